This design comes from an exercise in tuning for small area, a short achievable clock period and few clock cycles on the open sky130 flow, not from production work.
RTL that was checked went through simulation tests only; none was proved equivalent to the original.
Runs are listed by start time; runs that overlapped did not see each other's results, and the first one shown may already differ from the original design.
Not every run is shown, and edits may drop behaviour that the tests do not exercise.
For runs 5 to 7, 12, 13, 15, 17 to 20 and 31, only the layout was checked, not whether the RTL still works.
Power and IR drop assume default switching activity.

File: flow/design.v
module vm_muldiv (
    input  wire        clk,
    input  wire        rst,
    input  wire        start,
    input  wire [1:0]  op,
    input  wire [63:0] a,
    input  wire [63:0] b,
    output reg         done,
    output reg  [63:0] result
);
    localparam OP_MUL = 2'd0, OP_DIV = 2'd1;
    reg        busy;
    reg [1:0]  op_q;
    reg [6:0]  count;
    reg [63:0] x;         
    reg [63:0] y;         
    reg [63:0] acc;       
    reg [64:0] rem;       
    reg        neg_q;
    reg        neg_r;
    wire [63:0] abs_a = a[63] ? (~a + 64'd1) : a;
    wire [63:0] abs_b = b[63] ? (~b + 64'd1) : b;
    wire [64:0] rem_sh  = {rem[63:0], x[63]};
    wire [65:0] rem_sub = {1'b0, rem_sh} - {2'b00, y};
    wire        q_bit   = ~rem_sub[65];
    always @(posedge clk) begin
        if (rst) begin
            busy <= 1'b0;
            done <= 1'b0;
        end else begin
            done <= 1'b0;
            if (start) begin
                busy  <= 1'b1;
                op_q  <= op;
                count <= 7'd64;
                acc   <= 64'd0;
                rem   <= 65'd0;
                if (op == OP_MUL) begin
                    x <= a;
                    y <= b;
                end else begin
                    x <= abs_a;
                    y <= abs_b;
                end
                neg_q <= a[63] ^ b[63];
                neg_r <= a[63];
            end else if (busy) begin
                if (count != 7'd0) begin
                    count <= count - 7'd1;
                    if (op_q == OP_MUL) begin
                        if (y[0])
                            acc <= acc + x;
                        x <= {x[62:0], 1'b0};
                        y <= {1'b0, y[63:1]};
                    end else begin
                        x   <= {x[62:0], 1'b0};
                        acc <= {acc[62:0], q_bit};
                        rem <= q_bit ? rem_sub[64:0] : rem_sh;
                    end
                end else begin
                    busy <= 1'b0;
                    done <= 1'b1;
                    case (op_q)
                        OP_MUL:  result <= acc;
                        OP_DIV:  result <= neg_q ? (~acc + 64'd1) : acc;
                        default: result <= neg_r ? (~rem[63:0] + 64'd1) : rem[63:0];
                    endcase
                end
            end
        end
    end
endmodule
module vm_fpu (
    input  wire        clk,
    input  wire        rst,
    input  wire        start,
    input  wire        op,
    input  wire [63:0] a,
    input  wire [63:0] b,
    output reg         done,
    output reg  [63:0] result
);
    localparam [63:0] QNAN = 64'h7FF8000000000000;
    function [63:0] round_pack;
        input        sign;
        input [13:0] exp;      
        input [55:0] sig;
        reg   [13:0] sh;
        reg   [55:0] s;
        reg          sticky;
        reg   [53:0] m;
        reg          up;
        reg   [62:0] bits;
        begin
            if (!exp[13] && exp >= 14'd2047) begin
                round_pack = {sign, 11'h7FF, 52'd0};
            end else begin
                if (exp[13] || exp == 14'd0) begin
                    sh = 14'd1 - exp;
                    if (sh > 14'd57) begin
                        s = 56'd0;
                        sticky = |sig;
                    end else begin
                        s = sig >> sh[5:0];
                        sticky = |(sig & ~({56{1'b1}} << sh[5:0]));
                    end
                    bits = 63'd0;
                end else begin
                    s = sig;
                    sticky = 1'b0;
                    bits = {exp[10:0] - 11'd1, 52'd0};
                end
                m  = {1'b0, s[55:3]};
                up = s[2] & (s[1] | s[0] | sticky | m[0]);
                m  = m + {53'd0, up};
                bits = bits + {9'd0, m};
                round_pack = {sign, bits};
            end
        end
    endfunction
    function [5:0] lzc64;
        input [63:0] v;
        reg   [63:0] x;
        begin
            x = v;
            lzc64 = 6'd0;
            if (x[63:32] == 32'd0) begin lzc64[5] = 1'b1; x = x << 32; end
            if (x[63:48] == 16'd0) begin lzc64[4] = 1'b1; x = x << 16; end
            if (x[63:56] == 8'd0)  begin lzc64[3] = 1'b1; x = x << 8;  end
            if (x[63:60] == 4'd0)  begin lzc64[2] = 1'b1; x = x << 4;  end
            if (x[63:62] == 2'd0)  begin lzc64[1] = 1'b1; x = x << 2;  end
            if (x[63] == 1'b0)     lzc64[0] = 1'b1;
        end
    endfunction
    function [5:0] lz56;
        input [55:0] v;
        begin
            lz56 = lzc64({v, 8'hFF});
        end
    endfunction
    function [63:0] fadd;
        input [63:0] x;
        input [63:0] y;
        reg        sx, sy, sbig, ssml;
        reg [10:0] ex, ey;
        reg        x_nan, y_nan, x_inf, y_inf, x_zero, y_zero;
        reg [62:0] mag_big, mag_sml;
        reg [10:0] eb, es;
        reg [55:0] mb, ms, ms_sh;
        reg [11:0] d;
        reg        st;
        reg [56:0] sum;
        reg [55:0] sig;
        reg [13:0] e;
        reg [5:0]  lz;
        begin
            sx = x[63]; sy = y[63];
            ex = x[62:52]; ey = y[62:52];
            x_nan  = (ex == 11'h7FF) && (x[51:0] != 52'd0);
            y_nan  = (ey == 11'h7FF) && (y[51:0] != 52'd0);
            x_inf  = (ex == 11'h7FF) && (x[51:0] == 52'd0);
            y_inf  = (ey == 11'h7FF) && (y[51:0] == 52'd0);
            x_zero = (x[62:0] == 63'd0);
            y_zero = (y[62:0] == 63'd0);
            if (x_nan || y_nan || (x_inf && y_inf && (sx != sy))) begin
                fadd = QNAN;
            end else if (x_inf) begin
                fadd = x;
            end else if (y_inf) begin
                fadd = y;
            end else if (x_zero && y_zero) begin
                fadd = {sx & sy, 63'd0};
            end else if (x_zero) begin
                fadd = y;
            end else if (y_zero) begin
                fadd = x;
            end else begin
                if (x[62:0] >= y[62:0]) begin
                    mag_big = x[62:0]; mag_sml = y[62:0]; sbig = sx; ssml = sy;
                end else begin
                    mag_big = y[62:0]; mag_sml = x[62:0]; sbig = sy; ssml = sx;
                end
                eb = (mag_big[62:52] == 11'd0) ? 11'd1 : mag_big[62:52];
                es = (mag_sml[62:52] == 11'd0) ? 11'd1 : mag_sml[62:52];
                mb = {(mag_big[62:52] != 11'd0), mag_big[51:0], 3'b000};
                ms = {(mag_sml[62:52] != 11'd0), mag_sml[51:0], 3'b000};
                d  = {1'b0, eb} - {1'b0, es};
                if (d > 12'd55) begin
                    ms_sh = 56'd0;
                    st = |ms;
                end else begin
                    ms_sh = ms >> d[5:0];
                    st = |(ms & ~({56{1'b1}} << d[5:0]));
                end
                ms_sh[0] = ms_sh[0] | st;
                if (sbig == ssml)
                    sum = {1'b0, mb} + {1'b0, ms_sh};
                else
                    sum = {1'b0, mb} - {1'b0, ms_sh};
                if (sum == 57'd0) begin
                    fadd = 64'd0;
                end else if (sum[56]) begin
                    sig = {sum[56:2], sum[1] | sum[0]};
                    e = {3'd0, eb} + 14'd1;
                    fadd = round_pack(sbig, e, sig);
                end else begin
                    lz  = lz56(sum[55:0]);
                    sig = sum[55:0] << lz;
                    e   = {3'd0, eb} - {8'd0, lz};
                    fadd = round_pack(sbig, e, sig);
                end
            end
        end
    endfunction
    function [5:0] lz53;
        input [52:0] v;
        begin
            lz53 = lzc64({v, 11'h7FF});
        end
    endfunction
    localparam S_IDLE = 2'd0, S_ADD = 2'd1, S_DIV = 2'd2, S_RND = 2'd3;
    reg [1:0]  state;
    reg [63:0] xa, xb;
    reg [52:0] dvs;         
    reg [53:0] r;           
    reg [56:0] q;           
    reg [5:0]  cnt;
    reg        qsign;
    reg [13:0] qexp;
    wire        da_nan  = (a[62:52] == 11'h7FF) && (a[51:0] != 52'd0);
    wire        db_nan  = (b[62:52] == 11'h7FF) && (b[51:0] != 52'd0);
    wire        da_inf  = (a[62:52] == 11'h7FF) && (a[51:0] == 52'd0);
    wire        db_inf  = (b[62:52] == 11'h7FF) && (b[51:0] == 52'd0);
    wire        da_zero = (a[62:0] == 63'd0);
    wire [52:0] da_m    = {(a[62:52] != 11'd0), a[51:0]};
    wire [52:0] db_m    = {(b[62:52] != 11'd0), b[51:0]};
    wire [5:0]  da_lz   = lz53(da_m);
    wire [5:0]  db_lz   = lz53(db_m);
    wire [13:0] da_e    = ((a[62:52] == 11'd0) ? 14'd1 : {3'd0, a[62:52]}) - {8'd0, da_lz};
    wire [13:0] db_e    = ((b[62:52] == 11'd0) ? 14'd1 : {3'd0, b[62:52]}) - {8'd0, db_lz};
    wire        d_sign  = a[63] ^ b[63];
    wire [54:0] r_sub   = {1'b0, r} - {2'b00, dvs};
    wire        r_ge    = ~r_sub[54];
    wire [55:0] q_sig   = q[56] ? {q[56:2], q[1] | q[0] | (r != 54'd0)}
                                : {q[55:1], q[0] | (r != 54'd0)};
    wire [13:0] q_exp   = q[56] ? qexp : qexp - 14'd1;
    always @(posedge clk) begin
        if (rst) begin
            state <= S_IDLE;
            done  <= 1'b0;
        end else begin
            done <= 1'b0;
            case (state)
                S_IDLE: if (start) begin
                    xa <= a;
                    xb <= b;
                    if (!op) begin
                        state <= S_ADD;
                    end else if (da_nan || db_nan || (da_inf && db_inf)) begin
                        result <= QNAN;
                        done   <= 1'b1;
                    end else if (da_inf) begin
                        result <= {d_sign, 11'h7FF, 52'd0};
                        done   <= 1'b1;
                    end else if (db_inf || da_zero) begin
                        result <= {d_sign, 63'd0};
                        done   <= 1'b1;
                    end else begin
                        r     <= {1'b0, da_m << da_lz};
                        dvs   <= db_m << db_lz;
                        q     <= 57'd0;
                        cnt   <= 6'd57;
                        qsign <= d_sign;
                        qexp  <= da_e - db_e + 14'd1023;
                        state <= S_DIV;
                    end
                end
                S_ADD: begin
                    result <= fadd(xa, xb);
                    done   <= 1'b1;
                    state  <= S_IDLE;
                end
                S_DIV: begin
                    q <= {q[55:0], r_ge};
                    r <= {(r_ge ? r_sub[52:0] : r[52:0]), 1'b0};
                    cnt <= cnt - 6'd1;
                    if (cnt == 6'd1)
                        state <= S_RND;
                end
                default: begin
                    result <= round_pack(qsign, q_exp, q_sig);
                    done   <= 1'b1;
                    state  <= S_IDLE;
                end
            endcase
        end
    end
endmodule
module vm_core (
    input  wire        clk,
    input  wire        rst,
    input  wire [15:0] code_len,
    input  wire [16:0] pool_len,
    output wire [15:0] imem_addr,
    input  wire [63:0] imem_data,
    output wire [15:0] cp_index,
    input  wire [1:0]  cp_kind,
    input  wire [63:0] cp_value,
    input  wire [15:0] cp_window,
    input  wire [15:0] cp_nret,
    output reg         emit_valid,
    output reg         emit_ret,
    output reg  [1:0]  emit_tag,
    output reg  [63:0] emit_data,
    output reg         halted,
    output reg  [2:0]  res_kind,
    output reg  [15:0] res_ip,
    output reg  [2:0]  res_depth
);
    localparam RF_SIZE   = 16;
    localparam ENTRY_WIN = 8;
    localparam MAX_DEPTH = 4;
    localparam [1:0] T_INV = 2'd0, T_INT = 2'd1, T_FLT = 2'd2;
    localparam [1:0] K_INT = 2'd0, K_FLT = 2'd1, K_JMP = 2'd2;
    localparam [2:0] R_NORMAL = 3'd0, F_LOAD = 3'd1, F_INDEX = 3'd2,
                     F_TYPE = 3'd3, F_ARITH = 3'd4, F_STACK = 3'd5,
                     F_DECODE = 3'd6;
    localparam [2:0] S_CHECK = 3'd0, S_EXEC = 3'd1, S_MULDIV = 3'd2,
                     S_FPU = 3'd3, S_COPY = 3'd4, S_RETOUT = 3'd5,
                     S_HALT = 3'd6;
    reg [2:0]  state;
    reg [15:0] chk_addr;
    reg [1:0]  rf_tag  [0:RF_SIZE-1];
    reg [63:0] rf_data [0:RF_SIZE-1];
    reg [2:0]  depth;                       
    reg [15:0] fr_ip    [0:MAX_DEPTH-1];
    reg [4:0]  fr_base  [0:MAX_DEPTH-1];
    reg [4:0]  fr_size  [0:MAX_DEPTH-1];
    reg [15:0] fr_nret  [0:MAX_DEPTH-1];
    reg [15:0] fr_retdst[0:MAX_DEPTH-1];
    reg [15:0] fr_cbase [0:MAX_DEPTH-1];
    reg [3:0]  wr_slot;                     
    reg [4:0]  cp_src, cp_dst;              
    reg [4:0]  cp_left;
    wire [1:0]  top    = depth[1:0] - 2'd1;
    wire [1:0]  below  = depth[1:0] - 2'd2;
    wire [15:0] f_ip    = fr_ip[top];
    wire [4:0]  f_base  = fr_base[top];
    wire [4:0]  f_size  = fr_size[top];
    wire [15:0] f_nret  = fr_nret[top];
    wire [15:0] f_retdst= fr_retdst[top];
    wire [15:0] f_cbase = fr_cbase[top];
    wire [4:0]  c_base  = fr_base[below];   
    wire [4:0]  c_size  = fr_size[below];
    assign imem_addr = (state == S_CHECK) ? chk_addr : f_ip;
    wire [63:0] w   = imem_data;
    wire [7:0]  op  = w[7:0];
    wire [55:0] arg = w[63:8];
    wire [23:0] ba  = w[31:8];
    wire [31:0] bb  = w[63:32];
    wire [15:0] ca  = w[23:8];
    wire [15:0] cb  = w[39:24];
    wire [15:0] cc  = w[55:40];
    function legal_op;
        input [7:0] o;
        begin
            case (o)
                8'h00, 8'h01, 8'h02,
                8'h10, 8'h11, 8'h12, 8'h13, 8'h14, 8'h15,
                8'h20, 8'h21, 8'h30, 8'h31,
                8'h40, 8'h41, 8'h42, 8'h44, 8'h45, 8'h46,
                8'h48, 8'h49, 8'h4A, 8'h4C, 8'h4D, 8'h4E,
                8'h50, 8'h51: legal_op = 1'b1;
                default:      legal_op = 1'b0;
            endcase
        end
    endfunction
    wire is_jump  = (op[7:4] == 4'h4) && (op[1:0] != 2'b11);
    wire j_rel    = op[3];
    wire j_const  = op[2];
    wire [1:0] j_cond = op[1:0];
    reg [55:0] cidx;
    always @(*) begin
        if (op == 8'h02)                       cidx = {24'd0, bb};
        else if (op == 8'h50)                  cidx = {40'd0, cc};
        else if (is_jump && j_cond == 2'b00)   cidx = arg;
        else                                   cidx = {24'd0, bb};
    end
    assign cp_index = cidx[15:0];
    wire cidx_bad = (cidx >= {39'd0, pool_len});
    reg chk_cidx;
    always @(*) begin
        case (op)
            8'h02, 8'h45, 8'h46, 8'h4D, 8'h4E: chk_cidx = 1'b1;
            8'h44, 8'h4C, 8'h50:               chk_cidx = 1'b1;
            default:                           chk_cidx = 1'b0;
        endcase
    end
    wire bad_a = ({8'd0, ca} >= {19'd0, f_size});    
    wire bad_b = ({8'd0, cb} >= {19'd0, f_size});
    wire bad_c = ({8'd0, cc} >= {19'd0, f_size});
    wire bad_ba  = ({32'd0, ba} >= {51'd0, f_size});  
    wire bad_arg = (arg >= {51'd0, f_size});          
    wire [3:0] slot_a   = f_base[3:0] + ca[3:0];
    wire [3:0] slot_b   = f_base[3:0] + cb[3:0];
    wire [3:0] slot_c   = f_base[3:0] + cc[3:0];
    wire [3:0] slot_ba  = f_base[3:0] + ba[3:0];
    wire [3:0] slot_arg = f_base[3:0] + arg[3:0];
    wire [1:0]  tag_b   = rf_tag[slot_b];
    wire [1:0]  tag_c   = rf_tag[slot_c];
    wire [1:0]  tag_ba  = rf_tag[slot_ba];
    wire [1:0]  tag_arg = rf_tag[slot_arg];
    wire [63:0] val_b   = rf_data[slot_b];
    wire [63:0] val_c   = rf_data[slot_c];
    wire [63:0] val_ba  = rf_data[slot_ba];
    wire [63:0] val_arg = rf_data[slot_arg];
    reg  [66:0] j_off;
    always @(*) begin
        if (j_const)                 j_off = {{3{cp_value[63]}}, cp_value};
        else if (j_rel && j_cond == 2'b00) j_off = {{11{arg[55]}}, arg};
        else if (j_rel)              j_off = {{35{bb[31]}}, bb};
        else if (j_cond == 2'b00)    j_off = {11'd0, arg};
        else                         j_off = {35'd0, bb};
    end
    wire [66:0] j_basev  = j_rel ? {51'd0, f_ip} + 67'd1 : {51'd0, f_cbase};
    wire [66:0] j_target = j_basev + j_off;
    wire        j_inrange = !j_target[66] && (j_target < {51'd0, code_len});
    wire        j_guard   = (val_ba != 64'd0);
    wire        j_taken   = (j_cond == 2'b00) ||
                            (j_cond == 2'b01 && j_guard) ||
                            (j_cond == 2'b10 && !j_guard);
    wire [16:0] call_args_end = {1'b0, cb} + {1'b0, ca};
    wire        call_entry_bad = cp_value[63] || (cp_value >= {48'd0, code_len});
    wire [16:0] call_nb_end = {12'd0, f_base} + {12'd0, f_size} + {1'b0, cp_window};
    wire [4:0]  call_nb     = f_base + f_size;
    wire [16:0] ret_src_end = {1'b0, cb} + {1'b0, ca};
    wire [16:0] ret_dst_end = {1'b0, f_retdst} + {1'b0, ca};
    wire [63:0] add_res = val_b + val_c;
    wire [63:0] sub_res = val_b - val_c;
    wire [63:0] neg_res = 64'd0 - val_b;
    wire        lt_res  = ($signed(val_b) < $signed(val_c));
    wire fb_nan = (val_b[62:52] == 11'h7FF) && (val_b[51:0] != 52'd0);
    wire fc_nan = (val_c[62:52] == 11'h7FF) && (val_c[51:0] != 52'd0);
    wire f_bothzero = (val_b[62:0] == 63'd0) && (val_c[62:0] == 63'd0);
    reg  flt_res;
    always @(*) begin
        if (fb_nan || fc_nan || f_bothzero)
            flt_res = 1'b0;
        else if (val_b[63] != val_c[63])
            flt_res = val_b[63];
        else if (!val_b[63])
            flt_res = (val_b[62:0] < val_c[62:0]);
        else
            flt_res = (val_b[62:0] > val_c[62:0]);
    end
    reg         md_start;
    reg  [1:0]  md_op;         
    reg  [1:0]  md_op_q;
    wire        md_done;
    wire [63:0] md_result;
    vm_muldiv u_muldiv (
        .clk(clk), .rst(rst), .start(md_start), .op(md_op_q),
        .a(val_b), .b(val_c), .done(md_done), .result(md_result)
    );
    reg         fp_start;
    reg         fp_op_q;
    wire        fp_done;
    wire [63:0] fp_result;
    vm_fpu u_fpu (
        .clk(clk), .rst(rst), .start(fp_start), .op(fp_op_q),
        .a(val_b), .b(val_c), .done(fp_done), .result(fp_result)
    );
    reg  [2:0]  x_fault;       
    reg         x_wr;          
    reg  [3:0]  x_wslot;
    reg  [1:0]  x_wtag;
    reg  [63:0] x_wdata;
    reg         x_emit;
    reg  [15:0] x_next_ip;
    reg         x_halt_normal;  
    reg         x_md, x_fp;    
    reg         x_call, x_ret, x_retout;
    always @(*) begin
        x_fault   = 3'd0;
        x_wr      = 1'b0;
        x_wslot   = slot_a;
        x_wtag    = T_INT;
        x_wdata   = 64'd0;
        x_emit    = 1'b0;
        x_next_ip = f_ip + 16'd1;
        x_halt_normal = 1'b0;
        x_md      = 1'b0;
        x_fp      = 1'b0;
        md_op     = 2'd0;
        x_call    = 1'b0;
        x_ret     = 1'b0;
        x_retout  = 1'b0;
        if (f_ip >= code_len) begin
            x_halt_normal = 1'b1;
        end else if (!legal_op(op)) begin
            x_fault = F_DECODE;
        end else begin
            case (op)
                8'h00: ;  
                8'h01: begin  
                    if (bad_arg) x_fault = F_INDEX;
                    else if (tag_arg != T_INT && tag_arg != T_FLT) x_fault = F_TYPE;
                    else x_emit = 1'b1;
                end
                8'h02: begin  
                    if ({32'd0, ba} >= {51'd0, f_size}) x_fault = F_INDEX;
                    else if (cidx_bad) x_fault = F_INDEX;
                    else if (cp_kind != K_INT && cp_kind != K_FLT) x_fault = F_TYPE;
                    else begin
                        x_wr    = 1'b1;
                        x_wslot = slot_ba;
                        x_wtag  = (cp_kind == K_INT) ? T_INT : T_FLT;
                        x_wdata = cp_value;
                    end
                end
                8'h10, 8'h11, 8'h12, 8'h13, 8'h14, 8'h30: begin
                    if (bad_a || bad_b || bad_c) x_fault = F_INDEX;
                    else if (tag_b != T_INT || tag_c != T_INT) x_fault = F_TYPE;
                    else if ((op == 8'h13 || op == 8'h14) && val_c == 64'd0) x_fault = F_ARITH;
                    else begin
                        case (op)
                            8'h10: begin x_wr = 1'b1; x_wdata = add_res; end
                            8'h11: begin x_wr = 1'b1; x_wdata = sub_res; end
                            8'h30: begin x_wr = 1'b1; x_wdata = {63'd0, lt_res}; end
                            8'h12: begin x_md = 1'b1; md_op = 2'd0; end
                            8'h13: begin x_md = 1'b1; md_op = 2'd1; end
                            default: begin x_md = 1'b1; md_op = 2'd2; end
                        endcase
                    end
                end
                8'h15: begin  
                    if (bad_a || bad_b) x_fault = F_INDEX;
                    else if (tag_b != T_INT) x_fault = F_TYPE;
                    else begin x_wr = 1'b1; x_wdata = neg_res; end
                end
                8'h20, 8'h21, 8'h31: begin
                    if (bad_a || bad_b || bad_c) x_fault = F_INDEX;
                    else if (tag_b != T_FLT || tag_c != T_FLT) x_fault = F_TYPE;
                    else if (op == 8'h21 && val_c[62:0] == 63'd0) x_fault = F_ARITH;
                    else if (op == 8'h31) begin
                        x_wr = 1'b1; x_wdata = {63'd0, flt_res};
                    end else
                        x_fp = 1'b1;
                end
                8'h50: begin  
                    if (ca != 16'd0 && call_args_end > {12'd0, f_size}) x_fault = F_INDEX;
                    else if (cidx_bad) x_fault = F_INDEX;
                    else if (cp_kind != K_JMP) x_fault = F_TYPE;
                    else if (call_entry_bad) x_fault = F_INDEX;
                    else if (ca > cp_window) x_fault = F_INDEX;
                    else if (depth >= MAX_DEPTH) x_fault = F_STACK;
                    else if (call_nb_end > RF_SIZE) x_fault = F_STACK;
                    else x_call = 1'b1;
                end
                8'h51: begin  
                    if (ca != 16'd0 && ret_src_end > {12'd0, f_size}) x_fault = F_INDEX;
                    else if (depth == 3'd1) x_retout = 1'b1;
                    else if (ca != f_nret) x_fault = F_INDEX;
                    else if (ca != 16'd0 && ret_dst_end > {12'd0, c_size}) x_fault = F_INDEX;
                    else x_ret = 1'b1;
                end
                default: begin  
                    if (j_cond != 2'b00 && bad_ba) x_fault = F_INDEX;
                    else if (j_const && cidx_bad) x_fault = F_INDEX;
                    else if (j_cond != 2'b00 && tag_ba != T_INT) x_fault = F_TYPE;
                    else if (j_const && cp_kind != K_JMP) x_fault = F_TYPE;
                    else if (j_taken && !j_inrange) x_fault = F_INDEX;
                    else if (j_taken) x_next_ip = j_target[15:0];
                end
            endcase
        end
    end
    integer k;
    always @(posedge clk) begin
        md_start   <= 1'b0;
        fp_start   <= 1'b0;
        emit_valid <= 1'b0;
        emit_ret   <= 1'b0;
        if (rst) begin
            state     <= S_CHECK;
            chk_addr  <= 16'd0;
            halted    <= 1'b0;
            res_kind  <= R_NORMAL;
            res_ip    <= 16'd0;
            res_depth <= 3'd0;
            depth     <= 3'd1;
            fr_ip[0]    <= 16'd0;
            fr_base[0]  <= 5'd0;
            fr_size[0]  <= ENTRY_WIN;
            fr_cbase[0] <= 16'd0;
            for (k = 0; k < RF_SIZE; k = k + 1)
                rf_tag[k] <= T_INV;
        end else begin
            case (state)
                S_CHECK: begin
                    if (code_len == 16'd0) begin
                        state     <= S_HALT;
                        halted    <= 1'b1;
                        res_kind  <= F_LOAD;
                        res_ip    <= 16'd0;
                        res_depth <= 3'd0;
                    end else if (!legal_op(op) || (chk_cidx && cidx_bad)) begin
                        state     <= S_HALT;
                        halted    <= 1'b1;
                        res_kind  <= F_LOAD;
                        res_ip    <= chk_addr;
                        res_depth <= 3'd0;
                    end else if (chk_addr == code_len - 16'd1) begin
                        state <= S_EXEC;
                    end else begin
                        chk_addr <= chk_addr + 16'd1;
                    end
                end
                S_EXEC: begin
                    if (x_halt_normal) begin
                        state     <= S_HALT;
                        halted    <= 1'b1;
                        res_kind  <= R_NORMAL;
                        res_ip    <= f_ip;
                        res_depth <= depth;
                    end else if (x_fault != 3'd0) begin
                        state     <= S_HALT;
                        halted    <= 1'b1;
                        res_kind  <= x_fault;
                        res_ip    <= f_ip;
                        res_depth <= depth;
                    end else if (x_md) begin
                        md_start <= 1'b1;
                        md_op_q  <= md_op;
                        wr_slot  <= slot_a;
                        state    <= S_MULDIV;
                    end else if (x_fp) begin
                        fp_start <= 1'b1;
                        fp_op_q  <= op[0];
                        wr_slot  <= slot_a;
                        state    <= S_FPU;
                    end else if (x_call) begin
                        for (k = 0; k < RF_SIZE; k = k + 1)
                            if (k >= {27'd0, call_nb} && k < {27'd0, call_nb} + {27'd0, cp_window[4:0]})
                                rf_tag[k] <= T_INV;
                        fr_ip[top]            <= f_ip + 16'd1;
                        fr_ip[depth[1:0]]     <= cp_value[15:0];
                        fr_base[depth[1:0]]   <= call_nb;
                        fr_size[depth[1:0]]   <= cp_window[4:0];
                        fr_nret[depth[1:0]]   <= cp_nret;
                        fr_retdst[depth[1:0]] <= cb;
                        fr_cbase[depth[1:0]]  <= cp_value[15:0];
                        depth   <= depth + 3'd1;
                        cp_src  <= f_base + cb[4:0];
                        cp_dst  <= call_nb;
                        cp_left <= ca[4:0];
                        if (ca != 16'd0)
                            state <= S_COPY;
                    end else if (x_ret) begin
                        depth   <= depth - 3'd1;
                        cp_src  <= f_base + cb[4:0];
                        cp_dst  <= c_base + f_retdst[4:0];
                        cp_left <= ca[4:0];
                        if (ca != 16'd0)
                            state <= S_COPY;
                    end else if (x_retout) begin
                        cp_src  <= f_base + cb[4:0];
                        cp_left <= ca[4:0];
                        if (ca != 16'd0) begin
                            state <= S_RETOUT;
                        end else begin
                            state     <= S_HALT;
                            halted    <= 1'b1;
                            res_kind  <= R_NORMAL;
                            res_ip    <= f_ip;
                            res_depth <= depth;
                        end
                    end else begin
                        if (x_wr) begin
                            rf_tag[x_wslot]  <= x_wtag;
                            rf_data[x_wslot] <= x_wdata;
                        end
                        if (x_emit) begin
                            emit_valid <= 1'b1;
                            emit_tag   <= tag_arg;
                            emit_data  <= val_arg;
                        end
                        fr_ip[top] <= x_next_ip;
                    end
                end
                S_MULDIV: if (md_done) begin
                    rf_tag[wr_slot]  <= T_INT;
                    rf_data[wr_slot] <= md_result;
                    fr_ip[top]       <= f_ip + 16'd1;
                    state            <= S_EXEC;
                end
                S_FPU: if (fp_done) begin
                    rf_tag[wr_slot]  <= T_FLT;
                    rf_data[wr_slot] <= fp_result;
                    fr_ip[top]       <= f_ip + 16'd1;
                    state            <= S_EXEC;
                end
                S_COPY: begin
                    rf_tag[cp_dst[3:0]]  <= rf_tag[cp_src[3:0]];
                    rf_data[cp_dst[3:0]] <= rf_data[cp_src[3:0]];
                    cp_src  <= cp_src + 5'd1;
                    cp_dst  <= cp_dst + 5'd1;
                    cp_left <= cp_left - 5'd1;
                    if (cp_left == 5'd1)
                        state <= S_EXEC;
                end
                S_RETOUT: begin
                    emit_valid <= 1'b1;
                    emit_ret   <= 1'b1;
                    emit_tag   <= rf_tag[cp_src[3:0]];
                    emit_data  <= rf_data[cp_src[3:0]];
                    cp_src  <= cp_src + 5'd1;
                    cp_left <= cp_left - 5'd1;
                    if (cp_left == 5'd1) begin
                        state     <= S_HALT;
                        halted    <= 1'b1;
                        res_kind  <= R_NORMAL;
                        res_ip    <= f_ip;
                        res_depth <= depth;
                    end
                end
                default: ;  
            endcase
        end
    end
endmodule
File: flow/run.sh
#!/bin/bash
# synth_recipe.tcl (not shown) runs the flow's synth.tcl, then flattens the netlist and writes it again
# the make line also repeats each setting of config.mk as NAME=value (left out here)
make -C /OpenROAD-flow-scripts/flow DESIGN_CONFIG=/design/flow/config.mk WORK_HOME=/design/flow/orfs CLKGATE_MAP_FILE= SYNTH_SCRIPT=/design/flow/synth_recipe.tcl finish
File: flow/config.mk
export PLATFORM = sky130hd
export DESIGN_NAME = vm_core
export DESIGN_NICKNAME = vm_core
export VERILOG_FILES = /design/flow/design.v
export SDC_FILE = /design/flow/constraint.sdc
export NUM_CORES = 8
export LEC_CHECK = 0
export CAP_MARGIN = 20
export CORE_MARGIN = 2
export CORE_UTILIZATION = 30
export PLACE_DENSITY = 0.45
export SLEW_MARGIN = 20
File: flow/constraint.sdc
create_clock -name core_clock -period 28.0 [get_ports {clk}]
set_input_delay 5.6000 -clock core_clock [delete_from_list [all_inputs] [get_ports {clk}]]
set_output_delay 5.6000 -clock core_clock [all_outputs]
set_load 0.01 [all_outputs]
==> results of run 1 <==
==> critical path, delay by kind of cell, from the launching register on <==
kind,cells,cell delay [ns]
AOI/OAI and AO/OA,36,11.01
and+or+nand+nor,17,6.46
buffers and inverters,10,2.69
adders and majority gates,4,1.51
muxes,2,1.39
xor gates and xnor gates,3,1.23
DFF,1,0.71
==> cells in the mapped netlist (all sizes together), types with 127 or more instances <==
library cell  instances
inv                 848
buf                 335
nand4               182
o22ai               217
ha                  736
o31ai               127
nor4                241
nand2              1718
mux4               1416
o211ai              188
a21o                138
nor3                510
nand2b              164
a221oi              177
nor2               1651
o21ai              1175
clkbuf             1009
nor2b               136
mux2                153
and2                173
xor2                269
and3                150
or3                 156
a21oi              1485
mux2i               561
nand3               419
a211oi              179
edfxtp             2146
xnor2               584
a31oi               173
==> where the power goes <==
part,leakage (nW),internal [mW],switching [mW]
clock,4.55,2.18,1.61
combinational,50.7,1.58,3.22
sequential,20.4,3.79,0.0820
total,75.6,7.56,4.91
==> metrics by stage <==
stage / instance area, um^2 / power [mW] / hold WS (ns) / instances / utilization
floorplan: 191000 / 6.45 / 0.464 / 19000 / -
global placement: 206000 / 8.58 / 0.440 / 27200 / 0.326
detailed placement: 207000 / 8.57 / 0.448 / 27200 / 0.326
CTS: 216000 / 12.4 / 0.454 / 27700 / 0.341
global route: 216000 / 12.8 / 0.482 / 27700 / 0.341
finish: 216000 / 12.5 / 0.454 / 27800 / 0.342
==> cell families (layout without fill, tap and decap cells) <==
| family | after synthesis | in the layout |
|---|---|---|
| AOI/OAI and AO/OA | 5035 | 5035 |
| xor gates and xnor gates | 853 | 853 |
| adders and majority gates | 774 | 774 |
| DFF | 2204 | 2204 |
| buffers and inverters | 2200 | 2504 |
| other | 0 | 69 |
| muxes | 2130 | 2130 |
| and+or+nand+nor | 5822 | 5822 |
==> cell usage in the layout, fill, tap and decap left out, types with 170 or more instances in the layout <==
master / synthesis / routed
edfxtp_1: 2146 / 2146
nand2_1: 1716 / 1709
nor2_1: 1648 / 1627
a21oi_1: 1480 / 1470
mux4_2: 1416 / 1416
o21ai_0: 1118 / 1062
inv_1: 839 / 820
buf_4: 13 / 786
ha_1: 736 / 727
xnor2_1: 583 / 561
mux2i_1: 560 / 559
nor3_1: 506 / 490
nand3_1: 417 / 415
clkdlybuf4s50_1: 0 / 317
clkbuf_16: 0 / 288
xor2_1: 268 / 260
nor4_1: 232 / 223
o22ai_1: 216 / 215
o211ai_1: 185 / 185
nand4_1: 182 / 182
a211oi_1: 174 / 173
a221oi_1: 173 / 171
a31oi_1: 173 / 170
==> layer usage <==
metal | global-route usage | routed length (um) | vias up | part of all wire
met5 | 0 | 205 | - | 0.00019
met4 | 0.219 | 90600 | 30 | 0.085
met3 | 0.0766 | 109000 | 2724 | 0.10
met2 | 0.471 | 454000 | 11800 | 0.43
met1 | 0.405 | 409000 | 90400 | 0.38
li1 | - | - | 74000 | -
==> path summary, 6_finish.rpt <==
path | from | end | slack, ns
max | u_fpu.xb[50] | u_fpu.result[9] | 2.55
min | res_depth[2] | res_depth[2] | 0.45
max reg2reg | u_fpu.xb[50] | u_fpu.result[9] | 2.55
min reg2reg | res_depth[2] | res_depth[2] | 0.45
==> final cells by class <==
cell class,count,share of cell area
diodes,69,0.000799
clock buffers,327,0.0342
clock inverters,185,0.00905
inverters,856,0.0152
multi-input cells,14600,0.544
flip-flops and latches,2204,0.304
well taps,8379,0.0485
repair buffers,1136,0.0446
==> flow_metrics.env, run 1 <==
export IMPL_outcome="no timing/DRC/antenna violations"
export IMPL_dp_hpwl_um=791000
export IMPL_synthAdderAreaFrac=0.0522
export IMPL_slew_headroom=0.0719
export IMPL_htreeDepth=5
export IMPL_critPathRequiredTime_ns=28.68
export IMPL_vias=179000
export IMPL_crit_path_max_fanout=42
export IMPL_overflow=0
export IMPL_synth_area_um2=191000
export IMPL_fin_ws_ns=2.55
export IMPL_grt_max_degree=153
export IMPL_setup_tns_ns=0
export IMPL_fillCellCount=64400
export IMPL_cap_violations=0
export IMPL_hold_depth=2
export IMPL_slowest_delay_ns=0.95
export IMPL_async_flop_share=0
export IMPL_slew_viol_final=0
export IMPL_synth_net_count=20000
export IMPL_coreArea_um2=633000
export IMPL_drt_wirelength_per_cell_um=38.3
export IMPL_gr_usage_all_layers=0.317
export IMPL_clk_path_buf_depth=4
export IMPL_ys_ff_latch=2204
export IMPL_cts_resized=0
export IMPL_critPathLaunchType="flip-flop"
export IMPL_muxShareOfSynthArea=0.206
export IMPL_critPathKind="flip-flop to flip-flop"
export IMPL_ys_warn_count=3
export IMPL_hold_buffers=0
export IMPL_gp_congestion=1.04
export IMPL_die_area_um2=642000
export IMPL_grt_setup_unrepaired="no"
export IMPL_drc_errors=0
export IMPL_endpoint_kind="flip-flop"
export IMPL_cts_tree="built"
export IMPL_synth_top_area_cell="edfxtp_1"
export IMPL_clock_sinks=2204
export IMPL_final_antenna_net_count=0
export IMPL_cts_setup_buffers=0
export IMPL_crit_top_cell="a21oi_1"
export IMPL_grt_pass1_wl_um=1440000
export IMPL_regMostFlops="rf_data"
export IMPL_fin_nets=20100
export IMPL_vdd_drop_max_uv=79.2
export IMPL_worst_ep_arrival_time_ns=26.12
export IMPL_worstHoldPathType="flip-flop to flip-flop"
export IMPL_insertion_delay_ns=0.99
export IMPL_avgSynthCellArea_um2=10.0
export IMPL_first_global_vias=168000
export IMPL_routed_wl_um=1060000
export IMPL_cts_made_buffers=285
export IMPL_yosys_most_used_dff="edfxtp_1"
export IMPL_pin_count=320
export IMPL_drive_above_1_share=0.165
export IMPL_syn_inst=19000
export IMPL_synth_edf_count=2146
export IMPL_pre_cts_ws_ns=3.82
export IMPL_pwr_density_cell_nw_per_um2=57.7
export IMPL_dr_pass1_iters=7
export IMPL_synth_cell_types=137
export IMPL_setup_violations=0
export IMPL_drt_iter0_markers=28000
export IMPL_vias_per_cell=6.44
export IMPL_cts_reportedPaths_clkPinSlew_ns=0.06
export IMPL_slowest_stage="a222oi_1"
export IMPL_seq_area_um2=65600
export IMPL_numPortBuffers=319
export IMPL_multiInputGateArea_um2=118000
export IMPL_p_leak_nw=75.6
export IMPL_synth_xor_xnor_area_share=0.0393
export IMPL_largest_reg_flops=1024
export IMPL_finClkSkew_ns=0.0560
export IMPL_row_count=292
export IMPL_synth_area_leaders="edfxtp_1 34%, mux4_2 17%, ha_1 4.8%, a21oi_1 3.9%, nand2_1 3.4%"
export IMPL_start_util=0.301
export IMPL_yosysTopAreaCellShare=0.338
export IMPL_fin_crit_sh=0.909
export IMPL_area_growth_pct=13.4
export IMPL_synth_comb_area_leader="multiplexers"
export IMPL_synth_yosys_seq_area_share=0.344
export IMPL_synth_compound_area_frac=0.171
export IMPL_antenna_found_initial=103
export IMPL_worst_r2r_path_depth=72
export IMPL_cts_root_buf="clkbuf_16"
export IMPL_fp_dieW_um=801
export IMPL_hold_violations=0
export IMPL_worstMarginPinSlew_ns=1.38
export IMPL_die_y_um=801
export IMPL_synthSimpleGateAreaFrac=0.144
export IMPL_fmax_mhz=39.3
export IMPL_fin_crit_ns=25.45
Testbench counts, summed over its fixed seeds: cycles 250,602.
==> run 2: changes to the inputs <==
==> flow/design.v (replaced) <==
module vm_muldiv (
    input  wire        clk,
    input  wire        rst,
    input  wire        start,
    input  wire [1:0]  op,
    input  wire [63:0] a,
    input  wire [63:0] b,
    output wire        done,
    output wire [63:0] result
);
    localparam [1:0] S_IDLE = 2'd0, S_PREP = 2'd1, S_ITER = 2'd2, S_FIN = 2'd3;
    reg  [1:0]  state;
    reg         is_mul, is_div;        
    reg         neg;                   
    reg  [63:0] R;                     
    reg  [63:0] D;                     
    reg  [63:0] Q;                     
    reg  [6:0]  cnt;                   
    function [6:0] lzc64;
        input [63:0] v;
        integer i;
        begin
            lzc64 = 7'd64;
            for (i = 0; i < 64; i = i + 1)
                if (v[i]) lzc64 = 7'd63 - i[6:0];
        end
    endfunction
    wire [63:0] abs_a = a[63] ? (64'd0 - a) : a;
    wire [63:0] abs_b = b[63] ? (64'd0 - b) : b;
    wire [6:0]  lza = lzc64(R);
    wire [6:0]  lzb = lzc64(D);
    wire [6:0]  sdiff = lzb - lza;      
    wire        fin = (state == S_FIN);
    wire [63:0] vres = (is_div) ? Q : R;
    wire [63:0] x1 = fin ? 64'd0 : R;
    wire [63:0] y1 = fin ? (neg ? ~vres : vres)
                         : (is_mul ? (Q[0] ? D : 64'd0) : ~D);
    wire        c1 = fin ? neg : !is_mul;
    wire [64:0] t1 = {1'b0, x1} + {1'b0, y1} + {64'd0, c1};
    wire        q1 = t1[64];
    wire [63:0] r1 = (is_mul || q1) ? t1[63:0] : R;
    wire [63:0] y2 = is_mul ? (Q[1] ? {D[62:0], 1'b0} : 64'd0) : ~{1'b0, D[63:1]};
    wire [64:0] t2 = {1'b0, r1} + {1'b0, y2} + {64'd0, !is_mul};
    wire        q2 = t2[64];
    wire [63:0] r2 = (is_mul || q2) ? t2[63:0] : r1;
    assign done   = fin;
    assign result = t1[63:0];
    always @(posedge clk) begin
        if (rst) begin
            state <= S_IDLE;
        end else begin
            case (state)
                S_IDLE: if (start) begin
                    is_mul <= (op == 2'd0);
                    is_div <= (op == 2'd1);
                    neg    <= (op == 2'd2) ? a[63] : (a[63] ^ b[63]);
                    R      <= abs_a;
                    D      <= abs_b;
                    state  <= S_PREP;
                end
                S_PREP: begin
                    if (is_mul) begin
                        if (lza >= lzb) begin
                            Q <= R;
                        end else begin
                            Q <= D;
                            D <= R;
                        end
                        R <= 64'd0;
                        state <= ((lza == 7'd64) || (lzb == 7'd64)) ? S_FIN : S_ITER;
                    end else begin
                        Q <= 64'd0;
                        if (lza > lzb) begin
                            state <= S_FIN;
                        end else begin
                            D   <= D << sdiff[5:0];
                            cnt <= sdiff + 7'd1;
                            state <= S_ITER;
                        end
                    end
                end
                S_ITER: begin
                    if (is_mul) begin
                        R <= r2;
                        D <= {D[61:0], 2'b00};
                        Q <= {2'b00, Q[63:2]};
                        if (Q[63:2] == 62'd0) state <= S_FIN;
                    end else if (cnt == 7'd1) begin
                        R <= r1;
                        Q <= {Q[62:0], q1};
                        state <= S_FIN;
                    end else begin
                        R <= r2;
                        Q <= {Q[61:0], q1, q2};
                        D <= {2'b00, D[63:2]};
                        cnt <= cnt - 7'd2;
                        if (cnt == 7'd2) state <= S_FIN;
                    end
                end
                default: state <= S_IDLE;    
            endcase
        end
    end
endmodule
module vm_fpu (
    input  wire        clk,
    input  wire        rst,
    input  wire        start,
    input  wire        op,
    input  wire [63:0] a,
    input  wire [63:0] b,
    output wire        done,
    output wire [63:0] result
);
    localparam [63:0] QNAN = 64'h7FF8000000000000;
    localparam [2:0] S_IDLE = 3'd0, S_ADD1 = 3'd1, S_ADD2 = 3'd2,
                     S_DSET = 3'd3, S_DIT = 3'd4, S_DFIN = 3'd5;
    function [63:0] round_pack;
        input        sign;
        input [13:0] exp;      
        input [55:0] sig;
        reg   [13:0] sh;
        reg   [55:0] s;
        reg          sticky;
        reg   [53:0] m;
        reg          up;
        reg   [62:0] bits;
        begin
            if (!exp[13] && exp >= 14'd2047) begin
                round_pack = {sign, 11'h7FF, 52'd0};
            end else begin
                if (exp[13] || exp == 14'd0) begin
                    sh = 14'd1 - exp;
                    if (sh > 14'd57) begin
                        s = 56'd0;
                        sticky = |sig;
                    end else begin
                        s = sig >> sh[5:0];
                        sticky = |(sig & ~({56{1'b1}} << sh[5:0]));
                    end
                    bits = 63'd0;
                end else begin
                    s = sig;
                    sticky = 1'b0;
                    bits = {exp[10:0] - 11'd1, 52'd0};
                end
                m  = {1'b0, s[55:3]};
                up = s[2] & (s[1] | s[0] | sticky | m[0]);
                m  = m + {53'd0, up};
                bits = bits + {9'd0, m};
                round_pack = {sign, bits};
            end
        end
    endfunction
    function [5:0] lzc64;
        input [63:0] v;
        reg   [63:0] x;
        begin
            x = v;
            lzc64 = 6'd0;
            if (x[63:32] == 32'd0) begin lzc64[5] = 1'b1; x = x << 32; end
            if (x[63:48] == 16'd0) begin lzc64[4] = 1'b1; x = x << 16; end
            if (x[63:56] == 8'd0)  begin lzc64[3] = 1'b1; x = x << 8;  end
            if (x[63:60] == 4'd0)  begin lzc64[2] = 1'b1; x = x << 4;  end
            if (x[63:62] == 2'd0)  begin lzc64[1] = 1'b1; x = x << 2;  end
            if (x[63] == 1'b0)     lzc64[0] = 1'b1;
        end
    endfunction
    reg  [2:0]  state;
    reg  [63:0] A, B;           
    reg  [53:0] D;              
    reg  [55:0] Q, QM;          
    reg  [13:0] E;              
    reg         sg;             
    reg         spec;           
    reg  [3:0]  cnt;
    wire        sx = A[63], sy = B[63];
    wire [10:0] ex = A[62:52], ey = B[62:52];
    wire        x_nan  = (ex == 11'h7FF) && (A[51:0] != 52'd0);
    wire        y_nan  = (ey == 11'h7FF) && (B[51:0] != 52'd0);
    wire        x_inf  = (ex == 11'h7FF) && (A[51:0] == 52'd0);
    wire        y_inf  = (ey == 11'h7FF) && (B[51:0] == 52'd0);
    wire        x_zero = (A[62:0] == 63'd0);
    wire        y_zero = (B[62:0] == 63'd0);
    reg  [63:0] add_spec;
    reg         add_is_spec;
    always @(*) begin
        add_is_spec = 1'b1;
        add_spec    = 64'd0;
        if (x_nan || y_nan || (x_inf && y_inf && (sx != sy))) add_spec = QNAN;
        else if (x_inf)              add_spec = A;
        else if (y_inf)              add_spec = B;
        else if (x_zero && y_zero)   add_spec = {sx & sy, 63'd0};
        else if (x_zero)             add_spec = B;
        else if (y_zero)             add_spec = A;
        else                         add_is_spec = 1'b0;
    end
    wire        x_ge  = (A[62:0] >= B[62:0]);
    wire [62:0] mag_big = x_ge ? A[62:0] : B[62:0];
    wire [62:0] mag_sml = x_ge ? B[62:0] : A[62:0];
    wire        sbig  = x_ge ? sx : sy;
    wire        ssml  = x_ge ? sy : sx;
    wire [10:0] eb = (mag_big[62:52] == 11'd0) ? 11'd1 : mag_big[62:52];
    wire [10:0] es = (mag_sml[62:52] == 11'd0) ? 11'd1 : mag_sml[62:52];
    wire [55:0] mb = {(mag_big[62:52] != 11'd0), mag_big[51:0], 3'b000};
    wire [55:0] ms = {(mag_sml[62:52] != 11'd0), mag_sml[51:0], 3'b000};
    wire [11:0] dexp = {1'b0, eb} - {1'b0, es};
    wire        d_big = (dexp > 12'd55);
    wire [55:0] ms_shr = ms >> dexp[5:0];
    wire        st_al = d_big ? (|ms) : (|(ms & ~({56{1'b1}} << dexp[5:0])));
    wire [55:0] ms_sh = {(d_big ? 55'd0 : ms_shr[55:1]), (d_big ? 1'b0 : ms_shr[0]) | st_al};
    wire [56:0] asum = (sbig == ssml) ? ({1'b0, mb} + {1'b0, ms_sh})
                                      : ({1'b0, mb} - {1'b0, ms_sh});
    wire [56:0] nsum  = A[56:0];
    wire [5:0]  nlz   = lzc64({nsum[55:0], 8'hFF});
    wire [55:0] nsig  = nsum[56] ? {nsum[56:2], nsum[1] | nsum[0]} : (nsum[55:0] << nlz);
    wire [13:0] nexp  = nsum[56] ? (E + 14'd1) : (E - {8'd0, nlz});
    wire        da_nan  = x_nan, db_nan = y_nan, da_inf = x_inf, db_inf = y_inf;
    wire        da_zero = x_zero;
    wire        d_sign  = sx ^ sy;
    reg  [63:0] div_spec;
    reg         div_is_spec;
    always @(*) begin
        div_is_spec = 1'b1;
        div_spec    = 64'd0;
        if (da_nan || db_nan || (da_inf && db_inf)) div_spec = QNAN;
        else if (da_inf)                           div_spec = {d_sign, 11'h7FF, 52'd0};
        else if (db_inf || da_zero)                div_spec = {d_sign, 63'd0};
        else                                       div_is_spec = 1'b0;
    end
    wire        a_sub = (ex == 11'd0);
    wire        b_sub = (ey == 11'd0);
    wire [52:0] nm_in  = a_sub ? {1'b0, A[51:0]} : {1'b0, B[51:0]};
    wire [5:0]  nm_lz  = lzc64({nm_in, 11'h7FF});
    wire [52:0] nm_out = nm_in << nm_lz;
    function [57+57+56+56-1:0] srt_step;
        input [56:0] s;
        input [56:0] c;
        input [55:0] q;
        input [55:0] qm;
        input [53:0] d;
        reg   [3:0]  y;
        reg   [56:0] s2, c2, yv;
        reg   [56:0] ns, nc;
        reg          qp, qn;
        begin
            y  = s[55:52] + c[55:52];
            qp = !y[3];                      
            qn = y[3] && (y != 4'b1111);     
            s2 = {s[55:0], 1'b0};
            c2 = {c[55:0], 1'b0};
            yv = qp ? ~{3'b000, d} : (qn ? {3'b000, d} : 57'd0);
            ns = s2 ^ c2 ^ yv;
            nc = (((s2 & c2) | (s2 & yv) | (c2 & yv)) << 1) | {56'd0, qp};
            srt_step = {ns, nc,
                        qn ? {qm[54:0], 1'b1} : {q[54:0], qp},
                        qp ? {q[54:0], 1'b0}  : {qm[54:0], !qn}};
        end
    endfunction
    wire [225:0] st1 = srt_step(A[56:0], B[56:0], Q, QM, D);
    wire [225:0] st2 = srt_step(st1[225:169], st1[168:112], st1[111:56], st1[55:0], D);
    wire [225:0] st3 = srt_step(st2[225:169], st2[168:112], st2[111:56], st2[55:0], D);
    wire [225:0] st4 = srt_step(st3[225:169], st3[168:112], st3[111:56], st3[55:0], D);
    wire [56:0] W     = A[56:0] + B[56:0];
    wire        wneg  = W[56];
    wire        wzero = (W == 57'd0);
    wire [56:0] Dx    = {3'b000, D};
    wire        wdzero = ((W ^ Dx) == {(W[55:0] | Dx[55:0]), 1'b0});    
    wire        dsticky = wneg ? !wdzero : !wzero;
    wire [55:0] Qf    = wneg ? QM : Q;
    wire [55:0] dsig  = Qf[55] ? {Qf[55:1], Qf[0] | dsticky} : {Qf[54:0], dsticky};
    wire [13:0] dexpv = Qf[55] ? E : (E - 14'd1);
    wire        rp_add = (state == S_ADD2);
    wire [63:0] rp = round_pack(sg, rp_add ? nexp : dexpv, rp_add ? nsig : dsig);
    wire        add_zero = (nsum == 57'd0);
    assign done = (state == S_ADD2) || (state == S_DFIN) ||
                  ((state == S_DSET) && div_is_spec);
    assign result = (state == S_DSET) ? div_spec :
                    (rp_add && spec) ? A :
                    (rp_add && add_zero) ? 64'd0 : rp;
    always @(posedge clk) begin
        if (rst) begin
            state <= S_IDLE;
        end else begin
            case (state)
                S_IDLE: if (start) begin
                    A <= a;
                    B <= b;
                    E <= 14'd0;
                    state <= op ? S_DSET : S_ADD1;
                end
                S_ADD1: begin
                    spec  <= add_is_spec;
                    A     <= add_is_spec ? add_spec : {7'd0, asum};
                    E     <= {3'd0, eb};
                    sg    <= sbig;
                    state <= S_ADD2;
                end
                S_DSET: begin
                    if (div_is_spec) begin
                        state <= S_IDLE;
                    end else if (a_sub || b_sub) begin
                        if (a_sub) begin
                            A[62:52] <= 11'd1;
                            A[51:0]  <= nm_out[51:0];
                            E <= E - {8'd0, nm_lz};
                        end else begin
                            B[62:52] <= 11'd1;
                            B[51:0]  <= nm_out[51:0];
                            E <= E + {8'd0, nm_lz};
                        end
                    end else begin
                        A  <= {11'd0, 1'b1, A[51:0]};    
                        B  <= 64'd0;
                        D  <= {1'b1, B[51:0], 1'b0};
                        Q  <= 56'd0;
                        QM <= {56{1'b1}};
                        E  <= E + {3'd0, ex} - {3'd0, ey} + 14'd1023;
                        sg <= d_sign;
                        cnt <= 4'd14;
                        state <= S_DIT;
                    end
                end
                S_DIT: begin
                    A[56:0] <= st4[225:169];
                    B[56:0] <= st4[168:112];
                    Q  <= st4[111:56];
                    QM <= st4[55:0];
                    cnt <= cnt - 4'd1;
                    if (cnt == 4'd1) state <= S_DFIN;
                end
                default: state <= S_IDLE;    
            endcase
        end
    end
endmodule
module vm_core (
    input  wire        clk,
    input  wire        rst,
    input  wire [15:0] code_len,
    input  wire [16:0] pool_len,
    output wire [15:0] imem_addr,
    input  wire [63:0] imem_data,
    output wire [15:0] cp_index,
    input  wire [1:0]  cp_kind,
    input  wire [63:0] cp_value,
    input  wire [15:0] cp_window,
    input  wire [15:0] cp_nret,
    output reg         emit_valid,
    output reg         emit_ret,
    output reg  [1:0]  emit_tag,
    output reg  [63:0] emit_data,
    output reg         halted,
    output reg  [2:0]  res_kind,
    output reg  [15:0] res_ip,
    output reg  [2:0]  res_depth
);
    localparam RF_SIZE = 16;
    localparam [1:0] T_INV = 2'd0, T_INT = 2'd1, T_FLT = 2'd2;
    localparam [1:0] K_JMP = 2'd2;
    localparam [2:0] R_NORMAL = 3'd0, F_LOAD = 3'd1, F_INDEX = 3'd2,
                     F_TYPE = 3'd3, F_ARITH = 3'd4, F_STACK = 3'd5,
                     F_DECODE = 3'd6;
    localparam [2:0] P_CHECK = 3'd0, P_RUN = 3'd1, P_MD = 3'd2, P_FP = 3'd3,
                     P_CALL = 3'd4, P_COPY = 3'd5, P_RETOUT = 3'd6,
                     P_HALT = 3'd7;
    reg [2:0]  phase;
    reg [15:0] cl;                  
    reg [16:0] pl;                  
    reg [15:0] pc;                  
    reg [15:0] ip;                  
    reg [63:0] ir;
    reg        ir_v;
    reg        ir_last;             
    reg        ir_end;              
    reg [15:0] cpi;                 
    reg        jchk;                
    reg        jok;                 
    reg [1:0]  rf_tag  [0:RF_SIZE-1];
    reg [63:0] rf_data [0:RF_SIZE-1];
    reg [1:0]  dep;                 
    reg [4:0]  fbase, fsize, fnret, fretdst;
    reg [15:0] fcbase;
    reg [15:0] s_ip     [0:2];
    reg [4:0]  s_base   [1:2];
    reg [4:0]  s_size   [1:2];
    reg [4:0]  s_nret   [1:2];
    reg [4:0]  s_retdst [1:2];
    reg [15:0] s_cbase  [1:2];
    reg [1:0]  k_kind;
    reg        k_hi0;               
    reg [15:0] k_ent;
    reg [4:0]  k_win;               
    reg [4:0]  k_nret;              
    reg [3:0]  csrc, cdst;
    reg [4:0]  cleft;
    wire [7:0]  op  = ir[7:0];
    wire [55:0] arg = ir[63:8];
    wire [23:0] ba  = ir[31:8];
    wire [31:0] bb  = ir[63:32];
    wire [15:0] ca  = ir[23:8];
    wire [15:0] cb  = ir[39:24];
    wire [15:0] cc  = ir[55:40];
    function legal_op;
        input [7:0] o;
        begin
            case (o)
                8'h00, 8'h01, 8'h02,
                8'h10, 8'h11, 8'h12, 8'h13, 8'h14, 8'h15,
                8'h20, 8'h21, 8'h30, 8'h31,
                8'h40, 8'h41, 8'h42, 8'h44, 8'h45, 8'h46,
                8'h48, 8'h49, 8'h4A, 8'h4C, 8'h4D, 8'h4E,
                8'h50, 8'h51: legal_op = 1'b1;
                default:      legal_op = 1'b0;
            endcase
        end
    endfunction
    wire is_jump = (op[7:4] == 4'h4) && (op[1:0] != 2'b11);
    wire j_rel   = op[3];
    wire j_const = op[2];
    wire j_cond  = (op[1:0] != 2'b00);
    wire cidx_hi = (op == 8'h50) ? 1'b0 :
                   (is_jump && !j_cond) ? (arg[55:16] != 40'd0) :
                                          (bb[31:16] != 16'd0);
    wire cidx_bad = cidx_hi || ({1'b0, cpi} >= pl);
    reg chk_cidx;
    always @(*) begin
        case (op)
            8'h02, 8'h45, 8'h46, 8'h4D, 8'h4E: chk_cidx = 1'b1;
            8'h44, 8'h4C, 8'h50:               chk_cidx = 1'b1;
            default:                           chk_cidx = 1'b0;
        endcase
    end
    wire [63:0] fw = imem_data;
    wire [15:0] fcidx = (fw[7:0] == 8'h50) ? fw[55:40] :
                        ((fw[7:4] == 4'h4) && (fw[1:0] == 2'b00)) ? fw[23:8] :
                                                                     fw[47:32];
    assign cp_index  = cpi;
    assign imem_addr = pc;
    wire bad_a   = (ca[15:5] != 11'd0) || (ca[4:0] >= fsize);
    wire bad_b   = (cb[15:5] != 11'd0) || (cb[4:0] >= fsize);
    wire bad_c   = (cc[15:5] != 11'd0) || (cc[4:0] >= fsize);
    wire bad_ba  = (ba[23:5] != 19'd0) || (ba[4:0] >= fsize);
    wire bad_arg = (arg[55:5] != 51'd0) || (arg[4:0] >= fsize);
    wire [3:0] slot_a = fbase[3:0] + ir[11:8];
    wire [3:0] slot_b = fbase[3:0] + ir[27:24];
    wire [3:0] slot_c = fbase[3:0] + ir[43:40];
    wire use_a = (op == 8'h01) || (is_jump && j_cond);
    wire [3:0] pP = (phase == P_COPY || phase == P_RETOUT) ? csrc :
                    (use_a ? slot_a : slot_b);
    wire [1:0]  tP = rf_tag[pP];
    wire [63:0] vP = rf_data[pP];
    wire [1:0]  tQ = rf_tag[slot_c];
    wire [63:0] vQ = rf_data[slot_c];
    reg  [16:0] j_lo;
    reg         j_hi_ok;
    always @(*) begin
        if (j_const) begin
            j_lo    = cp_value[16:0];
            j_hi_ok = (cp_value[63:16] == 48'd0) || (cp_value[63:16] == {48{1'b1}});
        end else if (!j_cond) begin
            if (j_rel) begin
                j_lo    = arg[16:0];
                j_hi_ok = (arg[55:16] == 40'd0) || (arg[55:16] == {40{1'b1}});
            end else begin
                j_lo    = {1'b0, arg[15:0]};
                j_hi_ok = (arg[55:16] == 40'd0);
            end
        end else begin
            if (j_rel) begin
                j_lo    = bb[16:0];
                j_hi_ok = (bb[31:16] == 16'd0) || (bb[31:16] == 16'hFFFF);
            end else begin
                j_lo    = {1'b0, bb[15:0]};
                j_hi_ok = (bb[31:16] == 16'd0);
            end
        end
    end
    wire [15:0] j_base   = j_rel ? pc : fcbase;            
    wire [17:0] j_target = {2'b00, j_base} + {j_lo[16], j_lo};
    wire        j_guard  = (vP != 64'd0);
    wire        j_taken  = !j_cond || (op[0] ? j_guard : !j_guard);
    wire [16:0] run_end   = {1'b0, cb} + {1'b0, ca};
    wire        run_bad   = (ca != 16'd0) && (run_end > {12'd0, fsize});
    wire [4:0]  call_nb   = fbase + fsize;
    wire [5:0]  call_top  = {1'b0, call_nb} + {1'b0, k_win};
    wire [4:0]  c_base    = (dep == 2'd1) ? 5'd0 : s_base[dep == 2'd3 ? 2 : 1];
    wire [4:0]  c_size    = (dep == 2'd1) ? 5'd8 : s_size[dep == 2'd3 ? 2 : 1];
    wire [16:0] rdst_end  = {12'd0, fretdst} + {1'b0, ca};
    wire [4:0]  sat_cb    = (cb > 16'd17) ? 5'd17 : cb[4:0];
    wire [63:0] add_res = vP + vQ;
    wire [63:0] sub_res = vP - vQ;
    wire [63:0] neg_res = 64'd0 - vP;
    wire        lt_res  = ($signed(vP) < $signed(vQ));
    wire fb_nan = (vP[62:52] == 11'h7FF) && (vP[51:0] != 52'd0);
    wire fc_nan = (vQ[62:52] == 11'h7FF) && (vQ[51:0] != 52'd0);
    wire f_bothzero = (vP[62:0] == 63'd0) && (vQ[62:0] == 63'd0);
    reg  flt_res;
    always @(*) begin
        if (fb_nan || fc_nan || f_bothzero)
            flt_res = 1'b0;
        else if (vP[63] != vQ[63])
            flt_res = vP[63];
        else if (!vP[63])
            flt_res = (vP[62:0] < vQ[62:0]);
        else
            flt_res = (vP[62:0] > vQ[62:0]);
    end
    wire        run_x = (phase == P_RUN) && ir_v && !ir_end;
    wire        md_go = run_x && (op == 8'h12 || op == 8'h13 || op == 8'h14);
    wire        fp_go = run_x && (op == 8'h20 || op == 8'h21);
    wire        md_done, fp_done;
    wire [63:0] md_result, fp_result;
    vm_muldiv u_muldiv (
        .clk(clk), .rst(rst), .start(md_go),
        .op(op == 8'h12 ? 2'd0 : (op == 8'h13 ? 2'd1 : 2'd2)),
        .a(vP), .b(vQ), .done(md_done), .result(md_result)
    );
    vm_fpu u_fpu (
        .clk(clk), .rst(rst), .start(fp_go), .op(op[0]),
        .a(vP), .b(vQ), .done(fp_done), .result(fp_result)
    );
    reg [2:0] x_fault;
    always @(*) begin
        x_fault = 3'd0;
        if (!legal_op(op)) begin
            x_fault = F_DECODE;
        end else begin
            case (op)
                8'h00: ;
                8'h01: begin
                    if (bad_arg) x_fault = F_INDEX;
                    else if (tP != T_INT && tP != T_FLT) x_fault = F_TYPE;
                end
                8'h02: begin
                    if (bad_ba) x_fault = F_INDEX;
                    else if (cidx_bad) x_fault = F_INDEX;
                    else if (cp_kind[1]) x_fault = F_TYPE;
                end
                8'h10, 8'h11, 8'h12, 8'h13, 8'h14, 8'h30: begin
                    if (bad_a || bad_b || bad_c) x_fault = F_INDEX;
                    else if (tP != T_INT || tQ != T_INT) x_fault = F_TYPE;
                    else if ((op == 8'h13 || op == 8'h14) && vQ == 64'd0) x_fault = F_ARITH;
                end
                8'h15: begin
                    if (bad_a || bad_b) x_fault = F_INDEX;
                    else if (tP != T_INT) x_fault = F_TYPE;
                end
                8'h20, 8'h21, 8'h31: begin
                    if (bad_a || bad_b || bad_c) x_fault = F_INDEX;
                    else if (tP != T_FLT || tQ != T_FLT) x_fault = F_TYPE;
                    else if (op == 8'h21 && vQ[62:0] == 63'd0) x_fault = F_ARITH;
                end
                8'h50: ;    
                8'h51: begin
                    if (run_bad) x_fault = F_INDEX;
                    else if (dep != 2'd0) begin
                        if ({11'd0, fnret} != ca) x_fault = F_INDEX;
                        else if (ca != 16'd0 && rdst_end > {12'd0, c_size}) x_fault = F_INDEX;
                    end
                end
                default: begin  
                    if (j_cond && bad_ba) x_fault = F_INDEX;
                    else if (j_const && cidx_bad) x_fault = F_INDEX;
                    else if (j_cond && tP != T_INT) x_fault = F_TYPE;
                    else if (j_const && cp_kind != K_JMP) x_fault = F_TYPE;
                end
            endcase
        end
    end
    reg [2:0] k_fault;
    always @(*) begin
        k_fault = 3'd0;
        if (run_bad) k_fault = F_INDEX;
        else if (cidx_bad) k_fault = F_INDEX;
        else if (k_kind != K_JMP) k_fault = F_TYPE;
        else if (!k_hi0 || k_ent >= cl) k_fault = F_INDEX;
        else if (ca > {11'd0, k_win}) k_fault = F_INDEX;
        else if (dep == 2'd3) k_fault = F_STACK;
        else if (call_top > 6'd16) k_fault = F_STACK;
    end
    reg        w_en;
    reg [3:0]  w_slot;
    reg [1:0]  w_tag;
    reg [63:0] w_data;
    always @(*) begin
        w_en   = 1'b0;
        w_slot = slot_a;
        w_tag  = T_INT;
        w_data = add_res;
        case (phase)
            P_RUN: begin
                w_en = run_x && (op == 8'h02 || op == 8'h10 || op == 8'h11 ||
                                 op == 8'h15 || op == 8'h30 || op == 8'h31);
                case (op)
                    8'h02: begin w_tag = cp_kind[0] ? T_FLT : T_INT; w_data = cp_value; end
                    8'h11: w_data = sub_res;
                    8'h15: w_data = neg_res;
                    8'h30: w_data = {63'd0, lt_res};
                    8'h31: w_data = {63'd0, flt_res};
                    default: ;
                endcase
            end
            P_MD: begin
                w_en = md_done; w_data = md_result;
            end
            P_FP: begin
                w_en = fp_done; w_tag = T_FLT; w_data = fp_result;
            end
            P_COPY: begin
                w_en = 1'b1; w_slot = cdst; w_tag = tP; w_data = vP;
            end
            default: ;
        endcase
    end
    reg [RF_SIZE-1:0] clr;
    integer k;
    always @(*) begin
        for (k = 0; k < RF_SIZE; k = k + 1)
            clr[k] = (phase == P_CALL) &&
                     ({1'b0, k[4:0]} >= {1'b0, call_nb}) &&
                     ({1'b0, k[4:0]} < call_top);
    end
    always @(posedge clk) begin
        for (k = 0; k < RF_SIZE; k = k + 1) begin
            if (rst)
                rf_tag[k] <= T_INV;
            else if (w_en && w_slot == k[3:0])
                rf_tag[k] <= w_tag;
            else if (clr[k])
                rf_tag[k] <= T_INV;
            if (w_en && w_slot == k[3:0])
                rf_data[k] <= w_data;
        end
    end
    reg consume;
    always @(*) begin
        consume = 1'b0;
        case (phase)
            P_CHECK: consume = 1'b1;
            P_RUN:   consume = run_x && (op != 8'h50) && (op != 8'h51) && !md_go && !fp_go &&
                               !(is_jump && j_taken);
            P_MD:    consume = md_done;
            P_FP:    consume = fp_done;
            default: consume = 1'b0;
        endcase
    end
    wire fetch = !ir_v || consume;
    wire [15:0] pc_inc = pc + 16'd1;
    task halt_with;
        input [2:0]  kind;
        input [15:0] at;
        input [2:0]  d;
        begin
            phase     <= P_HALT;
            halted    <= 1'b1;
            res_kind  <= kind;
            res_ip    <= at;
            res_depth <= d;
        end
    endtask
    always @(posedge clk) begin
        cl <= code_len;
        pl <= pool_len;
        emit_valid <= 1'b0;
        emit_ret   <= 1'b0;
        if (rst) begin
            phase   <= P_CHECK;
            pc      <= 16'd0;
            ip      <= 16'd0;
            ir_v    <= 1'b0;
            jchk    <= 1'b0;
            halted  <= 1'b0;
            res_kind  <= R_NORMAL;
            res_ip    <= 16'd0;
            res_depth <= 3'd0;
            dep     <= 2'd0;
            fbase   <= 5'd0;
            fsize   <= 5'd8;
            fcbase  <= 16'd0;
        end else begin
            if (phase != P_HALT && fetch) begin
                ir      <= imem_data;
                ir_v    <= 1'b1;
                ip      <= pc;
                cpi     <= fcidx;
                ir_last <= (pc_inc == cl);
                ir_end  <= (pc >= cl);
                pc      <= (phase == P_CHECK && pc_inc == cl) ? 16'd0 : pc_inc;
            end
            if (fetch) jchk <= 1'b0;
            case (phase)
                P_CHECK: begin
                    if (cl == 16'd0) begin
                        halt_with(F_LOAD, 16'd0, 3'd0);
                    end else if (ir_v) begin
                        if (!legal_op(op) || (chk_cidx && cidx_bad))
                            halt_with(F_LOAD, ip, 3'd0);
                        else if (ir_last)
                            phase <= P_RUN;
                    end
                end
                P_RUN: begin
                    if (!ir_v) begin
                        if (jchk && (!jok || pc >= cl))
                            halt_with(F_INDEX, ip, {1'b0, dep} + 3'd1);
                    end else if (ir_end) begin
                        halt_with(R_NORMAL, ip, {1'b0, dep} + 3'd1);
                    end else if (x_fault != 3'd0) begin
                        halt_with(x_fault, ip, {1'b0, dep} + 3'd1);
                    end else begin
                        case (op)
                            8'h01: begin
                                emit_valid <= 1'b1;
                                emit_tag   <= tP;
                                emit_data  <= vP;
                            end
                            8'h12, 8'h13, 8'h14: phase <= P_MD;
                            8'h20, 8'h21:        phase <= P_FP;
                            8'h50: begin
                                k_kind <= cp_kind;
                                k_hi0  <= (cp_value[63:16] == 48'd0);
                                k_ent  <= cp_value[15:0];
                                k_win  <= (cp_window > 16'd17) ? 5'd17 : cp_window[4:0];
                                k_nret <= (cp_nret > 16'd17) ? 5'd17 : cp_nret[4:0];
                                phase  <= P_CALL;
                            end
                            8'h51: begin
                                csrc  <= fbase[3:0] + cb[3:0];
                                cleft <= ca[4:0];
                                if (dep == 2'd0) begin
                                    if (ca == 16'd0)
                                        halt_with(R_NORMAL, ip, 3'd1);
                                    else
                                        phase <= P_RETOUT;
                                end else begin
                                    cdst  <= c_base[3:0] + fretdst[3:0];
                                    dep   <= dep - 2'd1;
                                    pc    <= s_ip[dep - 2'd1];
                                    ir_v  <= 1'b0;
                                    if (dep == 2'd1) begin
                                        fbase  <= 5'd0;
                                        fsize  <= 5'd8;
                                        fcbase <= 16'd0;
                                    end else begin
                                        fbase   <= s_base[dep - 2'd1];
                                        fsize   <= s_size[dep - 2'd1];
                                        fcbase  <= s_cbase[dep - 2'd1];
                                        fnret   <= s_nret[dep - 2'd1];
                                        fretdst <= s_retdst[dep - 2'd1];
                                    end
                                    if (ca != 16'd0) phase <= P_COPY;
                                end
                            end
                            default: begin
                                if (is_jump && j_taken) begin
                                    pc   <= j_target[15:0];
                                    jok  <= j_hi_ok && (j_target[17:16] == 2'b00);
                                    jchk <= 1'b1;
                                    ir_v <= 1'b0;
                                end
                            end
                        endcase
                    end
                end
                P_MD: if (md_done) phase <= P_RUN;
                P_FP: if (fp_done) phase <= P_RUN;
                P_CALL: begin
                    if (k_fault != 3'd0) begin
                        halt_with(k_fault, ip, {1'b0, dep} + 3'd1);
                    end else begin
                        s_ip[dep] <= pc;
                        if (dep != 2'd0) begin
                            s_base[dep]   <= fbase;
                            s_size[dep]   <= fsize;
                            s_cbase[dep]  <= fcbase;
                            s_nret[dep]   <= fnret;
                            s_retdst[dep] <= fretdst;
                        end
                        dep     <= dep + 2'd1;
                        fbase   <= call_nb;
                        fsize   <= k_win;
                        fcbase  <= k_ent;
                        fnret   <= k_nret;
                        fretdst <= sat_cb;
                        pc      <= k_ent;
                        ir_v    <= 1'b0;
                        csrc    <= fbase[3:0] + cb[3:0];
                        cdst    <= call_nb[3:0];
                        cleft   <= ca[4:0];
                        phase   <= (ca != 16'd0) ? P_COPY : P_RUN;
                    end
                end
                P_COPY: begin
                    csrc  <= csrc + 4'd1;
                    cdst  <= cdst + 4'd1;
                    cleft <= cleft - 5'd1;
                    if (cleft == 5'd1) phase <= P_RUN;
                end
                P_RETOUT: begin
                    emit_valid <= 1'b1;
                    emit_ret   <= 1'b1;
                    emit_tag   <= tP;
                    emit_data  <= vP;
                    csrc  <= csrc + 4'd1;
                    cleft <= cleft - 5'd1;
                    if (cleft == 5'd1)
                        halt_with(R_NORMAL, ip, 3'd1);
                end
                default: ;  
            endcase
        end
    end
endmodule
==> flow_metrics.env, run 2 <==
export IMPL_critPathLaunchType="flip-flop"
export IMPL_cap_violations=0
export IMPL_synth_cell_types=122
export IMPL_routed_wl_um=1110000
export IMPL_worstHoldPathType="flip-flop to flip-flop"
export IMPL_fillCellCount=59500
export IMPL_hold_buffers=0
export IMPL_htreeDepth=5
export IMPL_clk_path_buf_depth=4
export IMPL_grt_setup_unrepaired="no"
export IMPL_finClkSkew_ns=0.126
export IMPL_fin_crit_sh=0.685
export IMPL_setup_violations=0
export IMPL_avgSynthCellArea_um2=8.73
export IMPL_outcome="no timing/DRC/antenna violations"
export IMPL_yosysTopAreaCellShare=0.323
export IMPL_slowest_stage="and2_2"
export IMPL_yosys_most_used_dff="edfxtp_1"
export IMPL_worstMarginPinSlew_ns=1.37
export IMPL_crit_path_max_fanout=59
export IMPL_area_growth_pct=14.1
export IMPL_fin_nets=20900
export IMPL_start_util=0.301
export IMPL_hold_violations=0
export IMPL_seq_area_um2=59100
export IMPL_synth_commonest_cells="1966 x nand2_1, 1859 x edfxtp_1, 1752 x a21oi_1, 1597 x nor2_1, 1220 x o21ai_0"
export IMPL_crit_top_cell="a21oi_1"
export IMPL_cts_tree="built"
export IMPL_gp_congestion=1.04
export IMPL_synth_most_common_cell="nand2_1"
export IMPL_ys_warn_count=5
export IMPL_clock_sinks=2020
export IMPL_coreArea_um2=573000
export IMPL_largest_reg_flops=1024
export IMPL_slew_viol_final=0
export IMPL_fin_crit_ns=19.18
export IMPL_synth_yosys_seq_area_share=0.342
export IMPL_final_antenna_net_count=0
export IMPL_gr_usage_all_layers=0.365
export IMPL_drt_wirelength_per_cell_um=40.3
export IMPL_synth_net_count=21000
export IMPL_cts_setup_buffers=0
export IMPL_synth_edf_count=1859
export IMPL_cts_made_buffers=268
export IMPL_insertion_delay_ns=1.03
export IMPL_row_count=278
export IMPL_cts_reportedPaths_clkPinSlew_ns=0.06
export IMPL_grt_max_degree=144
export IMPL_vias=180000
export IMPL_multiInputGateArea_um2=106000
export IMPL_synth_area_um2=173000
export IMPL_numPortBuffers=319
export IMPL_cts_resized=0
export IMPL_synth_top_area_cell="edfxtp_1"
export IMPL_fp_dieW_um=763
export IMPL_endpoint_kind="flip-flop"
export IMPL_slowest_delay_ns=0.86
export IMPL_syn_inst=19800
export IMPL_critPathRequiredTime_ns=28.67
export IMPL_final_common_cell="nand2_1"
export IMPL_drc_errors=0
export IMPL_fmax_mhz=52.1
export IMPL_ys_ff_latch=2020
export IMPL_pin_count=320
export IMPL_final_cell_mix="1951 x nand2_1, 1859 x edfxtp_1, 1740 x a21oi_1"
export IMPL_overflow=0
export IMPL_setup_tns_ns=0
export IMPL_regMostFlops="rf_data"
export IMPL_die_area_um2=582000
export IMPL_vias_per_cell=6.52
export IMPL_slew_headroom=0.0793
export IMPL_drt_iter0_markers=28700
export IMPL_die_y_um=763
export IMPL_grt_pass1_wl_um=1480000
export IMPL_async_flop_share=0
export IMPL_cts_root_buf="clkbuf_16"
export IMPL_worst_ep_arrival_time_ns=19.85
export IMPL_antenna_found_initial=164
export IMPL_drive_above_1_share=0.100
export IMPL_synth_area_leaders="edfxtp_1 32%, ha_1 5.7%, a21oi_1 5.1%, mux2i_1 4.8%, nand2_1 4.3%"
export IMPL_dp_hpwl_um=808000
export IMPL_dr_pass1_iters=9
export IMPL_first_global_vias=166000
export IMPL_critPathKind="flip-flop to flip-flop"
==> run 2: cell types whose count changed after synthesis, moves of 211 or more <==
cell      previous run  this run
a22oi_1             90       532
mux2i_1            560       821
mux4_2            1416       134
edfxtp_1          2146      1859
nand3_1            417       726
a21oi_1           1480      1752
nand2_1           1716      1966
fa_1                36       247
==> run 2: final cells by class <==
class,instances,share of cell area
clock buffers,321,0.0361
well taps,7560,0.0480
diodes,102,0.00130
repair buffers,1152,0.0486
multi-input cells,15300,0.538
inverters,1001,0.0193
flip-flops and latches,2020,0.300
clock inverters,161,0.00878
==> run 2: per-stage QoR <==
stage               utilization  setup WS, ns  std cells  hold slack, ns  instance area [um^2]
floorplan                     -         13.97      19800           0.437                173000
global placement          0.327          9.29      27000           0.440                188000
detailed placement        0.328          9.52      27000           0.446                188000
CTS                       0.343          9.43      27500           0.456                197000
global route              0.343          8.01      27500           0.474                197000
finish                    0.344          8.82      27600           0.452                197000
==> run 2: metal layers <==
metal / part of all wire / routed length [um] / up-vias / track usage
li1: - / - / 74200 / -
met1: 0.38 / 426000 / 89800 / 0.465
met2: 0.42 / 462000 / 12700 / 0.530
met3: 0.11 / 125000 / 3008 / 0.0968
met4: 0.088 / 97300 / 36 / 0.268
met5: 0.00021 / 235 / - / 0
==> run 2: logic make-up after synthesis <==
| kind of cell | share of synthesized area |
|---|---|
| compound gates | 0.240 |
| xor+xnor | 0.0421 |
| fa+ha+maj | 0.0854 |
| buf+inv | 0.0550 |
| flops | 0.342 |
| mux | 0.0763 |
| simple gates | 0.159 |
==> run 2: worst max-delay path, delay by kind of cell, from the launching register on <==
family / cells / cell delay (ns)
AOI/OAI and AO/OA: 38 / 10.55
and+or+nand+nor: 13 / 4.36
buffers and inverters: 4 / 2.37
adders and majority gates: 2 / 0.73
muxes: 1 / 0.45
DFF: 1 / 0.32
==> run 2: final timing paths <==
| kind | start | end | slack (ns) | cells past startpoint |
|---|---|---|---|---|
| max | u_muldiv.is_mul | u_muldiv.R[47] | 8.82 | 58 |
| min | res_ip[14] | res_ip[14] | 0.45 | 2 |
| min reg2reg | res_ip[14] | res_ip[14] | 0.45 | 2 |
| max reg2reg | u_muldiv.is_mul | u_muldiv.R[47] | 8.82 | 58 |
Testbench counts for the RTL of run 2, summed over its fixed seeds: cycles 86,219.
Power of run 2 is left out: the tool's default activity adds up to more than one toggle a clock period on the data nets, which glitch-free logic cannot reach.
==> run 3: changes to the inputs <==
==> flow/flow/run.sh (new file) <==
#!/bin/bash
set -euo pipefail
bash standard.sh synth > synth.log 2>&1
bash standard.sh SETUP_SLACK_MARGIN=14 finish > layout.log 2>&1
==> flow/standard.sh (new file) <==
#!/bin/bash
# synth_recipe.tcl (not shown) runs the flow's synth.tcl, then flattens the netlist and writes it again
# the make line also repeats each setting of config.mk as NAME=value (left out here)
make -C /OpenROAD-flow-scripts/flow DESIGN_CONFIG=/design/flow/config.mk WORK_HOME=/design/flow/orfs CLKGATE_MAP_FILE= SYNTH_SCRIPT=/design/flow/synth_recipe.tcl "${@:-finish}"
removed: flow/run.sh
==> flow_metrics.env, run 3 <==
export IMPL_hold_violations=0
export IMPL_critPathLaunchType="flip-flop"
export IMPL_slowest_stage="xnor2_1"
export IMPL_fp_dieW_um=763
export IMPL_drt_iter0_markers=29300
export IMPL_synth_commonest_cells="1966 x nand2_1, 1859 x edfxtp_1, 1752 x a21oi_1, 1597 x nor2_1, 1220 x o21ai_0"
export IMPL_async_flop_share=0
export IMPL_synth_net_count=21000
export IMPL_pin_count=320
export IMPL_first_global_vias=168000
export IMPL_clk_path_buf_depth=4
export IMPL_grt_max_degree=95
export IMPL_htreeDepth=5
export IMPL_drt_wirelength_per_cell_um=40.7
export IMPL_final_common_cell="nand2_1"
export IMPL_crit_path_max_fanout=34
export IMPL_cap_violations=0
export IMPL_synth_area_leaders="edfxtp_1 32%, ha_1 5.7%, a21oi_1 5.1%, mux2i_1 4.8%, nand2_1 4.3%"
export IMPL_start_util=0.301
export IMPL_cts_tree="built"
export IMPL_gr_usage_all_layers=0.368
export IMPL_regMostFlops="rf_data"
export IMPL_ys_ff_latch=2020
export IMPL_outcome="no timing/DRC/antenna violations"
export IMPL_dp_hpwl_um=808000
export IMPL_fin_nets=21000
export IMPL_worstHoldPathType="flip-flop to flip-flop"
export IMPL_fin_crit_sh=0.495
export IMPL_vias_per_cell=6.57
export IMPL_worst_ep_arrival_time_ns=14.44
export IMPL_final_antenna_net_count=0
export IMPL_insertion_delay_ns=1.06
export IMPL_routed_wl_um=1120000
export IMPL_die_y_um=763
export IMPL_finClkSkew_ns=0.124
export IMPL_dr_pass1_iters=9
export IMPL_numPortBuffers=319
export IMPL_area_growth_pct=14.9
export IMPL_regToRegSetupSlack_ns=14.13
export IMPL_synth_edf_count=1859
export IMPL_endpoint_kind="flip-flop"
export IMPL_vias=182000
export IMPL_setup_violations=0
export IMPL_slew_headroom=0.0888
export IMPL_stdcell_count=27600
export IMPL_synth_yosys_seq_area_share=0.342
export IMPL_synth_cell_types=122
export IMPL_hold_buffers=0
export IMPL_synth_top_area_cell="edfxtp_1"
export IMPL_ys_warn_count=5
export IMPL_slew_viol_final=0
export IMPL_fin_ws_ns=14.13
export IMPL_cts_root_buf="clkbuf_16"
export IMPL_slowest_delay_ns=0.78
export IMPL_grt_setup_unrepaired="no"
export IMPL_coreArea_um2=573000
export IMPL_setup_tns_ns=0
export IMPL_clock_sinks=2020
export IMPL_pre_cts_ws_ns=11.64
export IMPL_syn_inst=19800
export IMPL_gp_congestion=1.04
export IMPL_synth_most_common_cell="nand2_1"
export IMPL_final_cell_mix="1951 x nand2_1, 1859 x edfxtp_1, 1730 x a21oi_1"
export IMPL_synth_area_um2=173000
export IMPL_antenna_found_initial=180
export IMPL_drc_errors=0
export IMPL_worstMarginPinSlew_ns=1.36
export IMPL_avgSynthCellArea_um2=8.73
export IMPL_grt_pass1_wl_um=1490000
export IMPL_critPathRequiredTime_ns=28.57
export IMPL_drive_above_1_share=0.107
export IMPL_crit_top_cell="buf_4"
export IMPL_overflow=0
export IMPL_fmax_mhz=72.1
export IMPL_critPathKind="flip-flop to flip-flop"
export IMPL_cts_reportedPaths_clkPinSlew_ns=0.06
export IMPL_die_area_um2=582000
export IMPL_yosysTopAreaCellShare=0.323
export IMPL_fin_crit_ns=13.87
export IMPL_largest_reg_flops=1024
export IMPL_row_count=278
export IMPL_dp_cells=27000
export IMPL_cts_made_buffers=267
export IMPL_yosys_most_used_dff="edfxtp_1"
==> run 3: metal layers <==
layer  global-route usage  up-vias  share of wire
met5                    0        -        0.00061
met4                0.289       68          0.094
li1                     -    74300              -
met2                0.533    13400           0.41
met3                0.109     3605           0.12
met1                0.457    90300           0.38
==> run 3: final cells by class <==
type / instances / area [um^2]
clock buffer: 332 / 7060
sequential: 2020 / 59100
clock inverter: 143 / 1570
multi-input combinational: 15300 / 107000
tap: 7560 / 9460
timing repair buffer: 1198 / 10300
inverter: 1001 / 3830
antenna: 123 / 308
fill: 59300 / 375000
==> run 3: kinds of logic (layout without fill, tap and decap cells) <==
logic type	count (synthesis)	after routing	synth area share
simple gates	5969	5971	0.159
fa+ha+maj	1030	1030	0.0854
other cells	0	123	0
flops	2020	2020	0.342
mux	1123	1123	0.0763
buf+inv	2484	2674	0.0550
compound gates	6309	6309	0.240
xor+xnor	830	830	0.0421
==> run 3: what timing repair did <==
action | CTS | global route
pin swaps | 22 | 28
setup buffers | 31 | 21
gates resized for setup | 96 | 115
setup endpoints to repair | 1007 | 1136
cloned | 5 | 4
==> run 3: per-stage QoR <==
| step | hold slack, ns | area (um^2) | util |
|---|---|---|---|
| 6_report | 0.447 | 198000 | 0.346 |
| 5_1_grt | 0.475 | 198000 | 0.346 |
| 4_1_cts | 0.453 | 197000 | 0.344 |
| 3_5_place_dp | 0.445 | 188000 | 0.327 |
| 3_3_place_gp | 0.435 | 188000 | 0.327 |
| 2_1_floorplan | 0.437 | 173000 | - |
==> run 3: worst max-delay path, delay by kind of cell (launching register included) <==
family	cells	cell delay, ns
adder cells (fa/ha/maj)	2	0.94
AND/OR/NAND/NOR	18	5.63
XOR/XNOR	1	0.78
AO/OA/AOI/OAI	6	2.18
flip-flops	1	0.32
buffers and inverters	13	3.44
==> run 3: final timing paths <==
path          startpoint              to  cells past startpoint
min            res_ip[7]       res_ip[7]                      2
max          u_fpu.A[27]  rf_data[3][43]                     40
max reg2reg  u_fpu.A[27]  rf_data[3][43]                     40
min reg2reg    res_ip[7]       res_ip[7]                      2
Power of run 3 is left out for the same reason.
==> run 4: changes to the inputs <==
==> flow/design.v (replaced) <==
module vm_muldiv (
    input  wire        clk,
    input  wire        rst,
    input  wire        start,
    input  wire [1:0]  op,
    input  wire [63:0] a,
    input  wire [63:0] b,
    output wire        done,
    output wire [63:0] result
);
    localparam [1:0] S_IDLE = 2'd0, S_PREP = 2'd1, S_ITER = 2'd2, S_FIN = 2'd3;
    reg  [1:0]  state;
    reg         is_mul, is_div;        
    reg         neg;                   
    reg  [63:0] R;                     
    reg  [63:0] D;                     
    reg  [63:0] Q;                     
    reg  [6:0]  cnt;                   
    function [6:0] lzc64;
        input [63:0] v;
        integer i;
        begin
            lzc64 = 7'd64;
            for (i = 0; i < 64; i = i + 1)
                if (v[i]) lzc64 = 7'd63 - i[6:0];
        end
    endfunction
    wire [63:0] abs_a = a[63] ? (64'd0 - a) : a;
    wire [63:0] abs_b = b[63] ? (64'd0 - b) : b;
    wire [6:0]  lza = lzc64(R);
    wire [6:0]  lzb = lzc64(D);
    wire [6:0]  sdiff = lzb - lza;      
    wire        fin  = (state == S_FIN);
    wire [63:0] vres = is_div ? Q : R;
    wire [63:0] x1 = fin ? 64'd0 : R;
    wire [63:0] y1 = fin ? (neg ? ~vres : vres)
                         : (is_mul ? (Q[0] ? D : 64'd0) : ~D);
    wire        c1 = fin ? neg : !is_mul;
    wire [64:0] t1 = {1'b0, x1} + {1'b0, y1} + {64'd0, c1};
    wire        q1 = t1[64];
    assign done   = fin;
    assign result = t1[63:0];
    always @(posedge clk) begin
        if (rst) begin
            state <= S_IDLE;
        end else begin
            case (state)
                S_IDLE: if (start) begin
                    is_mul <= (op == 2'd0);
                    is_div <= (op == 2'd1);
                    neg    <= (op == 2'd2) ? a[63] : (a[63] ^ b[63]);
                    R      <= abs_a;
                    D      <= abs_b;
                    state  <= S_PREP;
                end
                S_PREP: begin
                    if (is_mul) begin
                        if (lza >= lzb) begin
                            Q <= R;
                        end else begin
                            Q <= D;
                            D <= R;
                        end
                        R <= 64'd0;
                        state <= ((lza == 7'd64) || (lzb == 7'd64)) ? S_FIN : S_ITER;
                    end else begin
                        Q <= 64'd0;
                        if (lza > lzb) begin
                            state <= S_FIN;
                        end else begin
                            D   <= D << sdiff[5:0];
                            cnt <= sdiff;
                            state <= S_ITER;
                        end
                    end
                end
                S_ITER: begin
                    if (is_mul) begin
                        R <= t1[63:0];
                        D <= {D[62:0], 1'b0};
                        Q <= {1'b0, Q[63:1]};
                        if (Q[63:1] == 63'd0) state <= S_FIN;
                    end else begin
                        if (q1) R <= t1[63:0];
                        Q <= {Q[62:0], q1};
                        D <= {1'b0, D[63:1]};
                        cnt <= cnt - 7'd1;
                        if (cnt == 7'd0) state <= S_FIN;
                    end
                end
                default: state <= S_IDLE;    
            endcase
        end
    end
endmodule
module vm_fpu (
    input  wire        clk,
    input  wire        rst,
    input  wire        start,
    input  wire        op,
    input  wire [63:0] a,
    input  wire [63:0] b,
    output wire        done,
    output wire [63:0] result
);
    localparam [63:0] QNAN = 64'h7FF8000000000000;
    localparam [3:0] S_IDLE = 4'd0, S_A2 = 4'd1, S_A3 = 4'd2, S_A4 = 4'd3,
                     S_RND = 4'd4, S_SPEC = 4'd5, S_DSUB = 4'd6, S_DSET = 4'd7,
                     S_DIT = 4'd8, S_DF1 = 4'd9, S_DF2 = 4'd10;
    function [5:0] lzc64;
        input [63:0] v;
        reg   [63:0] x;
        begin
            x = v;
            lzc64 = 6'd0;
            if (x[63:32] == 32'd0) begin lzc64[5] = 1'b1; x = x << 32; end
            if (x[63:48] == 16'd0) begin lzc64[4] = 1'b1; x = x << 16; end
            if (x[63:56] == 8'd0)  begin lzc64[3] = 1'b1; x = x << 8;  end
            if (x[63:60] == 4'd0)  begin lzc64[2] = 1'b1; x = x << 4;  end
            if (x[63:62] == 2'd0)  begin lzc64[1] = 1'b1; x = x << 2;  end
            if (x[63] == 1'b0)     lzc64[0] = 1'b1;
        end
    endfunction
    reg  [3:0]  state;
    reg  [63:0] A, B;           
    reg  [53:0] D;              
    reg  [57:0] Q, QM;          
    reg  [13:0] E;              
    reg         sg;             
    reg         esub;           
    reg         rovf, rzero;    
    reg         dst;            
    reg  [4:0]  cnt;
    wire        sx = a[63], sy = b[63];
    wire [10:0] ex = a[62:52], ey = b[62:52];
    wire        x_nan  = (ex == 11'h7FF) && (a[51:0] != 52'd0);
    wire        y_nan  = (ey == 11'h7FF) && (b[51:0] != 52'd0);
    wire        x_inf  = (ex == 11'h7FF) && (a[51:0] == 52'd0);
    wire        y_inf  = (ey == 11'h7FF) && (b[51:0] == 52'd0);
    wire        x_zero = (a[62:0] == 63'd0);
    wire        y_zero = (b[62:0] == 63'd0);
    reg  [63:0] add_spec;
    reg         add_is_spec;
    always @(*) begin
        add_is_spec = 1'b1;
        add_spec    = 64'd0;
        if (x_nan || y_nan || (x_inf && y_inf && (sx != sy))) add_spec = QNAN;
        else if (x_inf)              add_spec = a;
        else if (y_inf)              add_spec = b;
        else if (x_zero && y_zero)   add_spec = {sx & sy, 63'd0};
        else if (x_zero)             add_spec = b;
        else if (y_zero)             add_spec = a;
        else                         add_is_spec = 1'b0;
    end
    wire        x_ge = (a[62:0] >= b[62:0]);
    wire        d_sign = sx ^ sy;
    reg  [63:0] div_spec;
    reg         div_is_spec;
    always @(*) begin
        div_is_spec = 1'b1;
        div_spec    = 64'd0;
        if (x_nan || y_nan || (x_inf && y_inf)) div_spec = QNAN;
        else if (x_inf)                         div_spec = {d_sign, 11'h7FF, 52'd0};
        else if (y_inf || x_zero)               div_spec = {d_sign, 63'd0};
        else                                    div_is_spec = 1'b0;
    end
    wire        a_sub0 = (ex == 11'd0);
    wire        b_sub0 = (ey == 11'd0);
    wire [10:0] eb = (A[62:52] == 11'd0) ? 11'd1 : A[62:52];
    wire [10:0] es = (B[62:52] == 11'd0) ? 11'd1 : B[62:52];
    wire [55:0] mb = {(A[62:52] != 11'd0), A[51:0], 3'b000};
    wire [55:0] ms = {(B[62:52] != 11'd0), B[51:0], 3'b000};
    wire [11:0] dexp  = {1'b0, eb} - {1'b0, es};
    wire        d_big = (dexp > 12'd55);
    wire [55:0] ms_shr = ms >> dexp[5:0];
    wire        st_al = d_big ? (|ms) : (|(ms & ~({56{1'b1}} << dexp[5:0])));
    wire [55:0] ms_sh = {(d_big ? 55'd0 : ms_shr[55:1]), (d_big ? 1'b0 : ms_shr[0]) | st_al};
    wire [56:0] asum = {1'b0, A[55:0]} + ({1'b0, B[55:0]} ^ {57{esub}}) + {56'd0, esub};
    wire [56:0] nsum   = A[56:0];
    wire [5:0]  nlz    = lzc64({nsum[55:0], 8'hFF});
    wire        n_full = ({5'd0, nlz} < E[10:0]);
    wire [5:0]  nsh    = n_full ? nlz : (E[5:0] - 6'd1);
    wire [55:0] nsig   = nsum[56] ? {nsum[56:2], nsum[1] | nsum[0]} : (nsum[55:0] << nsh);
    wire [10:0] nef    = nsum[56] ? E[10:0] :
                         (n_full ? (E[10:0] - {5'd0, nlz} - 11'd1) : 11'd0);
    wire        novf   = nsum[56] && (E[10:0] == 11'd2046);
    wire        a_sub = (A[62:52] == 11'd0);
    wire        b_sub = (B[62:52] == 11'd0);
    wire [52:0] nm_in  = a_sub ? {1'b0, A[51:0]} : {1'b0, B[51:0]};
    wire [5:0]  nm_lz  = lzc64({nm_in, 11'h7FF});
    wire [52:0] nm_out = nm_in << nm_lz;
    function [57+57+58+58-1:0] srt_step;
        input [56:0] s;
        input [56:0] c;
        input [57:0] q;
        input [57:0] qm;
        input [53:0] d;
        reg   [3:0]  y;
        reg   [56:0] s2, c2, yv;
        reg   [56:0] ns, nc;
        reg          qp, qn;
        begin
            y  = s[55:52] + c[55:52];
            qp = !y[3];                      
            qn = y[3] && (y != 4'b1111);     
            s2 = {s[55:0], 1'b0};
            c2 = {c[55:0], 1'b0};
            yv = qp ? ~{3'b000, d} : (qn ? {3'b000, d} : 57'd0);
            ns = s2 ^ c2 ^ yv;
            nc = (((s2 & c2) | (s2 & yv) | (c2 & yv)) << 1) | {56'd0, qp};
            srt_step = {ns, nc,
                        qn ? {qm[56:0], 1'b1} : {q[56:0], qp},
                        qp ? {q[56:0], 1'b0}  : {qm[56:0], !qn}};
        end
    endfunction
    wire [229:0] st1 = srt_step(A[56:0], B[56:0], Q, QM, D);
    wire [229:0] st2 = srt_step(st1[229:173], st1[172:116], st1[115:58], st1[57:0], D);
    wire [56:0] W      = A[56:0] + B[56:0];
    wire        wneg   = W[56];
    wire        wzero  = (W == 57'd0);
    wire [56:0] Dx     = {3'b000, D};
    wire        wdzero = ((W ^ Dx) == {(W[55:0] | Dx[55:0]), 1'b0});    
    wire [55:0] dsig = Q[57] ? {Q[57:3], Q[2] | Q[1] | Q[0] | dst}
                             : {Q[56:2], Q[1] | Q[0] | dst};
    wire [13:0] dexpv = Q[57] ? E : (E - 14'd1);
    wire        dovf  = !dexpv[13] && (dexpv >= 14'd2047);
    wire        dlow  = dexpv[13] || (dexpv == 14'd0);
    wire [13:0] dsh   = 14'd1 - dexpv;
    wire        dsh_big = (dsh > 14'd57);
    wire [55:0] dsig_sh = dsig >> dsh[5:0];
    wire        dst_sh  = dsh_big ? (|dsig) : (|(dsig & ~({56{1'b1}} << dsh[5:0])));
    wire [55:0] drs   = dlow ? {(dsh_big ? 55'd0 : dsig_sh[55:1]), (dsh_big ? 1'b0 : dsig_sh[0]) | dst_sh}
                             : dsig;
    wire [10:0] def   = dlow ? 11'd0 : (dexpv[10:0] - 11'd1);
    wire [55:0] rs  = A[55:0];
    wire        rup = rs[2] & (rs[1] | rs[0] | rs[3]);
    wire [53:0] rm  = {1'b0, rs[55:3]} + {53'd0, rup};
    wire [10:0] rfield = E[10:0] + {9'd0, rm[53:52]};
    wire [63:0] rres = rzero ? 64'd0 :
                       rovf  ? {sg, 11'h7FF, 52'd0} : {sg, rfield, rm[51:0]};
    assign done   = (state == S_RND) || (state == S_SPEC);
    assign result = (state == S_SPEC) ? A : rres;
    always @(posedge clk) begin
        if (rst) begin
            state <= S_IDLE;
        end else begin
            case (state)
                S_IDLE: if (start) begin
                    if (!op) begin
                        if (add_is_spec) begin
                            A <= add_spec;
                            state <= S_SPEC;
                        end else begin
                            A <= x_ge ? a : b;
                            B <= x_ge ? b : a;
                            state <= S_A2;
                        end
                    end else if (div_is_spec) begin
                        A <= div_spec;
                        state <= S_SPEC;
                    end else if (a_sub0 || b_sub0) begin
                        A <= a;
                        B <= b;
                        E <= 14'd0;
                        state <= S_DSUB;
                    end else begin
                        A  <= {11'd0, 1'b1, a[51:0]};    
                        B  <= 64'd0;
                        D  <= {1'b1, b[51:0], 1'b0};
                        Q  <= 58'd0;
                        QM <= {58{1'b1}};
                        E  <= {3'd0, ex} - {3'd0, ey} + 14'd1023;
                        sg <= d_sign;
                        cnt <= 5'd28;
                        state <= S_DIT;
                    end
                end
                S_A2: begin
                    A[55:0] <= mb;
                    B[55:0] <= ms_sh;
                    E    <= {3'd0, eb};
                    sg   <= A[63];
                    esub <= A[63] ^ B[63];
                    state <= S_A3;
                end
                S_A3: begin
                    A[56:0] <= asum;
                    state <= S_A4;
                end
                S_A4: begin
                    A[55:0]  <= nsig;
                    E[10:0]  <= nef;
                    rovf     <= novf;
                    rzero    <= (nsum == 57'd0);
                    state    <= S_RND;
                end
                S_DSUB: begin
                    if (a_sub) begin
                        A[62:52] <= 11'd1;
                        A[51:0]  <= nm_out[51:0];
                        E <= E - {8'd0, nm_lz};
                    end else if (b_sub) begin
                        B[62:52] <= 11'd1;
                        B[51:0]  <= nm_out[51:0];
                        E <= E + {8'd0, nm_lz};
                    end else begin
                        state <= S_DSET;
                    end
                end
                S_DSET: begin
                    A  <= {11'd0, 1'b1, A[51:0]};
                    B  <= 64'd0;
                    D  <= {1'b1, B[51:0], 1'b0};
                    Q  <= 58'd0;
                    QM <= {58{1'b1}};
                    E  <= E + {3'd0, A[62:52]} - {3'd0, B[62:52]} + 14'd1023;
                    sg <= A[63] ^ B[63];
                    cnt <= 5'd28;
                    state <= S_DIT;
                end
                S_DIT: begin
                    A[56:0] <= st2[229:173];
                    B[56:0] <= st2[172:116];
                    Q  <= st2[115:58];
                    QM <= st2[57:0];
                    cnt <= cnt - 5'd1;
                    if (cnt == 5'd0) state <= S_DF1;
                end
                S_DF1: begin
                    Q   <= wneg ? QM : Q;
                    dst <= wneg ? !wdzero : !wzero;
                    state <= S_DF2;
                end
                S_DF2: begin
                    A[55:0] <= drs;
                    E[10:0] <= def;
                    rovf    <= dovf;
                    rzero   <= 1'b0;
                    state   <= S_RND;
                end
                default: state <= S_IDLE;    
            endcase
        end
    end
endmodule
module vm_core (
    input  wire        clk,
    input  wire        rst,
    input  wire [15:0] code_len,
    input  wire [16:0] pool_len,
    output wire [15:0] imem_addr,
    input  wire [63:0] imem_data,
    output wire [15:0] cp_index,
    input  wire [1:0]  cp_kind,
    input  wire [63:0] cp_value,
    input  wire [15:0] cp_window,
    input  wire [15:0] cp_nret,
    output reg         emit_valid,
    output reg         emit_ret,
    output reg  [1:0]  emit_tag,
    output reg  [63:0] emit_data,
    output reg         halted,
    output reg  [2:0]  res_kind,
    output reg  [15:0] res_ip,
    output reg  [2:0]  res_depth
);
    localparam RF_SIZE = 16;
    localparam [1:0] T_INV = 2'd0, T_INT = 2'd1, T_FLT = 2'd2;
    localparam [1:0] K_JMP = 2'd2;
    localparam [2:0] R_NORMAL = 3'd0, F_LOAD = 3'd1, F_INDEX = 3'd2,
                     F_TYPE = 3'd3, F_ARITH = 3'd4, F_STACK = 3'd5,
                     F_DECODE = 3'd6;
    localparam [2:0] P_CHECK = 3'd0, P_RUN = 3'd1, P_MD = 3'd2, P_FP = 3'd3,
                     P_COPY = 3'd4, P_RETOUT = 3'd5, P_HALT = 3'd6;
    function legal_op;
        input [7:0] o;
        begin
            case (o)
                8'h00, 8'h01, 8'h02,
                8'h10, 8'h11, 8'h12, 8'h13, 8'h14, 8'h15,
                8'h20, 8'h21, 8'h30, 8'h31,
                8'h40, 8'h41, 8'h42, 8'h44, 8'h45, 8'h46,
                8'h48, 8'h49, 8'h4A, 8'h4C, 8'h4D, 8'h4E,
                8'h50, 8'h51: legal_op = 1'b1;
                default:      legal_op = 1'b0;
            endcase
        end
    endfunction
    function [15:0] onehot4;
        input [3:0] s;
        begin
            onehot4 = 16'd1 << s;
        end
    endfunction
    reg [2:0]  phase;
    reg [15:0] cl;                  
    reg [16:0] pl;                  
    reg [1:0]  rf_tag  [0:RF_SIZE-1];
    reg [63:0] rf_data [0:RF_SIZE-1];
    reg [1:0]  dep;                 
    reg [4:0]  fbase, fsize, fnret, fretdst;
    reg [15:0] fcbase;
    reg [15:0] s_ip     [0:2];
    reg [4:0]  s_base   [1:2];
    reg [4:0]  s_size   [1:2];
    reg [4:0]  s_nret   [1:2];
    reg [4:0]  s_retdst [1:2];
    reg [15:0] s_cbase  [1:2];
    reg [15:0] pc;                  
    reg        ir_v;
    reg [63:0] ir;
    reg [15:0] ip_f;                
    reg [15:0] cpi;                 
    reg        ir_last;             
    reg        ir_end;              
    reg [15:0] selP, selQ, selW;    
    reg        x_v;
    reg [7:0]  x_op;
    reg [15:0] x_ip;
    reg        x_end;
    reg [63:0] x_a, x_b;            
    reg [1:0]  x_ta, x_tb;          
    reg [15:0] x_selW;
    reg        x_rbad;              
    reg        x_cbad;              
    reg        x_taken;             
    reg        x_jconst;            
    reg [15:0] x_jt;                
    reg [16:0] x_jlo;               
    reg        x_jhi;               
    reg [15:0] x_ca, x_cb;          
    reg        x_khi0;              
    reg [4:0]  x_kwin, x_knret;     
    reg [15:0] csrc, cdst;          
    reg [4:0]  cleft;
    wire [63:0] fw   = imem_data;
    wire [7:0]  fop  = fw[7:0];
    wire        f_jmp  = (fop[7:4] == 4'h4) && (fop[1:0] != 2'b11);
    wire        f_usea = (fop == 8'h01) || (f_jmp && fop[1:0] != 2'b00);
    wire [3:0]  f_sa = fbase[3:0] + fw[11:8];
    wire [3:0]  f_sb = fbase[3:0] + fw[27:24];
    wire [3:0]  f_sc = fbase[3:0] + fw[43:40];
    wire [15:0] f_cidx = (fop == 8'h50) ? fw[55:40] :
                         (f_jmp && fop[1:0] == 2'b00) ? fw[23:8] : fw[47:32];
    wire [15:0] pc_inc = pc + 16'd1;
    assign imem_addr = pc;
    assign cp_index  = cpi;
    wire [7:0]  op  = ir[7:0];
    wire [55:0] arg = ir[63:8];
    wire [23:0] ba  = ir[31:8];
    wire [31:0] bb  = ir[63:32];
    wire [15:0] ca  = ir[23:8];
    wire [15:0] cb  = ir[39:24];
    wire [15:0] cc  = ir[55:40];
    wire is_jump = (op[7:4] == 4'h4) && (op[1:0] != 2'b11);
    wire j_rel   = op[3];
    wire j_const = op[2];
    wire j_cond  = (op[1:0] != 2'b00);
    wire cidx_hi  = (op == 8'h50) ? 1'b0 :
                    (is_jump && !j_cond) ? (arg[55:16] != 40'd0) :
                                           (bb[31:16] != 16'd0);
    wire cidx_bad = cidx_hi || ({1'b0, cpi} >= pl);
    reg chk_cidx;
    always @(*) begin
        case (op)
            8'h02, 8'h45, 8'h46, 8'h4D, 8'h4E: chk_cidx = 1'b1;
            8'h44, 8'h4C, 8'h50:               chk_cidx = 1'b1;
            default:                           chk_cidx = 1'b0;
        endcase
    end
    wire bad_a   = (ca[15:5] != 11'd0) || (ca[4:0] >= fsize);
    wire bad_b   = (cb[15:5] != 11'd0) || (cb[4:0] >= fsize);
    wire bad_c   = (cc[15:5] != 11'd0) || (cc[4:0] >= fsize);
    wire bad_ba  = (ba[23:5] != 19'd0) || (ba[4:0] >= fsize);
    wire bad_arg = (arg[55:5] != 51'd0) || (arg[4:0] >= fsize);
    reg  rbad;
    always @(*) begin
        case (op)
            8'h01:                              rbad = bad_arg;
            8'h02, 8'h41, 8'h42, 8'h45, 8'h46,
            8'h49, 8'h4A, 8'h4D, 8'h4E:         rbad = bad_ba;
            8'h15:                              rbad = bad_a | bad_b;
            8'h10, 8'h11, 8'h12, 8'h13, 8'h14,
            8'h20, 8'h21, 8'h30, 8'h31:         rbad = bad_a | bad_b | bad_c;
            default:                            rbad = 1'b0;
        endcase
    end
    reg  [16:0] j_lo;
    reg         j_hi_ok;
    always @(*) begin
        if (!j_cond) begin
            if (j_rel) begin
                j_lo    = arg[16:0];
                j_hi_ok = (arg[55:16] == 40'd0) || (arg[55:16] == {40{1'b1}});
            end else begin
                j_lo    = {1'b0, arg[15:0]};
                j_hi_ok = (arg[55:16] == 40'd0);
            end
        end else begin
            if (j_rel) begin
                j_lo    = bb[16:0];
                j_hi_ok = (bb[31:16] == 16'd0) || (bb[31:16] == 16'hFFFF);
            end else begin
                j_lo    = {1'b0, bb[15:0]};
                j_hi_ok = (bb[31:16] == 16'd0);
            end
        end
    end
    wire [15:0] j_base   = j_rel ? pc : fcbase;            
    wire [17:0] j_target = {2'b00, j_base} + {j_lo[16], j_lo};
    wire        copying = (phase == P_COPY) || (phase == P_RETOUT);
    wire [15:0] rselP = copying ? csrc : selP;
    reg  [63:0] vP, vQ;
    reg  [1:0]  tP, tQ;
    integer k;
    always @(*) begin
        vP = 64'd0; vQ = 64'd0; tP = 2'd0; tQ = 2'd0;
        for (k = 0; k < RF_SIZE; k = k + 1) begin
            vP = vP | (rf_data[k] & {64{rselP[k]}});
            tP = tP | (rf_tag[k]  & {2{rselP[k]}});
            vQ = vQ | (rf_data[k] & {64{selQ[k]}});
            tQ = tQ | (rf_tag[k]  & {2{selQ[k]}});
        end
    end
    reg        w_en;
    reg [15:0] w_oh;
    reg [1:0]  w_tag;
    reg [63:0] w_data;
    wire       fwdP = w_en && ((w_oh & selP) != 16'd0);
    wire       fwdQ = w_en && ((w_oh & selQ) != 16'd0);
    wire [63:0] rP  = fwdP ? w_data : vP;
    wire [1:0]  rtP = fwdP ? w_tag  : tP;
    wire [63:0] rQ  = fwdQ ? w_data : vQ;
    wire [1:0]  rtQ = fwdQ ? w_tag  : tQ;
    wire        r_guard = (vP != 64'd0);
    wire        r_taken = !j_cond || (op[0] ? r_guard : !r_guard);
    wire        r_haz   = is_jump && j_cond && fwdP;
    wire xo_add = (x_op == 8'h10);
    wire xo_neg = (x_op == 8'h15);
    wire xo_flt = (x_op == 8'h31);
    wire [63:0] alu_x = xo_neg ? 64'd0 : (xo_flt ? {1'b0, x_a[62:0]} : x_a);
    wire [63:0] alu_y = xo_add ? x_b : (xo_neg ? ~x_a : (xo_flt ? ~{1'b0, x_b[62:0]} : ~x_b));
    wire [63:0] alu_s = alu_x + alu_y + {63'd0, !xo_add};
    wire        lt_res = (x_a[63] != x_b[63]) ? x_a[63] : alu_s[63];
    wire fb_nan = (x_a[62:52] == 11'h7FF) && (x_a[51:0] != 52'd0);
    wire fc_nan = (x_b[62:52] == 11'h7FF) && (x_b[51:0] != 52'd0);
    wire f_bothzero = (x_a[62:0] == 63'd0) && (x_b[62:0] == 63'd0);
    wire f_eqmag = (x_a[62:0] == x_b[62:0]);
    reg  flt_res;
    always @(*) begin
        if (fb_nan || fc_nan || f_bothzero)
            flt_res = 1'b0;
        else if (x_a[63] != x_b[63])
            flt_res = x_a[63];
        else if (!x_a[63])
            flt_res = alu_s[63];                   
        else
            flt_res = !alu_s[63] && !f_eqmag;      
    end
    wire [17:0] xj_t  = x_jconst ? ({2'b00, x_jt} + {x_jlo[16], x_jlo}) : {2'b00, x_jt};
    wire        xj_ok = x_jhi && (xj_t[17:16] == 2'b00) && (xj_t[15:0] < cl);
    wire [16:0] run_end  = {1'b0, x_cb} + {1'b0, x_ca};
    wire        run_bad  = (x_ca != 16'd0) && (run_end > {12'd0, fsize});
    wire [4:0]  call_nb  = fbase + fsize;
    wire [5:0]  call_top = {1'b0, call_nb} + {1'b0, x_kwin};
    wire [4:0]  c_base   = (dep == 2'd1) ? 5'd0 : s_base[dep == 2'd3 ? 2 : 1];
    wire [4:0]  c_size   = (dep == 2'd1) ? 5'd8 : s_size[dep == 2'd3 ? 2 : 1];
    wire [16:0] rdst_end = {12'd0, fretdst} + {1'b0, x_ca};
    wire [4:0]  sat_cb   = (x_cb > 16'd17) ? 5'd17 : x_cb[4:0];
    wire [15:0] x_ipn    = x_ip + 16'd1;
    wire        xrun  = (phase == P_RUN) && x_v && !x_end;
    wire        md_go = xrun && (x_op == 8'h12 || x_op == 8'h13 || x_op == 8'h14);
    wire        fp_go = xrun && (x_op == 8'h20 || x_op == 8'h21);
    wire        md_done, fp_done;
    wire [63:0] md_result, fp_result;
    vm_muldiv u_muldiv (
        .clk(clk), .rst(rst), .start(md_go),
        .op(x_op == 8'h12 ? 2'd0 : (x_op == 8'h13 ? 2'd1 : 2'd2)),
        .a(x_a), .b(x_b), .done(md_done), .result(md_result)
    );
    vm_fpu u_fpu (
        .clk(clk), .rst(rst), .start(fp_go), .op(x_op[0]),
        .a(x_a), .b(x_b), .done(fp_done), .result(fp_result)
    );
    reg [2:0] x_fault;
    always @(*) begin
        x_fault = 3'd0;
        if (!legal_op(x_op)) begin
            x_fault = F_DECODE;
        end else begin
            case (x_op)
                8'h00: ;
                8'h01: begin
                    if (x_rbad) x_fault = F_INDEX;
                    else if (x_ta != T_INT && x_ta != T_FLT) x_fault = F_TYPE;
                end
                8'h02: begin
                    if (x_rbad) x_fault = F_INDEX;
                    else if (x_cbad) x_fault = F_INDEX;
                    else if (x_tb[1]) x_fault = F_TYPE;
                end
                8'h10, 8'h11, 8'h12, 8'h13, 8'h14, 8'h30: begin
                    if (x_rbad) x_fault = F_INDEX;
                    else if (x_ta != T_INT || x_tb != T_INT) x_fault = F_TYPE;
                    else if ((x_op == 8'h13 || x_op == 8'h14) && x_b == 64'd0) x_fault = F_ARITH;
                end
                8'h15: begin
                    if (x_rbad) x_fault = F_INDEX;
                    else if (x_ta != T_INT) x_fault = F_TYPE;
                end
                8'h20, 8'h21, 8'h31: begin
                    if (x_rbad) x_fault = F_INDEX;
                    else if (x_ta != T_FLT || x_tb != T_FLT) x_fault = F_TYPE;
                    else if (x_op == 8'h21 && x_b[62:0] == 63'd0) x_fault = F_ARITH;
                end
                8'h50: begin
                    if (run_bad) x_fault = F_INDEX;
                    else if (x_cbad) x_fault = F_INDEX;
                    else if (x_tb != K_JMP) x_fault = F_TYPE;
                    else if (!x_khi0 || x_jt >= cl) x_fault = F_INDEX;
                    else if (x_ca > {11'd0, x_kwin}) x_fault = F_INDEX;
                    else if (dep == 2'd3) x_fault = F_STACK;
                    else if (call_top > 6'd16) x_fault = F_STACK;
                end
                8'h51: begin
                    if (run_bad) x_fault = F_INDEX;
                    else if (dep != 2'd0) begin
                        if ({11'd0, fnret} != x_ca) x_fault = F_INDEX;
                        else if (x_ca != 16'd0 && rdst_end > {12'd0, c_size}) x_fault = F_INDEX;
                    end
                end
                default: begin  
                    if (x_op[1:0] != 2'b00 && x_rbad) x_fault = F_INDEX;
                    else if (x_op[2] && x_cbad) x_fault = F_INDEX;
                    else if (x_op[1:0] != 2'b00 && x_ta != T_INT) x_fault = F_TYPE;
                    else if (x_op[2] && x_tb != K_JMP) x_fault = F_TYPE;
                    else if (x_taken && !xj_ok) x_fault = F_INDEX;
                end
            endcase
        end
    end
    wire x_single = !(x_op == 8'h12 || x_op == 8'h13 || x_op == 8'h14 ||
                      x_op == 8'h20 || x_op == 8'h21 || x_op == 8'h50 || x_op == 8'h51);
    wire x_free = ((phase == P_RUN) && (!x_v || x_single)) ||
                  ((phase == P_MD) && md_done) ||
                  ((phase == P_FP) && fp_done);
    wire r_go = (phase == P_RUN || phase == P_MD || phase == P_FP) &&
                ir_v && x_free && !r_haz;
    wire r_jump  = r_go && is_jump && r_taken;
    wire f_load  = (phase == P_CHECK) || (!ir_v || r_go);
    always @(*) begin
        w_en   = 1'b0;
        w_oh   = x_selW;
        w_tag  = T_INT;
        w_data = alu_s;
        case (phase)
            P_RUN: begin
                w_en = xrun && (x_op == 8'h02 || x_op == 8'h10 || x_op == 8'h11 ||
                                x_op == 8'h15 || x_op == 8'h30 || x_op == 8'h31);
                case (x_op)
                    8'h02: begin w_tag = x_tb[0] ? T_FLT : T_INT; w_data = x_b; end
                    8'h30: w_data = {63'd0, lt_res};
                    8'h31: w_data = {63'd0, flt_res};
                    default: ;
                endcase
            end
            P_MD: begin
                w_en = md_done; w_data = md_result;
            end
            P_FP: begin
                w_en = fp_done; w_tag = T_FLT; w_data = fp_result;
            end
            P_COPY: begin
                w_en = 1'b1; w_oh = cdst; w_tag = tP; w_data = vP;
            end
            default: ;
        endcase
    end
    wire        call_ok = xrun && (x_op == 8'h50) && (x_fault == 3'd0);
    reg [RF_SIZE-1:0] clr;
    always @(*) begin
        for (k = 0; k < RF_SIZE; k = k + 1)
            clr[k] = call_ok &&
                     ({1'b0, k[4:0]} >= {1'b0, call_nb}) &&
                     ({1'b0, k[4:0]} < call_top);
    end
    always @(posedge clk) begin
        for (k = 0; k < RF_SIZE; k = k + 1) begin
            if (rst)
                rf_tag[k] <= T_INV;
            else if (w_en && w_oh[k])
                rf_tag[k] <= w_tag;
            else if (clr[k])
                rf_tag[k] <= T_INV;
            if (w_en && w_oh[k])
                rf_data[k] <= w_data;
        end
    end
    task halt_with;
        input [2:0]  kind;
        input [15:0] at;
        input [2:0]  d;
        begin
            phase     <= P_HALT;
            halted    <= 1'b1;
            res_kind  <= kind;
            res_ip    <= at;
            res_depth <= d;
        end
    endtask
    always @(posedge clk) begin
        cl <= code_len;
        pl <= pool_len;
        emit_valid <= 1'b0;
        emit_ret   <= 1'b0;
        if (rst) begin
            phase   <= P_CHECK;
            pc      <= 16'd0;
            ir_v    <= 1'b0;
            x_v     <= 1'b0;
            halted  <= 1'b0;
            res_kind  <= R_NORMAL;
            res_ip    <= 16'd0;
            res_depth <= 3'd0;
            dep     <= 2'd0;
            fbase   <= 5'd0;
            fsize   <= 5'd8;
            fcbase  <= 16'd0;
        end else begin
            if (phase != P_HALT && f_load) begin
                ir      <= imem_data;
                ir_v    <= 1'b1;
                ip_f    <= pc;
                cpi     <= f_cidx;
                ir_last <= (pc_inc == cl);
                ir_end  <= (pc >= cl);
                selP    <= onehot4(f_usea ? f_sa : f_sb);
                selQ    <= onehot4(f_sc);
                selW    <= onehot4(f_sa);
                pc      <= (phase == P_CHECK && pc_inc == cl) ? 16'd0 : pc_inc;
            end
            if (r_go) begin
                x_v     <= 1'b1;
                x_op    <= op;
                x_ip    <= ip_f;
                x_end   <= ir_end;
                x_a     <= rP;
                x_ta    <= rtP;
                x_b     <= (op == 8'h02) ? cp_value : rQ;
                x_tb    <= (op == 8'h02 || op == 8'h50 || (is_jump && j_const)) ? cp_kind : rtQ;
                x_selW  <= selW;
                x_rbad  <= rbad;
                x_cbad  <= cidx_bad;
                x_taken <= is_jump && r_taken;
                x_jconst <= j_const;
                x_jt    <= (op == 8'h50) ? cp_value[15:0] :
                           j_const ? j_base : j_target[15:0];
                x_jlo   <= cp_value[16:0];
                x_jhi   <= j_const ? ((cp_value[63:16] == 48'd0) || (cp_value[63:16] == {48{1'b1}}))
                                   : (j_hi_ok && (j_target[17:16] == 2'b00));
                x_ca    <= ca;
                x_cb    <= cb;
                x_khi0  <= (cp_value[63:16] == 48'd0);
                x_kwin  <= (cp_window > 16'd17) ? 5'd17 : cp_window[4:0];
                x_knret <= (cp_nret > 16'd17) ? 5'd17 : cp_nret[4:0];
                if (r_jump) begin
                    ir_v <= 1'b0;
                    if (!j_const) pc <= j_target[15:0];
                end
            end else if (x_free) begin
                x_v <= 1'b0;
            end
            case (phase)
                P_CHECK: begin
                    if (cl == 16'd0) begin
                        halt_with(F_LOAD, 16'd0, 3'd0);
                    end else if (ir_v) begin
                        if (!legal_op(op) || (chk_cidx && cidx_bad))
                            halt_with(F_LOAD, ip_f, 3'd0);
                        else if (ir_last)
                            phase <= P_RUN;
                    end
                end
                P_RUN: if (x_v) begin
                    if (x_end) begin
                        halt_with(R_NORMAL, x_ip, {1'b0, dep} + 3'd1);
                    end else if (x_fault != 3'd0) begin
                        halt_with(x_fault, x_ip, {1'b0, dep} + 3'd1);
                    end else begin
                        case (x_op)
                            8'h01: begin
                                emit_valid <= 1'b1;
                                emit_tag   <= x_ta;
                                emit_data  <= x_a;
                            end
                            8'h12, 8'h13, 8'h14: phase <= P_MD;
                            8'h20, 8'h21:        phase <= P_FP;
                            8'h50: begin
                                s_ip[dep] <= x_ipn;
                                if (dep != 2'd0) begin
                                    s_base[dep]   <= fbase;
                                    s_size[dep]   <= fsize;
                                    s_cbase[dep]  <= fcbase;
                                    s_nret[dep]   <= fnret;
                                    s_retdst[dep] <= fretdst;
                                end
                                dep     <= dep + 2'd1;
                                fbase   <= call_nb;
                                fsize   <= x_kwin;
                                fcbase  <= x_jt;
                                fnret   <= x_knret;
                                fretdst <= sat_cb;
                                pc      <= x_jt;
                                ir_v    <= 1'b0;
                                x_v     <= 1'b0;
                                csrc    <= onehot4(fbase[3:0] + x_cb[3:0]);
                                cdst    <= onehot4(call_nb[3:0]);
                                cleft   <= x_ca[4:0];
                                if (x_ca != 16'd0) phase <= P_COPY;
                            end
                            8'h51: begin
                                csrc  <= onehot4(fbase[3:0] + x_cb[3:0]);
                                cleft <= x_ca[4:0];
                                x_v   <= 1'b0;
                                if (dep == 2'd0) begin
                                    if (x_ca == 16'd0)
                                        halt_with(R_NORMAL, x_ip, 3'd1);
                                    else
                                        phase <= P_RETOUT;
                                end else begin
                                    cdst  <= onehot4(c_base[3:0] + fretdst[3:0]);
                                    dep   <= dep - 2'd1;
                                    pc    <= s_ip[dep - 2'd1];
                                    ir_v  <= 1'b0;
                                    if (dep == 2'd1) begin
                                        fbase  <= 5'd0;
                                        fsize  <= 5'd8;
                                        fcbase <= 16'd0;
                                    end else begin
                                        fbase   <= s_base[dep - 2'd1];
                                        fsize   <= s_size[dep - 2'd1];
                                        fcbase  <= s_cbase[dep - 2'd1];
                                        fnret   <= s_nret[dep - 2'd1];
                                        fretdst <= s_retdst[dep - 2'd1];
                                    end
                                    if (x_ca != 16'd0) phase <= P_COPY;
                                end
                            end
                            default: begin
                                if (x_taken && x_jconst) begin
                                    pc   <= xj_t[15:0];
                                    ir_v <= 1'b0;
                                end
                            end
                        endcase
                    end
                end
                P_MD: if (md_done) phase <= P_RUN;
                P_FP: if (fp_done) phase <= P_RUN;
                P_COPY: begin
                    csrc  <= {csrc[14:0], csrc[15]};
                    cdst  <= {cdst[14:0], cdst[15]};
                    cleft <= cleft - 5'd1;
                    if (cleft == 5'd1) phase <= P_RUN;
                end
                P_RETOUT: begin
                    emit_valid <= 1'b1;
                    emit_ret   <= 1'b1;
                    emit_tag   <= tP;
                    emit_data  <= vP;
                    csrc  <= {csrc[14:0], csrc[15]};
                    cleft <= cleft - 5'd1;
                    if (cleft == 5'd1)
                        halt_with(R_NORMAL, x_ip, 3'd1);
                end
                default: ;  
            endcase
        end
    end
endmodule
==> flow/flow/run.sh (replaced) <==
#!/bin/bash
set -euo pipefail
bash standard.sh synth > synth.log 2>&1
bash standard.sh SETUP_SLACK_MARGIN=20 finish > layout.log 2>&1
==> flow_metrics.env, run 4 <==
export IMPL_regMostFlops="rf_data"
export IMPL_fin_nets=19400
export IMPL_fin_crit_ns=8.20
export IMPL_row_count=276
export IMPL_crit_path_max_fanout=18
export IMPL_die_area_um2=574000
export IMPL_power_frac_clock=0.247
export IMPL_endpoint_kind="flip-flop"
export IMPL_finClkSkew_ns=0.0912
export IMPL_grt_max_degree=156
export IMPL_seqPwrFrac=0.346
export IMPL_fin_crit_sh=0.293
export IMPL_drt_iter0_markers=27000
export IMPL_fin_ws_ns=19.80
export IMPL_dr_pass1_iters=10
export IMPL_gr_usage_all_layers=0.355
export IMPL_vdd_drop_max_uv=62.3
export IMPL_synth_top_area_cell="edfxtp_1"
export IMPL_grt_setup_unrepaired="yes"
export IMPL_synth_most_common_cell="edfxtp_1"
export IMPL_hold_violations=0
export IMPL_p_leak_nw=69.8
export IMPL_hold_buffers=0
export IMPL_drive_above_1_share=0.105
export IMPL_synth_yosys_seq_area_share=0.401
export IMPL_r2r_start="u_fpu.A[4]"
export IMPL_clock_sinks=2325
export IMPL_synth_commonest_cells="2178 x edfxtp_1, 1762 x nand2_1, 1427 x nor2_1, 1425 x a21oi_1, 1246 x o21ai_0"
export IMPL_cts_root_buf="clkbuf_16"
export IMPL_pin_count=320
export IMPL_syn_inst=18400
export IMPL_synth_area_leaders="edfxtp_1 38%, ha_1 4.6%, mux2i_1 4.5%, a21oi_1 4.2%, nand2_1 3.9%"
export IMPL_min_from="selW[2]"
export IMPL_slew_headroom=0.0590
export IMPL_cap_violations=0
export IMPL_vias_per_cell=6.51
export IMPL_critPathLaunchType="flip-flop"
export IMPL_dp_hpwl_um=767000
export IMPL_fmax_mhz=122
export IMPL_die_y_um=758
export IMPL_combPwrFrac=0.406
export IMPL_numPortBuffers=319
export IMPL_power_switching_mw=6.75
export IMPL_cts_made_buffers=291
export IMPL_setup_worst_path_start="u_fpu.A[4]"
export IMPL_worstMarginPinSlew_ns=1.40
export IMPL_design_area_um2=196000
export IMPL_worst_ep_arrival_time_ns=8.88
export IMPL_area_growth_pct=15.0
export IMPL_drt_wirelength_per_cell_um=40.6
export IMPL_cts_tree="built"
export IMPL_largest_reg_flops=1024
export IMPL_fp_dieW_um=758
export IMPL_final_antenna_net_count=0
export IMPL_grt_pass1_wl_um=1410000
export IMPL_swShare=0.433
export IMPL_worstHoldPathType="flip-flop to flip-flop"
export IMPL_overflow=0
export IMPL_setup_tns_ns=0
export IMPL_first_global_vias=156000
export IMPL_ys_ff_latch=2325
export IMPL_antenna_found_initial=151
export IMPL_power_internal_mw=8.84
export IMPL_critPathKind="flip-flop to flip-flop"
export IMPL_final_common_cell="edfxtp_1"
export IMPL_final_cell_mix="2178 x edfxtp_1, 1752 x nand2_1, 1398 x a21oi_1"
export IMPL_gp_congestion=1.09
export IMPL_coreArea_um2=565000
export IMPL_yosysTopAreaCellShare=0.384
export IMPL_async_flop_share=0
export IMPL_htreeDepth=5
export IMPL_insertion_delay_ns=1.05
export IMPL_routed_wl_um=1060000
export IMPL_clk_path_buf_depth=4
export IMPL_placed_cell_area_um2=185000
export IMPL_ys_warn_count=5
export IMPL_avgSynthCellArea_um2=9.26
export IMPL_pwr_density_cell_nw_per_um2=79.5
export IMPL_synth_cell_types=111
export IMPL_outcome="no timing/DRC/antenna violations"
export IMPL_start_util=0.301
export IMPL_synth_area_um2=170000
export IMPL_cts_reportedPaths_clkPinSlew_ns=0.08
export IMPL_yosys_most_used_dff="edfxtp_1"
export IMPL_setup_violations=0
export IMPL_drc_errors=0
export IMPL_slew_viol_final=0
export IMPL_synth_edf_count=2178
export IMPL_critPathRequiredTime_ns=28.68
export IMPL_synth_net_count=19400
export IMPL_vias=171000
export IMPL_fillCellCount=58000
export IMPL_pre_cts_ws_ns=18.17
[run 4: layout make-up]
| class | instances | area, um^2 | share of cell area |
|---|---|---|---|
| multi-input combinational | 13900 | 95800 | 0.489 |
| sequential | 2325 | 68400 | 0.349 |
| timing repair buffer | 1176 | 10200 | 0.0520 |
| tap | 7506 | 9390 | 0.0479 |
| clock buffer | 368 | 7790 | 0.0397 |
| inverter | 680 | 2650 | 0.0135 |
| clock inverter | 147 | 1560 | 0.00794 |
| antenna | 83 | 208 | 0.00106 |
[run 4: metal layers]
layer,global-route usage,vias to the layer above,share of wire
li1,-,70000,-
met1,0.449,85300,0.39
met2,0.509,12200,0.41
met3,0.114,3033,0.12
met4,0.247,90,0.086
met5,0.000834,-,0.00065
[run 4: through the flow]
step                utilization  hold slack, ns  power [mW]  instances
floorplan                     -           0.400        8.42      18400
global placement          0.326           0.405        11.5      25500
detailed placement        0.327           0.407        11.5      25500
CTS                       0.345           0.421        15.3      26100
global route              0.346           0.428        15.9      26100
finish                    0.347           0.419        15.6      26200
[run 4: power groups by stage]
| stage | registers [mW] | logic, mW | clock network [mW] |
|---|---|---|---|
| 2_1_floorplan | 5.26 | 3.16 | 0 |
| 3_3_place_gp | 5.44 | 6.02 | 0 |
| 3_5_place_dp | 5.44 | 6.02 | 0 |
| 4_1_cts | 5.37 | 6.05 | 3.89 |
| 5_1_grt | 5.43 | 6.48 | 4.01 |
| 6_report | 5.40 | 6.33 | 3.86 |
[run 4: timing repair]
| item | 4_1_cts | 5_1_grt |
|---|---|---|
| gates cloned | 4 | 6 |
| endpoints found under the setup margin | 630 | 526 |
| pin swaps | 9 | 8 |
| setup buffers | 22 | 27 |
| gates resized for setup | 130 | 137 |
[run 4: logic make-up after synthesis]
| family | count (synthesis) | share of synthesized area |
|---|---|---|
| AO/OA/AOI/OAI | 6077 | 0.237 |
| buffers and inverters | 2181 | 0.0487 |
| AND/OR/NAND/NOR | 5274 | 0.143 |
| XOR/XNOR | 780 | 0.0401 |
| flip-flops | 2325 | 0.401 |
| multiplexers | 1002 | 0.0674 |
| adder cells (fa/ha/maj) | 773 | 0.0631 |
[run 4: final timing paths]
check,to,slack (ns),cells past startpoint
max,x_b[53],19.80,24
min,x_selW[2],0.42,0
min reg2reg,x_selW[2],0.42,0
max reg2reg,x_b[53],19.80,24
[run 4: critical path, stage by stage, from the launching register on]
cell      delay, ns
edfxtp_1       0.81
buf_4          0.49
ha_1           0.30
nand2_1        0.10
nor2_1         0.37
and3_1         0.31
and2_1         0.23
nand2b_1       0.27
nor4_1         0.26
buf_4          0.22
nand4_1        0.12
xnor2_1        0.19
ha_1           0.19
inv_1          0.06
fa_1           0.45
nor2b_1        0.14
nor3_1         0.17
a21oi_1        0.11
o21ai_0        0.85
o21ai_0        0.53
and3_1         0.29
o22ai_1        0.19
buf_4          0.31
o21ai_0        0.12
a21oi_1        0.70
Testbench counts for the RTL of run 4, summed over its fixed seeds: cycles 118,626.
==> run 5: changes to the inputs <==
--- a/flow/design.v
+++ b/flow/design.v
@@ -1,96 +1,13 @@
 module vm_muldiv (
-    input  wire        clk,
-    input  wire        rst,
-    input  wire        start,
     input  wire [1:0]  op,
     input  wire [63:0] a,
     input  wire [63:0] b,
-    output wire        done,
-    output wire [63:0] result
+    output wire [63:0] abs_a,
+    output wire [63:0] abs_b,
+    output wire        neg
 );
-    localparam [1:0] S_IDLE = 2'd0, S_PREP = 2'd1, S_ITER = 2'd2, S_FIN = 2'd3;
-    reg  [1:0]  state;
-    reg         is_mul, is_div;        
-    reg         neg;                   
-    reg  [63:0] R;                     
-    reg  [63:0] D;                     
-    reg  [63:0] Q;                     
-    reg  [6:0]  cnt;                   
-    function [6:0] lzc64;
-        input [63:0] v;
-        integer i;
-        begin
-            lzc64 = 7'd64;
-            for (i = 0; i < 64; i = i + 1)
-                if (v[i]) lzc64 = 7'd63 - i[6:0];
-        end
-    endfunction
-    wire [63:0] abs_a = a[63] ? (64'd0 - a) : a;
-    wire [63:0] abs_b = b[63] ? (64'd0 - b) : b;
-    wire [6:0]  lza = lzc64(R);
-    wire [6:0]  lzb = lzc64(D);
-    wire [6:0]  sdiff = lzb - lza;      
-    wire        fin  = (state == S_FIN);
-    wire [63:0] vres = is_div ? Q : R;
-    wire [63:0] x1 = fin ? 64'd0 : R;
-    wire [63:0] y1 = fin ? (neg ? ~vres : vres)
-                         : (is_mul ? (Q[0] ? D : 64'd0) : ~D);
-    wire        c1 = fin ? neg : !is_mul;
-    wire [64:0] t1 = {1'b0, x1} + {1'b0, y1} + {64'd0, c1};
-    wire        q1 = t1[64];
-    assign done   = fin;
-    assign result = t1[63:0];
-    always @(posedge clk) begin
-        if (rst) begin
-            state <= S_IDLE;
-        end else begin
-            case (state)
-                S_IDLE: if (start) begin
-                    is_mul <= (op == 2'd0);
-                    is_div <= (op == 2'd1);
-                    neg    <= (op == 2'd2) ? a[63] : (a[63] ^ b[63]);
-                    R      <= abs_a;
-                    D      <= abs_b;
-                    state  <= S_PREP;
-                end
-                S_PREP: begin
-                    if (is_mul) begin
-                        if (lza >= lzb) begin
-                            Q <= R;
-                        end else begin
-                            Q <= D;
-                            D <= R;
-                        end
-                        R <= 64'd0;
-                        state <= ((lza == 7'd64) || (lzb == 7'd64)) ? S_FIN : S_ITER;
-                    end else begin
-                        Q <= 64'd0;
-                        if (lza > lzb) begin
-                            state <= S_FIN;
-                        end else begin
-                            D   <= D << sdiff[5:0];
-                            cnt <= sdiff;
-                            state <= S_ITER;
-                        end
-                    end
-                end
-                S_ITER: begin
-                    if (is_mul) begin
-                        R <= t1[63:0];
-                        D <= {D[62:0], 1'b0};
-                        Q <= {1'b0, Q[63:1]};
-                        if (Q[63:1] == 63'd0) state <= S_FIN;
-                    end else begin
-                        if (q1) R <= t1[63:0];
-                        Q <= {Q[62:0], q1};
-                        D <= {1'b0, D[63:1]};
-                        cnt <= cnt - 7'd1;
-                        if (cnt == 7'd0) state <= S_FIN;
-                    end
-                end
-                default: state <= S_IDLE;    
-            endcase
-        end
-    end
+    assign abs_a = a[63] ? (64'd0 - a) : a;
+    assign abs_b = b[63] ? (64'd0 - b) : b;
+    assign neg   = (op == 2'd2) ? a[63] : (a[63] ^ b[63]);
 endmodule
 module vm_fpu (
@@ -98,5 +15,5 @@
     input  wire        rst,
     input  wire        start,
-    input  wire        op,
+    input  wire [2:0]  op,
     input  wire [63:0] a,
     input  wire [63:0] b,
@@ -105,31 +22,37 @@
 );
     localparam [63:0] QNAN = 64'h7FF8000000000000;
-    localparam [3:0] S_IDLE = 4'd0, S_A2 = 4'd1, S_A3 = 4'd2, S_A4 = 4'd3,
-                     S_RND = 4'd4, S_SPEC = 4'd5, S_DSUB = 4'd6, S_DSET = 4'd7,
-                     S_DIT = 4'd8, S_DF1 = 4'd9, S_DF2 = 4'd10;
-    function [5:0] lzc64;
+    localparam [3:0] S_IDLE = 4'd0,
+                     M_PREP = 4'd1, M_ITER = 4'd2, M_FIN = 4'd3,
+                     F_A2 = 4'd4, F_A3 = 4'd5, F_A4 = 4'd6, F_RND = 4'd7,
+                     F_SPEC = 4'd8,
+                     D_SUB = 4'd9, D_SET = 4'd10, D_IT = 4'd11, D_F1 = 4'd12,
+                     D_F2 = 4'd13;
+    function [6:0] lzc64;
         input [63:0] v;
-        reg   [63:0] x;
+        integer i;
         begin
-            x = v;
-            lzc64 = 6'd0;
-            if (x[63:32] == 32'd0) begin lzc64[5] = 1'b1; x = x << 32; end
-            if (x[63:48] == 16'd0) begin lzc64[4] = 1'b1; x = x << 16; end
-            if (x[63:56] == 8'd0)  begin lzc64[3] = 1'b1; x = x << 8;  end
-            if (x[63:60] == 4'd0)  begin lzc64[2] = 1'b1; x = x << 4;  end
-            if (x[63:62] == 2'd0)  begin lzc64[1] = 1'b1; x = x << 2;  end
-            if (x[63] == 1'b0)     lzc64[0] = 1'b1;
+            lzc64 = 7'd64;
+            for (i = 0; i < 64; i = i + 1)
+                if (v[i]) lzc64 = 7'd63 - i[6:0];
         end
     endfunction
     reg  [3:0]  state;
     reg  [63:0] A, B;           
+    reg  [63:0] Q;              
+    reg  [57:0] QM;             
     reg  [53:0] D;              
-    reg  [57:0] Q, QM;          
     reg  [13:0] E;              
+    reg  [6:0]  cnt;
+    reg         is_mul, is_div;
+    reg         neg;            
     reg         sg;             
+    reg         xge;            
     reg         esub;           
     reg         rovf, rzero;    
     reg         dst;            
-    reg  [4:0]  cnt;
+    wire is_int = !op[2];
+    wire [63:0] abs_a, abs_b;
+    wire        neg_s;
+    vm_muldiv u_front (.op(op[1:0]), .a(a), .b(b), .abs_a(abs_a), .abs_b(abs_b), .neg(neg_s));
     wire        sx = a[63], sy = b[63];
     wire [10:0] ex = a[62:52], ey = b[62:52];
@@ -153,5 +76,4 @@
         else                         add_is_spec = 1'b0;
     end
-    wire        x_ge = (a[62:0] >= b[62:0]);
     wire        d_sign = sx ^ sy;
     reg  [63:0] div_spec;
@@ -165,29 +87,56 @@
         else                                    div_is_spec = 1'b0;
     end
-    wire        a_sub0 = (ex == 11'd0);
-    wire        b_sub0 = (ey == 11'd0);
-    wire [10:0] eb = (A[62:52] == 11'd0) ? 11'd1 : A[62:52];
-    wire [10:0] es = (B[62:52] == 11'd0) ? 11'd1 : B[62:52];
-    wire [55:0] mb = {(A[62:52] != 11'd0), A[51:0], 3'b000};
-    wire [55:0] ms = {(B[62:52] != 11'd0), B[51:0], 3'b000};
-    wire [11:0] dexp  = {1'b0, eb} - {1'b0, es};
-    wire        d_big = (dexp > 12'd55);
-    wire [55:0] ms_shr = ms >> dexp[5:0];
-    wire        st_al = d_big ? (|ms) : (|(ms & ~({56{1'b1}} << dexp[5:0])));
-    wire [55:0] ms_sh = {(d_big ? 55'd0 : ms_shr[55:1]), (d_big ? 1'b0 : ms_shr[0]) | st_al};
-    wire [56:0] asum = {1'b0, A[55:0]} + ({1'b0, B[55:0]} ^ {57{esub}}) + {56'd0, esub};
-    wire [56:0] nsum   = A[56:0];
-    wire [5:0]  nlz    = lzc64({nsum[55:0], 8'hFF});
-    wire        n_full = ({5'd0, nlz} < E[10:0]);
-    wire [5:0]  nsh    = n_full ? nlz : (E[5:0] - 6'd1);
-    wire [55:0] nsig   = nsum[56] ? {nsum[56:2], nsum[1] | nsum[0]} : (nsum[55:0] << nsh);
-    wire [10:0] nef    = nsum[56] ? E[10:0] :
-                         (n_full ? (E[10:0] - {5'd0, nlz} - 11'd1) : 11'd0);
-    wire        novf   = nsum[56] && (E[10:0] == 11'd2046);
     wire        a_sub = (A[62:52] == 11'd0);
     wire        b_sub = (B[62:52] == 11'd0);
-    wire [52:0] nm_in  = a_sub ? {1'b0, A[51:0]} : {1'b0, B[51:0]};
-    wire [5:0]  nm_lz  = lzc64({nm_in, 11'h7FF});
-    wire [52:0] nm_out = nm_in << nm_lz;
+    wire [52:0] nm_in = a_sub ? {1'b0, A[51:0]} : {1'b0, B[51:0]};
+    wire [63:0] lz1_in = (state == M_PREP) ? A :
+                         (state == F_A4)   ? {A[55:0], 8'hFF} :
+                                             {nm_in, 11'h7FF};
+    wire [6:0]  lz1 = lzc64(lz1_in);
+    wire [6:0]  lz2 = lzc64(B);
+    wire [6:0]  sdiff = lz2 - lz1;           
+    wire [56:0] nsum   = A[56:0];
+    wire        n_full = ({4'd0, lz1} < E[10:0]);
+    wire [5:0]  nsh    = n_full ? lz1[5:0] : (E[5:0] - 6'd1);
+    wire [63:0] shl_in  = (state == M_PREP) ? B :
+                          (state == F_A4)   ? {8'd0, A[55:0]} :
+                                              {11'd0, nm_in};
+    wire [5:0]  shl_amt = (state == M_PREP) ? sdiff[5:0] :
+                          (state == F_A4)   ? nsh : lz1[5:0];
+    wire [63:0] shl_out = shl_in << shl_amt;
+    wire [63:0] big = xge ? A : B;
+    wire [63:0] sml = xge ? B : A;
+    wire [10:0] eb  = (big[62:52] == 11'd0) ? 11'd1 : big[62:52];
+    wire [10:0] es  = (sml[62:52] == 11'd0) ? 11'd1 : sml[62:52];
+    wire [55:0] mb  = {(big[62:52] != 11'd0), big[51:0], 3'b000};
+    wire [55:0] ms  = {(sml[62:52] != 11'd0), sml[51:0], 3'b000};
+    wire [11:0] dexp = {1'b0, eb} - {1'b0, es};
+    wire [55:0] dsig  = Q[57] ? {Q[57:3], Q[2] | Q[1] | Q[0] | dst}
+                              : {Q[56:2], Q[1] | Q[0] | dst};
+    wire [13:0] dexpv = Q[57] ? E : (E - 14'd1);
+    wire        dovf  = !dexpv[13] && (dexpv >= 14'd2047);
+    wire        dlow  = dexpv[13] || (dexpv == 14'd0);
+    wire [13:0] dsh   = 14'd1 - dexpv;
+    wire        fa2     = (state == F_A2);
+    wire [55:0] shr_in  = fa2 ? ms : dsig;
+    wire        shr_big = fa2 ? (dexp > 12'd55) : (dsh > 14'd55);
+    wire [5:0]  shr_amt = fa2 ? dexp[5:0] : dsh[5:0];
+    wire [55:0] shr_sh  = shr_in >> shr_amt;
+    wire        shr_st  = shr_big ? (|shr_in) : (|(shr_in & ~({56{1'b1}} << shr_amt)));
+    wire [55:0] shr_out = {(shr_big ? 55'd0 : shr_sh[55:1]), (shr_big ? 1'b0 : shr_sh[0]) | shr_st};
+    wire        mfin  = (state == M_FIN) || (state == M_PREP);
+    wire [63:0] vres  = (state == M_PREP) ? (is_div ? 64'd0 : A) : (is_div ? Q : A);
+    reg  [63:0] ax, ay;
+    reg         ac;
+    always @(*) begin
+        case (state)
+            S_IDLE: begin ax = {1'b0, a[62:0]}; ay = ~{1'b0, b[62:0]}; ac = 1'b1; end
+            M_ITER: begin ax = A; ay = is_mul ? (Q[0] ? B : 64'd0) : ~B; ac = !is_mul; end
+            F_A3:   begin ax = {8'd0, A[55:0]}; ay = {8'd0, B[55:0]} ^ {64{esub}}; ac = esub; end
+            D_F1:   begin ax = {7'd0, A[56:0]}; ay = {7'd0, B[56:0]}; ac = 1'b0; end
+            default: begin ax = 64'd0; ay = neg ? ~vres : vres; ac = neg; end
+        endcase
+    end
+    wire [64:0] sum = {1'b0, ax} + {1'b0, ay} + {64'd0, ac};
     function [57+57+58+58-1:0] srt_step;
         input [56:0] s;
@@ -214,31 +163,26 @@
         end
     endfunction
-    wire [229:0] st1 = srt_step(A[56:0], B[56:0], Q, QM, D);
+    wire [229:0] st1 = srt_step(A[56:0], B[56:0], Q[57:0], QM, D);
     wire [229:0] st2 = srt_step(st1[229:173], st1[172:116], st1[115:58], st1[57:0], D);
-    wire [56:0] W      = A[56:0] + B[56:0];
+    wire [56:0] W      = sum[56:0];
     wire        wneg   = W[56];
     wire        wzero  = (W == 57'd0);
     wire [56:0] Dx     = {3'b000, D};
     wire        wdzero = ((W ^ Dx) == {(W[55:0] | Dx[55:0]), 1'b0});    
-    wire [55:0] dsig = Q[57] ? {Q[57:3], Q[2] | Q[1] | Q[0] | dst}
-                             : {Q[56:2], Q[1] | Q[0] | dst};
-    wire [13:0] dexpv = Q[57] ? E : (E - 14'd1);
-    wire        dovf  = !dexpv[13] && (dexpv >= 14'd2047);
-    wire        dlow  = dexpv[13] || (dexpv == 14'd0);
-    wire [13:0] dsh   = 14'd1 - dexpv;
-    wire        dsh_big = (dsh > 14'd57);
-    wire [55:0] dsig_sh = dsig >> dsh[5:0];
-    wire        dst_sh  = dsh_big ? (|dsig) : (|(dsig & ~({56{1'b1}} << dsh[5:0])));
-    wire [55:0] drs   = dlow ? {(dsh_big ? 55'd0 : dsig_sh[55:1]), (dsh_big ? 1'b0 : dsig_sh[0]) | dst_sh}
-                             : dsig;
-    wire [10:0] def   = dlow ? 11'd0 : (dexpv[10:0] - 11'd1);
-    wire [55:0] rs  = A[55:0];
+    wire        rdf = (state == D_F2);
+    wire [55:0] rs  = rdf ? dsig : A[55:0];
+    wire [10:0] ref0 = rdf ? (dexpv[10:0] - 11'd1) : E[10:0];
+    wire        rov = rdf ? dovf : rovf;
+    wire        rz  = rdf ? 1'b0 : rzero;
     wire        rup = rs[2] & (rs[1] | rs[0] | rs[3]);
     wire [53:0] rm  = {1'b0, rs[55:3]} + {53'd0, rup};
-    wire [10:0] rfield = E[10:0] + {9'd0, rm[53:52]};
-    wire [63:0] rres = rzero ? 64'd0 :
-                       rovf  ? {sg, 11'h7FF, 52'd0} : {sg, rfield, rm[51:0]};
-    assign done   = (state == S_RND) || (state == S_SPEC);
-    assign result = (state == S_SPEC) ? A : rres;
+    wire [10:0] rfield = ref0 + {9'd0, rm[53:52]};
+    wire [63:0] rres = rz  ? 64'd0 :
+                       rov ? {sg, 11'h7FF, 52'd0} : {sg, rfield, rm[51:0]};
+    wire m_short = (state == M_PREP) && !is_mul && (lz1 > lz2);
+    assign done   = (state == M_FIN) || m_short || (state == F_RND) ||
+                    (state == F_SPEC) || ((state == D_F2) && !dlow);
+    assign result = (state == F_SPEC) ? A :
+                    (state == M_FIN || state == M_PREP) ? sum[63:0] : rres;
     always @(posedge clk) begin
         if (rst) begin
@@ -247,95 +191,137 @@
             case (state)
                 S_IDLE: if (start) begin
-                    if (!op) begin
+                    if (is_int) begin
+                        is_mul <= (op[1:0] == 2'd0);
+                        is_div <= (op[1:0] == 2'd1);
+                        neg    <= neg_s;
+                        A      <= abs_a;
+                        B      <= abs_b;
+                        state  <= M_PREP;
+                    end else if (!op[0]) begin
                         if (add_is_spec) begin
                             A <= add_spec;
-                            state <= S_SPEC;
+                            state <= F_SPEC;
                         end else begin
-                            A <= x_ge ? a : b;
-                            B <= x_ge ? b : a;
-                            state <= S_A2;
+                            A   <= a;
+                            B   <= b;
+                            xge <= sum[64];
+                            state <= F_A2;
                         end
                     end else if (div_is_spec) begin
                         A <= div_spec;
-                        state <= S_SPEC;
-                    end else if (a_sub0 || b_sub0) begin
+                        state <= F_SPEC;
+                    end else if (ex == 11'd0 || ey == 11'd0) begin
                         A <= a;
                         B <= b;
                         E <= 14'd0;
-                        state <= S_DSUB;
+                        state <= D_SUB;
                     end else begin
                         A  <= {11'd0, 1'b1, a[51:0]};    
                         B  <= 64'd0;
                         D  <= {1'b1, b[51:0], 1'b0};
-                        Q  <= 58'd0;
+                        Q  <= 64'd0;
                         QM <= {58{1'b1}};
                         E  <= {3'd0, ex} - {3'd0, ey} + 14'd1023;
                         sg <= d_sign;
-                        cnt <= 5'd28;
-                        state <= S_DIT;
+                        cnt <= 7'd28;
+                        state <= D_IT;
+                    end
+                end
+                M_PREP: begin
+                    if (is_mul) begin
+                        if (lz1 >= lz2) begin
+                            Q <= A;
+                        end else begin
+                            Q <= B;
+                            B <= A;
+                        end
+                        A <= 64'd0;
+                        state <= ((lz1 == 7'd64) || (lz2 == 7'd64)) ? M_FIN : M_ITER;
+                    end else if (lz1 > lz2) begin
+                        state <= S_IDLE;
+                    end else begin
+                        Q   <= 64'd0;
+                        B   <= shl_out;
+                        cnt <= sdiff;
+                        state <= M_ITER;
                     end
                 end
-                S_A2: begin
+                M_ITER: begin
+                    if (is_mul) begin
+                        A <= sum[63:0];
+                        B <= {B[62:0], 1'b0};
+                        Q <= {1'b0, Q[63:1]};
+                        if (Q[63:1] == 63'd0) state <= M_FIN;
+                    end else begin
+                        if (sum[64]) A <= sum[63:0];
+                        Q <= {Q[62:0], sum[64]};
+                        B <= {1'b0, B[63:1]};
+                        cnt <= cnt - 7'd1;
+                        if (cnt == 7'd0) state <= M_FIN;
+                    end
+                end
+                F_A2: begin
                     A[55:0] <= mb;
-                    B[55:0] <= ms_sh;
+                    B[55:0] <= shr_out;
                     E    <= {3'd0, eb};
-                    sg   <= A[63];
+                    sg   <= big[63];
                     esub <= A[63] ^ B[63];
-                    state <= S_A3;
+                    state <= F_A3;
                 end
-                S_A3: begin
-                    A[56:0] <= asum;
-                    state <= S_A4;
-                end
-                S_A4: begin
-                    A[55:0]  <= nsig;
-                    E[10:0]  <= nef;
-                    rovf     <= novf;
-                    rzero    <= (nsum == 57'd0);
-                    state    <= S_RND;
+                F_A3: begin
+                    A[56:0] <= sum[56:0];
+                    state <= F_A4;
+                end
+                F_A4: begin
+                    A[55:0] <= nsum[56] ? {nsum[56:2], nsum[1] | nsum[0]} : shl_out[55:0];
+                    E[10:0] <= nsum[56] ? E[10:0] :
+                               (n_full ? (E[10:0] - {4'd0, lz1} - 11'd1) : 11'd0);
+                    rovf    <= nsum[56] && (E[10:0] == 11'd2046);
+                    rzero   <= (nsum == 57'd0);
+                    state   <= F_RND;
                 end
-                S_DSUB: begin
+                D_SUB: begin
                     if (a_sub) begin
                         A[62:52] <= 11'd1;
-                        A[51:0]  <= nm_out[51:0];
-                        E <= E - {8'd0, nm_lz};
+                        A[51:0]  <= shl_out[51:0];
+                        E <= E - {7'd0, lz1};
                     end else if (b_sub) begin
                         B[62:52] <= 11'd1;
-                        B[51:0]  <= nm_out[51:0];
-                        E <= E + {8'd0, nm_lz};
+                        B[51:0]  <= shl_out[51:0];
+                        E <= E + {7'd0, lz1};
                     end else begin
-                        state <= S_DSET;
+                        state <= D_SET;
                     end
                 end
-                S_DSET: begin
+                D_SET: begin
                     A  <= {11'd0, 1'b1, A[51:0]};
                     B  <= 64'd0;
                     D  <= {1'b1, B[51:0], 1'b0};
-                    Q  <= 58'd0;
+                    Q  <= 64'd0;
                     QM <= {58{1'b1}};
                     E  <= E + {3'd0, A[62:52]} - {3'd0, B[62:52]} + 14'd1023;
                     sg <= A[63] ^ B[63];
-                    cnt <= 5'd28;
-                    state <= S_DIT;
+                    cnt <= 7'd28;
+                    state <= D_IT;
                 end
-                S_DIT: begin
-                    A[56:0] <= st2[229:173];
-                    B[56:0] <= st2[172:116];
-                    Q  <= st2[115:58];
-                    QM <= st2[57:0];
-                    cnt <= cnt - 5'd1;
-                    if (cnt == 5'd0) state <= S_DF1;
-                end
-                S_DF1: begin
-                    Q   <= wneg ? QM : Q;
-                    dst <= wneg ? !wdzero : !wzero;
-                    state <= S_DF2;
-                end
-                S_DF2: begin
-                    A[55:0] <= drs;
-                    E[10:0] <= def;
-                    rovf    <= dovf;
+                D_IT: begin
+                    A[56:0]  <= st2[229:173];
+                    B[56:0]  <= st2[172:116];
+                    Q[57:0]  <= st2[115:58];
+                    QM       <= st2[57:0];
+                    cnt <= cnt - 7'd1;
+                    if (cnt == 7'd0) state <= D_F1;
+                end
+                D_F1: begin
+                    Q[57:0] <= wneg ? QM : Q[57:0];
+                    dst     <= wneg ? !wdzero : !wzero;
+                    state   <= D_F2;
+                end
+                D_F2: begin
+                    A[55:0] <= shr_out;
+                    E[10:0] <= 11'd0;
+                    rovf    <= 1'b0;
                     rzero   <= 1'b0;
-                    state   <= S_RND;
+                    state   <= dlow ? F_RND : S_IDLE;
                 end
                 default: state <= S_IDLE;    
@@ -371,5 +357,5 @@
                      F_TYPE = 3'd3, F_ARITH = 3'd4, F_STACK = 3'd5,
                      F_DECODE = 3'd6;
-    localparam [2:0] P_CHECK = 3'd0, P_RUN = 3'd1, P_MD = 3'd2, P_FP = 3'd3,
+    localparam [2:0] P_CHECK = 3'd0, P_RUN = 3'd1, P_AU = 3'd2,
                      P_COPY = 3'd4, P_RETOUT = 3'd5, P_HALT = 3'd6;
     function legal_op;
@@ -570,16 +556,14 @@
     wire [15:0] x_ipn    = x_ip + 16'd1;
     wire        xrun  = (phase == P_RUN) && x_v && !x_end;
-    wire        md_go = xrun && (x_op == 8'h12 || x_op == 8'h13 || x_op == 8'h14);
-    wire        fp_go = xrun && (x_op == 8'h20 || x_op == 8'h21);
-    wire        md_done, fp_done;
-    wire [63:0] md_result, fp_result;
-    vm_muldiv u_muldiv (
-        .clk(clk), .rst(rst), .start(md_go),
-        .op(x_op == 8'h12 ? 2'd0 : (x_op == 8'h13 ? 2'd1 : 2'd2)),
-        .a(x_a), .b(x_b), .done(md_done), .result(md_result)
-    );
-    vm_fpu u_fpu (
-        .clk(clk), .rst(rst), .start(fp_go), .op(x_op[0]),
-        .a(x_a), .b(x_b), .done(fp_done), .result(fp_result)
+    wire        xo_au = (x_op == 8'h12 || x_op == 8'h13 || x_op == 8'h14 ||
+                         x_op == 8'h20 || x_op == 8'h21);
+    wire        au_go = xrun && xo_au;
+    wire [2:0]  au_op = (x_op == 8'h12) ? 3'd0 : (x_op == 8'h13) ? 3'd1 :
+                        (x_op == 8'h14) ? 3'd2 : {2'b10, x_op[0]};
+    wire        au_done;
+    wire [63:0] au_result;
+    vm_fpu u_au (
+        .clk(clk), .rst(rst), .start(au_go), .op(au_op),
+        .a(x_a), .b(x_b), .done(au_done), .result(au_result)
     );
     reg [2:0] x_fault;
@@ -643,7 +627,6 @@
                       x_op == 8'h20 || x_op == 8'h21 || x_op == 8'h50 || x_op == 8'h51);
     wire x_free = ((phase == P_RUN) && (!x_v || x_single)) ||
-                  ((phase == P_MD) && md_done) ||
-                  ((phase == P_FP) && fp_done);
-    wire r_go = (phase == P_RUN || phase == P_MD || phase == P_FP) &&
+                  ((phase == P_AU) && au_done);
+    wire r_go = (phase == P_RUN || phase == P_AU) &&
                 ir_v && x_free && !r_haz;
     wire r_jump  = r_go && is_jump && r_taken;
@@ -665,9 +648,6 @@
                 endcase
             end
-            P_MD: begin
-                w_en = md_done; w_data = md_result;
-            end
-            P_FP: begin
-                w_en = fp_done; w_tag = T_FLT; w_data = fp_result;
+            P_AU: begin
+                w_en = au_done; w_tag = x_op[5] ? T_FLT : T_INT; w_data = au_result;
             end
             P_COPY: begin
@@ -714,4 +694,6 @@
         emit_valid <= 1'b0;
         emit_ret   <= 1'b0;
+        emit_tag   <= copying ? tP : x_ta;
+        emit_data  <= copying ? vP : x_a;
         if (rst) begin
             phase   <= P_CHECK;
@@ -740,28 +722,28 @@
                 pc      <= (phase == P_CHECK && pc_inc == cl) ? 16'd0 : pc_inc;
             end
+            x_ip    <= ip_f;
+            x_end   <= ir_end;
+            x_a     <= rP;
+            x_ta    <= rtP;
+            x_b     <= (op == 8'h02) ? cp_value : rQ;
+            x_tb    <= (op == 8'h02 || op == 8'h50 || (is_jump && j_const)) ? cp_kind : rtQ;
+            x_rbad  <= rbad;
+            x_cbad  <= cidx_bad;
+            x_taken <= is_jump && r_taken;
+            x_jconst <= j_const;
+            x_jt    <= (op == 8'h50) ? cp_value[15:0] :
+                       j_const ? j_base : j_target[15:0];
+            x_jlo   <= cp_value[16:0];
+            x_jhi   <= j_const ? ((cp_value[63:16] == 48'd0) || (cp_value[63:16] == {48{1'b1}}))
+                               : (j_hi_ok && (j_target[17:16] == 2'b00));
+            x_ca    <= ca;
+            x_cb    <= cb;
+            x_khi0  <= (cp_value[63:16] == 48'd0);
+            x_kwin  <= (cp_window > 16'd17) ? 5'd17 : cp_window[4:0];
+            x_knret <= (cp_nret > 16'd17) ? 5'd17 : cp_nret[4:0];
             if (r_go) begin
                 x_v     <= 1'b1;
                 x_op    <= op;
-                x_ip    <= ip_f;
-                x_end   <= ir_end;
-                x_a     <= rP;
-                x_ta    <= rtP;
-                x_b     <= (op == 8'h02) ? cp_value : rQ;
-                x_tb    <= (op == 8'h02 || op == 8'h50 || (is_jump && j_const)) ? cp_kind : rtQ;
                 x_selW  <= selW;
-                x_rbad  <= rbad;
-                x_cbad  <= cidx_bad;
-                x_taken <= is_jump && r_taken;
-                x_jconst <= j_const;
-                x_jt    <= (op == 8'h50) ? cp_value[15:0] :
-                           j_const ? j_base : j_target[15:0];
-                x_jlo   <= cp_value[16:0];
-                x_jhi   <= j_const ? ((cp_value[63:16] == 48'd0) || (cp_value[63:16] == {48{1'b1}}))
-                                   : (j_hi_ok && (j_target[17:16] == 2'b00));
-                x_ca    <= ca;
-                x_cb    <= cb;
-                x_khi0  <= (cp_value[63:16] == 48'd0);
-                x_kwin  <= (cp_window > 16'd17) ? 5'd17 : cp_window[4:0];
-                x_knret <= (cp_nret > 16'd17) ? 5'd17 : cp_nret[4:0];
                 if (r_jump) begin
                     ir_v <= 1'b0;
@@ -791,9 +773,7 @@
                             8'h01: begin
                                 emit_valid <= 1'b1;
-                                emit_tag   <= x_ta;
-                                emit_data  <= x_a;
                             end
-                            8'h12, 8'h13, 8'h14: phase <= P_MD;
-                            8'h20, 8'h21:        phase <= P_FP;
+                            8'h12, 8'h13, 8'h14,
+                            8'h20, 8'h21:        phase <= P_AU;
                             8'h50: begin
                                 s_ip[dep] <= x_ipn;
@@ -856,6 +836,5 @@
                     end
                 end
-                P_MD: if (md_done) phase <= P_RUN;
-                P_FP: if (fp_done) phase <= P_RUN;
+                P_AU: if (au_done) phase <= P_RUN;
                 P_COPY: begin
                     csrc  <= {csrc[14:0], csrc[15]};
@@ -867,6 +846,4 @@
                     emit_valid <= 1'b1;
                     emit_ret   <= 1'b1;
-                    emit_tag   <= tP;
-                    emit_data  <= vP;
                     csrc  <= {csrc[14:0], csrc[15]};
                     cleft <= cleft - 5'd1;
==> flow_metrics.env, run 5 <==
export IMPL_hold_violations=0
export IMPL_drt_wirelength_per_cell_um=41.4
export IMPL_vias_per_cell=6.59
export IMPL_routed_wl_um=958000
export IMPL_cts_root_buf="clkbuf_16"
export IMPL_insertion_delay_ns=0.99
export IMPL_setup_worst_path_start="u_au.neg"
export IMPL_synth_top_area_cell="edfxtp_1"
export IMPL_cts_tree="built"
export IMPL_dr_pass1_iters=9
export IMPL_row_count=260
export IMPL_synth_area_leaders="edfxtp_1 38%, mux2i_1 4.3%, ha_1 3.8%, a21oi_1 3.5%, o21ai_0 3.4%"
export IMPL_regMostFlops="rf_data"
export IMPL_cts_made_buffers=274
export IMPL_final_common_cell="edfxtp_1"
export IMPL_coreArea_um2=502000
export IMPL_vias=152000
export IMPL_cap_violations=0
export IMPL_critPathLaunchType="flip-flop"
export IMPL_synth_edf_count=1923
export IMPL_outcome="no timing/DRC/antenna violations"
export IMPL_async_flop_share=0
export IMPL_slew_viol_final=0
export IMPL_avgSynthCellArea_um2=9.37
export IMPL_antenna_found_initial=100
export IMPL_largest_reg_flops=1024
export IMPL_regToRegEndpoint="u_au.dst"
export IMPL_area_growth_pct=17.8
export IMPL_fp_dieW_um=714
export IMPL_die_area_um2=509000
export IMPL_pin_count=320
export IMPL_crit_path_max_fanout=29
export IMPL_synth_cell_types=109
export IMPL_synth_net_count=16900
export IMPL_final_antenna_net_count=0
export IMPL_fmax_mhz=119
export IMPL_setup_tns_ns=0
export IMPL_r2r_start="u_au.neg"
export IMPL_cts_reportedPaths_clkPinSlew_ns=0.06
export IMPL_critPathKind="flip-flop to flip-flop"
export IMPL_fin_nets=17000
export IMPL_worstHoldPathType="flip-flop to flip-flop"
export IMPL_drive_above_1_share=0.133
export IMPL_synth_commonest_cells="1923 x edfxtp_1, 1325 x nand2_1, 1287 x nor2_1, 1127 x clkbuf_1, 1069 x a21oi_1"
export IMPL_yosys_most_used_dff="edfxtp_1"
export IMPL_fin_ws_ns=19.59
export IMPL_hold_buffers=0
export IMPL_worstMarginPinSlew_ns=1.28
export IMPL_syn_inst=16100
export IMPL_placed_cell_area_um2=164000
export IMPL_worst_ep_arrival_time_ns=9.10
export IMPL_synth_yosys_seq_area_share=0.410
export IMPL_critPathRequiredTime_ns=28.69
export IMPL_final_cell_mix="1923 x edfxtp_1, 1311 x nand2_1, 1229 x nor2_1"
export IMPL_fin_crit_ns=8.41
export IMPL_grt_max_degree=123
export IMPL_gr_usage_all_layers=0.360
export IMPL_drc_errors=0
export IMPL_drt_iter0_markers=24200
export IMPL_clock_sinks=2134
export IMPL_finClkSkew_ns=0.0720
export IMPL_dp_hpwl_um=680000
export IMPL_ys_ff_latch=2134
export IMPL_yosysTopAreaCellShare=0.382
export IMPL_die_y_um=714
export IMPL_worst_r2r_path_depth=25
export IMPL_endpoint_kind="flip-flop"
export IMPL_cp_endpoint="u_au.dst"
export IMPL_grt_setup_unrepaired="yes"
export IMPL_pre_cts_ws_ns=16.08
export IMPL_start_util=0.301
export IMPL_design_area_um2=178000
export IMPL_overflow=0
export IMPL_htreeDepth=5
export IMPL_fin_crit_sh=0.300
export IMPL_numPortBuffers=319
export IMPL_synth_most_common_cell="edfxtp_1"
export IMPL_clk_path_buf_depth=4
export IMPL_synth_area_um2=151000
export IMPL_gp_congestion=1.07
export IMPL_hold_depth=0
export IMPL_setup_violations=0
export IMPL_ys_warn_count=4
export IMPL_regToRegSetupSlack_ns=19.59
export IMPL_first_global_vias=141000
export IMPL_slew_headroom=0.122
export IMPL_grt_pass1_wl_um=1270000
run 5: cell types whose count changed after synthesis, sizes merged, moves of 148 or more:
cell and delta:
o21ai -216, a21oi -356, a22oi -204, ha -171, nand2 -440, mux2 +148
edfxtp -255
run 5: metal layers:
metal	up-vias	GRT usage	routed length (um)	part of all wire
met3	2497	0.127	121000	0.13
met1	76700	0.460	370000	0.39
met4	44	0.224	74600	0.078
met5	-	0	309	0.00032
met2	11100	0.516	391000	0.41
li1	62100	-	-	-
run 5: how the worst min path moves through the flow:
stage	startpoint	endpoint
4_1_cts	selW[0]	x_selW[0]
3_5_place_dp	selW[15]	x_selW[15]
3_3_place_gp	selW[2]	x_selW[2]
6_report	selW[9]	x_selW[9]
5_1_grt	selW[2]	x_selW[2]
2_1_floorplan	ir_end	x_end
run 5: cell families after synthesis:
family | Yosys count | synth area share
multiplexers | 934 | 0.0645
flip-flops | 2134 | 0.410
AO/OA/AOI/OAI | 5356 | 0.245
adder cells (fa/ha/maj) | 599 | 0.0567
AND/OR/NAND/NOR | 4561 | 0.141
buffers and inverters | 1990 | 0.0505
XOR/XNOR | 550 | 0.0319
run 5: layout make-up:
type,instances,area (um^2)
timing repair inverter,1,7.51
tap,6681,8360
antenna,65,163
timing repair buffer,1189,11100
fill,51200,324000
clock buffer,345,7450
sequential,2134,62000
multi-input combinational,12000,85100
inverter,562,2240
clock inverter,144,1570
run 5: critical path: stages (launching register included):
cell and delay [ns]:
edfxtp_1 0.31, buf_4 0.58, inv_2 0.55, buf_4 0.48
xnor2_2 0.66, a21oi_1 0.25, ha_1 0.47, nand3_1 0.14
or2_2 0.32, o221ai_2 0.43, o311ai_1 0.20, a31oi_2 0.31
a211oi_2 0.08, buf_4 0.21, o31ai_4 0.35, o21ai_0 0.18
xnor2_1 0.30, inv_1 0.09, ha_1 0.31, xnor2_1 0.27
nor4_2 0.57, nand4_1 0.24, nor4_4 0.25, nand3_4 0.19
nor3_1 0.17, a21oi_1 0.10
run 5: through the flow:
stage / hold slack (ns) / util / instances
6_report: 0.409 / 0.355 / 23100
2_1_floorplan: 0.400 / - / 16100
3_3_place_gp: 0.403 / 0.327 / 22400
3_5_place_dp: 0.405 / 0.327 / 22400
5_1_grt: 0.427 / 0.355 / 23100
4_1_cts: 0.408 / 0.352 / 23000
run 5: what timing repair did:
item | in CTS | in global routing
pin swaps | 56 | 38
gates cloned | 19 | 3
setup buffers | 90 | 28
resized for setup | 466 | 194
endpoints found under the setup margin | 2601 | 1590
Power of run 5 is not shown: default switching activity piles up to over one toggle a cycle in this logic, so the estimate is an artifact.
==> run 6: changes to the inputs <==
--- a/flow/design.v
+++ b/flow/design.v
@@ -11,8 +11,47 @@
     assign neg   = (op == 2'd2) ? a[63] : (a[63] ^ b[63]);
 endmodule
+module vm_lzc64 (
+    input  wire [63:0] v,
+    output wire [6:0]  z
+);
+    wire [63:0] v0 = v;
+    wire [31:0] a1;  wire [31:0]  c1;
+    wire [15:0] a2;  wire [31:0]  c2;
+    wire [7:0]  a3;  wire [23:0]  c3;
+    wire [3:0]  a4;  wire [15:0]  c4;
+    wire [1:0]  a5;  wire [9:0]   c5;
+    wire        a6;  wire [5:0]   c6;
+    genvar g;
+    generate
+        for (g = 0; g < 32; g = g + 1) begin : l1
+            assign a1[g] = v0[2*g+1] | v0[2*g];
+            assign c1[g] = !v0[2*g+1];
+        end
+        for (g = 0; g < 16; g = g + 1) begin : l2
+            assign a2[g] = a1[2*g+1] | a1[2*g];
+            assign c2[2*g+1:2*g] = a1[2*g+1] ? {1'b0, c1[2*g+1]} : {1'b1, c1[2*g]};
+        end
+        for (g = 0; g < 8; g = g + 1) begin : l3
+            assign a3[g] = a2[2*g+1] | a2[2*g];
+            assign c3[3*g+2:3*g] = a2[2*g+1] ? {1'b0, c2[4*g+3:4*g+2]} : {1'b1, c2[4*g+1:4*g]};
+        end
+        for (g = 0; g < 4; g = g + 1) begin : l4
+            assign a4[g] = a3[2*g+1] | a3[2*g];
+            assign c4[4*g+3:4*g] = a3[2*g+1] ? {1'b0, c3[6*g+5:6*g+3]} : {1'b1, c3[6*g+2:6*g]};
+        end
+        for (g = 0; g < 2; g = g + 1) begin : l5
+            assign a5[g] = a4[2*g+1] | a4[2*g];
+            assign c5[5*g+4:5*g] = a4[2*g+1] ? {1'b0, c4[8*g+7:8*g+4]} : {1'b1, c4[8*g+3:8*g]};
+        end
+    endgenerate
+    assign a6 = a5[1] | a5[0];
+    assign c6 = a5[1] ? {1'b0, c5[9:5]} : {1'b1, c5[4:0]};
+    assign z  = a6 ? {1'b0, c6} : 7'd64;
+endmodule
 module vm_fpu (
     input  wire        clk,
     input  wire        rst,
     input  wire        start,
+    input  wire        hold,       
     input  wire [2:0]  op,
     input  wire [63:0] a,
@@ -28,13 +67,4 @@
                      D_SUB = 4'd9, D_SET = 4'd10, D_IT = 4'd11, D_F1 = 4'd12,
                      D_F2 = 4'd13;
-    function [6:0] lzc64;
-        input [63:0] v;
-        integer i;
-        begin
-            lzc64 = 7'd64;
-            for (i = 0; i < 64; i = i + 1)
-                if (v[i]) lzc64 = 7'd63 - i[6:0];
-        end
-    endfunction
     reg  [3:0]  state;
     reg  [63:0] A, B;           
@@ -51,4 +81,7 @@
     reg         rovf, rzero;    
     reg         dst;            
+    reg  [11:0] dab, dba;       
+    reg  [63:0] res_q;          
+    reg         res_v;
     wire is_int = !op[2];
     wire [63:0] abs_a, abs_b;
@@ -62,4 +95,6 @@
     wire        y_inf  = (ey == 11'h7FF) && (b[51:0] == 52'd0);
     wire        x_zero = (a[62:0] == 63'd0);
+    wire [10:0] ea1 = (ex == 11'd0) ? 11'd1 : ex;
+    wire [10:0] eb1 = (ey == 11'd0) ? 11'd1 : ey;
     wire        y_zero = (b[62:0] == 63'd0);
     reg  [63:0] add_spec;
@@ -93,6 +128,7 @@
                          (state == F_A4)   ? {A[55:0], 8'hFF} :
                                              {nm_in, 11'h7FF};
-    wire [6:0]  lz1 = lzc64(lz1_in);
-    wire [6:0]  lz2 = lzc64(B);
+    wire [6:0]  lz1, lz2;
+    vm_lzc64 u_lz1 (.v(lz1_in), .z(lz1));
+    vm_lzc64 u_lz2 (.v(B), .z(lz2));
     wire [6:0]  sdiff = lz2 - lz1;           
     wire [56:0] nsum   = A[56:0];
@@ -111,8 +147,7 @@
     wire [55:0] mb  = {(big[62:52] != 11'd0), big[51:0], 3'b000};
     wire [55:0] ms  = {(sml[62:52] != 11'd0), sml[51:0], 3'b000};
-    wire [11:0] dexp = {1'b0, eb} - {1'b0, es};
-    wire [55:0] dsig  = Q[57] ? {Q[57:3], Q[2] | Q[1] | Q[0] | dst}
-                              : {Q[56:2], Q[1] | Q[0] | dst};
-    wire [13:0] dexpv = Q[57] ? E : (E - 14'd1);
+    wire [11:0] dexp = xge ? dab : dba;
+    wire [55:0] dsig  = Q[56] ? {Q[56:2], Q[1] | Q[0] | dst} : {Q[55:1], Q[0] | dst};
+    wire [13:0] dexpv = Q[56] ? E : (E - 14'd1);
     wire        dovf  = !dexpv[13] && (dexpv >= 14'd2047);
     wire        dlow  = dexpv[13] || (dexpv == 14'd0);
@@ -165,9 +200,13 @@
     wire [229:0] st1 = srt_step(A[56:0], B[56:0], Q[57:0], QM, D);
     wire [229:0] st2 = srt_step(st1[229:173], st1[172:116], st1[115:58], st1[57:0], D);
+    wire [229:0] st3 = srt_step(st2[229:173], st2[172:116], st2[115:58], st2[57:0], D);
     wire [56:0] W      = sum[56:0];
     wire        wneg   = W[56];
-    wire        wzero  = (W == 57'd0);
+    wire [56:0] Sx     = A[56:0], Cx = B[56:0];
     wire [56:0] Dx     = {3'b000, D};
-    wire        wdzero = ((W ^ Dx) == {(W[55:0] | Dx[55:0]), 1'b0});    
+    wire        wzero  = ((Sx ^ Cx) == {(Sx[55:0] | Cx[55:0]), 1'b0});
+    wire [56:0] s3     = Sx ^ Cx ^ Dx;
+    wire [56:0] c3     = {((Sx[55:0] & Cx[55:0]) | (Sx[55:0] & Dx[55:0]) | (Cx[55:0] & Dx[55:0])), 1'b0};
+    wire        wdzero = ((s3 ^ c3) == {(s3[55:0] | c3[55:0]), 1'b0});
     wire        rdf = (state == D_F2);
     wire [55:0] rs  = rdf ? dsig : A[55:0];
@@ -181,9 +220,25 @@
                        rov ? {sg, 11'h7FF, 52'd0} : {sg, rfield, rm[51:0]};
     wire m_short = (state == M_PREP) && !is_mul && (lz1 > lz2);
-    assign done   = (state == M_FIN) || m_short || (state == F_RND) ||
-                    (state == F_SPEC) || ((state == D_F2) && !dlow);
-    assign result = (state == F_SPEC) ? A :
-                    (state == M_FIN || state == M_PREP) ? sum[63:0] : rres;
+    wire m_last  = is_mul ? (Q[63:1] == 63'd0) : (cnt == 7'd0);
+    wire m_early = (state == M_ITER) && m_last && !neg;
+    wire [63:0] m_early_res = is_mul ? sum[63:0] :
+                              is_div ? {Q[62:0], sum[64]} :
+                              (sum[64] ? sum[63:0] : A);
+    wire        done_c   = (state == M_FIN) || m_short || m_early || (state == F_RND) ||
+                           (state == F_SPEC) || ((state == D_F2) && !dlow);
+    wire [63:0] result_c = (state == F_SPEC) ? A :
+                           (state == M_ITER) ? m_early_res :
+                           (state == M_FIN || state == M_PREP) ? sum[63:0] : rres;
+    assign done   = res_v;
+    assign result = res_q;
     always @(posedge clk) begin
+        if (done_c) res_q <= result_c;
+        if (rst) begin
+            res_v <= 1'b0;
+        end else if (done_c) begin
+            res_v <= 1'b1;
+        end else if (!hold) begin
+            res_v <= 1'b0;
+        end
         if (rst) begin
             state <= S_IDLE;
@@ -206,4 +261,6 @@
                             B   <= b;
                             xge <= sum[64];
+                            dab <= {1'b0, ea1} - {1'b0, eb1};
+                            dba <= {1'b0, eb1} - {1'b0, ea1};
                             state <= F_A2;
                         end
@@ -224,5 +281,5 @@
                         E  <= {3'd0, ex} - {3'd0, ey} + 14'd1023;
                         sg <= d_sign;
-                        cnt <= 7'd28;
+                        cnt <= 7'd18;
                         state <= D_IT;
                     end
@@ -252,5 +309,5 @@
                         B <= {B[62:0], 1'b0};
                         Q <= {1'b0, Q[63:1]};
-                        if (Q[63:1] == 63'd0) state <= M_FIN;
+                        if (m_last) state <= neg ? M_FIN : S_IDLE;
                     end else begin
                         if (sum[64]) A <= sum[63:0];
@@ -258,5 +315,5 @@
                         B <= {1'b0, B[63:1]};
                         cnt <= cnt - 7'd1;
-                        if (cnt == 7'd0) state <= M_FIN;
+                        if (m_last) state <= neg ? M_FIN : S_IDLE;
                     end
                 end
@@ -302,12 +359,12 @@
                     E  <= E + {3'd0, A[62:52]} - {3'd0, B[62:52]} + 14'd1023;
                     sg <= A[63] ^ B[63];
-                    cnt <= 7'd28;
+                    cnt <= 7'd18;
                     state <= D_IT;
                 end
                 D_IT: begin
-                    A[56:0]  <= st2[229:173];
-                    B[56:0]  <= st2[172:116];
-                    Q[57:0]  <= st2[115:58];
-                    QM       <= st2[57:0];
+                    A[56:0]  <= st3[229:173];
+                    B[56:0]  <= st3[172:116];
+                    Q[57:0]  <= st3[115:58];
+                    QM       <= st3[57:0];
                     cnt <= cnt - 7'd1;
                     if (cnt == 7'd0) state <= D_F1;
@@ -357,5 +414,5 @@
                      F_TYPE = 3'd3, F_ARITH = 3'd4, F_STACK = 3'd5,
                      F_DECODE = 3'd6;
-    localparam [2:0] P_CHECK = 3'd0, P_RUN = 3'd1, P_AU = 3'd2,
+    localparam [2:0] P_CHECK = 3'd0, P_RUN = 3'd1,
                      P_COPY = 3'd4, P_RETOUT = 3'd5, P_HALT = 3'd6;
     function legal_op;
@@ -418,4 +475,7 @@
     reg        x_khi0;              
     reg [4:0]  x_kwin, x_knret;     
+    reg        au_busy;
+    reg [15:0] au_dst;
+    reg        au_flt;
     reg [15:0] csrc, cdst;          
     reg [4:0]  cleft;
@@ -496,5 +556,8 @@
     wire [17:0] j_target = {2'b00, j_base} + {j_lo[16], j_lo};
     wire        copying = (phase == P_COPY) || (phase == P_RETOUT);
-    wire [15:0] rselP = copying ? csrc : selP;
+    wire        x_cr    = (phase == P_RUN) && x_v && !x_end && (x_op == 8'h50 || x_op == 8'h51);
+    wire        x_copy0 = x_cr && (x_ca != 16'd0);
+    wire [15:0] csrc_x  = onehot4(fbase[3:0] + x_cb[3:0]);
+    wire [15:0] rselP = copying ? csrc : (x_copy0 ? csrc_x : selP);
     reg  [63:0] vP, vQ;
     reg  [1:0]  tP, tQ;
@@ -521,5 +584,17 @@
     wire        r_guard = (vP != 64'd0);
     wire        r_taken = !j_cond || (op[0] ? r_guard : !r_guard);
-    wire        r_haz   = is_jump && j_cond && fwdP;
+    wire        r_usesP = (op == 8'h01) || (is_jump && j_cond) ||
+                          (op[7:4] == 4'h1) || (op[7:4] == 4'h2) || (op[7:4] == 4'h3);
+    wire        r_usesQ = (op[7:4] == 4'h1 && op != 8'h15) || (op[7:4] == 4'h2) || (op[7:4] == 4'h3);
+    wire        r_writes = (op == 8'h02) || (op[7:4] == 4'h1) || (op[7:4] == 4'h2) || (op[7:4] == 4'h3);
+    wire        r_serial = (op == 8'h12 || op == 8'h13 || op == 8'h14 || op == 8'h20 ||
+                            op == 8'h21 || op == 8'h50 || op == 8'h51);
+    wire        au_pend = au_go || (au_busy && !au_wr);
+    wire [15:0] au_pdst = au_go ? x_selW : au_dst;
+    wire        r_auhaz = au_pend &&
+                          (r_serial || (r_usesP && ((selP & au_pdst) != 16'd0)) ||
+                           (r_usesQ && ((selQ & au_pdst) != 16'd0)) ||
+                           (r_writes && ((selW & au_pdst) != 16'd0)));
+    wire        r_haz   = (is_jump && j_cond && fwdP) || r_auhaz;
     wire xo_add = (x_op == 8'h10);
     wire xo_neg = (x_op == 8'h15);
@@ -554,4 +629,6 @@
     wire [16:0] rdst_end = {12'd0, fretdst} + {1'b0, x_ca};
     wire [4:0]  sat_cb   = (x_cb > 16'd17) ? 5'd17 : x_cb[4:0];
+    wire [15:0] cdst_x   = (x_op == 8'h50) ? onehot4(call_nb[3:0]) :
+                                             onehot4(c_base[3:0] + fretdst[3:0]);
     wire [15:0] x_ipn    = x_ip + 16'd1;
     wire        xrun  = (phase == P_RUN) && x_v && !x_end;
@@ -561,8 +638,11 @@
     wire [2:0]  au_op = (x_op == 8'h12) ? 3'd0 : (x_op == 8'h13) ? 3'd1 :
                         (x_op == 8'h14) ? 3'd2 : {2'b10, x_op[0]};
+    wire        x_wr  = xrun && (x_op == 8'h02 || x_op == 8'h10 || x_op == 8'h11 ||
+                                 x_op == 8'h15 || x_op == 8'h30 || x_op == 8'h31);
     wire        au_done;
     wire [63:0] au_result;
+    wire        au_wr = au_busy && au_done && !x_wr;
     vm_fpu u_au (
-        .clk(clk), .rst(rst), .start(au_go), .op(au_op),
+        .clk(clk), .rst(rst), .start(au_go), .hold(x_wr), .op(au_op),
         .a(x_a), .b(x_b), .done(au_done), .result(au_result)
     );
@@ -624,9 +704,7 @@
         end
     end
-    wire x_single = !(x_op == 8'h12 || x_op == 8'h13 || x_op == 8'h14 ||
-                      x_op == 8'h20 || x_op == 8'h21 || x_op == 8'h50 || x_op == 8'h51);
-    wire x_free = ((phase == P_RUN) && (!x_v || x_single)) ||
-                  ((phase == P_AU) && au_done);
-    wire r_go = (phase == P_RUN || phase == P_AU) &&
+    wire x_single = !(x_op == 8'h50 || x_op == 8'h51);
+    wire x_free = (phase == P_RUN) && (!x_v || x_single);
+    wire r_go = (phase == P_RUN) &&
                 ir_v && x_free && !r_haz;
     wire r_jump  = r_go && is_jump && r_taken;
@@ -639,7 +717,9 @@
         case (phase)
             P_RUN: begin
-                w_en = xrun && (x_op == 8'h02 || x_op == 8'h10 || x_op == 8'h11 ||
-                                x_op == 8'h15 || x_op == 8'h30 || x_op == 8'h31);
-                case (x_op)
+                w_en = x_wr || au_wr || (x_copy0 && (x_op == 8'h50 || dep != 2'd0));
+                if (au_wr) begin
+                    w_oh = au_dst; w_tag = au_flt ? T_FLT : T_INT; w_data = au_result;
+                end else case (x_op)
+                    8'h50, 8'h51: begin w_oh = cdst_x; w_tag = tP; w_data = vP; end
                     8'h02: begin w_tag = x_tb[0] ? T_FLT : T_INT; w_data = x_b; end
                     8'h30: w_data = {63'd0, lt_res};
@@ -648,7 +728,4 @@
                 endcase
             end
-            P_AU: begin
-                w_en = au_done; w_tag = x_op[5] ? T_FLT : T_INT; w_data = au_result;
-            end
             P_COPY: begin
                 w_en = 1'b1; w_oh = cdst; w_tag = tP; w_data = vP;
@@ -694,6 +771,6 @@
         emit_valid <= 1'b0;
         emit_ret   <= 1'b0;
-        emit_tag   <= copying ? tP : x_ta;
-        emit_data  <= copying ? vP : x_a;
+        emit_tag   <= (copying || x_copy0) ? tP : x_ta;
+        emit_data  <= (copying || x_copy0) ? vP : x_a;
         if (rst) begin
             phase   <= P_CHECK;
@@ -701,4 +778,5 @@
             ir_v    <= 1'b0;
             x_v     <= 1'b0;
+            au_busy <= 1'b0;
             halted  <= 1'b0;
             res_kind  <= R_NORMAL;
@@ -710,4 +788,6 @@
             fcbase  <= 16'd0;
         end else begin
+            if (au_go) au_busy <= 1'b1;
+            else if (au_wr) au_busy <= 1'b0;
             if (phase != P_HALT && f_load) begin
                 ir      <= imem_data;
@@ -774,6 +854,8 @@
                                 emit_valid <= 1'b1;
                             end
-                            8'h12, 8'h13, 8'h14,
-                            8'h20, 8'h21:        phase <= P_AU;
+                            8'h12, 8'h13, 8'h14, 8'h20, 8'h21: begin
+                                au_dst <= x_selW;
+                                au_flt <= x_op[5];
+                            end
                             8'h50: begin
                                 s_ip[dep] <= x_ipn;
@@ -794,20 +876,24 @@
                                 ir_v    <= 1'b0;
                                 x_v     <= 1'b0;
-                                csrc    <= onehot4(fbase[3:0] + x_cb[3:0]);
-                                cdst    <= onehot4(call_nb[3:0]);
-                                cleft   <= x_ca[4:0];
-                                if (x_ca != 16'd0) phase <= P_COPY;
+                                csrc    <= {csrc_x[14:0], csrc_x[15]};
+                                cdst    <= {cdst_x[14:0], cdst_x[15]};
+                                cleft   <= x_ca[4:0] - 5'd1;
+                                if (x_ca > 16'd1) phase <= P_COPY;
                             end
                             8'h51: begin
-                                csrc  <= onehot4(fbase[3:0] + x_cb[3:0]);
-                                cleft <= x_ca[4:0];
+                                csrc  <= {csrc_x[14:0], csrc_x[15]};
+                                cleft <= x_ca[4:0] - 5'd1;
                                 x_v   <= 1'b0;
                                 if (dep == 2'd0) begin
-                                    if (x_ca == 16'd0)
+                                    if (x_ca != 16'd0) begin
+                                        emit_valid <= 1'b1;
+                                        emit_ret   <= 1'b1;
+                                    end
+                                    if (x_ca <= 16'd1)
                                         halt_with(R_NORMAL, x_ip, 3'd1);
                                     else
                                         phase <= P_RETOUT;
                                 end else begin
-                                    cdst  <= onehot4(c_base[3:0] + fretdst[3:0]);
+                                    cdst  <= {cdst_x[14:0], cdst_x[15]};
                                     dep   <= dep - 2'd1;
                                     pc    <= s_ip[dep - 2'd1];
@@ -824,5 +910,5 @@
                                         fretdst <= s_retdst[dep - 2'd1];
                                     end
-                                    if (x_ca != 16'd0) phase <= P_COPY;
+                                    if (x_ca > 16'd1) phase <= P_COPY;
                                 end
                             end
@@ -836,5 +922,4 @@
                     end
                 end
-                P_AU: if (au_done) phase <= P_RUN;
                 P_COPY: begin
                     csrc  <= {csrc[14:0], csrc[15]};
==> flow/flow/run.sh (replaced) <==
#!/bin/bash
set -euo pipefail
bash standard.sh synth > synth.log 2>&1
bash standard.sh SETUP_SLACK_MARGIN=21 finish > layout.log 2>&1
==> flow_metrics.env, run 6 <==
export IMPL_outcome="no timing/DRC/antenna violations"
export IMPL_slowest_delay_ns=0.65
export IMPL_slowest_stage="a222oi_1"
export IMPL_endpoint_kind="flip-flop"
export IMPL_multiInputGateArea_um2=96700
export IMPL_fin_nets=19100
export IMPL_final_antenna_net_count=0
export IMPL_grt_setup_unrepaired="yes"
export IMPL_critPathKind="flip-flop to flip-flop"
export IMPL_pin_count=320
export IMPL_drt_wirelength_per_cell_um=45.6
export IMPL_cp_num_buf_inv=9
export IMPL_area_growth_pct=26.8
export IMPL_fin_crit_sh=0.294
export IMPL_fp_dieW_um=737
export IMPL_die_area_um2=543000
export IMPL_regMostFlops="rf_data"
export IMPL_dr_pass1_iters=13
export IMPL_async_flop_share=0
export IMPL_final_cell_mix="2027 x edfxtp_1, 1455 x nor2_1, 1238 x nand2_1"
export IMPL_critPathRequiredTime_ns=28.81
export IMPL_synth_area_leaders="edfxtp_1 38%, a21oi_1 4.5%, ha_1 4.1%, mux2i_1 4.0%, nor2_1 3.7%"
export IMPL_cts_reportedPaths_clkPinSlew_ns=0.06
export IMPL_synth_yosys_seq_area_share=0.404
export IMPL_vias_per_cell=6.77
export IMPL_overflow=0
export IMPL_clock_sinks=2240
export IMPL_met3_length_um=158000
export IMPL_worst_ep_arrival_time_ns=9.04
export IMPL_slew_headroom=0.0475
export IMPL_insertion_delay_ns=1.04
export IMPL_grt_max_degree=92
export IMPL_numPortBuffers=319
export IMPL_top_layer="met5"
export IMPL_critPathLaunchType="flip-flop"
export IMPL_synth_commonest_cells="2027 x edfxtp_1, 1569 x nor2_1, 1440 x a21oi_1, 1317 x nand2_1, 1215 x clkbuf_1"
export IMPL_worst_r2r_path_depth=27
export IMPL_largest_reg_flops=1024
export IMPL_ys_ff_latch=2240
export IMPL_synth_edf_count=2027
export IMPL_finClkSkew_ns=0.113
export IMPL_start_util=0.301
export IMPL_vias=174000
export IMPL_synth_most_common_cell="edfxtp_1"
export IMPL_clk_path_buf_depth=4
export IMPL_crit_path_max_fanout=13
export IMPL_drt_iter0_markers=29200
export IMPL_crit_cells=27
export IMPL_worstMarginPinSlew_ns=1.42
export IMPL_hold_violations=0
export IMPL_avgSynthCellArea_um2=9.28
export IMPL_row_count=269
export IMPL_pre_cts_ws_ns=16.63
export IMPL_synth_top_area_cell="edfxtp_1"
export IMPL_antenna_found_initial=150
export IMPL_grt_pass1_wl_um=1520000
export IMPL_synth_cell_types=132
export IMPL_drive_above_1_share=0.206
export IMPL_crit_top_cell="buf_4"
export IMPL_gp_congestion=1.09
export IMPL_fin_crit_ns=8.23
export IMPL_drc_errors=0
export IMPL_slew_viol_final=0
export IMPL_synth_net_count=18400
export IMPL_syn_inst=17400
export IMPL_cts_root_buf="clkbuf_16"
export IMPL_yosys_most_used_dff="edfxtp_1"
export IMPL_coreArea_um2=536000
export IMPL_wl_met1_um=432000
export IMPL_cts_made_buffers=286
export IMPL_seq_area_um2=65300
export IMPL_routed_wl_um=1170000
export IMPL_setup_violations=0
export IMPL_gr_usage_all_layers=0.410
export IMPL_fmax_mhz=121
export IMPL_cap_violations=0
export IMPL_cts_tree="built"
export IMPL_hold_buffers=0
export IMPL_synth_area_um2=161000
export IMPL_crit_family="simple AND/OR/NAND/NOR gates"
export IMPL_fillCellCount=53500
export IMPL_yosysTopAreaCellShare=0.377
export IMPL_hold_depth=0
export IMPL_fin_ws_ns=19.77
export IMPL_first_global_vias=157000
export IMPL_dr_wl_met2_um=466000
export IMPL_htreeDepth=5
export IMPL_die_y_um=737
export IMPL_setup_tns_ns=0
export IMPL_dp_hpwl_um=801000
export IMPL_worstHoldPathType="flip-flop to flip-flop"
export IMPL_ys_warn_count=4
export IMPL_final_common_cell="edfxtp_1"
==> run 6: cell families (layout without fill, tap and decap cells) <==
family | Yosys count | count (layout) | share of synthesized area
XOR/XNOR | 612 | 612 | 0.0333
AO/OA/AOI/OAI | 6012 | 6015 | 0.252
other | 0 | 149 | 0
adder cells (fa/ha/maj) | 784 | 784 | 0.0724
flip-flops | 2240 | 2240 | 0.404
buffers and inverters | 2261 | 3200 | 0.0544
multiplexers | 770 | 770 | 0.0490
AND/OR/NAND/NOR | 4694 | 4705 | 0.135
==> run 6: path summary, 6_finish.rpt <==
path | startpoint | endpoint | slack [ns]
worst max register to register | u_au.B[31] | u_au.A[50] | 19.77
worst min register to register | ip_f[11] | x_ip[11] | 0.45
worst max-delay path | u_au.B[31] | u_au.A[50] | 19.77
worst min-delay path | ip_f[11] | x_ip[11] | 0.45
==> run 6: layer usage <==
metal,GRT usage,up-vias
met5,0.0103,-
met4,0.309,66
met3,0.165,4153
met2,0.573,14900
met1,0.502,86700
li1,-,68000
==> run 6: per-stage QoR <==
step | utilization | instance area, um^2 | hold WS, ns | cells
CTS | 0.373 | 200000 | 0.434 | 25300
global route | 0.381 | 204000 | 0.445 | 25600
floorplan | - | 163000 | 0.400 | 17400
global placement | 0.328 | 176000 | 0.428 | 24200
finish | 0.382 | 205000 | 0.446 | 25700
detailed placement | 0.328 | 176000 | 0.434 | 24200
==> run 6: area by class of cell <==
type,instances,share of cell area
Antenna cell,149,0.00182
Clock buffer,353,0.0374
Clock inverter,154,0.00788
Inverter,722,0.0138
Multi-Input combinational cell,12900,0.473
Sequential cell,2240,0.319
Tap cell,7181,0.0439
Timing Repair Buffer,1971,0.103
==> run 6: repair_timing <==
item	4_1_cts	5_1_grt
setup buffers	527	185
resized for setup	2270	505
pin swaps	368	325
endpoints found under the setup margin	2475	1329
gates cloned	88	11
Power of run 6 is left out for the same reason.
==> run 7: changes to the inputs <==
==> flow/flow/run.sh (replaced) <==
#!/bin/bash
set -euo pipefail
bash standard.sh synth > synth.log 2>&1
bash standard.sh SETUP_SLACK_MARGIN=20 finish > layout.log 2>&1
==> flow_metrics.env, run 7 <==
export IMPL_antenna_found_initial=120
export IMPL_regMostFlops="rf_data"
export IMPL_drt_iter0_markers=27100
export IMPL_vias_per_cell=6.68
export IMPL_slowest_delay_ns=1.09
export IMPL_vias=168000
export IMPL_ys_ff_latch=2240
export IMPL_numPortBuffers=319
export IMPL_async_flop_share=0
export IMPL_worst_r2r_path_depth=24
export IMPL_fin_nets=18600
export IMPL_largest_reg_flops=1024
export IMPL_cts_root_buf="clkbuf_16"
export IMPL_crit_path_max_fanout=12
export IMPL_synth_net_count=18400
export IMPL_htreeDepth=5
export IMPL_slowest_stage="fa_1"
export IMPL_first_global_vias=153000
export IMPL_avgSynthCellArea_um2=9.28
export IMPL_synth_top_area_cell="edfxtp_1"
export IMPL_synth_yosys_seq_area_share=0.404
export IMPL_clock_sinks=2240
export IMPL_drc_errors=0
export IMPL_hold_buffers=0
export IMPL_synth_area_um2=161000
export IMPL_coreArea_um2=536000
export IMPL_hold_depth=0
export IMPL_row_count=269
export IMPL_synth_cell_types=132
export IMPL_worst_ep_arrival_time_ns=9.09
export IMPL_final_cell_mix="2027 x edfxtp_1, 1488 x nor2_1, 1343 x a21oi_1"
export IMPL_hold_violations=0
export IMPL_synth_edf_count=2027
export IMPL_final_common_cell="edfxtp_1"
export IMPL_regToRegEndpoint="u_au.A[7]"
export IMPL_cp_cell_sequence="buf_4 -> inv_1 -> nand4_1 -> nand4b_1 -> buf_4 -> nor4b_1 -> nand2b_1 -> nor4_4 -> a31oi_1 -> ha_1 -> inv_1 -> fa_1 -> a2bb2oi_4 -> o21ai_4 -> buf_12 -> buf_16 -> mux2i_2 -> nand2_1 -> o21ai_4 -> a21oi_4 -> buf_12 -> buf_4 -> o221ai_4 -> o41a_1"
export IMPL_pin_count=320
export IMPL_grt_max_degree=115
export IMPL_critPathLaunchType="flip-flop"
export IMPL_dr_pass1_iters=9
export IMPL_clk_path_buf_depth=4
export IMPL_ys_warn_count=4
export IMPL_grt_setup_unrepaired="yes"
export IMPL_gp_congestion=1.09
export IMPL_yosys_most_used_dff="edfxtp_1"
export IMPL_check_faults="max-capacitance violations, max-slew violations"
export IMPL_hold_end="x_end"
export IMPL_setup_violations=0
export IMPL_grt_pass1_wl_um=1470000
export IMPL_fin_crit_sh=0.299
export IMPL_fmax_mhz=119
export IMPL_yosysTopAreaCellShare=0.377
export IMPL_fin_crit_ns=8.38
export IMPL_cts_made_buffers=287
export IMPL_final_antenna_net_count=0
export IMPL_die_y_um=737
export IMPL_cap_violations=2
export IMPL_routed_wl_um=1130000
export IMPL_setup_tns_ns=0
export IMPL_insertion_delay_ns=1.02
export IMPL_area_growth_pct=20.2
export IMPL_slew_headroom=-0.284
export IMPL_critPathRequiredTime_ns=28.71
export IMPL_r2r_start="u_au.B[28]"
export IMPL_cts_reportedPaths_clkPinSlew_ns=0.06
export IMPL_endpoint_kind="flip-flop"
export IMPL_drive_above_1_share=0.144
export IMPL_slew_viol_final=5
export IMPL_crit_top_cell="buf_4"
export IMPL_worstMarginPinSlew_ns=1.91
export IMPL_synth_area_leaders="edfxtp_1 38%, a21oi_1 4.5%, ha_1 4.1%, mux2i_1 4.0%, nor2_1 3.7%"
export IMPL_regToRegSetupSlack_ns=19.62
export IMPL_synth_most_common_cell="edfxtp_1"
export IMPL_dp_hpwl_um=803000
export IMPL_overflow=0
export IMPL_start_util=0.301
export IMPL_cts_tree="built"
export IMPL_die_area_um2=543000
export IMPL_min_from="ir_end"
export IMPL_critPathKind="flip-flop to flip-flop"
export IMPL_worstHoldPathType="flip-flop to flip-flop"
export IMPL_outcome="complete, but fails checks"
export IMPL_syn_inst=17400
export IMPL_gr_usage_all_layers=0.395
export IMPL_fp_dieW_um=737
export IMPL_synth_commonest_cells="2027 x edfxtp_1, 1569 x nor2_1, 1440 x a21oi_1, 1317 x nand2_1, 1215 x clkbuf_1"
export IMPL_drt_wirelength_per_cell_um=45.0
export IMPL_finClkSkew_ns=0.107
run 7: how the worst max path moves through the flow:
stage / start / end / cells after the start / slack [ns]
after floorplan: rst / cpi[0] / 3 / 19.53
after global placement: u_au.B[54] / u_au.A[51] / 34 / 16.19
after detailed placement: u_au.B[54] / u_au.A[38] / 35 / 16.51
after CTS: u_au.A[53] / u_au.A[38] / 41 / 19.96
after global routing: u_au.A[53] / u_au.A[29] / 45 / 19.73
final: u_au.B[28] / u_au.A[7] / 24 / 19.62
run 7: final cells by class:
cell class | instances | area (um^2)
fill | 54400 | 342000
multi-input combinational | 12900 | 92700
sequential | 2240 | 65100
timing repair buffer | 1464 | 14300
tap | 7181 | 8980
clock buffer | 335 | 7450
inverter | 722 | 2810
clock inverter | 175 | 2130
antenna | 134 | 335
run 7: repair_timing:
action	4_1_cts	5_1_grt
setup endpoints to repair	1189	832
gates cloned	27	17
pin swaps	102	189
setup buffers	156	131
resized for setup	551	490
run 7: logic make-up after synthesis:
logic type	synth area share
simple gates	0.135
xor+xnor	0.0333
buf+inv	0.0544
fa+ha+maj	0.0724
flops	0.404
mux	0.0490
compound gates	0.252
run 7: per-layer routing:
metal	GRT usage	vias up	part of all wire
li1	-	66800	-
met1	0.498	84700	0.38
met2	0.565	13200	0.41
met3	0.139	3175	0.13
met4	0.269	54	0.087
met5	0	-	0.00034
run 7: through the flow:
step / area, um^2 / util / setup WS [ns] / cells / hold slack [ns]
finish: 194000 / 0.362 / 19.62 / 25100 / 0.420
floorplan: 162000 / - / 19.53 / 17400 / 0.400
CTS: 190000 / 0.354 / 19.96 / 24800 / 0.427
global route: 194000 / 0.361 / 19.73 / 25000 / 0.448
global placement: 175000 / 0.327 / 16.19 / 24100 / 0.430
detailed placement: 175000 / 0.327 / 16.51 / 24200 / 0.407
run 7: critical path: cells and delay by family, from the launching register on:
kind / cells / cell delay (ns)
fa+ha+maj: 2 / 1.29
simple gates: 6 / 2.15
mux: 1 / 0.29
compound gates: 7 / 1.68
buf+inv: 8 / 2.24
flops: 1 / 0.36
Power of run 7 is left out for the same reason.
==> run 8: changes to the inputs <==
--- a/flow/design.v
+++ b/flow/design.v
@@ -65,6 +65,6 @@
                      F_A2 = 4'd4, F_A3 = 4'd5, F_A4 = 4'd6, F_RND = 4'd7,
                      F_SPEC = 4'd8,
-                     D_SUB = 4'd9, D_SET = 4'd10, D_IT = 4'd11, D_F1 = 4'd12,
-                     D_F2 = 4'd13;
+                     D_SUBA = 4'd9, D_SET = 4'd10, D_IT = 4'd11, D_F1 = 4'd12,
+                     D_F2 = 4'd13, D_SUBB = 4'd14, F_A4S = 4'd15;
     reg  [3:0]  state;
     reg  [63:0] A, B;           
@@ -82,4 +82,5 @@
     reg         dst;            
     reg  [11:0] dab, dba;       
+    reg  [6:0]  lza, lzb;       
     reg  [63:0] res_q;          
     reg         res_v;
@@ -122,22 +123,19 @@
         else                                    div_is_spec = 1'b0;
     end
-    wire        a_sub = (A[62:52] == 11'd0);
-    wire        b_sub = (B[62:52] == 11'd0);
-    wire [52:0] nm_in = a_sub ? {1'b0, A[51:0]} : {1'b0, B[51:0]};
-    wire [63:0] lz1_in = (state == M_PREP) ? A :
+    wire [52:0] nm_in = (state == D_SUBB) ? {1'b0, B[51:0]} : {1'b0, A[51:0]};
+    wire [63:0] lz1_in = (state == S_IDLE) ? abs_a :
                          (state == F_A4)   ? {A[55:0], 8'hFF} :
                                              {nm_in, 11'h7FF};
     wire [6:0]  lz1, lz2;
     vm_lzc64 u_lz1 (.v(lz1_in), .z(lz1));
-    vm_lzc64 u_lz2 (.v(B), .z(lz2));
-    wire [6:0]  sdiff = lz2 - lz1;           
+    vm_lzc64 u_lz2 (.v(abs_b), .z(lz2));
+    wire [6:0]  sdiff = lzb - lza;           
     wire [56:0] nsum   = A[56:0];
     wire        n_full = ({4'd0, lz1} < E[10:0]);
-    wire [5:0]  nsh    = n_full ? lz1[5:0] : (E[5:0] - 6'd1);
     wire [63:0] shl_in  = (state == M_PREP) ? B :
-                          (state == F_A4)   ? {8'd0, A[55:0]} :
+                          (state == F_A4 || state == F_A4S) ? {8'd0, A[55:0]} :
                                               {11'd0, nm_in};
     wire [5:0]  shl_amt = (state == M_PREP) ? sdiff[5:0] :
-                          (state == F_A4)   ? nsh : lz1[5:0];
+                          (state == F_A4S)  ? (E[5:0] - 6'd1) : lz1[5:0];
     wire [63:0] shl_out = shl_in << shl_amt;
     wire [63:0] big = xge ? A : B;
@@ -219,5 +217,5 @@
     wire [63:0] rres = rz  ? 64'd0 :
                        rov ? {sg, 11'h7FF, 52'd0} : {sg, rfield, rm[51:0]};
-    wire m_short = (state == M_PREP) && !is_mul && (lz1 > lz2);
+    wire m_short = (state == M_PREP) && !is_mul && (lza > lzb);
     wire m_last  = is_mul ? (Q[63:1] == 63'd0) : (cnt == 7'd0);
     wire m_early = (state == M_ITER) && m_last && !neg;
@@ -252,4 +250,6 @@
                         A      <= abs_a;
                         B      <= abs_b;
+                        lza    <= lz1;
+                        lzb    <= lz2;
                         state  <= M_PREP;
                     end else if (!op[0]) begin
@@ -272,5 +272,5 @@
                         B <= b;
                         E <= 14'd0;
-                        state <= D_SUB;
+                        state <= (ex == 11'd0) ? D_SUBA : D_SUBB;
                     end else begin
                         A  <= {11'd0, 1'b1, a[51:0]};    
@@ -287,5 +287,5 @@
                 M_PREP: begin
                     if (is_mul) begin
-                        if (lz1 >= lz2) begin
+                        if (lza >= lzb) begin
                             Q <= A;
                         end else begin
@@ -294,6 +294,6 @@
                         end
                         A <= 64'd0;
-                        state <= ((lz1 == 7'd64) || (lz2 == 7'd64)) ? M_FIN : M_ITER;
-                    end else if (lz1 > lz2) begin
+                        state <= ((lza == 7'd64) || (lzb == 7'd64)) ? M_FIN : M_ITER;
+                    end else if (lza > lzb) begin
                         state <= S_IDLE;
                     end else begin
@@ -331,23 +331,28 @@
                 end
                 F_A4: begin
-                    A[55:0] <= nsum[56] ? {nsum[56:2], nsum[1] | nsum[0]} : shl_out[55:0];
-                    E[10:0] <= nsum[56] ? E[10:0] :
-                               (n_full ? (E[10:0] - {4'd0, lz1} - 11'd1) : 11'd0);
+                    if (nsum[56] || n_full) begin
+                        A[55:0] <= nsum[56] ? {nsum[56:2], nsum[1] | nsum[0]} : shl_out[55:0];
+                        E[10:0] <= nsum[56] ? E[10:0] : (E[10:0] - {4'd0, lz1} - 11'd1);
+                    end
                     rovf    <= nsum[56] && (E[10:0] == 11'd2046);
                     rzero   <= (nsum == 57'd0);
+                    state   <= (nsum[56] || n_full) ? F_RND : F_A4S;
+                end
+                F_A4S: begin
+                    A[55:0] <= shl_out[55:0];
+                    E[10:0] <= 11'd0;
                     state   <= F_RND;
                 end
-                D_SUB: begin
-                    if (a_sub) begin
-                        A[62:52] <= 11'd1;
-                        A[51:0]  <= shl_out[51:0];
-                        E <= E - {7'd0, lz1};
-                    end else if (b_sub) begin
-                        B[62:52] <= 11'd1;
-                        B[51:0]  <= shl_out[51:0];
-                        E <= E + {7'd0, lz1};
-                    end else begin
-                        state <= D_SET;
-                    end
+                D_SUBA: begin
+                    A[62:52] <= 11'd1;
+                    A[51:0]  <= shl_out[51:0];
+                    E <= E - {7'd0, lz1};
+                    state <= (B[62:52] == 11'd0) ? D_SUBB : D_SET;
+                end
+                D_SUBB: begin
+                    B[62:52] <= 11'd1;
+                    B[51:0]  <= shl_out[51:0];
+                    E <= E + {7'd0, lz1};
+                    state <= D_SET;
                 end
                 D_SET: begin
@@ -451,4 +456,5 @@
     reg [15:0] s_cbase  [1:2];
     reg [15:0] pc;                  
+    reg [4:0]  fbase_f;             
     reg        ir_v;
     reg [63:0] ir;
@@ -484,7 +490,7 @@
     wire        f_jmp  = (fop[7:4] == 4'h4) && (fop[1:0] != 2'b11);
     wire        f_usea = (fop == 8'h01) || (f_jmp && fop[1:0] != 2'b00);
-    wire [3:0]  f_sa = fbase[3:0] + fw[11:8];
-    wire [3:0]  f_sb = fbase[3:0] + fw[27:24];
-    wire [3:0]  f_sc = fbase[3:0] + fw[43:40];
+    wire [3:0]  f_sa = fbase_f[3:0] + fw[11:8];
+    wire [3:0]  f_sb = fbase_f[3:0] + fw[27:24];
+    wire [3:0]  f_sc = fbase_f[3:0] + fw[43:40];
     wire [15:0] f_cidx = (fop == 8'h50) ? fw[55:40] :
                          (f_jmp && fop[1:0] == 2'b00) ? fw[23:8] : fw[47:32];
@@ -785,4 +791,5 @@
             dep     <= 2'd0;
             fbase   <= 5'd0;
+            fbase_f <= 5'd0;
             fsize   <= 5'd8;
             fcbase  <= 16'd0;
@@ -830,4 +837,14 @@
                     if (!j_const) pc <= j_target[15:0];
                 end
+                if (op == 8'h50) begin
+                    ir_v    <= 1'b0;
+                    pc      <= cp_value[15:0];
+                    fbase_f <= fbase + fsize;
+                end
+                if (op == 8'h51 && dep != 2'd0) begin
+                    ir_v    <= 1'b0;
+                    pc      <= s_ip[dep - 2'd1];
+                    fbase_f <= (dep == 2'd1) ? 5'd0 : s_base[dep - 2'd1];
+                end
             end else if (x_free) begin
                 x_v <= 1'b0;
@@ -873,6 +890,4 @@
                                 fnret   <= x_knret;
                                 fretdst <= sat_cb;
-                                pc      <= x_jt;
-                                ir_v    <= 1'b0;
                                 x_v     <= 1'b0;
                                 csrc    <= {csrc_x[14:0], csrc_x[15]};
@@ -897,6 +912,4 @@
                                     cdst  <= {cdst_x[14:0], cdst_x[15]};
                                     dep   <= dep - 2'd1;
-                                    pc    <= s_ip[dep - 2'd1];
-                                    ir_v  <= 1'b0;
                                     if (dep == 2'd1) begin
                                         fbase  <= 5'd0;
==> flow/flow/run.sh (replaced) <==
#!/bin/bash
set -euo pipefail
bash standard.sh synth > synth.log 2>&1
bash standard.sh SETUP_SLACK_MARGIN=21 finish > layout.log 2>&1
--- a/flow/config.mk
+++ b/flow/config.mk
@@ -6,7 +6,7 @@
 export NUM_CORES = 8
 export LEC_CHECK = 0
-export CAP_MARGIN = 20
+export CAP_MARGIN = 30
 export CORE_MARGIN = 2
 export CORE_UTILIZATION = 30
 export PLACE_DENSITY = 0.45
-export SLEW_MARGIN = 20
+export SLEW_MARGIN = 30
==> flow_metrics.env, run 8 <==
export IMPL_placed_cell_area_um2=180000
export IMPL_synth_area_leaders="edfxtp_1 37%, mux2i_1 4.7%, a21oi_1 4.2%, ha_1 4.0%, o21ai_0 3.7%"
export IMPL_slew_headroom=0.215
export IMPL_row_count=272
export IMPL_start_util=0.301
export IMPL_overflow=0
export IMPL_cts_root_buf="clkbuf_16"
export IMPL_avgSynthCellArea_um2=9.18
export IMPL_coreArea_um2=548000
export IMPL_synth_area_um2=165000
export IMPL_routed_wl_um=1070000
export IMPL_seq_area_um2=65800
export IMPL_grt_setup_unrepaired="yes"
export IMPL_crit_path_max_fanout=8
export IMPL_async_flop_share=0
export IMPL_fin_ws_ns=20.47
export IMPL_cts_tree="built"
export IMPL_yosysTopAreaCellShare=0.372
export IMPL_outcome="no timing/DRC/antenna violations"
export IMPL_synth_commonest_cells="2041 x edfxtp_1, 1565 x nor2_1, 1560 x nand2_1, 1394 x a21oi_1, 1305 x clkbuf_1"
export IMPL_drc_errors=0
export IMPL_pin_count=320
export IMPL_p_leak_nw=72.6
export IMPL_fmax_mhz=133
export IMPL_syn_inst=17900
export IMPL_slew_viol_final=0
export IMPL_critPathKind="flip-flop to flip-flop"
export IMPL_area_growth_pct=21.4
export IMPL_drive_above_1_share=0.170
export IMPL_hold_violations=0
export IMPL_endpoint_kind="flip-flop"
export IMPL_crit_top_cell="fa_2"
export IMPL_antenna_found_initial=89
export IMPL_synth_yosys_seq_area_share=0.399
export IMPL_power_internal_mw=10.8
export IMPL_gr_usage_all_layers=0.368
export IMPL_final_cell_mix="2041 x edfxtp_1, 1513 x nand2_1, 1454 x nor2_1"
export IMPL_htreeDepth=5
export IMPL_drt_wirelength_per_cell_um=41.5
export IMPL_yosys_most_used_dff="edfxtp_1"
export IMPL_vias_per_cell=6.55
export IMPL_synth_top_area_cell="edfxtp_1"
export IMPL_worstHoldPathType="flip-flop to flip-flop"
export IMPL_pre_cts_ws_ns=16.95
export IMPL_fillCellCount=55500
export IMPL_dr_pass1_iters=9
export IMPL_power_frac_clock=0.178
export IMPL_setup_tns_ns=0
export IMPL_slowest_delay_ns=0.53
export IMPL_pwr_density_cell_nw_per_um2=107
export IMPL_die_y_um=745
export IMPL_fin_crit_sh=0.269
export IMPL_combPwrFrac=0.578
export IMPL_grt_max_degree=159
export IMPL_cts_made_buffers=285
export IMPL_vdd_drop_max_uv=110
export IMPL_numPortBuffers=319
export IMPL_gp_congestion=1.06
export IMPL_largest_reg_flops=1024
export IMPL_critPathLaunchType="flip-flop"
export IMPL_worstMarginPinSlew_ns=1.16
export IMPL_regMostFlops="rf_data"
export IMPL_clock_sinks=2258
export IMPL_critPathRequiredTime_ns=28.68
export IMPL_swShare=0.493
export IMPL_ys_ff_latch=2258
export IMPL_setup_violations=0
export IMPL_vias=169000
export IMPL_synth_net_count=18900
export IMPL_final_antenna_net_count=0
export IMPL_seqPwrFrac=0.243
export IMPL_fin_crit_ns=7.53
export IMPL_ys_warn_count=4
export IMPL_synth_cell_types=104
export IMPL_slowest_stage="fa_2"
export IMPL_design_area_um2=200000
export IMPL_first_global_vias=157000
export IMPL_synth_edf_count=2041
export IMPL_final_common_cell="edfxtp_1"
export IMPL_fin_nets=19200
export IMPL_insertion_delay_ns=1.01
export IMPL_dp_hpwl_um=745000
export IMPL_clk_path_buf_depth=4
export IMPL_multiInputGateArea_um2=97100
export IMPL_power_switching_mw=10.5
export IMPL_fp_dieW_um=745
export IMPL_worst_ep_arrival_time_ns=8.21
export IMPL_cap_violations=0
export IMPL_finClkSkew_ns=0.0966
export IMPL_holdWs_ns=0.447
export IMPL_synth_most_common_cell="edfxtp_1"
export IMPL_drt_iter0_markers=26500
export IMPL_cts_reportedPaths_clkPinSlew_ns=0.06
export IMPL_die_area_um2=555000
export IMPL_grt_pass1_wl_um=1410000
## run 8: repair_timing
action                     4_1_cts  5_1_grt
setup endpoints to repair     2170     1373
setup buffers                  300      134
gates resized for setup       1464      431
pin swaps                      150      188
gates cloned                    57       11
hold buffers                     0        0
## run 8: critical path: cells and delay by family, from the launching register on
| kind | cells | cell delay, ns |
|---|---|---|
| fa+ha+maj | 9 | 3.31 |
| flops | 1 | 0.49 |
| xor+xnor | 1 | 0.17 |
| compound gates | 6 | 0.99 |
| buf+inv | 9 | 1.05 |
| simple gates | 8 | 1.19 |
## run 8: metal layers
layer / vias to the layer above / share of wire / global-route usage
li1: 68700 / - / -
met1: 84800 / 0.38 / 0.459
met2: 12600 / 0.40 / 0.518
met3: 3086 / 0.13 / 0.132
met4: 43 / 0.094 / 0.276
met5: - / 0.00044 / 0.00208
## run 8: area by class of cell
type | instances | share of cell area
flip-flops and latches | 2258 | 0.329
clock buffers | 370 | 0.0389
repair inverters | 1 | 0.0000375
well taps | 7261 | 0.0454
diodes | 64 | 0.000801
repair buffers | 1594 | 0.0795
inverters | 714 | 0.0138
multi-input cells | 13400 | 0.485
clock inverters | 141 | 0.00698
## run 8: worst paths after layout
kind | from | to | slack [ns] | cells past startpoint
min reg2reg | ir_end | x_end | 0.45 | 0
max reg2reg | u_au.B[52] | u_au.A[3] | 20.47 | 33
min | ir_end | x_end | 0.45 | 0
max | u_au.B[52] | u_au.A[3] | 20.47 | 33
## run 8: metrics by stage
| stage | total power [mW] | utilization | std cells |
|---|---|---|---|
| floorplan | 10.6 | - | 17900 |
| global placement | 15.6 | 0.327 | 24700 |
| detailed placement | 15.6 | 0.328 | 24700 |
| CTS | 20.4 | 0.359 | 25600 |
| global route | 21.6 | 0.365 | 25800 |
| finish | 21.4 | 0.365 | 25800 |
## run 8: power groups by stage
stage	registers [mW]	clock network (mW)	logic, mW
5_1_grt	5.22	3.94	12.5
4_1_cts	5.19	3.83	11.4
3_5_place_dp	5.27	0	10.3
2_1_floorplan	5.15	0	5.46
6_report	5.20	3.81	12.4
3_3_place_gp	5.27	0	10.3
## run 8: logic make-up after synthesis
family / synth area share
compound gates: 0.243
flops: 0.399
buf+inv: 0.0526
mux: 0.0561
xor+xnor: 0.0369
simple gates: 0.142
fa+ha+maj: 0.0709
Testbench counts for the RTL of run 8, summed over its fixed seeds: cycles 100,386.
==> run 9: changes to the inputs <==
==> flow/flow/run.sh (replaced) <==
#!/bin/bash
set -euo pipefail
bash standard.sh synth > synth.log 2>&1
bash standard.sh SETUP_SLACK_MARGIN=21 \
    "CTS_ARGS=-sink_clustering_enable -repair_clock_nets -dont_use_dummy_load" \
    finish > layout.log 2>&1
==> flow_metrics.env, run 9 <==
export IMPL_cts_made_buffers=285
export IMPL_crit_family="adder cells"
export IMPL_critPathRequiredTime_ns=28.73
export IMPL_regToRegSetupSlack_ns=20.56
export IMPL_critPathLaunchType="flip-flop"
export IMPL_ys_warn_count=4
export IMPL_first_global_vias=156000
export IMPL_slowest_delay_ns=0.57
export IMPL_dp_hpwl_um=745000
export IMPL_synth_xor_xnor_area_share=0.0369
export IMPL_p_leak_nw=71.6
export IMPL_slew_viol_final=0
export IMPL_outcome="no timing/DRC/antenna violations"
export IMPL_avgSynthCellArea_um2=9.18
export IMPL_final_cell_mix="2041 x edfxtp_1, 1512 x nand2_1, 1472 x nor2_1"
export IMPL_setup_violations=0
export IMPL_cts_reportedPaths_clkPinSlew_ns=0.06
export IMPL_synth_net_count=18900
export IMPL_fmax_mhz=134
export IMPL_htreeDepth=5
export IMPL_fin_crit_ns=7.44
export IMPL_fin_util=0.361
export IMPL_insertion_delay_ns=0.99
export IMPL_synth_yosys_seq_area_share=0.399
export IMPL_drt_iter0_markers=26900
export IMPL_grt_max_degree=159
export IMPL_syn_inst=17900
export IMPL_cts_tree="built"
export IMPL_async_flop_share=0
export IMPL_setup_tns_ns=0
export IMPL_muxShareOfSynthArea=0.0561
export IMPL_fillCellCount=55700
export IMPL_hold_violations=0
export IMPL_crit_top_cell="a21oi_4"
export IMPL_slowest_stage="fa_2"
export IMPL_synth_comb_area_leader="compound AO/OA/AOI/OAI gates"
export IMPL_fp_dieW_um=745
export IMPL_gp_congestion=1.06
export IMPL_drive_above_1_share=0.160
export IMPL_vias=169000
export IMPL_cp_num_buf_inv=11
export IMPL_synth_most_common_cell="edfxtp_1"
export IMPL_fin_nets=19200
export IMPL_grt_setup_unrepaired="yes"
export IMPL_die_area_um2=555000
export IMPL_final_antenna_net_count=0
export IMPL_synthSimpleGateAreaFrac=0.142
export IMPL_clk_path_buf_depth=4
export IMPL_worst_ep_arrival_time_ns=8.16
export IMPL_worstMarginPinSlew_ns=1.24
export IMPL_synth_area_um2=165000
export IMPL_critPathKind="flip-flop to flip-flop"
export IMPL_yosysTopAreaCellShare=0.372
export IMPL_synth_edf_count=2041
export IMPL_start_util=0.301
export IMPL_drc_errors=0
export IMPL_cts_root_buf="clkbuf_16"
export IMPL_pwr_density_cell_nw_per_um2=105
export IMPL_synth_area_leaders="edfxtp_1 37%, mux2i_1 4.7%, a21oi_1 4.2%, ha_1 4.0%, o21ai_0 3.7%"
export IMPL_largest_reg_flops=1024
export IMPL_fin_crit_sh=0.266
export IMPL_dr_pass1_iters=7
export IMPL_synthAdderAreaFrac=0.0709
export IMPL_drt_wirelength_per_cell_um=41.8
export IMPL_ys_ff_latch=2258
export IMPL_overflow=0
export IMPL_cap_violations=0
export IMPL_die_y_um=745
export IMPL_regMostFlops="rf_data"
export IMPL_vdd_drop_max_uv=117
export IMPL_synth_top_area_cell="edfxtp_1"
export IMPL_grt_pass1_wl_um=1410000
export IMPL_yosys_most_used_dff="edfxtp_1"
export IMPL_synth_cell_types=104
export IMPL_worstHoldPathType="flip-flop to flip-flop"
export IMPL_pin_count=320
export IMPL_finalPower_mw=20.8
export IMPL_holdWs_ns=0.443
export IMPL_endpoint_kind="flip-flop"
export IMPL_crit_path_max_fanout=8
export IMPL_final_common_cell="edfxtp_1"
export IMPL_numPortBuffers=319
export IMPL_gr_usage_all_layers=0.367
export IMPL_antenna_found_initial=89
export IMPL_coreArea_um2=548000
export IMPL_finClkSkew_ns=0.116
export IMPL_hold_buffers=0
export IMPL_row_count=272
export IMPL_synth_commonest_cells="2041 x edfxtp_1, 1565 x nor2_1, 1560 x nand2_1, 1394 x a21oi_1, 1305 x clkbuf_1"
export IMPL_synth_compound_area_frac=0.243
export IMPL_slew_headroom=0.174
export IMPL_area_growth_pct=20.0
export IMPL_routed_wl_um=1070000
export IMPL_vias_per_cell=6.59
export IMPL_clock_sinks=2258
[run 9: changes by cell type in the layout (fill, tap and decap cells not counted), moves of 14 or more]
cell,delta
buf_6,-14
bufinv_16,-20
clkbuf_1,-65
clkinv_1,-41
clkinv_2,-41
fa_1,+16
fa_2,-16
nor2_1,+18
nor2_4,-18
o221ai_1,+14
o22ai_1,+16
o22ai_2,-16
[run 9: final timing paths]
| check | startpoint | to | cells after the start |
|---|---|---|---|
| max reg2reg | u_au.A[52] | u_au.A[10] | 36 |
| min reg2reg | ip_f[14] | x_ip[14] | 0 |
| min | ip_f[14] | x_ip[14] | 0 |
| max | u_au.A[52] | u_au.A[10] | 36 |
[run 9: timing repair]
action,4_1_cts,5_1_grt
pin swaps,149,150
endpoints found under the setup margin,2173,1328
cloned,49,21
setup buffers,286,153
resized for setup,1416,354
[run 9: cell families (layout without fill, tap and decap cells)]
group	after synthesis	in the layout
and+or+nand+nor	5062	5071
muxes	902	902
xor gates and xnor gates	692	692
other	0	61
buffers and inverters	2279	2603
adders and majority gates	785	785
DFF	2258	2258
AOI/OAI and AO/OA	5955	5957
[run 9: area by class of cell]
cell class | instances | area (um^2) | share of cell area
multi-input combinational | 13400 | 96600 | 0.489
sequential | 2258 | 65800 | 0.333
timing repair buffer | 1603 | 16000 | 0.0811
tap | 7261 | 9080 | 0.0460
clock buffer | 285 | 7130 | 0.0361
inverter | 714 | 2770 | 0.0140
antenna | 61 | 153 | 0.000772
timing repair inverter | 1 | 7.51 | 0.0000380
[run 9: worst reg2reg max path, delay by kind of cell (launching register included)]
kind	cells	cell delay [ns]
and+or+nand+nor	4	0.60
DFF	1	0.49
AOI/OAI and AO/OA	11	1.75
adders and majority gates	6	2.24
xor gates and xnor gates	4	0.75
buffers and inverters	11	1.43
[run 9: per-stage QoR]
stage	instances	setup WS (ns)	area, um^2
after floorplan	17900	19.46	166000
after global placement	24700	17.06	179000
after detailed placement	24700	16.95	180000
after CTS	25400	20.55	194000
after global routing	25600	20.38	198000
final	25600	20.56	198000
[run 9: power by group]
group	total (mW)	leakage, nW	internal (mW)	switching (mW)
Combinational	12.4	48.1	3.79	8.60
Sequential	5.20	20.0	4.94	0.259
Clock	3.26	3.51	1.78	1.48
[run 9: per-layer routing]
layer  GRT usage  vias to the layer above  wire, um
li1            -                    68400         -
met1       0.457                    84400    403000
met2       0.517                    12500    428000
met3       0.132                     3215    136000
met4       0.274                       46    103000
met5     0.00459                        -       633
==> run 10: changes to the inputs <==
--- a/flow/design.v
+++ b/flow/design.v
@@ -57,4 +57,5 @@
     input  wire [63:0] a,
     input  wire [63:0] b,
+    output wire        soon,       
     output wire        done,
     output wire [63:0] result
@@ -83,4 +84,6 @@
     reg  [11:0] dab, dba;       
     reg  [6:0]  lza, lzb;       
+    reg         mlast;          
+    reg         dlowq;          
     reg  [63:0] res_q;          
     reg         res_v;
@@ -218,5 +221,5 @@
                        rov ? {sg, 11'h7FF, 52'd0} : {sg, rfield, rm[51:0]};
     wire m_short = (state == M_PREP) && !is_mul && (lza > lzb);
-    wire m_last  = is_mul ? (Q[63:1] == 63'd0) : (cnt == 7'd0);
+    wire m_last  = mlast;
     wire m_early = (state == M_ITER) && m_last && !neg;
     wire [63:0] m_early_res = is_mul ? sum[63:0] :
@@ -224,5 +227,6 @@
                               (sum[64] ? sum[63:0] : A);
     wire        done_c   = (state == M_FIN) || m_short || m_early || (state == F_RND) ||
-                           (state == F_SPEC) || ((state == D_F2) && !dlow);
+                           (state == F_SPEC) || ((state == D_F2) && !dlowq);
+    assign soon = done_c;
     wire [63:0] result_c = (state == F_SPEC) ? A :
                            (state == M_ITER) ? m_early_res :
@@ -294,4 +298,5 @@
                         end
                         A <= 64'd0;
+                        mlast <= ((lza >= lzb) ? lza : lzb) >= 7'd63;
                         state <= ((lza == 7'd64) || (lzb == 7'd64)) ? M_FIN : M_ITER;
                     end else if (lza > lzb) begin
@@ -301,4 +306,5 @@
                         B   <= shl_out;
                         cnt <= sdiff;
+                        mlast <= (lza == lzb);
                         state <= M_ITER;
                     end
@@ -309,4 +315,5 @@
                         B <= {B[62:0], 1'b0};
                         Q <= {1'b0, Q[63:1]};
+                        mlast <= (Q[63:2] == 62'd0);
                         if (m_last) state <= neg ? M_FIN : S_IDLE;
                     end else begin
@@ -315,4 +322,5 @@
                         B <= {1'b0, B[63:1]};
                         cnt <= cnt - 7'd1;
+                        mlast <= (cnt == 7'd1);
                         if (m_last) state <= neg ? M_FIN : S_IDLE;
                     end
@@ -377,4 +385,6 @@
                 D_F1: begin
                     Q[57:0] <= wneg ? QM : Q[57:0];
+                    dlowq   <= (wneg ? QM[56] : Q[56]) ? (E[13] || E == 14'd0)
+                                                     : (E[13] || E == 14'd0 || E == 14'd1);
                     dst     <= wneg ? !wdzero : !wzero;
                     state   <= D_F2;
@@ -385,5 +395,5 @@
                     rovf    <= 1'b0;
                     rzero   <= 1'b0;
-                    state   <= dlow ? F_RND : S_IDLE;
+                    state   <= dlowq ? F_RND : S_IDLE;
                 end
                 default: state <= S_IDLE;    
@@ -468,6 +478,7 @@
     reg [15:0] x_ip;
     reg        x_end;
-    reg [63:0] x_a, x_b;            
-    reg [1:0]  x_ta, x_tb;          
+    reg [63:0] xr_a, xr_b;          
+    reg [1:0]  xr_ta, xr_tb;        
+    reg        x_bypA, x_bypB;      
     reg [15:0] x_selW;
     reg        x_rbad;              
@@ -481,7 +492,12 @@
     reg        x_khi0;              
     reg [4:0]  x_kwin, x_knret;     
+    wire [63:0] au_result;
+    reg         au_flt;
+    wire [63:0] x_a  = x_bypA ? au_result : xr_a;
+    wire [63:0] x_b  = x_bypB ? au_result : xr_b;
+    wire [1:0]  x_ta = x_bypA ? (au_flt ? 2'd2 : 2'd1) : xr_ta;
+    wire [1:0]  x_tb = x_bypB ? (au_flt ? 2'd2 : 2'd1) : xr_tb;
     reg        au_busy;
     reg [15:0] au_dst;
-    reg        au_flt;
     reg [15:0] csrc, cdst;          
     reg [4:0]  cleft;
@@ -598,8 +614,10 @@
     wire        au_pend = au_go || (au_busy && !au_wr);
     wire [15:0] au_pdst = au_go ? x_selW : au_dst;
-    wire        r_auhaz = au_pend &&
-                          (r_serial || (r_usesP && ((selP & au_pdst) != 16'd0)) ||
-                           (r_usesQ && ((selQ & au_pdst) != 16'd0)) ||
-                           (r_writes && ((selW & au_pdst) != 16'd0)));
+    wire        r_rawP  = r_usesP && ((selP & au_pdst) != 16'd0);
+    wire        r_rawQ  = r_usesQ && ((selQ & au_pdst) != 16'd0);
+    wire        r_waw   = r_writes && ((selW & au_pdst) != 16'd0);
+    wire        r_early = au_busy && au_soon && !au_go && !r_waw &&
+                          !(op == 8'h50 || op == 8'h51) && !(is_jump && j_cond);
+    wire        r_auhaz = au_pend && (r_serial || r_rawP || r_rawQ || r_waw) && !r_early;
     wire        r_haz   = (is_jump && j_cond && fwdP) || r_auhaz;
     wire xo_add = (x_op == 8'h10);
@@ -646,10 +664,9 @@
     wire        x_wr  = xrun && (x_op == 8'h02 || x_op == 8'h10 || x_op == 8'h11 ||
                                  x_op == 8'h15 || x_op == 8'h30 || x_op == 8'h31);
-    wire        au_done;
-    wire [63:0] au_result;
+    wire        au_done, au_soon;
     wire        au_wr = au_busy && au_done && !x_wr;
     vm_fpu u_au (
         .clk(clk), .rst(rst), .start(au_go), .hold(x_wr), .op(au_op),
-        .a(x_a), .b(x_b), .done(au_done), .result(au_result)
+        .a(x_a), .b(x_b), .soon(au_soon), .done(au_done), .result(au_result)
     );
     reg [2:0] x_fault;
@@ -811,8 +828,10 @@
             x_ip    <= ip_f;
             x_end   <= ir_end;
-            x_a     <= rP;
-            x_ta    <= rtP;
-            x_b     <= (op == 8'h02) ? cp_value : rQ;
-            x_tb    <= (op == 8'h02 || op == 8'h50 || (is_jump && j_const)) ? cp_kind : rtQ;
+            xr_a    <= rP;
+            xr_ta   <= rtP;
+            xr_b    <= (op == 8'h02) ? cp_value : rQ;
+            xr_tb   <= (op == 8'h02 || op == 8'h50 || (is_jump && j_const)) ? cp_kind : rtQ;
+            x_bypA  <= r_early && r_rawP;
+            x_bypB  <= r_early && r_rawQ;
             x_rbad  <= rbad;
             x_cbad  <= cidx_bad;
==> flow_metrics.env, run 10 <==
export IMPL_pwr_density_cell_nw_per_um2=82.7
export IMPL_final_antenna_net_count=0
export IMPL_fp_dieW_um=748
export IMPL_outcome="no timing/DRC/antenna violations"
export IMPL_worstHoldPathType="flip-flop to flip-flop"
export IMPL_synth_top_area_cell="edfxtp_1"
export IMPL_slew_viol_final=0
export IMPL_crit_path_max_fanout=8
export IMPL_die_y_um=748
export IMPL_cp_num_buf_inv=10
export IMPL_cts_reportedPaths_clkPinSlew_ns=0.06
export IMPL_dp_hpwl_um=771000
export IMPL_final_common_cell="edfxtp_1"
export IMPL_synth_compound_area_frac=0.250
export IMPL_numPortBuffers=319
export IMPL_fin_nets=19700
export IMPL_yosys_most_used_dff="edfxtp_1"
export IMPL_combPwrFrac=0.511
export IMPL_fin_crit_sh=0.277
export IMPL_grt_max_degree=115
export IMPL_ys_warn_count=4
export IMPL_hold_violations=0
export IMPL_cts_root_buf="clkbuf_16"
export IMPL_fmax_mhz=129
export IMPL_slowest_stage="fa_2"
export IMPL_grt_setup_unrepaired="yes"
export IMPL_regMostFlops="rf_data"
export IMPL_worstMarginPinSlew_ns=1.25
export IMPL_power_frac_clock=0.193
export IMPL_overflow=0
export IMPL_insertion_delay_ns=1.00
export IMPL_avgSynthCellArea_um2=9.22
export IMPL_row_count=273
export IMPL_seqPwrFrac=0.296
export IMPL_die_area_um2=560000
export IMPL_synth_edf_count=2045
export IMPL_finalPower_mw=16.9
export IMPL_async_flop_share=0
export IMPL_synthSimpleGateAreaFrac=0.137
export IMPL_setup_violations=0
export IMPL_cts_made_buffers=285
export IMPL_synth_yosys_seq_area_share=0.395
export IMPL_ys_ff_latch=2262
export IMPL_drive_above_1_share=0.194
export IMPL_drt_iter0_markers=28300
export IMPL_critPathRequiredTime_ns=28.70
export IMPL_finClkSkew_ns=0.128
export IMPL_crit_family="adder cells"
export IMPL_clock_sinks=2262
export IMPL_gr_usage_all_layers=0.369
export IMPL_vias=174000
export IMPL_worst_ep_arrival_time_ns=8.44
export IMPL_fillCellCount=55500
export IMPL_final_cell_mix="2045 x edfxtp_1, 1572 x nor2_1, 1427 x nand2_1"
export IMPL_synth_xor_xnor_area_share=0.0364
export IMPL_start_util=0.301
export IMPL_largest_reg_flops=1024
export IMPL_synthAdderAreaFrac=0.0704
export IMPL_slew_headroom=0.160
export IMPL_holdWs_ns=0.420
export IMPL_synth_cell_types=120
export IMPL_syn_inst=18000
export IMPL_synth_area_um2=166000
export IMPL_synth_most_common_cell="edfxtp_1"
export IMPL_pin_count=320
export IMPL_routed_wl_um=1100000
export IMPL_setup_tns_ns=0
export IMPL_synth_comb_area_leader="compound AO/OA/AOI/OAI gates"
export IMPL_vias_per_cell=6.70
export IMPL_cts_tree="built"
export IMPL_slowest_delay_ns=0.57
export IMPL_muxShareOfSynthArea=0.0594
export IMPL_htreeDepth=5
export IMPL_power_switching_mw=7.66
export IMPL_antenna_found_initial=94
export IMPL_fin_crit_ns=7.74
export IMPL_drt_wirelength_per_cell_um=42.3
export IMPL_fin_util=0.370
export IMPL_endpoint_kind="flip-flop"
export IMPL_first_global_vias=160000
export IMPL_grt_pass1_wl_um=1440000
export IMPL_coreArea_um2=552000
export IMPL_hold_buffers=0
export IMPL_swShare=0.452
export IMPL_critPathLaunchType="flip-flop"
export IMPL_cap_violations=0
export IMPL_critPathKind="flip-flop to flip-flop"
export IMPL_power_internal_mw=9.26
export IMPL_drc_errors=0
export IMPL_synth_commonest_cells="2045 x edfxtp_1, 1685 x nor2_1, 1510 x a21oi_1, 1478 x nand2_1, 1193 x o21ai_0"
export IMPL_clk_path_buf_depth=4
export IMPL_p_leak_nw=73.4
export IMPL_synth_area_leaders="edfxtp_1 37%, a21oi_1 4.5%, mux2i_1 4.4%, ha_1 4.0%, nor2_1 3.8%"
export IMPL_synth_net_count=19000
export IMPL_dr_pass1_iters=13
export IMPL_vdd_drop_max_uv=71.6
export IMPL_gp_congestion=1.06
export IMPL_yosysTopAreaCellShare=0.369
export IMPL_area_growth_pct=23.0
## run 10: what timing repair did
| action | CTS | global route |
|---|---|---|
| setup buffers | 433 | 160 |
| gates cloned | 53 | 38 |
| pin swaps | 227 | 223 |
| gates resized for setup | 1681 | 643 |
| setup endpoints to repair | 2146 | 1192 |
## run 10: power by group through the flow
stage / clock, mW / sequential (mW) / combinational (mW)
after detailed placement: 0 / 5.05 / 7.09
after global placement: 0 / 5.05 / 7.08
after CTS: 3.28 / 4.99 / 7.85
final: 3.26 / 5.01 / 8.65
after floorplan: 0 / 4.94 / 3.83
after global routing: 3.38 / 5.03 / 8.80
## run 10: worst paths after layout
path	startpoint	end	slack (ns)	depth (start not counted)
setup / recovery	u_au.A[52]	u_au.A[6]	20.26	34
hold / removal	ir_end	x_end	0.42	0
setup reg to reg	u_au.A[52]	u_au.A[6]	20.26	34
hold reg to reg	ir_end	x_end	0.42	0
## run 10: kinds of logic (layout without fill, tap and decap cells)
group	Yosys count	count (layout)
compound gates	6178	6181
xor+xnor	690	690
flops	2262	2262
mux	955	955
other cells	0	65
buf+inv	2208	2850
simple gates	4949	4957
fa+ha+maj	786	786
## run 10: routing by layer
layer / routed length (um) / up-vias / GRT usage
met4: 96000 / 42 / 0.246
met3: 143000 / 3257 / 0.134
met5: 912 / - / 0.00374
met2: 446000 / 13700 / 0.528
li1: - / 70100 / -
met1: 414000 / 87300 / 0.465
## run 10: cell type report
class | count | area [um^2] | share of cell area
Sequential cell | 2262 | 66000 | 0.323
Clock buffer | 285 | 7130 | 0.0349
Inverter | 726 | 2870 | 0.0140
Timing Repair Buffer | 1838 | 18800 | 0.0917
Tap cell | 7287 | 9120 | 0.0446
Multi-Input combinational cell | 13600 | 101000 | 0.491
Timing Repair inverter | 1 | 11.3 | 0.0000551
Antenna cell | 65 | 163 | 0.000795
## run 10: worst reg2reg max path, delay by kind of cell, from the launching register on
kind	cells	cell delay, ns
DFF	1	0.50
AOI/OAI and AO/OA	10	1.85
buffers and inverters	10	1.27
and+or+nand+nor	4	0.79
xor gates and xnor gates	4	0.70
adders and majority gates	6	2.38
## run 10: metrics by stage
| stage | instances | setup WS, ns | cell area, um^2 |
|---|---|---|---|
| 2_1_floorplan | 18000 | 19.67 | 168000 |
| 3_3_place_gp | 25000 | 16.68 | 182000 |
| 3_5_place_dp | 25000 | 16.71 | 182000 |
| 4_1_cts | 25800 | 20.36 | 199000 |
| 5_1_grt | 26000 | 20.12 | 204000 |
| 6_report | 26000 | 20.26 | 205000 |
Testbench counts for the RTL of run 10, summed over its fixed seeds: cycles 98,952.
==> run 11: changes to the inputs <==
--- a/flow/design.v
+++ b/flow/design.v
@@ -85,4 +85,5 @@
     reg  [6:0]  lza, lzb;       
     reg         mlast;          
+    reg         yb;             
     reg         dlowq;          
     reg  [63:0] res_q;          
@@ -161,4 +162,11 @@
     wire        shr_st  = shr_big ? (|shr_in) : (|(shr_in & ~({56{1'b1}} << shr_amt)));
     wire [55:0] shr_out = {(shr_big ? 55'd0 : shr_sh[55:1]), (shr_big ? 1'b0 : shr_sh[0]) | shr_st};
+    wire [2:0]  btrip = {Q[1:0], yb};
+    wire        bone  = (btrip == 3'b001) || (btrip == 3'b010) ||
+                        (btrip == 3'b101) || (btrip == 3'b110);
+    wire        btwo  = (btrip == 3'b011) || (btrip == 3'b100);
+    wire        bneg  = btrip[2] && (btrip != 3'b111);
+    wire [63:0] bmag  = btwo ? {B[62:0], 1'b0} : (bone ? B : 64'd0);
+    wire [63:0] bterm = bneg ? ~bmag : bmag;
     wire        mfin  = (state == M_FIN) || (state == M_PREP);
     wire [63:0] vres  = (state == M_PREP) ? (is_div ? 64'd0 : A) : (is_div ? Q : A);
@@ -168,5 +176,5 @@
         case (state)
             S_IDLE: begin ax = {1'b0, a[62:0]}; ay = ~{1'b0, b[62:0]}; ac = 1'b1; end
-            M_ITER: begin ax = A; ay = is_mul ? (Q[0] ? B : 64'd0) : ~B; ac = !is_mul; end
+            M_ITER: begin ax = A; ay = is_mul ? bterm : ~B; ac = is_mul ? bneg : 1'b1; end
             F_A3:   begin ax = {8'd0, A[55:0]}; ay = {8'd0, B[55:0]} ^ {64{esub}}; ac = esub; end
             D_F1:   begin ax = {7'd0, A[56:0]}; ay = {7'd0, B[56:0]}; ac = 1'b0; end
@@ -299,4 +307,5 @@
                         A <= 64'd0;
                         mlast <= ((lza >= lzb) ? lza : lzb) >= 7'd63;
+                        yb    <= 1'b0;
                         state <= ((lza == 7'd64) || (lzb == 7'd64)) ? M_FIN : M_ITER;
                     end else if (lza > lzb) begin
@@ -313,7 +322,8 @@
                     if (is_mul) begin
                         A <= sum[63:0];
-                        B <= {B[62:0], 1'b0};
-                        Q <= {1'b0, Q[63:1]};
-                        mlast <= (Q[63:2] == 62'd0);
+                        B <= {B[61:0], 2'b00};
+                        Q <= {2'b00, Q[63:2]};
+                        yb <= Q[1];
+                        mlast <= (Q[63:3] == 61'd0);
                         if (m_last) state <= neg ? M_FIN : S_IDLE;
                     end else begin
==> flow_metrics.env, run 11 <==
export IMPL_clk_path_buf_depth=4
export IMPL_yosysTopAreaCellShare=0.364
export IMPL_slew_viol_final=0
export IMPL_cp_num_buf_inv=11
export IMPL_dp_cells=25600
export IMPL_synthAdderAreaFrac=0.0693
export IMPL_synth_edf_count=2046
export IMPL_drt_wirelength_per_cell_um=44.4
export IMPL_largest_reg_flops=1024
export IMPL_insertion_delay_ns=1.00
export IMPL_dr_pass1_iters=14
export IMPL_fin_ws_ns=20.20
export IMPL_finClkSkew_ns=0.118
export IMPL_fin_nets=20100
export IMPL_fin_crit_ns=7.80
export IMPL_synth_compound_area_frac=0.255
export IMPL_gr_usage_all_layers=0.394
export IMPL_crit_top_cell="fa_2"
export IMPL_avgSynthCellArea_um2=9.13
export IMPL_grt_pass1_wl_um=1540000
export IMPL_pwr_density_cell_nw_per_um2=82.3
export IMPL_grt_max_degree=132
export IMPL_slowest_stage="fa_1"
export IMPL_p_leak_nw=75.2
export IMPL_fmax_mhz=128
export IMPL_cts_tree="built"
export IMPL_holdWs_ns=0.422
export IMPL_synth_cell_types=119
export IMPL_drive_above_1_share=0.202
export IMPL_numPortBuffers=319
export IMPL_synth_most_common_cell="edfxtp_1"
export IMPL_synth_area_um2=169000
export IMPL_synth_net_count=19500
export IMPL_worstHoldPathType="flip-flop to flip-flop"
export IMPL_vias=181000
export IMPL_die_y_um=754
export IMPL_grt_setup_unrepaired="yes"
export IMPL_coreArea_um2=561000
export IMPL_ys_warn_count=4
export IMPL_routed_wl_um=1190000
export IMPL_final_cell_mix="2046 x edfxtp_1, 1561 x nor2_1, 1486 x nand2_1"
export IMPL_vdd_drop_max_uv=73.2
export IMPL_critPathLaunchType="flip-flop"
export IMPL_synth_comb_area_leader="compound AO/OA/AOI/OAI gates"
export IMPL_async_flop_share=0
export IMPL_muxShareOfSynthArea=0.0556
export IMPL_worstMarginPinSlew_ns=1.26
export IMPL_stdcell_count=26700
export IMPL_pre_cts_ws_ns=16.59
export IMPL_fp_dieW_um=754
export IMPL_vias_per_cell=6.77
export IMPL_overflow=0
export IMPL_final_common_cell="edfxtp_1"
export IMPL_synth_commonest_cells="2046 x edfxtp_1, 1677 x nor2_1, 1635 x a21oi_1, 1556 x nand2_1, 1245 x clkbuf_1"
export IMPL_cap_violations=0
export IMPL_clock_sinks=2263
export IMPL_outcome="no timing/DRC/antenna violations"
export IMPL_synth_area_leaders="edfxtp_1 36%, a21oi_1 4.9%, mux2i_1 4.1%, ha_1 4.0%, nor2_1 3.7%"
export IMPL_slowest_delay_ns=0.56
export IMPL_drt_iter0_markers=29800
export IMPL_slew_headroom=0.157
export IMPL_worst_ep_arrival_time_ns=8.39
export IMPL_pin_count=320
export IMPL_start_util=0.301
export IMPL_setup_violations=0
export IMPL_setup_tns_ns=0
export IMPL_synthSimpleGateAreaFrac=0.138
export IMPL_ys_ff_latch=2263
export IMPL_first_global_vias=164000
export IMPL_crit_family="adder cells"
export IMPL_hold_buffers=0
export IMPL_crit_path_max_fanout=7
export IMPL_critPathRequiredTime_ns=28.59
export IMPL_fin_crit_sh=0.279
export IMPL_placed_cell_area_um2=185000
export IMPL_row_count=275
export IMPL_regMostFlops="rf_data"
export IMPL_cts_root_buf="clkbuf_16"
export IMPL_hold_violations=0
export IMPL_yosys_most_used_dff="edfxtp_1"
export IMPL_synth_yosys_seq_area_share=0.390
export IMPL_htreeDepth=5
export IMPL_cts_made_buffers=285
export IMPL_synth_top_area_cell="edfxtp_1"
export IMPL_drc_errors=0
export IMPL_gp_congestion=1.09
export IMPL_syn_inst=18500
export IMPL_dp_hpwl_um=818000
export IMPL_design_area_um2=209000
export IMPL_die_area_um2=568000
export IMPL_critPathKind="flip-flop to flip-flop"
export IMPL_final_antenna_net_count=0
export IMPL_antenna_found_initial=137
export IMPL_cts_reportedPaths_clkPinSlew_ns=0.05
export IMPL_synth_xor_xnor_area_share=0.0407
export IMPL_endpoint_kind="flip-flop"
export IMPL_area_growth_pct=24.1
export IMPL_fillCellCount=56400
run 11: cell types whose count changed after synthesis, moves of 43 or more:
cell      change
mux2i_1      -46
o211ai_1     +46
o21ai_0      -82
xor2_1      +134
nand2_1      +78
xnor2_1      -43
nor3_1       +49
a221oi_1    -118
a22oi_1     +115
clkbuf_1     +91
a21oi_1     +125
o22ai_1      +49
a22o_1       -58
run 11: routing by layer:
layer  GRT usage  share of wire  up-vias
met3       0.154           0.14     3944
met5     0.00412        0.00066        -
met1       0.481           0.37    90200
met4       0.291          0.095       74
met2       0.559           0.40    14800
li1            -              -    71700
run 11: layout make-up:
cell class | instances | area [um^2] | area share
multi-input combinational | 14000 | 103000 | 0.494
clock buffer | 285 | 7130 | 0.0341
inverter | 744 | 2900 | 0.0139
tap | 7479 | 9360 | 0.0447
sequential | 2263 | 66000 | 0.315
timing repair buffer | 1912 | 20200 | 0.0966
timing repair inverter | 3 | 38.8 | 0.000185
antenna | 83 | 208 | 0.000993
run 11: what timing repair did:
item / 4_1_cts / 5_1_grt
cloned: 85 / 22
setup buffers: 435 / 209
setup endpoints to repair: 1886 / 1229
gates resized for setup: 1823 / 771
pin swaps: 287 / 340
run 11: through the flow:
| step | utilization | total power [mW] |
|---|---|---|
| finish | 0.373 | 17.2 |
| global route | 0.373 | 17.4 |
| CTS | 0.363 | 16.2 |
| detailed placement | 0.330 | 12.3 |
| global placement | 0.329 | 12.3 |
| floorplan | - | 8.71 |
run 11: kinds of logic after synthesis:
group,Yosys count
adder cells (fa/ha/maj),785
multiplexers,907
AO/OA/AOI/OAI,6397
buffers and inverters,2274
AND/OR/NAND/NOR,5064
flip-flops,2263
XOR/XNOR,781
run 11: where the power goes:
group          switching, mW  internal, mW
registers              0.285          4.74
clock network           1.49          1.78
logic                   6.20          2.73
total                   7.97          9.25
run 11: final timing paths:
kind	startpoint	endpoint	slack [ns]	cells after the start
setup / recovery	u_au.A[53]	u_au.A[4]	20.20	36
hold / removal	ir_end	x_end	0.42	0
setup reg to reg	u_au.A[53]	u_au.A[4]	20.20	36
hold reg to reg	ir_end	x_end	0.42	0
Testbench counts for the RTL of run 11, summed over its fixed seeds: cycles 95,993.
==> run 12: changes to the inputs <==
--- a/flow/design.v
+++ b/flow/design.v
@@ -62,15 +62,16 @@
 );
     localparam [63:0] QNAN = 64'h7FF8000000000000;
-    localparam [3:0] S_IDLE = 4'd0,
-                     M_PREP = 4'd1, M_ITER = 4'd2, M_FIN = 4'd3,
-                     F_A2 = 4'd4, F_A3 = 4'd5, F_A4 = 4'd6, F_RND = 4'd7,
-                     F_SPEC = 4'd8,
-                     D_SUBA = 4'd9, D_SET = 4'd10, D_IT = 4'd11, D_F1 = 4'd12,
-                     D_F2 = 4'd13, D_SUBB = 4'd14, F_A4S = 4'd15;
-    reg  [3:0]  state;
-    reg  [63:0] A, B;           
+    localparam [4:0] S_IDLE = 5'd0,
+                     M_PREP = 5'd1, M_ITER = 5'd2, M_FIN = 5'd3,
+                     F_A2 = 5'd4, F_A3 = 5'd5, F_A4 = 5'd6, F_RND = 5'd7,
+                     F_SPEC = 5'd8,
+                     D_SUBA = 5'd9, D_SET = 5'd10, D_IT = 5'd11, D_F1 = 5'd12,
+                     D_F2 = 5'd13, D_SUBB = 5'd14, F_A4S = 5'd15,
+                     M_NB = 5'd16, M_NA = 5'd17, M_SF2 = 5'd18, M_SF3 = 5'd19;
+    reg  [4:0]  state;
+    reg  [69:0] A, B;           
     reg  [63:0] Q;              
-    reg  [57:0] QM;             
-    reg  [53:0] D;              
+    reg  [63:0] QM;             
+    reg  [63:0] D;              
     reg  [13:0] E;              
     reg  [6:0]  cnt;
@@ -87,4 +88,7 @@
     reg         yb;             
     reg         dlowq;          
+    reg         isrt;           
+    reg  [1:0]  esh;            
+    reg         wnq;            
     reg  [63:0] res_q;          
     reg         res_v;
@@ -135,14 +139,20 @@
     vm_lzc64 u_lz2 (.v(abs_b), .z(lz2));
     wire [6:0]  sdiff = lzb - lza;           
+    wire [6:0]  dn    = sdiff + 7'd1;
+    wire [6:0]  dk    = (dn + 7'd2) / 7'd3;
+    wire [6:0]  de    = (dk * 7'd3) - dn;
     wire [56:0] nsum   = A[56:0];
     wire        n_full = ({4'd0, lz1} < E[10:0]);
-    wire [63:0] shl_in  = (state == M_PREP) ? B :
+    wire [63:0] shl_in  = (state == M_PREP || state == M_NB) ? B[63:0] :
+                          (state == M_NA) ? A[63:0] :
                           (state == F_A4 || state == F_A4S) ? {8'd0, A[55:0]} :
                                               {11'd0, nm_in};
     wire [5:0]  shl_amt = (state == M_PREP) ? sdiff[5:0] :
+                          (state == M_NB)   ? lzb[5:0] :
+                          (state == M_NA)   ? lza[5:0] :
                           (state == F_A4S)  ? (E[5:0] - 6'd1) : lz1[5:0];
     wire [63:0] shl_out = shl_in << shl_amt;
-    wire [63:0] big = xge ? A : B;
-    wire [63:0] sml = xge ? B : A;
+    wire [63:0] big = xge ? A[63:0] : B[63:0];
+    wire [63:0] sml = xge ? B[63:0] : A[63:0];
     wire [10:0] eb  = (big[62:52] == 11'd0) ? 11'd1 : big[62:52];
     wire [10:0] es  = (sml[62:52] == 11'd0) ? 11'd1 : sml[62:52];
@@ -156,9 +166,10 @@
     wire [13:0] dsh   = 14'd1 - dexpv;
     wire        fa2     = (state == F_A2);
-    wire [55:0] shr_in  = fa2 ? ms : dsig;
-    wire        shr_big = fa2 ? (dexp > 12'd55) : (dsh > 14'd55);
-    wire [5:0]  shr_amt = fa2 ? dexp[5:0] : dsh[5:0];
-    wire [55:0] shr_sh  = shr_in >> shr_amt;
-    wire        shr_st  = shr_big ? (|shr_in) : (|(shr_in & ~({56{1'b1}} << shr_amt)));
+    wire        msf3    = (state == M_SF3);
+    wire [63:0] shr_in  = msf3 ? A[66:3] : {8'd0, (fa2 ? ms : dsig)};
+    wire        shr_big = msf3 ? 1'b0 : (fa2 ? (dexp > 12'd55) : (dsh > 14'd55));
+    wire [5:0]  shr_amt = msf3 ? lzb[5:0] : (fa2 ? dexp[5:0] : dsh[5:0]);
+    wire [63:0] shr_sh  = shr_in >> shr_amt;
+    wire        shr_st  = shr_big ? (|shr_in) : (|(shr_in & ~({64{1'b1}} << shr_amt)));
     wire [55:0] shr_out = {(shr_big ? 55'd0 : shr_sh[55:1]), (shr_big ? 1'b0 : shr_sh[0]) | shr_st};
     wire [2:0]  btrip = {Q[1:0], yb};
@@ -167,55 +178,59 @@
     wire        btwo  = (btrip == 3'b011) || (btrip == 3'b100);
     wire        bneg  = btrip[2] && (btrip != 3'b111);
-    wire [63:0] bmag  = btwo ? {B[62:0], 1'b0} : (bone ? B : 64'd0);
+    wire [63:0] bmag  = btwo ? {B[62:0], 1'b0} : (bone ? B[63:0] : 64'd0);
     wire [63:0] bterm = bneg ? ~bmag : bmag;
-    wire        mfin  = (state == M_FIN) || (state == M_PREP);
-    wire [63:0] vres  = (state == M_PREP) ? (is_div ? 64'd0 : A) : (is_div ? Q : A);
-    reg  [63:0] ax, ay;
+    wire [63:0] vres  = (state == M_PREP) ? (is_div ? 64'd0 : A[63:0]) : (is_div ? Q : A[63:0]);
+    wire [63:0] cmp_y = ~{1'b0, b[62:0]};
+    wire [63:0] it_y  = is_mul ? bterm : ~B[63:0];
+    wire [63:0] fa3_y = {8'd0, B[55:0]} ^ {64{esub}};
+    wire [63:0] fin_y = neg ? ~vres : vres;
+    wire [69:0] Dx    = {3'b000, D, 3'b000};    
+    reg  [69:0] ax, ay;
     reg         ac;
     always @(*) begin
         case (state)
-            S_IDLE: begin ax = {1'b0, a[62:0]}; ay = ~{1'b0, b[62:0]}; ac = 1'b1; end
-            M_ITER: begin ax = A; ay = is_mul ? bterm : ~B; ac = is_mul ? bneg : 1'b1; end
-            F_A3:   begin ax = {8'd0, A[55:0]}; ay = {8'd0, B[55:0]} ^ {64{esub}}; ac = esub; end
-            D_F1:   begin ax = {7'd0, A[56:0]}; ay = {7'd0, B[56:0]}; ac = 1'b0; end
-            default: begin ax = 64'd0; ay = neg ? ~vres : vres; ac = neg; end
+            S_IDLE: begin ax = {7'd0, a[62:0]}; ay = {6'd0, cmp_y}; ac = 1'b1; end
+            M_ITER: begin ax = {6'd0, A[63:0]}; ay = {6'd0, it_y}; ac = is_mul ? bneg : 1'b1; end
+            F_A3:   begin ax = {14'd0, A[55:0]}; ay = {6'd0, fa3_y}; ac = esub; end
+            D_F1:   begin ax = A; ay = B; ac = 1'b0; end
+            M_SF2:  begin ax = A; ay = Dx; ac = 1'b0; end
+            default: begin ax = 70'd0; ay = {6'd0, fin_y}; ac = neg; end
         endcase
     end
-    wire [64:0] sum = {1'b0, ax} + {1'b0, ay} + {64'd0, ac};
-    function [57+57+58+58-1:0] srt_step;
-        input [56:0] s;
-        input [56:0] c;
-        input [57:0] q;
-        input [57:0] qm;
-        input [53:0] d;
+    wire [70:0] sum = {1'b0, ax} + {1'b0, ay} + {70'd0, ac};
+    function [70+70+64+64-1:0] srt_step;
+        input [69:0] s;
+        input [69:0] c;
+        input [63:0] q;
+        input [63:0] qm;
+        input [69:0] d;
         reg   [3:0]  y;
-        reg   [56:0] s2, c2, yv;
-        reg   [56:0] ns, nc;
+        reg   [69:0] s2, c2, yv;
+        reg   [69:0] ns, nc;
         reg          qp, qn;
         begin
-            y  = s[55:52] + c[55:52];
+            y  = s[68:65] + c[68:65];
             qp = !y[3];                      
             qn = y[3] && (y != 4'b1111);     
-            s2 = {s[55:0], 1'b0};
-            c2 = {c[55:0], 1'b0};
-            yv = qp ? ~{3'b000, d} : (qn ? {3'b000, d} : 57'd0);
+            s2 = {s[68:0], 1'b0};
+            c2 = {c[68:0], 1'b0};
+            yv = qp ? ~d : (qn ? d : 70'd0);
             ns = s2 ^ c2 ^ yv;
-            nc = (((s2 & c2) | (s2 & yv) | (c2 & yv)) << 1) | {56'd0, qp};
+            nc = (((s2 & c2) | (s2 & yv) | (c2 & yv)) << 1) | {69'd0, qp};
             srt_step = {ns, nc,
-                        qn ? {qm[56:0], 1'b1} : {q[56:0], qp},
-                        qp ? {q[56:0], 1'b0}  : {qm[56:0], !qn}};
+                        qn ? {qm[62:0], 1'b1} : {q[62:0], qp},
+                        qp ? {q[62:0], 1'b0}  : {qm[62:0], !qn}};
         end
     endfunction
-    wire [229:0] st1 = srt_step(A[56:0], B[56:0], Q[57:0], QM, D);
-    wire [229:0] st2 = srt_step(st1[229:173], st1[172:116], st1[115:58], st1[57:0], D);
-    wire [229:0] st3 = srt_step(st2[229:173], st2[172:116], st2[115:58], st2[57:0], D);
-    wire [56:0] W      = sum[56:0];
-    wire        wneg   = W[56];
-    wire [56:0] Sx     = A[56:0], Cx = B[56:0];
-    wire [56:0] Dx     = {3'b000, D};
-    wire        wzero  = ((Sx ^ Cx) == {(Sx[55:0] | Cx[55:0]), 1'b0});
-    wire [56:0] s3     = Sx ^ Cx ^ Dx;
-    wire [56:0] c3     = {((Sx[55:0] & Cx[55:0]) | (Sx[55:0] & Dx[55:0]) | (Cx[55:0] & Dx[55:0])), 1'b0};
-    wire        wdzero = ((s3 ^ c3) == {(s3[55:0] | c3[55:0]), 1'b0});
+    wire [267:0] st1 = srt_step(A, B, Q, QM, Dx);
+    wire [267:0] st2 = srt_step(st1[267:198], st1[197:128], st1[127:64], st1[63:0], Dx);
+    wire [267:0] st3 = srt_step(st2[267:198], st2[197:128], st2[127:64], st2[63:0], Dx);
+    wire [69:0] W      = sum[69:0];
+    wire        wneg   = W[69];
+    wire [69:0] Sx     = A, Cx = B;
+    wire        wzero  = ((Sx ^ Cx) == {(Sx[68:0] | Cx[68:0]), 1'b0});
+    wire [69:0] s3     = Sx ^ Cx ^ Dx;
+    wire [69:0] c3     = {((Sx[68:0] & Cx[68:0]) | (Sx[68:0] & Dx[68:0]) | (Cx[68:0] & Dx[68:0])), 1'b0};
+    wire        wdzero = ((s3 ^ c3) == {(s3[68:0] | c3[68:0]), 1'b0});
     wire        rdf = (state == D_F2);
     wire [55:0] rs  = rdf ? dsig : A[55:0];
@@ -233,9 +248,9 @@
     wire [63:0] m_early_res = is_mul ? sum[63:0] :
                               is_div ? {Q[62:0], sum[64]} :
-                              (sum[64] ? sum[63:0] : A);
+                              (sum[64] ? sum[63:0] : A[63:0]);
     wire        done_c   = (state == M_FIN) || m_short || m_early || (state == F_RND) ||
                            (state == F_SPEC) || ((state == D_F2) && !dlowq);
     assign soon = done_c;
-    wire [63:0] result_c = (state == F_SPEC) ? A :
+    wire [63:0] result_c = (state == F_SPEC) ? A[63:0] :
                            (state == M_ITER) ? m_early_res :
                            (state == M_FIN || state == M_PREP) ? sum[63:0] : rres;
@@ -286,9 +301,10 @@
                         state <= (ex == 11'd0) ? D_SUBA : D_SUBB;
                     end else begin
-                        A  <= {11'd0, 1'b1, a[51:0]};    
-                        B  <= 64'd0;
-                        D  <= {1'b1, b[51:0], 1'b0};
+                        A  <= {4'd0, 1'b1, a[51:0], 13'd0};
+                        B  <= 70'd0;
+                        D  <= {1'b1, b[51:0], 11'd0};
                         Q  <= 64'd0;
-                        QM <= {58{1'b1}};
+                        QM <= {64{1'b1}};
+                        isrt <= 1'b0;
                         E  <= {3'd0, ex} - {3'd0, ey} + 14'd1023;
                         sg <= d_sign;
@@ -305,5 +321,5 @@
                             B <= A;
                         end
-                        A <= 64'd0;
+                        A <= 70'd0;
                         mlast <= ((lza >= lzb) ? lza : lzb) >= 7'd63;
                         yb    <= 1'b0;
@@ -311,4 +327,8 @@
                     end else if (lza > lzb) begin
                         state <= S_IDLE;
+                    end else if (sdiff >= 7'd5) begin
+                        cnt <= dk - 7'd1;
+                        esh <= de[1:0];
+                        state <= M_NB;
                     end else begin
                         Q   <= 64'd0;
@@ -330,5 +350,5 @@
                         if (sum[64]) A <= sum[63:0];
                         Q <= {Q[62:0], sum[64]};
-                        B <= {1'b0, B[63:1]};
+                        B <= {1'b0, B[63:1]};    
                         cnt <= cnt - 7'd1;
                         mlast <= (cnt == 7'd1);
@@ -375,9 +395,10 @@
                 end
                 D_SET: begin
-                    A  <= {11'd0, 1'b1, A[51:0]};
-                    B  <= 64'd0;
-                    D  <= {1'b1, B[51:0], 1'b0};
+                    A  <= {4'd0, 1'b1, A[51:0], 13'd0};
+                    B  <= 70'd0;
+                    D  <= {1'b1, B[51:0], 11'd0};
                     Q  <= 64'd0;
-                    QM <= {58{1'b1}};
+                    QM <= {64{1'b1}};
+                    isrt <= 1'b0;
                     E  <= E + {3'd0, A[62:52]} - {3'd0, B[62:52]} + 14'd1023;
                     sg <= A[63] ^ B[63];
@@ -385,18 +406,41 @@
                     state <= D_IT;
                 end
+                M_NB: begin
+                    D  <= shl_out;
+                    Q  <= 64'd0;
+                    QM <= {64{1'b1}};
+                    state <= M_NA;
+                end
+                M_NA: begin
+                    A <= {3'd0, (esh == 2'd0) ? {shl_out, 2'b00} :
+                                (esh == 2'd1) ? {1'b0, shl_out, 1'b0} : {2'b00, shl_out}};
+                    B <= 70'd0;
+                    isrt <= 1'b1;
+                    state <= D_IT;
+                end
                 D_IT: begin
-                    A[56:0]  <= st3[229:173];
-                    B[56:0]  <= st3[172:116];
-                    Q[57:0]  <= st3[115:58];
-                    QM       <= st3[57:0];
+                    A  <= st3[267:198];
+                    B  <= st3[197:128];
+                    Q  <= st3[127:64];
+                    QM <= st3[63:0];
                     cnt <= cnt - 7'd1;
                     if (cnt == 7'd0) state <= D_F1;
                 end
                 D_F1: begin
-                    Q[57:0] <= wneg ? QM : Q[57:0];
+                    Q <= wneg ? QM : Q;
                     dlowq   <= (wneg ? QM[56] : Q[56]) ? (E[13] || E == 14'd0)
                                                      : (E[13] || E == 14'd0 || E == 14'd1);
                     dst     <= wneg ? !wdzero : !wzero;
-                    state   <= D_F2;
+                    A       <= W;
+                    wnq     <= wneg;
+                    state   <= !isrt ? D_F2 : (is_div ? M_FIN : M_SF2);
+                end
+                M_SF2: begin
+                    if (wnq) A <= sum[69:0];
+                    state <= M_SF3;
+                end
+                M_SF3: begin
+                    A <= {6'd0, shr_sh};
+                    state <= M_FIN;
                 end
                 D_F2: begin
==> flow_metrics.env, run 12 <==
export IMPL_drive_above_1_share=0.232
export IMPL_fin_ws_ns=19.77
export IMPL_pin_count=320
export IMPL_grt_max_degree=121
export IMPL_clk_path_buf_depth=4
export IMPL_gr_usage_all_layers=0.450
export IMPL_fin_crit_ns=8.23
export IMPL_gp_congestion=1.08
export IMPL_syn_inst=19700
export IMPL_final_antenna_net_count=0
export IMPL_grt_pass1_wl_um=1800000
export IMPL_setup_tns_ns=0
export IMPL_row_count=282
export IMPL_fillCellCount=58900
export IMPL_first_global_vias=181000
export IMPL_dp_hpwl_um=982000
export IMPL_synth_edf_count=2080
export IMPL_dp_cells=27300
export IMPL_ys_warn_count=4
export IMPL_cts_root_buf="clkbuf_16"
export IMPL_fp_dieW_um=772
export IMPL_die_y_um=772
export IMPL_critPathLaunchType="flip-flop"
export IMPL_slew_viol_final=0
export IMPL_ys_ff_latch=2298
export IMPL_avgSynthCellArea_um2=9.00
export IMPL_outcome="no timing/DRC/antenna violations"
export IMPL_async_flop_share=0
export IMPL_start_util=0.301
export IMPL_cts_made_buffers=296
export IMPL_synth_cell_types=106
export IMPL_yosysTopAreaCellShare=0.353
export IMPL_synth_top_area_cell="edfxtp_1"
export IMPL_numPortBuffers=319
export IMPL_stdcell_count=28900
export IMPL_synth_area_um2=177000
export IMPL_vias=202000
export IMPL_dr_pass1_iters=13
export IMPL_insertion_delay_ns=1.06
export IMPL_slowest_stage="fa_1"
export IMPL_cts_tree="built"
export IMPL_drc_errors=0
export IMPL_synth_most_common_cell="edfxtp_1"
export IMPL_crit_top_cell="buf_12"
export IMPL_cts_reportedPaths_clkPinSlew_ns=0.06
export IMPL_worstHoldPathType="flip-flop to flip-flop"
export IMPL_fin_nets=21900
export IMPL_crit_path_max_fanout=4
export IMPL_hold_violations=0
export IMPL_htreeDepth=5
export IMPL_fmax_mhz=121
export IMPL_worst_ep_arrival_time_ns=8.93
export IMPL_antenna_found_initial=245
export IMPL_regMostFlops="rf_data"
export IMPL_synth_commonest_cells="2080 x edfxtp_1, 1719 x nand2_1, 1694 x nor2_1, 1602 x a21oi_1, 1465 x o21ai_0"
export IMPL_area_growth_pct=28.8
export IMPL_setup_violations=0
export IMPL_drt_wirelength_per_cell_um=49.2
export IMPL_critPathKind="flip-flop to flip-flop"
export IMPL_largest_reg_flops=1024
export IMPL_synth_area_leaders="edfxtp_1 35%, a21oi_1 4.5%, o21ai_0 4.1%, ha_1 4.1%, mux2i_1 3.7%"
export IMPL_slew_headroom=0.107
export IMPL_critPathRequiredTime_ns=28.70
export IMPL_slowest_delay_ns=0.62
export IMPL_die_area_um2=597000
export IMPL_endpoint_kind="flip-flop"
export IMPL_vias_per_cell=7.00
export IMPL_grt_setup_unrepaired="yes"
export IMPL_cap_violations=0
export IMPL_design_area_um2=228000
export IMPL_overflow=0
export IMPL_placed_cell_area_um2=196000
export IMPL_coreArea_um2=589000
export IMPL_clock_sinks=2298
export IMPL_yosys_most_used_dff="edfxtp_1"
export IMPL_synth_yosys_seq_area_share=0.377
export IMPL_final_cell_mix="2080 x edfxtp_1, 1559 x nand2_1, 1541 x nor2_1"
export IMPL_synth_net_count=20800
export IMPL_largest_registers="rf_data (1024), u_au.A (70), u_au.B (70)"
export IMPL_finClkSkew_ns=0.192
export IMPL_fin_crit_sh=0.294
export IMPL_worstMarginPinSlew_ns=1.34
export IMPL_pre_cts_ws_ns=15.99
export IMPL_routed_wl_um=1420000
export IMPL_drt_iter0_markers=36400
export IMPL_final_common_cell="edfxtp_1"
run 12: cell count changes after synthesis, moves of 44 or more:
cell      before   now
xnor2_1      471   525
inv_1        725   900
fa_1         249   300
a222oi_1      79   190
o22ai_1      385   319
a221oi_1     464   535
clkbuf_1    1245  1324
o21ai_0     1111  1465
nand2_1     1556  1719
o22a_1        12    62
nand4_1      265   323
nand2b_1     122   167
nand3_1      342   386
run 12: cell families after synthesis:
group                    synth area share
AND/OR/NAND/NOR                     0.141
buffers and inverters              0.0542
flip-flops                          0.377
AO/OA/AOI/OAI                       0.262
adder cells (fa/ha/maj)            0.0749
multiplexers                       0.0513
XOR/XNOR                           0.0401
run 12: critical path: cells and delay by family (launching register included):
| kind | cells | cell delay (ns) |
|---|---|---|
| compound gates | 11 | 1.90 |
| flops | 1 | 0.51 |
| fa+ha+maj | 7 | 2.63 |
| simple gates | 7 | 0.78 |
| xor+xnor | 5 | 0.85 |
| buf+inv | 12 | 1.26 |
run 12: per-layer routing:
metal,track usage,share of wire,up-vias
li1,-,-,77500
met1,0.532,0.36,101000
met2,0.630,0.40,18400
met3,0.185,0.14,5436
met4,0.378,0.11,98
met5,0.00684,0.0013,-
run 12: repair_timing:
item,CTS,global route
gates resized for setup,2625,838
pin swaps,531,513
hold endpoints to repair,0,0
setup endpoints to repair,2190,1483
hold buffers,0,0
cloned,113,42
setup buffers,662,292
run 12: cell type report:
class | instances | area [um^2] | area share
timing repair buffer | 2468 | 27000 | 0.118
clock buffer | 296 | 7410 | 0.0325
inverter | 934 | 3680 | 0.0161
tap | 7810 | 9770 | 0.0428
sequential | 2298 | 67000 | 0.294
timing repair inverter | 6 | 55.1 | 0.000241
multi-input combinational | 14900 | 113000 | 0.494
antenna | 222 | 556 | 0.00243
run 12: metrics by stage:
step / utilization / hold slack, ns
2_1_floorplan: - / 0.400
3_3_place_gp: 0.331 / 0.407
3_5_place_dp: 0.333 / 0.426
4_1_cts: 0.374 / 0.428
5_1_grt: 0.387 / 0.436
6_report: 0.388 / 0.424
run 12: worst paths after layout:
kind	start	endpoint	slack (ns)	depth (start not counted)
max reg2reg	u_au.A[65]	u_au.A[3]	19.77	42
min	ir_end	x_end	0.42	0
min reg2reg	ir_end	x_end	0.42	0
max	u_au.A[65]	u_au.A[3]	19.77	42
Power of run 12 is left out: the tool's default activity adds up to more than one toggle a clock period on the data nets, which glitch-free logic cannot reach.
==> run 13: changes to the inputs <==
==> flow/flow/run.sh (replaced) <==
#!/bin/bash
set -euo pipefail
bash standard.sh synth > synth.log 2>&1
bash standard.sh SETUP_SLACK_MARGIN=20.4 \
    "CTS_ARGS=-sink_clustering_enable -repair_clock_nets -dont_use_dummy_load" \
    finish > layout.log 2>&1
==> flow_metrics.env, run 13 <==
export IMPL_grt_pass1_wl_um=1780000
export IMPL_fin_crit_ns=8.27
export IMPL_worstHoldPathType="flip-flop to flip-flop"
export IMPL_critPathKind="flip-flop to flip-flop"
export IMPL_finClkSkew_ns=0.183
export IMPL_regToRegSetupSlack_ns=19.73
export IMPL_cts_reportedPaths_clkPinSlew_ns=0.07
export IMPL_start_util=0.301
export IMPL_cts_root_buf="clkbuf_16"
export IMPL_drive_above_1_share=0.199
export IMPL_synth_commonest_cells="2080 x edfxtp_1, 1719 x nand2_1, 1694 x nor2_1, 1602 x a21oi_1, 1465 x o21ai_0"
export IMPL_final_cell_mix="2080 x edfxtp_1, 1577 x nand2_1, 1557 x nor2_1"
export IMPL_area_growth_pct=25.2
export IMPL_worst_ep_arrival_time_ns=9.02
export IMPL_use_met3=0.171
export IMPL_setup_violations=0
export IMPL_final_antenna_net_count=0
export IMPL_row_count=282
export IMPL_ys_warn_count=4
export IMPL_yosys_most_used_dff="edfxtp_1"
export IMPL_synthAdderAreaFrac=0.0749
export IMPL_largest_reg_flops=1024
export IMPL_regMostFlops="rf_data"
export IMPL_fillCellCount=59500
export IMPL_overflow=0
export IMPL_first_global_vias=178000
export IMPL_synth_edf_count=2080
export IMPL_synth_most_common_cell="edfxtp_1"
export IMPL_synth_area_um2=177000
export IMPL_hold_violations=0
export IMPL_synth_cell_types=106
export IMPL_dp_hpwl_um=984000
export IMPL_fin_crit_sh=0.296
export IMPL_slew_headroom=0.154
export IMPL_htreeDepth=5
export IMPL_setup_tns_ns=0
export IMPL_die_area_um2=597000
export IMPL_grt_util_met2=0.629
export IMPL_fmax_mhz=121
export IMPL_cts_tree="built"
export IMPL_synthSimpleGateAreaFrac=0.141
export IMPL_antenna_found_initial=185
export IMPL_busiest_layer="met2"
export IMPL_grt_max_degree=126
export IMPL_die_y_um=772
export IMPL_avgSynthCellArea_um2=9.00
export IMPL_synth_net_count=20800
export IMPL_drt_iter0_markers=34100
export IMPL_routed_wl_um=1410000
export IMPL_worstMarginPinSlew_ns=1.26
export IMPL_final_common_cell="edfxtp_1"
export IMPL_vias_per_cell=6.94
export IMPL_vias=199000
export IMPL_hold_buffers=0
export IMPL_synth_area_leaders="edfxtp_1 35%, a21oi_1 4.5%, o21ai_0 4.1%, ha_1 4.1%, mux2i_1 3.7%"
export IMPL_endpoint_kind="flip-flop"
export IMPL_ys_ff_latch=2298
export IMPL_synth_comb_area_leader="compound AO/OA/AOI/OAI gates"
export IMPL_pin_count=320
export IMPL_synth_compound_area_frac=0.262
export IMPL_gp_congestion=1.16
export IMPL_drt_wirelength_per_cell_um=49.1
export IMPL_clk_path_buf_depth=4
export IMPL_outcome="no timing/DRC/antenna violations"
export IMPL_muxShareOfSynthArea=0.0513
export IMPL_dr_pass1_iters=13
export IMPL_slowest_delay_ns=0.61
export IMPL_syn_inst=19700
export IMPL_async_flop_share=0
export IMPL_fp_dieW_um=772
export IMPL_slew_viol_final=0
export IMPL_fin_nets=21700
export IMPL_yosysTopAreaCellShare=0.353
export IMPL_cts_made_buffers=294
export IMPL_grt_setup_unrepaired="yes"
export IMPL_critPathLaunchType="flip-flop"
export IMPL_synth_xor_xnor_area_share=0.0401
export IMPL_cap_violations=0
export IMPL_drc_errors=0
export IMPL_crit_path_max_fanout=6
export IMPL_largest_registers="rf_data (1024), u_au.A (70), u_au.B (70)"
export IMPL_synth_yosys_seq_area_share=0.377
export IMPL_insertion_delay_ns=1.04
export IMPL_numPortBuffers=319
export IMPL_gr_usage_all_layers=0.445
export IMPL_synth_top_area_cell="edfxtp_1"
export IMPL_slowest_stage="fa_2"
export IMPL_use_met1=0.526
export IMPL_clock_sinks=2298
export IMPL_coreArea_um2=589000
export IMPL_critPathRequiredTime_ns=28.74
[run 13: cell counts after synthesis]
No cell type changed its count.
[run 13: cell families after synthesis]
logic type | count (synthesis)
AOI/OAI and AO/OA | 6869
xor gates and xnor gates | 804
adders and majority gates | 881
buffers and inverters | 2538
DFF | 2298
muxes | 872
and+or+nand+nor | 5428
[run 13: path summary, 6_finish.rpt]
check | from | to | depth (start not counted)
hold / removal | ip_f[0] | x_ip[0] | 0
setup reg to reg | u_au.B[66] | u_au.A[55] | 44
setup / recovery | u_au.B[66] | u_au.A[55] | 44
hold reg to reg | ip_f[0] | x_ip[0] | 0
[run 13: critical path: cells and delay by family (launching register included)]
kind,cells,cell delay [ns]
adders and majority gates,6,2.19
buffers and inverters,14,1.71
DFF,1,0.44
xor gates and xnor gates,5,0.89
AOI/OAI and AO/OA,12,1.95
and+or+nand+nor,7,0.80
[run 13: repair_timing]
item / 4_1_cts / 5_1_grt
resized for setup: 1473 / 734
setup buffers: 427 / 287
setup endpoints to repair: 1498 / 1077
pin swaps: 448 / 423
cloned: 87 / 37
[run 13: metal layers]
| metal | part of all wire | up-vias |
|---|---|---|
| li1 | - | 77000 |
| met4 | 0.11 | 72 |
| met5 | 0.00093 | - |
| met1 | 0.36 | 99300 |
| met2 | 0.40 | 17000 |
| met3 | 0.13 | 5264 |
[run 13: area by class of cell]
cell class / count / area (um^2) / area share
Multi-Input combinational cell: 14900 / 111000 / 0.499
Sequential cell: 2298 / 66900 / 0.302
Timing Repair Buffer: 2211 / 22900 / 0.103
Tap cell: 7810 / 9770 / 0.0440
Clock buffer: 294 / 7360 / 0.0332
Inverter: 934 / 3650 / 0.0164
Antenna cell: 186 / 465 / 0.00210
Timing Repair inverter: 3 / 53.8 / 0.000243
[run 13: stage by stage]
step	worst slack (ns)	instances	cell area [um^2]	utilization	hold WS, ns
2_1_floorplan	19.26	19700	178000	-	0.400
3_3_place_gp	16.55	27300	195000	0.330	0.422
3_5_place_dp	16.53	27300	195000	0.332	0.432
4_1_cts	19.83	28100	215000	0.365	0.446
5_1_grt	19.48	28500	222000	0.376	0.458
6_report	19.73	28600	222000	0.377	0.446
Power of run 13 is left out for the same reason.
==> run 14: changes to the inputs <==
--- a/flow/design.v
+++ b/flow/design.v
@@ -62,16 +62,15 @@
 );
     localparam [63:0] QNAN = 64'h7FF8000000000000;
-    localparam [4:0] S_IDLE = 5'd0,
-                     M_PREP = 5'd1, M_ITER = 5'd2, M_FIN = 5'd3,
-                     F_A2 = 5'd4, F_A3 = 5'd5, F_A4 = 5'd6, F_RND = 5'd7,
-                     F_SPEC = 5'd8,
-                     D_SUBA = 5'd9, D_SET = 5'd10, D_IT = 5'd11, D_F1 = 5'd12,
-                     D_F2 = 5'd13, D_SUBB = 5'd14, F_A4S = 5'd15,
-                     M_NB = 5'd16, M_NA = 5'd17, M_SF2 = 5'd18, M_SF3 = 5'd19;
-    reg  [4:0]  state;
-    reg  [69:0] A, B;           
+    localparam [3:0] S_IDLE = 4'd0,
+                     M_PREP = 4'd1, M_ITER = 4'd2, M_FIN = 4'd3,
+                     F_A2 = 4'd4, F_A3 = 4'd5, F_A4 = 4'd6, F_RND = 4'd7,
+                     F_SPEC = 4'd8,
+                     D_SUBA = 4'd9, D_SET = 4'd10, D_IT = 4'd11, D_F1 = 4'd12,
+                     D_F2 = 4'd13, D_SUBB = 4'd14, F_A4S = 4'd15;
+    reg  [3:0]  state;
+    reg  [63:0] A, B;           
     reg  [63:0] Q;              
-    reg  [63:0] QM;             
-    reg  [63:0] D;              
+    reg  [57:0] QM;             
+    reg  [53:0] D;              
     reg  [13:0] E;              
     reg  [6:0]  cnt;
@@ -88,7 +87,4 @@
     reg         yb;             
     reg         dlowq;          
-    reg         isrt;           
-    reg  [1:0]  esh;            
-    reg         wnq;            
     reg  [63:0] res_q;          
     reg         res_v;
@@ -139,20 +135,14 @@
     vm_lzc64 u_lz2 (.v(abs_b), .z(lz2));
     wire [6:0]  sdiff = lzb - lza;           
-    wire [6:0]  dn    = sdiff + 7'd1;
-    wire [6:0]  dk    = (dn + 7'd2) / 7'd3;
-    wire [6:0]  de    = (dk * 7'd3) - dn;
     wire [56:0] nsum   = A[56:0];
     wire        n_full = ({4'd0, lz1} < E[10:0]);
-    wire [63:0] shl_in  = (state == M_PREP || state == M_NB) ? B[63:0] :
-                          (state == M_NA) ? A[63:0] :
+    wire [63:0] shl_in  = (state == M_PREP) ? B :
                           (state == F_A4 || state == F_A4S) ? {8'd0, A[55:0]} :
                                               {11'd0, nm_in};
     wire [5:0]  shl_amt = (state == M_PREP) ? sdiff[5:0] :
-                          (state == M_NB)   ? lzb[5:0] :
-                          (state == M_NA)   ? lza[5:0] :
                           (state == F_A4S)  ? (E[5:0] - 6'd1) : lz1[5:0];
     wire [63:0] shl_out = shl_in << shl_amt;
-    wire [63:0] big = xge ? A[63:0] : B[63:0];
-    wire [63:0] sml = xge ? B[63:0] : A[63:0];
+    wire [63:0] big = xge ? A : B;
+    wire [63:0] sml = xge ? B : A;
     wire [10:0] eb  = (big[62:52] == 11'd0) ? 11'd1 : big[62:52];
     wire [10:0] es  = (sml[62:52] == 11'd0) ? 11'd1 : sml[62:52];
@@ -166,10 +156,9 @@
     wire [13:0] dsh   = 14'd1 - dexpv;
     wire        fa2     = (state == F_A2);
-    wire        msf3    = (state == M_SF3);
-    wire [63:0] shr_in  = msf3 ? A[66:3] : {8'd0, (fa2 ? ms : dsig)};
-    wire        shr_big = msf3 ? 1'b0 : (fa2 ? (dexp > 12'd55) : (dsh > 14'd55));
-    wire [5:0]  shr_amt = msf3 ? lzb[5:0] : (fa2 ? dexp[5:0] : dsh[5:0]);
-    wire [63:0] shr_sh  = shr_in >> shr_amt;
-    wire        shr_st  = shr_big ? (|shr_in) : (|(shr_in & ~({64{1'b1}} << shr_amt)));
+    wire [55:0] shr_in  = fa2 ? ms : dsig;
+    wire        shr_big = fa2 ? (dexp > 12'd55) : (dsh > 14'd55);
+    wire [5:0]  shr_amt = fa2 ? dexp[5:0] : dsh[5:0];
+    wire [55:0] shr_sh  = shr_in >> shr_amt;
+    wire        shr_st  = shr_big ? (|shr_in) : (|(shr_in & ~({56{1'b1}} << shr_amt)));
     wire [55:0] shr_out = {(shr_big ? 55'd0 : shr_sh[55:1]), (shr_big ? 1'b0 : shr_sh[0]) | shr_st};
     wire [2:0]  btrip = {Q[1:0], yb};
@@ -178,59 +167,57 @@
     wire        btwo  = (btrip == 3'b011) || (btrip == 3'b100);
     wire        bneg  = btrip[2] && (btrip != 3'b111);
-    wire [63:0] bmag  = btwo ? {B[62:0], 1'b0} : (bone ? B[63:0] : 64'd0);
+    wire [63:0] bmag  = btwo ? {B[62:0], 1'b0} : (bone ? B : 64'd0);
     wire [63:0] bterm = bneg ? ~bmag : bmag;
-    wire [63:0] vres  = (state == M_PREP) ? (is_div ? 64'd0 : A[63:0]) : (is_div ? Q : A[63:0]);
-    wire [63:0] cmp_y = ~{1'b0, b[62:0]};
-    wire [63:0] it_y  = is_mul ? bterm : ~B[63:0];
-    wire [63:0] fa3_y = {8'd0, B[55:0]} ^ {64{esub}};
-    wire [63:0] fin_y = neg ? ~vres : vres;
-    wire [69:0] Dx    = {3'b000, D, 3'b000};    
-    reg  [69:0] ax, ay;
+    wire        mfin  = (state == M_FIN) || (state == M_PREP);
+    wire [63:0] vres  = (state == M_PREP) ? (is_div ? 64'd0 : A) : (is_div ? Q : A);
+    reg  [63:0] ax, ay;
     reg         ac;
     always @(*) begin
         case (state)
-            S_IDLE: begin ax = {7'd0, a[62:0]}; ay = {6'd0, cmp_y}; ac = 1'b1; end
-            M_ITER: begin ax = {6'd0, A[63:0]}; ay = {6'd0, it_y}; ac = is_mul ? bneg : 1'b1; end
-            F_A3:   begin ax = {14'd0, A[55:0]}; ay = {6'd0, fa3_y}; ac = esub; end
-            D_F1:   begin ax = A; ay = B; ac = 1'b0; end
-            M_SF2:  begin ax = A; ay = Dx; ac = 1'b0; end
-            default: begin ax = 70'd0; ay = {6'd0, fin_y}; ac = neg; end
+            S_IDLE: begin ax = {1'b0, a[62:0]}; ay = ~{1'b0, b[62:0]}; ac = 1'b1; end
+            M_ITER: begin ax = A; ay = is_mul ? bterm : ~B; ac = is_mul ? bneg : 1'b1; end
+            F_A3:   begin ax = {8'd0, A[55:0]}; ay = {8'd0, B[55:0]} ^ {64{esub}}; ac = esub; end
+            D_F1:   begin ax = {7'd0, A[56:0]}; ay = {7'd0, B[56:0]}; ac = 1'b0; end
+            default: begin ax = 64'd0; ay = neg ? ~vres : vres; ac = neg; end
         endcase
     end
-    wire [70:0] sum = {1'b0, ax} + {1'b0, ay} + {70'd0, ac};
-    function [70+70+64+64-1:0] srt_step;
-        input [69:0] s;
-        input [69:0] c;
-        input [63:0] q;
-        input [63:0] qm;
-        input [69:0] d;
+    wire [64:0] sum = {1'b0, ax} + {1'b0, ay} + {64'd0, ac};
+    function [57+57+2-1:0] srt_step;
+        input [56:0] s;
+        input [56:0] c;
+        input [53:0] d;
         reg   [3:0]  y;
-        reg   [69:0] s2, c2, yv;
-        reg   [69:0] ns, nc;
+        reg   [56:0] s2, c2, yv;
+        reg   [56:0] ns, nc;
         reg          qp, qn;
         begin
-            y  = s[68:65] + c[68:65];
+            y  = s[55:52] + c[55:52];
             qp = !y[3];                      
             qn = y[3] && (y != 4'b1111);     
-            s2 = {s[68:0], 1'b0};
-            c2 = {c[68:0], 1'b0};
-            yv = qp ? ~d : (qn ? d : 70'd0);
+            s2 = {s[55:0], 1'b0};
+            c2 = {c[55:0], 1'b0};
+            yv = qp ? ~{3'b000, d} : (qn ? {3'b000, d} : 57'd0);
             ns = s2 ^ c2 ^ yv;
-            nc = (((s2 & c2) | (s2 & yv) | (c2 & yv)) << 1) | {69'd0, qp};
-            srt_step = {ns, nc,
-                        qn ? {qm[62:0], 1'b1} : {q[62:0], qp},
-                        qp ? {q[62:0], 1'b0}  : {qm[62:0], !qn}};
+            nc = (((s2 & c2) | (s2 & yv) | (c2 & yv)) << 1) | {56'd0, qp};
+            srt_step = {ns, nc, qp, qn};
         end
     endfunction
-    wire [267:0] st1 = srt_step(A, B, Q, QM, Dx);
-    wire [267:0] st2 = srt_step(st1[267:198], st1[197:128], st1[127:64], st1[63:0], Dx);
-    wire [267:0] st3 = srt_step(st2[267:198], st2[197:128], st2[127:64], st2[63:0], Dx);
-    wire [69:0] W      = sum[69:0];
-    wire        wneg   = W[69];
-    wire [69:0] Sx     = A, Cx = B;
-    wire        wzero  = ((Sx ^ Cx) == {(Sx[68:0] | Cx[68:0]), 1'b0});
-    wire [69:0] s3     = Sx ^ Cx ^ Dx;
-    wire [69:0] c3     = {((Sx[68:0] & Cx[68:0]) | (Sx[68:0] & Dx[68:0]) | (Cx[68:0] & Dx[68:0])), 1'b0};
-    wire        wdzero = ((s3 ^ c3) == {(s3[68:0] | c3[68:0]), 1'b0});
+    wire [115:0] st1 = srt_step(A[56:0], B[56:0], D);
+    wire [115:0] st2 = srt_step(st1[115:59], st1[58:2], D);
+    wire [115:0] st3 = srt_step(st2[115:59], st2[58:2], D);
+    wire [3:0]  qv = ({4{st1[1]}} & 4'd4) - ({4{st1[0]}} & 4'd4) +
+                     ({4{st2[1]}} & 4'd2) - ({4{st2[0]}} & 4'd2) +
+                     ({4{st3[1]}} & 4'd1) - ({4{st3[0]}} & 4'd1);
+    wire [3:0]  qv1 = qv - 4'd1;
+    wire [57:0] q_next  = {(qv[3] ? QM[54:0] : Q[54:0]), qv[2:0]};
+    wire [57:0] qm_next = {((qv[3] || qv == 4'd0) ? QM[54:0] : Q[54:0]), qv1[2:0]};
+    wire [56:0] W      = sum[56:0];
+    wire        wneg   = W[56];
+    wire [56:0] Sx     = A[56:0], Cx = B[56:0];
+    wire [56:0] Dx     = {3'b000, D};
+    wire        wzero  = ((Sx ^ Cx) == {(Sx[55:0] | Cx[55:0]), 1'b0});
+    wire [56:0] s3     = Sx ^ Cx ^ Dx;
+    wire [56:0] c3     = {((Sx[55:0] & Cx[55:0]) | (Sx[55:0] & Dx[55:0]) | (Cx[55:0] & Dx[55:0])), 1'b0};
+    wire        wdzero = ((s3 ^ c3) == {(s3[55:0] | c3[55:0]), 1'b0});
     wire        rdf = (state == D_F2);
     wire [55:0] rs  = rdf ? dsig : A[55:0];
@@ -248,9 +235,9 @@
     wire [63:0] m_early_res = is_mul ? sum[63:0] :
                               is_div ? {Q[62:0], sum[64]} :
-                              (sum[64] ? sum[63:0] : A[63:0]);
+                              (sum[64] ? sum[63:0] : A);
     wire        done_c   = (state == M_FIN) || m_short || m_early || (state == F_RND) ||
                            (state == F_SPEC) || ((state == D_F2) && !dlowq);
     assign soon = done_c;
-    wire [63:0] result_c = (state == F_SPEC) ? A[63:0] :
+    wire [63:0] result_c = (state == F_SPEC) ? A :
                            (state == M_ITER) ? m_early_res :
                            (state == M_FIN || state == M_PREP) ? sum[63:0] : rres;
@@ -301,10 +288,9 @@
                         state <= (ex == 11'd0) ? D_SUBA : D_SUBB;
                     end else begin
-                        A  <= {4'd0, 1'b1, a[51:0], 13'd0};
-                        B  <= 70'd0;
-                        D  <= {1'b1, b[51:0], 11'd0};
+                        A  <= {11'd0, 1'b1, a[51:0]};    
+                        B  <= 64'd0;
+                        D  <= {1'b1, b[51:0], 1'b0};
                         Q  <= 64'd0;
-                        QM <= {64{1'b1}};
-                        isrt <= 1'b0;
+                        QM <= {58{1'b1}};
                         E  <= {3'd0, ex} - {3'd0, ey} + 14'd1023;
                         sg <= d_sign;
@@ -321,5 +307,5 @@
                             B <= A;
                         end
-                        A <= 70'd0;
+                        A <= 64'd0;
                         mlast <= ((lza >= lzb) ? lza : lzb) >= 7'd63;
                         yb    <= 1'b0;
@@ -327,8 +313,4 @@
                     end else if (lza > lzb) begin
                         state <= S_IDLE;
-                    end else if (sdiff >= 7'd5) begin
-                        cnt <= dk - 7'd1;
-                        esh <= de[1:0];
-                        state <= M_NB;
                     end else begin
                         Q   <= 64'd0;
@@ -350,5 +332,5 @@
                         if (sum[64]) A <= sum[63:0];
                         Q <= {Q[62:0], sum[64]};
-                        B <= {1'b0, B[63:1]};    
+                        B <= {1'b0, B[63:1]};
                         cnt <= cnt - 7'd1;
                         mlast <= (cnt == 7'd1);
@@ -395,10 +377,9 @@
                 end
                 D_SET: begin
-                    A  <= {4'd0, 1'b1, A[51:0], 13'd0};
-                    B  <= 70'd0;
-                    D  <= {1'b1, B[51:0], 11'd0};
+                    A  <= {11'd0, 1'b1, A[51:0]};
+                    B  <= 64'd0;
+                    D  <= {1'b1, B[51:0], 1'b0};
                     Q  <= 64'd0;
-                    QM <= {64{1'b1}};
-                    isrt <= 1'b0;
+                    QM <= {58{1'b1}};
                     E  <= E + {3'd0, A[62:52]} - {3'd0, B[62:52]} + 14'd1023;
                     sg <= A[63] ^ B[63];
@@ -406,41 +387,14 @@
                     state <= D_IT;
                 end
-                M_NB: begin
-                    D  <= shl_out;
-                    Q  <= 64'd0;
-                    QM <= {64{1'b1}};
-                    state <= M_NA;
-                end
-                M_NA: begin
-                    A <= {3'd0, (esh == 2'd0) ? {shl_out, 2'b00} :
-                                (esh == 2'd1) ? {1'b0, shl_out, 1'b0} : {2'b00, shl_out}};
-                    B <= 70'd0;
-                    isrt <= 1'b1;
-                    state <= D_IT;
-                end
                 D_IT: begin
-                    A  <= st3[267:198];
-                    B  <= st3[197:128];
-                    Q  <= st3[127:64];
-                    QM <= st3[63:0];
                     cnt <= cnt - 7'd1;
                     if (cnt == 7'd0) state <= D_F1;
                 end
                 D_F1: begin
-                    Q <= wneg ? QM : Q;
+                    Q[57:0] <= wneg ? QM : Q[57:0];
                     dlowq   <= (wneg ? QM[56] : Q[56]) ? (E[13] || E == 14'd0)
                                                      : (E[13] || E == 14'd0 || E == 14'd1);
                     dst     <= wneg ? !wdzero : !wzero;
-                    A       <= W;
-                    wnq     <= wneg;
-                    state   <= !isrt ? D_F2 : (is_div ? M_FIN : M_SF2);
-                end
-                M_SF2: begin
-                    if (wnq) A <= sum[69:0];
-                    state <= M_SF3;
-                end
-                M_SF3: begin
-                    A <= {6'd0, shr_sh};
-                    state <= M_FIN;
+                    state   <= D_F2;
                 end
                 D_F2: begin
@@ -453,4 +407,10 @@
                 default: state <= S_IDLE;    
             endcase
+            if (state == D_IT) begin
+                A[56:0] <= st3[115:59];
+                B[56:0] <= st3[58:2];
+                Q[57:0] <= q_next;
+                QM      <= qm_next;
+            end
         end
     end
==> flow/flow/run.sh (replaced) <==
#!/bin/bash
set -euo pipefail
bash standard.sh synth > synth.log 2>&1
bash standard.sh SETUP_SLACK_MARGIN=21 \
    "CTS_ARGS=-sink_clustering_enable -repair_clock_nets -dont_use_dummy_load" \
    finish > layout.log 2>&1
--- a/flow/config.mk
+++ b/flow/config.mk
@@ -6,7 +6,7 @@
 export NUM_CORES = 8
 export LEC_CHECK = 0
-export CAP_MARGIN = 30
+export CAP_MARGIN = 40
 export CORE_MARGIN = 2
 export CORE_UTILIZATION = 30
 export PLACE_DENSITY = 0.45
-export SLEW_MARGIN = 30
+export SLEW_MARGIN = 40
==> flow_metrics.env, run 14 <==
export IMPL_outcome="no timing/DRC/antenna violations"
export IMPL_min_from="ir_end"
export IMPL_start_util=0.301
export IMPL_cp_num_buf_inv=6
export IMPL_cts_root_buf="clkbuf_16"
export IMPL_avgSynthCellArea_um2=9.05
export IMPL_largest_reg_flops=1024
export IMPL_slowest_stage="nand3_1"
export IMPL_dp_cells=26100
export IMPL_grt_max_degree=121
export IMPL_power_switching_mw=7.75
export IMPL_drc_errors=0
export IMPL_gp_congestion=1.09
export IMPL_design_area_um2=214000
export IMPL_cap_violations=0
export IMPL_clock_sinks=2263
export IMPL_pin_count=320
export IMPL_vias_per_cell=6.82
export IMPL_dr_pass1_iters=10
export IMPL_fillCellCount=57200
export IMPL_synthSimpleGateAreaFrac=0.143
export IMPL_holdWs_ns=0.431
export IMPL_grt_setup_unrepaired="yes"
export IMPL_synth_compound_area_frac=0.255
export IMPL_cts_tree="built"
export IMPL_regToRegEndpoint="u_au.A[13]"
export IMPL_numPortBuffers=319
export IMPL_synth_area_um2=171000
export IMPL_power_frac_clock=0.192
export IMPL_clk_path_buf_depth=4
export IMPL_syn_inst=18900
export IMPL_pwr_density_cell_nw_per_um2=79.2
export IMPL_yosys_most_used_dff="edfxtp_1"
export IMPL_fmax_mhz=132
export IMPL_fin_crit_ns=7.57
export IMPL_overflow=0
export IMPL_crit_family="compound AO/OA/AOI/OAI gates"
export IMPL_yosysTopAreaCellShare=0.360
export IMPL_area_growth_pct=25.6
export IMPL_die_y_um=758
export IMPL_critPathRequiredTime_ns=28.71
export IMPL_insertion_delay_ns=1.11
export IMPL_ys_warn_count=4
export IMPL_setup_tns_ns=0
export IMPL_hold_end="x_end"
export IMPL_fp_dieW_um=758
export IMPL_row_count=277
export IMPL_worst_ep_arrival_time_ns=8.28
export IMPL_ys_ff_latch=2263
export IMPL_drt_wirelength_per_cell_um=45.3
export IMPL_setup_violations=0
export IMPL_antenna_found_initial=159
export IMPL_synth_area_leaders="edfxtp_1 36%, a21oi_1 4.9%, nor2_1 4.0%, mux2i_1 4.0%, ha_1 3.9%"
export IMPL_gr_usage_all_layers=0.406
export IMPL_hold_depth=0
export IMPL_fin_crit_sh=0.270
export IMPL_grt_pass1_wl_um=1590000
export IMPL_routed_wl_um=1240000
export IMPL_synth_edf_count=2046
export IMPL_vdd_drop_max_uv=65.3
export IMPL_async_flop_share=0
export IMPL_synth_most_common_cell="edfxtp_1"
export IMPL_worstHoldPathType="flip-flop to flip-flop"
export IMPL_finClkSkew_ns=0.218
export IMPL_dp_hpwl_um=859000
export IMPL_synth_net_count=19900
export IMPL_critPathLaunchType="flip-flop"
export IMPL_die_area_um2=575000
export IMPL_synthAdderAreaFrac=0.0689
export IMPL_p_leak_nw=77.5
export IMPL_drt_iter0_markers=32300
export IMPL_regToRegSetupSlack_ns=20.43
export IMPL_slew_headroom=0.135
export IMPL_synth_yosys_seq_area_share=0.385
export IMPL_swShare=0.457
export IMPL_htreeDepth=5
export IMPL_placed_cell_area_um2=188000
export IMPL_setup_worst_path_start="u_au.A[24]"
export IMPL_synth_top_area_cell="edfxtp_1"
export IMPL_worstMarginPinSlew_ns=1.29
export IMPL_cts_reportedPaths_clkPinSlew_ns=0.06
export IMPL_synth_xor_xnor_area_share=0.0361
export IMPL_endpoint_kind="flip-flop"
export IMPL_slew_viol_final=0
export IMPL_r2r_start="u_au.A[24]"
export IMPL_coreArea_um2=568000
export IMPL_seqPwrFrac=0.297
export IMPL_crit_path_max_fanout=8
export IMPL_hold_violations=0
export IMPL_combPwrFrac=0.511
export IMPL_regMostFlops="rf_data"
export IMPL_final_common_cell="edfxtp_1"
export IMPL_power_internal_mw=9.23
export IMPL_synth_commonest_cells="2046 x edfxtp_1, 1812 x nor2_1, 1688 x a21oi_1, 1507 x nand2_1, 1260 x clkbuf_1"
export IMPL_vias=186000
export IMPL_fin_nets=20700
export IMPL_worst_r2r_path_depth=26
export IMPL_stdcell_count=27300
export IMPL_first_global_vias=168000
export IMPL_final_cell_mix="2046 x edfxtp_1, 1665 x nor2_1, 1508 x a21oi_1"
export IMPL_synth_cell_types=126
export IMPL_drive_above_1_share=0.220
export IMPL_critPathKind="flip-flop to flip-flop"
export IMPL_final_antenna_net_count=0
export IMPL_synth_comb_area_leader="compound AO/OA/AOI/OAI gates"
export IMPL_slowest_delay_ns=0.98
export IMPL_muxShareOfSynthArea=0.0572
export IMPL_finalPower_mw=17.0
export IMPL_cts_made_buffers=285
[run 14: cell count changes in the layout (fill, tap and decap cells not counted), sizes merged, moves of 94 or more]
cell,change
nand2,-216
o21ai,-207
nor2,+119
a222oi,-112
clkdlybuf4s50,-111
inv,-94
[run 14: routing by layer]
metal	wire [um]	global-route usage	part of all wire	vias to the layer above
met5	1010	0.00742	0.00082	-
met4	130000	0.324	0.10	82
met3	164000	0.156	0.13	4545
met2	497000	0.579	0.40	15400
met1	446000	0.487	0.36	92900
li1	-	-	-	73500
[run 14: area by class of cell]
class / instances / area [um^2] / share of cell area
inverters: 826 / 3260 / 0.0152
diodes: 93 / 233 / 0.00109
clock buffers: 285 / 7130 / 0.0333
well taps: 7533 / 9430 / 0.0440
multi-input cells: 14200 / 106000 / 0.494
repair inverters: 2 / 17.5 / 0.0000817
flip-flops and latches: 2263 / 66000 / 0.308
repair buffers: 2107 / 22300 / 0.104
[run 14: power by group through the flow]
| stage | Clock [mW] | Sequential (mW) | Combinational, mW |
|---|---|---|---|
| 6_report | 3.26 | 5.04 | 8.68 |
| 5_1_grt | 3.38 | 5.06 | 8.77 |
| 4_1_cts | 3.27 | 5.02 | 7.97 |
| 3_5_place_dp | 0 | 5.07 | 7.01 |
| 3_3_place_gp | 0 | 5.07 | 6.97 |
| 2_1_floorplan | 0 | 4.96 | 3.68 |
[run 14: stage by stage]
| step | worst slack, ns | utilization |
|---|---|---|
| after floorplan | 19.41 | - |
| after global placement | 17.29 | 0.329 |
| after detailed placement | 17.47 | 0.331 |
| after CTS | 20.49 | 0.367 |
| after global routing | 20.27 | 0.377 |
| final | 20.43 | 0.377 |
[run 14: worst max path at each step]
stage	to	slack, ns	cells after the start
floorplan	flip-flop	19.41	4
global placement	u_au.A[40]	17.29	27
detailed placement	u_au.A[40]	17.47	27
CTS	u_au.QM[43]	20.49	39
global route	u_au.Q[15]	20.27	39
finish	u_au.A[13]	20.43	26
[run 14: cells by family after synthesis]
logic type / after synthesis
compound gates: 6518
fa+ha+maj: 790
mux: 926
xor+xnor: 702
flops: 2263
simple gates: 5278
buf+inv: 2394
[run 14: repair_timing]
action                     4_1_cts  5_1_grt
setup buffers                  497      215
setup endpoints to repair     1753     1208
pin swaps                      391      322
hold buffers                     0        0
cloned                         101       33
gates resized for setup       2112      640
Testbench counts for the RTL of run 14, summed over its fixed seeds: cycles 95,993.
==> run 15: changes to the inputs <==
--- a/flow/design.v
+++ b/flow/design.v
@@ -87,4 +87,5 @@
     reg         yb;             
     reg         dlowq;          
+    reg  [5:0]  qd;             
     reg  [63:0] res_q;          
     reg         res_v;
@@ -206,7 +207,7 @@
     wire [115:0] st2 = srt_step(st1[115:59], st1[58:2], D);
     wire [115:0] st3 = srt_step(st2[115:59], st2[58:2], D);
-    wire [3:0]  qv = ({4{st1[1]}} & 4'd4) - ({4{st1[0]}} & 4'd4) +
-                     ({4{st2[1]}} & 4'd2) - ({4{st2[0]}} & 4'd2) +
-                     ({4{st3[1]}} & 4'd1) - ({4{st3[0]}} & 4'd1);
+    wire [3:0]  qv = ({4{qd[5]}} & 4'd4) - ({4{qd[4]}} & 4'd4) +
+                     ({4{qd[3]}} & 4'd2) - ({4{qd[2]}} & 4'd2) +
+                     ({4{qd[1]}} & 4'd1) - ({4{qd[0]}} & 4'd1);
     wire [3:0]  qv1 = qv - 4'd1;
     wire [57:0] q_next  = {(qv[3] ? QM[54:0] : Q[54:0]), qv[2:0]};
@@ -293,4 +294,5 @@
                         Q  <= 64'd0;
                         QM <= {58{1'b1}};
+                        qd <= 6'd0;
                         E  <= {3'd0, ex} - {3'd0, ey} + 14'd1023;
                         sg <= d_sign;
@@ -382,4 +384,5 @@
                     Q  <= 64'd0;
                     QM <= {58{1'b1}};
+                    qd <= 6'd0;
                     E  <= E + {3'd0, A[62:52]} - {3'd0, B[62:52]} + 14'd1023;
                     sg <= A[63] ^ B[63];
@@ -392,7 +395,7 @@
                 end
                 D_F1: begin
-                    Q[57:0] <= wneg ? QM : Q[57:0];
-                    dlowq   <= (wneg ? QM[56] : Q[56]) ? (E[13] || E == 14'd0)
-                                                     : (E[13] || E == 14'd0 || E == 14'd1);
+                    Q[57:0] <= wneg ? qm_next : q_next;
+                    dlowq   <= (wneg ? qm_next[56] : q_next[56]) ? (E[13] || E == 14'd0)
+                                                               : (E[13] || E == 14'd0 || E == 14'd1);
                     dst     <= wneg ? !wdzero : !wzero;
                     state   <= D_F2;
@@ -412,4 +415,5 @@
                 Q[57:0] <= q_next;
                 QM      <= qm_next;
+                qd      <= {st1[1:0], st2[1:0], st3[1:0]};
             end
         end
@@ -499,7 +503,5 @@
     reg        x_cbad;              
     reg        x_taken;             
-    reg        x_jconst;            
     reg [15:0] x_jt;                
-    reg [16:0] x_jlo;               
     reg        x_jhi;               
     reg [15:0] x_ca, x_cb;          
@@ -571,5 +573,8 @@
     reg         j_hi_ok;
     always @(*) begin
-        if (!j_cond) begin
+        if (j_const) begin
+            j_lo    = cp_value[16:0];
+            j_hi_ok = (cp_value[63:16] == 48'd0) || (cp_value[63:16] == {48{1'b1}});
+        end else if (!j_cond) begin
             if (j_rel) begin
                 j_lo    = arg[16:0];
@@ -657,6 +662,5 @@
             flt_res = !alu_s[63] && !f_eqmag;      
     end
-    wire [17:0] xj_t  = x_jconst ? ({2'b00, x_jt} + {x_jlo[16], x_jlo}) : {2'b00, x_jt};
-    wire        xj_ok = x_jhi && (xj_t[17:16] == 2'b00) && (xj_t[15:0] < cl);
+    wire        xj_ok = x_jhi && (x_jt < cl);
     wire [16:0] run_end  = {1'b0, x_cb} + {1'b0, x_ca};
     wire        run_bad  = (x_ca != 16'd0) && (run_end > {12'd0, fsize});
@@ -851,10 +855,6 @@
             x_cbad  <= cidx_bad;
             x_taken <= is_jump && r_taken;
-            x_jconst <= j_const;
-            x_jt    <= (op == 8'h50) ? cp_value[15:0] :
-                       j_const ? j_base : j_target[15:0];
-            x_jlo   <= cp_value[16:0];
-            x_jhi   <= j_const ? ((cp_value[63:16] == 48'd0) || (cp_value[63:16] == {48{1'b1}}))
-                               : (j_hi_ok && (j_target[17:16] == 2'b00));
+            x_jt    <= (op == 8'h50) ? cp_value[15:0] : j_target[15:0];
+            x_jhi   <= j_hi_ok && (j_target[17:16] == 2'b00);
             x_ca    <= ca;
             x_cb    <= cb;
@@ -868,5 +868,5 @@
                 if (r_jump) begin
                     ir_v <= 1'b0;
-                    if (!j_const) pc <= j_target[15:0];
+                    pc   <= j_target[15:0];
                 end
                 if (op == 8'h50) begin
@@ -959,10 +959,5 @@
                                 end
                             end
-                            default: begin
-                                if (x_taken && x_jconst) begin
-                                    pc   <= xj_t[15:0];
-                                    ir_v <= 1'b0;
-                                end
-                            end
+                            default: ;
                         endcase
                     end
==> flow_metrics.env, run 15 <==
export IMPL_die_y_um=752
export IMPL_critPathKind="primary input to flip-flop"
export IMPL_power_internal_mw=9.36
export IMPL_hold_violations=0
export IMPL_synth_commonest_cells="2031 x edfxtp_1, 1901 x nor2_1, 1728 x a21oi_1, 1486 x nand2_1, 1249 x o21ai_0"
export IMPL_row_count=274
export IMPL_slew_viol_final=0
export IMPL_final_common_cell="edfxtp_1"
export IMPL_coreArea_um2=557000
export IMPL_swShare=0.465
export IMPL_critPathLaunchType="primary input"
export IMPL_start_util=0.301
export IMPL_critPathRequiredTime_ns=28.79
export IMPL_first_global_vias=163000
export IMPL_ys_ff_latch=2248
export IMPL_power_switching_mw=8.12
export IMPL_grt_setup_unrepaired="yes"
export IMPL_regMostFlops="rf_data"
export IMPL_cts_root_buf="clkbuf_16"
export IMPL_cp_cell_sequence="buf_12 -> nand2_4 -> o21ai_2 -> ha_2 -> fa_2 -> a21oi_2 -> nor2_1 -> nor2_2 -> o21bai_2 -> a21oi_2 -> o21bai_1 -> a21oi_2 -> o21bai_1 -> a21oi_2 -> o21bai_1 -> a21oi_2 -> buf_4 -> buf_6 -> buf_6 -> buf_6 -> buf_6 -> xnor2_4 -> a222oi_1 -> o22ai_1"
export IMPL_fin_crit_ns=8.03
export IMPL_pwr_density_cell_nw_per_um2=85.0
export IMPL_hold_buffers=0
export IMPL_outcome="no timing/DRC/antenna violations"
export IMPL_overflow=0
export IMPL_setup_violations=0
export IMPL_synth_net_count=19500
export IMPL_p_leak_nw=74.2
export IMPL_grt_pass1_wl_um=1540000
export IMPL_fin_nets=20200
export IMPL_synth_area_leaders="edfxtp_1 36%, a21oi_1 5.2%, mux2i_1 5.1%, nor2_1 4.3%, ha_1 3.8%"
export IMPL_cts_tree="built"
export IMPL_fillCellCount=56400
export IMPL_htreeDepth=5
export IMPL_antenna_found_initial=157
export IMPL_combPwrFrac=0.520
export IMPL_worstMarginPinSlew_ns=1.09
export IMPL_synth_top_area_cell="edfxtp_1"
export IMPL_yosysTopAreaCellShare=0.363
export IMPL_fin_util=0.369
export IMPL_largest_reg_flops=1024
export IMPL_cts_reportedPaths_clkPinSlew_ns=0.05
export IMPL_final_cell_mix="2031 x edfxtp_1, 1746 x nor2_1, 1596 x a21oi_1"
export IMPL_die_area_um2=566000
export IMPL_seq_area_um2=65500
export IMPL_worstHoldPathType="flip-flop to flip-flop"
export IMPL_design_area_um2=206000
export IMPL_drt_iter0_markers=29400
export IMPL_seqPwrFrac=0.291
export IMPL_crit_top_cell="a21oi_2"
export IMPL_worst_ep_arrival_time_ns=8.82
export IMPL_gp_congestion=1.07
export IMPL_cts_made_buffers=290
export IMPL_pin_count=320
export IMPL_vias_per_cell=6.67
export IMPL_fin_crit_sh=0.287
export IMPL_fp_dieW_um=752
export IMPL_fmax_mhz=125
export IMPL_slew_headroom=0.267
export IMPL_area_growth_pct=22.5
export IMPL_final_antenna_net_count=0
export IMPL_vdd_drop_max_uv=62.5
export IMPL_drc_errors=0
export IMPL_gr_usage_all_layers=0.397
export IMPL_dr_pass1_iters=9
export IMPL_routed_wl_um=1180000
export IMPL_insertion_delay_ns=1.02
export IMPL_drive_above_1_share=0.187
export IMPL_vias=179000
export IMPL_numPortBuffers=319
export IMPL_dp_hpwl_um=840000
export IMPL_crit_path_max_fanout=2
export IMPL_avgSynthCellArea_um2=9.03
export IMPL_yosys_most_used_dff="edfxtp_1"
export IMPL_syn_inst=18600
export IMPL_clk_path_buf_depth=4
export IMPL_slowest_stage="fa_2"
export IMPL_synth_edf_count=2031
export IMPL_power_frac_clock=0.189
export IMPL_placed_cell_area_um2=185000
export IMPL_ys_warn_count=4
export IMPL_setup_worst_path_start="cp_value[0]"
export IMPL_slowest_delay_ns=0.38
export IMPL_clock_sinks=2248
export IMPL_finClkSkew_ns=0.141
export IMPL_drt_wirelength_per_cell_um=44.2
export IMPL_synth_cell_types=127
export IMPL_synth_area_um2=168000
export IMPL_endpoint_kind="flip-flop"
export IMPL_cap_violations=0
export IMPL_async_flop_share=0
export IMPL_synth_most_common_cell="edfxtp_1"
export IMPL_multiInputGateArea_um2=102000
export IMPL_r2r_start="x_bypB"
export IMPL_grt_max_degree=114
export IMPL_synth_yosys_seq_area_share=0.389
export IMPL_setup_tns_ns=0
export IMPL_min_from="ip_f[0]"
run 15: changes by cell type after synthesis, moves of 61 or more:
| cell | before | now |
|---|---|---|
| a221oi_1 | 449 | 527 |
| a22o_1 | 297 | 367 |
| a22oi_1 | 636 | 478 |
| mux2_2 | 224 | 127 |
| mux2i_1 | 678 | 857 |
| nand3_1 | 370 | 431 |
| nor2_1 | 1812 | 1901 |
| nor3_1 | 364 | 287 |
| o211ai_1 | 242 | 153 |
| o22ai_1 | 303 | 386 |
run 15: final timing paths:
path / to / slack [ns] / cells past startpoint
worst min register to register: x_ip[0] / 0.45 / 0
worst max register to register: u_au.A[31] / 20.68 / 19
worst max-delay path: pc[12] / 19.97 / 24
worst min-delay path: x_ip[0] / 0.45 / 0
run 15: power groups by stage:
stage / clock network (mW) / logic, mW / registers, mW
floorplan: 0 / 3.91 / 5.00
global placement: 0 / 7.52 / 5.12
detailed placement: 0 / 7.57 / 5.11
CTS: 3.33 / 8.25 / 5.06
global route: 3.43 / 9.20 / 5.10
finish: 3.30 / 9.10 / 5.08
run 15: per-stage QoR:
stage | power, mW | worst slack [ns] | hold WS, ns | instances
after floorplan | 8.91 | 17.32 | 0.400 | 18600
after global placement | 12.6 | 17.42 | 0.429 | 25700
after detailed placement | 12.7 | 17.81 | 0.432 | 25700
after CTS | 16.6 | 20.00 | 0.445 | 26400
after global routing | 17.7 | 19.73 | 0.457 | 26700
final | 17.5 | 19.97 | 0.446 | 26800
run 15: area by class of cell:
| class | count | area share |
|---|---|---|
| Tap cell | 7452 | 0.0453 |
| Multi-Input combinational cell | 14000 | 0.494 |
| Timing Repair Buffer | 1852 | 0.0903 |
| Inverter | 832 | 0.0158 |
| Clock buffer | 290 | 0.0353 |
| Antenna cell | 90 | 0.00109 |
| Sequential cell | 2248 | 0.319 |
| Timing Repair inverter | 3 | 0.0000973 |
run 15: logic make-up after synthesis:
family	share of synthesized area
buffers and inverters	0.0540
xor gates and xnor gates	0.0364
and+or+nand+nor	0.141
AOI/OAI and AO/OA	0.248
DFF	0.389
adders and majority gates	0.0675
muxes	0.0633
run 15: critical path, delay by kind of cell:
kind	cells	cell delay, ns
compound gates	12	1.75
fa+ha+maj	2	0.60
buf+inv	6	0.57
simple gates	3	0.22
xor+xnor	1	0.06
run 15: repair_timing:
item | CTS | global route
gates cloned | 50 | 30
gates resized for setup | 1537 | 642
pin swaps | 188 | 278
setup buffers | 358 | 213
setup endpoints to repair | 1933 | 838
run 15: layer usage:
metal  GRT usage  share of wire
met5           0        0.00040
met4       0.293          0.095
met3       0.126           0.12
met2       0.577           0.41
met1       0.493           0.37
==> run 16: changes to the inputs <==
--- a/flow/design.v
+++ b/flow/design.v
@@ -503,5 +503,7 @@
     reg        x_cbad;              
     reg        x_taken;             
+    reg        x_jconst;            
     reg [15:0] x_jt;                
+    reg [16:0] x_jlo;               
     reg        x_jhi;               
     reg [15:0] x_ca, x_cb;          
@@ -573,8 +575,5 @@
     reg         j_hi_ok;
     always @(*) begin
-        if (j_const) begin
-            j_lo    = cp_value[16:0];
-            j_hi_ok = (cp_value[63:16] == 48'd0) || (cp_value[63:16] == {48{1'b1}});
-        end else if (!j_cond) begin
+        if (!j_cond) begin
             if (j_rel) begin
                 j_lo    = arg[16:0];
@@ -662,5 +661,6 @@
             flt_res = !alu_s[63] && !f_eqmag;      
     end
-    wire        xj_ok = x_jhi && (x_jt < cl);
+    wire [17:0] xj_t  = x_jconst ? ({2'b00, x_jt} + {x_jlo[16], x_jlo}) : {2'b00, x_jt};
+    wire        xj_ok = x_jhi && (xj_t[17:16] == 2'b00) && (xj_t[15:0] < cl);
     wire [16:0] run_end  = {1'b0, x_cb} + {1'b0, x_ca};
     wire        run_bad  = (x_ca != 16'd0) && (run_end > {12'd0, fsize});
@@ -855,6 +855,10 @@
             x_cbad  <= cidx_bad;
             x_taken <= is_jump && r_taken;
-            x_jt    <= (op == 8'h50) ? cp_value[15:0] : j_target[15:0];
-            x_jhi   <= j_hi_ok && (j_target[17:16] == 2'b00);
+            x_jconst <= j_const;
+            x_jt    <= (op == 8'h50) ? cp_value[15:0] :
+                       j_const ? j_base : j_target[15:0];
+            x_jlo   <= cp_value[16:0];
+            x_jhi   <= j_const ? ((cp_value[63:16] == 48'd0) || (cp_value[63:16] == {48{1'b1}}))
+                               : (j_hi_ok && (j_target[17:16] == 2'b00));
             x_ca    <= ca;
             x_cb    <= cb;
@@ -868,5 +872,5 @@
                 if (r_jump) begin
                     ir_v <= 1'b0;
-                    pc   <= j_target[15:0];
+                    if (!j_const) pc <= j_target[15:0];
                 end
                 if (op == 8'h50) begin
@@ -959,5 +963,10 @@
                                 end
                             end
-                            default: ;
+                            default: begin
+                                if (x_taken && x_jconst) begin
+                                    pc   <= xj_t[15:0];
+                                    ir_v <= 1'b0;
+                                end
+                            end
                         endcase
                     end
==> flow_metrics.env, run 16 <==
export IMPL_outcome="no timing/DRC/antenna violations"
export IMPL_insertion_delay_ns=1.03
export IMPL_pwr_density_cell_nw_per_um2=77.2
export IMPL_hold_depth=0
export IMPL_start_util=0.301
export IMPL_gr_usage_all_layers=0.396
export IMPL_hold_violations=0
export IMPL_power_internal_mw=8.73
export IMPL_crit_path_max_fanout=57
export IMPL_slew_viol_final=0
export IMPL_critPathRequiredTime_ns=28.84
export IMPL_grt_max_degree=124
export IMPL_die_area_um2=577000
export IMPL_yosys_most_used_dff="edfxtp_1"
export IMPL_synth_cell_types=132
export IMPL_final_cell_mix="2049 x edfxtp_1, 1812 x nor2_1, 1580 x a21oi_1"
export IMPL_regMostFlops="rf_data"
export IMPL_synth_most_common_cell="edfxtp_1"
export IMPL_antenna_found_initial=161
export IMPL_yosysTopAreaCellShare=0.359
export IMPL_routed_wl_um=1210000
export IMPL_synth_top_area_cell="edfxtp_1"
export IMPL_pin_count=320
export IMPL_largest_reg_flops=1024
export IMPL_synth_commonest_cells="2049 x edfxtp_1, 1916 x nor2_1, 1700 x a21oi_1, 1494 x nand2_1, 1335 x o21ai_0"
export IMPL_syn_inst=19000
export IMPL_cts_made_buffers=291
export IMPL_r2r_start="u_au.state[3]"
export IMPL_finClkSkew_ns=0.108
export IMPL_endpoint_kind="flip-flop"
export IMPL_placed_cell_area_um2=188000
export IMPL_fillCellCount=58100
export IMPL_row_count=277
export IMPL_gp_congestion=1.09
export IMPL_ys_warn_count=4
export IMPL_vdd_drop_max_uv=70.7
export IMPL_avgSynthCellArea_um2=9.02
export IMPL_regToRegSetupSlack_ns=20.64
export IMPL_worstHoldPathType="flip-flop to flip-flop"
export IMPL_holdWs_ns=0.404
export IMPL_critPathKind="flip-flop to flip-flop"
export IMPL_synth_net_count=20000
export IMPL_synth_area_leaders="edfxtp_1 36%, a21oi_1 5.0%, mux2i_1 4.6%, nor2_1 4.2%, ha_1 3.9%"
export IMPL_seqPwrFrac=0.307
export IMPL_die_y_um=760
export IMPL_cts_root_buf="clkbuf_16"
export IMPL_worst_ep_arrival_time_ns=8.21
export IMPL_final_antenna_net_count=0
export IMPL_synth_yosys_seq_area_share=0.385
export IMPL_grt_setup_unrepaired="yes"
export IMPL_worstMarginPinSlew_ns=1.31
export IMPL_design_area_um2=207000
export IMPL_fin_crit_ns=7.36
export IMPL_cts_reportedPaths_clkPinSlew_ns=0.06
export IMPL_synth_area_um2=171000
export IMPL_worst_r2r_path_depth=20
export IMPL_swShare=0.454
export IMPL_power_frac_clock=0.209
export IMPL_cap_violations=0
export IMPL_drt_wirelength_per_cell_um=44.7
export IMPL_dr_pass1_iters=9
export IMPL_fin_util=0.364
export IMPL_ys_ff_latch=2266
export IMPL_min_from="ir_end"
export IMPL_combPwrFrac=0.485
export IMPL_hold_end="x_end"
export IMPL_area_growth_pct=20.8
export IMPL_coreArea_um2=569000
export IMPL_slew_headroom=0.120
export IMPL_critPathLaunchType="flip-flop"
export IMPL_vias_per_cell=6.71
export IMPL_final_common_cell="edfxtp_1"
export IMPL_overflow=0
export IMPL_htreeDepth=5
export IMPL_clk_path_buf_depth=4
export IMPL_drt_iter0_markers=29900
export IMPL_async_flop_share=0
export IMPL_grt_pass1_wl_um=1570000
export IMPL_dp_hpwl_um=859000
export IMPL_drive_above_1_share=0.176
export IMPL_clock_sinks=2266
export IMPL_setup_tns_ns=0
export IMPL_fmax_mhz=136
export IMPL_fin_nets=20500
export IMPL_finalPower_mw=16.0
export IMPL_drc_errors=0
export IMPL_fp_dieW_um=760
export IMPL_regToRegEndpoint="u_au.A[43]"
export IMPL_power_switching_mw=7.25
export IMPL_synth_edf_count=2049
export IMPL_setup_violations=0
export IMPL_cts_tree="built"
export IMPL_fin_crit_sh=0.263
export IMPL_first_global_vias=165000
export IMPL_p_leak_nw=75.0
export IMPL_vias=182000
export IMPL_numPortBuffers=319
## run 16: cell count changes in the layout (fill, tap and decap cells not counted), sizes merged, moves of 36 or more
cell,previous run,this run
a21o,191,227
and3,84,201
buf,1605,1510
mux2,127,193
mux2i,885,814
nand2b,100,143
nand3,434,330
o21ai,1285,1364
xor2,228,278
## run 16: critical path: stages, from the launching register on
cell and delay (ns):
dfxtp_2 0.38, buf_12 0.25, nand4bb_4 0.46, buf_6 0.48
a31oi_1 0.41, nor3_1 0.66, a31oi_2 0.19, nor4b_4 0.45
nand3_2 0.13, and3_4 0.22, buf_4 0.14, a211oi_4 0.30
buf_4 0.40, nor3_1 0.12, a311oi_2 0.58, a22oi_1 0.31
mux2i_1 0.53, mux2_1 0.39, nor2_1 0.09, o311a_1 0.37
a211oi_2 0.19
## run 16: area by class of cell
type                    count  area, um^2  area share
multi-input cells       14400      103000       0.500
flip-flops and latches   2266       66100       0.319
repair buffers           1750       17400      0.0842
well taps                7533        9430      0.0455
clock buffers             291        7280      0.0352
inverters                 800        3150      0.0152
diodes                     96         240     0.00116
## run 16: per-stage QoR
step | setup slack, ns | instances
floorplan | 19.47 | 19000
global placement | 16.65 | 26200
detailed placement | 16.82 | 26200
CTS | 20.73 | 26800
global route | 20.58 | 27100
finish | 20.64 | 27100
## run 16: worst max-delay path by stage
stage                             start      endpoint  slack [ns]  cells past startpoint
after CTS                       cpi[15]  cp_index[15]       20.73                      1
after global placement           x_bypA    u_au.A[23]       16.65                     27
after floorplan                     rst     flip-flop       19.47                      7
final                     u_au.state[3]    u_au.A[43]       20.64                     20
after global routing         u_au.B[53]    u_au.B[36]       20.58                     38
after detailed placement         x_bypA    u_au.A[23]       16.82                     27
## run 16: repair_timing
| item | in CTS | in global routing |
|---|---|---|
| cloned | 42 | 23 |
| resized for setup | 1519 | 547 |
| endpoints found under the setup margin | 1860 | 936 |
| hold buffers | 0 | 0 |
| setup buffers | 279 | 170 |
| endpoints found under the hold margin | 0 | 0 |
| pin swaps | 174 | 174 |
## run 16: per-layer routing
layer / up-vias / track usage / wire, um / part of all wire
met1: 91400 / 0.499 / 458000 / 0.38
met4: 84 / 0.280 / 114000 / 0.094
met2: 14200 / 0.573 / 494000 / 0.41
met5: - / 0 / 569 / 0.00047
li1: 72800 / - / - / -
met3: 3630 / 0.125 / 147000 / 0.12
## run 16: logic make-up (layout without fill, tap and decap cells)
logic type      after synthesis  after routing  share of synthesized area
compound gates             6475           6479                      0.249
xor+xnor                    736            736                     0.0377
fa+ha+maj                   791            791                     0.0687
buf+inv                    2352           2841                     0.0531
flops                      2266           2266                      0.385
mux                        1012           1012                     0.0616
other cells                   0             96                          0
simple gates               5366           5371                      0.146
## run 16: power groups by stage
stage / clock, mW / sequential (mW) / combinational [mW]
after floorplan: 0 / 4.83 / 3.43
after global placement: 0 / 4.94 / 6.64
after detailed placement: 0 / 4.94 / 6.69
after CTS: 3.36 / 4.88 / 7.10
after global routing: 3.46 / 4.92 / 7.81
final: 3.33 / 4.90 / 7.74
Testbench counts for the RTL of run 16, summed over its fixed seeds: cycles 95,993.
==> run 17: changes to the inputs <==
--- a/flow/design.v
+++ b/flow/design.v
@@ -88,4 +88,5 @@
     reg         dlowq;          
     reg  [5:0]  qd;             
+    reg  [1:0]  qsel;           
     reg  [63:0] res_q;          
     reg         res_v;
@@ -151,6 +152,6 @@
     wire [55:0] ms  = {(sml[62:52] != 11'd0), sml[51:0], 3'b000};
     wire [11:0] dexp = xge ? dab : dba;
-    wire [55:0] dsig  = Q[56] ? {Q[56:2], Q[1] | Q[0] | dst} : {Q[55:1], Q[0] | dst};
-    wire [13:0] dexpv = Q[56] ? E : (E - 14'd1);
+    wire [55:0] dsig  = Q[54] ? {Q[54:0], dst} : {Q[53:0], dst, 1'b0};
+    wire [13:0] dexpv = Q[54] ? E : (E - 14'd1);
     wire        dovf  = !dexpv[13] && (dexpv >= 14'd2047);
     wire        dlow  = dexpv[13] || (dexpv == 14'd0);
@@ -184,27 +185,40 @@
     end
     wire [64:0] sum = {1'b0, ax} + {1'b0, ay} + {64'd0, ac};
-    function [57+57+2-1:0] srt_step;
+    function [1:0] srt_sel;
         input [56:0] s;
         input [56:0] c;
-        input [53:0] d;
         reg   [3:0]  y;
+        begin
+            y = s[55:52] + c[55:52];
+            srt_sel = {!y[3], y[3] && (y != 4'b1111)};    
+        end
+    endfunction
+    function [57+57-1:0] srt_apply;
+        input [56:0] s;
+        input [56:0] c;
+        input [53:0] d;
+        input        qp;
+        input        qn;
         reg   [56:0] s2, c2, yv;
-        reg   [56:0] ns, nc;
-        reg          qp, qn;
         begin
-            y  = s[55:52] + c[55:52];
-            qp = !y[3];                      
-            qn = y[3] && (y != 4'b1111);     
             s2 = {s[55:0], 1'b0};
             c2 = {c[55:0], 1'b0};
             yv = qp ? ~{3'b000, d} : (qn ? {3'b000, d} : 57'd0);
-            ns = s2 ^ c2 ^ yv;
-            nc = (((s2 & c2) | (s2 & yv) | (c2 & yv)) << 1) | {56'd0, qp};
-            srt_step = {ns, nc, qp, qn};
+            srt_apply = {s2 ^ c2 ^ yv,
+                         (((s2 & c2) | (s2 & yv) | (c2 & yv)) << 1) | {56'd0, qp}};
         end
     endfunction
-    wire [115:0] st1 = srt_step(A[56:0], B[56:0], D);
-    wire [115:0] st2 = srt_step(st1[115:59], st1[58:2], D);
-    wire [115:0] st3 = srt_step(st2[115:59], st2[58:2], D);
+    wire [113:0] sa1 = srt_apply(A[56:0], B[56:0], D, qsel[1], qsel[0]);
+    wire [1:0]   q2  = srt_sel(sa1[113:57], sa1[56:0]);
+    wire [113:0] sa2 = srt_apply(sa1[113:57], sa1[56:0], D, q2[1], q2[0]);
+    wire [1:0]   q3  = srt_sel(sa2[113:57], sa2[56:0]);
+    wire [113:0] sa3 = srt_apply(sa2[113:57], sa2[56:0], D, q3[1], q3[0]);
+    wire [1:0]   q4  = srt_sel(sa3[113:57], sa3[56:0]);
+    wire [56:0]  w0_a = {4'd0, 1'b1, a[51:0]};
+    wire [56:0]  w0_A = {4'd0, 1'b1, A[51:0]};
+    wire [53:0]  d_b  = {1'b1, b[51:0], 1'b0};
+    wire [53:0]  d_B  = {1'b1, B[51:0], 1'b0};
+    wire [113:0] su_a = srt_apply(w0_a, 57'd0, d_b, 1'b1, 1'b0);
+    wire [113:0] su_A = srt_apply(w0_A, 57'd0, d_B, 1'b1, 1'b0);
     wire [3:0]  qv = ({4{qd[5]}} & 4'd4) - ({4{qd[4]}} & 4'd4) +
                      ({4{qd[3]}} & 4'd2) - ({4{qd[2]}} & 4'd2) +
@@ -289,13 +303,14 @@
                         state <= (ex == 11'd0) ? D_SUBA : D_SUBB;
                     end else begin
-                        A  <= {11'd0, 1'b1, a[51:0]};    
-                        B  <= 64'd0;
-                        D  <= {1'b1, b[51:0], 1'b0};
+                        A  <= {7'd0, su_a[113:57]};
+                        B  <= {7'd0, su_a[56:0]};
+                        D  <= d_b;
                         Q  <= 64'd0;
                         QM <= {58{1'b1}};
-                        qd <= 6'd0;
+                        qd <= 6'b000010;   
+                        qsel <= srt_sel(su_a[113:57], su_a[56:0]);
                         E  <= {3'd0, ex} - {3'd0, ey} + 14'd1023;
                         sg <= d_sign;
-                        cnt <= 7'd18;
+                        cnt <= 7'd17;
                         state <= D_IT;
                     end
@@ -379,13 +394,14 @@
                 end
                 D_SET: begin
-                    A  <= {11'd0, 1'b1, A[51:0]};
-                    B  <= 64'd0;
-                    D  <= {1'b1, B[51:0], 1'b0};
+                    A  <= {7'd0, su_A[113:57]};
+                    B  <= {7'd0, su_A[56:0]};
+                    D  <= d_B;
                     Q  <= 64'd0;
                     QM <= {58{1'b1}};
-                    qd <= 6'd0;
+                    qd <= 6'b000010;
+                    qsel <= srt_sel(su_A[113:57], su_A[56:0]);
                     E  <= E + {3'd0, A[62:52]} - {3'd0, B[62:52]} + 14'd1023;
                     sg <= A[63] ^ B[63];
-                    cnt <= 7'd18;
+                    cnt <= 7'd17;
                     state <= D_IT;
                 end
@@ -396,5 +412,5 @@
                 D_F1: begin
                     Q[57:0] <= wneg ? qm_next : q_next;
-                    dlowq   <= (wneg ? qm_next[56] : q_next[56]) ? (E[13] || E == 14'd0)
+                    dlowq   <= (wneg ? qm_next[54] : q_next[54]) ? (E[13] || E == 14'd0)
                                                                : (E[13] || E == 14'd0 || E == 14'd1);
                     dst     <= wneg ? !wdzero : !wzero;
@@ -411,9 +427,10 @@
             endcase
             if (state == D_IT) begin
-                A[56:0] <= st3[115:59];
-                B[56:0] <= st3[58:2];
+                A[56:0] <= sa3[113:57];
+                B[56:0] <= sa3[56:0];
                 Q[57:0] <= q_next;
                 QM      <= qm_next;
-                qd      <= {st1[1:0], st2[1:0], st3[1:0]};
+                qd      <= {qsel, q2, q3};
+                qsel    <= q4;
             end
         end
==> flow_metrics.env, run 17 <==
export IMPL_outcome="no timing/DRC/antenna violations"
export IMPL_cap_violations=0
export IMPL_final_common_cell="edfxtp_1"
export IMPL_slew_viol_final=0
export IMPL_regToRegSetupSlack_ns=20.20
export IMPL_die_y_um=760
export IMPL_finClkSkew_ns=0.133
export IMPL_hold_buffers=0
export IMPL_grt_max_degree=131
export IMPL_cp_num_buf_inv=10
export IMPL_coreArea_um2=569000
export IMPL_htreeDepth=5
export IMPL_clock_sinks=2268
export IMPL_drc_errors=0
export IMPL_fin_nets=20600
export IMPL_gr_usage_all_layers=0.373
export IMPL_slowest_delay_ns=0.76
export IMPL_slowest_stage="o211ai_1"
export IMPL_pin_count=320
export IMPL_setup_tns_ns=0
export IMPL_dr_wl_met2_um=459000
export IMPL_slew_headroom=0.247
export IMPL_antenna_found_initial=113
export IMPL_drt_iter0_markers=29200
export IMPL_syn_inst=18900
export IMPL_worstMarginPinSlew_ns=1.12
export IMPL_min_from="ip_f[7]"
export IMPL_synth_top_area_cell="edfxtp_1"
export IMPL_regToRegEndpoint="u_au.B[31]"
export IMPL_swShare=0.443
export IMPL_met3_length_um=148000
export IMPL_drt_wirelength_per_cell_um=42.2
export IMPL_fmax_mhz=128
export IMPL_yosysTopAreaCellShare=0.359
export IMPL_top_layer="met5"
export IMPL_cts_root_buf="clkbuf_16"
export IMPL_insertion_delay_ns=1.02
export IMPL_r2r_start="x_bypA"
export IMPL_async_flop_share=0
export IMPL_vias_per_cell=6.63
export IMPL_stdcell_count=27100
export IMPL_ys_ff_latch=2268
export IMPL_critPathLaunchType="flip-flop"
export IMPL_area_growth_pct=22.6
export IMPL_synth_area_leaders="edfxtp_1 36%, a21oi_1 5.1%, ha_1 4.7%, mux2i_1 4.3%, nor2_1 4.0%"
export IMPL_crit_family="compound AO/OA/AOI/OAI gates"
export IMPL_synth_area_um2=172000
export IMPL_holdWs_ns=0.428
export IMPL_worst_r2r_path_depth=29
export IMPL_critPathKind="flip-flop to flip-flop"
export IMPL_synth_net_count=20000
export IMPL_vias=180000
export IMPL_grt_pass1_wl_um=1500000
export IMPL_dp_hpwl_um=811000
export IMPL_endpoint_kind="flip-flop"
export IMPL_synth_yosys_seq_area_share=0.384
export IMPL_synth_cell_types=113
export IMPL_setup_violations=0
export IMPL_yosys_most_used_dff="edfxtp_1"
export IMPL_clk_path_buf_depth=4
export IMPL_synth_edf_count=2051
export IMPL_largest_reg_flops=1024
export IMPL_critPathRequiredTime_ns=28.66
export IMPL_vdd_drop_max_uv=68.5
export IMPL_drive_above_1_share=0.185
export IMPL_avgSynthCellArea_um2=9.08
export IMPL_synth_most_common_cell="edfxtp_1"
export IMPL_grt_setup_unrepaired="yes"
export IMPL_first_global_vias=165000
export IMPL_cts_made_buffers=292
export IMPL_dr_pass1_iters=10
export IMPL_overflow=0
export IMPL_start_util=0.301
export IMPL_power_frac_clock=0.198
export IMPL_numPortBuffers=319
export IMPL_final_antenna_net_count=0
export IMPL_worstHoldPathType="flip-flop to flip-flop"
export IMPL_hold_end="x_ip[7]"
export IMPL_fin_crit_ns=7.80
export IMPL_combPwrFrac=0.508
export IMPL_wl_met1_um=440000
export IMPL_power_switching_mw=7.46
export IMPL_worst_ep_arrival_time_ns=8.47
export IMPL_die_area_um2=578000
export IMPL_power_internal_mw=9.38
export IMPL_pwr_density_cell_nw_per_um2=80.1
export IMPL_seqPwrFrac=0.294
export IMPL_cts_reportedPaths_clkPinSlew_ns=0.06
export IMPL_finalPower_mw=16.8
export IMPL_fp_dieW_um=760
export IMPL_p_leak_nw=76.5
export IMPL_crit_top_cell="buf_12"
export IMPL_crit_path_max_fanout=8
export IMPL_hold_depth=0
export IMPL_row_count=277
export IMPL_synth_commonest_cells="2051 x edfxtp_1, 1819 x nor2_1, 1755 x a21oi_1, 1379 x nand2_1, 1257 x clkbuf_1"
export IMPL_final_cell_mix="2051 x edfxtp_1, 1731 x nor2_1, 1571 x a21oi_1"
export IMPL_regMostFlops="rf_data"
export IMPL_routed_wl_um=1140000
export IMPL_gp_congestion=1.05
export IMPL_ys_warn_count=4
export IMPL_dp_cells=26100
export IMPL_cts_tree="built"
export IMPL_hold_violations=0
export IMPL_fin_crit_sh=0.279
run 17: kinds of logic after synthesis:
| logic type | after synthesis | share of synthesized area |
|---|---|---|
| compound gates | 6514 | 0.252 |
| xor+xnor | 723 | 0.0370 |
| fa+ha+maj | 898 | 0.0764 |
| buf+inv | 2427 | 0.0540 |
| flops | 2268 | 0.384 |
| mux | 957 | 0.0592 |
| simple gates | 5107 | 0.138 |
run 17: repair_timing:
item	CTS	global route
hold endpoints to repair	0	0
setup endpoints to repair	1919	1031
setup buffers	390	174
gates cloned	69	18
pin swaps	260	250
resized for setup	1781	489
run 17: worst max path at each step:
stage | startpoint | to | slack (ns) | cells after the start
2_1_floorplan | rst | cpi[0] | 18.16 | 3
3_5_place_dp | x_bypA | u_au.B[50] | 17.27 | 22
3_3_place_gp | x_bypA | u_au.B[50] | 17.23 | 22
5_1_grt | x_bypA | u_au.B[31] | 20.20 | 29
4_1_cts | x_bypA | u_au.A[53] | 20.45 | 25
6_report | x_bypA | u_au.B[31] | 20.20 | 29
run 17: worst register-to-register path: cells and delay by family, from the launching register on:
family	cells	cell delay, ns
AO/OA/AOI/OAI	10	3.06
buffers and inverters	10	1.62
AND/OR/NAND/NOR	5	1.52
multiplexers	2	0.54
flip-flops	1	0.42
adder cells (fa/ha/maj)	1	0.18
XOR/XNOR	1	0.12
run 17: power groups by stage:
stage | clock, mW | sequential (mW) | combinational [mW]
final | 3.33 | 4.96 | 8.55
after floorplan | 0 | 4.90 | 3.73
after global placement | 0 | 5.01 | 6.76
after global routing | 3.45 | 4.98 | 8.72
after detailed placement | 0 | 5.00 | 6.81
after CTS | 3.36 | 4.94 | 7.83
run 17: area by class of cell:
type,instances,area [um^2]
timing repair buffer,1839,19000
clock buffer,292,7310
fill,57700,359000
antenna,63,158
inverter,883,3420
multi-input combinational,14200,105000
tap,7533,9430
timing repair inverter,2,12.5
sequential,2268,66100
run 17: metal layers:
layer | track usage | up-vias
li1 | - | 72700
met1 | 0.477 | 90200
met2 | 0.529 | 13500
met3 | 0.132 | 3156
met4 | 0.238 | 68
met5 | 0.000165 | -
run 17: stage by stage:
stage               worst slack [ns]  utilization  cell area, um^2
floorplan                      18.16            -           173000
global placement               17.23        0.329           187000
detailed placement             17.27        0.331           188000
CTS                            20.45        0.361           206000
global route                   20.20        0.369           210000
finish                         20.20        0.369           210000
==> run 18: changes to the inputs <==
==> flow/flow/run.sh (replaced) <==
#!/bin/bash
set -euo pipefail
bash standard.sh synth > synth.log 2>&1
bash standard.sh SETUP_SLACK_MARGIN=21 \
    "CTS_ARGS=-sink_clustering_enable -repair_clock_nets -dont_use_dummy_load -buf_list {sky130_fd_sc_hd__clkbuf_4 sky130_fd_sc_hd__clkbuf_8}" \
    finish > layout.log 2>&1
==> flow_metrics.env, run 18 <==
export IMPL_largest_reg_flops=1024
export IMPL_synthSimpleGateAreaFrac=0.138
export IMPL_dp_hpwl_um=811000
export IMPL_design_area_um2=209000
export IMPL_drc_errors=0
export IMPL_final_common_cell="edfxtp_1"
export IMPL_synth_yosys_seq_area_share=0.384
export IMPL_cts_root_buf="clkbuf_8"
export IMPL_async_flop_share=0
export IMPL_avgSynthCellArea_um2=9.08
export IMPL_crit_path_max_fanout=6
export IMPL_vdd_drop_max_uv=59.2
export IMPL_start_util=0.301
export IMPL_synth_cell_types=113
export IMPL_grt_setup_unrepaired="yes"
export IMPL_fin_ws_ns=20.19
export IMPL_vias_per_cell=6.61
export IMPL_fmax_mhz=128
export IMPL_placed_cell_area_um2=188000
export IMPL_cp_num_buf_inv=6
export IMPL_synth_area_um2=172000
export IMPL_finClkSkew_ns=0.210
export IMPL_gp_congestion=1.05
export IMPL_hold_violations=0
export IMPL_finalPower_mw=16.3
export IMPL_routed_wl_um=1140000
export IMPL_dr_pass1_iters=11
export IMPL_fp_dieW_um=760
export IMPL_area_growth_pct=21.9
export IMPL_numPortBuffers=319
export IMPL_synth_net_count=20000
export IMPL_cts_tree="built"
export IMPL_r2r_start="x_bypA"
export IMPL_slew_headroom=0.256
export IMPL_pin_count=320
export IMPL_p_leak_nw=76.0
export IMPL_outcome="no timing/DRC/antenna violations"
export IMPL_gr_usage_all_layers=0.373
export IMPL_cap_violations=0
export IMPL_drive_above_1_share=0.192
export IMPL_ys_ff_latch=2268
export IMPL_first_global_vias=166000
export IMPL_worstHoldPathType="flip-flop to flip-flop"
export IMPL_slowest_stage="o211ai_1"
export IMPL_synth_area_leaders="edfxtp_1 36%, a21oi_1 5.1%, ha_1 4.7%, mux2i_1 4.3%, nor2_1 4.0%"
export IMPL_synth_comb_area_leader="compound AO/OA/AOI/OAI gates"
export IMPL_setup_tns_ns=0
export IMPL_final_cell_mix="2051 x edfxtp_1, 1732 x nor2_1, 1578 x a21oi_1"
export IMPL_row_count=277
export IMPL_worstMarginPinSlew_ns=1.11
export IMPL_pre_cts_ws_ns=17.27
export IMPL_setup_violations=0
export IMPL_synth_most_common_cell="edfxtp_1"
export IMPL_slowest_delay_ns=0.76
export IMPL_final_antenna_net_count=0
export IMPL_drt_iter0_markers=29200
export IMPL_worst_ep_arrival_time_ns=8.78
export IMPL_worst_r2r_path_depth=26
export IMPL_crit_family="compound AO/OA/AOI/OAI gates"
export IMPL_cts_reportedPaths_clkPinSlew_ns=0.06
export IMPL_synth_xor_xnor_area_share=0.0370
export IMPL_overflow=0
export IMPL_insertion_delay_ns=1.25
export IMPL_pwr_density_cell_nw_per_um2=78.2
export IMPL_yosysTopAreaCellShare=0.359
export IMPL_muxShareOfSynthArea=0.0592
export IMPL_dp_cells=26100
export IMPL_hold_depth=0
export IMPL_use_met3=0.133
export IMPL_synth_compound_area_frac=0.252
export IMPL_fillCellCount=57900
export IMPL_stdcell_count=27200
export IMPL_synth_edf_count=2051
export IMPL_regToRegEndpoint="u_au.A[46]"
export IMPL_die_area_um2=578000
export IMPL_clock_sinks=2268
export IMPL_slew_viol_final=0
export IMPL_regMostFlops="rf_data"
export IMPL_fin_crit_sh=0.279
export IMPL_vias=180000
export IMPL_grt_util_met2=0.529
export IMPL_fin_util=0.367
export IMPL_synthAdderAreaFrac=0.0764
export IMPL_hold_end="x_selW[2]"
export IMPL_coreArea_um2=569000
export IMPL_ys_warn_count=4
export IMPL_die_y_um=760
export IMPL_fin_nets=20700
export IMPL_cts_made_buffers=428
export IMPL_critPathRequiredTime_ns=28.98
export IMPL_htreeDepth=5
export IMPL_syn_inst=18900
export IMPL_endpoint_kind="flip-flop"
export IMPL_drt_wirelength_per_cell_um=42.0
export IMPL_busiest_layer="met2"
export IMPL_use_met1=0.478
export IMPL_regToRegSetupSlack_ns=20.19
export IMPL_antenna_found_initial=104
export IMPL_critPathLaunchType="flip-flop"
export IMPL_synth_top_area_cell="edfxtp_1"
export IMPL_fin_crit_ns=7.81
export IMPL_grt_pass1_wl_um=1500000
export IMPL_grt_max_degree=131
export IMPL_clk_path_buf_depth=4
export IMPL_critPathKind="flip-flop to flip-flop"
export IMPL_holdWs_ns=0.440
export IMPL_yosys_most_used_dff="edfxtp_1"
export IMPL_min_from="selW[2]"
export IMPL_synth_commonest_cells="2051 x edfxtp_1, 1819 x nor2_1, 1755 x a21oi_1, 1379 x nand2_1, 1257 x clkbuf_1"
[run 18: area by class of cell]
class | instances | area, um^2 | area share
antenna | 48 | 120 | 0.000574
clock buffer | 428 | 5890 | 0.0282
inverter | 883 | 3410 | 0.0163
multi-input combinational | 14200 | 105000 | 0.501
sequential | 2268 | 66100 | 0.316
tap | 7533 | 9430 | 0.0451
timing repair buffer | 1859 | 19300 | 0.0923
[run 18: cells by family after synthesis]
group | Yosys count
adder cells (fa/ha/maj) | 898
buffers and inverters | 2427
AND/OR/NAND/NOR | 5107
AO/OA/AOI/OAI | 6514
multiplexers | 957
XOR/XNOR | 723
flip-flops | 2268
[run 18: metal layers]
metal,vias to the layer above,wire length [um]
met5,-,609
met4,60,93700
met3,3243,150000
met2,13700,459000
met1,89900,441000
li1,72900,-
[run 18: timing repair]
item,CTS,global route
endpoints found under the setup margin,1914,1051
cloned,70,16
gates resized for setup,1808,472
pin swaps,263,228
hold buffers,0,0
setup buffers,437,145
[run 18: how the worst max path moves through the flow]
stage | cells past startpoint | start | slack, ns | endpoint
after floorplan | 3 | rst | 18.16 | cpi[0]
after global placement | 22 | x_bypA | 17.23 | u_au.B[50]
after detailed placement | 22 | x_bypA | 17.27 | u_au.B[50]
after CTS | 27 | x_bypA | 20.41 | u_au.B[17]
after global routing | 30 | x_bypA | 20.20 | u_au.B[31]
final | 26 | x_bypA | 20.19 | u_au.A[46]
[run 18: report_power, final]
group	total [mW]	internal [mW]	switching [mW]
Sequential	4.96	4.70	0.263
Combinational	8.59	2.89	5.70
Clock	2.80	1.33	1.47
Total	16.3	8.92	7.43
==> run 19: changes to the inputs <==
--- a/flow/design.v
+++ b/flow/design.v
@@ -78,9 +78,8 @@
     reg         neg;            
     reg         sg;             
-    reg         xge;            
     reg         esub;           
     reg         rovf, rzero;    
     reg         dst;            
-    reg  [11:0] dab, dba;       
+    reg         swp;            
     reg  [6:0]  lza, lzb;       
     reg         mlast;          
@@ -145,11 +144,11 @@
                           (state == F_A4S)  ? (E[5:0] - 6'd1) : lz1[5:0];
     wire [63:0] shl_out = shl_in << shl_amt;
-    wire [63:0] big = xge ? A : B;
-    wire [63:0] sml = xge ? B : A;
-    wire [10:0] eb  = (big[62:52] == 11'd0) ? 11'd1 : big[62:52];
-    wire [10:0] es  = (sml[62:52] == 11'd0) ? 11'd1 : sml[62:52];
+    wire        ea_ge = (ea1 >= eb1);
+    wire [63:0] big = ea_ge ? a : b;
+    wire [63:0] sml = ea_ge ? b : a;
+    wire [10:0] eb  = ea_ge ? ea1 : eb1;
     wire [55:0] mb  = {(big[62:52] != 11'd0), big[51:0], 3'b000};
     wire [55:0] ms  = {(sml[62:52] != 11'd0), sml[51:0], 3'b000};
-    wire [11:0] dexp = xge ? dab : dba;
+    wire [11:0] dexp = ea_ge ? ({1'b0, ea1} - {1'b0, eb1}) : ({1'b0, eb1} - {1'b0, ea1});
     wire [55:0] dsig  = Q[54] ? {Q[54:0], dst} : {Q[53:0], dst, 1'b0};
     wire [13:0] dexpv = Q[54] ? E : (E - 14'd1);
@@ -157,5 +156,5 @@
     wire        dlow  = dexpv[13] || (dexpv == 14'd0);
     wire [13:0] dsh   = 14'd1 - dexpv;
-    wire        fa2     = (state == F_A2);
+    wire        fa2     = (state == S_IDLE);
     wire [55:0] shr_in  = fa2 ? ms : dsig;
     wire        shr_big = fa2 ? (dexp > 12'd55) : (dsh > 14'd55);
@@ -179,5 +178,6 @@
             S_IDLE: begin ax = {1'b0, a[62:0]}; ay = ~{1'b0, b[62:0]}; ac = 1'b1; end
             M_ITER: begin ax = A; ay = is_mul ? bterm : ~B; ac = is_mul ? bneg : 1'b1; end
-            F_A3:   begin ax = {8'd0, A[55:0]}; ay = {8'd0, B[55:0]} ^ {64{esub}}; ac = esub; end
+            F_A3:   begin ax = {8'd0, swp ? B[55:0] : A[55:0]};
+                          ay = {8'd0, swp ? A[55:0] : B[55:0]} ^ {64{esub}}; ac = esub; end
             D_F1:   begin ax = {7'd0, A[56:0]}; ay = {7'd0, B[56:0]}; ac = 1'b0; end
             default: begin ax = 64'd0; ay = neg ? ~vres : vres; ac = neg; end
@@ -287,10 +287,11 @@
                             state <= F_SPEC;
                         end else begin
-                            A   <= a;
-                            B   <= b;
-                            xge <= sum[64];
-                            dab <= {1'b0, ea1} - {1'b0, eb1};
-                            dba <= {1'b0, eb1} - {1'b0, ea1};
-                            state <= F_A2;
+                            A[55:0] <= mb;
+                            B[55:0] <= shr_out;
+                            E    <= {3'd0, eb};
+                            swp  <= (ea1 == eb1) && !sum[64];
+                            sg   <= ((ea1 == eb1) && !sum[64]) ? sy : big[63];
+                            esub <= sx ^ sy;
+                            state <= F_A3;
                         end
                     end else if (div_is_spec) begin
@@ -355,12 +356,4 @@
                     end
                 end
-                F_A2: begin
-                    A[55:0] <= mb;
-                    B[55:0] <= shr_out;
-                    E    <= {3'd0, eb};
-                    sg   <= big[63];
-                    esub <= A[63] ^ B[63];
-                    state <= F_A3;
-                end
                 F_A3: begin
                     A[56:0] <= sum[56:0];
==> flow/flow/run.sh (replaced) <==
#!/bin/bash
set -euo pipefail
bash standard.sh synth > synth.log 2>&1
bash standard.sh SETUP_SLACK_MARGIN=21 \
    "CTS_ARGS=-sink_clustering_enable -repair_clock_nets -dont_use_dummy_load" \
    finish > layout.log 2>&1
==> flow_metrics.env, run 19 <==
export IMPL_dp_hpwl_um=963000
export IMPL_cp_num_buf_inv=13
export IMPL_fin_crit_ns=7.58
export IMPL_crit_top_cell="buf_4"
export IMPL_worstMarginPinSlew_ns=1.31
export IMPL_vias=193000
export IMPL_syn_inst=19000
export IMPL_critPathRequiredTime_ns=28.61
export IMPL_overflow=0
export IMPL_multiInputGateArea_um2=111000
export IMPL_slew_viol_final=0
export IMPL_hold_buffers=0
export IMPL_setup_violations=0
export IMPL_seq_area_um2=65400
export IMPL_insertion_delay_ns=1.04
export IMPL_async_flop_share=0
export IMPL_final_cell_mix="2028 x edfxtp_1, 1676 x nor2_1, 1534 x buf_4"
export IMPL_synth_area_leaders="edfxtp_1 35%, ha_1 4.7%, mux2i_1 4.5%, a21oi_1 4.2%, nor2_1 3.9%"
export IMPL_synth_most_common_cell="edfxtp_1"
export IMPL_worstHoldPathType="flip-flop to flip-flop"
export IMPL_die_area_um2=583000
export IMPL_pin_count=320
export IMPL_swShare=0.505
export IMPL_fp_dieW_um=764
export IMPL_htreeDepth=5
export IMPL_drt_iter0_markers=34300
export IMPL_worst_ep_arrival_time_ns=8.19
export IMPL_final_antenna_net_count=0
export IMPL_drc_errors=0
export IMPL_clock_sinks=2245
export IMPL_setup_worst_path_start="x_bypA"
export IMPL_critPathLaunchType="flip-flop"
export IMPL_setup_tns_ns=0
export IMPL_yosys_most_used_dff="edfxtp_1"
export IMPL_seqPwrFrac=0.213
export IMPL_coreArea_um2=576000
export IMPL_vdd_drop_max_uv=88.0
export IMPL_cts_made_buffers=284
export IMPL_finalPower_mw=23.8
export IMPL_finClkSkew_ns=0.188
export IMPL_fin_nets=21100
export IMPL_slew_headroom=0.121
export IMPL_vias_per_cell=6.96
export IMPL_power_internal_mw=11.8
export IMPL_die_y_um=764
export IMPL_min_from="ip_f[15]"
export IMPL_crit_family="simple AND/OR/NAND/NOR gates"
export IMPL_power_switching_mw=12.0
export IMPL_largest_reg_flops=1024
export IMPL_yosysTopAreaCellShare=0.352
export IMPL_crit_path_max_fanout=7
export IMPL_cts_tree="built"
export IMPL_synth_area_um2=173000
export IMPL_ys_ff_latch=2245
export IMPL_gr_usage_all_layers=0.443
export IMPL_power_frac_clock=0.138
export IMPL_start_util=0.301
export IMPL_antenna_found_initial=196
export IMPL_regMostFlops="rf_data"
export IMPL_row_count=279
export IMPL_cts_reportedPaths_clkPinSlew_ns=0.06
export IMPL_pwr_density_cell_nw_per_um2=107
export IMPL_clk_path_buf_depth=4
export IMPL_hold_violations=0
export IMPL_grt_setup_unrepaired="yes"
export IMPL_cts_root_buf="clkbuf_16"
export IMPL_synth_edf_count=2028
export IMPL_final_common_cell="edfxtp_1"
export IMPL_outcome="no timing/DRC/antenna violations"
export IMPL_grt_pass1_wl_um=1740000
export IMPL_drive_above_1_share=0.233
export IMPL_slowest_stage="a222oi_1"
export IMPL_fin_crit_sh=0.271
export IMPL_synth_cell_types=127
export IMPL_r2r_start="x_bypA"
export IMPL_ys_warn_count=4
export IMPL_first_global_vias=174000
export IMPL_avgSynthCellArea_um2=9.14
export IMPL_critPathKind="flip-flop to flip-flop"
export IMPL_cap_violations=0
export IMPL_drt_wirelength_per_cell_um=49.1
export IMPL_area_growth_pct=27.9
export IMPL_synth_commonest_cells="2028 x edfxtp_1, 1821 x nor2_1, 1448 x a21oi_1, 1303 x clkbuf_1, 1284 x nand2_1"
export IMPL_fmax_mhz=132
export IMPL_numPortBuffers=319
export IMPL_slowest_delay_ns=0.80
export IMPL_endpoint_kind="flip-flop"
export IMPL_synth_yosys_seq_area_share=0.377
export IMPL_synth_net_count=20000
export IMPL_grt_max_degree=127
export IMPL_combPwrFrac=0.649
export IMPL_dr_pass1_iters=11
export IMPL_fillCellCount=57700
export IMPL_synth_top_area_cell="edfxtp_1"
export IMPL_gp_congestion=1.10
export IMPL_routed_wl_um=1360000
export IMPL_p_leak_nw=80.1
## run 19: logic make-up (layout without fill, tap and decap cells)
group                      count (synthesis)  after routing  share of synthesized area
buffers and inverters                   2506           3590                     0.0557
DFF                                     2245           2245                      0.377
adders and majority gates                898            898                     0.0757
and+or+nand+nor                         5093           5105                      0.137
xor gates and xnor gates                 771            771                     0.0391
other                                      0            137                          0
AOI/OAI and AO/OA                       6439           6443                      0.255
muxes                                   1001           1001                     0.0604
## run 19: timing repair
item | 4_1_cts | 5_1_grt
resized for setup | 2354 | 918
setup buffers | 556 | 360
setup endpoints to repair | 1798 | 1005
pin swaps | 304 | 421
gates cloned | 91 | 32
## run 19: cell type report
| type | count | share of cell area |
|---|---|---|
| diodes | 137 | 0.00155 |
| clock buffers | 284 | 0.0321 |
| inverters | 898 | 0.0161 |
| multi-input cells | 14200 | 0.499 |
| flip-flops and latches | 2245 | 0.295 |
| well taps | 7587 | 0.0429 |
| repair buffers | 2408 | 0.113 |
## run 19: power by group through the flow
stage	logic [mW]	clock network [mW]	registers, mW
final	15.4	3.27	5.07
after global routing	15.4	3.38	5.10
after floorplan	5.38	0	5.00
after detailed placement	10.8	0	5.11
after CTS	13.1	3.28	5.06
after global placement	10.8	0	5.12
## run 19: path summary, 6_finish.rpt
| kind | slack [ns] | cells after the start | end |
|---|---|---|---|
| worst max-delay path | 20.42 | 33 | u_au.A[54] |
| worst min register to register | 0.42 | 0 | x_ip[15] |
| worst min-delay path | 0.42 | 0 | x_ip[15] |
| worst max register to register | 20.42 | 33 | u_au.A[54] |
## run 19: routing by layer
layer,share of wire,vias up,global-route usage
met5,0.0012,-,0.00729
met4,0.11,102,0.362
met3,0.13,4991,0.170
met2,0.40,16800,0.627
met1,0.36,96700,0.530
li1,-,74800,-
## run 19: through the flow
step                hold slack (ns)  setup slack (ns)  instance area [um^2]  utilization  cells
detailed placement            0.419             16.91                191000        0.332  26300
floorplan                     0.400             19.63                174000            -  19000
global placement              0.401             15.38                190000        0.329  26300
finish                        0.418             20.42                221000        0.384  27800
CTS                           0.418             20.79                213000        0.370  27200
global route                  0.437             20.45                221000        0.384  27700
==> run 20: changes to the inputs <==
--- a/flow/design.v
+++ b/flow/design.v
@@ -78,8 +78,9 @@
     reg         neg;            
     reg         sg;             
+    reg         xge;            
     reg         esub;           
     reg         rovf, rzero;    
     reg         dst;            
-    reg         swp;            
+    reg  [11:0] dab, dba;       
     reg  [6:0]  lza, lzb;       
     reg         mlast;          
@@ -144,17 +145,17 @@
                           (state == F_A4S)  ? (E[5:0] - 6'd1) : lz1[5:0];
     wire [63:0] shl_out = shl_in << shl_amt;
-    wire        ea_ge = (ea1 >= eb1);
-    wire [63:0] big = ea_ge ? a : b;
-    wire [63:0] sml = ea_ge ? b : a;
-    wire [10:0] eb  = ea_ge ? ea1 : eb1;
+    wire [63:0] big = xge ? A : B;
+    wire [63:0] sml = xge ? B : A;
+    wire [10:0] eb  = (big[62:52] == 11'd0) ? 11'd1 : big[62:52];
+    wire [10:0] es  = (sml[62:52] == 11'd0) ? 11'd1 : sml[62:52];
     wire [55:0] mb  = {(big[62:52] != 11'd0), big[51:0], 3'b000};
     wire [55:0] ms  = {(sml[62:52] != 11'd0), sml[51:0], 3'b000};
-    wire [11:0] dexp = ea_ge ? ({1'b0, ea1} - {1'b0, eb1}) : ({1'b0, eb1} - {1'b0, ea1});
-    wire [55:0] dsig  = Q[54] ? {Q[54:0], dst} : {Q[53:0], dst, 1'b0};
-    wire [13:0] dexpv = Q[54] ? E : (E - 14'd1);
+    wire [11:0] dexp = xge ? dab : dba;
+    wire [55:0] dsig  = Q[56] ? {Q[56:2], Q[1] | Q[0] | dst} : {Q[55:1], Q[0] | dst};
+    wire [13:0] dexpv = Q[56] ? E : (E - 14'd1);
     wire        dovf  = !dexpv[13] && (dexpv >= 14'd2047);
     wire        dlow  = dexpv[13] || (dexpv == 14'd0);
     wire [13:0] dsh   = 14'd1 - dexpv;
-    wire        fa2     = (state == S_IDLE);
+    wire        fa2     = (state == F_A2);
     wire [55:0] shr_in  = fa2 ? ms : dsig;
     wire        shr_big = fa2 ? (dexp > 12'd55) : (dsh > 14'd55);
@@ -178,6 +179,5 @@
             S_IDLE: begin ax = {1'b0, a[62:0]}; ay = ~{1'b0, b[62:0]}; ac = 1'b1; end
             M_ITER: begin ax = A; ay = is_mul ? bterm : ~B; ac = is_mul ? bneg : 1'b1; end
-            F_A3:   begin ax = {8'd0, swp ? B[55:0] : A[55:0]};
-                          ay = {8'd0, swp ? A[55:0] : B[55:0]} ^ {64{esub}}; ac = esub; end
+            F_A3:   begin ax = {8'd0, A[55:0]}; ay = {8'd0, B[55:0]} ^ {64{esub}}; ac = esub; end
             D_F1:   begin ax = {7'd0, A[56:0]}; ay = {7'd0, B[56:0]}; ac = 1'b0; end
             default: begin ax = 64'd0; ay = neg ? ~vres : vres; ac = neg; end
@@ -215,10 +215,4 @@
     wire [113:0] sa3 = srt_apply(sa2[113:57], sa2[56:0], D, q3[1], q3[0]);
     wire [1:0]   q4  = srt_sel(sa3[113:57], sa3[56:0]);
-    wire [56:0]  w0_a = {4'd0, 1'b1, a[51:0]};
-    wire [56:0]  w0_A = {4'd0, 1'b1, A[51:0]};
-    wire [53:0]  d_b  = {1'b1, b[51:0], 1'b0};
-    wire [53:0]  d_B  = {1'b1, B[51:0], 1'b0};
-    wire [113:0] su_a = srt_apply(w0_a, 57'd0, d_b, 1'b1, 1'b0);
-    wire [113:0] su_A = srt_apply(w0_A, 57'd0, d_B, 1'b1, 1'b0);
     wire [3:0]  qv = ({4{qd[5]}} & 4'd4) - ({4{qd[4]}} & 4'd4) +
                      ({4{qd[3]}} & 4'd2) - ({4{qd[2]}} & 4'd2) +
@@ -287,11 +281,10 @@
                             state <= F_SPEC;
                         end else begin
-                            A[55:0] <= mb;
-                            B[55:0] <= shr_out;
-                            E    <= {3'd0, eb};
-                            swp  <= (ea1 == eb1) && !sum[64];
-                            sg   <= ((ea1 == eb1) && !sum[64]) ? sy : big[63];
-                            esub <= sx ^ sy;
-                            state <= F_A3;
+                            A   <= a;
+                            B   <= b;
+                            xge <= sum[64];
+                            dab <= {1'b0, ea1} - {1'b0, eb1};
+                            dba <= {1'b0, eb1} - {1'b0, ea1};
+                            state <= F_A2;
                         end
                     end else if (div_is_spec) begin
@@ -304,14 +297,14 @@
                         state <= (ex == 11'd0) ? D_SUBA : D_SUBB;
                     end else begin
-                        A  <= {7'd0, su_a[113:57]};
-                        B  <= {7'd0, su_a[56:0]};
-                        D  <= d_b;
+                        A  <= {11'd0, 1'b1, a[51:0]};    
+                        B  <= 64'd0;
+                        D  <= {1'b1, b[51:0], 1'b0};
                         Q  <= 64'd0;
                         QM <= {58{1'b1}};
-                        qd <= 6'b000010;   
-                        qsel <= srt_sel(su_a[113:57], su_a[56:0]);
+                        qd <= 6'd0;
+                        qsel <= 2'b10;    
                         E  <= {3'd0, ex} - {3'd0, ey} + 14'd1023;
                         sg <= d_sign;
-                        cnt <= 7'd17;
+                        cnt <= 7'd18;
                         state <= D_IT;
                     end
@@ -356,4 +349,12 @@
                     end
                 end
+                F_A2: begin
+                    A[55:0] <= mb;
+                    B[55:0] <= shr_out;
+                    E    <= {3'd0, eb};
+                    sg   <= big[63];
+                    esub <= A[63] ^ B[63];
+                    state <= F_A3;
+                end
                 F_A3: begin
                     A[56:0] <= sum[56:0];
@@ -387,14 +388,14 @@
                 end
                 D_SET: begin
-                    A  <= {7'd0, su_A[113:57]};
-                    B  <= {7'd0, su_A[56:0]};
-                    D  <= d_B;
+                    A  <= {11'd0, 1'b1, A[51:0]};
+                    B  <= 64'd0;
+                    D  <= {1'b1, B[51:0], 1'b0};
                     Q  <= 64'd0;
                     QM <= {58{1'b1}};
-                    qd <= 6'b000010;
-                    qsel <= srt_sel(su_A[113:57], su_A[56:0]);
+                    qd <= 6'd0;
+                    qsel <= 2'b10;    
                     E  <= E + {3'd0, A[62:52]} - {3'd0, B[62:52]} + 14'd1023;
                     sg <= A[63] ^ B[63];
-                    cnt <= 7'd17;
+                    cnt <= 7'd18;
                     state <= D_IT;
                 end
@@ -405,5 +406,5 @@
                 D_F1: begin
                     Q[57:0] <= wneg ? qm_next : q_next;
-                    dlowq   <= (wneg ? qm_next[54] : q_next[54]) ? (E[13] || E == 14'd0)
+                    dlowq   <= (wneg ? qm_next[56] : q_next[56]) ? (E[13] || E == 14'd0)
                                                                : (E[13] || E == 14'd0 || E == 14'd1);
                     dst     <= wneg ? !wdzero : !wzero;
==> flow/flow/run.sh (replaced) <==
#!/bin/bash
set -euo pipefail
bash standard.sh synth > synth.log 2>&1
bash standard.sh SETUP_SLACK_MARGIN=21 \
    "CTS_ARGS=-sink_clustering_enable -repair_clock_nets -dont_use_dummy_load -buf_list {sky130_fd_sc_hd__clkbuf_4 sky130_fd_sc_hd__clkbuf_8}" \
    finish > layout.log 2>&1
==> flow_metrics.env, run 20 <==
export IMPL_r2r_start="x_bypA"
export IMPL_worst_ep_arrival_time_ns=8.42
export IMPL_gr_usage_all_layers=0.409
export IMPL_setup_violations=0
export IMPL_critPathRequiredTime_ns=28.84
export IMPL_cap_violations=0
export IMPL_ys_ff_latch=2268
export IMPL_outcome="no timing/DRC/antenna violations"
export IMPL_worstMarginPinSlew_ns=1.13
export IMPL_final_common_cell="edfxtp_1"
export IMPL_grt_setup_unrepaired="yes"
export IMPL_cts_root_buf="clkbuf_8"
export IMPL_synth_commonest_cells="2051 x edfxtp_1, 1699 x nor2_1, 1546 x a21oi_1, 1520 x nand2_1, 1366 x o21ai_0"
export IMPL_area_growth_pct=22.5
export IMPL_slowest_delay_ns=0.59
export IMPL_synth_area_um2=171000
export IMPL_grt_max_degree=121
export IMPL_hold_depth=2
export IMPL_synth_most_common_cell="edfxtp_1"
export IMPL_fillCellCount=57800
export IMPL_cts_tree="built"
export IMPL_numPortBuffers=319
export IMPL_slew_headroom=0.240
export IMPL_synth_top_area_cell="edfxtp_1"
export IMPL_drive_above_1_share=0.199
export IMPL_finalPower_mw=17.2
export IMPL_gp_congestion=1.09
export IMPL_min_from="csrc[2]"
export IMPL_final_antenna_net_count=0
export IMPL_die_area_um2=576000
export IMPL_synth_net_count=19900
export IMPL_antenna_found_initial=158
export IMPL_synth_cell_types=116
export IMPL_hold_violations=0
export IMPL_critPathLaunchType="flip-flop"
export IMPL_async_flop_share=0
export IMPL_htreeDepth=5
export IMPL_insertion_delay_ns=1.31
export IMPL_critPathKind="flip-flop to flip-flop"
export IMPL_routed_wl_um=1240000
export IMPL_crit_top_cell="buf_12"
export IMPL_fin_nets=20700
export IMPL_slowest_stage="a222oi_1"
export IMPL_hold_buffers=0
export IMPL_drt_iter0_markers=30100
export IMPL_row_count=277
export IMPL_overflow=0
export IMPL_largest_reg_flops=1024
export IMPL_worst_r2r_path_depth=30
export IMPL_start_util=0.301
export IMPL_worstHoldPathType="flip-flop to flip-flop"
export IMPL_dp_cells=26200
export IMPL_fin_crit_sh=0.271
export IMPL_setup_tns_ns=0
export IMPL_coreArea_um2=568000
export IMPL_stdcell_count=27400
export IMPL_vdd_drop_max_uv=67.3
export IMPL_yosys_most_used_dff="edfxtp_1"
export IMPL_pin_count=320
export IMPL_final_cell_mix="2051 x edfxtp_1, 1592 x nor2_1, 1475 x nand2_1"
export IMPL_die_y_um=759
export IMPL_syn_inst=18900
export IMPL_dr_pass1_iters=8
export IMPL_dp_hpwl_um=883000
export IMPL_vias=184000
export IMPL_finClkSkew_ns=0.254
export IMPL_clock_sinks=2268
export IMPL_fmax_mhz=132
export IMPL_fin_crit_ns=7.58
export IMPL_synth_yosys_seq_area_share=0.386
export IMPL_synth_edf_count=2051
export IMPL_drc_errors=0
export IMPL_hold_end="csrc[3]"
export IMPL_endpoint_kind="flip-flop"
export IMPL_crit_path_max_fanout=6
export IMPL_cts_made_buffers=430
export IMPL_avgSynthCellArea_um2=9.04
export IMPL_drt_wirelength_per_cell_um=45.3
export IMPL_ys_warn_count=4
export IMPL_fp_dieW_um=759
export IMPL_vias_per_cell=6.73
export IMPL_yosysTopAreaCellShare=0.360
export IMPL_regMostFlops="rf_data"
export IMPL_slew_viol_final=0
export IMPL_first_global_vias=167000
export IMPL_clk_path_buf_depth=4
export IMPL_pwr_density_cell_nw_per_um2=82.0
export IMPL_regToRegEndpoint="u_au.A[2]"
export IMPL_regToRegSetupSlack_ns=20.42
export IMPL_synth_area_leaders="edfxtp_1 36%, mux2i_1 4.8%, a21oi_1 4.5%, o21ai_0 4.0%, ha_1 3.9%"
export IMPL_grt_pass1_wl_um=1600000
export IMPL_setup_worst_path_start="x_bypA"
export IMPL_cts_reportedPaths_clkPinSlew_ns=0.06
export IMPL_p_leak_nw=75.2
[run 20: area by class of cell]
class | count | area, um^2 | area share
sequential | 2268 | 66100 | 0.316
timing repair buffer | 1971 | 19700 | 0.0940
clock buffer | 430 | 5920 | 0.0283
multi-input combinational | 14200 | 105000 | 0.500
antenna | 120 | 300 | 0.00143
tap | 7533 | 9430 | 0.0450
inverter | 825 | 3200 | 0.0153
[run 20: kinds of logic (layout without fill, tap and decap cells)]
| group | Yosys count | in the layout | synth area share |
|---|---|---|---|
| fa+ha+maj | 789 | 789 | 0.0687 |
| mux | 1027 | 1027 | 0.0619 |
| compound gates | 6523 | 6531 | 0.253 |
| buf+inv | 2394 | 3226 | 0.0531 |
| simple gates | 5168 | 5174 | 0.140 |
| other cells | 0 | 120 | 0 |
| flops | 2268 | 2268 | 0.386 |
| xor+xnor | 727 | 727 | 0.0373 |
[run 20: worst max path at each step]
stage / to / slack [ns] / depth (start not counted)
global placement: u_au.B[21] / 17.26 / 21
floorplan: cpi[0] / 19.67 / 2
CTS: u_au.A[2] / 20.48 / 32
detailed placement: u_au.A[0] / 17.15 / 28
finish: u_au.A[2] / 20.42 / 30
global route: u_au.A[2] / 20.36 / 31
[run 20: repair_timing]
item	in CTS	in global routing
setup buffers	413	196
cloned	56	19
pin swaps	287	297
endpoints found under the setup margin	1691	961
resized for setup	1789	572
[run 20: report_power, final]
group,total [mW],switching (mW),internal [mW]
clock,2.81,1.48,1.33
combinational,9.27,6.35,2.91
sequential,5.09,0.299,4.79
[run 20: per-stage QoR]
| stage | hold WS [ns] | instance area, um^2 | util | setup slack, ns |
|---|---|---|---|---|
| floorplan | 0.400 | 172000 | - | 19.67 |
| global placement | 0.414 | 187000 | 0.329 | 17.26 |
| detailed placement | 0.424 | 188000 | 0.331 | 17.15 |
| CTS | 0.352 | 204000 | 0.359 | 20.48 |
| global route | 0.397 | 209000 | 0.368 | 20.36 |
| finish | 0.336 | 209000 | 0.369 | 20.42 |
[run 20: critical path, delay by kind of cell, from the launching register on]
kind / cells / cell delay [ns]
mux: 1 / 0.24
flops: 1 / 0.41
compound gates: 11 / 2.75
buf+inv: 10 / 1.71
fa+ha+maj: 1 / 0.19
simple gates: 7 / 1.84
[run 20: layer usage]
metal  vias to the layer above  part of all wire  GRT usage
met5                         -           0.00044    0.00209
met4                        54              0.10      0.321
met3                      3876              0.12      0.141
met2                     14600              0.40      0.583
met1                     92300              0.37      0.503
li1                      73400                 -          -
==> run 21: changes to the inputs <==
==> flow/design.v: back to that of run 16 <==
==> flow_metrics.env, run 21 <==
export IMPL_outcome="no timing/DRC/antenna violations"
export IMPL_r2r_start="u_au.A[52]"
export IMPL_drt_iter0_markers=29500
export IMPL_worst_ep_arrival_time_ns=1.86
export IMPL_final_common_cell="edfxtp_1"
export IMPL_setup_tns_ns=0
export IMPL_final_cell_mix="2049 x edfxtp_1, 1813 x nor2_1, 1580 x a21oi_1"
export IMPL_start_util=0.301
export IMPL_drive_above_1_share=0.187
export IMPL_antenna_found_initial=152
export IMPL_final_antenna_net_count=0
export IMPL_fin_crit_ns=7.46
export IMPL_synth_net_count=20000
export IMPL_fin_crit_sh=0.266
export IMPL_synth_area_leaders="edfxtp_1 36%, a21oi_1 5.0%, mux2i_1 4.6%, nor2_1 4.2%, ha_1 3.9%"
export IMPL_synth_top_area_cell="edfxtp_1"
export IMPL_min_from="ir_end"
export IMPL_htreeDepth=5
export IMPL_pwr_density_cell_nw_per_um2=75.3
export IMPL_clock_sinks=2266
export IMPL_vias_per_cell=6.66
export IMPL_grt_max_degree=124
export IMPL_regToRegEndpoint="u_au.B[49]"
export IMPL_fin_nets=20700
export IMPL_synth_commonest_cells="2049 x edfxtp_1, 1916 x nor2_1, 1700 x a21oi_1, 1494 x nand2_1, 1335 x o21ai_0"
export IMPL_dr_pass1_iters=10
export IMPL_numPortBuffers=319
export IMPL_first_global_vias=167000
export IMPL_synth_edf_count=2049
export IMPL_cts_reportedPaths_clkPinSlew_ns=0.06
export IMPL_seq_area_um2=66100
export IMPL_critPathKind="flip-flop to output pin"
export IMPL_fillCellCount=58300
export IMPL_cp_cell_sequence="buf_2"
export IMPL_setup_violations=0
export IMPL_worstMarginPinSlew_ns=1.29
export IMPL_crit_family="flip-flops"
export IMPL_critPathLaunchType="flip-flop"
export IMPL_worstHoldPathType="flip-flop to flip-flop"
export IMPL_async_flop_share=0
export IMPL_cp_num_buf_inv=1
export IMPL_fp_dieW_um=760
export IMPL_area_growth_pct=20.7
export IMPL_yosys_most_used_dff="edfxtp_1"
export IMPL_overflow=0
export IMPL_pin_count=320
export IMPL_die_area_um2=577000
export IMPL_design_area_um2=207000
export IMPL_synth_yosys_seq_area_share=0.385
export IMPL_grt_setup_unrepaired="yes"
export IMPL_synth_area_um2=171000
export IMPL_insertion_delay_ns=1.28
export IMPL_dp_hpwl_um=859000
export IMPL_worst_r2r_path_depth=38
export IMPL_placed_cell_area_um2=188000
export IMPL_cts_made_buffers=429
export IMPL_regMostFlops="rf_data"
export IMPL_slowest_delay_ns=0.42
export IMPL_fmax_mhz=134
export IMPL_cts_tree="built"
export IMPL_die_y_um=760
export IMPL_gr_usage_all_layers=0.398
export IMPL_multiInputGateArea_um2=104000
export IMPL_drc_errors=0
export IMPL_finalPower_mw=15.6
export IMPL_largest_reg_flops=1024
export IMPL_ys_warn_count=4
export IMPL_drt_wirelength_per_cell_um=44.4
export IMPL_clk_path_buf_depth=4
export IMPL_hold_buffers=0
export IMPL_finClkSkew_ns=0.151
export IMPL_routed_wl_um=1210000
export IMPL_syn_inst=19000
export IMPL_ys_ff_latch=2266
export IMPL_row_count=277
export IMPL_vias=182000
export IMPL_slowest_stage="edfxtp_1"
export IMPL_grt_pass1_wl_um=1580000
export IMPL_slew_viol_final=0
export IMPL_hold_depth=0
export IMPL_hold_violations=0
export IMPL_p_leak_nw=75.0
export IMPL_gp_congestion=1.09
export IMPL_fin_util=0.363
export IMPL_yosysTopAreaCellShare=0.359
export IMPL_synth_most_common_cell="edfxtp_1"
export IMPL_cap_violations=0
export IMPL_hold_end="x_end"
export IMPL_coreArea_um2=569000
export IMPL_synth_cell_types=132
export IMPL_regToRegSetupSlack_ns=20.57
export IMPL_endpoint_kind="output pin"
export IMPL_critPathRequiredTime_ns=22.40
export IMPL_vdd_drop_max_uv=73.6
export IMPL_slew_headroom=0.135
export IMPL_crit_path_max_fanout=2
export IMPL_cts_root_buf="clkbuf_8"
export IMPL_avgSynthCellArea_um2=9.02
-- run 21: where the power goes --
part / total [mW] / switching (mW) / internal, mW / leakage (nW)
sequential: 4.90 / 0.273 / 4.63 / 20.2
combinational: 7.87 / 5.49 / 2.37 / 51.7
clock: 2.81 / 1.48 / 1.33 / 3.09
total: 15.6 / 7.24 / 8.34 / 75.0
-- run 21: layout make-up --
class                   instances  area share
repair buffers               1816      0.0883
flip-flops and latches       2266       0.319
inverters                     800      0.0152
multi-input cells           14400       0.502
clock buffers                 429      0.0285
well taps                    7533      0.0456
diodes                        102     0.00123
-- run 21: per-stage QoR --
| step | hold WS (ns) | setup slack [ns] | std cells |
|---|---|---|---|
| CTS | 0.415 | 20.44 | 27000 |
| detailed placement | 0.416 | 16.82 | 26200 |
| global route | 0.429 | 20.44 | 27300 |
| finish | 0.430 | 20.54 | 27300 |
| floorplan | 0.400 | 19.47 | 19000 |
| global placement | 0.406 | 16.65 | 26200 |
-- run 21: worst max-delay path by stage --
| stage | slack, ns | cells after the start | end | from |
|---|---|---|---|---|
| 3_3_place_gp | 16.65 | 27 | u_au.A[23] | x_bypA |
| 2_1_floorplan | 19.47 | 7 | flip-flop | rst |
| 6_report | 20.54 | 1 | cp_index[15] | cpi[15] |
| 5_1_grt | 20.44 | 40 | u_au.A[50] | u_au.B[53] |
| 3_5_place_dp | 16.82 | 27 | u_au.A[23] | x_bypA |
| 4_1_cts | 20.44 | 1 | cp_index[15] | cpi[15] |
-- run 21: logic make-up after synthesis --
logic type,Yosys count,synth area share
compound gates,6475,0.249
xor+xnor,736,0.0377
fa+ha+maj,791,0.0687
buf+inv,2352,0.0531
flops,2266,0.385
mux,1012,0.0616
simple gates,5366,0.146
-- run 21: timing repair --
| action | in CTS | in global routing |
|---|---|---|
| setup endpoints to repair | 1850 | 936 |
| pin swaps | 279 | 150 |
| gates resized for setup | 1748 | 430 |
| setup buffers | 348 | 166 |
| cloned | 50 | 14 |
-- run 21: layer usage --
metal	global-route usage	vias up	routed length, um
li1	-	73100	-
met1	0.498	91500	459000
met2	0.572	13800	493000
met3	0.127	3699	146000
met4	0.293	90	114000
met5	0.0000827	-	609
Testbench counts for the RTL of run 21, summed over its fixed seeds: cycles 95,993.
==> run 22: changes to the inputs <==
==> flow/flow/run.sh (replaced) <==
#!/bin/bash
set -euo pipefail
bash standard.sh synth > synth.log 2>&1
bash standard.sh SETUP_SLACK_MARGIN=20.6 \
    "CTS_ARGS=-sink_clustering_enable -repair_clock_nets -dont_use_dummy_load -buf_list {sky130_fd_sc_hd__clkbuf_4 sky130_fd_sc_hd__clkbuf_8}" \
    finish > layout.log 2>&1
--- a/flow/config.mk
+++ b/flow/config.mk
@@ -8,5 +8,5 @@
 export CAP_MARGIN = 40
 export CORE_MARGIN = 2
-export CORE_UTILIZATION = 30
-export PLACE_DENSITY = 0.45
+export CORE_UTILIZATION = 34
+export PLACE_DENSITY = 0.5
 export SLEW_MARGIN = 40
==> flow_metrics.env, run 22 <==
export IMPL_die_y_um=714
export IMPL_synth_area_leaders="edfxtp_1 36%, a21oi_1 5.0%, mux2i_1 4.6%, nor2_1 4.2%, ha_1 3.9%"
export IMPL_fin_crit_ns=7.57
export IMPL_holdWs_ns=0.431
export IMPL_drive_above_1_share=0.156
export IMPL_pin_count=320
export IMPL_gr_usage_all_layers=0.439
export IMPL_drt_wirelength_per_cell_um=45.2
export IMPL_fillCellCount=50500
export IMPL_r2r_start="u_au.A[53]"
export IMPL_routed_wl_um=1180000
export IMPL_cap_violations=0
export IMPL_synth_commonest_cells="2049 x edfxtp_1, 1916 x nor2_1, 1700 x a21oi_1, 1494 x nand2_1, 1335 x o21ai_0"
export IMPL_crit_family="simple AND/OR/NAND/NOR gates"
export IMPL_cp_num_buf_inv=1
export IMPL_start_util=0.342
export IMPL_grt_max_degree=114
export IMPL_placed_cell_area_um2=186000
export IMPL_slew_viol_final=0
export IMPL_outcome="no timing/DRC/antenna violations"
export IMPL_synth_top_area_cell="edfxtp_1"
export IMPL_p_leak_nw=72.6
export IMPL_critPathLaunchType="primary input"
export IMPL_fmax_mhz=132
export IMPL_vias_per_cell=6.96
export IMPL_design_area_um2=200000
export IMPL_fin_nets=20400
export IMPL_fin_crit_sh=0.270
export IMPL_clock_sinks=2266
export IMPL_crit_cells=6
export IMPL_vdd_drop_max_uv=49.8
export IMPL_slowest_delay_ns=0.87
export IMPL_worstMarginPinSlew_ns=1.11
export IMPL_cts_reportedPaths_clkPinSlew_ns=0.06
export IMPL_hold_violations=0
export IMPL_fin_util=0.398
export IMPL_setup_tns_ns=0
export IMPL_synth_most_common_cell="edfxtp_1"
export IMPL_crit_path_max_fanout=7
export IMPL_synth_area_um2=171000
export IMPL_slowest_stage="clkdlybuf4s50_1"
export IMPL_row_count=260
export IMPL_ys_warn_count=4
export IMPL_critPathRequiredTime_ns=28.99
export IMPL_cts_tree="built"
export IMPL_critPathKind="primary input to flip-flop"
export IMPL_yosys_most_used_dff="edfxtp_1"
export IMPL_final_common_cell="edfxtp_1"
export IMPL_grt_pass1_wl_um=1530000
export IMPL_regMostFlops="rf_data"
export IMPL_regToRegSetupSlack_ns=20.52
export IMPL_dp_hpwl_um=855000
export IMPL_htreeDepth=5
export IMPL_largest_reg_flops=1024
export IMPL_overflow=0
export IMPL_final_cell_mix="2049 x edfxtp_1, 1824 x nor2_1, 1609 x a21oi_1"
export IMPL_numPortBuffers=319
export IMPL_final_antenna_net_count=0
export IMPL_async_flop_share=0
export IMPL_synth_yosys_seq_area_share=0.385
export IMPL_cp_cell_sequence="clkdlybuf4s50_1 -> nand4_1 -> nor4_1 -> and3_4 -> o21ai_0 -> o31ai_1"
export IMPL_slew_headroom=0.254
export IMPL_vias=182000
export IMPL_ys_ff_latch=2266
export IMPL_pwr_density_cell_nw_per_um2=75.1
export IMPL_coreArea_um2=502000
export IMPL_worst_r2r_path_depth=35
export IMPL_finClkSkew_ns=0.200
export IMPL_avgSynthCellArea_um2=9.02
export IMPL_cts_root_buf="clkbuf_8"
export IMPL_regToRegEndpoint="u_au.B[36]"
export IMPL_cts_made_buffers=420
export IMPL_first_global_vias=164000
export IMPL_gp_congestion=1.09
export IMPL_endpoint_kind="flip-flop"
export IMPL_synth_cell_types=132
export IMPL_syn_inst=19000
export IMPL_drt_iter0_markers=30400
export IMPL_die_area_um2=510000
export IMPL_drc_errors=0
export IMPL_worstHoldPathType="flip-flop to flip-flop"
export IMPL_setup_worst_path_start="cp_value[62]"
export IMPL_fp_dieW_um=714
export IMPL_yosysTopAreaCellShare=0.359
export IMPL_setup_violations=0
export IMPL_synth_edf_count=2049
export IMPL_antenna_found_initial=146
export IMPL_synth_net_count=20000
export IMPL_insertion_delay_ns=1.26
export IMPL_grt_setup_unrepaired="yes"
export IMPL_worst_ep_arrival_time_ns=8.56
export IMPL_area_growth_pct=16.7
export IMPL_cp_endpoint="x_jhi"
export IMPL_clk_path_buf_depth=4
export IMPL_dr_pass1_iters=10
==> run 22: cell counts after synthesis <==
Identical to the previous run, type by type.
==> run 22: cell families after synthesis <==
kind of cell             count (synthesis)  synth area share
AO/OA/AOI/OAI                         6475             0.249
XOR/XNOR                               736            0.0377
adder cells (fa/ha/maj)                791            0.0687
buffers and inverters                 2352            0.0531
flip-flops                            2266             0.385
multiplexers                          1012            0.0616
AND/OR/NAND/NOR                       5366             0.146
==> run 22: per-layer routing <==
metal,vias to the layer above,track usage,part of all wire
li1,72500,-,-
met1,90800,0.544,0.37
met2,15100,0.635,0.41
met3,3893,0.138,0.13
met4,101,0.334,0.099
met5,-,0,0.00060
==> run 22: stage by stage <==
| stage | cells | setup WS, ns | total power [mW] |
|---|---|---|---|
| finish | 26200 | 20.43 | 15.0 |
| global route | 26100 | 20.40 | 15.2 |
| CTS | 25900 | 20.46 | 14.4 |
| detailed placement | 25300 | 17.49 | 11.5 |
| global placement | 25300 | 17.33 | 11.5 |
| floorplan | 19000 | 19.47 | 8.26 |
==> run 22: what timing repair did <==
action	4_1_cts	5_1_grt
gates cloned	16	27
endpoints found under the hold margin	0	0
hold buffers	0	0
resized for setup	910	474
setup buffers	145	154
setup endpoints to repair	1460	812
pin swaps	77	166
==> run 22: worst register-to-register path, delay by kind of cell (launching register included) <==
| kind | cells | cell delay, ns |
|---|---|---|
| AO/OA/AOI/OAI | 13 | 2.33 |
| adder cells (fa/ha/maj) | 6 | 2.11 |
| buffers and inverters | 10 | 1.46 |
| XOR/XNOR | 5 | 0.83 |
| flip-flops | 1 | 0.36 |
| AND/OR/NAND/NOR | 1 | 0.08 |
==> run 22: final cells by class <==
class                   instances  area [um^2]  share of cell area
multi-input cells           14400       102000               0.510
repair inverters                3         30.0            0.000150
well taps                    6681         8360              0.0418
repair buffers               1551        14500              0.0725
clock buffers                 420         5780              0.0289
diodes                         97          243             0.00121
flip-flops and latches       2266        66000               0.330
inverters                     800         3150              0.0158
==> run 22: worst min-delay path by stage <==
stage                     endpoint  depth (start not counted)     start  slack (ns)
after floorplan              x_end                          0    ir_end        0.40
after CTS                  x_ip[7]                          0   ip_f[7]        0.41
final                      x_ip[7]                          0   ip_f[7]        0.43
after global placement    x_ip[13]                          0  ip_f[13]        0.43
after detailed placement  x_ip[12]                          0  ip_f[12]        0.43
after global routing       x_ip[7]                          0   ip_f[7]        0.42
==> run 22: power breakdown <==
| part | leakage, nW | internal, mW | switching, mW | total, mW |
|---|---|---|---|---|
| Sequential | 20.2 | 4.62 | 0.264 | 4.89 |
| Combinational | 49.4 | 2.08 | 5.28 | 7.36 |
| Clock | 3.02 | 1.30 | 1.46 | 2.77 |
==> run 23: changes to the inputs <==
==> flow/flow/run.sh (replaced) <==
#!/bin/bash
set -euo pipefail
bash standard.sh synth > synth.log 2>&1
bash standard.sh SETUP_SLACK_MARGIN=21 \
    "CTS_ARGS=-sink_clustering_enable -repair_clock_nets -dont_use_dummy_load -buf_list {sky130_fd_sc_hd__clkbuf_4 sky130_fd_sc_hd__clkbuf_8}" \
    finish > layout.log 2>&1
--- a/flow/config.mk
+++ b/flow/config.mk
@@ -8,5 +8,5 @@
 export CAP_MARGIN = 40
 export CORE_MARGIN = 2
-export CORE_UTILIZATION = 34
-export PLACE_DENSITY = 0.5
+export CORE_UTILIZATION = 37
+export PLACE_DENSITY = 0.55
 export SLEW_MARGIN = 40
==> flow_metrics.env, run 23 <==
export IMPL_worst_r2r_path_depth=48
export IMPL_final_antenna_net_count=0
export IMPL_fp_dieW_um=684
export IMPL_antenna_found_initial=112
export IMPL_setup_tns_ns=0
export IMPL_critPathKind="flip-flop to flip-flop"
export IMPL_drc_errors=0
export IMPL_cap_violations=0
export IMPL_dp_cells=24800
export IMPL_dr_pass1_iters=13
export IMPL_overflow=0
export IMPL_cts_reportedPaths_clkPinSlew_ns=0.06
export IMPL_grt_pass1_wl_um=1540000
export IMPL_synth_top_area_cell="edfxtp_1"
export IMPL_r2r_start="u_au.A[54]"
export IMPL_gp_congestion=1.12
export IMPL_regToRegSetupSlack_ns=20.50
export IMPL_muxShareOfSynthArea=0.0616
export IMPL_slowest_delay_ns=0.55
export IMPL_synth_area_leaders="edfxtp_1 36%, a21oi_1 5.0%, mux2i_1 4.6%, nor2_1 4.2%, ha_1 3.9%"
export IMPL_vdd_drop_max_uv=69.7
export IMPL_stdcell_count=25900
export IMPL_regToRegEndpoint="u_au.qd[2]"
export IMPL_finClkSkew_ns=0.171
export IMPL_cts_made_buffers=417
export IMPL_clk_path_buf_depth=4
export IMPL_synth_net_count=20000
export IMPL_critPathLaunchType="flip-flop"
export IMPL_fin_nets=20700
export IMPL_hold_violations=0
export IMPL_synth_cell_types=132
export IMPL_synth_commonest_cells="2049 x edfxtp_1, 1916 x nor2_1, 1700 x a21oi_1, 1494 x nand2_1, 1335 x o21ai_0"
export IMPL_regMostFlops="rf_data"
export IMPL_worst_ep_arrival_time_ns=8.56
export IMPL_ys_warn_count=4
export IMPL_outcome="no timing/DRC/antenna violations"
export IMPL_setup_violations=0
export IMPL_cts_root_buf="clkbuf_8"
export IMPL_grt_max_degree=110
export IMPL_die_area_um2=468000
export IMPL_yosysTopAreaCellShare=0.359
export IMPL_p_leak_nw=74.8
export IMPL_syn_inst=19000
export IMPL_async_flop_share=0
export IMPL_vias=185000
export IMPL_synth_xor_xnor_area_share=0.0377
export IMPL_fin_crit_ns=7.50
export IMPL_crit_path_max_fanout=5
export IMPL_synth_compound_area_frac=0.249
export IMPL_die_y_um=684
export IMPL_setup_worst_path_start="u_au.A[54]"
export IMPL_ys_ff_latch=2266
export IMPL_pwr_density_cell_nw_per_um2=74.7
export IMPL_fmax_mhz=133
export IMPL_fin_ws_ns=20.50
export IMPL_routed_wl_um=1190000
export IMPL_row_count=249
export IMPL_insertion_delay_ns=1.28
export IMPL_yosys_most_used_dff="edfxtp_1"
export IMPL_slew_viol_final=0
export IMPL_numPortBuffers=319
export IMPL_final_common_cell="edfxtp_1"
export IMPL_critPathRequiredTime_ns=29.06
export IMPL_synth_area_um2=171000
export IMPL_worstHoldPathType="flip-flop to flip-flop"
export IMPL_htreeDepth=5
export IMPL_coreArea_um2=460000
export IMPL_drt_wirelength_per_cell_um=45.8
export IMPL_drive_above_1_share=0.185
export IMPL_final_cell_mix="2049 x edfxtp_1, 1799 x nor2_1, 1582 x a21oi_1"
export IMPL_min_from="ip_f[0]"
export IMPL_synthAdderAreaFrac=0.0687
export IMPL_synthSimpleGateAreaFrac=0.146
export IMPL_synth_comb_area_leader="compound AO/OA/AOI/OAI gates"
export IMPL_clock_sinks=2266
export IMPL_crit_top_cell="buf_4"
export IMPL_area_growth_pct=19.4
export IMPL_grt_setup_unrepaired="yes"
export IMPL_worstMarginPinSlew_ns=1.11
export IMPL_fin_crit_sh=0.268
export IMPL_start_util=0.372
export IMPL_gr_usage_all_layers=0.479
export IMPL_avgSynthCellArea_um2=9.02
export IMPL_synth_yosys_seq_area_share=0.385
export IMPL_endpoint_kind="flip-flop"
export IMPL_fillCellCount=45200
export IMPL_first_global_vias=166000
export IMPL_cts_tree="built"
export IMPL_pin_count=320
export IMPL_vias_per_cell=7.15
export IMPL_slew_headroom=0.259
export IMPL_slowest_stage="edfxtp_1"
export IMPL_cp_endpoint="u_au.qd[2]"
export IMPL_synth_most_common_cell="edfxtp_1"
export IMPL_dp_hpwl_um=840000
export IMPL_pre_cts_ws_ns=16.11
export IMPL_largest_reg_flops=1024
export IMPL_synth_edf_count=2049
export IMPL_drt_iter0_markers=32600
export IMPL_hold_buffers=0
-- run 23: cell counts after synthesis --
No cell type changed its count.
-- run 23: kinds of logic (layout without fill, tap and decap cells) --
kind of cell             count (synthesis)  in the layout
flip-flops                            2266           2266
XOR/XNOR                               736            736
multiplexers                          1012           1012
other                                    0             67
buffers and inverters                 2352           3019
AND/OR/NAND/NOR                       5366           5375
adder cells (fa/ha/maj)                791            791
AO/OA/AOI/OAI                         6475           6476
-- run 23: per-stage QoR --
| step | power (mW) | instance area (um^2) | util | hold WS, ns |
|---|---|---|---|---|
| global placement | 11.4 | 185000 | 0.401 | 0.416 |
| detailed placement | 11.5 | 186000 | 0.404 | 0.407 |
| finish | 15.3 | 204000 | 0.444 | 0.435 |
| CTS | 14.6 | 200000 | 0.434 | 0.432 |
| floorplan | 8.27 | 172000 | - | 0.400 |
| global route | 15.4 | 204000 | 0.444 | 0.438 |
-- run 23: report_power, final --
part           total [mW]  internal (mW)  switching (mW)
Combinational        7.64           2.28            5.36
Sequential           4.89           4.63           0.260
Clock                2.75           1.30            1.45
-- run 23: final cells by class --
cell class	count	area [um^2]	area share
antenna	67	168	0.000820
tap	6149	7690	0.0376
clock buffer	417	5740	0.0281
multi-input combinational	14400	104000	0.507
timing repair inverter	3	30.0	0.000147
timing repair buffer	1799	18000	0.0881
inverter	800	3150	0.0154
sequential	2266	66100	0.323
-- run 23: worst min-delay path by stage --
stage,endpoint,slack [ns],depth (start not counted)
detailed placement,x_end,0.41,0
global placement,x_end,0.42,0
floorplan,x_end,0.40,0
CTS,x_end,0.43,0
global route,x_end,0.44,0
finish,x_ip[0],0.44,0
-- run 23: routing by layer --
metal / routed length [um] / vias up / global-route usage
met2: 476000 / 16500 / 0.681
met5: 523 / - / 0
met4: 132000 / 54 / 0.411
li1: - / 73000 / -
met1: 416000 / 91100 / 0.576
met3: 162000 / 4572 / 0.167
-- run 23: worst max-delay path, delay by kind of cell, from the launching register on --
kind / cells / cell delay [ns]
adders and majority gates: 3 / 0.98
DFF: 1 / 0.55
xor gates and xnor gates: 3 / 0.45
buffers and inverters: 35 / 4.07
AOI/OAI and AO/OA: 6 / 1.19
and+or+nand+nor: 1 / 0.07
-- run 23: repair_timing --
item                                    4_1_cts  5_1_grt
cloned                                       44       21
resized for setup                          1588      567
setup buffers                               375      164
endpoints found under the setup margin     1830      984
pin swaps                                   178      205
==> run 24: changes to the inputs <==
--- a/flow/config.mk
+++ b/flow/config.mk
@@ -8,5 +8,5 @@
 export CAP_MARGIN = 40
 export CORE_MARGIN = 2
-export CORE_UTILIZATION = 37
-export PLACE_DENSITY = 0.55
+export CORE_UTILIZATION = 34
+export PLACE_DENSITY = 0.5
 export SLEW_MARGIN = 40
==> flow_metrics.env, run 24 <==
export IMPL_coreArea_um2=502000
export IMPL_area_growth_pct=20.0
export IMPL_die_y_um=714
export IMPL_synth_yosys_seq_area_share=0.385
export IMPL_final_cell_mix="2049 x edfxtp_1, 1803 x nor2_1, 1582 x a21oi_1"
export IMPL_holdWs_ns=0.383
export IMPL_hold_depth=0
export IMPL_crit_path_max_fanout=2
export IMPL_antenna_found_initial=145
export IMPL_pwr_density_cell_nw_per_um2=75.6
export IMPL_synth_most_common_cell="edfxtp_1"
export IMPL_endpoint_kind="output pin"
export IMPL_dr_pass1_iters=12
export IMPL_clock_sinks=2266
export IMPL_r2r_start="u_au.A[52]"
export IMPL_outcome="no timing/DRC/antenna violations"
export IMPL_synth_area_leaders="edfxtp_1 36%, a21oi_1 5.0%, mux2i_1 4.6%, nor2_1 4.2%, ha_1 3.9%"
export IMPL_setup_tns_ns=0
export IMPL_grt_pass1_wl_um=1550000
export IMPL_critPathKind="flip-flop to output pin"
export IMPL_synth_edf_count=2049
export IMPL_slew_headroom=0.270
export IMPL_grt_setup_unrepaired="yes"
export IMPL_vias_per_cell=6.94
export IMPL_cp_num_buf_inv=1
export IMPL_cts_made_buffers=417
export IMPL_p_leak_nw=74.7
export IMPL_synth_cell_types=132
export IMPL_fin_nets=20600
export IMPL_hold_end="x_selW[5]"
export IMPL_first_global_vias=167000
export IMPL_fp_dieW_um=714
export IMPL_synth_commonest_cells="2049 x edfxtp_1, 1916 x nor2_1, 1700 x a21oi_1, 1494 x nand2_1, 1335 x o21ai_0"
export IMPL_numPortBuffers=319
export IMPL_overflow=0
export IMPL_slew_viol_final=0
export IMPL_avgSynthCellArea_um2=9.02
export IMPL_hold_violations=0
export IMPL_drive_above_1_share=0.187
export IMPL_synth_top_area_cell="edfxtp_1"
export IMPL_critPathLaunchType="flip-flop"
export IMPL_finClkSkew_ns=0.248
export IMPL_fin_crit_sh=0.266
export IMPL_fin_ws_ns=20.55
export IMPL_cts_reportedPaths_clkPinSlew_ns=0.07
export IMPL_largest_reg_flops=1024
export IMPL_gp_congestion=1.08
export IMPL_drt_iter0_markers=30300
export IMPL_regToRegSetupSlack_ns=20.63
export IMPL_syn_inst=19000
export IMPL_gr_usage_all_layers=0.444
export IMPL_async_flop_share=0
export IMPL_yosys_most_used_dff="edfxtp_1"
export IMPL_cp_cell_sequence="buf_2"
export IMPL_synth_area_um2=171000
export IMPL_dp_cells=25300
export IMPL_finalPower_mw=15.5
export IMPL_pin_count=320
export IMPL_pre_cts_ws_ns=16.67
export IMPL_fin_crit_ns=7.45
export IMPL_cap_violations=0
export IMPL_fmax_mhz=134
export IMPL_vias=183000
export IMPL_final_antenna_net_count=0
export IMPL_slowest_stage="edfxtp_1"
export IMPL_hold_buffers=0
export IMPL_min_from="selW[5]"
export IMPL_worst_r2r_path_depth=35
export IMPL_final_common_cell="edfxtp_1"
export IMPL_regMostFlops="rf_data"
export IMPL_routed_wl_um=1190000
export IMPL_regToRegEndpoint="u_au.B[34]"
export IMPL_setup_worst_path_start="cpi[0]"
export IMPL_start_util=0.342
export IMPL_die_area_um2=510000
export IMPL_row_count=260
export IMPL_ys_warn_count=4
export IMPL_dp_hpwl_um=847000
export IMPL_crit_family="flip-flops"
export IMPL_worst_ep_arrival_time_ns=1.85
export IMPL_clk_path_buf_depth=4
export IMPL_critPathRequiredTime_ns=22.40
export IMPL_drc_errors=0
export IMPL_fillCellCount=50200
export IMPL_insertion_delay_ns=1.29
export IMPL_setup_violations=0
export IMPL_yosysTopAreaCellShare=0.359
export IMPL_cts_root_buf="clkbuf_8"
export IMPL_htreeDepth=5
export IMPL_worstMarginPinSlew_ns=1.07
export IMPL_synth_net_count=20000
export IMPL_drt_wirelength_per_cell_um=45.1
export IMPL_cts_tree="built"
export IMPL_grt_max_degree=107
export IMPL_ys_ff_latch=2266
export IMPL_stdcell_count=26400
export IMPL_vdd_drop_max_uv=68.1
export IMPL_slowest_delay_ns=0.45
export IMPL_worstHoldPathType="flip-flop to flip-flop"
[run 24: area by class of cell]
cell class / instances / area (um^2) / area share
multi-input cells: 14400 / 104000 / 0.508
flip-flops and latches: 2266 / 66100 / 0.321
repair buffers: 1766 / 17600 / 0.0858
well taps: 6681 / 8360 / 0.0407
clock buffers: 417 / 5740 / 0.0279
inverters: 800 / 3170 / 0.0154
diodes: 81 / 203 / 0.000986
repair inverters: 4 / 41.3 / 0.000201
[run 24: per-stage QoR]
stage	instance area, um^2	utilization
global placement	185000	0.369
CTS	200000	0.400
detailed placement	187000	0.372
global route	205000	0.409
finish	206000	0.410
floorplan	172000	-
[run 24: cells by family (layout without fill, tap and decap cells)]
kind of cell / Yosys count / count (layout) / share of synthesized area
flops: 2266 / 2266 / 0.385
other cells: 0 / 81 / 0
buf+inv: 2352 / 2987 / 0.0531
mux: 1012 / 1012 / 0.0616
simple gates: 5366 / 5373 / 0.146
fa+ha+maj: 791 / 791 / 0.0687
compound gates: 6475 / 6476 / 0.249
xor+xnor: 736 / 736 / 0.0377
[run 24: routing by layer]
metal	global-route usage	part of all wire
met1	0.544	0.37
met2	0.634	0.40
met3	0.147	0.13
met4	0.358	0.10
met5	0.0000943	0.00050
[run 24: timing repair]
action	in CTS	in global routing
gates cloned	42	18
resized for setup	1673	593
setup buffers	320	189
endpoints found under the setup margin	1982	996
pin swaps	230	284
[run 24: worst max-delay path by stage]
stage                        to  slack, ns  cells after the start
floorplan             flip-flop      19.47                      7
global placement     u_au.A[27]      16.79                     26
detailed placement   u_au.A[25]      16.67                     27
CTS                 cp_index[0]      20.44                      1
global route        cp_index[0]      20.51                      1
finish              cp_index[0]      20.55                      1
[run 24: power by group]
part | internal [mW] | switching (mW)
Combinational | 2.41 | 5.48
Sequential | 4.63 | 0.262
Clock | 1.30 | 1.47
Total | 8.33 | 7.21
==> run 25: changes to the inputs <==
--- a/flow/config.mk
+++ b/flow/config.mk
@@ -9,4 +9,5 @@
 export CORE_MARGIN = 2
 export CORE_UTILIZATION = 34
+export GPL_TIMING_DRIVEN = 1
 export PLACE_DENSITY = 0.5
 export SLEW_MARGIN = 40
==> flow_metrics.env, run 25 <==
export IMPL_slew_viol_final=0
export IMPL_vdd_drop_max_uv=68.1
export IMPL_synth_yosys_seq_area_share=0.385
export IMPL_fin_nets=20600
export IMPL_pre_cts_ws_ns=16.67
export IMPL_htreeDepth=5
export IMPL_numPortBuffers=319
export IMPL_cp_cell_sequence="buf_2"
export IMPL_cp_num_buf_inv=1
export IMPL_synth_most_common_cell="edfxtp_1"
export IMPL_die_y_um=714
export IMPL_setup_tns_ns=0
export IMPL_outcome="no timing/DRC/antenna violations"
export IMPL_drc_errors=0
export IMPL_cts_root_buf="clkbuf_8"
export IMPL_cts_tree="built"
export IMPL_gr_usage_all_layers=0.444
export IMPL_synth_edf_count=2049
export IMPL_hold_depth=0
export IMPL_dp_hpwl_um=847000
export IMPL_grt_max_degree=107
export IMPL_vias=183000
export IMPL_final_cell_mix="2049 x edfxtp_1, 1803 x nor2_1, 1582 x a21oi_1"
export IMPL_cts_made_buffers=417
export IMPL_fin_crit_ns=7.45
export IMPL_regToRegEndpoint="u_au.B[34]"
export IMPL_avgSynthCellArea_um2=9.02
export IMPL_holdWs_ns=0.383
export IMPL_r2r_start="u_au.A[52]"
export IMPL_fin_crit_sh=0.266
export IMPL_fmax_mhz=134
export IMPL_final_common_cell="edfxtp_1"
export IMPL_grt_setup_unrepaired="yes"
export IMPL_critPathKind="flip-flop to output pin"
export IMPL_slowest_delay_ns=0.45
export IMPL_synth_net_count=20000
export IMPL_overflow=0
export IMPL_yosys_most_used_dff="edfxtp_1"
export IMPL_synth_xor_xnor_area_share=0.0377
export IMPL_final_antenna_net_count=0
export IMPL_first_global_vias=167000
export IMPL_drive_above_1_share=0.187
export IMPL_largest_reg_flops=1024
export IMPL_p_leak_nw=74.7
export IMPL_hold_end="x_selW[5]"
export IMPL_clk_path_buf_depth=4
export IMPL_critPathLaunchType="flip-flop"
export IMPL_synth_compound_area_frac=0.249
export IMPL_hold_violations=0
export IMPL_routed_wl_um=1190000
export IMPL_die_area_um2=510000
export IMPL_crit_family="flip-flops"
export IMPL_coreArea_um2=502000
export IMPL_synth_top_area_cell="edfxtp_1"
export IMPL_pin_count=320
export IMPL_critPathRequiredTime_ns=22.40
export IMPL_synth_area_leaders="edfxtp_1 36%, a21oi_1 5.0%, mux2i_1 4.6%, nor2_1 4.2%, ha_1 3.9%"
export IMPL_dp_cells=25300
export IMPL_setup_violations=0
export IMPL_worstHoldPathType="flip-flop to flip-flop"
export IMPL_slew_headroom=0.270
export IMPL_clock_sinks=2266
export IMPL_worstMarginPinSlew_ns=1.07
export IMPL_synth_area_um2=171000
export IMPL_drt_iter0_markers=30300
export IMPL_area_growth_pct=20.0
export IMPL_synthSimpleGateAreaFrac=0.146
export IMPL_antenna_found_initial=145
export IMPL_crit_path_max_fanout=2
export IMPL_async_flop_share=0
export IMPL_dr_pass1_iters=12
export IMPL_syn_inst=19000
export IMPL_ys_warn_count=4
export IMPL_min_from="selW[5]"
export IMPL_regMostFlops="rf_data"
export IMPL_muxShareOfSynthArea=0.0616
export IMPL_stdcell_count=26400
export IMPL_slowest_stage="edfxtp_1"
export IMPL_finClkSkew_ns=0.248
export IMPL_synthAdderAreaFrac=0.0687
export IMPL_gp_congestion=1.08
export IMPL_pwr_density_cell_nw_per_um2=75.6
export IMPL_regToRegSetupSlack_ns=20.63
export IMPL_start_util=0.342
export IMPL_fp_dieW_um=714
export IMPL_worst_ep_arrival_time_ns=1.85
export IMPL_cts_reportedPaths_clkPinSlew_ns=0.07
export IMPL_fin_ws_ns=20.55
export IMPL_grt_pass1_wl_um=1550000
export IMPL_hold_buffers=0
export IMPL_row_count=260
export IMPL_synth_comb_area_leader="compound AO/OA/AOI/OAI gates"
export IMPL_cap_violations=0
export IMPL_endpoint_kind="output pin"
export IMPL_drt_wirelength_per_cell_um=45.1
export IMPL_ys_ff_latch=2266
export IMPL_insertion_delay_ns=1.29
export IMPL_synth_commonest_cells="2049 x edfxtp_1, 1916 x nor2_1, 1700 x a21oi_1, 1494 x nand2_1, 1335 x o21ai_0"
export IMPL_worst_r2r_path_depth=35
export IMPL_setup_worst_path_start="cpi[0]"
export IMPL_synth_cell_types=132
export IMPL_vias_per_cell=6.94
export IMPL_yosysTopAreaCellShare=0.359
## run 25: power by group
| group | switching (mW) | leakage [nW] | total [mW] | internal (mW) |
|---|---|---|---|---|
| logic | 5.48 | 51.5 | 7.89 | 2.41 |
| registers | 0.262 | 20.2 | 4.89 | 4.63 |
| clock network | 1.47 | 3.00 | 2.76 | 1.30 |
## run 25: layer usage
layer	up-vias	track usage	share of wire
met5	-	0.0000943	0.00050
met4	84	0.358	0.10
met3	4180	0.147	0.13
met2	14900	0.634	0.40
met1	91200	0.544	0.37
li1	72900	-	-
## run 25: how the worst max path moves through the flow
stage	cells past startpoint	slack, ns	endpoint
after floorplan	7	19.47	flip-flop
after detailed placement	27	16.67	u_au.A[25]
after global routing	1	20.51	cp_index[0]
after global placement	26	16.79	u_au.A[27]
after CTS	1	20.44	cp_index[0]
final	1	20.55	cp_index[0]
## run 25: logic make-up after synthesis
| kind of cell | count (synthesis) |
|---|---|
| adders and majority gates | 791 |
| AOI/OAI and AO/OA | 6475 |
| and+or+nand+nor | 5366 |
| xor gates and xnor gates | 736 |
| muxes | 1012 |
| DFF | 2266 |
| buffers and inverters | 2352 |
## run 25: stage by stage
stage          utilization  cell area, um^2  power, mW
2_1_floorplan            -           172000       8.27
3_3_place_gp         0.369           185000       11.5
3_5_place_dp         0.372           187000       11.5
4_1_cts              0.400           200000       14.8
5_1_grt              0.409           205000       15.7
6_report             0.410           206000       15.5
## run 25: cell type report
| type | count | area [um^2] |
|---|---|---|
| fillers | 50200 | 296000 |
| flip-flops and latches | 2266 | 66100 |
| clock buffers | 417 | 5740 |
| diodes | 81 | 203 |
| inverters | 800 | 3170 |
| repair buffers | 1766 | 17600 |
| well taps | 6681 | 8360 |
| repair inverters | 4 | 41.3 |
| multi-input cells | 14400 | 104000 |
## run 25: timing repair
item,in CTS,in global routing
setup buffers,320,189
gates cloned,42,18
gates resized for setup,1673,593
pin swaps,230,284
endpoints found under the setup margin,1982,996
==> run 26: changes to the inputs <==
==> flow/flow/run.sh (replaced) <==
#!/bin/bash
set -euo pipefail
bash standard.sh synth > synth.log 2>&1
bash standard.sh SETUP_SLACK_MARGIN=21 \
    "CTS_ARGS=-sink_clustering_enable -repair_clock_nets -dont_use_dummy_load -buf_list {sky130_fd_sc_hd__clkbuf_2 sky130_fd_sc_hd__clkbuf_4}" \
    finish > layout.log 2>&1
--- a/flow/config.mk
+++ b/flow/config.mk
@@ -9,5 +9,4 @@
 export CORE_MARGIN = 2
 export CORE_UTILIZATION = 34
-export GPL_TIMING_DRIVEN = 1
 export PLACE_DENSITY = 0.5
 export SLEW_MARGIN = 40
==> flow_metrics.env, run 26 <==
export IMPL_outcome="no timing/DRC/antenna violations"
export IMPL_gr_usage_all_layers=0.446
export IMPL_cp_num_buf_inv=1
export IMPL_synth_most_common_cell="edfxtp_1"
export IMPL_final_cell_mix="2049 x edfxtp_1, 1803 x nor2_1, 1575 x a21oi_1"
export IMPL_fillCellCount=50400
export IMPL_yosysTopAreaCellShare=0.359
export IMPL_worst_ep_arrival_time_ns=2.29
export IMPL_synthAdderAreaFrac=0.0687
export IMPL_cts_made_buffers=672
export IMPL_dp_cells=25300
export IMPL_coreArea_um2=502000
export IMPL_synth_area_um2=171000
export IMPL_muxShareOfSynthArea=0.0616
export IMPL_finClkSkew_ns=0.355
export IMPL_ys_ff_latch=2266
export IMPL_htreeDepth=6
export IMPL_ys_warn_count=4
export IMPL_grt_setup_unrepaired="yes"
export IMPL_grt_max_degree=107
export IMPL_slowest_delay_ns=0.45
export IMPL_crit_family="flip-flops"
export IMPL_synth_compound_area_frac=0.249
export IMPL_drt_iter0_markers=30200
export IMPL_regMostFlops="rf_data"
export IMPL_die_area_um2=510000
export IMPL_dr_pass1_iters=10
export IMPL_setup_violations=0
export IMPL_gp_congestion=1.08
export IMPL_first_global_vias=169000
export IMPL_clock_sinks=2266
export IMPL_pwr_density_cell_nw_per_um2=74.5
export IMPL_fin_nets=20900
export IMPL_stdcell_count=26700
export IMPL_cts_tree="built"
export IMPL_grt_pass1_wl_um=1560000
export IMPL_overflow=0
export IMPL_async_flop_share=0
export IMPL_multiInputGateArea_um2=104000
export IMPL_pin_count=320
export IMPL_row_count=260
export IMPL_drt_wirelength_per_cell_um=44.8
export IMPL_yosys_most_used_dff="edfxtp_1"
export IMPL_cts_root_buf="clkbuf_4"
export IMPL_dp_hpwl_um=847000
export IMPL_fin_crit_ns=7.89
export IMPL_critPathKind="flip-flop to output pin"
export IMPL_critPathLaunchType="flip-flop"
export IMPL_synth_commonest_cells="2049 x edfxtp_1, 1916 x nor2_1, 1700 x a21oi_1, 1494 x nand2_1, 1335 x o21ai_0"
export IMPL_drive_above_1_share=0.200
export IMPL_worstHoldPathType="flip-flop to flip-flop"
export IMPL_synth_xor_xnor_area_share=0.0377
export IMPL_start_util=0.342
export IMPL_synth_edf_count=2049
export IMPL_fp_dieW_um=714
export IMPL_final_common_cell="edfxtp_1"
export IMPL_cts_reportedPaths_clkPinSlew_ns=0.07
export IMPL_synth_yosys_seq_area_share=0.385
export IMPL_slew_viol_final=0
export IMPL_vias=185000
export IMPL_worstMarginPinSlew_ns=1.09
export IMPL_insertion_delay_ns=1.80
export IMPL_synth_area_leaders="edfxtp_1 36%, a21oi_1 5.0%, mux2i_1 4.6%, nor2_1 4.2%, ha_1 3.9%"
export IMPL_synth_cell_types=132
export IMPL_synth_net_count=20000
export IMPL_die_y_um=714
export IMPL_final_antenna_net_count=0
export IMPL_syn_inst=19000
export IMPL_largest_reg_flops=1024
export IMPL_slowest_stage="edfxtp_1"
export IMPL_numPortBuffers=319
export IMPL_critPathRequiredTime_ns=22.40
export IMPL_crit_path_max_fanout=2
export IMPL_p_leak_nw=75.1
export IMPL_area_growth_pct=19.9
export IMPL_hold_violations=0
export IMPL_cap_violations=0
export IMPL_vdd_drop_max_uv=76.3
export IMPL_setup_tns_ns=0
export IMPL_vias_per_cell=6.92
export IMPL_routed_wl_um=1190000
export IMPL_fin_crit_sh=0.282
export IMPL_endpoint_kind="output pin"
export IMPL_synthSimpleGateAreaFrac=0.146
export IMPL_hold_buffers=0
export IMPL_antenna_found_initial=141
export IMPL_avgSynthCellArea_um2=9.02
export IMPL_cp_cell_sequence="buf_2"
export IMPL_fmax_mhz=127
export IMPL_slew_headroom=0.276
export IMPL_drc_errors=0
export IMPL_holdWs_ns=0.372
export IMPL_synth_top_area_cell="edfxtp_1"
export IMPL_seq_area_um2=66100
export IMPL_synth_comb_area_leader="compound AO/OA/AOI/OAI gates"
export IMPL_clk_path_buf_depth=4
==> run 26: what timing repair did <==
item / 4_1_cts / 5_1_grt
pin swaps: 237 / 247
setup buffers: 341 / 195
setup endpoints to repair: 1917 / 922
resized for setup: 1753 / 549
cloned: 54 / 15
==> run 26: per-layer routing <==
| metal | GRT usage | up-vias | share of wire | routed length [um] |
|---|---|---|---|---|
| met5 | 0.000848 | - | 0.00056 | 666 |
| met4 | 0.364 | 90 | 0.10 | 124000 |
| met3 | 0.152 | 4285 | 0.13 | 153000 |
| met2 | 0.638 | 15100 | 0.41 | 485000 |
| li1 | - | 73800 | - | - |
| met1 | 0.543 | 91500 | 0.36 | 433000 |
==> run 26: power breakdown <==
part	total, mW	switching, mW	internal, mW
logic	7.85	5.47	2.39
registers	4.89	0.263	4.63
clock network	2.56	1.49	1.08
total	15.3	7.22	8.09
==> run 26: path summary, 6_finish.rpt <==
check	slack [ns]	cells past startpoint	to	startpoint
max	20.11	1	cp_index[0]	cpi[0]
min	0.37	0	x_ip[7]	ip_f[7]
max reg2reg	20.53	34	u_au.A[16]	u_au.state[0]
min reg2reg	0.37	0	x_ip[7]	ip_f[7]
==> run 26: worst reg2reg max path, delay by kind of cell, from the launching register on <==
| kind | cells | cell delay (ns) |
|---|---|---|
| flip-flops | 1 | 0.34 |
| AO/OA/AOI/OAI | 9 | 2.16 |
| adder cells (fa/ha/maj) | 1 | 0.23 |
| buffers and inverters | 13 | 2.17 |
| AND/OR/NAND/NOR | 11 | 2.24 |
==> run 26: cell type report <==
cell class,instances,area share
Inverter,800,0.0153
Timing Repair Buffer,1808,0.0880
Timing Repair inverter,2,0.000122
Multi-Input combinational cell,14400,0.509
Clock buffer,672,0.0246
Tap cell,6681,0.0407
Antenna cell,77,0.000938
Sequential cell,2266,0.322
==> run 26: logic make-up after synthesis <==
group                    count (synthesis)
XOR/XNOR                               736
adder cells (fa/ha/maj)                791
flip-flops                            2266
buffers and inverters                 2352
multiplexers                          1012
AND/OR/NAND/NOR                       5366
AO/OA/AOI/OAI                         6475
==> run 26: per-stage QoR <==
| step | power (mW) | setup WS (ns) | util | instance area [um^2] |
|---|---|---|---|---|
| finish | 15.3 | 20.11 | 0.409 | 205000 |
| detailed placement | 11.5 | 16.67 | 0.372 | 187000 |
| floorplan | 8.27 | 19.47 | - | 172000 |
| global route | 15.5 | 20.09 | 0.409 | 205000 |
| global placement | 11.5 | 16.79 | 0.369 | 185000 |
| CTS | 14.6 | 19.98 | 0.400 | 201000 |
==> run 27: changes to the inputs <==
==> flow/flow/run.sh (replaced) <==
#!/bin/bash
set -euo pipefail
bash standard.sh synth > synth.log 2>&1
bash standard.sh SETUP_SLACK_MARGIN=21 \
    "CTS_ARGS=-sink_clustering_enable -repair_clock_nets -dont_use_dummy_load -buf_list {sky130_fd_sc_hd__clkbuf_4 sky130_fd_sc_hd__clkbuf_8}" \
    finish > layout.log 2>&1
--- a/flow/config.mk
+++ b/flow/config.mk
@@ -6,7 +6,7 @@
 export NUM_CORES = 8
 export LEC_CHECK = 0
-export CAP_MARGIN = 40
+export CAP_MARGIN = 30
 export CORE_MARGIN = 2
 export CORE_UTILIZATION = 34
 export PLACE_DENSITY = 0.5
-export SLEW_MARGIN = 40
+export SLEW_MARGIN = 30
==> flow_metrics.env, run 27 <==
export IMPL_routed_wl_um=1190000
export IMPL_critPathKind="flip-flop to output pin"
export IMPL_fin_util=0.409
export IMPL_async_flop_share=0
export IMPL_fin_crit_ns=7.46
export IMPL_regMostFlops="rf_data"
export IMPL_critPathRequiredTime_ns=22.40
export IMPL_antenna_found_initial=139
export IMPL_setup_tns_ns=0
export IMPL_synth_net_count=20000
export IMPL_holdWs_ns=0.370
export IMPL_syn_inst=19000
export IMPL_insertion_delay_ns=1.25
export IMPL_clk_path_buf_depth=4
export IMPL_crit_path_max_fanout=2
export IMPL_fp_dieW_um=714
export IMPL_outcome="no timing/DRC/antenna violations"
export IMPL_worst_r2r_path_depth=34
export IMPL_slew_viol_final=0
export IMPL_pwr_density_cell_nw_per_um2=75.3
export IMPL_vias_per_cell=6.95
export IMPL_synth_top_area_cell="edfxtp_1"
export IMPL_start_util=0.342
export IMPL_ys_warn_count=4
export IMPL_dp_hpwl_um=846000
export IMPL_cts_reportedPaths_clkPinSlew_ns=0.07
export IMPL_grt_setup_unrepaired="yes"
export IMPL_overflow=0
export IMPL_slew_headroom=0.187
export IMPL_fillCellCount=50100
export IMPL_numPortBuffers=319
export IMPL_largest_reg_flops=1024
export IMPL_final_cell_mix="2049 x edfxtp_1, 1799 x nor2_1, 1596 x a21oi_1"
export IMPL_fmax_mhz=134
export IMPL_synth_area_leaders="edfxtp_1 36%, a21oi_1 5.0%, mux2i_1 4.6%, nor2_1 4.2%, ha_1 3.9%"
export IMPL_clock_sinks=2266
export IMPL_cp_num_buf_inv=1
export IMPL_die_y_um=714
export IMPL_final_antenna_net_count=0
export IMPL_fin_nets=20600
export IMPL_crit_family="flip-flops"
export IMPL_drt_wirelength_per_cell_um=45.2
export IMPL_yosys_most_used_dff="edfxtp_1"
export IMPL_finClkSkew_ns=0.218
export IMPL_die_area_um2=510000
export IMPL_cp_cell_sequence="buf_2"
export IMPL_synth_edf_count=2049
export IMPL_cts_root_buf="clkbuf_8"
export IMPL_fin_crit_sh=0.266
export IMPL_synth_area_um2=171000
export IMPL_endpoint_kind="output pin"
export IMPL_drive_above_1_share=0.185
export IMPL_setup_violations=0
export IMPL_synth_cell_types=132
export IMPL_slowest_stage="edfxtp_1"
export IMPL_vias=183000
export IMPL_grt_pass1_wl_um=1550000
export IMPL_p_leak_nw=74.7
export IMPL_cts_made_buffers=419
export IMPL_crit_cells=1
export IMPL_drt_iter0_markers=30600
export IMPL_synth_yosys_seq_area_share=0.385
export IMPL_ys_ff_latch=2266
export IMPL_yosysTopAreaCellShare=0.359
export IMPL_dr_pass1_iters=9
export IMPL_gr_usage_all_layers=0.443
export IMPL_avgSynthCellArea_um2=9.02
export IMPL_synth_commonest_cells="2049 x edfxtp_1, 1916 x nor2_1, 1700 x a21oi_1, 1494 x nand2_1, 1335 x o21ai_0"
export IMPL_drc_errors=0
export IMPL_htreeDepth=5
export IMPL_cap_violations=0
export IMPL_synth_most_common_cell="edfxtp_1"
export IMPL_worstMarginPinSlew_ns=1.21
export IMPL_pin_count=320
export IMPL_coreArea_um2=502000
export IMPL_gp_congestion=1.08
export IMPL_first_global_vias=166000
export IMPL_cts_tree="built"
export IMPL_worstHoldPathType="flip-flop to flip-flop"
export IMPL_worst_ep_arrival_time_ns=1.86
export IMPL_final_common_cell="edfxtp_1"
export IMPL_grt_max_degree=107
export IMPL_hold_violations=0
export IMPL_row_count=260
export IMPL_vdd_drop_max_uv=84.1
export IMPL_area_growth_pct=19.8
export IMPL_critPathLaunchType="flip-flop"
export IMPL_hold_depth=0
export IMPL_slowest_delay_ns=0.46
run 27: routing by layer:
metal	part of all wire	global-route usage	vias to the layer above
met5	0.00050	0.00198	-
met4	0.10	0.354	68
met3	0.13	0.147	4101
met2	0.41	0.637	15200
met1	0.36	0.542	91000
li1	-	-	73000
run 27: final timing paths:
path / startpoint / to / slack, ns
setup / recovery: cpi[0] / cp_index[0] / 20.54
hold / removal: selW[3] / x_selW[3] / 0.37
setup reg to reg: u_au.A[55] / u_au.B[34] / 20.59
hold reg to reg: selW[3] / x_selW[3] / 0.37
run 27: where the power goes:
group	switching [mW]	total [mW]	leakage [nW]	internal, mW
clock network	1.46	2.76	3.01	1.30
logic	5.43	7.78	51.5	2.36
registers	0.264	4.90	20.2	4.63
run 27: cell families after synthesis:
kind of cell	synth area share
compound gates	0.249
simple gates	0.146
mux	0.0616
xor+xnor	0.0377
fa+ha+maj	0.0687
buf+inv	0.0531
flops	0.385
run 27: final cells by class:
cell class	instances	area, um^2	area share
repair inverters	4	56.3	0.000274
diodes	69	173	0.000841
multi-input cells	14400	104000	0.507
well taps	6681	8360	0.0407
clock buffers	419	5770	0.0281
inverters	800	3160	0.0154
repair buffers	1761	17700	0.0862
flip-flops and latches	2266	66100	0.322
run 27: metrics by stage:
stage	power (mW)	worst slack, ns	instance area [um^2]	cells
after global routing	15.6	20.51	205000	26300
after CTS	14.8	20.45	200000	26100
after detailed placement	11.5	16.51	186000	25300
final	15.4	20.54	205000	26400
after global placement	11.5	16.79	185000	25300
after floorplan	8.27	19.47	172000	19000
run 27: repair_timing:
| item | CTS | global route |
|---|---|---|
| pin swaps | 222 | 245 |
| resized for setup | 1765 | 578 |
| cloned | 49 | 22 |
| hold buffers | 0 | 0 |
| endpoints found under the hold margin | 0 | 0 |
| endpoints found under the setup margin | 2037 | 949 |
| setup buffers | 300 | 225 |
==> run 28: changes to the inputs <==
==> flow/flow/run.sh (replaced) <==
#!/bin/bash
set -euo pipefail
bash standard.sh synth > synth.log 2>&1
bash standard.sh SETUP_SLACK_MARGIN=21.3 \
    "CTS_ARGS=-sink_clustering_enable -repair_clock_nets -dont_use_dummy_load -buf_list {sky130_fd_sc_hd__clkbuf_4 sky130_fd_sc_hd__clkbuf_8}" \
    finish > layout.log 2>&1
--- a/flow/config.mk
+++ b/flow/config.mk
@@ -6,7 +6,7 @@
 export NUM_CORES = 8
 export LEC_CHECK = 0
-export CAP_MARGIN = 30
+export CAP_MARGIN = 40
 export CORE_MARGIN = 2
 export CORE_UTILIZATION = 34
 export PLACE_DENSITY = 0.5
-export SLEW_MARGIN = 30
+export SLEW_MARGIN = 40
==> flow_metrics.env, run 28 <==
export IMPL_fmax_mhz=135
export IMPL_cts_reportedPaths_clkPinSlew_ns=0.05
export IMPL_synth_area_um2=171000
export IMPL_grt_pass1_wl_um=1540000
export IMPL_final_cell_mix="2049 x edfxtp_1, 1772 x nor2_1, 1553 x a21oi_1"
export IMPL_synth_area_leaders="edfxtp_1 36%, a21oi_1 5.0%, mux2i_1 4.6%, nor2_1 4.2%, ha_1 3.9%"
export IMPL_critPathKind="flip-flop to output pin"
export IMPL_drt_iter0_markers=31400
export IMPL_synth_yosys_seq_area_share=0.385
export IMPL_insertion_delay_ns=1.25
export IMPL_dp_hpwl_um=813000
export IMPL_first_global_vias=168000
export IMPL_p_leak_nw=76.6
export IMPL_die_y_um=714
export IMPL_clk_path_buf_depth=4
export IMPL_setup_worst_path_start="cpi[2]"
export IMPL_numPortBuffers=319
export IMPL_fin_nets=20800
export IMPL_dr_pass1_iters=10
export IMPL_cts_made_buffers=420
export IMPL_outcome="no timing/DRC/antenna violations"
export IMPL_fp_dieW_um=714
export IMPL_multiInputGateArea_um2=106000
export IMPL_r2r_start="u_au.A[55]"
export IMPL_crit_path_max_fanout=2
export IMPL_synth_cell_types=132
export IMPL_grt_max_degree=110
export IMPL_htreeDepth=5
export IMPL_drc_errors=0
export IMPL_gr_usage_all_layers=0.437
export IMPL_start_util=0.342
export IMPL_seq_area_um2=66100
export IMPL_grt_setup_unrepaired="yes"
export IMPL_cts_tree="built"
export IMPL_min_from="ip_f[13]"
export IMPL_crit_family="flip-flops"
export IMPL_worstHoldPathType="flip-flop to flip-flop"
export IMPL_avgSynthCellArea_um2=9.02
export IMPL_largest_reg_flops=1024
export IMPL_coreArea_um2=502000
export IMPL_hold_violations=0
export IMPL_endpoint_kind="output pin"
export IMPL_routed_wl_um=1180000
export IMPL_synth_commonest_cells="2049 x edfxtp_1, 1916 x nor2_1, 1700 x a21oi_1, 1494 x nand2_1, 1335 x o21ai_0"
export IMPL_cap_violations=0
export IMPL_synth_most_common_cell="edfxtp_1"
export IMPL_fin_util=0.418
export IMPL_cp_cell_sequence="buf_2"
export IMPL_clock_sinks=2266
export IMPL_cts_root_buf="clkbuf_8"
export IMPL_critPathRequiredTime_ns=22.40
export IMPL_slowest_delay_ns=0.44
export IMPL_fillCellCount=49900
export IMPL_syn_inst=19000
export IMPL_synth_top_area_cell="edfxtp_1"
export IMPL_overflow=0
export IMPL_pin_count=320
export IMPL_area_growth_pct=22.5
export IMPL_pwr_density_cell_nw_per_um2=75.9
export IMPL_vias=185000
export IMPL_row_count=260
export IMPL_drive_above_1_share=0.204
export IMPL_final_antenna_net_count=0
export IMPL_setup_tns_ns=0
export IMPL_worst_ep_arrival_time_ns=1.79
export IMPL_finClkSkew_ns=0.181
export IMPL_finalPower_mw=15.9
export IMPL_regMostFlops="rf_data"
export IMPL_cp_num_buf_inv=1
export IMPL_final_common_cell="edfxtp_1"
export IMPL_antenna_found_initial=129
export IMPL_fin_crit_sh=0.264
export IMPL_yosys_most_used_dff="edfxtp_1"
export IMPL_holdWs_ns=0.366
export IMPL_slew_viol_final=0
export IMPL_slowest_stage="edfxtp_1"
export IMPL_fin_crit_ns=7.39
export IMPL_critPathLaunchType="flip-flop"
export IMPL_async_flop_share=0
export IMPL_ys_ff_latch=2266
export IMPL_hold_buffers=0
export IMPL_setup_violations=0
export IMPL_synth_edf_count=2049
export IMPL_gp_congestion=1.09
export IMPL_yosysTopAreaCellShare=0.359
export IMPL_drt_wirelength_per_cell_um=44.4
export IMPL_slew_headroom=0.232
export IMPL_worstMarginPinSlew_ns=1.15
export IMPL_die_area_um2=510000
export IMPL_vdd_drop_max_uv=64.7
export IMPL_ys_warn_count=4
export IMPL_vias_per_cell=6.97
export IMPL_synth_net_count=20000
## run 28: changes by cell type in the layout (fill, tap and decap cells not counted), moves of 18 or more
cell / before / now
a21oi_1: 1596 / 1553
a21oi_2: 74 / 125
buf_12: 123 / 159
buf_6: 174 / 232
diode_2: 69 / 99
mux2i_1: 693 / 675
nor2_1: 1799 / 1772
nor2_2: 64 / 83
nor3_1: 274 / 255
o21ai_0: 1182 / 1147
## run 28: cells by family after synthesis
logic type               Yosys count  synth area share
AO/OA/AOI/OAI                   6475             0.249
AND/OR/NAND/NOR                 5366             0.146
buffers and inverters           2352            0.0531
flip-flops                      2266             0.385
multiplexers                    1012            0.0616
adder cells (fa/ha/maj)          791            0.0687
XOR/XNOR                         736            0.0377
## run 28: layer usage
layer,part of all wire,track usage
met4,0.11,0.356
met2,0.40,0.620
met1,0.36,0.527
met3,0.13,0.160
met5,0.00058,0.00330
## run 28: worst paths after layout
path	endpoint	slack, ns	cells past startpoint
worst max-delay path	cp_index[2]	20.61	1
worst min-delay path	x_ip[13]	0.37	0
worst max register to register	u_au.A[16]	20.80	35
worst min register to register	x_ip[13]	0.37	0
## run 28: per-stage QoR
stage	std cells	setup WS (ns)	instance area [um^2]
after floorplan	19000	19.47	173000
after global placement	25200	17.29	185000
after detailed placement	25300	17.09	187000
after CTS	26200	20.52	204000
after global routing	26500	20.58	210000
final	26600	20.61	210000
## run 28: cell type report
cell class / instances / area share
Inverter: 800 / 0.0150
Antenna cell: 99 / 0.00118
Timing Repair inverter: 3 / 0.000268
Tap cell: 6681 / 0.0398
Sequential cell: 2266 / 0.315
Clock buffer: 420 / 0.0276
Multi-Input combinational cell: 14400 / 0.505
Timing Repair Buffer: 1907 / 0.0966
## run 28: timing repair
item	4_1_cts	5_1_grt
gates resized for setup	1989	614
setup buffers	454	202
gates cloned	90	26
endpoints found under the setup margin	1987	936
pin swaps	367	298
## run 28: power breakdown
| part | leakage, nW | switching (mW) | internal (mW) |
|---|---|---|---|
| sequential | 20.2 | 0.277 | 4.63 |
| combinational | 53.4 | 5.61 | 2.62 |
| clock | 3.02 | 1.48 | 1.31 |
| total | 76.6 | 7.37 | 8.55 |
==> run 29: changes to the inputs <==
==> flow/flow/run.sh (replaced) <==
#!/bin/bash
set -euo pipefail
bash standard.sh synth > synth.log 2>&1
bash standard.sh SETUP_SLACK_MARGIN=20.8 \
    "CTS_ARGS=-sink_clustering_enable -repair_clock_nets -dont_use_dummy_load -buf_list {sky130_fd_sc_hd__clkbuf_4 sky130_fd_sc_hd__clkbuf_8}" \
    finish > layout.log 2>&1
==> flow_metrics.env, run 29 <==
export IMPL_setup_tns_ns=0
export IMPL_antenna_found_initial=131
export IMPL_avgSynthCellArea_um2=9.02
export IMPL_fp_dieW_um=714
export IMPL_worst_r2r_path_depth=22
export IMPL_muxShareOfSynthArea=0.0616
export IMPL_synth_most_common_cell="edfxtp_1"
export IMPL_die_y_um=714
export IMPL_worstHoldPathType="flip-flop to flip-flop"
export IMPL_cts_made_buffers=420
export IMPL_final_common_cell="edfxtp_1"
export IMPL_holdWs_ns=0.442
export IMPL_swShare=0.463
export IMPL_regMostFlops="rf_data"
export IMPL_grt_setup_unrepaired="yes"
export IMPL_drc_errors=0
export IMPL_synth_xor_xnor_area_share=0.0377
export IMPL_final_antenna_net_count=0
export IMPL_crit_path_max_fanout=29
export IMPL_slew_headroom=0.281
export IMPL_insertion_delay_ns=1.27
export IMPL_area_growth_pct=17.4
export IMPL_synth_area_leaders="edfxtp_1 36%, a21oi_1 5.0%, mux2i_1 4.6%, nor2_1 4.2%, ha_1 3.9%"
export IMPL_drt_iter0_markers=30800
export IMPL_pwr_density_cell_nw_per_um2=74.9
export IMPL_setup_violations=0
export IMPL_synth_edf_count=2049
export IMPL_synth_commonest_cells="2049 x edfxtp_1, 1916 x nor2_1, 1700 x a21oi_1, 1494 x nand2_1, 1335 x o21ai_0"
export IMPL_worst_ep_arrival_time_ns=8.35
export IMPL_hold_depth=0
export IMPL_hold_violations=0
export IMPL_synth_compound_area_frac=0.249
export IMPL_cts_reportedPaths_clkPinSlew_ns=0.06
export IMPL_grt_max_degree=112
export IMPL_gp_congestion=1.12
export IMPL_hold_end="x_ip[7]"
export IMPL_coreArea_um2=502000
export IMPL_pre_cts_ws_ns=17.58
export IMPL_critPathKind="flip-flop to flip-flop"
export IMPL_vias=182000
export IMPL_vias_per_cell=6.94
export IMPL_outcome="no timing/DRC/antenna violations"
export IMPL_slew_viol_final=0
export IMPL_async_flop_share=0
export IMPL_start_util=0.342
export IMPL_dp_cells=25300
export IMPL_drt_wirelength_per_cell_um=43.5
export IMPL_ys_warn_count=4
export IMPL_worstMarginPinSlew_ns=1.07
export IMPL_fillCellCount=50200
export IMPL_critPathRequiredTime_ns=28.90
export IMPL_multiInputGateArea_um2=102000
export IMPL_stdcell_count=26200
export IMPL_fmax_mhz=134
export IMPL_finalPower_mw=15.1
export IMPL_p_leak_nw=72.9
export IMPL_syn_inst=19000
export IMPL_clock_sinks=2266
export IMPL_min_from="ip_f[7]"
export IMPL_regToRegEndpoint="u_au.A[52]"
export IMPL_synth_net_count=20000
export IMPL_hold_buffers=0
export IMPL_synthAdderAreaFrac=0.0687
export IMPL_fin_crit_ns=7.46
export IMPL_ys_ff_latch=2266
export IMPL_final_cell_mix="2049 x edfxtp_1, 1828 x nor2_1, 1596 x a21oi_1"
export IMPL_power_internal_mw=8.09
export IMPL_finClkSkew_ns=0.202
export IMPL_synth_yosys_seq_area_share=0.385
export IMPL_yosys_most_used_dff="edfxtp_1"
export IMPL_cts_tree="built"
export IMPL_pin_count=320
export IMPL_endpoint_kind="flip-flop"
export IMPL_synth_top_area_cell="edfxtp_1"
export IMPL_routed_wl_um=1140000
export IMPL_cap_violations=0
export IMPL_gr_usage_all_layers=0.424
export IMPL_die_area_um2=510000
export IMPL_fin_crit_sh=0.266
export IMPL_overflow=0
export IMPL_cts_root_buf="clkbuf_8"
export IMPL_drive_above_1_share=0.164
export IMPL_yosysTopAreaCellShare=0.359
export IMPL_seq_area_um2=66100
export IMPL_grt_pass1_wl_um=1490000
export IMPL_largest_reg_flops=1024
export IMPL_clk_path_buf_depth=4
export IMPL_combPwrFrac=0.492
export IMPL_synth_area_um2=171000
export IMPL_first_global_vias=164000
export IMPL_synth_cell_types=132
export IMPL_seqPwrFrac=0.325
export IMPL_dr_pass1_iters=9
export IMPL_htreeDepth=5
export IMPL_synth_comb_area_leader="compound AO/OA/AOI/OAI gates"
export IMPL_r2r_start="x_bypB"
export IMPL_critPathLaunchType="flip-flop"
export IMPL_power_frac_clock=0.183
export IMPL_vdd_drop_max_uv=59.9
export IMPL_row_count=260
export IMPL_dp_hpwl_um=809000
export IMPL_synthSimpleGateAreaFrac=0.146
export IMPL_fin_ws_ns=20.54
export IMPL_power_switching_mw=6.98
export IMPL_regToRegSetupSlack_ns=20.54
export IMPL_fin_nets=20400
export IMPL_numPortBuffers=319
run 29: changes by cell type in the layout (fill, tap and decap cells not counted), moves of 41 or more:
cell,before,now
buf_6,232,166
nand2_4,72,27
a21oi_2,125,81
nand2_1,1379,1438
fa_2,70,29
buf_4,1138,979
nor2_1,1772,1828
a21oi_1,1553,1596
fa_1,179,220
o21ai_0,1147,1190
buf_12,159,98
run 29: cell families (layout without fill, tap and decap cells):
logic type | Yosys count | count (layout)
xor gates and xnor gates | 736 | 736
and+or+nand+nor | 5366 | 5371
muxes | 1012 | 1012
other | 0 | 105
buffers and inverters | 2352 | 2768
DFF | 2266 | 2266
AOI/OAI and AO/OA | 6475 | 6479
adders and majority gates | 791 | 791
run 29: per-layer routing:
metal	share of wire	GRT usage	up-vias	routed length [um]
met5	0.00057	0.000660	-	646
met4	0.098	0.321	68	112000
met3	0.14	0.145	3959	155000
met2	0.40	0.606	15500	459000
met1	0.36	0.526	89800	415000
li1	-	-	72500	-
run 29: layout make-up:
cell class	instances	share of cell area
diodes	105	0.00131
multi-input cells	14400	0.509
inverters	800	0.0156
well taps	6681	0.0416
repair buffers	1547	0.0750
repair inverters	1	0.0000809
clock buffers	420	0.0287
flip-flops and latches	2266	0.329
run 29: worst max-delay path: stages, from the launching register on:
cell and delay [ns]:
edfxtp_1 0.38, buf_12 0.25, mux2_2 0.50, inv_1 0.31
ha_2 0.32, o221ai_1 0.26, nor4_1 0.35, buf_4 0.25
and2_1 0.30, nand3_1 0.18, nor3_1 0.29, buf_4 0.26
nand2_2 0.25, and2_1 0.30, nor2_4 0.29, o21ai_0 0.14
a221oi_1 0.39, a221oi_1 0.15, buf_2 0.22, a2111oi_0 0.79
o221ai_1 0.48, nor3_1 0.28, nor2_1 0.09
run 29: what timing repair did:
action | CTS | global route
gates resized for setup | 1249 | 519
setup endpoints to repair | 1437 | 875
setup buffers | 232 | 118
cloned | 32 | 17
pin swaps | 108 | 171
hold endpoints to repair | 0 | 0
run 29: worst max-delay path by stage:
stage          startpoint          end  slack, ns  cells past startpoint
2_1_floorplan         rst    flip-flop      19.47                      7
3_3_place_gp       x_bypA   u_au.A[28]      17.34                     25
3_5_place_dp       x_bypA   u_au.A[28]      17.58                     25
4_1_cts            cpi[0]  cp_index[0]      20.52                      1
5_1_grt        u_au.A[52]   u_au.A[12]      20.54                     36
6_report           x_bypB   u_au.A[52]      20.54                     22
run 29: per-stage QoR:
| stage | util | area, um^2 |
|---|---|---|
| floorplan | - | 172000 |
| global placement | 0.368 | 185000 |
| detailed placement | 0.371 | 186000 |
| CTS | 0.393 | 197000 |
| global route | 0.401 | 201000 |
| finish | 0.401 | 201000 |
run 29: power by group through the flow:
| stage | Combinational, mW | Sequential [mW] | Clock, mW |
|---|---|---|---|
| finish | 7.41 | 4.90 | 2.76 |
| global route | 7.45 | 4.91 | 2.89 |
| CTS | 6.80 | 4.88 | 2.78 |
| detailed placement | 6.50 | 4.93 | 0 |
| global placement | 6.45 | 4.94 | 0 |
| floorplan | 3.43 | 4.83 | 0 |
==> run 30: changes to the inputs <==
--- a/flow/design.v
+++ b/flow/design.v
@@ -636,4 +636,5 @@
     wire        r_waw   = r_writes && ((selW & au_pdst) != 16'd0);
     wire        r_early = au_busy && au_soon && !au_go && !r_waw &&
+                          !(r_serial && (r_rawP || r_rawQ)) &&
                           !(op == 8'h50 || op == 8'h51) && !(is_jump && j_cond);
     wire        r_auhaz = au_pend && (r_serial || r_rawP || r_rawQ || r_waw) && !r_early;
@@ -686,5 +687,5 @@
     vm_fpu u_au (
         .clk(clk), .rst(rst), .start(au_go), .hold(x_wr), .op(au_op),
-        .a(x_a), .b(x_b), .soon(au_soon), .done(au_done), .result(au_result)
+        .a(xr_a), .b(xr_b), .soon(au_soon), .done(au_done), .result(au_result)
     );
     reg [2:0] x_fault;
==> flow/flow/run.sh (replaced) <==
#!/bin/bash
set -euo pipefail
bash standard.sh synth > synth.log 2>&1
bash standard.sh SETUP_SLACK_MARGIN=21 \
    "CTS_ARGS=-sink_clustering_enable -repair_clock_nets -dont_use_dummy_load -buf_list {sky130_fd_sc_hd__clkbuf_4 sky130_fd_sc_hd__clkbuf_8}" \
    finish > layout.log 2>&1
==> flow_metrics.env, run 30 <==
export IMPL_outcome="no timing/DRC/antenna violations"
export IMPL_synth_area_leaders="edfxtp_1 36%, mux2i_1 4.8%, a21oi_1 4.2%, ha_1 4.0%, nand2_1 3.6%"
export IMPL_numPortBuffers=319
export IMPL_slowest_delay_ns=0.48
export IMPL_cts_reportedPaths_clkPinSlew_ns=0.06
export IMPL_setup_tns_ns=0
export IMPL_ys_warn_count=4
export IMPL_cts_root_buf="clkbuf_8"
export IMPL_critPathRequiredTime_ns=22.40
export IMPL_first_global_vias=164000
export IMPL_syn_inst=18500
export IMPL_fin_util=0.410
export IMPL_synth_most_common_cell="edfxtp_1"
export IMPL_synth_cell_types=124
export IMPL_synth_yosys_seq_area_share=0.389
export IMPL_synth_top_area_cell="edfxtp_1"
export IMPL_pwr_density_cell_nw_per_um2=94.9
export IMPL_crit_family="flip-flops"
export IMPL_regMostFlops="rf_data"
export IMPL_hold_violations=0
export IMPL_row_count=259
export IMPL_largest_reg_flops=1024
export IMPL_holdWs_ns=0.428
export IMPL_hold_depth=0
export IMPL_die_y_um=710
export IMPL_final_antenna_net_count=0
export IMPL_stdcell_count=25900
export IMPL_htreeDepth=5
export IMPL_slowest_stage="edfxtp_1"
export IMPL_fillCellCount=49400
export IMPL_finClkSkew_ns=0.193
export IMPL_synth_commonest_cells="2049 x edfxtp_1, 1622 x nand2_1, 1586 x nor2_1, 1435 x a21oi_1, 1310 x clkbuf_1"
export IMPL_r2r_start="xr_a[0]"
export IMPL_grt_setup_unrepaired="yes"
export IMPL_critPathLaunchType="flip-flop"
export IMPL_drt_iter0_markers=31100
export IMPL_fin_nets=20100
export IMPL_worstMarginPinSlew_ns=1.14
export IMPL_avgSynthCellArea_um2=9.15
export IMPL_vdd_drop_max_uv=91.4
export IMPL_start_util=0.341
export IMPL_dp_cells=24700
export IMPL_gr_usage_all_layers=0.424
export IMPL_fin_crit_ns=7.43
export IMPL_insertion_delay_ns=1.28
export IMPL_slew_viol_final=0
export IMPL_cts_tree="built"
export IMPL_min_from="ip_f[15]"
export IMPL_setup_violations=0
export IMPL_coreArea_um2=497000
export IMPL_pin_count=320
export IMPL_hold_end="x_ip[15]"
export IMPL_grt_pass1_wl_um=1480000
export IMPL_async_flop_share=0
export IMPL_final_common_cell="edfxtp_1"
export IMPL_cts_made_buffers=424
export IMPL_critPathKind="flip-flop to output pin"
export IMPL_endpoint_kind="output pin"
export IMPL_regToRegSetupSlack_ns=20.67
export IMPL_antenna_found_initial=109
export IMPL_crit_path_max_fanout=2
export IMPL_vias_per_cell=6.96
export IMPL_pre_cts_ws_ns=17.80
export IMPL_synth_area_um2=169000
export IMPL_final_cell_mix="2049 x edfxtp_1, 1530 x nand2_1, 1500 x nor2_1"
export IMPL_fp_dieW_um=710
export IMPL_die_area_um2=504000
export IMPL_clk_path_buf_depth=4
export IMPL_area_growth_pct=20.3
export IMPL_fmax_mhz=135
export IMPL_regToRegEndpoint="u_au.A[20]"
export IMPL_worst_ep_arrival_time_ns=1.83
export IMPL_yosysTopAreaCellShare=0.363
export IMPL_grt_max_degree=121
export IMPL_dr_pass1_iters=7
export IMPL_setup_worst_path_start="cpi[1]"
export IMPL_overflow=0
export IMPL_p_leak_nw=73.7
export IMPL_ys_ff_latch=2266
export IMPL_worstHoldPathType="flip-flop to flip-flop"
export IMPL_dp_hpwl_um=789000
export IMPL_routed_wl_um=1140000
export IMPL_synth_edf_count=2049
export IMPL_cap_violations=0
export IMPL_cp_cell_sequence="buf_6"
export IMPL_worst_r2r_path_depth=26
export IMPL_fin_crit_sh=0.265
export IMPL_cp_num_buf_inv=1
export IMPL_vias=180000
export IMPL_gp_congestion=1.09
export IMPL_drc_errors=0
export IMPL_clock_sinks=2266
export IMPL_drive_above_1_share=0.186
export IMPL_drt_wirelength_per_cell_um=44.0
export IMPL_synth_net_count=19500
export IMPL_slew_headroom=0.237
export IMPL_fin_ws_ns=20.57
export IMPL_yosys_most_used_dff="edfxtp_1"
## run 30: worst max path at each step
stage | slack [ns] | end | depth (start not counted)
after CTS | 20.46 | cp_index[1] | 1
final | 20.57 | cp_index[1] | 1
after global routing | 20.53 | cp_index[1] | 1
after global placement | 17.52 | u_au.A[43] | 36
after detailed placement | 17.80 | u_au.A[43] | 36
after floorplan | 19.50 | flip-flop | 5
## run 30: cell type report
| class | count | area (um^2) | share of cell area |
|---|---|---|---|
| diodes | 110 | 275 | 0.00135 |
| multi-input cells | 13800 | 102000 | 0.499 |
| repair inverters | 1 | 5.00 | 0.0000246 |
| repair buffers | 1775 | 18400 | 0.0903 |
| clock buffers | 424 | 5840 | 0.0286 |
| flip-flops and latches | 2266 | 66100 | 0.324 |
| inverters | 816 | 3210 | 0.0158 |
| well taps | 6655 | 8330 | 0.0409 |
## run 30: cell families (layout without fill, tap and decap cells)
logic type	after synthesis	count (layout)	synth area share
multiplexers	1000	1000	0.0615
XOR/XNOR	736	736	0.0381
flip-flops	2266	2266	0.389
buffers and inverters	2424	3016	0.0549
adder cells (fa/ha/maj)	793	793	0.0696
AO/OA/AOI/OAI	6159	6168	0.247
AND/OR/NAND/NOR	5140	5151	0.140
other	0	110	0
## run 30: report_power, final
part / leakage, nW / switching (mW) / internal [mW] / total [mW]
sequential: 20.1 / 0.298 / 4.66 / 4.96
combinational: 50.6 / 7.78 / 3.80 / 11.6
clock: 3.05 / 1.47 / 1.32 / 2.79
## run 30: per-layer routing
layer | up-vias | wire length, um | global-route usage
met4 | 50 | 119000 | 0.339
met3 | 4147 | 158000 | 0.159
met5 | - | 683 | 0.00428
met2 | 15400 | 458000 | 0.601
met1 | 89200 | 405000 | 0.514
li1 | 71400 | - | -
## run 30: through the flow
stage | cell area [um^2] | power [mW]
2_1_floorplan | 170000 | 9.62
3_3_place_gp | 183000 | 13.9
3_5_place_dp | 184000 | 14.0
4_1_cts | 197000 | 17.8
5_1_grt | 204000 | 19.4
6_report | 204000 | 19.3
## run 30: timing repair
item,4_1_cts,5_1_grt
hold buffers,0,0
gates cloned,56,45
endpoints found under the setup margin,1826,1071
resized for setup,1410,724
pin swaps,145,258
setup buffers,348,198
Testbench counts for the RTL of run 30, summed over its fixed seeds: cycles 96,154.
==> run 31: changes to the inputs <==
--- a/flow/design.v
+++ b/flow/design.v
@@ -72,4 +72,5 @@
     reg  [63:0] Q;              
     reg  [57:0] QM;             
+    reg  [56:0] S, C;           
     reg  [53:0] D;              
     reg  [13:0] E;              
@@ -179,5 +180,5 @@
             M_ITER: begin ax = A; ay = is_mul ? bterm : ~B; ac = is_mul ? bneg : 1'b1; end
             F_A3:   begin ax = {8'd0, A[55:0]}; ay = {8'd0, B[55:0]} ^ {64{esub}}; ac = esub; end
-            D_F1:   begin ax = {7'd0, A[56:0]}; ay = {7'd0, B[56:0]}; ac = 1'b0; end
+            D_F1:   begin ax = {7'd0, S}; ay = {7'd0, C}; ac = 1'b0; end
             default: begin ax = 64'd0; ay = neg ? ~vres : vres; ac = neg; end
         endcase
@@ -204,5 +205,5 @@
         end
     endfunction
-    wire [115:0] st1 = srt_step(A[56:0], B[56:0], D);
+    wire [115:0] st1 = srt_step(S, C, D);
     wire [115:0] st2 = srt_step(st1[115:59], st1[58:2], D);
     wire [115:0] st3 = srt_step(st2[115:59], st2[58:2], D);
@@ -215,5 +216,5 @@
     wire [56:0] W      = sum[56:0];
     wire        wneg   = W[56];
-    wire [56:0] Sx     = A[56:0], Cx = B[56:0];
+    wire [56:0] Sx     = S, Cx = C;
     wire [56:0] Dx     = {3'b000, D};
     wire        wzero  = ((Sx ^ Cx) == {(Sx[55:0] | Cx[55:0]), 1'b0});
@@ -289,6 +290,6 @@
                         state <= (ex == 11'd0) ? D_SUBA : D_SUBB;
                     end else begin
-                        A  <= {11'd0, 1'b1, a[51:0]};    
-                        B  <= 64'd0;
+                        S  <= {4'd0, 1'b1, a[51:0]};    
+                        C  <= 57'd0;
                         D  <= {1'b1, b[51:0], 1'b0};
                         Q  <= 64'd0;
@@ -379,6 +380,6 @@
                 end
                 D_SET: begin
-                    A  <= {11'd0, 1'b1, A[51:0]};
-                    B  <= 64'd0;
+                    S  <= {4'd0, 1'b1, A[51:0]};
+                    C  <= 57'd0;
                     D  <= {1'b1, B[51:0], 1'b0};
                     Q  <= 64'd0;
@@ -411,6 +412,6 @@
             endcase
             if (state == D_IT) begin
-                A[56:0] <= st3[115:59];
-                B[56:0] <= st3[58:2];
+                S <= st3[115:59];
+                C <= st3[58:2];
                 Q[57:0] <= q_next;
                 QM      <= qm_next;
==> flow/flow/run.sh (replaced) <==
#!/bin/bash
set -euo pipefail
bash standard.sh synth > synth.log 2>&1
bash standard.sh SETUP_SLACK_MARGIN=21 \
    "CTS_ARGS=-sink_clustering_enable -repair_clock_nets -dont_use_dummy_load" \
    finish > layout.log 2>&1
==> flow_metrics.env, run 31 <==
export IMPL_setup_tns_ns=0
export IMPL_fin_util=0.408
export IMPL_dr_pass1_iters=17
export IMPL_grt_pass1_wl_um=1580000
export IMPL_synth_cell_types=110
export IMPL_critPathKind="flip-flop to output pin"
export IMPL_cts_reportedPaths_clkPinSlew_ns=0.06
export IMPL_fillCellCount=50800
export IMPL_ys_ff_latch=2377
export IMPL_gp_congestion=1.11
export IMPL_cts_made_buffers=300
export IMPL_cap_violations=0
export IMPL_clk_path_buf_depth=4
export IMPL_p_leak_nw=76.0
export IMPL_slew_headroom=0.242
export IMPL_area_growth_pct=19.6
export IMPL_fin_crit_ns=7.28
export IMPL_gr_usage_all_layers=0.445
export IMPL_grt_setup_unrepaired="yes"
export IMPL_cp_num_buf_inv=1
export IMPL_numPortBuffers=319
export IMPL_vias_per_cell=7.05
export IMPL_cp_cell_sequence="buf_2"
export IMPL_final_cell_mix="2160 x edfxtp_1, 1632 x nand2_1, 1493 x a21oi_1"
export IMPL_start_util=0.341
export IMPL_seq_area_um2=69400
export IMPL_final_common_cell="edfxtp_1"
export IMPL_drc_errors=0
export IMPL_vias=187000
export IMPL_yosysTopAreaCellShare=0.371
export IMPL_outcome="no timing/DRC/antenna violations"
export IMPL_synth_top_area_cell="edfxtp_1"
export IMPL_avgSynthCellArea_um2=9.14
export IMPL_insertion_delay_ns=1.06
export IMPL_largest_reg_flops=1024
export IMPL_slew_viol_final=0
export IMPL_dp_hpwl_um=862000
export IMPL_slowest_stage="edfxtp_1"
export IMPL_endpoint_kind="output pin"
export IMPL_synth_area_um2=175000
export IMPL_dr_wl_met2_um=487000
export IMPL_synth_net_count=20100
export IMPL_die_area_um2=520000
export IMPL_synth_area_leaders="edfxtp_1 37%, a21oi_1 4.5%, mux2i_1 4.3%, ha_1 3.9%, o21ai_0 3.6%"
export IMPL_synth_commonest_cells="2160 x edfxtp_1, 1680 x nand2_1, 1584 x a21oi_1, 1564 x nor2_1, 1376 x clkbuf_1"
export IMPL_worst_ep_arrival_time_ns=1.68
export IMPL_final_antenna_net_count=0
export IMPL_synth_most_common_cell="edfxtp_1"
export IMPL_multiInputGateArea_um2=102000
export IMPL_critPathRequiredTime_ns=22.40
export IMPL_hold_buffers=0
export IMPL_cts_root_buf="clkbuf_16"
export IMPL_regMostFlops="rf_data"
export IMPL_fmax_mhz=137
export IMPL_vdd_drop_max_uv=109
export IMPL_die_y_um=721
export IMPL_drt_iter0_markers=33800
export IMPL_cts_tree="built"
export IMPL_synth_yosys_seq_area_share=0.396
export IMPL_critPathLaunchType="flip-flop"
export IMPL_overflow=0
export IMPL_hold_violations=0
export IMPL_crit_path_max_fanout=2
export IMPL_routed_wl_um=1220000
export IMPL_clock_sinks=2377
export IMPL_drive_above_1_share=0.166
export IMPL_fin_crit_sh=0.260
export IMPL_yosys_most_used_dff="edfxtp_1"
export IMPL_htreeDepth=5
export IMPL_syn_inst=19100
export IMPL_fin_nets=20500
export IMPL_crit_family="flip-flops"
export IMPL_grt_max_degree=100
export IMPL_pin_count=320
export IMPL_wl_met1_um=446000
export IMPL_coreArea_um2=513000
export IMPL_worstHoldPathType="flip-flop to flip-flop"
export IMPL_async_flop_share=0
export IMPL_met3_length_um=165000
export IMPL_finClkSkew_ns=0.185
export IMPL_slowest_delay_ns=0.48
export IMPL_top_layer="met5"
export IMPL_ys_warn_count=4
export IMPL_pwr_density_cell_nw_per_um2=83.2
export IMPL_drt_wirelength_per_cell_um=46.1
export IMPL_antenna_found_initial=159
export IMPL_synth_edf_count=2160
export IMPL_row_count=263
export IMPL_first_global_vias=166000
export IMPL_worstMarginPinSlew_ns=1.14
export IMPL_fp_dieW_um=721
export IMPL_setup_violations=0
-- run 31: cell types whose count changed after synthesis, moves of 67 or more --
cell      delta
a21oi_1    +149
a222oi_1    +90
edfxtp_1   +111
inv_1      +106
mux2i_1     -70
nor3_1      +85
o21ai_0    +127
o221ai_1   -129
o22a_1      -67
o22ai_1     +85
-- run 31: cell families after synthesis --
| kind of cell | count (synthesis) | share of synthesized area |
|---|---|---|
| AOI/OAI and AO/OA | 6293 | 0.241 |
| and+or+nand+nor | 5347 | 0.142 |
| buffers and inverters | 2565 | 0.0557 |
| DFF | 2377 | 0.396 |
| muxes | 944 | 0.0573 |
| xor gates and xnor gates | 813 | 0.0408 |
| adders and majority gates | 793 | 0.0674 |
-- run 31: final cells by class --
cell class / instances / area share
Antenna cell: 155 / 0.00186
Clock buffer: 300 / 0.0359
Inverter: 912 / 0.0170
Multi-Input combinational cell: 14200 / 0.489
Sequential cell: 2377 / 0.332
Tap cell: 6757 / 0.0404
Timing Repair Buffer: 1750 / 0.0838
-- run 31: metrics by stage --
step	total power, mW	instance area (um^2)	instances	hold WS (ns)	worst slack, ns
finish	17.4	209000	26500	0.414	20.72
global route	17.5	209000	26300	0.412	20.67
CTS	16.1	204000	26100	0.396	20.64
detailed placement	12.1	190000	25500	0.434	17.30
global placement	12.1	189000	25500	0.429	17.01
floorplan	8.51	175000	19100	0.400	19.04
-- run 31: worst paths after layout --
check | startpoint | endpoint | slack [ns] | cells past startpoint
max | cpi[2] | cp_index[2] | 20.72 | 1
min | selW[5] | x_selW[5] | 0.41 | 0
max reg2reg | u_au.state[3] | u_au.A[30] | 20.74 | 23
min reg2reg | selW[5] | x_selW[5] | 0.41 | 0
-- run 31: timing repair --
item,4_1_cts,5_1_grt
endpoints found under the setup margin,1874,1111
pin swaps,107,211
resized for setup,1344,574
gates cloned,49,19
setup buffers,251,153
hold endpoints to repair,0,0
-- run 31: report_power, final --
part	internal (mW)	total, mW	leakage (nW)	switching [mW]
logic	2.87	9.21	51.1	6.34
registers	4.59	4.76	21.1	0.170
clock network	1.87	3.41	3.70	1.55
-- run 31: routing by layer --
metal,vias up,GRT usage
met5,-,0.0126
met4,82,0.347
met3,4374,0.174
met2,16400,0.620
met1,92700,0.544
li1,73100,-
==> run 32: changes to the inputs <==
--- a/flow/design.v
+++ b/flow/design.v
@@ -72,5 +72,4 @@
     reg  [63:0] Q;              
     reg  [57:0] QM;             
-    reg  [56:0] S, C;           
     reg  [53:0] D;              
     reg  [13:0] E;              
@@ -180,5 +179,5 @@
             M_ITER: begin ax = A; ay = is_mul ? bterm : ~B; ac = is_mul ? bneg : 1'b1; end
             F_A3:   begin ax = {8'd0, A[55:0]}; ay = {8'd0, B[55:0]} ^ {64{esub}}; ac = esub; end
-            D_F1:   begin ax = {7'd0, S}; ay = {7'd0, C}; ac = 1'b0; end
+            D_F1:   begin ax = {7'd0, A[56:0]}; ay = {7'd0, B[56:0]}; ac = 1'b0; end
             default: begin ax = 64'd0; ay = neg ? ~vres : vres; ac = neg; end
         endcase
@@ -205,5 +204,5 @@
         end
     endfunction
-    wire [115:0] st1 = srt_step(S, C, D);
+    wire [115:0] st1 = srt_step(A[56:0], B[56:0], D);
     wire [115:0] st2 = srt_step(st1[115:59], st1[58:2], D);
     wire [115:0] st3 = srt_step(st2[115:59], st2[58:2], D);
@@ -216,5 +215,5 @@
     wire [56:0] W      = sum[56:0];
     wire        wneg   = W[56];
-    wire [56:0] Sx     = S, Cx = C;
+    wire [56:0] Sx     = A[56:0], Cx = B[56:0];
     wire [56:0] Dx     = {3'b000, D};
     wire        wzero  = ((Sx ^ Cx) == {(Sx[55:0] | Cx[55:0]), 1'b0});
@@ -290,6 +289,6 @@
                         state <= (ex == 11'd0) ? D_SUBA : D_SUBB;
                     end else begin
-                        S  <= {4'd0, 1'b1, a[51:0]};    
-                        C  <= 57'd0;
+                        A  <= {11'd0, 1'b1, a[51:0]};    
+                        B  <= 64'd0;
                         D  <= {1'b1, b[51:0], 1'b0};
                         Q  <= 64'd0;
@@ -380,6 +379,6 @@
                 end
                 D_SET: begin
-                    S  <= {4'd0, 1'b1, A[51:0]};
-                    C  <= 57'd0;
+                    A  <= {11'd0, 1'b1, A[51:0]};
+                    B  <= 64'd0;
                     D  <= {1'b1, B[51:0], 1'b0};
                     Q  <= 64'd0;
@@ -412,6 +411,6 @@
             endcase
             if (state == D_IT) begin
-                S <= st3[115:59];
-                C <= st3[58:2];
+                A[56:0] <= st3[115:59];
+                B[56:0] <= st3[58:2];
                 Q[57:0] <= q_next;
                 QM      <= qm_next;
==> flow_metrics.env, run 32 <==
export IMPL_synth_cell_types=124
export IMPL_pwr_density_cell_nw_per_um2=95.7
export IMPL_first_global_vias=162000
export IMPL_cts_reportedPaths_clkPinSlew_ns=0.06
export IMPL_fmax_mhz=133
export IMPL_synth_commonest_cells="2049 x edfxtp_1, 1622 x nand2_1, 1586 x nor2_1, 1435 x a21oi_1, 1310 x clkbuf_1"
export IMPL_die_area_um2=504000
export IMPL_dr_pass1_iters=10
export IMPL_synth_edf_count=2049
export IMPL_hold_buffers=0
export IMPL_power_internal_mw=10.1
export IMPL_yosysTopAreaCellShare=0.363
export IMPL_fin_crit_sh=0.268
export IMPL_use_met3=0.154
export IMPL_crit_path_max_fanout=41
export IMPL_use_met1=0.515
export IMPL_fin_util=0.411
export IMPL_cap_violations=0
export IMPL_finClkSkew_ns=0.148
export IMPL_setup_tns_ns=0
export IMPL_vias_per_cell=6.96
export IMPL_clock_sinks=2266
export IMPL_final_antenna_net_count=0
export IMPL_setup_violations=0
export IMPL_fin_crit_ns=7.49
export IMPL_grt_setup_unrepaired="yes"
export IMPL_hold_depth=0
export IMPL_worst_r2r_path_depth=21
export IMPL_syn_inst=18500
export IMPL_drt_iter0_markers=30800
export IMPL_insertion_delay_ns=1.04
export IMPL_yosys_most_used_dff="edfxtp_1"
export IMPL_drive_above_1_share=0.176
export IMPL_synth_area_um2=169000
export IMPL_swShare=0.482
export IMPL_cts_tree="built"
export IMPL_regMostFlops="rf_data"
export IMPL_combPwrFrac=0.578
export IMPL_synth_most_common_cell="edfxtp_1"
export IMPL_overflow=0
export IMPL_hold_end="s_size[2][3]"
export IMPL_worstMarginPinSlew_ns=1.27
export IMPL_critPathLaunchType="flip-flop"
export IMPL_vias=179000
export IMPL_hold_violations=0
export IMPL_regToRegSetupSlack_ns=20.51
export IMPL_busiest_layer="met2"
export IMPL_vdd_drop_max_uv=107
export IMPL_p_leak_nw=74.0
export IMPL_cts_made_buffers=287
export IMPL_slew_headroom=0.148
export IMPL_min_from="fsize[3]"
export IMPL_outcome="no timing/DRC/antenna violations"
export IMPL_gp_congestion=1.09
export IMPL_critPathKind="flip-flop to flip-flop"
export IMPL_final_cell_mix="2049 x edfxtp_1, 1542 x nand2_1, 1504 x nor2_1"
export IMPL_row_count=259
export IMPL_cts_root_buf="clkbuf_16"
export IMPL_die_y_um=710
export IMPL_synth_area_leaders="edfxtp_1 36%, mux2i_1 4.8%, a21oi_1 4.2%, ha_1 4.0%, nand2_1 3.6%"
export IMPL_finalPower_mw=19.5
export IMPL_numPortBuffers=319
export IMPL_dp_hpwl_um=789000
export IMPL_fp_dieW_um=710
export IMPL_final_common_cell="edfxtp_1"
export IMPL_regToRegEndpoint="u_au.B[29]"
export IMPL_drc_errors=0
export IMPL_seqPwrFrac=0.254
export IMPL_drt_wirelength_per_cell_um=43.9
export IMPL_avgSynthCellArea_um2=9.15
export IMPL_routed_wl_um=1130000
export IMPL_r2r_start="xr_a[9]"
export IMPL_critPathRequiredTime_ns=28.72
export IMPL_grt_util_met2=0.600
export IMPL_power_frac_clock=0.168
export IMPL_grt_pass1_wl_um=1470000
export IMPL_area_growth_pct=20.4
export IMPL_slew_viol_final=0
export IMPL_ys_ff_latch=2266
export IMPL_grt_max_degree=120
export IMPL_gr_usage_all_layers=0.422
export IMPL_worst_ep_arrival_time_ns=8.21
export IMPL_clk_path_buf_depth=4
export IMPL_worstHoldPathType="flip-flop to flip-flop"
export IMPL_synth_net_count=19500
export IMPL_antenna_found_initial=93
export IMPL_coreArea_um2=497000
export IMPL_pin_count=320
export IMPL_largest_reg_flops=1024
export IMPL_power_switching_mw=9.41
export IMPL_ys_warn_count=4
export IMPL_async_flop_share=0
export IMPL_htreeDepth=5
export IMPL_synth_yosys_seq_area_share=0.389
export IMPL_fin_nets=20000
export IMPL_start_util=0.341
export IMPL_endpoint_kind="flip-flop"
export IMPL_synth_top_area_cell="edfxtp_1"
==> run 32: changes by cell type in the layout (fill, tap and decap cells not counted), sizes merged, moves of 67 or more <==
cell	previous run	this run
a21oi	1586	1436
o221ai	125	255
o21ai	1287	1160
edfxtp	2160	2049
inv	895	784
a222oi	114	24
o22ai	293	211
nor3	356	275
mux2i	745	818
o22a	16	83
==> run 32: repair_timing <==
item / CTS / global route
hold endpoints to repair: 0 / 0
gates resized for setup: 1456 / 510
setup buffers: 341 / 211
pin swaps: 175 / 178
gates cloned: 50 / 39
endpoints found under the setup margin: 1869 / 1100
==> run 32: how the worst max path moves through the flow <==
stage                             end  slack, ns  depth (start not counted)        from
final                      u_au.B[29]      20.51                         21     xr_a[9]
after global routing       u_au.A[11]      20.58                         39  u_au.B[53]
after CTS                 cp_index[1]      20.74                          1      cpi[1]
after detailed placement   u_au.A[43]      17.80                         36  u_au.B[53]
after global placement     u_au.A[43]      17.52                         36  u_au.B[53]
after floorplan             flip-flop      19.50                          5         rst
==> run 32: layout make-up <==
type,instances,area (um^2)
timing repair buffer,1772,17900
clock buffer,287,7180
timing repair inverter,1,11.3
multi-input combinational,13800,101000
sequential,2266,66100
fill,49200,293000
inverter,816,3210
tap,6655,8330
antenna,112,280
==> run 32: critical path, stage by stage, from the launching register on <==
cell      delay, ns
edfxtp_1       0.46
or4_4          0.66
or4_4          0.65
buf_6          0.16
o31ai_4        0.33
xnor2_1        0.13
o31a_1         0.35
nor4_4         0.50
buf_4          0.22
nand4_1        0.32
o211ai_1       0.44
buf_4          0.32
nor2_1         0.09
a21oi_2        0.30
o21a_2         0.22
buf_8          0.33
nand2_2        0.27
o22ai_1        0.25
a21oi_1        0.09
a21oi_4        0.36
a211o_1        0.58
a21oi_1        0.13
==> run 32: kinds of logic (layout without fill, tap and decap cells) <==
logic type	count (synthesis)	after routing	synth area share
AO/OA/AOI/OAI	6159	6167	0.247
XOR/XNOR	736	736	0.0381
adder cells (fa/ha/maj)	793	793	0.0696
buffers and inverters	2424	2876	0.0549
flip-flops	2266	2266	0.389
multiplexers	1000	1000	0.0615
other	0	112	0
AND/OR/NAND/NOR	5140	5150	0.140
==> run 32: per-layer routing <==
metal / part of all wire / vias up
met5: 0.00062 / -
met4: 0.10 / 50
met3: 0.14 / 3923
met2: 0.40 / 15000
met1: 0.36 / 89000
li1: - / 71200
==> run 32: power by group through the flow <==
| stage | logic, mW | clock network (mW) | registers, mW |
|---|---|---|---|
| 2_1_floorplan | 4.77 | 0 | 4.86 |
| 3_3_place_gp | 8.90 | 0 | 5.01 |
| 3_5_place_dp | 8.94 | 0 | 5.02 |
| 4_1_cts | 10.0 | 3.28 | 4.94 |
| 5_1_grt | 11.3 | 3.38 | 4.97 |
| 6_report | 11.3 | 3.28 | 4.96 |
==> run 32: metrics by stage <==
step           area (um^2)  worst slack [ns]  hold slack (ns)  std cells
2_1_floorplan       170000             19.50            0.400      18500
3_3_place_gp        183000             17.52            0.432      24700
3_5_place_dp        184000             17.80            0.432      24700
4_1_cts             199000             20.74            0.430      25400
5_1_grt             204000             20.58            0.451      25700
6_report            204000             20.51            0.434      25800
Testbench counts for the RTL of run 32, summed over its fixed seeds: cycles 96,154.
==> run 33: changes to the inputs <==
--- a/flow/design.v
+++ b/flow/design.v
@@ -546,5 +546,7 @@
                     (is_jump && !j_cond) ? (arg[55:16] != 40'd0) :
                                            (bb[31:16] != 16'd0);
-    wire cidx_bad = cidx_hi || ({1'b0, cpi} >= pl);
+    wire [15:0] cidx_lo = (op == 8'h50) ? cc :
+                          (is_jump && !j_cond) ? arg[15:0] : bb[15:0];
+    wire cidx_bad = cidx_hi || ({1'b0, cidx_lo} >= pl);
     reg chk_cidx;
     always @(*) begin
==> flow/flow/run.sh (replaced) <==
#!/bin/bash
set -euo pipefail
bash standard.sh synth > synth.log 2>&1
bash standard.sh SETUP_SLACK_MARGIN=21 \
    "CTS_ARGS=-sink_clustering_enable -repair_clock_nets -dont_use_dummy_load -buf_list {sky130_fd_sc_hd__clkbuf_4 sky130_fd_sc_hd__clkbuf_8}" \
    finish > layout.log 2>&1
==> flow_metrics.env, run 33 <==
export IMPL_synth_area_leaders="edfxtp_1 36%, mux2i_1 4.8%, a21oi_1 4.1%, ha_1 3.9%, o21ai_0 3.7%"
export IMPL_crit_family="flip-flops"
export IMPL_gr_usage_all_layers=0.474
export IMPL_ys_warn_count=4
export IMPL_synth_yosys_seq_area_share=0.385
export IMPL_cts_tree="built"
export IMPL_fin_util=0.406
export IMPL_vdd_drop_max_uv=98.5
export IMPL_area_growth_pct=18.9
export IMPL_pin_count=320
export IMPL_cts_reportedPaths_clkPinSlew_ns=0.06
export IMPL_drc_errors=0
export IMPL_pwr_density_cell_nw_per_um2=88.3
export IMPL_critPathLaunchType="flip-flop"
export IMPL_regToRegSetupSlack_ns=20.79
export IMPL_regMostFlops="rf_data"
export IMPL_grt_setup_unrepaired="yes"
export IMPL_fin_crit_ns=7.35
export IMPL_numPortBuffers=319
export IMPL_drt_iter0_markers=31300
export IMPL_placed_cell_area_um2=187000
export IMPL_synth_cell_types=124
export IMPL_design_area_um2=204000
export IMPL_fp_dieW_um=713
export IMPL_yosysTopAreaCellShare=0.360
export IMPL_finClkSkew_ns=0.295
export IMPL_synth_net_count=19700
export IMPL_slew_headroom=0.203
export IMPL_async_flop_share=0
export IMPL_final_common_cell="edfxtp_1"
export IMPL_holdWs_ns=0.301
export IMPL_start_util=0.341
export IMPL_cp_cell_sequence="buf_6"
export IMPL_setup_worst_path_start="cpi[0]"
export IMPL_slew_viol_final=0
export IMPL_synth_area_um2=171000
export IMPL_final_antenna_net_count=0
export IMPL_cts_root_buf="clkbuf_8"
export IMPL_grt_max_degree=102
export IMPL_syn_inst=18700
export IMPL_htreeDepth=5
export IMPL_vias_per_cell=7.12
export IMPL_critPathRequiredTime_ns=22.40
export IMPL_vias=186000
export IMPL_drt_wirelength_per_cell_um=48.5
export IMPL_clock_sinks=2266
export IMPL_fin_nets=20200
export IMPL_synth_top_area_cell="edfxtp_1"
export IMPL_regToRegEndpoint="u_au.res_q[60]"
export IMPL_outcome="no timing/DRC/antenna violations"
export IMPL_fin_crit_sh=0.263
export IMPL_cap_violations=0
export IMPL_worstHoldPathType="flip-flop to flip-flop"
export IMPL_worst_ep_arrival_time_ns=1.75
export IMPL_hold_violations=0
export IMPL_gp_congestion=1.08
export IMPL_insertion_delay_ns=1.30
export IMPL_die_area_um2=509000
export IMPL_yosys_most_used_dff="edfxtp_1"
export IMPL_dp_hpwl_um=899000
export IMPL_synth_most_common_cell="edfxtp_1"
export IMPL_p_leak_nw=74.5
export IMPL_slowest_delay_ns=0.42
export IMPL_grt_pass1_wl_um=1640000
export IMPL_worstMarginPinSlew_ns=1.19
export IMPL_fmax_mhz=136
export IMPL_largest_reg_flops=1024
export IMPL_slowest_stage="edfxtp_1"
export IMPL_critPathKind="flip-flop to output pin"
export IMPL_routed_wl_um=1270000
export IMPL_first_global_vias=169000
export IMPL_coreArea_um2=501000
export IMPL_fillCellCount=50100
export IMPL_r2r_start="u_au.Q[5]"
export IMPL_cp_num_buf_inv=1
export IMPL_drive_above_1_share=0.181
export IMPL_avgSynthCellArea_um2=9.17
export IMPL_row_count=260
export IMPL_clk_path_buf_depth=4
export IMPL_hold_buffers=0
export IMPL_ys_ff_latch=2266
export IMPL_antenna_found_initial=192
export IMPL_cp_endpoint="cp_index[0]"
export IMPL_dr_pass1_iters=12
export IMPL_synth_commonest_cells="2049 x edfxtp_1, 1575 x nand2_1, 1559 x nor2_1, 1411 x a21oi_1, 1381 x clkbuf_1"
export IMPL_worst_r2r_path_depth=23
export IMPL_crit_cells=1
export IMPL_synth_edf_count=2049
export IMPL_cts_made_buffers=424
export IMPL_setup_tns_ns=0
export IMPL_setup_violations=0
export IMPL_endpoint_kind="output pin"
export IMPL_die_y_um=713
export IMPL_final_cell_mix="2049 x edfxtp_1, 1475 x nand2_1, 1470 x nor2_1"
export IMPL_overflow=0
export IMPL_crit_path_max_fanout=1
[run 33: cell types whose count changed in the layout (fill, tap and decap cells not counted), moves of 55 or more]
cell and change:
diode_2 +55, nand2_1 -67, a22oi_1 -78, o21ai_0 +112, nand3_1 -67, clkbuf_16 -302
nand4_1 -59, a221oi_1 +68, clkbuf_8 +420
[run 33: layout make-up]
cell class	instances	area (um^2)	area share
Multi-Input combinational cell	14000	103000	0.504
Sequential cell	2266	66000	0.324
Timing Repair Buffer	1748	17100	0.0840
Tap cell	6681	8360	0.0411
Clock buffer	424	5840	0.0287
Inverter	808	3120	0.0153
Antenna cell	167	418	0.00205
[run 33: kinds of logic after synthesis]
kind of cell             after synthesis  synth area share
AO/OA/AOI/OAI                       6357             0.254
AND/OR/NAND/NOR                     5063             0.137
multiplexers                        1026            0.0640
buffers and inverters               2440            0.0543
XOR/XNOR                             725            0.0372
flip-flops                          2266             0.385
adder cells (fa/ha/maj)              790            0.0687
[run 33: worst min-delay path by stage]
stage / from / end / slack (ns) / depth (start not counted)
2_1_floorplan: ir_end / x_end / 0.40 / 0
3_3_place_gp: ir_end / x_end / 0.43 / 0
3_5_place_dp: ip_f[8] / x_ip[8] / 0.44 / 0
4_1_cts: selW[3] / x_selW[3] / 0.28 / 0
5_1_grt: selW[3] / x_selW[3] / 0.29 / 0
6_report: selW[3] / x_selW[3] / 0.30 / 0
[run 33: routing by layer]
metal  routed length (um)  GRT usage
met1               441000      0.548
met2               522000      0.689
met3               160000      0.173
met4               142000      0.416
met5                  829    0.00255
[run 33: worst register-to-register path, delay by kind of cell (launching register included)]
family / cells / cell delay, ns
AND/OR/NAND/NOR: 13 / 3.66
AO/OA/AOI/OAI: 5 / 1.05
flip-flops: 1 / 0.98
multiplexers: 1 / 0.41
buffers and inverters: 2 / 0.39
adder cells (fa/ha/maj): 1 / 0.21
XOR/XNOR: 1 / 0.18
[run 33: power breakdown]
| group | switching [mW] | total [mW] | internal [mW] |
|---|---|---|---|
| registers | 0.179 | 4.75 | 4.58 |
| clock network | 1.49 | 2.80 | 1.32 |
| logic | 7.46 | 10.4 | 2.95 |
| total | 9.12 | 18.0 | 8.84 |
[run 33: timing repair]
| item | 4_1_cts | 5_1_grt |
|---|---|---|
| cloned | 38 | 15 |
| setup buffers | 194 | 183 |
| resized for setup | 1329 | 551 |
| pin swaps | 102 | 208 |
| endpoints found under the setup margin | 1640 | 926 |
[run 33: through the flow]
step / instances / power (mW) / setup slack (ns)
global route: 26000 / 18.0 / 20.60
finish: 26100 / 18.0 / 20.65
CTS: 25700 / 17.0 / 20.49
detailed placement: 25000 / 13.8 / 17.95
floorplan: 18700 / 9.11 / 19.53
global placement: 25000 / 13.7 / 17.99
Testbench counts for the RTL of run 33, summed over its fixed seeds: cycles 96,154.

-- re-timing with driven ports --
In the flow no input, the clock included, has a driving cell. The finished layouts below were timed again as built, in two steps.
Step 1 sets driving cells, clkbuf_16 on the clock port and buf_2 on the other inputs (assumed; they add their load-dependent delay and slew).
Step 2 moves the port delays by t, midway between the first and last clock arrival at a register: inputs arrive t later, outputs are due t later. That takes back most of the time a late clock gives input paths.
Three values: ideal ports, drivers, drivers and shift; two values: the first two.
run | t (ns) | setup WS [ns] | worst data-port slew with drivers (ns) | cell pins on the clock port's net
run 1 | 1.097 | 2.555 / 2.555 / 2.555 | 0.39 | 1
run 2 | 1.109 | 8.818 / 8.818 / 8.818 | 0.22 | 1
run 3 | 1.136 | 14.134 / 14.134 / 14.134 | 0.23 | 1
run 4 | 1.134 | 19.803 / 19.803 / 18.986 | 0.22 | 1
run 5 | 1.095 | 19.586 / 19.586 / 18.915 | 0.15 | 1
run 6 | 1.111 | 19.769 / 19.769 / 19.769 | 0.08 | 1
run 7 | 1.084 | 19.619 / 19.619 / 19.101 | 0.07 | 1
run 8 | 1.100 | 20.472 / 20.472 / 19.904 | 0.07 | 1
run 9 | 1.079 | 20.561 / 20.561 / 19.930 | 0.07 | 1
run 10 | 1.083 | 20.256 / 20.256 / 19.890 | 0.11 | 1
run 11 | 1.098 | 20.201 / 20.201 / 19.837 | 0.20 | 1
run 12 | 1.099 | 19.767 / 19.767 / 19.680 | 0.12 | 1
run 13 | 1.085 | 19.725 / 19.725 / 19.403 | 0.15 | 1
run 14 | 1.127 | 20.434 / 20.434 / 19.868 | 0.07 | 1
run 15 | 1.089 | 19.971 / 20.063 / 18.973 | 0.18 | 1
run 16 | 1.098 | 20.636 / 20.636 / 19.932 | 0.10 | 1
run 17 | 1.087 | 20.198 / 20.198 / 19.921 | 0.07 | 1
run 18 | 1.284 | 20.193 / 20.193 / 19.752 | 0.07 | 1
run 19 | 1.090 | 20.421 / 20.421 / 19.784 | 0.10 | 1
run 20 | 1.303 | 20.419 / 20.419 / 19.793 | 0.06 | 1
run 21 | 1.341 | 20.540 / 20.407 / 19.708 | 0.10 | 1
run 22 | 1.273 | 20.434 / 20.439 / 19.259 | 0.12 | 1
run 23 | 1.331 | 20.498 / 20.453 / 19.486 | 0.13 | 1
run 24 | 1.296 | 20.552 / 20.426 / 19.720 | 0.10 | 1
run 25 | 1.296 | 20.552 / 20.426 / 19.720 | 0.10 | 1
run 26 | 1.773 | 20.112 / 19.982 / 19.201 | 0.10 | 1
run 27 | 1.273 | 20.541 / 20.409 / 19.646 | 0.11 | 1
run 28 | 1.280 | 20.614 / 20.489 / 20.038 | 0.14 | 1
run 29 | 1.293 | 20.544 / 20.496 / 19.501 | 0.11 | 1
run 30 | 1.302 | 20.567 / 20.445 / 19.649 | 0.10 | 1
run 31 | 1.087 | 20.723 / 20.600 / 20.011 | 0.20 | 1
run 32 | 1.093 | 20.506 / 20.506 / 19.961 | 0.10 | 1
run 33 | 1.277 | 20.648 / 20.524 / 19.682 | 0.12 | 1
For run 22, which loses most, drivers alone change the setup slack by +0.005 ns; drivers and shift together by -1.175 ns.
